Source: an optimization exercise on an open RTL-to-GDS flow (aim: small area, a short achievable clock period and few clock cycles). Production flows keep margins and buffers that such runs may drop.
Function was checked by simulation only, so behaviour that the tests miss may differ from the original.
The runs stand in the order in which they began. Some may have run side by side, so a run need not build on the results above it, and the first need not be the original design.
The series may have gaps, and a smaller design here may also do less where the tests do not look.
Power and IR drop assume default switching activity.

[flow/design.v]
module sbse (
    input  wire        clk,
    input  wire        rst,
    input  wire        go,
    input  wire [19:0] start,
    input  wire [19:0] stop,
    output wire        ready,
    output wire        done,
    output reg         err,
    output reg  [19:0] count,
    output reg  [39:0] sum
);
    localparam SEGW     = 256;           
    localparam SPTW     = 342;           
    localparam STOP_MAX = 20'hFFFF9;     
    localparam S_IDLE     = 4'd0,
               S_CHECK    = 4'd1,
               S_SQRT     = 4'd2,
               S_ORC_INIT = 4'd3,
               S_ORC_NEXT = 4'd4,
               S_ORC_MARK = 4'd5,
               S_SEG_INIT = 4'd6,
               S_SEG_NEXT = 4'd7,
               S_SEG_DIV  = 4'd8,
               S_SEG_SEEK = 4'd9,
               S_SEG_MARK = 4'd10,
               S_RED      = 4'd11,
               S_DONE     = 4'd12,
               S_RANGE    = 4'd13;
    reg [3:0]  state;
    reg [19:0] r_start, r_stop;
    reg [18:0] jlo, jhi;           
    reg [18:0] st_div3, sp_div3;   
    reg [9:0]  root;               
    reg [3:0]  sq_bit;
    reg [8:0]  q;                  
    reg [9:0]  mi;
    reg [1:0]  mk;
    reg [11:0] mt;
    reg [20:0] mc;
    reg [20:0] mj;
    reg [11:0] mij;
    reg [SPTW-1:0] spt;            
    reg [SEGW-1:0] sb;             
    reg [18:0] j0;                 
    reg [8:0]  red_l;              
    reg [18:0] dnum;
    reg [11:0] drem;
    reg [4:0]  dcnt;
    function [20:0] wval;          
        input [18:0] i;
        begin
            wval = 3 * {2'b00, i} + 21'd1 + {20'd0, i[0]};
        end
    endfunction
    wire [1:0]  nx_k  = 2'd3 - mk;
    wire [20:0] nx_c  = mc + 4 * nx_k * mi;
    wire [11:0] nx_t  = mt + 4 * nx_k;
    wire [11:0] nx_ij = 2 * mi * (2'd3 - nx_k) + 12'd1;
    wire [18:0] seg_hi = j0 + SEGW - 1;
    wire [18:0] jlo_a   = (wval(st_div3) < {1'b0, r_start}) ? st_div3 + 1 : st_div3;
    wire [18:0] jlo_c   = (jlo_a == 19'd0) ? 19'd1 : jlo_a;
    wire [18:0] jhi_c   = (wval(sp_div3) > {1'b0, r_stop}) ? sp_div3 - 1 : sp_div3;
    wire [19:0] sq_try  = {10'd0, root | (10'd1 << sq_bit)};
    wire [19:0] sq_sq   = sq_try[9:0] * sq_try[9:0];
    wire [18:0] red_abs = j0 + {10'd0, red_l};
    wire [18:0] seg_off = mj[18:0] - j0;
    wire [12:0] dtry = {drem, dnum[18]} ;
    wire        dge  = dtry >= {1'b0, mt};
    assign ready = (state == S_IDLE) || (state == S_DONE);
    assign done  = (state == S_DONE);
    always @(posedge clk) begin
        if (rst) begin
            state <= S_IDLE;
            err   <= 1'b0;
            count <= 20'd0;
            sum   <= 40'd0;
        end else begin
            case (state)
            S_IDLE, S_DONE: begin
                if (go) begin
                    r_start <= start;
                    r_stop  <= stop;
                    state   <= S_CHECK;
                end
            end
            S_CHECK: begin
                err     <= 1'b0;
                count   <= 20'd0;
                sum     <= 40'd0;
                st_div3 <= r_start / 3;
                sp_div3 <= r_stop / 3;
                if (r_start == 20'd0 || r_start > r_stop || r_stop > STOP_MAX) begin
                    err   <= 1'b1;
                    state <= S_DONE;
                end else begin
                    count <= ((r_start <= 2 && r_stop >= 2) ? 20'd1 : 20'd0)
                           + ((r_start <= 3 && r_stop >= 3) ? 20'd1 : 20'd0);
                    sum   <= ((r_start <= 2 && r_stop >= 2) ? 40'd2 : 40'd0)
                           + ((r_start <= 3 && r_stop >= 3) ? 40'd3 : 40'd0);
                    state <= S_RANGE;
                end
            end
            S_RANGE: begin
                jlo    <= jlo_c;
                jhi    <= jhi_c;
                root   <= 10'd0;
                sq_bit <= 4'd9;
                if (jhi_c < jlo_c)
                    state <= S_DONE;
                else
                    state <= S_SQRT;
            end
            S_SQRT: begin
                if (sq_sq <= r_stop)
                    root <= sq_try[9:0];
                if (sq_bit == 4'd0)
                    state <= S_ORC_INIT;
                else
                    sq_bit <= sq_bit - 4'd1;
            end
            S_ORC_INIT: begin
                q     <= root / 3;
                spt   <= {{(SPTW-1){1'b1}}, 1'b0};
                mi    <= 10'd1;
                mc    <= 21'd0;
                mk    <= 2'd1;
                mt    <= 12'd2;
                state <= S_ORC_NEXT;
            end
            S_ORC_NEXT: begin
                if ({1'b0, mi} > {2'b00, q} || nx_c > {12'd0, q}) begin
                    j0    <= jlo;
                    state <= S_SEG_INIT;
                end else begin
                    mk  <= nx_k;
                    mc  <= nx_c;
                    mt  <= nx_t;
                    mj  <= nx_c;
                    mij <= nx_ij;
                    mi  <= mi + 10'd1;
                    if (spt[mi])
                        state <= S_ORC_MARK;
                end
            end
            S_ORC_MARK: begin
                if (mj <= {12'd0, q}) begin
                    spt[mj] <= 1'b0;
                    mj      <= mj + {9'd0, mij};
                    mij     <= mt - mij;
                end else begin
                    state <= S_ORC_NEXT;
                end
            end
            S_SEG_INIT: begin
                sb    <= {SEGW{1'b1}};
                mi    <= 10'd1;
                mc    <= 21'd0;
                mk    <= 2'd1;
                mt    <= 12'd2;
                state <= S_SEG_NEXT;
            end
            S_SEG_NEXT: begin
                if ({1'b0, mi} > {2'b00, q} || nx_c > {2'b00, seg_hi}) begin
                    red_l <= 9'd0;
                    state <= S_RED;
                end else begin
                    mk  <= nx_k;
                    mc  <= nx_c;
                    mt  <= nx_t;
                    mj  <= nx_c;
                    mij <= nx_ij;
                    mi  <= mi + 10'd1;
                    if (spt[mi]) begin
                        if (nx_c < {2'b00, j0}) begin
                            dnum  <= j0 - 19'd1 - nx_c[18:0];
                            drem  <= 12'd0;
                            dcnt  <= 5'd0;
                            state <= S_SEG_DIV;
                        end else begin
                            state <= S_SEG_MARK;
                        end
                    end
                end
            end
            S_SEG_DIV: begin
                dnum <= {dnum[17:0], 1'b0};
                drem <= dge ? (dtry - {1'b0, mt}) : dtry[11:0];
                dcnt <= dcnt + 5'd1;
                if (dcnt == 5'd18)
                    state <= S_SEG_SEEK;
            end
            S_SEG_SEEK: begin
                if ({2'b00, j0} - 21'd1 - {9'd0, drem} + {9'd0, mij} < {2'b00, j0}) begin
                    mj  <= {2'b00, j0} - 21'd1 - {9'd0, drem} + {9'd0, mij} + {9'd0, mt - mij};
                    mij <= mij;
                end else begin
                    mj  <= {2'b00, j0} - 21'd1 - {9'd0, drem} + {9'd0, mij};
                    mij <= mt - mij;
                end
                state <= S_SEG_MARK;
            end
            S_SEG_MARK: begin
                if (mj <= {2'b00, seg_hi}) begin
                    sb[seg_off[7:0]] <= 1'b0;
                    mj  <= mj + {9'd0, mij};
                    mij <= mt - mij;
                end else begin
                    state <= S_SEG_NEXT;
                end
            end
            S_RED: begin
                if (red_abs <= jhi && sb[red_l[7:0]]) begin
                    count <= count + 20'd1;
                    sum   <= sum + {19'd0, wval(red_abs)};
                end
                if (red_l == SEGW - 1 || red_abs >= jhi) begin
                    if (red_abs >= jhi) begin
                        state <= S_DONE;
                    end else begin
                        j0    <= j0 + SEGW;
                        state <= S_SEG_INIT;
                    end
                end else begin
                    red_l <= red_l + 9'd1;
                end
            end
            default: state <= S_IDLE;
            endcase
        end
    end
endmodule
[flow/run.sh]
#!/bin/bash
# synth_recipe.tcl (not shown) runs the flow's synth.tcl, then flattens the netlist and writes it again
# the make line also repeats each setting of config.mk as NAME=value (left out here)
make -C /OpenROAD-flow-scripts/flow DESIGN_CONFIG=/design/flow/config.mk WORK_HOME=/design/flow/orfs CLKGATE_MAP_FILE= SYNTH_SCRIPT=/design/flow/synth_recipe.tcl finish
[flow/config.mk]
export PLATFORM = sky130hd
export DESIGN_NAME = sbse
export DESIGN_NICKNAME = sbse
export VERILOG_FILES = /design/flow/design.v
export SDC_FILE = /design/flow/constraint.sdc
export NUM_CORES = 4
export LEC_CHECK = 0
export CAP_MARGIN = 20
export CORE_MARGIN = 2
export CORE_UTILIZATION = 40
export PLACE_DENSITY = 0.6
export SLEW_MARGIN = 20
[flow/constraint.sdc]
create_clock -name core_clock -period 12.0 [get_ports {clk}]
set_input_delay 2.4000 -clock core_clock [delete_from_list [all_inputs] [get_ports {clk}]]
set_output_delay 2.4000 -clock core_clock [all_outputs]
set_load 0.01 [all_outputs]
==> flow_summary.json, run 1 <==
{
  "coreArea_mm2": 0.166,
  "worstSetupStartpointType": "flip-flop",
  "nets": 7390,
  "end_kind": "flip-flop",
  "drtIter0Drc": 5381,
  "gp_congestion": 0.926,
  "crit_required_ns": 12.59,
  "ys_seq_area_frac": 0.412,
  "grt_max_degree": 235,
  "fmax_mhz": 114,
  "rsz0062_at_grt": "false",
  "slowest_stage": "or4b_2",
  "initial_core_util": 0.401,
  "arrival_ns": 9.36,
  "ys.flop_type": "edfxtp_1",
  "postCtsResizedCells": 0,
  "cts_tree": "built",
  "final_area_mm2": 0.0736,
  "dr_total_vias": 51600,
  "worstSetupEndpoint": "state[1]",
  "path_class": "flip-flop to flip-flop",
  "cts.path.max_buffers": 3,
  "timing.final.crit_share": 0.731,
  "rows": 150,
  "yosysWarnings": 1,
  "final_common_cell": "nand2_1",
  "portBuffers": 105,
  "root_buffer": "clkbuf_16",
  "globalRouteOverflowTotal": 0,
  "htreeDepth": 3,
  "hold-worst-slack_ns": 0.474,
  "final_util": 0.442,
  "antenna_found_initial": 4,
  "grt_pass1_wl_um": 287000,
  "power.density_mw_per_mm2": 195,
  "drc": 0,
  "finalSetupViolations": 0,
  "worst_r2r_endpoint": "state[1]",
  "cts_setup_buffers": 0,
  "grt_pass1_vias": 49900,
  "netlist_area_mm2": 0.0668,
  "async_flop_share": 0,
  "drtPass1Iterations": 6,
  "clkTransAtPathRegs_ns": 0.07,
  "synth.area.top_cells": "edfxtp_1 39%, ha_1 11%, mux4_2 6.5%",
  "cts_hold_buf": 0,
  "drive_gt1_frac": 0.0754,
  "ys_types": 99,
  "slew_violations": 0,
  "max_stage_delay_ns": 0.58,
  "r2r-start": "sp_div3[2]",
  "ir_drop_mv": 0.184,
  "synth-edff-count": 874,
  "vias_per_cell": 5.74,
  "cts.sinks": 939,
  "dp_hpwl_um": 129000,
  "ios": 106,
  "worst_pin_slew_ns": 1.19,
  "clk_latency_ns": 0.78,
  "synth.top_cell.area_share": 0.393,
  "setup_tns_ns": 0,
  "hold_class": "flip-flop to flip-flop",
  "insertedDiodeCount": 0,
  "fin_crit_ns": 8.78,
  "cts_made_buffers": 107,
  "synth_area_leader_cell": "edfxtp_1",
  "ant_nets": 0,
  "syn_area_per_cell_um2": 9.89,
  "wl_per_cell_um": 20.4,
  "r2r_setup_slack_ns": 3.22,
  "syn_inst": 6756,
  "most-common-layout-cells": "973 x nand2_1, 874 x edfxtp_1, 814 x o21ai_0",
  "crit_top_cell": "o21ai_0",
  "place_area_mm2": 0.0700,
  "outcome": "finished clean",
  "fp.dieH_um": 413,
  "die_w_um": 413,
  "synth_seq_cells": 939,
  "max-slew-margin-rel": 0.205,
  "p_leak_nw": 25.2,
  "reg2reg_depth": 43,
  "hold_viol": 0,
  "worst_clock_skew_ns": 0.0687,
  "grt_usage": 0.212,
  "wl_um": 183000,
  "fill_cells": 15700,
  "area_growth_pct": 10.1,
  "die_area_mm2": 0.170,
  "crit_fanout": 11,
  "crit_start": "sp_div3[2]",
  "cap_violations": 0
}
-- how the worst min path moves through the flow --
stage,startpoint,to,slack (ns),cells after the start
6_report,jlo[18],j0[18],0.47,2
5_1_grt,sum[12],sum[12],0.50,2
4_1_cts,jlo[14],j0[14],0.48,2
3_5_place_dp,sum[12],sum[12],0.47,2
3_3_place_gp,sum[16],sum[16],0.46,2
2_1_floorplan,jlo[9],j0[9],0.49,2
-- cells by family (layout without fill, tap and decap cells) --
| group | after synthesis | after routing | synth area share |
|---|---|---|---|
| AND/OR/NAND/NOR | 2147 | 2147 | 0.145 |
| multiplexers | 245 | 245 | 0.0732 |
| flip-flops | 939 | 939 | 0.412 |
| XOR/XNOR | 387 | 387 | 0.0509 |
| AO/OA/AOI/OAI | 1620 | 1620 | 0.145 |
| adder cells (fa/ha/maj) | 646 | 646 | 0.129 |
| buffers and inverters | 772 | 809 | 0.0440 |
-- synthesized netlist by cell type (10+ instances only) --
cell         n
nand2_1    981
o31ai_1     25
buf_1       27
clkbuf_1   291
nor4_1      33
nor2b_1     78
nor2_1     461
a211oi_1    37
a2111oi_0   10
edfxtp_1   874
buf_2       13
and2_1      51
nand3_1    140
nor3_1      99
o21a_1      57
o22ai_1     20
dfxtp_1     65
and4_1      12
ha_1       574
a21o_1      87
nor3b_1     18
a21boi_0    29
a221oi_1    10
o21bai_1    50
inv_1      421
mux4_2     193
o211ai_1    24
a21oi_1    292
fa_1        72
nand4_1     71
mux2i_1     43
o221ai_1    25
xnor2_1    262
and3_1      46
xor2_1     124
nand2b_1    49
clkinv_1    10
a31oi_1     27
or3_1       40
or2_2       22
o21ai_0    814
-- power by group --
group          leakage [nW]  internal (mW)  switching, mW
combinational          16.4           2.62           4.19
clock                  1.71           1.90           1.45
sequential             7.16           3.90          0.302
total                  25.2           8.42           5.94
-- area by class of cell --
type	instances	area (um2)	share of cell area
sequential	939	27500	0.374
timing repair buffer	173	1650	0.0224
clock buffer	134	2830	0.0384
inverter	435	1640	0.0222
clock inverter	67	726	0.00986
multi-input combinational	5045	36500	0.495
tap	2204	2760	0.0375
-- registers in the layout, indices dropped and copies added, names as in the netlist, 5 cells and up --
register  cells
sp_div3      19
root         10
jhi          19
st_div3      19
mi           10
sb          256
q             9
sum          40
mj           21
drem         12
spt         342
mc           19
dnum         19
mt           10
count        20
dcnt          5
j0           19
r_start      20
jlo          19
red_l         9
mij          11
r_stop       20
-- worst max-delay path: cells and delay by family (launching register included) --
family / cells / cell delay [ns]
AOI/OAI and AO/OA: 24 / 4.53
xor gates and xnor gates: 2 / 0.41
adders and majority gates: 4 / 1.36
buffers and inverters: 3 / 0.23
DFF: 1 / 0.42
and+or+nand+nor: 10 / 1.66
-- per-stage QoR --
stage	setup slack (ns)	cells	power [mW]
2_1_floorplan	0.787	6756	9.16
4_1_cts	3.29	8996	14.4
3_5_place_dp	3.32	8795	11.0
3_3_place_gp	3.39	8792	10.8
6_report	3.22	8997	14.4
5_1_grt	2.32	8997	15.4
-- layer usage --
metal  vias to the layer above  GRT usage  wire (um)
met3                       271     0.0274      11100
met1                     25300      0.304      83600
li1                      24400          -          -
met5                         -          0          0
met2                      1690      0.333      83700
met4                         0     0.0606       5050
Testbench counts, summed over its fixed seeds: cycles 831,935.
==> run 2, diff against run 1 <==
==> flow/design.v (replaced) <==
module sbse (
    input  wire        clk,
    input  wire        rst,
    input  wire        go,
    input  wire [19:0] start,
    input  wire [19:0] stop,
    output wire        ready,
    output wire        done,
    output reg         err,
    output reg  [19:0] count,
    output reg  [39:0] sum
);
    localparam STOP_MAX = 20'hFFFF9;     
    localparam NPRIME   = 8'd170;        
    localparam S_IDLE  = 3'd0,
               S_CHECK = 3'd1,
               S_SETUP = 3'd2,
               S_RANGE = 3'd3,
               S_SEG   = 3'd4,
               S_SIEVE = 3'd5,
               S_READ  = 3'd6,
               S_FLUSH = 3'd7;
    reg [2:0]  state;
    reg        done_q, ready_q;
    assign done  = done_q;
    assign ready = ready_q;
    reg [19:0] r_start, r_stop;
    reg [19:0] qs, qe;             
    reg [1:0]  rs, re;             
    reg [9:0]  root;               
    reg [12:0] srem;
    reg [3:0]  step;
    reg [18:0] j0;                 
    reg [18:0] jhi;                
    reg [8:0]  seg_len;            
    reg        seg_last;
    reg [4:0]  nw;                 
    reg [3:0]  ridx;
    reg [255:0] sb;                
    function [9:0] rom_p;
        input [7:0] idx;
        begin
            case (idx)
            8'd0: rom_p = 10'd5;
            8'd1: rom_p = 10'd7;
            8'd2: rom_p = 10'd11;
            8'd3: rom_p = 10'd13;
            8'd4: rom_p = 10'd17;
            8'd5: rom_p = 10'd19;
            8'd6: rom_p = 10'd23;
            8'd7: rom_p = 10'd29;
            8'd8: rom_p = 10'd31;
            8'd9: rom_p = 10'd37;
            8'd10: rom_p = 10'd41;
            8'd11: rom_p = 10'd43;
            8'd12: rom_p = 10'd47;
            8'd13: rom_p = 10'd53;
            8'd14: rom_p = 10'd59;
            8'd15: rom_p = 10'd61;
            8'd16: rom_p = 10'd67;
            8'd17: rom_p = 10'd71;
            8'd18: rom_p = 10'd73;
            8'd19: rom_p = 10'd79;
            8'd20: rom_p = 10'd83;
            8'd21: rom_p = 10'd89;
            8'd22: rom_p = 10'd97;
            8'd23: rom_p = 10'd101;
            8'd24: rom_p = 10'd103;
            8'd25: rom_p = 10'd107;
            8'd26: rom_p = 10'd109;
            8'd27: rom_p = 10'd113;
            8'd28: rom_p = 10'd127;
            8'd29: rom_p = 10'd131;
            8'd30: rom_p = 10'd137;
            8'd31: rom_p = 10'd139;
            8'd32: rom_p = 10'd149;
            8'd33: rom_p = 10'd151;
            8'd34: rom_p = 10'd157;
            8'd35: rom_p = 10'd163;
            8'd36: rom_p = 10'd167;
            8'd37: rom_p = 10'd173;
            8'd38: rom_p = 10'd179;
            8'd39: rom_p = 10'd181;
            8'd40: rom_p = 10'd191;
            8'd41: rom_p = 10'd193;
            8'd42: rom_p = 10'd197;
            8'd43: rom_p = 10'd199;
            8'd44: rom_p = 10'd211;
            8'd45: rom_p = 10'd223;
            8'd46: rom_p = 10'd227;
            8'd47: rom_p = 10'd229;
            8'd48: rom_p = 10'd233;
            8'd49: rom_p = 10'd239;
            8'd50: rom_p = 10'd241;
            8'd51: rom_p = 10'd251;
            8'd52: rom_p = 10'd257;
            8'd53: rom_p = 10'd263;
            8'd54: rom_p = 10'd269;
            8'd55: rom_p = 10'd271;
            8'd56: rom_p = 10'd277;
            8'd57: rom_p = 10'd281;
            8'd58: rom_p = 10'd283;
            8'd59: rom_p = 10'd293;
            8'd60: rom_p = 10'd307;
            8'd61: rom_p = 10'd311;
            8'd62: rom_p = 10'd313;
            8'd63: rom_p = 10'd317;
            8'd64: rom_p = 10'd331;
            8'd65: rom_p = 10'd337;
            8'd66: rom_p = 10'd347;
            8'd67: rom_p = 10'd349;
            8'd68: rom_p = 10'd353;
            8'd69: rom_p = 10'd359;
            8'd70: rom_p = 10'd367;
            8'd71: rom_p = 10'd373;
            8'd72: rom_p = 10'd379;
            8'd73: rom_p = 10'd383;
            8'd74: rom_p = 10'd389;
            8'd75: rom_p = 10'd397;
            8'd76: rom_p = 10'd401;
            8'd77: rom_p = 10'd409;
            8'd78: rom_p = 10'd419;
            8'd79: rom_p = 10'd421;
            8'd80: rom_p = 10'd431;
            8'd81: rom_p = 10'd433;
            8'd82: rom_p = 10'd439;
            8'd83: rom_p = 10'd443;
            8'd84: rom_p = 10'd449;
            8'd85: rom_p = 10'd457;
            8'd86: rom_p = 10'd461;
            8'd87: rom_p = 10'd463;
            8'd88: rom_p = 10'd467;
            8'd89: rom_p = 10'd479;
            8'd90: rom_p = 10'd487;
            8'd91: rom_p = 10'd491;
            8'd92: rom_p = 10'd499;
            8'd93: rom_p = 10'd503;
            8'd94: rom_p = 10'd509;
            8'd95: rom_p = 10'd521;
            8'd96: rom_p = 10'd523;
            8'd97: rom_p = 10'd541;
            8'd98: rom_p = 10'd547;
            8'd99: rom_p = 10'd557;
            8'd100: rom_p = 10'd563;
            8'd101: rom_p = 10'd569;
            8'd102: rom_p = 10'd571;
            8'd103: rom_p = 10'd577;
            8'd104: rom_p = 10'd587;
            8'd105: rom_p = 10'd593;
            8'd106: rom_p = 10'd599;
            8'd107: rom_p = 10'd601;
            8'd108: rom_p = 10'd607;
            8'd109: rom_p = 10'd613;
            8'd110: rom_p = 10'd617;
            8'd111: rom_p = 10'd619;
            8'd112: rom_p = 10'd631;
            8'd113: rom_p = 10'd641;
            8'd114: rom_p = 10'd643;
            8'd115: rom_p = 10'd647;
            8'd116: rom_p = 10'd653;
            8'd117: rom_p = 10'd659;
            8'd118: rom_p = 10'd661;
            8'd119: rom_p = 10'd673;
            8'd120: rom_p = 10'd677;
            8'd121: rom_p = 10'd683;
            8'd122: rom_p = 10'd691;
            8'd123: rom_p = 10'd701;
            8'd124: rom_p = 10'd709;
            8'd125: rom_p = 10'd719;
            8'd126: rom_p = 10'd727;
            8'd127: rom_p = 10'd733;
            8'd128: rom_p = 10'd739;
            8'd129: rom_p = 10'd743;
            8'd130: rom_p = 10'd751;
            8'd131: rom_p = 10'd757;
            8'd132: rom_p = 10'd761;
            8'd133: rom_p = 10'd769;
            8'd134: rom_p = 10'd773;
            8'd135: rom_p = 10'd787;
            8'd136: rom_p = 10'd797;
            8'd137: rom_p = 10'd809;
            8'd138: rom_p = 10'd811;
            8'd139: rom_p = 10'd821;
            8'd140: rom_p = 10'd823;
            8'd141: rom_p = 10'd827;
            8'd142: rom_p = 10'd829;
            8'd143: rom_p = 10'd839;
            8'd144: rom_p = 10'd853;
            8'd145: rom_p = 10'd857;
            8'd146: rom_p = 10'd859;
            8'd147: rom_p = 10'd863;
            8'd148: rom_p = 10'd877;
            8'd149: rom_p = 10'd881;
            8'd150: rom_p = 10'd883;
            8'd151: rom_p = 10'd887;
            8'd152: rom_p = 10'd907;
            8'd153: rom_p = 10'd911;
            8'd154: rom_p = 10'd919;
            8'd155: rom_p = 10'd929;
            8'd156: rom_p = 10'd937;
            8'd157: rom_p = 10'd941;
            8'd158: rom_p = 10'd947;
            8'd159: rom_p = 10'd953;
            8'd160: rom_p = 10'd967;
            8'd161: rom_p = 10'd971;
            8'd162: rom_p = 10'd977;
            8'd163: rom_p = 10'd983;
            8'd164: rom_p = 10'd991;
            8'd165: rom_p = 10'd997;
            8'd166: rom_p = 10'd1009;
            8'd167: rom_p = 10'd1013;
            8'd168: rom_p = 10'd1019;
            8'd169: rom_p = 10'd1021;
            default: rom_p = 10'd1023;
            endcase
        end
    endfunction
    function [3:0] div3_step;      
        input [1:0] r;
        input [1:0] d;
        reg [3:0] v;
        begin
            v = {r, d};
            if (v >= 4'd9)      div3_step = {2'd3, v[1:0] - 2'd1};
            else if (v >= 4'd6) div3_step = {2'd2, v[1:0] - 2'd2};
            else if (v >= 4'd3) div3_step = {2'd1, v[1:0] - 2'd3};
            else                div3_step = {2'd0, v[1:0]};
        end
    endfunction
    wire [3:0]  ds_s  = div3_step(rs, r_start[19:18]);
    wire [3:0]  ds_e  = div3_step(re, r_stop[19:18]);
    wire [12:0] sq_r  = {srem[10:0], r_stop[19:18]};
    wire [12:0] sq_t  = {1'b0, root, 2'b01};
    wire        sq_ge = sq_r >= sq_t;
    wire [19:0] jlo_a = (rs == 2'd2 && !qs[0]) ? qs + 20'd1 : qs;
    wire [18:0] jlo_c = (jlo_a == 20'd0) ? 19'd1 : jlo_a[18:0];
    wire        hi_dec = ({1'b0, re} < 3'd1 + {2'b00, qe[0]});
    wire [19:0] jhi_a = hi_dec ? qe - 20'd1 : qe;    
    wire        empty = jhi_a[19] || (jhi_a[18:0] < jlo_c);
    wire [19:0] len_c = {1'b0, jhi} - {1'b0, j0} + 20'd1;
    function [9:0] dstep;
        input [9:0] r;
        input       b;
        input [9:0] p;
        reg [10:0] t;
        begin
            t = {r, b};
            dstep = (t >= {1'b0, p}) ? (t - {1'b0, p}) : t[9:0];
        end
    endfunction
    function [8:0] div3_10;        
        input [9:0] p;
        reg [1:0] r;
        reg [9:0] q;
        reg [2:0] v;
        integer i;
        begin
            r = 2'd0;
            for (i = 9; i >= 0; i = i - 1) begin
                v = {r, p[i]};
                q[i] = (v >= 3'd3);
                r = (v >= 3'd3) ? v - 3'd3 : v[1:0];
            end
            div3_10 = q[8:0];
        end
    endfunction
    reg        issuing;
    reg [7:0]  pi;
    reg [8:0]  pv;                 
    reg [9:0]  pp [0:8];           
    reg [9:0]  pr [1:8];           
    reg [8:0]  pa7, pa8;           
    reg [10:0] pb8;                
    reg        fv;
    reg [11:0] fA, fB;
    reg [10:0] ft;
    reg        busy;
    reg [11:0] mA, mB;
    reg [10:0] mt;
    wire stall = fv & busy;
    wire [9:0] rom_q   = rom_p(pi);
    wire       iss_ok  = issuing && (pi != NPRIME) && (rom_q <= root);
    wire [10:0] fR   = {pr[8], j0[0]};                  
    wire [10:0] f_t  = {pp[8], 1'b0};
    wire [11:0] dA   = {3'd0, pa8} - {1'b0, fR};
    wire [11:0] dB   = {1'b0, pb8} - {1'b0, fR};
    wire        skipA = (j0[18:9] == 10'd0) && (j0[8:0] <= pa8);
    wire [11:0] offA = (dA[11] || skipA) ? dA + {1'b0, f_t} : dA;
    wire [11:0] offB = dB[11] ? dB + {1'b0, f_t} : dB;
    wire        act   = busy | fv;
    wire [11:0] posA  = busy ? mA : fA;
    wire [11:0] posB  = busy ? mB : fB;
    wire [10:0] post  = busy ? mt : ft;
    wire        mkA   = act && (posA < {3'd0, seg_len});
    wire        mkB   = act && (posB < {3'd0, seg_len});
    wire [11:0] nA    = posA + {1'b0, post};
    wire [11:0] nB    = posB + {1'b0, post};
    wire        more  = act && ((nA < {3'd0, seg_len}) || (nB < {3'd0, seg_len}));
    wire pipe_empty = !issuing && (pv == 9'd0) && !fv && !busy;
    reg        rv1, rv2;
    reg [15:0] rm;
    reg [20:0] rbase;              
    reg [25:0] rprod;
    reg [4:0]  rc;
    wire [15:0] rword = sb[{ridx, 4'd0} +: 16];
    wire [8:0]  rpos0 = {1'b0, ridx, 4'd0};
    reg  [15:0] rmask;
    integer k;
    always @(*) begin
        for (k = 0; k < 16; k = k + 1)
            rmask[k] = (rpos0 + k) < seg_len;
    end
    reg [4:0] c_w;
    reg [9:0] e_w;
    always @(*) begin
        c_w = 5'd0;
        e_w = 10'd0;
        for (k = 0; k < 16; k = k + 1) begin
            c_w = c_w + {4'd0, rm[k]};
            if (rm[k])
                e_w = e_w + 10'd3 * k + 10'd1 + {9'd0, j0[0] ^ k[0]};
        end
    end
    wire set_all = (state == S_CHECK);
    integer s;
    always @(posedge clk) begin
        for (s = 0; s < 256; s = s + 1) begin
            if (set_all || (state == S_READ && ridx == s[7:4]))
                sb[s] <= 1'b1;
            else if ((mkA && posA[7:0] == s[7:0]) || (mkB && posB[7:0] == s[7:0]))
                sb[s] <= 1'b0;
        end
        if (!stall) begin
            pp[0] <= rom_q;
            pr[1] <= dstep(dstep({8'd0, j0[18:17]}, j0[16], pp[0]), j0[15], pp[0]);
            pr[2] <= dstep(dstep(pr[1], j0[14], pp[1]), j0[13], pp[1]);
            pr[3] <= dstep(dstep(pr[2], j0[12], pp[2]), j0[11], pp[2]);
            pr[4] <= dstep(dstep(pr[3], j0[10], pp[3]), j0[9],  pp[3]);
            pr[5] <= dstep(dstep(pr[4], j0[8],  pp[4]), j0[7],  pp[4]);
            pr[6] <= dstep(dstep(pr[5], j0[6],  pp[5]), j0[5],  pp[5]);
            pr[7] <= dstep(dstep(pr[6], j0[4],  pp[6]), j0[3],  pp[6]);
            pr[8] <= dstep(dstep(pr[7], j0[2],  pp[7]), j0[1],  pp[7]);
            for (s = 1; s < 9; s = s + 1)
                pp[s] <= pp[s-1];
            pa7 <= div3_10(pp[6]);
            pa8 <= pa7;
            pb8 <= 11'd5 * {2'd0, pa7} + 11'd1 + {9'd0, pa7[0], 1'b0};
            fA  <= offA;
            fB  <= offB;
            ft  <= f_t;
        end
        if (!busy) begin
            mA <= nA;
            mB <= nB;
            mt <= post;
        end else begin
            mA <= nA;
            mB <= nB;
        end
        rm    <= rword & rmask;
        rprod <= {21'd0, c_w} * {5'd0, rbase} + {16'd0, e_w};
        rc    <= c_w;
        if (rv1)
            rbase <= rbase + 21'd48;
        if (rst) begin
            state   <= S_IDLE;
            done_q  <= 1'b0;
            ready_q <= 1'b1;
            err     <= 1'b0;
            count   <= 20'd0;
            sum     <= 40'd0;
            issuing <= 1'b0;
            pv      <= 9'd0;
            fv      <= 1'b0;
            busy    <= 1'b0;
            rv1     <= 1'b0;
            rv2     <= 1'b0;
        end else begin
            if (!stall) begin
                pv <= {pv[7:0], iss_ok};
                fv <= pv[8];
                if (issuing) begin
                    if (iss_ok) pi <= pi + 8'd1;
                    else        issuing <= 1'b0;
                end
            end
            busy <= more;
            rv1 <= (state == S_READ);
            rv2 <= rv1;
            if (rv2) begin
                count <= count + {15'd0, rc};
                sum   <= sum + {14'd0, rprod};
            end
            case (state)
            S_IDLE: begin
                if (go) begin
                    r_start <= start;
                    r_stop  <= stop;
                    state   <= S_CHECK;
                    done_q  <= 1'b0;
                    ready_q <= 1'b0;
                end
            end
            S_CHECK: begin
                qs   <= 20'd0;  rs <= 2'd0;
                qe   <= 20'd0;  re <= 2'd0;
                root <= 10'd0;  srem <= 13'd0;
                step <= 4'd0;
                if (r_start == 20'd0 || r_start > r_stop || r_stop > STOP_MAX) begin
                    err     <= 1'b1;
                    count   <= 20'd0;
                    sum     <= 40'd0;
                    state   <= S_IDLE;
                    done_q  <= 1'b1;
                    ready_q <= 1'b1;
                end else begin
                    err   <= 1'b0;
                    count <= ((r_start <= 20'd2 && r_stop >= 20'd2) ? 20'd1 : 20'd0)
                           + ((r_start <= 20'd3 && r_stop >= 20'd3) ? 20'd1 : 20'd0);
                    sum   <= ((r_start <= 20'd2 && r_stop >= 20'd2) ? 40'd2 : 40'd0)
                           + ((r_start <= 20'd3 && r_stop >= 20'd3) ? 40'd3 : 40'd0);
                    state <= S_SETUP;
                end
            end
            S_SETUP: begin
                qs <= {qs[17:0], ds_s[3:2]};
                rs <= ds_s[1:0];
                qe <= {qe[17:0], ds_e[3:2]};
                re <= ds_e[1:0];
                if (sq_ge) begin
                    srem <= sq_r - sq_t;
                    root <= {root[8:0], 1'b1};
                end else begin
                    srem <= sq_r;
                    root <= {root[8:0], 1'b0};
                end
                r_start <= {r_start[17:0], 2'b00};
                r_stop  <= {r_stop[17:0], 2'b00};
                step    <= step + 4'd1;
                if (step == 4'd9)
                    state <= S_RANGE;
            end
            S_RANGE: begin
                j0    <= jlo_c;
                jhi   <= jhi_a[18:0];
                rbase <= {2'b00, jlo_c} + {1'b0, jlo_c, 1'b0};
                if (empty) begin
                    state   <= S_IDLE;
                    done_q  <= 1'b1;
                    ready_q <= 1'b1;
                end else
                    state <= S_SEG;
            end
            S_SEG: begin
                seg_len  <= (len_c >= 20'd256) ? 9'd256 : len_c[8:0];
                seg_last <= (len_c <= 20'd256);
                nw       <= (len_c >= 20'd256) ? 5'd16 : ({1'b0, len_c[7:4]} + {4'd0, |len_c[3:0]});
                pi       <= 8'd0;
                issuing  <= 1'b1;
                ridx     <= 4'd0;
                state    <= S_SIEVE;
            end
            S_SIEVE: begin
                if (pipe_empty)
                    state <= S_READ;
            end
            S_READ: begin
                ridx <= ridx + 4'd1;
                if ({1'b0, ridx} == nw - 5'd1) begin
                    if (seg_last)
                        state <= S_FLUSH;
                    else begin
                        j0    <= j0 + 19'd256;
                        state <= S_SEG;
                    end
                end
            end
            S_FLUSH: begin
                if (!rv1 && !rv2) begin
                    state   <= S_IDLE;
                    done_q  <= 1'b1;
                    ready_q <= 1'b1;
                end
            end
            endcase
        end
    end
endmodule
==> flow_summary.json, run 2 <==
{
  "final_util": 0.458,
  "synth.area.top_cells": "edfxtp_1 21%, dfxtp_1 15%, ha_1 12%",
  "area_growth_pct": 14.2,
  "coreArea_mm2": 0.145,
  "wl_per_cell_um": 18.5,
  "cts_made_buffers": 99,
  "syn_inst": 6061,
  "ys.flop_type": "dfxtp_1",
  "hold_viol": 0,
  "ff_latch_area_mm2": 0.0210,
  "dp_hpwl_um": 113000,
  "clkTransAtPathRegs_ns": 0.06,
  "vias_per_cell": 5.51,
  "fp.dieH_um": 386,
  "drtIter0Drc": 2987,
  "slew_violations": 0,
  "layout_setup_ws_ns": -0.603,
  "hold-worst-slack_ns": 0.443,
  "cts_tree": "built",
  "worst_clock_skew_ns": 0.0640,
  "violatedChecks": "setup timing",
  "crit_fanout": 4,
  "end_kind": "flip-flop",
  "initial_core_util": 0.402,
  "nets": 6938,
  "dr_total_vias": 45400,
  "slowest_stage": "fa_1",
  "ant_nets": 0,
  "clk_latency_ns": 0.73,
  "dp_slack_ns": -0.622,
  "outcome": "complete, but fails checks",
  "finalSetupViolations": 7,
  "synth-edff-count": 412,
  "multiInputGateArea_mm2": 0.0352,
  "ir_drop_mv": 0.903,
  "max_stage_delay_ns": 0.56,
  "fmax_mhz": 79.3,
  "synth_top_cells_by_count": "552 x ha_1, 509 x inv_1, 453 x nor2_1, 433 x dfxtp_1, 413 x nand2_1",
  "die_area_mm2": 0.149,
  "netlist_area_mm2": 0.0583,
  "grt_usage": 0.203,
  "timing.final.crit_share": 1.05,
  "cap_violations": 0,
  "root_buffer": "clkbuf_16",
  "globalRouteOverflowTotal": 0,
  "wl_um": 152000,
  "ios": 106,
  "antenna_found_initial": 0,
  "grt_max_degree": 99,
  "synth.top_cell.area_share": 0.212,
  "rsz0062_at_grt": "true",
  "yosysMostFrequentCell": "ha_1",
  "grt_pass1_vias": 45200,
  "gp_congestion": 0.851,
  "synth_area_leader_cell": "edfxtp_1",
  "arrival_ns": 13.23,
  "hold_class": "flip-flop to flip-flop",
  "place_area_mm2": 0.0627,
  "portBuffers": 105,
  "cts.path.max_buffers": 3,
  "htreeDepth": 3,
  "worst_pin_slew_ns": 1.18,
  "rows": 140,
  "syn_area_per_cell_um2": 9.62,
  "final_area_mm2": 0.0666,
  "power.density_mw_per_mm2": 234,
  "ys_types": 110,
  "drc": 0,
  "path_class": "flip-flop to flip-flop",
  "max-slew-margin-rel": 0.207,
  "grt_pass1_wl_um": 246000,
  "fin_crit_ns": 12.60,
  "yosysWarnings": 3,
  "crit_top_cell": "a21oi_2",
  "fill_cells": 13700,
  "die_w_um": 386,
  "worstSetupStartpointType": "flip-flop",
  "synth_seq_cells": 845,
  "p_leak_nw": 27.4,
  "ys_seq_area_frac": 0.361,
  "drtPass1Iterations": 5,
  "crit_required_ns": 12.63,
  "cts.sinks": 845,
  "async_flop_share": 0
}
run 2: timing repair:
action | CTS | global route
pin swaps | 57 | 63
setup buffers | 21 | 14
endpoints found under the setup margin | 9 | 14
hold buffers | 0 | 0
gates resized for setup | 16 | 31
run 2: power breakdown:
part           internal [mW]  switching (mW)  total, mW
logic                   4.56            4.42       8.98
clock network           1.75            1.32       3.07
registers               3.40           0.144       3.54
run 2: final timing paths:
path | from | to | slack [ns] | cells past startpoint
worst min-delay path | pp[3][6] | pp[4][6] | 0.44 | 0
worst min register to register | pp[3][6] | pp[4][6] | 0.44 | 0
worst max-delay path | rm[1] | rprod[25] | -0.60 | 69
worst max register to register | rm[1] | rprod[25] | -0.60 | 69
run 2: logic make-up after synthesis:
family                   synth area share
AO/OA/AOI/OAI                       0.192
XOR/XNOR                           0.0681
adder cells (fa/ha/maj)             0.154
buffers and inverters              0.0496
flip-flops                          0.361
multiplexers                       0.0558
other                           0.0000643
AND/OR/NAND/NOR                     0.119
run 2: critical path: cells and delay by family, from the launching register on:
family | cells | cell delay (ns)
adder cells (fa/ha/maj) | 15 | 4.50
AO/OA/AOI/OAI | 23 | 3.17
multiplexers | 8 | 1.79
AND/OR/NAND/NOR | 10 | 1.02
XOR/XNOR | 6 | 0.97
buffers and inverters | 7 | 0.70
flip-flops | 1 | 0.33
run 2: metrics by stage:
| stage | setup TNS [ns] | std cells | total power [mW] |
|---|---|---|---|
| 2_1_floorplan | -0.321 | 6061 | 9.04 |
| 3_3_place_gp | -1.23 | 8027 | 11.5 |
| 3_5_place_dp | -3.38 | 8029 | 11.6 |
| 4_1_cts | -3.37 | 8237 | 15.0 |
| 5_1_grt | -8.92 | 8244 | 16.9 |
| 6_report | -2.90 | 8245 | 15.6 |
run 2: cell type report:
cell class / instances / area share
diodes: 1 / 0.0000376
clock buffers: 140 / 0.0425
clock inverters: 48 / 0.00711
inverters: 515 / 0.0292
multi-input cells: 4452 / 0.528
flip-flops and latches: 845 / 0.316
well taps: 1917 / 0.0360
repair buffers: 327 / 0.0409
run 2: per-layer routing:
layer  GRT usage  up-vias  part of all wire
li1            -    22200                 -
met1       0.270    22100              0.45
met2       0.346      948              0.48
met3      0.0269      218             0.044
met4      0.0541        0             0.024
met5           0        -                 0
Testbench counts for the RTL of run 2, summed over its fixed seeds: cycles 62,118.
==> run 3, diff against run 2 <==
==> flow/design.v (replaced) <==
module sbse (
    input  wire        clk,
    input  wire        rst,
    input  wire        go,
    input  wire [19:0] start,
    input  wire [19:0] stop,
    output wire        ready,
    output wire        done,
    output reg         err,
    output reg  [19:0] count,
    output reg  [39:0] sum
);
    localparam STOP_MAX = 20'hFFFF9;     
    localparam NPRIME   = 8'd170;        
    localparam ND       = 16;            
    localparam S_IDLE   = 4'd0,
               S_CHECK  = 4'd1,
               S_CHECK2 = 4'd2,
               S_SETUP  = 4'd3,
               S_RANGE  = 4'd4,
               S_RANGE2 = 4'd5,
               S_RANGE3 = 4'd6,
               S_SEG    = 4'd7,
               S_SIEVE  = 4'd8,
               S_READ   = 4'd9,
               S_FLUSH  = 4'd10,
               S_FIN0   = 4'd11,
               S_MUL    = 4'd12,
               S_LAST   = 4'd13,
               S_RANGE4 = 4'd14;
    reg [3:0]  state;
    reg        done_q, ready_q;
    assign done  = done_q;
    assign ready = ready_q;
    reg [19:0] r_start, r_stop;    
    reg [1:0]  rs, re;             
    reg [9:0]  root;               
    reg [12:0] srem;
    reg [4:0]  step;
    reg [1:0]  n23;                
    reg [2:0]  s23;                
    reg        bad;
    reg [18:0] j0;                 
    reg [18:0] jhi;                
    reg [19:0] rlen;               
    reg [8:0]  seg_len;            
    reg        seg_last;
    reg [4:0]  nw;                 
    reg [3:0]  ridx;
    reg        rd_on;              
    reg [8:0]  rd_len;
    reg [4:0]  rd_nw;
    reg [255:0] sb;                
    integer k, s;
    reg [7:0] rom_a;
    reg [9:0] rom_q;
    always @(*) begin
        case (rom_a)
            8'd0: rom_q = 10'd5;
            8'd1: rom_q = 10'd7;
            8'd2: rom_q = 10'd11;
            8'd3: rom_q = 10'd13;
            8'd4: rom_q = 10'd17;
            8'd5: rom_q = 10'd19;
            8'd6: rom_q = 10'd23;
            8'd7: rom_q = 10'd29;
            8'd8: rom_q = 10'd31;
            8'd9: rom_q = 10'd37;
            8'd10: rom_q = 10'd41;
            8'd11: rom_q = 10'd43;
            8'd12: rom_q = 10'd47;
            8'd13: rom_q = 10'd53;
            8'd14: rom_q = 10'd59;
            8'd15: rom_q = 10'd61;
            8'd16: rom_q = 10'd67;
            8'd17: rom_q = 10'd71;
            8'd18: rom_q = 10'd73;
            8'd19: rom_q = 10'd79;
            8'd20: rom_q = 10'd83;
            8'd21: rom_q = 10'd89;
            8'd22: rom_q = 10'd97;
            8'd23: rom_q = 10'd101;
            8'd24: rom_q = 10'd103;
            8'd25: rom_q = 10'd107;
            8'd26: rom_q = 10'd109;
            8'd27: rom_q = 10'd113;
            8'd28: rom_q = 10'd127;
            8'd29: rom_q = 10'd131;
            8'd30: rom_q = 10'd137;
            8'd31: rom_q = 10'd139;
            8'd32: rom_q = 10'd149;
            8'd33: rom_q = 10'd151;
            8'd34: rom_q = 10'd157;
            8'd35: rom_q = 10'd163;
            8'd36: rom_q = 10'd167;
            8'd37: rom_q = 10'd173;
            8'd38: rom_q = 10'd179;
            8'd39: rom_q = 10'd181;
            8'd40: rom_q = 10'd191;
            8'd41: rom_q = 10'd193;
            8'd42: rom_q = 10'd197;
            8'd43: rom_q = 10'd199;
            8'd44: rom_q = 10'd211;
            8'd45: rom_q = 10'd223;
            8'd46: rom_q = 10'd227;
            8'd47: rom_q = 10'd229;
            8'd48: rom_q = 10'd233;
            8'd49: rom_q = 10'd239;
            8'd50: rom_q = 10'd241;
            8'd51: rom_q = 10'd251;
            8'd52: rom_q = 10'd257;
            8'd53: rom_q = 10'd263;
            8'd54: rom_q = 10'd269;
            8'd55: rom_q = 10'd271;
            8'd56: rom_q = 10'd277;
            8'd57: rom_q = 10'd281;
            8'd58: rom_q = 10'd283;
            8'd59: rom_q = 10'd293;
            8'd60: rom_q = 10'd307;
            8'd61: rom_q = 10'd311;
            8'd62: rom_q = 10'd313;
            8'd63: rom_q = 10'd317;
            8'd64: rom_q = 10'd331;
            8'd65: rom_q = 10'd337;
            8'd66: rom_q = 10'd347;
            8'd67: rom_q = 10'd349;
            8'd68: rom_q = 10'd353;
            8'd69: rom_q = 10'd359;
            8'd70: rom_q = 10'd367;
            8'd71: rom_q = 10'd373;
            8'd72: rom_q = 10'd379;
            8'd73: rom_q = 10'd383;
            8'd74: rom_q = 10'd389;
            8'd75: rom_q = 10'd397;
            8'd76: rom_q = 10'd401;
            8'd77: rom_q = 10'd409;
            8'd78: rom_q = 10'd419;
            8'd79: rom_q = 10'd421;
            8'd80: rom_q = 10'd431;
            8'd81: rom_q = 10'd433;
            8'd82: rom_q = 10'd439;
            8'd83: rom_q = 10'd443;
            8'd84: rom_q = 10'd449;
            8'd85: rom_q = 10'd457;
            8'd86: rom_q = 10'd461;
            8'd87: rom_q = 10'd463;
            8'd88: rom_q = 10'd467;
            8'd89: rom_q = 10'd479;
            8'd90: rom_q = 10'd487;
            8'd91: rom_q = 10'd491;
            8'd92: rom_q = 10'd499;
            8'd93: rom_q = 10'd503;
            8'd94: rom_q = 10'd509;
            8'd95: rom_q = 10'd521;
            8'd96: rom_q = 10'd523;
            8'd97: rom_q = 10'd541;
            8'd98: rom_q = 10'd547;
            8'd99: rom_q = 10'd557;
            8'd100: rom_q = 10'd563;
            8'd101: rom_q = 10'd569;
            8'd102: rom_q = 10'd571;
            8'd103: rom_q = 10'd577;
            8'd104: rom_q = 10'd587;
            8'd105: rom_q = 10'd593;
            8'd106: rom_q = 10'd599;
            8'd107: rom_q = 10'd601;
            8'd108: rom_q = 10'd607;
            8'd109: rom_q = 10'd613;
            8'd110: rom_q = 10'd617;
            8'd111: rom_q = 10'd619;
            8'd112: rom_q = 10'd631;
            8'd113: rom_q = 10'd641;
            8'd114: rom_q = 10'd643;
            8'd115: rom_q = 10'd647;
            8'd116: rom_q = 10'd653;
            8'd117: rom_q = 10'd659;
            8'd118: rom_q = 10'd661;
            8'd119: rom_q = 10'd673;
            8'd120: rom_q = 10'd677;
            8'd121: rom_q = 10'd683;
            8'd122: rom_q = 10'd691;
            8'd123: rom_q = 10'd701;
            8'd124: rom_q = 10'd709;
            8'd125: rom_q = 10'd719;
            8'd126: rom_q = 10'd727;
            8'd127: rom_q = 10'd733;
            8'd128: rom_q = 10'd739;
            8'd129: rom_q = 10'd743;
            8'd130: rom_q = 10'd751;
            8'd131: rom_q = 10'd757;
            8'd132: rom_q = 10'd761;
            8'd133: rom_q = 10'd769;
            8'd134: rom_q = 10'd773;
            8'd135: rom_q = 10'd787;
            8'd136: rom_q = 10'd797;
            8'd137: rom_q = 10'd809;
            8'd138: rom_q = 10'd811;
            8'd139: rom_q = 10'd821;
            8'd140: rom_q = 10'd823;
            8'd141: rom_q = 10'd827;
            8'd142: rom_q = 10'd829;
            8'd143: rom_q = 10'd839;
            8'd144: rom_q = 10'd853;
            8'd145: rom_q = 10'd857;
            8'd146: rom_q = 10'd859;
            8'd147: rom_q = 10'd863;
            8'd148: rom_q = 10'd877;
            8'd149: rom_q = 10'd881;
            8'd150: rom_q = 10'd883;
            8'd151: rom_q = 10'd887;
            8'd152: rom_q = 10'd907;
            8'd153: rom_q = 10'd911;
            8'd154: rom_q = 10'd919;
            8'd155: rom_q = 10'd929;
            8'd156: rom_q = 10'd937;
            8'd157: rom_q = 10'd941;
            8'd158: rom_q = 10'd947;
            8'd159: rom_q = 10'd953;
            8'd160: rom_q = 10'd967;
            8'd161: rom_q = 10'd971;
            8'd162: rom_q = 10'd977;
            8'd163: rom_q = 10'd983;
            8'd164: rom_q = 10'd991;
            8'd165: rom_q = 10'd997;
            8'd166: rom_q = 10'd1009;
            8'd167: rom_q = 10'd1013;
            8'd168: rom_q = 10'd1019;
            8'd169: rom_q = 10'd1021;
        default: rom_q = 10'd1023;
        endcase
    end
    function [3:0] div3_step;      
        input [1:0] r;
        input [1:0] d;
        reg [3:0] v;
        begin
            v = {r, d};
            if (v >= 4'd9)      div3_step = {2'd3, v[1:0] - 2'd1};
            else if (v >= 4'd6) div3_step = {2'd2, v[1:0] - 2'd2};
            else if (v >= 4'd3) div3_step = {2'd1, v[1:0] - 2'd3};
            else                div3_step = {2'd0, v[1:0]};
        end
    endfunction
    function [8:0] div3_10;        
        input [9:0] p;
        reg [3:0] d;
        reg [1:0] r;
        reg [9:0] q;
        integer i;
        begin
            r = 2'd0;
            for (i = 4; i >= 0; i = i - 1) begin
                d = div3_step(r, p[2*i +: 2]);
                q[2*i +: 2] = d[3:2];
                r = d[1:0];
            end
            div3_10 = q[8:0];
        end
    endfunction
    wire [3:0]  ds_s  = div3_step(rs, r_start[19:18]);
    wire [3:0]  ds_e  = div3_step(re, r_stop[19:18]);
    wire [12:0] sq_r  = {srem[10:0], r_stop[19:18]};
    wire [12:0] sq_t  = {1'b0, root, 2'b01};
    wire [12:0] sq_d  = sq_r - sq_t;
    reg        issuing;
    reg [7:0]  pi, pi1;
    reg [9:0]  nextp;
    reg        cut;                
    reg        gap;
    reg [12:0] bx2;
    reg [11:0] bt;
    wire iss_ok = issuing && !gap && !cut && (pi != NPRIME);
    always @(*) rom_a = iss_ok ? pi1 : pi;
    reg [ND:0] dv;
    reg [9:0]  dp0, dp1, dp2, dp3, dp4, dp5, dp6, dp7, dp8, dp9, dp10, dp11, dp12, dp13, dp14, dp15, dp16;
    wire [1:0] dr0 = j0[18:17];
    reg [2:0]  dr1;
    reg [3:0]  dr2;
    reg [4:0]  dr3;
    reg [5:0]  dr4;
    reg [6:0]  dr5;
    reg [7:0]  dr6;
    reg [8:0]  dr7;
    reg [9:0]  dr8;
    reg [9:0]  dr9;
    reg [9:0]  dr10;
    reg [9:0]  dr11;
    reg [9:0]  dr12;
    reg [9:0]  dr13;
    reg [9:0]  dr14;
    reg [9:0]  dr15;
    reg [9:0]  dr16;
    reg [8:0]  da15, da16;         
    reg [10:0] db16;               
    wire [2:0] dv1 = {dr0, j0[16]};
    wire [3:0] dd1 = {1'b0, dv1} - {1'b0, dp0[2:0]};
    wire       ds1 = (dp0[9:3] == 7'd0) && !dd1[3];
    wire [3:0] dv2 = {dr1, j0[15]};
    wire [4:0] dd2 = {1'b0, dv2} - {1'b0, dp1[3:0]};
    wire       ds2 = (dp1[9:4] == 6'd0) && !dd2[4];
    wire [4:0] dv3 = {dr2, j0[14]};
    wire [5:0] dd3 = {1'b0, dv3} - {1'b0, dp2[4:0]};
    wire       ds3 = (dp2[9:5] == 5'd0) && !dd3[5];
    wire [5:0] dv4 = {dr3, j0[13]};
    wire [6:0] dd4 = {1'b0, dv4} - {1'b0, dp3[5:0]};
    wire       ds4 = (dp3[9:6] == 4'd0) && !dd4[6];
    wire [6:0] dv5 = {dr4, j0[12]};
    wire [7:0] dd5 = {1'b0, dv5} - {1'b0, dp4[6:0]};
    wire       ds5 = (dp4[9:7] == 3'd0) && !dd5[7];
    wire [7:0] dv6 = {dr5, j0[11]};
    wire [8:0] dd6 = {1'b0, dv6} - {1'b0, dp5[7:0]};
    wire       ds6 = (dp5[9:8] == 2'd0) && !dd6[8];
    wire [8:0] dv7 = {dr6, j0[10]};
    wire [9:0] dd7 = {1'b0, dv7} - {1'b0, dp6[8:0]};
    wire       ds7 = (dp6[9:9] == 1'd0) && !dd7[9];
    wire [9:0] dv8 = {dr7, j0[9]};
    wire [10:0] dd8 = {1'b0, dv8} - {1'b0, dp7[9:0]};
    wire       ds8 = !dd8[10];
    wire [10:0] dv9 = {dr8, j0[8]};
    wire [11:0] dd9 = {1'b0, dv9} - {2'b00, dp8};
    wire [10:0] dv10 = {dr9, j0[7]};
    wire [11:0] dd10 = {1'b0, dv10} - {2'b00, dp9};
    wire [10:0] dv11 = {dr10, j0[6]};
    wire [11:0] dd11 = {1'b0, dv11} - {2'b00, dp10};
    wire [10:0] dv12 = {dr11, j0[5]};
    wire [11:0] dd12 = {1'b0, dv12} - {2'b00, dp11};
    wire [10:0] dv13 = {dr12, j0[4]};
    wire [11:0] dd13 = {1'b0, dv13} - {2'b00, dp12};
    wire [10:0] dv14 = {dr13, j0[3]};
    wire [11:0] dd14 = {1'b0, dv14} - {2'b00, dp13};
    wire [10:0] dv15 = {dr14, j0[2]};
    wire [11:0] dd15 = {1'b0, dv15} - {2'b00, dp14};
    wire [10:0] dv16 = {dr15, j0[1]};
    wire [11:0] dd16 = {1'b0, dv16} - {2'b00, dp15};
    reg        f1v, f1skip;
    reg [11:0] f1A, f1B;
    reg [10:0] f1t;
    wire [10:0] fR    = {dr16, j0[0]};                
    wire        skipA = (j0[18:9] == 10'd0) && (j0[8:0] <= da16);
    reg        f2v;
    reg [12:0] f2A, f2B, f2A2, f2B2;
    reg [11:0] f2t2;
    wire [12:0] f1At  = {f1A[11], f1A} + {2'b0, f1t};
    wire [12:0] f1Bt  = {f1B[11], f1B} + {2'b0, f1t};
    wire [12:0] f1At2 = {f1A[11], f1A} + {1'b0, f1t, 1'b0};
    wire [12:0] f1Bt2 = {f1B[11], f1B} + {1'b0, f1t, 1'b0};
    wire        f1cA  = f1A[11] || f1skip;
    reg [12:0] mA, mB, mA2, mB2;
    reg [11:0] mt2;
    wire        inA  = mA  < {4'd0, seg_len};
    wire        inB  = mB  < {4'd0, seg_len};
    wire        inA2 = mA2 < {4'd0, seg_len};
    wire        inB2 = mB2 < {4'd0, seg_len};
    reg [15:0] rowA, colA, rowB, colB, rowA2, colA2, rowB2, colB2;
    always @(*) begin
        for (k = 0; k < 16; k = k + 1) begin
            rowA[k]  = inA  && (mA[7:4]  == k);
            colA[k]  = (mA[3:0]  == k);
            rowB[k]  = inB  && (mB[7:4]  == k);
            colB[k]  = (mB[3:0]  == k);
            rowA2[k] = inA2 && (mA2[7:4] == k);
            colA2[k] = (mA2[3:0] == k);
            rowB2[k] = inB2 && (mB2[7:4] == k);
            colB2[k] = (mB2[3:0] == k);
        end
    end
    wire pipe_empty = !issuing && (dv == {(ND+1){1'b0}}) && !f1v && !f2v && !inA && !inB;
    reg        rv1, rv2, rv3, rv4, rv5;
    reg [4:0]  r2c;
    reg [7:0]  r2ci;
    reg [3:0]  r2par;
    reg [6:0]  rc3;
    reg        mbit, in_mul;
    reg [15:0] rm;
    reg [3:0]  q_ev, q_od, q_b1, q_b2, q_b3;
    reg [4:0]  rc;
    reg [9:0]  re_w;
    reg [22:0] k48;                
    reg [23:0] rx;                 
    reg        scy;                
    wire [15:0] rword = sb[{ridx, 4'd0} +: 16];
    reg  [15:0] rmask;
    always @(*) begin
        for (k = 0; k < 16; k = k + 1)
            rmask[k] = rd_len[8] || (ridx < rd_len[7:4]) ||
                       (ridx == rd_len[7:4] && k < rd_len[3:0]);
    end
    function [3:0] pc8;
        input [7:0] x;
        begin
            pc8 = {3'd0, x[0]} + {3'd0, x[1]} + {3'd0, x[2]} + {3'd0, x[3]}
                + {3'd0, x[4]} + {3'd0, x[5]} + {3'd0, x[6]} + {3'd0, x[7]};
        end
    endfunction
    wire [4:0] c_w   = {1'b0, q_ev} + {1'b0, q_od};
    wire [7:0] ci_w  = {4'd0, q_od} + {3'd0, q_b1, 1'b0} + {2'd0, q_b2, 2'b0} + {1'd0, q_b3, 3'b0};
    wire [9:0] e_w   = {1'b0, r2ci, 1'b0} + {2'b0, r2ci} + {5'd0, r2c} + {6'd0, r2par};
    wire [39:0] sum_op  = in_mul ? (mbit ? {r_stop, r_start} : 40'd0)
                                 : (rv5 ? {{16{rx[23]}}, rx} : 40'd0);
    wire [20:0] sum_lo  = {1'b0, sum[19:0]} + {1'b0, sum_op[19:0]};
    wire [19:0] sum_hi  = sum[39:20] + sum_op[39:20] + {19'd0, scy};
    wire [16:0] cnt_op  = (state == S_LAST) ? {15'd0, n23} : (rv4 ? {12'd0, rc} : 17'd0);
    wire [16:0] cnt_nx  = count[16:0] + cnt_op;
    wire [18:0] last_w = j0 + {10'd0, rd_nw - 5'd1, 4'd0};
    wire set_all = (state == S_CHECK);
    reg [15:0] set_w;
    always @(*) begin
        for (k = 0; k < 16; k = k + 1)
            set_w[k] = set_all || (rd_on && ridx == k);
    end
    always @(posedge clk) begin
        for (s = 0; s < 256; s = s + 1)
            sb[s] <= ~set_w[s/16] & (sb[s] | (rowA[s/16] & colA[s%16]) | (rowB[s/16] & colB[s%16]) |
                                             (rowA2[s/16] & colA2[s%16]) | (rowB2[s/16] & colB2[s%16]));
        nextp <= rom_q;
        cut   <= (nextp > root);
        if (iss_ok) begin
            gap <= ({nextp, 2'b00} < {3'd0, seg_len});
            bx2 <= {nextp, 3'b000};
            bt  <= {nextp, 2'b00};
        end else if (gap) begin
            gap <= (bx2 < {4'd0, seg_len});
            bx2 <= bx2 + bt;
        end
        dp0 <= nextp;
        dr1 <= ds1 ? dd1[2:0] : dv1;
        dp1 <= dp0;
        dr2 <= ds2 ? dd2[3:0] : dv2;
        dp2 <= dp1;
        dr3 <= ds3 ? dd3[4:0] : dv3;
        dp3 <= dp2;
        dr4 <= ds4 ? dd4[5:0] : dv4;
        dp4 <= dp3;
        dr5 <= ds5 ? dd5[6:0] : dv5;
        dp5 <= dp4;
        dr6 <= ds6 ? dd6[7:0] : dv6;
        dp6 <= dp5;
        dr7 <= ds7 ? dd7[8:0] : dv7;
        dp7 <= dp6;
        dr8 <= ds8 ? dd8[9:0] : dv8;
        dp8 <= dp7;
        dr9 <= dd9[11] ? dv9[9:0] : dd9[9:0];
        dp9 <= dp8;
        dr10 <= dd10[11] ? dv10[9:0] : dd10[9:0];
        dp10 <= dp9;
        dr11 <= dd11[11] ? dv11[9:0] : dd11[9:0];
        dp11 <= dp10;
        dr12 <= dd12[11] ? dv12[9:0] : dd12[9:0];
        dp12 <= dp11;
        dr13 <= dd13[11] ? dv13[9:0] : dd13[9:0];
        dp13 <= dp12;
        dr14 <= dd14[11] ? dv14[9:0] : dd14[9:0];
        dp14 <= dp13;
        dr15 <= dd15[11] ? dv15[9:0] : dd15[9:0];
        dp15 <= dp14;
        dr16 <= dd16[11] ? dv16[9:0] : dd16[9:0];
        dp16 <= dp15;
        da15 <= div3_10(dp14);
        da16 <= da15;
        db16 <= {da15, 2'b00} + {2'b00, da15} + 11'd1 + {9'd0, da15[0], 1'b0};
        f1A    <= {3'd0, da16} - {1'b0, fR};
        f1B    <= {1'b0, db16} - {1'b0, fR};
        f1t    <= {dp16, 1'b0};
        f1skip <= skipA;
        f2A    <= f1cA    ? f1At  : {1'b0, f1A};
        f2A2   <= f1cA    ? f1At2 : f1At;
        f2B    <= f1B[11] ? f1Bt  : {1'b0, f1B};
        f2B2   <= f1B[11] ? f1Bt2 : f1Bt;
        f2t2   <= {f1t, 1'b0};
        if (f2v) begin
            mA  <= f2A;
            mA2 <= f2A2;
            mB  <= f2B;
            mB2 <= f2B2;
            mt2 <= f2t2;
        end else begin
            if (inA) begin
                mA  <= mA  + {1'b0, mt2};
                mA2 <= mA2 + {1'b0, mt2};
            end
            if (inB) begin
                mB  <= mB  + {1'b0, mt2};
                mB2 <= mB2 + {1'b0, mt2};
            end
        end
        rm   <= ~rword & rmask;
        q_ev <= pc8({rm[14], rm[12], rm[10], rm[8], rm[6], rm[4], rm[2], rm[0]});
        q_od <= pc8({rm[15], rm[13], rm[11], rm[9], rm[7], rm[5], rm[3], rm[1]});
        q_b1 <= pc8({rm[15:14], rm[11:10], rm[7:6], rm[3:2]});
        q_b2 <= pc8({rm[15:12], rm[7:4]});
        q_b3 <= pc8(rm[15:8]);
        r2c   <= c_w;
        r2ci  <= ci_w;
        r2par <= j0[0] ? q_ev : q_od;
        rc    <= r2c;
        rc3   <= {2'b00, r2c} + {1'b0, r2c, 1'b0};
        re_w  <= e_w;
        if (rst) begin
            state   <= S_IDLE;
            done_q  <= 1'b0;
            ready_q <= 1'b1;
            err     <= 1'b0;
            count   <= 20'd0;
            sum     <= 40'd0;
            issuing <= 1'b0;
            dv      <= {(ND+1){1'b0}};
            f1v     <= 1'b0;
            f2v     <= 1'b0;
            rv1     <= 1'b0;
            rd_on   <= 1'b0;
            in_mul  <= 1'b0;
            rv2     <= 1'b0;
            rv3     <= 1'b0;
            rv4     <= 1'b0;
            rv5     <= 1'b0;
            scy     <= 1'b0;
        end else begin
            dv  <= {dv[ND-1:0], iss_ok};
            f1v <= dv[ND];
            f2v <= f1v;
            if (iss_ok) begin
                pi  <= pi1;
                pi1 <= pi1 + 8'd1;
            end
            if (issuing && !iss_ok && !gap)
                issuing <= 1'b0;
            rv1 <= rd_on;
            if (rd_on) begin
                ridx <= ridx + 4'd1;
                if ({1'b0, ridx} == rd_nw - 5'd1)
                    rd_on <= 1'b0;
            end
            rv2 <= rv1;
            rv3 <= rv2;
            rv4 <= rv3;
            rv5 <= rv4;
            if (rv4 || state == S_LAST)
                count <= {3'd0, cnt_nx};
            if (rv4) begin
                k48 <= k48 + {12'd0, rc3, 4'd0};
                rx  <= {14'd0, re_w} - {1'b0, k48};
            end
            if (rv5 || in_mul || state == S_FLUSH || state == S_FIN0) begin
                sum <= {sum_hi, sum_lo[19:0]};
                scy <= sum_lo[20];
            end
            case (state)
            S_IDLE: begin
                if (go) begin
                    r_start <= start;
                    r_stop  <= stop;
                    state   <= S_CHECK;
                    done_q  <= 1'b0;
                    ready_q <= 1'b0;
                end
            end
            S_CHECK: begin
                rs   <= 2'd0;
                re   <= 2'd0;
                root <= 10'd0;
                srem <= 13'd0;
                step <= 5'd0;
                count <= 20'd0;
                k48  <= 23'd0;
                bad  <= (r_start == 20'd0) || (r_start > r_stop) || (r_stop > STOP_MAX);
                n23  <= ((r_start <= 20'd2 && r_stop >= 20'd2) ? 2'd1 : 2'd0)
                      + ((r_start <= 20'd3 && r_stop >= 20'd3) ? 2'd1 : 2'd0);
                s23  <= ((r_start <= 20'd2 && r_stop >= 20'd2) ? 3'd2 : 3'd0)
                      + ((r_start <= 20'd3 && r_stop >= 20'd3) ? 3'd3 : 3'd0);
                state <= S_CHECK2;
            end
            S_CHECK2: begin
                err <= bad;
                sum <= bad ? 40'd0 : {37'd0, s23};
                scy <= 1'b0;
                if (bad) begin
                    state   <= S_IDLE;
                    done_q  <= 1'b1;
                    ready_q <= 1'b1;
                end else
                    state <= S_SETUP;
            end
            S_SETUP: begin
                rs <= ds_s[1:0];
                re <= ds_e[1:0];
                if (!sq_d[12]) begin
                    srem <= sq_d;
                    root <= {root[8:0], 1'b1};
                end else begin
                    srem <= sq_r;
                    root <= {root[8:0], 1'b0};
                end
                r_start <= {r_start[17:0], ds_s[3:2]};
                r_stop  <= {r_stop[17:0], ds_e[3:2]};
                step    <= step + 5'd1;
                if (step == 5'd9)
                    state <= S_RANGE;
            end
            S_RANGE: begin
                j0  <= (rs == 2'd2 && !r_start[0]) ? r_start[18:0] + 19'd1 : r_start[18:0];
                jhi <= ({1'b0, re} < 3'd1 + {2'b00, r_stop[0]}) ? r_stop[18:0] : r_stop[18:0] + 19'd1;
                state <= S_RANGE2;
            end
            S_RANGE2: begin
                if (j0 == 19'd0)
                    j0 <= 19'd1;
                state <= S_RANGE4;
            end
            S_RANGE4: begin
                rlen  <= {1'b0, jhi} - {1'b0, j0};
                state <= S_RANGE3;
            end
            S_RANGE3: begin
                if (rlen[19] || rlen == 20'd0) begin
                    count   <= {18'd0, n23};
                    state   <= S_IDLE;
                    done_q  <= 1'b1;
                    ready_q <= 1'b1;
                end else
                    state <= S_SEG;
                pi  <= 8'd0;
                pi1 <= 8'd1;
            end
            S_SEG: begin
                seg_len  <= (rlen[19:8] != 12'd0) ? 9'd256 : rlen[8:0];
                seg_last <= (rlen[19:8] == 12'd0) || (rlen == 20'd256);
                nw       <= (rlen[19:8] != 12'd0) ? 5'd16 : ({1'b0, rlen[7:4]} + {4'd0, |rlen[3:0]});
                issuing  <= 1'b1;
                gap      <= 1'b0;
                cut      <= 1'b0;
                mA       <= 13'h1FFF;
                mB       <= 13'h1FFF;
                mA2      <= 13'h1FFF;
                mB2      <= 13'h1FFF;
                state    <= S_SIEVE;
            end
            S_SIEVE: begin
                if (pipe_empty) begin
                    rd_on  <= 1'b1;
                    ridx   <= 4'd0;
                    rd_len <= seg_len;
                    rd_nw  <= nw;
                    if (seg_last)
                        state <= S_READ;
                    else begin
                        j0    <= j0 + 19'd256;
                        rlen  <= rlen - 20'd256;
                        pi    <= 8'd0;
                        pi1   <= 8'd1;
                        state <= S_SEG;
                    end
                end
            end
            S_READ: begin
                if (!rd_on)
                    state <= S_FLUSH;
            end
            S_FLUSH: begin
                {r_stop, r_start} <= {21'd0, last_w};
                if (!rv1 && !rv2 && !rv3 && !rv4 && !rv5)
                    state <= S_FIN0;
            end
            S_FIN0: begin
                {r_stop, r_start} <= {19'd0, {2'b00, r_start[18:0]} + {1'b0, r_start[18:0], 1'b0}};
                step   <= 5'd1;
                mbit   <= count[0];
                in_mul <= 1'b1;
                state  <= S_MUL;
            end
            S_MUL: begin
                {r_stop, r_start} <= {r_stop[18:0], r_start, 1'b0};
                step <= step + 5'd1;
                mbit <= count[step];
                if (step == 5'd17) begin
                    in_mul <= 1'b0;
                    state  <= S_LAST;
                end
            end
            S_LAST: begin
                sum     <= {sum_hi, sum_lo[19:0]};
                state   <= S_IDLE;
                done_q  <= 1'b1;
                ready_q <= 1'b1;
            end
            default: state <= S_IDLE;
            endcase
        end
    end
endmodule
==> flow_summary.json, run 3 <==
{
  "outcome": "finished clean",
  "wl_met1_um": 95500,
  "cap_violations": 0,
  "synth_comb_area_leader": "compound AO/OA/AOI/OAI gates",
  "ios": 106,
  "cts.path.max_buffers": 3,
  "largest_reg_flops": 256,
  "finalSetupViolations": 0,
  "async_flop_share": 0,
  "cts_setup_buffers": 0,
  "arrival_ns": 5.12,
  "synth.area.top_cells": "dfxtp_1 27%, edfxtp_1 11%, ha_1 10%",
  "rows": 149,
  "grt_pass1_vias": 56800,
  "clkTransAtPathRegs_ns": 0.06,
  "antenna_found_initial": 3,
  "timing.final.crit_share": 0.392,
  "die_area_mm2": 0.170,
  "largest-register": "sb",
  "place_area_mm2": 0.0704,
  "cts_hold_buf": 0,
  "vias_per_cell": 6.08,
  "synth_area_leader_cell": "dfxtp_1",
  "synth-simple-area-share": 0.145,
  "wl_met2_um": 102000,
  "finalPower_mw": 17.9,
  "slew_violations": 0,
  "clk_latency_ns": 0.80,
  "wl_per_cell_um": 24.8,
  "area_growth_pct": 12.9,
  "ys_types": 89,
  "top_regs": "sb x256, sum x40, rx x24",
  "synth-edff-count": 253,
  "dr_total_vias": 58200,
  "globalRouteOverflowTotal": 0,
  "stdcell_count": 9571,
  "setup_tns_ns": 0,
  "hold_viol": 0,
  "dp_slack_ns": 7.19,
  "synth_mux_area_frac": 0.0503,
  "final_area_mm2": 0.0753,
  "synth_compound_area_frac": 0.196,
  "grt_max_degree": 93,
  "final_util": 0.455,
  "wl_um": 237000,
  "ys.flop_type": "dfxtp_1",
  "synth-xor-area-share": 0.0522,
  "fill_cells": 15700,
  "top_layer": "met5",
  "drive_gt1_frac": 0.0959,
  "htreeDepth": 4,
  "dp_hpwl_um": 164000,
  "cts_made_buffers": 134,
  "drtPass1Iterations": 12,
  "end_kind": "flip-flop",
  "path_class": "flip-flop to flip-flop",
  "nets": 7927,
  "place_inst": 9319,
  "yosysMostFrequentCell": "dfxtp_1",
  "hold_class": "flip-flop to flip-flop",
  "synth_top_cells_by_count": "896 x dfxtp_1, 666 x nand2_1, 544 x ha_1, 493 x inv_1, 492 x nor2_1",
  "crit_fanout": 66,
  "grt_usage": 0.273,
  "ff_latch_area_mm2": 0.0255,
  "max-slew-margin-rel": 0.141,
  "crit_required_ns": 12.42,
  "drc": 0,
  "initial_core_util": 0.403,
  "rsz0062_at_grt": "false",
  "power.density_mw_per_mm2": 238,
  "synthAdderAreaFrac": 0.123,
  "die_w_um": 412,
  "worst_clock_skew_ns": 0.0331,
  "coreArea_mm2": 0.165,
  "worst_pin_slew_ns": 1.29,
  "worstSetupStartpointType": "flip-flop",
  "ant_nets": 0,
  "postCtsResizedCells": 0,
  "ys_seq_area_frac": 0.383,
  "fp.dieH_um": 412,
  "yosysWarnings": 1,
  "final_common_cell": "dfxtp_1",
  "grt_pass1_wl_um": 354000,
  "layout_setup_ws_ns": 7.30,
  "cts.sinks": 1149,
  "fmax_mhz": 213,
  "wl_met3_um": 25000,
  "drtIter0Drc": 7343,
  "syn_area_per_cell_um2": 9.19,
  "ir_drop_mv": 0.160,
  "p_leak_nw": 30.0,
  "fin_crit_ns": 4.70,
  "synth_seq_cells": 1149,
  "hold-worst-slack_ns": 0.325,
  "portBuffers": 105,
  "root_buffer": "clkbuf_16",
  "netlist_area_mm2": 0.0667,
  "gp_congestion": 1.04,
  "most-common-layout-cells": "895 x dfxtp_1, 662 x nand2_1, 544 x ha_1",
  "multiInputGateArea_mm2": 0.0382,
  "syn_inst": 7259,
  "synth.top_cell.area_share": 0.269,
  "cts_tree": "built"
}
[run 3: layout make-up]
cell class                      count  share of cell area
Timing Repair Buffer              257              0.0293
Clock inverter                     75              0.0142
Sequential cell                  1149               0.339
Inverter                          497              0.0248
Clock buffer                      173              0.0496
Antenna cell                        1           0.0000332
Multi-Input combinational cell   5230               0.507
Tap cell                         2189              0.0364
[run 3: layer usage]
| layer | vias to the layer above | GRT usage |
|---|---|---|
| met3 | 818 | 0.0785 |
| met5 | - | 0 |
| met4 | 4 | 0.142 |
| met2 | 3206 | 0.416 |
| li1 | 26300 | - |
| met1 | 27800 | 0.349 |
[run 3: path summary, 6_finish.rpt]
| kind | start | endpoint | slack [ns] | cells past startpoint |
|---|---|---|---|---|
| setup / recovery | mB[1] | rlen[17] | 7.30 | 11 |
| hold / removal | dp16[3] | f1t[4] | 0.33 | 0 |
| setup reg to reg | mB[1] | rlen[17] | 7.30 | 11 |
| hold reg to reg | dp16[3] | f1t[4] | 0.33 | 0 |
[run 3: logic make-up after synthesis]
| logic type | after synthesis |
|---|---|
| fa+ha+maj | 615 |
| mux | 217 |
| flops | 1149 |
| xor+xnor | 396 |
| compound gates | 1936 |
| simple gates | 2066 |
| buf+inv | 880 |
[run 3: worst max-delay path: stages, from the launching register on]
cell and delay (ns):
dfxtp_1 0.74, ha_1 0.29, a21o_1 0.10, a21o_1 0.11, a21o_1 0.13, a21oi_1 0.07, o2111ai_1 0.68, and2_2 0.28
buf_4 0.75, nand3_1 0.30, nor2_1 0.28, a41o_1 0.57
[run 3: where the power goes]
part	total [mW]	switching [mW]	internal (mW)
Clock	4.44	1.83	2.61
Sequential	5.85	0.802	5.05
Combinational	7.64	4.34	3.29
Total	17.9	6.97	10.9
Testbench counts for the RTL of run 3, summed over its fixed seeds: cycles 49,793.
==> run 4, diff against run 3 <==
--- a/flow/design.v
+++ b/flow/design.v
@@ -402,7 +402,40 @@
     wire [16:0] cnt_op  = (state == S_LAST) ? {15'd0, n23} : (rv4 ? {12'd0, rc} : 17'd0);
     wire [16:0] cnt_nx  = count[16:0] + cnt_op;
     wire [18:0] last_w = j0 + {10'd0, rd_nw - 5'd1, 4'd0};
-    wire set_all = (state == S_CHECK);
+    reg [3:0]  ph5, ph7;
+    reg [4:0]  ph11, ph13;
+    reg [15:0] pat, pat_q;         
+    always @(*) begin
+        for (k = 0; k < 16; k = k + 1)
+            pat[k] = (ph5_x  == (1  + 10 * 2 - k) % 10) || (ph5_x  == (8  + 10 * 2 - k) % 10) ||
+                     (ph7_x  == (2  + 14 * 2 - k) % 14) || (ph7_x  == (11 + 14 * 2 - k) % 14) ||
+                     (ph11_x == (3  + 22 - k) % 22)     || (ph11_x == (18 + 22 - k) % 22) ||
+                     (ph13_x == (4  + 26 - k) % 26)     || (ph13_x == (21 + 26 - k) % 26);
+    end
+    wire [3:0] ph5_n  = (ph5  >= 4'd4)  ? ph5  - 4'd4  : ph5  + 4'd6;     
+    wire [3:0] ph7_n  = (ph7  >= 4'd12) ? ph7  - 4'd12 : ph7  + 4'd2;     
+    wire [4:0] ph11_n = (ph11 >= 5'd6)  ? ph11 - 5'd6  : ph11 + 5'd16;    
+    wire [4:0] ph13_n = (ph13 >= 5'd10) ? ph13 - 5'd10 : ph13 + 5'd16;    
+    reg [3:0]  ph5_x, ph7_x;
+    reg [4:0]  ph11_x, ph13_x;
+    always @(*) begin
+        ph5_x  = ph5;
+        ph7_x  = ph7;
+        ph11_x = ph11;
+        ph13_x = ph13;
+        if (dv[ND]) begin
+            if (dp16 == 10'd5)  ph5_x  = (fR[3:0] >= 4'd4) ? fR[3:0] - 4'd4 : fR[3:0] + 4'd6;
+            if (dp16 == 10'd7)  ph7_x  = (fR[3:0] >= 4'd10) ? fR[3:0] - 4'd10 : fR[3:0] + 4'd4;
+            if (dp16 == 10'd11) ph11_x = (fR[4:0] >= 5'd8) ? fR[4:0] - 5'd8 : fR[4:0] + 5'd14;
+            if (dp16 == 10'd13) ph13_x = (fR[4:0] >= 5'd4) ? fR[4:0] - 5'd4 : fR[4:0] + 5'd22;
+        end else if (rd_on) begin
+            ph5_x  = ph5_n;
+            ph7_x  = ph7_n;
+            ph11_x = ph11_n;
+            ph13_x = ph13_n;
+        end
+    end
+    wire set_all = (state == S_CHECK2);
     reg [15:0] set_w;
     always @(*) begin
         for (k = 0; k < 16; k = k + 1)
@@ -410,8 +443,9 @@
     end
     always @(posedge clk) begin
         for (s = 0; s < 256; s = s + 1)
-            sb[s] <= ~set_w[s/16] & (sb[s] | (rowA[s/16] & colA[s%16]) | (rowB[s/16] & colB[s%16]) |
-                                             (rowA2[s/16] & colA2[s%16]) | (rowB2[s/16] & colB2[s%16]));
+            sb[s] <= (set_w[s/16] ? pat_q[s%16] : sb[s]) |
+                     (rowA[s/16] & colA[s%16]) | (rowB[s/16] & colB[s%16]) |
+                     (rowA2[s/16] & colA2[s%16]) | (rowB2[s/16] & colB2[s%16]);
         nextp <= rom_q;
         cut   <= (nextp > root);
         if (iss_ok) begin
@@ -458,6 +492,11 @@
         da15 <= div3_10(dp14);
         da16 <= da15;
         db16 <= {da15, 2'b00} + {2'b00, da15} + 11'd1 + {9'd0, da15[0], 1'b0};
+        pat_q <= (state == S_CHECK) ? 16'd0 : pat;
+        ph5  <= ph5_x;
+        ph7  <= ph7_x;
+        ph11 <= ph11_x;
+        ph13 <= ph13_x;
         f1A    <= {3'd0, da16} - {1'b0, fR};
         f1B    <= {1'b0, db16} - {1'b0, fR};
         f1t    <= {dp16, 1'b0};
@@ -645,8 +684,8 @@
                     else begin
                         j0    <= j0 + 19'd256;
                         rlen  <= rlen - 20'd256;
-                        pi    <= 8'd0;
-                        pi1   <= 8'd1;
+                        pi    <= 8'd4;
+                        pi1   <= 8'd5;
                         state <= S_SEG;
                     end
                 end
==> flow_summary.json, run 4 <==
{
  "synth_area_leader_cell": "dfxtp_1",
  "fill_cells": 16600,
  "dp_slack_ns": 6.70,
  "end_kind": "output port",
  "place_area_mm2": 0.0742,
  "p_leak_nw": 32.1,
  "largest_reg_flops": 256,
  "hold_class": "flip-flop to flip-flop",
  "power.density_mw_per_mm2": 271,
  "final_common_cell": "dfxtp_1",
  "grt_usage": 0.271,
  "syn_inst": 7555,
  "antenna_found_initial": 10,
  "path_class": "flip-flop to output port",
  "ant_nets": 0,
  "arrival_ns": 2.15,
  "vias_per_cell": 6.02,
  "ys_types": 94,
  "portBuffers": 105,
  "postCtsResizedCells": 0,
  "synth_seq_cells": 1183,
  "cts.sinks": 1183,
  "drtPass1Iterations": 9,
  "reg2reg_depth": 12,
  "area_growth_pct": 12.7,
  "async_flop_share": 0,
  "r2r_setup_slack_ns": 7.50,
  "fin_crit_ns": 4.55,
  "max_stage_delay_ns": 0.71,
  "cap_violations": 0,
  "die_area_mm2": 0.179,
  "cp_num_buf_inv": 1,
  "drive_gt1_frac": 0.0944,
  "holdPathStages": 0,
  "crit_required_ns": 9.60,
  "finalSetupViolations": 0,
  "cts_tree": "built",
  "grt_max_degree": 102,
  "htreeDepth": 4,
  "worst_clock_skew_ns": 0.0644,
  "timing.final.crit_share": 0.379,
  "synth.top_cell.area_share": 0.265,
  "coreArea_mm2": 0.174,
  "drc": 0,
  "yosysWarnings": 1,
  "stdcell_count": 9995,
  "r2r-start": "seg_len[1]",
  "ir_drop_mv": 0.170,
  "min_from": "f1B[0]",
  "place_inst": 9733,
  "yosysMostFrequentCell": "dfxtp_1",
  "top_regs": "sb x256, sum x40, rx x24",
  "layout_setup_ws_ns": 7.45,
  "fmax_mhz": 220,
  "synth_top_cells_by_count": "930 x dfxtp_1, 627 x nand2_1, 613 x nor2_1, 557 x ha_1, 533 x a21oi_1",
  "cts.path.max_buffers": 3,
  "root_buffer": "clkbuf_16",
  "netlist_area_mm2": 0.0702,
  "dr_total_vias": 60100,
  "wl_per_cell_um": 25.0,
  "path_cells": "clkdlybuf4s50_1",
  "worst_pin_slew_ns": 1.30,
  "dp_hpwl_um": 175000,
  "hold_viol": 0,
  "ios": 106,
  "ys.flop_type": "dfxtp_1",
  "grt_pass1_vias": 58700,
  "rsz0062_at_grt": "false",
  "synth-edff-count": 253,
  "critical-path-top-delay-family": "buffers and inverters",
  "fp.dieH_um": 423,
  "worst_r2r_endpoint": "sb[123]",
  "setup_tns_ns": 0,
  "cts_hold_buf": 0,
  "outcome": "finished clean",
  "clk_latency_ns": 0.82,
  "nets": 8228,
  "cts_setup_buffers": 0,
  "hold_end": "f2B2[0]",
  "final_area_mm2": 0.0791,
  "grt_pass1_wl_um": 371000,
  "slew_violations": 0,
  "wl_um": 250000,
  "synth.area.top_cells": "dfxtp_1 27%, edfxtp_1 11%, ha_1 9.9%",
  "syn_area_per_cell_um2": 9.29,
  "initial_core_util": 0.403,
  "crit_fanout": 3,
  "gp_congestion": 1.01,
  "clkTransAtPathRegs_ns": 0.06,
  "globalRouteOverflowTotal": 0,
  "largest-register": "sb",
  "rows": 153,
  "max-slew-margin-rel": 0.132,
  "ys_seq_area_frac": 0.373,
  "drtIter0Drc": 6879,
  "most-common-layout-cells": "929 x dfxtp_1, 624 x nand2_1, 598 x nor2_1",
  "cts_made_buffers": 140,
  "worstSetupStartpointType": "flip-flop",
  "die_w_um": 423,
  "slowest_stage": "clkdlybuf4s50_1"
}
## run 4: changes by cell type after synthesis, sizes merged, moves of 39 or more
cell	change
mux2i	+193
a21oi	+123
nor2	+120
o221ai	-119
nor3	-102
a21o	-96
a31oi	-74
o21ai	-68
o211ai	+67
a221oi	+50
a32oi	+50
mux2	+46
a31o	-45
nand2	-39
## run 4: per-stage QoR
step	hold WS, ns	power [mW]	utilization
6_report	0.329	21.4	0.454
5_1_grt	0.338	22.9	0.454
4_1_cts	0.332	21.4	0.453
3_5_place_dp	0.321	16.9	0.426
3_3_place_gp	0.317	16.6	0.425
2_1_floorplan	0.310	13.9	-
## run 4: worst max path at each step
| stage | startpoint | endpoint | slack [ns] | cells past startpoint |
|---|---|---|---|---|
| 4_1_cts | sum[1] | sum[1] | 7.36 | 1 |
| 2_1_floorplan | rst | jhi[0] | 6.85 | 3 |
| 3_3_place_gp | rst | mB2[12] | 6.73 | 8 |
| 6_report | sum[2] | sum[2] | 7.45 | 1 |
| 5_1_grt | state[0] | count[16] | 7.19 | 16 |
| 3_5_place_dp | rst | mB2[12] | 6.70 | 8 |
## run 4: area by class of cell
| class | instances | area (um2) | area share |
|---|---|---|---|
| Sequential cell | 1183 | 26200 | 0.331 |
| Tap cell | 2325 | 2910 | 0.0368 |
| Antenna cell | 2 | 5.00 | 0.0000633 |
| Timing Repair Buffer | 255 | 2290 | 0.0290 |
| Multi-Input combinational cell | 5455 | 41000 | 0.518 |
| Clock inverter | 50 | 672 | 0.00849 |
| Clock buffer | 203 | 4100 | 0.0518 |
| Inverter | 522 | 1960 | 0.0248 |
## run 4: kinds of logic (layout without fill, tap and decap cells)
logic type                 Yosys count  count (layout)  synth area share
muxes                              456             456            0.0828
DFF                               1183            1183             0.373
AOI/OAI and AO/OA                 1962            1962             0.191
and+or+nand+nor                   1996            1996             0.131
other                                0               2                 0
buffers and inverters              917            1030            0.0500
adders and majority gates          628             628             0.120
xor gates and xnor gates           413             413            0.0518
## run 4: routing by layer
metal / part of all wire / track usage / vias up
li1: - / - / 27400
met1: 0.40 / 0.338 / 28900
met2: 0.45 / 0.432 / 3031
met3: 0.092 / 0.0656 / 775
met4: 0.060 / 0.144 / 8
met5: 0.00020 / 0.00215 / -
## run 4: where the power goes
part	switching, mW	total [mW]	internal, mW
sequential	1.27	6.89	5.62
combinational	5.57	10.1	4.57
clock	1.89	4.41	2.52
Testbench counts for the RTL of run 4, summed over its fixed seeds: cycles 43,868.
==> run 5, diff against run 4 <==
--- a/flow/design.v
+++ b/flow/design.v
@@ -27,7 +27,8 @@
                S_FIN0   = 4'd11,
                S_MUL    = 4'd12,
                S_LAST   = 4'd13,
-               S_RANGE4 = 4'd14;
+               S_RANGE4 = 4'd14,
+               S_LAST2  = 4'd15;
     reg [3:0]  state;
     reg        done_q, ready_q;
     assign done  = done_q;
@@ -347,10 +348,15 @@
     wire        f1cA  = f1A[11] || f1skip;
     reg [12:0] mA, mB, mA2, mB2;
     reg [11:0] mt2;
-    wire        inA  = mA  < {4'd0, seg_len};
-    wire        inB  = mB  < {4'd0, seg_len};
-    wire        inA2 = mA2 < {4'd0, seg_len};
-    wire        inB2 = mB2 < {4'd0, seg_len};
+    reg         inA, inB, inA2, inB2;      
+    wire [12:0] mA_x  = f2v ? f2A  : (mA  + {1'b0, mt2});
+    wire [12:0] mB_x  = f2v ? f2B  : (mB  + {1'b0, mt2});
+    wire [12:0] mA2_x = f2v ? f2A2 : (mA2 + {1'b0, mt2});
+    wire [12:0] mB2_x = f2v ? f2B2 : (mB2 + {1'b0, mt2});
+    wire        inA_x  = (state != S_SEG) && (f2v || inA) && (mA_x  < {4'd0, seg_len});
+    wire        inB_x  = (state != S_SEG) && (f2v || inB) && (mB_x  < {4'd0, seg_len});
+    wire        inA2_x = (state != S_SEG) && (f2v || inA) && (mA2_x < {4'd0, seg_len});
+    wire        inB2_x = (state != S_SEG) && (f2v || inB) && (mB2_x < {4'd0, seg_len});
     reg [15:0] rowA, colA, rowB, colB, rowA2, colA2, rowB2, colB2;
     always @(*) begin
         for (k = 0; k < 16; k = k + 1) begin
@@ -376,7 +382,7 @@
     reg [4:0]  rc;
     reg [9:0]  re_w;
     reg [22:0] k48;                
-    reg [23:0] rx;                 
+    reg [39:0] rx;                 
     reg        scy;                
     wire [15:0] rword = sb[{ridx, 4'd0} +: 16];
     reg  [15:0] rmask;
@@ -395,10 +401,8 @@
     wire [4:0] c_w   = {1'b0, q_ev} + {1'b0, q_od};
     wire [7:0] ci_w  = {4'd0, q_od} + {3'd0, q_b1, 1'b0} + {2'd0, q_b2, 2'b0} + {1'd0, q_b3, 3'b0};
     wire [9:0] e_w   = {1'b0, r2ci, 1'b0} + {2'b0, r2ci} + {5'd0, r2c} + {6'd0, r2par};
-    wire [39:0] sum_op  = in_mul ? (mbit ? {r_stop, r_start} : 40'd0)
-                                 : (rv5 ? {{16{rx[23]}}, rx} : 40'd0);
-    wire [20:0] sum_lo  = {1'b0, sum[19:0]} + {1'b0, sum_op[19:0]};
-    wire [19:0] sum_hi  = sum[39:20] + sum_op[39:20] + {19'd0, scy};
+    wire [20:0] sum_lo  = {1'b0, sum[19:0]} + {1'b0, rx[19:0]};
+    wire [19:0] sum_hi  = sum[39:20] + rx[39:20] + {19'd0, scy};
     wire [16:0] cnt_op  = (state == S_LAST) ? {15'd0, n23} : (rv4 ? {12'd0, rc} : 17'd0);
     wire [16:0] cnt_nx  = count[16:0] + cnt_op;
     wire [18:0] last_w = j0 + {10'd0, rd_nw - 5'd1, 4'd0};
@@ -456,6 +460,10 @@
             gap <= (bx2 < {4'd0, seg_len});
             bx2 <= bx2 + bt;
         end
+        if (state == S_SEG) begin
+            gap <= 1'b0;
+            cut <= 1'b0;
+        end
         dp0 <= nextp;
         dr1 <= ds1 ? dd1[2:0] : dv1;
         dp1 <= dp0;
@@ -506,21 +514,15 @@
         f2B    <= f1B[11] ? f1Bt  : {1'b0, f1B};
         f2B2   <= f1B[11] ? f1Bt2 : f1Bt;
         f2t2   <= {f1t, 1'b0};
-        if (f2v) begin
-            mA  <= f2A;
-            mA2 <= f2A2;
-            mB  <= f2B;
-            mB2 <= f2B2;
+        if (f2v)
             mt2 <= f2t2;
-        end else begin
-            if (inA) begin
-                mA  <= mA  + {1'b0, mt2};
-                mA2 <= mA2 + {1'b0, mt2};
-            end
-            if (inB) begin
-                mB  <= mB  + {1'b0, mt2};
-                mB2 <= mB2 + {1'b0, mt2};
-            end
+        if (f2v || inA) begin
+            mA  <= mA_x;
+            mA2 <= mA2_x;
+        end
+        if (f2v || inB) begin
+            mB  <= mB_x;
+            mB2 <= mB2_x;
         end
         rm   <= ~rword & rmask;
         q_ev <= pc8({rm[14], rm[12], rm[10], rm[8], rm[6], rm[4], rm[2], rm[0]});
@@ -534,84 +536,54 @@
         rc    <= r2c;
         rc3   <= {2'b00, r2c} + {1'b0, r2c, 1'b0};
         re_w  <= e_w;
+    end
+    always @(posedge clk) begin
         if (rst) begin
             state   <= S_IDLE;
             done_q  <= 1'b0;
             ready_q <= 1'b1;
-            err     <= 1'b0;
-            count   <= 20'd0;
-            sum     <= 40'd0;
             issuing <= 1'b0;
             dv      <= {(ND+1){1'b0}};
             f1v     <= 1'b0;
             f2v     <= 1'b0;
-            rv1     <= 1'b0;
             rd_on   <= 1'b0;
             in_mul  <= 1'b0;
+            rv1     <= 1'b0;
             rv2     <= 1'b0;
             rv3     <= 1'b0;
             rv4     <= 1'b0;
             rv5     <= 1'b0;
-            scy     <= 1'b0;
+            inA     <= 1'b0;
+            inB     <= 1'b0;
+            inA2    <= 1'b0;
+            inB2    <= 1'b0;
         end else begin
             dv  <= {dv[ND-1:0], iss_ok};
             f1v <= dv[ND];
             f2v <= f1v;
-            if (iss_ok) begin
-                pi  <= pi1;
-                pi1 <= pi1 + 8'd1;
-            end
+            inA  <= inA_x;
+            inB  <= inB_x;
+            inA2 <= inA2_x;
+            inB2 <= inB2_x;
             if (issuing && !iss_ok && !gap)
                 issuing <= 1'b0;
+            if (rd_on && {1'b0, ridx} == rd_nw - 5'd1)
+                rd_on <= 1'b0;
             rv1 <= rd_on;
-            if (rd_on) begin
-                ridx <= ridx + 4'd1;
-                if ({1'b0, ridx} == rd_nw - 5'd1)
-                    rd_on <= 1'b0;
-            end
             rv2 <= rv1;
             rv3 <= rv2;
             rv4 <= rv3;
             rv5 <= rv4;
-            if (rv4 || state == S_LAST)
-                count <= {3'd0, cnt_nx};
-            if (rv4) begin
-                k48 <= k48 + {12'd0, rc3, 4'd0};
-                rx  <= {14'd0, re_w} - {1'b0, k48};
-            end
-            if (rv5 || in_mul || state == S_FLUSH || state == S_FIN0) begin
-                sum <= {sum_hi, sum_lo[19:0]};
-                scy <= sum_lo[20];
-            end
             case (state)
             S_IDLE: begin
                 if (go) begin
-                    r_start <= start;
-                    r_stop  <= stop;
                     state   <= S_CHECK;
                     done_q  <= 1'b0;
                     ready_q <= 1'b0;
                 end
             end
-            S_CHECK: begin
-                rs   <= 2'd0;
-                re   <= 2'd0;
-                root <= 10'd0;
-                srem <= 13'd0;
-                step <= 5'd0;
-                count <= 20'd0;
-                k48  <= 23'd0;
-                bad  <= (r_start == 20'd0) || (r_start > r_stop) || (r_stop > STOP_MAX);
-                n23  <= ((r_start <= 20'd2 && r_stop >= 20'd2) ? 2'd1 : 2'd0)
-                      + ((r_start <= 20'd3 && r_stop >= 20'd3) ? 2'd1 : 2'd0);
-                s23  <= ((r_start <= 20'd2 && r_stop >= 20'd2) ? 3'd2 : 3'd0)
-                      + ((r_start <= 20'd3 && r_stop >= 20'd3) ? 3'd3 : 3'd0);
-                state <= S_CHECK2;
-            end
+            S_CHECK:  state <= S_CHECK2;
             S_CHECK2: begin
-                err <= bad;
-                sum <= bad ? 40'd0 : {37'd0, s23};
-                scy <= 1'b0;
                 if (bad) begin
                     state   <= S_IDLE;
                     done_q  <= 1'b1;
@@ -619,104 +591,42 @@
                 end else
                     state <= S_SETUP;
             end
-            S_SETUP: begin
-                rs <= ds_s[1:0];
-                re <= ds_e[1:0];
-                if (!sq_d[12]) begin
-                    srem <= sq_d;
-                    root <= {root[8:0], 1'b1};
-                end else begin
-                    srem <= sq_r;
-                    root <= {root[8:0], 1'b0};
-                end
-                r_start <= {r_start[17:0], ds_s[3:2]};
-                r_stop  <= {r_stop[17:0], ds_e[3:2]};
-                step    <= step + 5'd1;
-                if (step == 5'd9)
-                    state <= S_RANGE;
-            end
-            S_RANGE: begin
-                j0  <= (rs == 2'd2 && !r_start[0]) ? r_start[18:0] + 19'd1 : r_start[18:0];
-                jhi <= ({1'b0, re} < 3'd1 + {2'b00, r_stop[0]}) ? r_stop[18:0] : r_stop[18:0] + 19'd1;
-                state <= S_RANGE2;
-            end
-            S_RANGE2: begin
-                if (j0 == 19'd0)
-                    j0 <= 19'd1;
-                state <= S_RANGE4;
-            end
-            S_RANGE4: begin
-                rlen  <= {1'b0, jhi} - {1'b0, j0};
-                state <= S_RANGE3;
-            end
+            S_SETUP:  if (step == 5'd9) state <= S_RANGE;
+            S_RANGE:  state <= S_RANGE2;
+            S_RANGE2: state <= S_RANGE4;
+            S_RANGE4: state <= S_RANGE3;
             S_RANGE3: begin
                 if (rlen[19] || rlen == 20'd0) begin
-                    count   <= {18'd0, n23};
                     state   <= S_IDLE;
                     done_q  <= 1'b1;
                     ready_q <= 1'b1;
                 end else
                     state <= S_SEG;
-                pi  <= 8'd0;
-                pi1 <= 8'd1;
             end
             S_SEG: begin
-                seg_len  <= (rlen[19:8] != 12'd0) ? 9'd256 : rlen[8:0];
-                seg_last <= (rlen[19:8] == 12'd0) || (rlen == 20'd256);
-                nw       <= (rlen[19:8] != 12'd0) ? 5'd16 : ({1'b0, rlen[7:4]} + {4'd0, |rlen[3:0]});
-                issuing  <= 1'b1;
-                gap      <= 1'b0;
-                cut      <= 1'b0;
-                mA       <= 13'h1FFF;
-                mB       <= 13'h1FFF;
-                mA2      <= 13'h1FFF;
-                mB2      <= 13'h1FFF;
-                state    <= S_SIEVE;
+                issuing <= 1'b1;
+                state   <= S_SIEVE;
             end
             S_SIEVE: begin
                 if (pipe_empty) begin
-                    rd_on  <= 1'b1;
-                    ridx   <= 4'd0;
-                    rd_len <= seg_len;
-                    rd_nw  <= nw;
-                    if (seg_last)
-                        state <= S_READ;
-                    else begin
-                        j0    <= j0 + 19'd256;
-                        rlen  <= rlen - 20'd256;
-                        pi    <= 8'd4;
-                        pi1   <= 8'd5;
-                        state <= S_SEG;
-                    end
+                    rd_on <= 1'b1;
+                    state <= seg_last ? S_READ : S_SEG;
                 end
             end
-            S_READ: begin
-                if (!rd_on)
-                    state <= S_FLUSH;
-            end
-            S_FLUSH: begin
-                {r_stop, r_start} <= {21'd0, last_w};
-                if (!rv1 && !rv2 && !rv3 && !rv4 && !rv5)
-                    state <= S_FIN0;
-            end
+            S_READ:  if (!rd_on) state <= S_FLUSH;
+            S_FLUSH: if (!rv1 && !rv2 && !rv3 && !rv4 && !rv5) state <= S_FIN0;
             S_FIN0: begin
-                {r_stop, r_start} <= {19'd0, {2'b00, r_start[18:0]} + {1'b0, r_start[18:0], 1'b0}};
-                step   <= 5'd1;
-                mbit   <= count[0];
                 in_mul <= 1'b1;
                 state  <= S_MUL;
             end
             S_MUL: begin
-                {r_stop, r_start} <= {r_stop[18:0], r_start, 1'b0};
-                step <= step + 5'd1;
-                mbit <= count[step];
                 if (step == 5'd17) begin
                     in_mul <= 1'b0;
                     state  <= S_LAST;
                 end
             end
-            S_LAST: begin
-                sum     <= {sum_hi, sum_lo[19:0]};
+            S_LAST:  state <= S_LAST2;
+            S_LAST2: begin
                 state   <= S_IDLE;
                 done_q  <= 1'b1;
                 ready_q <= 1'b1;
@@ -725,4 +635,113 @@
             endcase
         end
     end
+    always @(posedge clk) begin
+        if (iss_ok) begin
+            pi  <= pi1;
+            pi1 <= pi1 + 8'd1;
+        end
+        if (rd_on)
+            ridx <= ridx + 4'd1;
+        if (rv4 || state == S_LAST)
+            count <= {3'd0, cnt_nx};
+        if (rv4)
+            k48 <= k48 + {12'd0, rc3, 4'd0};
+        if (in_mul)
+            rx <= mbit ? {r_stop, r_start} : 40'd0;
+        else if (rv4)
+            rx <= {{16{1'b0}}, 14'd0, re_w} - {17'd0, k48};
+        else
+            rx <= 40'd0;
+        if (state != S_IDLE) begin
+            sum <= {sum_hi, sum_lo[19:0]};
+            scy <= sum_lo[20];
+        end
+        case (state)
+        S_IDLE: begin
+            if (go) begin
+                r_start <= start;
+                r_stop  <= stop;
+            end
+        end
+        S_CHECK: begin
+            rs   <= 2'd0;
+            re   <= 2'd0;
+            root <= 10'd0;
+            srem <= 13'd0;
+            step <= 5'd0;
+            count <= 20'd0;
+            k48  <= 23'd0;
+            bad  <= (r_start == 20'd0) || (r_start > r_stop) || (r_stop > STOP_MAX);
+            n23  <= ((r_start <= 20'd2 && r_stop >= 20'd2) ? 2'd1 : 2'd0)
+                  + ((r_start <= 20'd3 && r_stop >= 20'd3) ? 2'd1 : 2'd0);
+            s23  <= ((r_start <= 20'd2 && r_stop >= 20'd2) ? 3'd2 : 3'd0)
+                  + ((r_start <= 20'd3 && r_stop >= 20'd3) ? 3'd3 : 3'd0);
+        end
+        S_CHECK2: begin
+            err <= bad;
+            sum <= bad ? 40'd0 : {37'd0, s23};
+            scy <= 1'b0;
+            count <= 20'd0;
+        end
+        S_SETUP: begin
+            rs <= ds_s[1:0];
+            re <= ds_e[1:0];
+            if (!sq_d[12]) begin
+                srem <= sq_d;
+                root <= {root[8:0], 1'b1};
+            end else begin
+                srem <= sq_r;
+                root <= {root[8:0], 1'b0};
+            end
+            r_start <= {r_start[17:0], ds_s[3:2]};
+            r_stop  <= {r_stop[17:0], ds_e[3:2]};
+            step    <= step + 5'd1;
+        end
+        S_RANGE: begin
+            j0  <= (rs == 2'd2 && !r_start[0]) ? r_start[18:0] + 19'd1 : r_start[18:0];
+            jhi <= ({1'b0, re} < 3'd1 + {2'b00, r_stop[0]}) ? r_stop[18:0] : r_stop[18:0] + 19'd1;
+        end
+        S_RANGE2: begin
+            if (j0 == 19'd0)
+                j0 <= 19'd1;
+        end
+        S_RANGE4: rlen <= {1'b0, jhi} - {1'b0, j0};
+        S_RANGE3: begin
+            if (rlen[19] || rlen == 20'd0)
+                count <= {18'd0, n23};
+            pi  <= 8'd0;
+            pi1 <= 8'd1;
+        end
+        S_SEG: begin
+            seg_len  <= (rlen[19:8] != 12'd0) ? 9'd256 : rlen[8:0];
+            seg_last <= (rlen[19:8] == 12'd0) || (rlen == 20'd256);
+            nw       <= (rlen[19:8] != 12'd0) ? 5'd16 : ({1'b0, rlen[7:4]} + {4'd0, |rlen[3:0]});
+        end
+        S_SIEVE: begin
+            if (pipe_empty) begin
+                ridx   <= 4'd0;
+                rd_len <= seg_len;
+                rd_nw  <= nw;
+                if (!seg_last) begin
+                    j0    <= j0 + 19'd256;
+                    rlen  <= rlen - 20'd256;
+                    pi    <= 8'd4;
+                    pi1   <= 8'd5;
+                end
+            end
+        end
+        S_FLUSH: {r_stop, r_start} <= {21'd0, last_w};
+        S_FIN0: begin
+            {r_stop, r_start} <= {19'd0, {2'b00, r_start[18:0]} + {1'b0, r_start[18:0], 1'b0}};
+            step <= 5'd1;
+            mbit <= count[0];
+        end
+        S_MUL: begin
+            {r_stop, r_start} <= {r_stop[18:0], r_start, 1'b0};
+            step <= step + 5'd1;
+            mbit <= count[step];
+        end
+        default: ;
+        endcase
+    end
 endmodule
==> flow_summary.json, run 5 <==
{
  "gp_congestion": 1.01,
  "nets": 8067,
  "clkPwrFrac": 0.235,
  "clk_latency_ns": 0.81,
  "ant_nets": 0,
  "synth.top_cell.area_share": 0.262,
  "cap_violations": 0,
  "p_sw_frac": 0.379,
  "yosysWarnings": 1,
  "synth_compound_area_frac": 0.182,
  "min_from": "f1B[0]",
  "r2r-start": "gap",
  "ir_drop_mv": 0.150,
  "max-slew-margin-rel": 0.172,
  "globalRouteOverflowTotal": 0,
  "initial_core_util": 0.404,
  "cts_tree": "built",
  "path_cells": "clkdlybuf4s50_1",
  "ys_seq_area_frac": 0.383,
  "coreArea_mm2": 0.174,
  "worst_pin_slew_ns": 1.24,
  "wl_um": 241000,
  "hold_end": "f2B2[0]",
  "area_growth_pct": 12.5,
  "final_common_cell": "dfxtp_1",
  "arrival_ns": 1.85,
  "finalSetupViolations": 0,
  "rsz0062_at_grt": "false",
  "path_class": "flip-flop to output port",
  "grt_pass1_wl_um": 362000,
  "r2r_setup_slack_ns": 7.91,
  "p_int_mw": 11.8,
  "ios": 106,
  "power.density_mw_per_mm2": 240,
  "hold_class": "flip-flop to flip-flop",
  "worstSetupStartpointType": "flip-flop",
  "slowest_stage": "clkdlybuf4s50_1",
  "synth_top_cells_by_count": "920 x dfxtp_1, 664 x nand2_1, 557 x ha_1, 525 x nor2_1, 512 x inv_1",
  "root_buffer": "clkbuf_16",
  "holdPathStages": 0,
  "cts.path.max_buffers": 3,
  "drtPass1Iterations": 12,
  "p_sw_mw": 7.18,
  "seq_power_share": 0.349,
  "largest_reg_flops": 256,
  "top_regs": "sb x256, rx x40, sum x40",
  "max_stage_delay_ns": 0.59,
  "hold-worst-slack_ns": 0.319,
  "die_w_um": 423,
  "drive_gt1_frac": 0.0968,
  "netlist_area_mm2": 0.0703,
  "portBuffers": 105,
  "synth-edff-count": 283,
  "cts_hold_buf": 0,
  "grt_max_degree": 68,
  "crit_required_ns": 9.60,
  "synthAdderAreaFrac": 0.120,
  "synth_area_leader_cell": "dfxtp_1",
  "outcome": "finished clean",
  "timing.final.crit_share": 0.354,
  "slew_violations": 0,
  "antenna_found_initial": 5,
  "end_kind": "output port",
  "reg2reg_depth": 13,
  "fp.dieH_um": 423,
  "synth-simple-area-share": 0.129,
  "postCtsResizedCells": 0,
  "ys_types": 109,
  "cp_num_buf_inv": 1,
  "fmax_mhz": 235,
  "drc": 0,
  "die_area_mm2": 0.179,
  "finalPower_mw": 19.0,
  "cts.sinks": 1203,
  "ys.flop_type": "dfxtp_1",
  "dp_hpwl_um": 165000,
  "rows": 153,
  "cts_setup_buffers": 0,
  "dr_total_vias": 59500,
  "critical-path-top-delay-family": "buffers and inverters",
  "vias_per_cell": 6.05,
  "drtIter0Drc": 6711,
  "cts_made_buffers": 139,
  "p_comb_frac": 0.416,
  "synth_seq_cells": 1203,
  "setup_tns_ns": 0,
  "final_util": 0.454,
  "largest-register": "sb",
  "syn_inst": 7386,
  "syn_area_per_cell_um2": 9.52,
  "synth_comb_area_leader": "compound AO/OA/AOI/OAI gates",
  "fin_crit_ns": 4.25,
  "wl_per_cell_um": 24.5,
  "synth.area.top_cells": "dfxtp_1 26%, edfxtp_1 12%, ha_1 9.9%",
  "crit_fanout": 6,
  "most-common-layout-cells": "916 x dfxtp_1, 654 x nand2_1, 557 x ha_1",
  "worst_clock_skew_ns": 0.0273,
  "hold_viol": 0,
  "htreeDepth": 4,
  "worst_r2r_endpoint": "nextp[4]",
  "p_leak_nw": 30.8,
  "clkTransAtPathRegs_ns": 0.06,
  "async_flop_share": 0,
  "grt_pass1_vias": 58600,
  "grt_usage": 0.262,
  "yosysMostFrequentCell": "dfxtp_1",
  "synth_mux_area_frac": 0.0876,
  "synth-xor-area-share": 0.0506
}
run 5: cell types whose count changed after synthesis, moves of 32 or more:
cell,delta
mux2i_1,+56
o21a_1,-32
nor2_1,-88
a32oi_1,-47
nand2_1,+37
a22oi_1,+238
a21oi_1,-203
a211o_1,-48
o2bb2ai_1,-32
o211ai_1,-89
o2111ai_1,+208
o221ai_1,-67
a221oi_1,-67
run 5: logic make-up (layout without fill, tap and decap cells):
group / after synthesis / count (layout)
buffers and inverters: 885 / 1009
adder cells (fa/ha/maj): 629 / 629
flip-flops: 1203 / 1203
AO/OA/AOI/OAI: 1830 / 1830
XOR/XNOR: 406 / 406
other: 0 / 2
multiplexers: 492 / 492
AND/OR/NAND/NOR: 1941 / 1941
run 5: area by class of cell:
cell class                      count  area (um2)
Fill cell                       16500       95100
Multi-Input combinational cell   5298       40500
Sequential cell                  1203       26900
Clock buffer                      202        4070
Tap cell                         2325        2910
Timing Repair Buffer              232        2020
Inverter                          521        1960
Clock inverter                     54         706
Antenna cell                        2        5.00
run 5: power groups by stage:
| stage | Clock [mW] | Combinational (mW) | Sequential [mW] |
|---|---|---|---|
| finish | 4.45 | 7.88 | 6.62 |
| CTS | 4.53 | 7.87 | 6.58 |
| global placement | 0 | 7.58 | 6.64 |
| global route | 4.69 | 8.81 | 6.72 |
| detailed placement | 0 | 7.78 | 6.65 |
| floorplan | 0 | 6.01 | 6.11 |
run 5: per-layer routing:
| layer | global-route usage | part of all wire | vias to the layer above |
|---|---|---|---|
| met5 | 0.00296 | 0.00050 | - |
| met4 | 0.124 | 0.057 | 4 |
| met3 | 0.0673 | 0.093 | 896 |
| met2 | 0.411 | 0.44 | 2931 |
| met1 | 0.336 | 0.41 | 28700 |
| li1 | - | - | 27000 |
run 5: worst max path at each step:
| stage | start | end | depth (start not counted) |
|---|---|---|---|
| global route | gap | nextp[2] | 13 |
| global placement | rst | inA | 7 |
| detailed placement | rst | inA | 7 |
| floorplan | go | r_start[0] | 3 |
| CTS | count[10] | count[10] | 1 |
| finish | count[10] | count[10] | 1 |
run 5: stage by stage:
stage	setup WS [ns]	cell area, um2	std cells
2_1_floorplan	6.95	70300	7386
3_3_place_gp	7.67	74200	9576
3_5_place_dp	7.67	74300	9579
4_1_cts	7.71	79000	9835
5_1_grt	7.67	79100	9835
6_report	7.75	79100	9837
Testbench counts for the RTL of run 5, summed over its fixed seeds: cycles 43,932.
==> run 6, diff against run 5 <==
--- a/flow/design.v
+++ b/flow/design.v
@@ -12,7 +12,7 @@
 );
     localparam STOP_MAX = 20'hFFFF9;     
     localparam NPRIME   = 8'd170;        
-    localparam ND       = 16;            
+    localparam ND       = 14;       
     localparam S_IDLE   = 4'd0,
                S_CHECK  = 4'd1,
                S_CHECK2 = 4'd2,
@@ -265,19 +265,18 @@
     wire [12:0] sq_d  = sq_r - sq_t;
     reg        issuing;
     reg [7:0]  pi, pi1;
-    reg [9:0]  nextp;
-    reg        cut;                
-    reg        gap;
-    reg [12:0] bx2;
+    reg        pend;               
+    reg        gapr;
+    reg [13:0] bx;
     reg [11:0] bt;
-    wire iss_ok = issuing && !gap && !cut && (pi != NPRIME);
-    always @(*) rom_a = iss_ok ? pi1 : pi;
+    wire cut     = dp0 > root;
+    wire gap_now = dv[0] ? ({dp0, 2'b00} < {3'd0, seg_len}) : gapr;
+    wire iss_ok  = issuing && !gap_now && !cut && !pend;
+    always @(*) rom_a = pi;
     reg [ND:0] dv;
-    reg [9:0]  dp0, dp1, dp2, dp3, dp4, dp5, dp6, dp7, dp8, dp9, dp10, dp11, dp12, dp13, dp14, dp15, dp16;
+    reg [9:0]  dp0, dp1, dp2, dp3, dp4, dp5, dp6, dp7, dp8, dp9, dp10, dp11, dp12, dp13, dp14;
     wire [1:0] dr0 = j0[18:17];
-    reg [2:0]  dr1;
     reg [3:0]  dr2;
-    reg [4:0]  dr3;
     reg [5:0]  dr4;
     reg [6:0]  dr5;
     reg [7:0]  dr6;
@@ -291,52 +290,56 @@
     reg [9:0]  dr14;
     reg [9:0]  dr15;
     reg [9:0]  dr16;
+    wire [9:0] dpA = dp12, dpL = dp14;
+    wire [9:0] drL = dr16;
     reg [8:0]  da15, da16;         
     reg [10:0] db16;               
     wire [2:0] dv1 = {dr0, j0[16]};
     wire [3:0] dd1 = {1'b0, dv1} - {1'b0, dp0[2:0]};
     wire       ds1 = (dp0[9:3] == 7'd0) && !dd1[3];
+    wire [2:0] dr1 = ds1 ? dd1[2:0] : dv1;
     wire [3:0] dv2 = {dr1, j0[15]};
-    wire [4:0] dd2 = {1'b0, dv2} - {1'b0, dp1[3:0]};
-    wire       ds2 = (dp1[9:4] == 6'd0) && !dd2[4];
+    wire [4:0] dd2 = {1'b0, dv2} - {1'b0, dp0[3:0]};
+    wire       ds2 = (dp0[9:4] == 6'd0) && !dd2[4];
     wire [4:0] dv3 = {dr2, j0[14]};
-    wire [5:0] dd3 = {1'b0, dv3} - {1'b0, dp2[4:0]};
-    wire       ds3 = (dp2[9:5] == 5'd0) && !dd3[5];
+    wire [5:0] dd3 = {1'b0, dv3} - {1'b0, dp1[4:0]};
+    wire       ds3 = (dp1[9:5] == 5'd0) && !dd3[5];
+    wire [4:0] dr3 = ds3 ? dd3[4:0] : dv3;
     wire [5:0] dv4 = {dr3, j0[13]};
-    wire [6:0] dd4 = {1'b0, dv4} - {1'b0, dp3[5:0]};
-    wire       ds4 = (dp3[9:6] == 4'd0) && !dd4[6];
+    wire [6:0] dd4 = {1'b0, dv4} - {1'b0, dp1[5:0]};
+    wire       ds4 = (dp1[9:6] == 4'd0) && !dd4[6];
     wire [6:0] dv5 = {dr4, j0[12]};
-    wire [7:0] dd5 = {1'b0, dv5} - {1'b0, dp4[6:0]};
-    wire       ds5 = (dp4[9:7] == 3'd0) && !dd5[7];
+    wire [7:0] dd5 = {1'b0, dv5} - {1'b0, dp2[6:0]};
+    wire       ds5 = (dp2[9:7] == 3'd0) && !dd5[7];
     wire [7:0] dv6 = {dr5, j0[11]};
-    wire [8:0] dd6 = {1'b0, dv6} - {1'b0, dp5[7:0]};
-    wire       ds6 = (dp5[9:8] == 2'd0) && !dd6[8];
+    wire [8:0] dd6 = {1'b0, dv6} - {1'b0, dp3[7:0]};
+    wire       ds6 = (dp3[9:8] == 2'd0) && !dd6[8];
     wire [8:0] dv7 = {dr6, j0[10]};
-    wire [9:0] dd7 = {1'b0, dv7} - {1'b0, dp6[8:0]};
-    wire       ds7 = (dp6[9:9] == 1'd0) && !dd7[9];
+    wire [9:0] dd7 = {1'b0, dv7} - {1'b0, dp4[8:0]};
+    wire       ds7 = (dp4[9:9] == 1'd0) && !dd7[9];
     wire [9:0] dv8 = {dr7, j0[9]};
-    wire [10:0] dd8 = {1'b0, dv8} - {1'b0, dp7[9:0]};
+    wire [10:0] dd8 = {1'b0, dv8} - {1'b0, dp5[9:0]};
     wire       ds8 = !dd8[10];
     wire [10:0] dv9 = {dr8, j0[8]};
-    wire [11:0] dd9 = {1'b0, dv9} - {2'b00, dp8};
+    wire [11:0] dd9 = {1'b0, dv9} - {2'b00, dp6};
     wire [10:0] dv10 = {dr9, j0[7]};
-    wire [11:0] dd10 = {1'b0, dv10} - {2'b00, dp9};
+    wire [11:0] dd10 = {1'b0, dv10} - {2'b00, dp7};
     wire [10:0] dv11 = {dr10, j0[6]};
-    wire [11:0] dd11 = {1'b0, dv11} - {2'b00, dp10};
+    wire [11:0] dd11 = {1'b0, dv11} - {2'b00, dp8};
     wire [10:0] dv12 = {dr11, j0[5]};
-    wire [11:0] dd12 = {1'b0, dv12} - {2'b00, dp11};
+    wire [11:0] dd12 = {1'b0, dv12} - {2'b00, dp9};
     wire [10:0] dv13 = {dr12, j0[4]};
-    wire [11:0] dd13 = {1'b0, dv13} - {2'b00, dp12};
+    wire [11:0] dd13 = {1'b0, dv13} - {2'b00, dp10};
     wire [10:0] dv14 = {dr13, j0[3]};
-    wire [11:0] dd14 = {1'b0, dv14} - {2'b00, dp13};
+    wire [11:0] dd14 = {1'b0, dv14} - {2'b00, dp11};
     wire [10:0] dv15 = {dr14, j0[2]};
-    wire [11:0] dd15 = {1'b0, dv15} - {2'b00, dp14};
+    wire [11:0] dd15 = {1'b0, dv15} - {2'b00, dp12};
     wire [10:0] dv16 = {dr15, j0[1]};
-    wire [11:0] dd16 = {1'b0, dv16} - {2'b00, dp15};
+    wire [11:0] dd16 = {1'b0, dv16} - {2'b00, dp13};
     reg        f1v, f1skip;
     reg [11:0] f1A, f1B;
     reg [10:0] f1t;
-    wire [10:0] fR    = {dr16, j0[0]};                
+    wire [10:0] fR    = {drL, j0[0]};                
     wire        skipA = (j0[18:9] == 10'd0) && (j0[8:0] <= da16);
     reg        f2v;
     reg [12:0] f2A, f2B, f2A2, f2B2;
@@ -348,15 +351,18 @@
     wire        f1cA  = f1A[11] || f1skip;
     reg [12:0] mA, mB, mA2, mB2;
     reg [11:0] mt2;
+    reg [13:0] mlm;                
+    reg [13:0] f2lm;
     reg         inA, inB, inA2, inB2;      
     wire [12:0] mA_x  = f2v ? f2A  : (mA  + {1'b0, mt2});
     wire [12:0] mB_x  = f2v ? f2B  : (mB  + {1'b0, mt2});
     wire [12:0] mA2_x = f2v ? f2A2 : (mA2 + {1'b0, mt2});
     wire [12:0] mB2_x = f2v ? f2B2 : (mB2 + {1'b0, mt2});
-    wire        inA_x  = (state != S_SEG) && (f2v || inA) && (mA_x  < {4'd0, seg_len});
-    wire        inB_x  = (state != S_SEG) && (f2v || inB) && (mB_x  < {4'd0, seg_len});
-    wire        inA2_x = (state != S_SEG) && (f2v || inA) && (mA2_x < {4'd0, seg_len});
-    wire        inB2_x = (state != S_SEG) && (f2v || inB) && (mB2_x < {4'd0, seg_len});
+    wire        mlm_ok = !mlm[13];
+    wire        inA_x  = (state != S_SEG) && (f2v ? (f2A  < {4'd0, seg_len}) : (inA && mlm_ok && (mA  < mlm[12:0])));
+    wire        inB_x  = (state != S_SEG) && (f2v ? (f2B  < {4'd0, seg_len}) : (inB && mlm_ok && (mB  < mlm[12:0])));
+    wire        inA2_x = (state != S_SEG) && (f2v ? (f2A2 < {4'd0, seg_len}) : (inA && mlm_ok && (mA2 < mlm[12:0])));
+    wire        inB2_x = (state != S_SEG) && (f2v ? (f2B2 < {4'd0, seg_len}) : (inB && mlm_ok && (mB2 < mlm[12:0])));
     reg [15:0] rowA, colA, rowB, colB, rowA2, colA2, rowB2, colB2;
     always @(*) begin
         for (k = 0; k < 16; k = k + 1) begin
@@ -402,8 +408,10 @@
     wire [7:0] ci_w  = {4'd0, q_od} + {3'd0, q_b1, 1'b0} + {2'd0, q_b2, 2'b0} + {1'd0, q_b3, 3'b0};
     wire [9:0] e_w   = {1'b0, r2ci, 1'b0} + {2'b0, r2ci} + {5'd0, r2c} + {6'd0, r2par};
     wire [20:0] sum_lo  = {1'b0, sum[19:0]} + {1'b0, rx[19:0]};
-    wire [19:0] sum_hi  = sum[39:20] + rx[39:20] + {19'd0, scy};
-    wire [16:0] cnt_op  = (state == S_LAST) ? {15'd0, n23} : (rv4 ? {12'd0, rc} : 17'd0);
+    wire [20:0] sum_hc  = {sum[39:20], 1'b1} + {rx[39:20], scy};
+    wire [19:0] sum_hi  = sum_hc[20:1];
+    reg         lastf;
+    wire [16:0] cnt_op  = lastf ? {15'd0, n23} : (rv4 ? {12'd0, rc} : 17'd0);
     wire [16:0] cnt_nx  = count[16:0] + cnt_op;
     wire [18:0] last_w = j0 + {10'd0, rd_nw - 5'd1, 4'd0};
     reg [3:0]  ph5, ph7;
@@ -427,17 +435,22 @@
         ph7_x  = ph7;
         ph11_x = ph11;
         ph13_x = ph13;
-        if (dv[ND]) begin
-            if (dp16 == 10'd5)  ph5_x  = (fR[3:0] >= 4'd4) ? fR[3:0] - 4'd4 : fR[3:0] + 4'd6;
-            if (dp16 == 10'd7)  ph7_x  = (fR[3:0] >= 4'd10) ? fR[3:0] - 4'd10 : fR[3:0] + 4'd4;
-            if (dp16 == 10'd11) ph11_x = (fR[4:0] >= 5'd8) ? fR[4:0] - 5'd8 : fR[4:0] + 5'd14;
-            if (dp16 == 10'd13) ph13_x = (fR[4:0] >= 5'd4) ? fR[4:0] - 5'd4 : fR[4:0] + 5'd22;
-        end else if (rd_on) begin
-            ph5_x  = ph5_n;
-            ph7_x  = ph7_n;
+        if (dv[ND] && dpL == 10'd5)
+            ph5_x = (fR[3:0] >= 4'd4) ? fR[3:0] - 4'd4 : fR[3:0] + 4'd6;
+        else if (rd_on)
+            ph5_x = ph5_n;
+        if (dv[ND] && dpL == 10'd7)
+            ph7_x = (fR[3:0] >= 4'd10) ? fR[3:0] - 4'd10 : fR[3:0] + 4'd4;
+        else if (rd_on)
+            ph7_x = ph7_n;
+        if (dv[ND] && dpL == 10'd11)
+            ph11_x = (fR[4:0] >= 5'd8) ? fR[4:0] - 5'd8 : fR[4:0] + 5'd14;
+        else if (rd_on)
             ph11_x = ph11_n;
+        if (dv[ND] && dpL == 10'd13)
+            ph13_x = (fR[4:0] >= 5'd4) ? fR[4:0] - 5'd4 : fR[4:0] + 5'd22;
+        else if (rd_on)
             ph13_x = ph13_n;
-        end
     end
     wire set_all = (state == S_CHECK2);
     reg [15:0] set_w;
@@ -450,54 +463,46 @@
             sb[s] <= (set_w[s/16] ? pat_q[s%16] : sb[s]) |
                      (rowA[s/16] & colA[s%16]) | (rowB[s/16] & colB[s%16]) |
                      (rowA2[s/16] & colA2[s%16]) | (rowB2[s/16] & colB2[s%16]);
-        nextp <= rom_q;
-        cut   <= (nextp > root);
-        if (iss_ok) begin
-            gap <= ({nextp, 2'b00} < {3'd0, seg_len});
-            bx2 <= {nextp, 3'b000};
-            bt  <= {nextp, 2'b00};
-        end else if (gap) begin
-            gap <= (bx2 < {4'd0, seg_len});
-            bx2 <= bx2 + bt;
-        end
-        if (state == S_SEG) begin
-            gap <= 1'b0;
-            cut <= 1'b0;
+        if (dv[0]) begin
+            gapr <= ({dp0, 3'b000} < {4'd0, seg_len});
+            bx   <= {1'b0, dp0, 3'b000} + {2'b00, dp0, 2'b00};
+            bt   <= {dp0, 2'b00};
+        end else begin
+            gapr <= gapr && (bx < {5'd0, seg_len});
+            bx   <= bx + {2'b00, bt};
         end
-        dp0 <= nextp;
-        dr1 <= ds1 ? dd1[2:0] : dv1;
-        dp1 <= dp0;
+        if (state == S_SEG)
+            gapr <= 1'b0;
+        dp0 <= rom_q;
         dr2 <= ds2 ? dd2[3:0] : dv2;
-        dp2 <= dp1;
-        dr3 <= ds3 ? dd3[4:0] : dv3;
-        dp3 <= dp2;
+        dp1 <= dp0;
         dr4 <= ds4 ? dd4[5:0] : dv4;
-        dp4 <= dp3;
+        dp2 <= dp1;
         dr5 <= ds5 ? dd5[6:0] : dv5;
-        dp5 <= dp4;
+        dp3 <= dp2;
         dr6 <= ds6 ? dd6[7:0] : dv6;
-        dp6 <= dp5;
+        dp4 <= dp3;
         dr7 <= ds7 ? dd7[8:0] : dv7;
-        dp7 <= dp6;
+        dp5 <= dp4;
         dr8 <= ds8 ? dd8[9:0] : dv8;
-        dp8 <= dp7;
+        dp6 <= dp5;
         dr9 <= dd9[11] ? dv9[9:0] : dd9[9:0];
-        dp9 <= dp8;
+        dp7 <= dp6;
         dr10 <= dd10[11] ? dv10[9:0] : dd10[9:0];
-        dp10 <= dp9;
+        dp8 <= dp7;
         dr11 <= dd11[11] ? dv11[9:0] : dd11[9:0];
-        dp11 <= dp10;
+        dp9 <= dp8;
         dr12 <= dd12[11] ? dv12[9:0] : dd12[9:0];
-        dp12 <= dp11;
+        dp10 <= dp9;
         dr13 <= dd13[11] ? dv13[9:0] : dd13[9:0];
-        dp13 <= dp12;
+        dp11 <= dp10;
         dr14 <= dd14[11] ? dv14[9:0] : dd14[9:0];
-        dp14 <= dp13;
+        dp12 <= dp11;
         dr15 <= dd15[11] ? dv15[9:0] : dd15[9:0];
-        dp15 <= dp14;
+        dp13 <= dp12;
         dr16 <= dd16[11] ? dv16[9:0] : dd16[9:0];
-        dp16 <= dp15;
-        da15 <= div3_10(dp14);
+        dp14 <= dp13;
+        da15 <= div3_10(dpA);
         da16 <= da15;
         db16 <= {da15, 2'b00} + {2'b00, da15} + 11'd1 + {9'd0, da15[0], 1'b0};
         pat_q <= (state == S_CHECK) ? 16'd0 : pat;
@@ -507,15 +512,18 @@
         ph13 <= ph13_x;
         f1A    <= {3'd0, da16} - {1'b0, fR};
         f1B    <= {1'b0, db16} - {1'b0, fR};
-        f1t    <= {dp16, 1'b0};
+        f1t    <= {dpL, 1'b0};
         f1skip <= skipA;
         f2A    <= f1cA    ? f1At  : {1'b0, f1A};
         f2A2   <= f1cA    ? f1At2 : f1At;
         f2B    <= f1B[11] ? f1Bt  : {1'b0, f1B};
         f2B2   <= f1B[11] ? f1Bt2 : f1Bt;
         f2t2   <= {f1t, 1'b0};
-        if (f2v)
+        f2lm   <= {5'd0, seg_len} - {2'b00, f1t, 1'b0};
+        if (f2v) begin
             mt2 <= f2t2;
+            mlm <= f2lm;
+        end
         if (f2v || inA) begin
             mA  <= mA_x;
             mA2 <= mA2_x;
@@ -565,7 +573,7 @@
             inB  <= inB_x;
             inA2 <= inA2_x;
             inB2 <= inB2_x;
-            if (issuing && !iss_ok && !gap)
+            if (issuing && !gap_now && (cut || pend))
                 issuing <= 1'b0;
             if (rd_on && {1'b0, ridx} == rd_nw - 5'd1)
                 rd_on <= 1'b0;
@@ -637,12 +645,14 @@
     end
     always @(posedge clk) begin
         if (iss_ok) begin
-            pi  <= pi1;
-            pi1 <= pi1 + 8'd1;
+            pi   <= pi1;
+            pi1  <= pi1 + 8'd1;
+            pend <= (pi1 == NPRIME);
         end
         if (rd_on)
             ridx <= ridx + 4'd1;
-        if (rv4 || state == S_LAST)
+        lastf <= (state == S_MUL) && (step == 5'd17);
+        if (rv4 || lastf)
             count <= {3'd0, cnt_nx};
         if (rv4)
             k48 <= k48 + {12'd0, rc3, 4'd0};
@@ -709,8 +719,9 @@
         S_RANGE3: begin
             if (rlen[19] || rlen == 20'd0)
                 count <= {18'd0, n23};
-            pi  <= 8'd0;
-            pi1 <= 8'd1;
+            pi   <= 8'd0;
+            pi1  <= 8'd1;
+            pend <= 1'b0;
         end
         S_SEG: begin
             seg_len  <= (rlen[19:8] != 12'd0) ? 9'd256 : rlen[8:0];
@@ -727,6 +738,7 @@
                     rlen  <= rlen - 20'd256;
                     pi    <= 8'd4;
                     pi1   <= 8'd5;
+                    pend  <= 1'b0;
                 end
             end
         end
==> flow/flow/run.sh (new file) <==
#!/bin/bash
# The standard layout (standard.sh), with the input and output port
# buffers chosen as sky130_fd_sc_hd__buf_4 instead of the resizer's default.
# The full make output goes to standard.log; ORFS keeps its per-step logs
# under orfs/logs.
set -euo pipefail
export BUFFER_PORTS_ARGS="-buffer_cell sky130_fd_sc_hd__buf_4"
bash standard.sh > standard.log 2>&1
==> flow/standard.sh (new file) <==
#!/bin/bash
# synth_recipe.tcl (not shown) runs the flow's synth.tcl, then flattens the netlist and writes it again
# the make line also repeats each setting of config.mk as NAME=value (left out here)
make -C /OpenROAD-flow-scripts/flow DESIGN_CONFIG=/design/flow/config.mk WORK_HOME=/design/flow/orfs CLKGATE_MAP_FILE= SYNTH_SCRIPT=/design/flow/synth_recipe.tcl "${@:-finish}"
removed: flow/run.sh
==> flow_summary.json, run 6 <==
{
  "outcome": "finished clean",
  "fin_crit_ns": 4.19,
  "drtPass1Iterations": 10,
  "setup_tns_ns": 0,
  "final_common_cell": "dfxtp_1",
  "most-common-layout-cells": "902 x dfxtp_1, 702 x nand2_1, 636 x ha_1",
  "finalPower_mw": 18.1,
  "arrival_ns": 4.80,
  "grt_max_degree": 83,
  "p_leak_nw": 32.1,
  "largest_reg_flops": 256,
  "coreArea_mm2": 0.176,
  "worst_clock_skew_ns": 0.0515,
  "rsz0062_at_grt": "false",
  "fill_cells": 16900,
  "finalSetupViolations": 0,
  "reg2reg_depth": 9,
  "portBuffers": 105,
  "max_stage_delay_ns": 0.79,
  "gp_congestion": 1.01,
  "slowest_stage": "o41ai_1",
  "crit_required_ns": 12.61,
  "die_area_mm2": 0.181,
  "worstSetupEndpoint": "pat_q[10]",
  "synth.top_cell.area_share": 0.256,
  "crit_start": "j0[0]",
  "worst_pin_slew_ns": 1.29,
  "worst_r2r_endpoint": "pat_q[10]",
  "rows": 154,
  "die_w_um": 426,
  "largest-register": "sb",
  "path_cells": "buf_4, o41ai_1, mux2i_1, mux2i_1, inv_2, nand2_1, o22ai_1, a2111oi_0, a31oi_1",
  "place_area_mm2": 0.0749,
  "ir_drop_mv": 0.186,
  "synth-edff-count": 284,
  "root_buffer": "clkbuf_16",
  "r2r-start": "j0[0]",
  "globalRouteOverflowTotal": 0,
  "end_kind": "flip-flop",
  "async_flop_share": 0,
  "slew_violations": 0,
  "synth_top_cells_by_count": "908 x dfxtp_1, 707 x nand2_1, 636 x ha_1, 535 x nor2_1, 523 x inv_1",
  "grt_pass1_wl_um": 360000,
  "synth_area_leader_cell": "dfxtp_1",
  "netlist_area_mm2": 0.0711,
  "worstSetupStartpointType": "flip-flop",
  "ys_seq_area_frac": 0.375,
  "cts_hold_buf": 0,
  "power.density_mw_per_mm2": 227,
  "dp_hpwl_um": 164000,
  "final_area_mm2": 0.0797,
  "yosysWarnings": 1,
  "layout_setup_ws_ns": 7.81,
  "crit_top_cell": "mux2i_1",
  "dr_total_vias": 60200,
  "clk_latency_ns": 0.81,
  "synth_seq_cells": 1192,
  "drc": 0,
  "ios": 106,
  "synth.area.top_cells": "dfxtp_1 26%, edfxtp_1 12%, ha_1 11%",
  "drtIter0Drc": 6424,
  "yosysMostFrequentCell": "dfxtp_1",
  "syn_inst": 7592,
  "grt_pass1_vias": 59200,
  "cts_tree": "built",
  "hold_viol": 0,
  "clkTransAtPathRegs_ns": 0.06,
  "r2r_setup_slack_ns": 7.81,
  "nets": 8372,
  "wl_um": 239000,
  "dp_slack_ns": 7.84,
  "vias_per_cell": 5.98,
  "wl_per_cell_um": 23.7,
  "ant_nets": 0,
  "area_growth_pct": 12.0,
  "crit_fanout": 11,
  "cap_violations": 0,
  "top_regs": "sb x256, rx x40, sum x40",
  "cts_setup_buffers": 0,
  "cts_made_buffers": 140,
  "fmax_mhz": 239,
  "timing.final.crit_share": 0.349,
  "path_class": "flip-flop to flip-flop",
  "cts.sinks": 1192,
  "postCtsResizedCells": 0,
  "drive_gt1_frac": 0.0923,
  "ys_types": 84,
  "multiInputGateArea_mm2": 0.0414,
  "hold_class": "flip-flop to flip-flop",
  "htreeDepth": 4,
  "initial_core_util": 0.403,
  "fp.dieH_um": 426,
  "cts.path.max_buffers": 3,
  "final_util": 0.452,
  "antenna_found_initial": 6,
  "max-slew-margin-rel": 0.135,
  "grt_usage": 0.257,
  "ff_latch_area_mm2": 0.0267,
  "ys.flop_type": "dfxtp_1",
  "syn_area_per_cell_um2": 9.37
}
[run 6: cell count changes after synthesis, moves of 28 or more]
cell / previous run / this run
xor2_1: 112 / 140
nand2_1: 664 / 707
mux2_2: 120 / 34
o21ai_1: 7 / 36
mux2_1: 0 / 72
a21o_1: 124 / 159
nand2b_1: 52 / 100
ha_1: 557 / 636
a21oi_1: 330 / 421
[run 6: stage by stage]
step,instances,hold slack [ns]
floorplan,7592,0.310
global placement,9816,0.315
detailed placement,9817,0.313
CTS,10100,0.326
global route,10100,0.329
finish,10100,0.325
[run 6: critical path, delay by kind of cell (launching register included)]
kind                   cells  cell delay (ns)
AOI/OAI and AO/OA          4             1.67
buffers and inverters      2             0.55
muxes                      2             0.95
and+or+nand+nor            1             0.16
DFF                        1             0.70
[run 6: worst min path at each step]
| stage | endpoint | cells after the start | slack (ns) | start |
|---|---|---|---|---|
| finish | f2B2[0] | 0 | 0.33 | f1B[0] |
| global route | f2B2[0] | 0 | 0.33 | f1B[0] |
| floorplan | f2A2[0] | 0 | 0.31 | f1A[0] |
| global placement | f2B2[0] | 0 | 0.31 | f1B[0] |
| detailed placement | f2B2[0] | 0 | 0.31 | f1B[0] |
| CTS | f2B2[0] | 0 | 0.33 | f1B[0] |
[run 6: final cells by class]
class | instances | share of cell area
clock inverter | 58 | 0.00887
timing repair buffer | 243 | 0.0230
multi-input combinational | 5505 | 0.520
antenna | 5 | 0.000157
clock buffer | 190 | 0.0504
inverter | 538 | 0.0253
sequential | 1192 | 0.335
tap | 2340 | 0.0367
[run 6: where the power goes]
group	total [mW]	switching [mW]	internal, mW
combinational	7.21	3.81	3.40
sequential	6.41	1.01	5.39
clock	4.44	1.79	2.65
total	18.1	6.62	11.4
[run 6: cells by family (layout without fill, tap and decap cells)]
group / after synthesis / in the layout / synth area share
AOI/OAI and AO/OA: 1867 / 1867 / 0.177
xor gates and xnor gates: 412 / 412 / 0.0507
adders and majority gates: 709 / 709 / 0.132
buffers and inverters: 895 / 1029 / 0.0474
DFF: 1192 / 1192 / 0.375
muxes: 484 / 484 / 0.0854
other: 0 / 5 / 0
and+or+nand+nor: 2033 / 2033 / 0.132
[run 6: routing by layer]
layer / vias to the layer above / part of all wire / GRT usage
met3: 777 / 0.096 / 0.0622
met1: 29000 / 0.41 / 0.331
met4: 6 / 0.056 / 0.127
met5: - / 0.00011 / 0
met2: 2964 / 0.44 / 0.404
li1: 27500 / - / -
Testbench counts for the RTL of run 6, summed over its fixed seeds: cycles 43,404.
==> run 7, diff against run 6 <==
==> flow/run.sh (new file) <==
#!/bin/bash
# synth_recipe.tcl (not shown) runs the flow's synth.tcl, then flattens the netlist and writes it again
# the make line also repeats each setting of config.mk as NAME=value (left out here)
make -C /OpenROAD-flow-scripts/flow DESIGN_CONFIG=/design/flow/config.mk WORK_HOME=/design/flow/orfs CLKGATE_MAP_FILE= SYNTH_SCRIPT=/design/flow/synth_recipe.tcl finish
removed: flow/flow/run.sh
removed: flow/standard.sh
==> flow_summary.json, run 7 <==
{
  "fp.dieH_um": 426,
  "worst_clock_skew_ns": 0.0681,
  "root_buffer": "clkbuf_16",
  "cts_made_buffers": 142,
  "postCtsResizedCells": 0,
  "synth_area_leader_cell": "dfxtp_1",
  "dp_hpwl_um": 163000,
  "ir_drop_mv": 0.155,
  "path_class": "flip-flop to output port",
  "cts_tree": "built",
  "portBuffers": 105,
  "ys_seq_area_frac": 0.375,
  "wl_um": 235000,
  "vias_per_cell": 5.92,
  "layout_setup_ws_ns": 7.79,
  "synth-edff-count": 284,
  "grt_most_used_layer": "met2",
  "worst_pin_slew_ns": 1.32,
  "syn_inst": 7592,
  "max_stage_delay_ns": 0.59,
  "drive_gt1_frac": 0.0787,
  "wl_per_cell_um": 23.3,
  "syn_area_per_cell_um2": 9.37,
  "rows": 154,
  "arrival_ns": 1.81,
  "use_met3": 0.0637,
  "yosysWarnings": 1,
  "path_cells": "clkdlybuf4s50_1",
  "setup_tns_ns": 0,
  "p_leak_nw": 32.0,
  "slew_violations": 0,
  "hold_viol": 0,
  "largest-register": "sb",
  "netlist_area_mm2": 0.0711,
  "gr-usage-met1": 0.321,
  "cap_violations": 0,
  "nets": 8369,
  "worstSetupStartpointType": "flip-flop",
  "gp_congestion": 1.02,
  "dp_slack_ns": 7.84,
  "top_regs": "sb x256, rx x40, sum x40",
  "grt_max_degree": 76,
  "slowest_stage": "clkdlybuf4s50_1",
  "fin_crit_ns": 4.21,
  "ys.flop_type": "dfxtp_1",
  "clkTransAtPathRegs_ns": 0.06,
  "ant_nets": 0,
  "final_common_cell": "dfxtp_1",
  "antenna_found_initial": 8,
  "most-common-layout-cells": "902 x dfxtp_1, 698 x nand2_1, 636 x ha_1",
  "synth_top_cells_by_count": "908 x dfxtp_1, 707 x nand2_1, 636 x ha_1, 535 x nor2_1, 523 x inv_1",
  "cp_num_buf_inv": 1,
  "drc": 0,
  "die_area_mm2": 0.181,
  "grt_usage": 0.254,
  "power.density_mw_per_mm2": 226,
  "htreeDepth": 4,
  "synth_seq_cells": 1192,
  "coreArea_mm2": 0.176,
  "largest_reg_flops": 256,
  "crit_required_ns": 9.60,
  "rsz0062_at_grt": "false",
  "hold_class": "flip-flop to flip-flop",
  "async_flop_share": 0,
  "initial_core_util": 0.403,
  "max-slew-margin-rel": 0.119,
  "drtIter0Drc": 6377,
  "outcome": "finished clean",
  "synth.top_cell.area_share": 0.256,
  "drtPass1Iterations": 13,
  "ios": 106,
  "timing.final.crit_share": 0.351,
  "cts_hold_buf": 0,
  "fill_cells": 16800,
  "cts_setup_buffers": 0,
  "area_growth_pct": 12.7,
  "yosysMostFrequentCell": "dfxtp_1",
  "crit_fanout": 6,
  "cts.path.max_buffers": 3,
  "grt_pass1_vias": 58900,
  "finalSetupViolations": 0,
  "end_kind": "output port",
  "finalPower_mw": 18.1,
  "fmax_mhz": 238,
  "dr_total_vias": 59700,
  "clk_latency_ns": 0.83,
  "met2_usage": 0.398,
  "globalRouteOverflowTotal": 0,
  "synth.area.top_cells": "dfxtp_1 26%, edfxtp_1 12%, ha_1 11%",
  "ys_types": 84,
  "cts.sinks": 1192,
  "grt_pass1_wl_um": 355000,
  "die_w_um": 426,
  "critical-path-top-delay-family": "buffers and inverters"
}
## run 7: area by class of cell
class / count / area (um2) / share of cell area
antenna: 5 / 12.5 / 0.000156
multi-input combinational: 5505 / 41500 / 0.517
inverter: 538 / 2020 / 0.0252
sequential: 1192 / 26700 / 0.333
clock inverter: 60 / 832 / 0.0104
timing repair buffer: 238 / 2140 / 0.0267
clock buffer: 202 / 4050 / 0.0506
tap: 2340 / 2930 / 0.0365
## run 7: path summary, 6_finish.rpt
path            start  slack [ns]         to  cells after the start
min reg2reg    dp1[6]        0.34     dp2[6]                      0
min            dp1[6]        0.34     dp2[6]                      0
max reg2reg   dr16[1]        7.85  pat_q[10]                     11
max          count[7]        7.79   count[7]                      1
## run 7: cells by family (layout without fill, tap and decap cells)
family / count (synthesis) / count (layout) / synth area share
buf+inv: 895 / 1038 / 0.0474
compound gates: 1867 / 1867 / 0.177
simple gates: 2033 / 2033 / 0.132
fa+ha+maj: 709 / 709 / 0.132
xor+xnor: 412 / 412 / 0.0507
flops: 1192 / 1192 / 0.375
mux: 484 / 484 / 0.0854
other cells: 0 / 5 / 0
## run 7: routing by layer
layer	share of wire	vias up
li1	-	27600
met1	0.40	28400
met2	0.44	2860
met3	0.093	789
met4	0.060	8
met5	0.00036	-
## run 7: power breakdown
| group | total [mW] | leakage (nW) | switching (mW) | internal [mW] |
|---|---|---|---|---|
| logic | 7.22 | 19.6 | 3.80 | 3.42 |
| clock network | 4.51 | 2.38 | 1.84 | 2.67 |
| registers | 6.39 | 10.1 | 0.996 | 5.39 |
| total | 18.1 | 32.0 | 6.64 | 11.5 |
## run 7: worst register-to-register path, cell delays in order (launching register included)
cell       delay, ns
dfxtp_1         0.39
inv_1           0.28
ha_1            0.22
inv_1           0.06
o41ai_1         0.84
mux2i_1         0.21
mux2i_1         0.74
inv_2           0.23
nand2_1         0.15
o22ai_1         0.11
a2111oi_0       0.64
a31oi_1         0.15
## run 7: per-stage QoR
step,hold WS (ns),cell area [um2],instances,util
2_1_floorplan,0.310,71100,7592,-
3_3_place_gp,0.329,75000,9802,0.425
3_5_place_dp,0.330,75200,9809,0.426
4_1_cts,0.344,80100,10100,0.454
5_1_grt,0.351,80200,10100,0.454
6_report,0.345,80200,10100,0.454
==> run 8, diff against run 7 <==
--- a/flow/design.v
+++ b/flow/design.v
@@ -12,7 +12,7 @@
 );
     localparam STOP_MAX = 20'hFFFF9;     
     localparam NPRIME   = 8'd170;        
-    localparam ND       = 14;       
+    localparam ND       = 15;       
     localparam S_IDLE   = 4'd0,
                S_CHECK  = 4'd1,
                S_CHECK2 = 4'd2,
@@ -31,6 +31,7 @@
                S_LAST2  = 4'd15;
     reg [3:0]  state;
     reg        done_q, ready_q;
+    reg        l2;
     assign done  = done_q;
     assign ready = ready_q;
     reg [19:0] r_start, r_stop;    
@@ -42,7 +43,6 @@
     reg [2:0]  s23;                
     reg        bad;
     reg [18:0] j0;                 
-    reg [18:0] jhi;                
     reg [19:0] rlen;               
     reg [8:0]  seg_len;            
     reg        seg_last;
@@ -270,13 +270,15 @@
     reg [13:0] bx;
     reg [11:0] bt;
     wire cut     = dp0 > root;
-    wire gap_now = dv[0] ? ({dp0, 2'b00} < {3'd0, seg_len}) : gapr;
+    wire dp0_big = (dp0[9:4] != 6'd0);
+    wire gap_now = dv[0] ? (dp0_big && ({dp0, 2'b00} < {3'd0, seg_len})) : gapr;
     wire iss_ok  = issuing && !gap_now && !cut && !pend;
     always @(*) rom_a = pi;
     reg [ND:0] dv;
-    reg [9:0]  dp0, dp1, dp2, dp3, dp4, dp5, dp6, dp7, dp8, dp9, dp10, dp11, dp12, dp13, dp14;
+    reg [9:0]  dp0, dp1, dp2, dp3, dp4, dp5, dp6, dp7, dp8, dp9, dp10, dp11, dp12, dp13, dp14, dp15;
     wire [1:0] dr0 = j0[18:17];
     reg [3:0]  dr2;
+    reg [4:0]  dr3;
     reg [5:0]  dr4;
     reg [6:0]  dr5;
     reg [7:0]  dr6;
@@ -290,7 +292,7 @@
     reg [9:0]  dr14;
     reg [9:0]  dr15;
     reg [9:0]  dr16;
-    wire [9:0] dpA = dp12, dpL = dp14;
+    wire [9:0] dpA = dp13, dpL = dp15;
     wire [9:0] drL = dr16;
     reg [8:0]  da15, da16;         
     reg [10:0] db16;               
@@ -304,38 +306,37 @@
     wire [4:0] dv3 = {dr2, j0[14]};
     wire [5:0] dd3 = {1'b0, dv3} - {1'b0, dp1[4:0]};
     wire       ds3 = (dp1[9:5] == 5'd0) && !dd3[5];
-    wire [4:0] dr3 = ds3 ? dd3[4:0] : dv3;
     wire [5:0] dv4 = {dr3, j0[13]};
-    wire [6:0] dd4 = {1'b0, dv4} - {1'b0, dp1[5:0]};
-    wire       ds4 = (dp1[9:6] == 4'd0) && !dd4[6];
+    wire [6:0] dd4 = {1'b0, dv4} - {1'b0, dp2[5:0]};
+    wire       ds4 = (dp2[9:6] == 4'd0) && !dd4[6];
     wire [6:0] dv5 = {dr4, j0[12]};
-    wire [7:0] dd5 = {1'b0, dv5} - {1'b0, dp2[6:0]};
-    wire       ds5 = (dp2[9:7] == 3'd0) && !dd5[7];
+    wire [7:0] dd5 = {1'b0, dv5} - {1'b0, dp3[6:0]};
+    wire       ds5 = (dp3[9:7] == 3'd0) && !dd5[7];
     wire [7:0] dv6 = {dr5, j0[11]};
-    wire [8:0] dd6 = {1'b0, dv6} - {1'b0, dp3[7:0]};
-    wire       ds6 = (dp3[9:8] == 2'd0) && !dd6[8];
+    wire [8:0] dd6 = {1'b0, dv6} - {1'b0, dp4[7:0]};
+    wire       ds6 = (dp4[9:8] == 2'd0) && !dd6[8];
     wire [8:0] dv7 = {dr6, j0[10]};
-    wire [9:0] dd7 = {1'b0, dv7} - {1'b0, dp4[8:0]};
-    wire       ds7 = (dp4[9:9] == 1'd0) && !dd7[9];
+    wire [9:0] dd7 = {1'b0, dv7} - {1'b0, dp5[8:0]};
+    wire       ds7 = (dp5[9:9] == 1'd0) && !dd7[9];
     wire [9:0] dv8 = {dr7, j0[9]};
-    wire [10:0] dd8 = {1'b0, dv8} - {1'b0, dp5[9:0]};
+    wire [10:0] dd8 = {1'b0, dv8} - {1'b0, dp6[9:0]};
     wire       ds8 = !dd8[10];
     wire [10:0] dv9 = {dr8, j0[8]};
-    wire [11:0] dd9 = {1'b0, dv9} - {2'b00, dp6};
+    wire [11:0] dd9 = {1'b0, dv9} - {2'b00, dp7};
     wire [10:0] dv10 = {dr9, j0[7]};
-    wire [11:0] dd10 = {1'b0, dv10} - {2'b00, dp7};
+    wire [11:0] dd10 = {1'b0, dv10} - {2'b00, dp8};
     wire [10:0] dv11 = {dr10, j0[6]};
-    wire [11:0] dd11 = {1'b0, dv11} - {2'b00, dp8};
+    wire [11:0] dd11 = {1'b0, dv11} - {2'b00, dp9};
     wire [10:0] dv12 = {dr11, j0[5]};
-    wire [11:0] dd12 = {1'b0, dv12} - {2'b00, dp9};
+    wire [11:0] dd12 = {1'b0, dv12} - {2'b00, dp10};
     wire [10:0] dv13 = {dr12, j0[4]};
-    wire [11:0] dd13 = {1'b0, dv13} - {2'b00, dp10};
+    wire [11:0] dd13 = {1'b0, dv13} - {2'b00, dp11};
     wire [10:0] dv14 = {dr13, j0[3]};
-    wire [11:0] dd14 = {1'b0, dv14} - {2'b00, dp11};
+    wire [11:0] dd14 = {1'b0, dv14} - {2'b00, dp12};
     wire [10:0] dv15 = {dr14, j0[2]};
-    wire [11:0] dd15 = {1'b0, dv15} - {2'b00, dp12};
+    wire [11:0] dd15 = {1'b0, dv15} - {2'b00, dp13};
     wire [10:0] dv16 = {dr15, j0[1]};
-    wire [11:0] dd16 = {1'b0, dv16} - {2'b00, dp13};
+    wire [11:0] dd16 = {1'b0, dv16} - {2'b00, dp14};
     reg        f1v, f1skip;
     reg [11:0] f1A, f1B;
     reg [10:0] f1t;
@@ -389,7 +390,8 @@
     reg [9:0]  re_w;
     reg [22:0] k48;                
     reg [39:0] rx;                 
-    reg        scy;                
+    reg        sc1, sc2;           
+    reg        ccy;                
     wire [15:0] rword = sb[{ridx, 4'd0} +: 16];
     reg  [15:0] rmask;
     always @(*) begin
@@ -407,22 +409,26 @@
     wire [4:0] c_w   = {1'b0, q_ev} + {1'b0, q_od};
     wire [7:0] ci_w  = {4'd0, q_od} + {3'd0, q_b1, 1'b0} + {2'd0, q_b2, 2'b0} + {1'd0, q_b3, 3'b0};
     wire [9:0] e_w   = {1'b0, r2ci, 1'b0} + {2'b0, r2ci} + {5'd0, r2c} + {6'd0, r2par};
-    wire [20:0] sum_lo  = {1'b0, sum[19:0]} + {1'b0, rx[19:0]};
-    wire [20:0] sum_hc  = {sum[39:20], 1'b1} + {rx[39:20], scy};
-    wire [19:0] sum_hi  = sum_hc[20:1];
+    wire [14:0] sum_p0  = {1'b0, sum[13:0]} + {1'b0, rx[13:0]};
+    wire [14:0] sum_p1  = {1'b0, sum[26:14], 1'b1} + {1'b0, rx[26:14], sc1};
+    wire [13:0] sum_p2  = {sum[39:27], 1'b1} + {rx[39:27], sc2};
     reg         lastf;
-    wire [16:0] cnt_op  = lastf ? {15'd0, n23} : (rv4 ? {12'd0, rc} : 17'd0);
-    wire [16:0] cnt_nx  = count[16:0] + cnt_op;
+    wire [4:0]  cnt_op  = lastf ? {3'd0, n23} : (rv4 ? rc : 5'd0);
+    wire [6:0]  cnt_lo  = {1'b0, count[5:0]} + {2'b00, cnt_op[4:0]};
     wire [18:0] last_w = j0 + {10'd0, rd_nw - 5'd1, 4'd0};
     reg [3:0]  ph5, ph7;
     reg [4:0]  ph11, ph13;
-    reg [15:0] pat, pat_q;         
+    reg [15:0] pat;                
+    reg        pat_en, first_seg;   
+    reg [3:0]  exm;                
+    reg [3:0]  cap;                
     always @(*) begin
         for (k = 0; k < 16; k = k + 1)
-            pat[k] = (ph5_x  == (1  + 10 * 2 - k) % 10) || (ph5_x  == (8  + 10 * 2 - k) % 10) ||
-                     (ph7_x  == (2  + 14 * 2 - k) % 14) || (ph7_x  == (11 + 14 * 2 - k) % 14) ||
-                     (ph11_x == (3  + 22 - k) % 22)     || (ph11_x == (18 + 22 - k) % 22) ||
-                     (ph13_x == (4  + 26 - k) % 26)     || (ph13_x == (21 + 26 - k) % 26);
+            pat[k] = !(pat_en && ridx == 4'd0 && k < 4 && exm[k%4]) && (
+                     (cap[0] && ((ph5  == (1  + 10 * 2 - k) % 10) || (ph5  == (8  + 10 * 2 - k) % 10))) ||
+                     (cap[1] && ((ph7  == (2  + 14 * 2 - k) % 14) || (ph7  == (11 + 14 * 2 - k) % 14))) ||
+                     (cap[2] && ((ph11 == (3  + 22 - k) % 22)     || (ph11 == (18 + 22 - k) % 22))) ||
+                     (cap[3] && ((ph13 == (4  + 26 - k) % 26)     || (ph13 == (21 + 26 - k) % 26))));
     end
     wire [3:0] ph5_n  = (ph5  >= 4'd4)  ? ph5  - 4'd4  : ph5  + 4'd6;     
     wire [3:0] ph7_n  = (ph7  >= 4'd12) ? ph7  - 4'd12 : ph7  + 4'd2;     
@@ -436,19 +442,19 @@
         ph11_x = ph11;
         ph13_x = ph13;
         if (dv[ND] && dpL == 10'd5)
-            ph5_x = (fR[3:0] >= 4'd4) ? fR[3:0] - 4'd4 : fR[3:0] + 4'd6;
+            ph5_x = fR[3:0];
         else if (rd_on)
             ph5_x = ph5_n;
         if (dv[ND] && dpL == 10'd7)
-            ph7_x = (fR[3:0] >= 4'd10) ? fR[3:0] - 4'd10 : fR[3:0] + 4'd4;
+            ph7_x = fR[3:0];
         else if (rd_on)
             ph7_x = ph7_n;
         if (dv[ND] && dpL == 10'd11)
-            ph11_x = (fR[4:0] >= 5'd8) ? fR[4:0] - 5'd8 : fR[4:0] + 5'd14;
+            ph11_x = fR[4:0];
         else if (rd_on)
             ph11_x = ph11_n;
         if (dv[ND] && dpL == 10'd13)
-            ph13_x = (fR[4:0] >= 5'd4) ? fR[4:0] - 5'd4 : fR[4:0] + 5'd22;
+            ph13_x = fR[4:0];
         else if (rd_on)
             ph13_x = ph13_n;
     end
@@ -460,11 +466,11 @@
     end
     always @(posedge clk) begin
         for (s = 0; s < 256; s = s + 1)
-            sb[s] <= (set_w[s/16] ? pat_q[s%16] : sb[s]) |
+            sb[s] <= (!set_w[s/16] & sb[s]) |
                      (rowA[s/16] & colA[s%16]) | (rowB[s/16] & colB[s%16]) |
                      (rowA2[s/16] & colA2[s%16]) | (rowB2[s/16] & colB2[s%16]);
         if (dv[0]) begin
-            gapr <= ({dp0, 3'b000} < {4'd0, seg_len});
+            gapr <= dp0_big && ({dp0, 3'b000} < {4'd0, seg_len});
             bx   <= {1'b0, dp0, 3'b000} + {2'b00, dp0, 2'b00};
             bt   <= {dp0, 2'b00};
         end else begin
@@ -476,36 +482,41 @@
         dp0 <= rom_q;
         dr2 <= ds2 ? dd2[3:0] : dv2;
         dp1 <= dp0;
-        dr4 <= ds4 ? dd4[5:0] : dv4;
+        dr3 <= ds3 ? dd3[4:0] : dv3;
         dp2 <= dp1;
-        dr5 <= ds5 ? dd5[6:0] : dv5;
+        dr4 <= ds4 ? dd4[5:0] : dv4;
         dp3 <= dp2;
-        dr6 <= ds6 ? dd6[7:0] : dv6;
+        dr5 <= ds5 ? dd5[6:0] : dv5;
         dp4 <= dp3;
-        dr7 <= ds7 ? dd7[8:0] : dv7;
+        dr6 <= ds6 ? dd6[7:0] : dv6;
         dp5 <= dp4;
-        dr8 <= ds8 ? dd8[9:0] : dv8;
+        dr7 <= ds7 ? dd7[8:0] : dv7;
         dp6 <= dp5;
-        dr9 <= dd9[11] ? dv9[9:0] : dd9[9:0];
+        dr8 <= ds8 ? dd8[9:0] : dv8;
         dp7 <= dp6;
-        dr10 <= dd10[11] ? dv10[9:0] : dd10[9:0];
+        dr9 <= dd9[11] ? dv9[9:0] : dd9[9:0];
         dp8 <= dp7;
-        dr11 <= dd11[11] ? dv11[9:0] : dd11[9:0];
+        dr10 <= dd10[11] ? dv10[9:0] : dd10[9:0];
         dp9 <= dp8;
-        dr12 <= dd12[11] ? dv12[9:0] : dd12[9:0];
+        dr11 <= dd11[11] ? dv11[9:0] : dd11[9:0];
         dp10 <= dp9;
-        dr13 <= dd13[11] ? dv13[9:0] : dd13[9:0];
+        dr12 <= dd12[11] ? dv12[9:0] : dd12[9:0];
         dp11 <= dp10;
-        dr14 <= dd14[11] ? dv14[9:0] : dd14[9:0];
+        dr13 <= dd13[11] ? dv13[9:0] : dd13[9:0];
         dp12 <= dp11;
-        dr15 <= dd15[11] ? dv15[9:0] : dd15[9:0];
+        dr14 <= dd14[11] ? dv14[9:0] : dd14[9:0];
         dp13 <= dp12;
-        dr16 <= dd16[11] ? dv16[9:0] : dd16[9:0];
+        dr15 <= dd15[11] ? dv15[9:0] : dd15[9:0];
         dp14 <= dp13;
+        dr16 <= dd16[11] ? dv16[9:0] : dd16[9:0];
+        dp15 <= dp14;
         da15 <= div3_10(dpA);
         da16 <= da15;
         db16 <= {da15, 2'b00} + {2'b00, da15} + 11'd1 + {9'd0, da15[0], 1'b0};
-        pat_q <= (state == S_CHECK) ? 16'd0 : pat;
+        if (state == S_RANGE3)
+            cap <= 4'd0;
+        else if (dv[ND])
+            cap <= cap | {dpL == 10'd13, dpL == 10'd11, dpL == 10'd7, dpL == 10'd5};
         ph5  <= ph5_x;
         ph7  <= ph7_x;
         ph11 <= ph11_x;
@@ -532,7 +543,7 @@
             mB  <= mB_x;
             mB2 <= mB2_x;
         end
-        rm   <= ~rword & rmask;
+        rm   <= ~(rword | pat) & rmask;
         q_ev <= pc8({rm[14], rm[12], rm[10], rm[8], rm[6], rm[4], rm[2], rm[0]});
         q_od <= pc8({rm[15], rm[13], rm[11], rm[9], rm[7], rm[5], rm[3], rm[1]});
         q_b1 <= pc8({rm[15:14], rm[11:10], rm[7:6], rm[3:2]});
@@ -567,7 +578,7 @@
             inB2    <= 1'b0;
         end else begin
             dv  <= {dv[ND-1:0], iss_ok};
-            f1v <= dv[ND];
+            f1v <= dv[ND] && (dpL[9:4] != 6'd0);
             f2v <= f1v;
             inA  <= inA_x;
             inB  <= inB_x;
@@ -633,11 +644,17 @@
                     state  <= S_LAST;
                 end
             end
-            S_LAST:  state <= S_LAST2;
-            S_LAST2: begin
-                state   <= S_IDLE;
-                done_q  <= 1'b1;
-                ready_q <= 1'b1;
+            S_LAST: begin
+                l2    <= 1'b0;
+                state <= S_LAST2;
+            end
+            S_LAST2: begin               
+                l2 <= 1'b1;
+                if (l2) begin
+                    state   <= S_IDLE;
+                    done_q  <= 1'b1;
+                    ready_q <= 1'b1;
+                end
             end
             default: state <= S_IDLE;
             endcase
@@ -652,8 +669,11 @@
         if (rd_on)
             ridx <= ridx + 4'd1;
         lastf <= (state == S_MUL) && (step == 5'd17);
-        if (rv4 || lastf)
-            count <= {3'd0, cnt_nx};
+        if (state != S_IDLE) begin
+            count[5:0]   <= cnt_lo[5:0];
+            ccy          <= cnt_lo[6];
+            count[16:6]  <= count[16:6] + {10'd0, ccy};
+        end
         if (rv4)
             k48 <= k48 + {12'd0, rc3, 4'd0};
         if (in_mul)
@@ -663,8 +683,9 @@
         else
             rx <= 40'd0;
         if (state != S_IDLE) begin
-            sum <= {sum_hi, sum_lo[19:0]};
-            scy <= sum_lo[20];
+            sum <= {sum_p2[13:1], sum_p1[13:1], sum_p0[13:0]};
+            sc1 <= sum_p0[14];
+            sc2 <= sum_p1[14];
         end
         case (state)
         S_IDLE: begin
@@ -680,6 +701,7 @@
             srem <= 13'd0;
             step <= 5'd0;
             count <= 20'd0;
+            ccy  <= 1'b0;
             k48  <= 23'd0;
             bad  <= (r_start == 20'd0) || (r_start > r_stop) || (r_stop > STOP_MAX);
             n23  <= ((r_start <= 20'd2 && r_stop >= 20'd2) ? 2'd1 : 2'd0)
@@ -690,7 +712,9 @@
         S_CHECK2: begin
             err <= bad;
             sum <= bad ? 40'd0 : {37'd0, s23};
-            scy <= 1'b0;
+            sc1 <= 1'b0;
+            sc2 <= 1'b0;
+            ccy <= 1'b0;
             count <= 20'd0;
         end
         S_SETUP: begin
@@ -709,19 +733,23 @@
         end
         S_RANGE: begin
             j0  <= (rs == 2'd2 && !r_start[0]) ? r_start[18:0] + 19'd1 : r_start[18:0];
-            jhi <= ({1'b0, re} < 3'd1 + {2'b00, r_stop[0]}) ? r_stop[18:0] : r_stop[18:0] + 19'd1;
+            rlen <= {1'b0, ({1'b0, re} < 3'd1 + {2'b00, r_stop[0]}) ? r_stop[18:0] : r_stop[18:0] + 19'd1};
         end
         S_RANGE2: begin
             if (j0 == 19'd0)
                 j0 <= 19'd1;
         end
-        S_RANGE4: rlen <= {1'b0, jhi} - {1'b0, j0};
+        S_RANGE4: rlen <= rlen - {1'b0, j0};
         S_RANGE3: begin
             if (rlen[19] || rlen == 20'd0)
                 count <= {18'd0, n23};
+            ccy <= 1'b0;
             pi   <= 8'd0;
             pi1  <= 8'd1;
             pend <= 1'b0;
+            first_seg <= 1'b1;
+            for (k = 0; k < 4; k = k + 1)
+                exm[k] <= (j0 <= 4 - k);
         end
         S_SEG: begin
             seg_len  <= (rlen[19:8] != 12'd0) ? 9'd256 : rlen[8:0];
@@ -730,13 +758,15 @@
         end
         S_SIEVE: begin
             if (pipe_empty) begin
+                pat_en    <= first_seg;
+                first_seg <= 1'b0;
                 ridx   <= 4'd0;
                 rd_len <= seg_len;
                 rd_nw  <= nw;
                 if (!seg_last) begin
                     j0    <= j0 + 19'd256;
                     rlen  <= rlen - 20'd256;
-                    pi    <= 8'd4;
+                    pi    <= 8'd4;       
                     pi1   <= 8'd5;
                     pend  <= 1'b0;
                 end
==> flow/flow/run.sh (new file) <==
#!/bin/bash
# The standard layout (standard.sh), with the input and output port
# buffers chosen as sky130_fd_sc_hd__buf_4 instead of the resizer's default.
# The full make output goes to standard.log; ORFS keeps its per-step logs
# under orfs/logs.
set -euo pipefail
export BUFFER_PORTS_ARGS="-buffer_cell sky130_fd_sc_hd__buf_4"
bash standard.sh > standard.log 2>&1
==> flow/standard.sh (new file) <==
#!/bin/bash
# synth_recipe.tcl (not shown) runs the flow's synth.tcl, then flattens the netlist and writes it again
# the make line also repeats each setting of config.mk as NAME=value (left out here)
make -C /OpenROAD-flow-scripts/flow DESIGN_CONFIG=/design/flow/config.mk WORK_HOME=/design/flow/orfs CLKGATE_MAP_FILE= SYNTH_SCRIPT=/design/flow/synth_recipe.tcl "${@:-finish}"
removed: flow/run.sh
==> flow_summary.json, run 8 <==
{
  "yosysWarnings": 1,
  "cp_num_buf_inv": 1,
  "outcome": "finished clean",
  "crit_required_ns": 9.60,
  "dr_total_vias": 58000,
  "grt_pass1_wl_um": 336000,
  "dp_hpwl_um": 159000,
  "hold-worst-slack_ns": 0.340,
  "p_comb_frac": 0.348,
  "drc": 0,
  "largest_reg_flops": 256,
  "netlist_area_mm2": 0.0694,
  "grt_pass1_vias": 57100,
  "arrival_ns": 1.42,
  "root_buffer": "clkbuf_16",
  "power.density_mw_per_mm2": 195,
  "cts_tree": "built",
  "ir_drop_mv": 0.134,
  "slowest_stage": "edfxtp_1",
  "ant_nets": 0,
  "ys.flop_type": "dfxtp_1",
  "seq_power_share": 0.364,
  "fin_crit_ns": 3.82,
  "most-common-layout-cells": "887 x dfxtp_1, 645 x nand2_1, 637 x ha_1",
  "postCtsResizedCells": 0,
  "path_class": "flip-flop to output port",
  "wl_um": 221000,
  "rows": 152,
  "p_sw_frac": 0.349,
  "hold_viol": 0,
  "htreeDepth": 4,
  "path_cells": "buf_4",
  "timing.final.crit_share": 0.318,
  "synth_seq_cells": 1182,
  "cts.sinks": 1182,
  "hold_class": "flip-flop to flip-flop",
  "finalSetupViolations": 0,
  "syn_inst": 7502,
  "antenna_found_initial": 6,
  "ys_types": 102,
  "globalRouteOverflowTotal": 0,
  "yosysMostFrequentCell": "dfxtp_1",
  "fmax_mhz": 262,
  "cap_violations": 0,
  "cts_made_buffers": 140,
  "fill_cells": 16400,
  "synth-edff-count": 290,
  "async_flop_share": 0,
  "synth_area_leader_cell": "dfxtp_1",
  "p_leak_nw": 31.7,
  "grt_max_degree": 74,
  "ys_seq_area_frac": 0.383,
  "drtIter0Drc": 5785,
  "p_int_mw": 9.86,
  "portBuffers": 102,
  "synth.area.top_cells": "dfxtp_1 26%, edfxtp_1 13%, ha_1 11%",
  "cts.path.max_buffers": 3,
  "die_w_um": 421,
  "dp_slack_ns": 8.18,
  "die_area_mm2": 0.177,
  "nets": 8268,
  "layout_setup_ws_ns": 8.18,
  "wl_per_cell_um": 22.2,
  "critical-path-top-delay-family": "flip-flops",
  "worstSetupStartpointType": "flip-flop",
  "gp_congestion": 0.981,
  "cts_hold_buf": 0,
  "synth.top_cell.area_share": 0.257,
  "largest-register": "sb",
  "slew_violations": 0,
  "vias_per_cell": 5.84,
  "grt_usage": 0.244,
  "initial_core_util": 0.403,
  "p_sw_mw": 5.29,
  "worst_clock_skew_ns": 0.0408,
  "top_regs": "sb x256, rx x40, sum x40",
  "drtPass1Iterations": 9,
  "clk_latency_ns": 0.79,
  "clkPwrFrac": 0.288,
  "fp.dieH_um": 421,
  "max_stage_delay_ns": 0.45,
  "end_kind": "output port",
  "cts_setup_buffers": 0,
  "max-slew-margin-rel": 0.161,
  "rsz0062_at_grt": "false",
  "area_growth_pct": 12.1,
  "synth_top_cells_by_count": "892 x dfxtp_1, 645 x nand2_1, 637 x ha_1, 563 x inv_1, 558 x nor2_1",
  "finalPower_mw": 15.1,
  "crit_fanout": 2,
  "clkTransAtPathRegs_ns": 0.06,
  "ios": 106,
  "final_common_cell": "dfxtp_1",
  "syn_area_per_cell_um2": 9.25,
  "worst_pin_slew_ns": 1.25,
  "coreArea_mm2": 0.172,
  "drive_gt1_frac": 0.103,
  "setup_tns_ns": 0
}
[run 8: cell count changes after synthesis, sizes merged, moves of 21 or more]
cell,change
o21a,-21
o22ai,+77
nand2,-62
a211o,+47
o2111ai,-239
a21oi,-45
mux2i,-235
inv,+30
nor2,+23
a22oi,+163
nand2b,-26
nand3,+170
[run 8: path summary, 6_finish.rpt]
path	startpoint	end	depth (start not counted)	slack, ns
max	sum[39]	sum[39]	1	8.18
min	f1A[0]	f2A2[0]	0	0.34
max reg2reg	j0[0]	rlen[18]	12	8.19
min reg2reg	f1A[0]	f2A2[0]	0	0.34
[run 8: kinds of logic after synthesis]
kind of cell               count (synthesis)  synth area share
and+or+nand+nor                         2131             0.143
AOI/OAI and AO/OA                       1915             0.185
DFF                                     1182             0.383
buffers and inverters                    918            0.0502
adders and majority gates                711             0.136
xor gates and xnor gates                 403            0.0508
muxes                                    241            0.0520
other                                      1         0.0000540
[run 8: routing by layer]
layer,part of all wire,routed length (um),GRT usage,vias to the layer above
met4,0.047,10400,0.112,0
met2,0.46,102000,0.400,2454
met3,0.077,17100,0.0463,548
met1,0.41,91400,0.310,27900
li1,-,-,-,27100
met5,0,0,0,-
[run 8: per-stage QoR]
step	area, um2	utilization	std cells
floorplan	69400	-	7504
global route	77800	0.452	9938
global placement	72900	0.424	9676
finish	77800	0.452	9940
CTS	77700	0.452	9935
detailed placement	73000	0.424	9679
[run 8: cell type report]
class / count / area, um2 / share of cell area
well taps: 2310 / 2890 / 0.0371
clock buffers: 209 / 4180 / 0.0538
diodes: 2 / 5.00 / 0.0000643
multi-input cells: 5404 / 39900 / 0.512
repair buffers: 220 / 1670 / 0.0214
inverters: 566 / 2120 / 0.0273
clock inverters: 47 / 526 / 0.00675
flip-flops and latches: 1182 / 26600 / 0.341
[run 8: power groups by stage]
stage / logic [mW] / clock network [mW] / registers, mW
floorplan: 4.06 / 0 / 5.33
global placement: 5.10 / 0 / 5.58
detailed placement: 5.23 / 0 / 5.60
CTS: 5.29 / 4.44 / 5.52
global route: 5.91 / 4.60 / 5.60
finish: 5.27 / 4.36 / 5.52
Testbench counts for the RTL of run 8, summed over its fixed seeds: cycles 41,994.
==> run 9, diff against run 8 <==
==> flow/run.sh (new file) <==
#!/bin/bash
# synth_recipe.tcl (not shown) runs the flow's synth.tcl, then flattens the netlist and writes it again
# the make line also repeats each setting of config.mk as NAME=value (left out here)
make -C /OpenROAD-flow-scripts/flow DESIGN_CONFIG=/design/flow/config.mk WORK_HOME=/design/flow/orfs CLKGATE_MAP_FILE= SYNTH_SCRIPT=/design/flow/synth_recipe.tcl finish
removed: flow/flow/run.sh
removed: flow/standard.sh
==> flow_summary.json, run 9 <==
{
  "outcome": "finished clean",
  "drc": 0,
  "yosysMostFrequentCell": "dfxtp_1",
  "cts_made_buffers": 137,
  "grt_pass1_wl_um": 335000,
  "cts.sinks": 1182,
  "globalRouteOverflowTotal": 0,
  "nets": 8261,
  "critical-path-top-delay-family": "buffers and inverters",
  "fill_cells": 16300,
  "cts_tree": "built",
  "largest-register": "sb",
  "drtIter0Drc": 6412,
  "arrival_ns": 1.84,
  "worstSetupStartpointType": "flip-flop",
  "synth_area_leader_cell": "dfxtp_1",
  "place_area_mm2": 0.0732,
  "hold_viol": 0,
  "syn_inst": 7502,
  "final_common_cell": "dfxtp_1",
  "slowest_stage": "clkdlybuf4s50_1",
  "gp_congestion": 0.999,
  "drtPass1Iterations": 10,
  "grt_max_degree": 73,
  "insertedDiodeCount": 0,
  "async_flop_share": 0,
  "synth-edff-count": 290,
  "syn_area_per_cell_um2": 9.25,
  "synth_seq_cells": 1182,
  "rsz0062_at_grt": "false",
  "ios": 106,
  "largest_reg_flops": 256,
  "grt_usage": 0.243,
  "cts_setup_buffers": 0,
  "root_buffer": "clkbuf_16",
  "drive_gt1_frac": 0.0887,
  "coreArea_mm2": 0.172,
  "fp.dieH_um": 421,
  "setup_tns_ns": 0,
  "area_growth_pct": 12.3,
  "finalPower_mw": 15.1,
  "wl_per_cell_um": 22.1,
  "postCtsResizedCells": 0,
  "end_kind": "output port",
  "yosysWarnings": 1,
  "p_leak_nw": 31.5,
  "htreeDepth": 4,
  "clk_latency_ns": 0.79,
  "synth.area.top_cells": "dfxtp_1 26%, edfxtp_1 13%, ha_1 11%",
  "clkTransAtPathRegs_ns": 0.06,
  "max_stage_delay_ns": 0.59,
  "worst_pin_slew_ns": 1.31,
  "dp_hpwl_um": 157000,
  "rows": 152,
  "hold-worst-slack_ns": 0.330,
  "max-slew-margin-rel": 0.126,
  "die_area_mm2": 0.177,
  "grt_pass1_vias": 57200,
  "path_class": "flip-flop to output port",
  "hold_class": "flip-flop to flip-flop",
  "power.density_mw_per_mm2": 194,
  "top_regs": "sb x256, rx x40, sum x40",
  "finalSetupViolations": 0,
  "fmax_mhz": 236,
  "crit_required_ns": 9.60,
  "dr_total_vias": 58200,
  "ys_types": 102,
  "cts_hold_buf": 0,
  "portBuffers": 102,
  "path_cells": "clkdlybuf4s50_1",
  "cap_violations": 0,
  "ir_drop_mv": 0.116,
  "ys_seq_area_frac": 0.383,
  "synth.top_cell.area_share": 0.257,
  "timing.final.crit_share": 0.353,
  "ys.flop_type": "dfxtp_1",
  "final_util": 0.453,
  "slew_violations": 0,
  "initial_core_util": 0.403,
  "worst_clock_skew_ns": 0.0477,
  "cp_num_buf_inv": 1,
  "cts.path.max_buffers": 3,
  "netlist_area_mm2": 0.0694,
  "r2r_setup_slack_ns": 7.86,
  "synth_top_cells_by_count": "892 x dfxtp_1, 645 x nand2_1, 637 x ha_1, 563 x inv_1, 558 x nor2_1",
  "fin_crit_ns": 4.24,
  "final_area_mm2": 0.0780,
  "ant_nets": 0,
  "die_w_um": 421,
  "antenna_found_initial": 2,
  "crit_fanout": 5,
  "wl_um": 219000,
  "vias_per_cell": 5.87,
  "most-common-layout-cells": "887 x dfxtp_1, 645 x nand2_1, 637 x ha_1"
}
run 9: cell counts after synthesis:
Identical to the previous run, type by type.
run 9: path summary, 6_finish.rpt:
check / to / start / depth (start not counted)
setup / recovery: count[0] / count[0] / 1
hold / removal: f2B2[0] / f1B[0] / 0
hold reg to reg: f2B2[0] / f1B[0] / 0
setup reg to reg: rd_len[7] / state[3] / 5
run 9: power breakdown:
group / internal (mW) / switching, mW
sequential: 4.88 / 0.681
clock: 2.46 / 1.82
combinational: 2.44 / 2.82
run 9: logic make-up (layout without fill, tap and decap cells):
| kind of cell | after synthesis | in the layout | share of synthesized area |
|---|---|---|---|
| AO/OA/AOI/OAI | 1915 | 1915 | 0.185 |
| XOR/XNOR | 403 | 403 | 0.0508 |
| adder cells (fa/ha/maj) | 711 | 711 | 0.136 |
| buffers and inverters | 918 | 1031 | 0.0502 |
| flip-flops | 1182 | 1182 | 0.383 |
| multiplexers | 241 | 241 | 0.0520 |
| other | 1 | 3 | 0.0000540 |
| AND/OR/NAND/NOR | 2131 | 2131 | 0.143 |
run 9: final cells by class:
type                       instances  area, um2  share of cell area
clock buffer                     187       3930              0.0505
sequential                      1182      26600               0.341
timing repair buffer             216       1870              0.0240
clock inverter                    62        697             0.00894
multi-input combinational       5404      39900               0.511
tap                             2310       2890              0.0371
inverter                         566       2120              0.0273
run 9: layer usage:
| layer | up-vias | part of all wire | global-route usage |
|---|---|---|---|
| met3 | 667 | 0.080 | 0.0448 |
| li1 | 27100 | - | - |
| met5 | - | 0.00014 | 0 |
| met1 | 27800 | 0.41 | 0.311 |
| met2 | 2669 | 0.46 | 0.393 |
| met4 | 4 | 0.053 | 0.120 |
run 9: worst register-to-register path: stages (launching register included):
cell and delay [ns]:
dfxtp_1 0.94, nand2b_1 0.35, nor2_1 0.80, inv_1 0.62, or2_2 0.49, inv_1 0.56
run 9: per-stage QoR:
step	setup WS, ns	instances
final	7.76	9927
after global placement	7.68	9674
after CTS	7.71	9924
after detailed placement	7.72	9675
after floorplan	6.95	7504
after global routing	7.59	9927
==> run 10, diff against run 9 <==
--- a/flow/design.v
+++ b/flow/design.v
@@ -13,23 +13,23 @@
     localparam STOP_MAX = 20'hFFFF9;     
     localparam NPRIME   = 8'd170;        
     localparam ND       = 15;       
-    localparam S_IDLE   = 4'd0,
-               S_CHECK  = 4'd1,
-               S_CHECK2 = 4'd2,
-               S_SETUP  = 4'd3,
-               S_RANGE  = 4'd4,
-               S_RANGE2 = 4'd5,
-               S_RANGE3 = 4'd6,
-               S_SEG    = 4'd7,
-               S_SIEVE  = 4'd8,
-               S_READ   = 4'd9,
-               S_FLUSH  = 4'd10,
-               S_FIN0   = 4'd11,
-               S_MUL    = 4'd12,
-               S_LAST   = 4'd13,
-               S_RANGE4 = 4'd14,
-               S_LAST2  = 4'd15;
-    reg [3:0]  state;
+    localparam S_IDLE   = 0,
+               S_CHECK  = 1,
+               S_CHECK2 = 2,
+               S_SETUP  = 3,
+               S_RANGE  = 4,
+               S_RANGE2 = 5,
+               S_RANGE3 = 6,
+               S_SEG    = 7,
+               S_SIEVE  = 8,
+               S_READ   = 9,
+               S_FLUSH  = 10,
+               S_FIN0   = 11,
+               S_MUL    = 12,
+               S_LAST   = 13,
+               S_RANGE4 = 14,
+               S_LAST2  = 15;
+    reg [15:0] state;              
     reg        done_q, ready_q;
     reg        l2;
     assign done  = done_q;
@@ -360,10 +360,10 @@
     wire [12:0] mA2_x = f2v ? f2A2 : (mA2 + {1'b0, mt2});
     wire [12:0] mB2_x = f2v ? f2B2 : (mB2 + {1'b0, mt2});
     wire        mlm_ok = !mlm[13];
-    wire        inA_x  = (state != S_SEG) && (f2v ? (f2A  < {4'd0, seg_len}) : (inA && mlm_ok && (mA  < mlm[12:0])));
-    wire        inB_x  = (state != S_SEG) && (f2v ? (f2B  < {4'd0, seg_len}) : (inB && mlm_ok && (mB  < mlm[12:0])));
-    wire        inA2_x = (state != S_SEG) && (f2v ? (f2A2 < {4'd0, seg_len}) : (inA && mlm_ok && (mA2 < mlm[12:0])));
-    wire        inB2_x = (state != S_SEG) && (f2v ? (f2B2 < {4'd0, seg_len}) : (inB && mlm_ok && (mB2 < mlm[12:0])));
+    wire        inA_x  = (!state[S_SEG]) && (f2v ? (f2A  < {4'd0, seg_len}) : (inA && mlm_ok && (mA  < mlm[12:0])));
+    wire        inB_x  = (!state[S_SEG]) && (f2v ? (f2B  < {4'd0, seg_len}) : (inB && mlm_ok && (mB  < mlm[12:0])));
+    wire        inA2_x = (!state[S_SEG]) && (f2v ? (f2A2 < {4'd0, seg_len}) : (inA && mlm_ok && (mA2 < mlm[12:0])));
+    wire        inB2_x = (!state[S_SEG]) && (f2v ? (f2B2 < {4'd0, seg_len}) : (inB && mlm_ok && (mB2 < mlm[12:0])));
     reg [15:0] rowA, colA, rowB, colB, rowA2, colA2, rowB2, colB2;
     always @(*) begin
         for (k = 0; k < 16; k = k + 1) begin
@@ -458,7 +458,7 @@
         else if (rd_on)
             ph13_x = ph13_n;
     end
-    wire set_all = (state == S_CHECK2);
+    wire set_all = (state[S_CHECK2]);
     reg [15:0] set_w;
     always @(*) begin
         for (k = 0; k < 16; k = k + 1)
@@ -477,7 +477,7 @@
             gapr <= gapr && (bx < {5'd0, seg_len});
             bx   <= bx + {2'b00, bt};
         end
-        if (state == S_SEG)
+        if (state[S_SEG])
             gapr <= 1'b0;
         dp0 <= rom_q;
         dr2 <= ds2 ? dd2[3:0] : dv2;
@@ -513,7 +513,7 @@
         da15 <= div3_10(dpA);
         da16 <= da15;
         db16 <= {da15, 2'b00} + {2'b00, da15} + 11'd1 + {9'd0, da15[0], 1'b0};
-        if (state == S_RANGE3)
+        if (state[S_RANGE3])
             cap <= 4'd0;
         else if (dv[ND])
             cap <= cap | {dpL == 10'd13, dpL == 10'd11, dpL == 10'd7, dpL == 10'd5};
@@ -558,7 +558,7 @@
     end
     always @(posedge clk) begin
         if (rst) begin
-            state   <= S_IDLE;
+            state   <= 16'd1 << S_IDLE;
             done_q  <= 1'b0;
             ready_q <= 1'b1;
             issuing <= 1'b0;
@@ -593,70 +593,70 @@
             rv3 <= rv2;
             rv4 <= rv3;
             rv5 <= rv4;
-            case (state)
-            S_IDLE: begin
+            case (1'b1)
+            state[S_IDLE]: begin
                 if (go) begin
-                    state   <= S_CHECK;
+                    state   <= 16'd1 << S_CHECK;
                     done_q  <= 1'b0;
                     ready_q <= 1'b0;
                 end
             end
-            S_CHECK:  state <= S_CHECK2;
-            S_CHECK2: begin
+            state[S_CHECK]:  state <= 16'd1 << S_CHECK2;
+            state[S_CHECK2]: begin
                 if (bad) begin
-                    state   <= S_IDLE;
+                    state   <= 16'd1 << S_IDLE;
                     done_q  <= 1'b1;
                     ready_q <= 1'b1;
                 end else
-                    state <= S_SETUP;
+                    state <= 16'd1 << S_SETUP;
             end
-            S_SETUP:  if (step == 5'd9) state <= S_RANGE;
-            S_RANGE:  state <= S_RANGE2;
-            S_RANGE2: state <= S_RANGE4;
-            S_RANGE4: state <= S_RANGE3;
-            S_RANGE3: begin
+            state[S_SETUP]:  if (step == 5'd9) state <= 16'd1 << S_RANGE;
+            state[S_RANGE]:  state <= 16'd1 << S_RANGE2;
+            state[S_RANGE2]: state <= 16'd1 << S_RANGE4;
+            state[S_RANGE4]: state <= 16'd1 << S_RANGE3;
+            state[S_RANGE3]: begin
                 if (rlen[19] || rlen == 20'd0) begin
-                    state   <= S_IDLE;
+                    state   <= 16'd1 << S_IDLE;
                     done_q  <= 1'b1;
                     ready_q <= 1'b1;
                 end else
-                    state <= S_SEG;
+                    state <= 16'd1 << S_SEG;
             end
-            S_SEG: begin
+            state[S_SEG]: begin
                 issuing <= 1'b1;
-                state   <= S_SIEVE;
+                state   <= 16'd1 << S_SIEVE;
             end
-            S_SIEVE: begin
+            state[S_SIEVE]: begin
                 if (pipe_empty) begin
                     rd_on <= 1'b1;
-                    state <= seg_last ? S_READ : S_SEG;
+                    state <= seg_last ? (16'd1 << S_READ) : (16'd1 << S_SEG);
                 end
             end
-            S_READ:  if (!rd_on) state <= S_FLUSH;
-            S_FLUSH: if (!rv1 && !rv2 && !rv3 && !rv4 && !rv5) state <= S_FIN0;
-            S_FIN0: begin
+            state[S_READ]:  if (!rd_on) state <= 16'd1 << S_FLUSH;
+            state[S_FLUSH]: if (!rv1 && !rv2 && !rv3 && !rv4 && !rv5) state <= 16'd1 << S_FIN0;
+            state[S_FIN0]: begin
                 in_mul <= 1'b1;
-                state  <= S_MUL;
+                state  <= 16'd1 << S_MUL;
             end
-            S_MUL: begin
+            state[S_MUL]: begin
                 if (step == 5'd17) begin
                     in_mul <= 1'b0;
-                    state  <= S_LAST;
+                    state  <= 16'd1 << S_LAST;
                 end
             end
-            S_LAST: begin
+            state[S_LAST]: begin
                 l2    <= 1'b0;
-                state <= S_LAST2;
+                state <= 16'd1 << S_LAST2;
             end
-            S_LAST2: begin               
+            state[S_LAST2]: begin               
                 l2 <= 1'b1;
                 if (l2) begin
-                    state   <= S_IDLE;
+                    state   <= 16'd1 << S_IDLE;
                     done_q  <= 1'b1;
                     ready_q <= 1'b1;
                 end
             end
-            default: state <= S_IDLE;
+            default: state <= 16'd1 << S_IDLE;
             endcase
         end
     end
@@ -668,8 +668,8 @@
         end
         if (rd_on)
             ridx <= ridx + 4'd1;
-        lastf <= (state == S_MUL) && (step == 5'd17);
-        if (state != S_IDLE) begin
+        lastf <= (state[S_MUL]) && (step == 5'd17);
+        if (!state[S_IDLE]) begin
             count[5:0]   <= cnt_lo[5:0];
             ccy          <= cnt_lo[6];
             count[16:6]  <= count[16:6] + {10'd0, ccy};
@@ -682,19 +682,19 @@
             rx <= {{16{1'b0}}, 14'd0, re_w} - {17'd0, k48};
         else
             rx <= 40'd0;
-        if (state != S_IDLE) begin
+        if (!state[S_IDLE]) begin
             sum <= {sum_p2[13:1], sum_p1[13:1], sum_p0[13:0]};
             sc1 <= sum_p0[14];
             sc2 <= sum_p1[14];
         end
-        case (state)
-        S_IDLE: begin
+        case (1'b1)
+        state[S_IDLE]: begin
             if (go) begin
                 r_start <= start;
                 r_stop  <= stop;
             end
         end
-        S_CHECK: begin
+        state[S_CHECK]: begin
             rs   <= 2'd0;
             re   <= 2'd0;
             root <= 10'd0;
@@ -709,7 +709,7 @@
             s23  <= ((r_start <= 20'd2 && r_stop >= 20'd2) ? 3'd2 : 3'd0)
                   + ((r_start <= 20'd3 && r_stop >= 20'd3) ? 3'd3 : 3'd0);
         end
-        S_CHECK2: begin
+        state[S_CHECK2]: begin
             err <= bad;
             sum <= bad ? 40'd0 : {37'd0, s23};
             sc1 <= 1'b0;
@@ -717,7 +717,7 @@
             ccy <= 1'b0;
             count <= 20'd0;
         end
-        S_SETUP: begin
+        state[S_SETUP]: begin
             rs <= ds_s[1:0];
             re <= ds_e[1:0];
             if (!sq_d[12]) begin
@@ -731,16 +731,16 @@
             r_stop  <= {r_stop[17:0], ds_e[3:2]};
             step    <= step + 5'd1;
         end
-        S_RANGE: begin
+        state[S_RANGE]: begin
             j0  <= (rs == 2'd2 && !r_start[0]) ? r_start[18:0] + 19'd1 : r_start[18:0];
             rlen <= {1'b0, ({1'b0, re} < 3'd1 + {2'b00, r_stop[0]}) ? r_stop[18:0] : r_stop[18:0] + 19'd1};
         end
-        S_RANGE2: begin
+        state[S_RANGE2]: begin
             if (j0 == 19'd0)
                 j0 <= 19'd1;
         end
-        S_RANGE4: rlen <= rlen - {1'b0, j0};
-        S_RANGE3: begin
+        state[S_RANGE4]: rlen <= rlen - {1'b0, j0};
+        state[S_RANGE3]: begin
             if (rlen[19] || rlen == 20'd0)
                 count <= {18'd0, n23};
             ccy <= 1'b0;
@@ -751,12 +751,12 @@
             for (k = 0; k < 4; k = k + 1)
                 exm[k] <= (j0 <= 4 - k);
         end
-        S_SEG: begin
+        state[S_SEG]: begin
             seg_len  <= (rlen[19:8] != 12'd0) ? 9'd256 : rlen[8:0];
             seg_last <= (rlen[19:8] == 12'd0) || (rlen == 20'd256);
             nw       <= (rlen[19:8] != 12'd0) ? 5'd16 : ({1'b0, rlen[7:4]} + {4'd0, |rlen[3:0]});
         end
-        S_SIEVE: begin
+        state[S_SIEVE]: begin
             if (pipe_empty) begin
                 pat_en    <= first_seg;
                 first_seg <= 1'b0;
@@ -772,13 +772,13 @@
                 end
             end
         end
-        S_FLUSH: {r_stop, r_start} <= {21'd0, last_w};
-        S_FIN0: begin
+        state[S_FLUSH]: {r_stop, r_start} <= {21'd0, last_w};
+        state[S_FIN0]: begin
             {r_stop, r_start} <= {19'd0, {2'b00, r_start[18:0]} + {1'b0, r_start[18:0], 1'b0}};
             step <= 5'd1;
             mbit <= count[0];
         end
-        S_MUL: begin
+        state[S_MUL]: begin
             {r_stop, r_start} <= {r_stop[18:0], r_start, 1'b0};
             step <= step + 5'd1;
             mbit <= count[step];
==> flow/flow/run.sh (new file) <==
#!/bin/bash
# The standard layout (standard.sh), with the input and output port
# buffers chosen as sky130_fd_sc_hd__buf_4 instead of the resizer's default.
# The full make output goes to standard.log; ORFS keeps its per-step logs
# under orfs/logs.
set -euo pipefail
export BUFFER_PORTS_ARGS="-buffer_cell sky130_fd_sc_hd__buf_4"
bash standard.sh > standard.log 2>&1
==> flow/standard.sh (new file) <==
#!/bin/bash
# synth_recipe.tcl (not shown) runs the flow's synth.tcl, then flattens the netlist and writes it again
# the make line also repeats each setting of config.mk as NAME=value (left out here)
make -C /OpenROAD-flow-scripts/flow DESIGN_CONFIG=/design/flow/config.mk WORK_HOME=/design/flow/orfs CLKGATE_MAP_FILE= SYNTH_SCRIPT=/design/flow/synth_recipe.tcl "${@:-finish}"
removed: flow/run.sh
==> flow_summary.json, run 10 <==
{
  "crit_fanout": 16,
  "cts_tree": "built",
  "hold_viol": 0,
  "synth-edff-count": 250,
  "largest-register": "sb",
  "ir_drop_mv": 0.127,
  "cts_made_buffers": 138,
  "max-slew-margin-rel": 0.116,
  "largest_reg_flops": 256,
  "fin_crit_ns": 4.12,
  "ant_nets": 0,
  "synth_area_leader_cell": "dfxtp_1",
  "coreArea_mm2": 0.170,
  "vias_per_cell": 5.99,
  "clk_latency_ns": 0.78,
  "rows": 151,
  "async_flop_share": 0,
  "finalSetupViolations": 0,
  "antenna_found_initial": 5,
  "layout_setup_ws_ns": 7.88,
  "cts_hold_buf": 0,
  "syn_area_per_cell_um2": 9.58,
  "path_cells": "ha_1, inv_1, fa_1, a21o_1, a21oi_1, o21ai_1, a221oi_2, o21ai_0, a2111o_1, a41oi_1, xnor2_1, a211oi_1, a21oi_1",
  "fmax_mhz": 243,
  "drtIter0Drc": 6438,
  "worstSetupStartpointType": "flip-flop",
  "grt_max_degree": 106,
  "p_leak_nw": 31.0,
  "crit_required_ns": 12.51,
  "grt_usage": 0.245,
  "rsz0062_at_grt": "false",
  "synth.area.top_cells": "dfxtp_1 28%, ha_1 12%, edfxtp_1 11%",
  "wl_um": 220000,
  "max_stage_delay_ns": 0.89,
  "htreeDepth": 4,
  "ios": 106,
  "path_class": "flip-flop to flip-flop",
  "yosysWarnings": 1,
  "most-common-layout-cells": "936 x dfxtp_1, 639 x ha_1, 514 x nor2_1",
  "cts_setup_buffers": 0,
  "nets": 7887,
  "initial_core_util": 0.404,
  "cts.sinks": 1194,
  "globalRouteOverflowTotal": 0,
  "power.density_mw_per_mm2": 165,
  "ys.flop_type": "dfxtp_1",
  "postCtsResizedCells": 0,
  "grt_pass1_wl_um": 332000,
  "end_kind": "flip-flop",
  "portBuffers": 102,
  "slew_violations": 0,
  "root_buffer": "clkbuf_16",
  "crit_top_cell": "a21oi_1",
  "clkTransAtPathRegs_ns": 0.06,
  "synth.top_cell.area_share": 0.276,
  "drtPass1Iterations": 9,
  "finalPower_mw": 12.6,
  "die_w_um": 418,
  "dp_slack_ns": 7.86,
  "netlist_area_mm2": 0.0685,
  "synth_top_cells_by_count": "944 x dfxtp_1, 639 x ha_1, 547 x nor2_1, 507 x inv_1, 488 x nand2_1",
  "dr_total_vias": 56700,
  "cts.path.max_buffers": 3,
  "ys_types": 92,
  "wl_per_cell_um": 23.2,
  "synth_seq_cells": 1194,
  "fill_cells": 16100,
  "outcome": "finished clean",
  "cap_violations": 0,
  "top_regs": "sb x256, rx x40, sum x40",
  "setup_tns_ns": 0,
  "worst_pin_slew_ns": 1.32,
  "worst_clock_skew_ns": 0.0271,
  "slowest_stage": "edfxtp_1",
  "die_area_mm2": 0.175,
  "hold_class": "flip-flop to flip-flop",
  "yosysMostFrequentCell": "dfxtp_1",
  "grt_pass1_vias": 56000,
  "timing.final.crit_share": 0.343,
  "dp_hpwl_um": 155000,
  "gp_congestion": 1.00,
  "arrival_ns": 4.63,
  "fp.dieH_um": 418,
  "area_growth_pct": 11.4,
  "ys_seq_area_frac": 0.385,
  "final_common_cell": "dfxtp_1",
  "drive_gt1_frac": 0.103,
  "drc": 0,
  "syn_inst": 7156
}
-- run 10: per-layer routing --
layer  vias up  global-route usage  routed length (um)
met4         7               0.119               11500
met5         -             0.00389                 125
li1      26300                   -                   -
met3       701              0.0560               17900
met1     27300               0.306               90300
met2      2393               0.397              100000
-- run 10: final timing paths --
check | start | to | slack, ns | cells past startpoint
max reg2reg | j0[0] | rlen[18] | 7.88 | 13
min reg2reg | f1B[0] | f2B2[0] | 0.32 | 0
min | f1B[0] | f2B2[0] | 0.32 | 0
max | j0[0] | rlen[18] | 7.88 | 13
-- run 10: logic make-up (layout without fill, tap and decap cells) --
logic type / after synthesis / after routing / share of synthesized area
AO/OA/AOI/OAI: 1939 / 1939 / 0.198
XOR/XNOR: 434 / 434 / 0.0556
adder cells (fa/ha/maj): 712 / 712 / 0.138
buffers and inverters: 877 / 962 / 0.0484
flip-flops: 1194 / 1194 / 0.385
multiplexers: 249 / 249 / 0.0545
other: 2 / 6 / 0.000110
AND/OR/NAND/NOR: 1749 / 1749 / 0.120
-- run 10: final cells by class --
type / instances / area [um2] / share of cell area
flip-flops and latches: 1194 / 26400 / 0.346
well taps: 2218 / 2780 / 0.0363
clock buffers: 193 / 3970 / 0.0520
clock inverters: 59 / 629 / 0.00824
multi-input cells: 5088 / 39100 / 0.512
diodes: 1 / 2.50 / 0.0000328
inverters: 513 / 1930 / 0.0252
repair buffers: 197 / 1550 / 0.0203
-- run 10: per-stage QoR --
stage / utilization / instances / hold slack (ns) / instance area [um2]
floorplan: - / 7159 / 0.310 / 68600
global placement: 0.422 / 9202 / 0.313 / 71600
detailed placement: 0.422 / 9209 / 0.312 / 71700
CTS: 0.449 / 9461 / 0.320 / 76300
global route: 0.450 / 9462 / 0.331 / 76400
finish: 0.450 / 9463 / 0.317 / 76400
-- run 10: worst max-delay path: cells and delay by family (launching register included) --
family / cells / cell delay [ns]
AO/OA/AOI/OAI: 9 / 2.13
XOR/XNOR: 1 / 0.09
adder cells (fa/ha/maj): 2 / 0.69
buffers and inverters: 1 / 0.06
flip-flops: 1 / 0.89
-- run 10: power breakdown --
group	internal, mW	switching (mW)
Combinational	1.61	1.68
Sequential	4.61	0.412
Clock	2.49	1.80
Testbench counts for the RTL of run 10, summed over its fixed seeds: cycles 41,994.
==> run 11, diff against run 10 <==
--- a/flow/config.mk
+++ b/flow/config.mk
@@ -7,6 +7,6 @@
 export LEC_CHECK = 0
 export CAP_MARGIN = 20
 export CORE_MARGIN = 2
-export CORE_UTILIZATION = 40
-export PLACE_DENSITY = 0.6
+export CORE_UTILIZATION = 55
+export PLACE_DENSITY = 0.7
 export SLEW_MARGIN = 20
==> flow_summary.json, run 11 <==
{
  "ant_nets": 0,
  "worst_clock_skew_ns": 0.0376,
  "wl_um": 211000,
  "clkTransAtPathRegs_ns": 0.06,
  "slowest_stage": "nor2b_2",
  "grt_usage": 0.324,
  "crit_fanout": 22,
  "initial_core_util": 0.554,
  "globalRouteOverflowTotal": 0,
  "worst_pin_slew_ns": 1.38,
  "worstSetupStartpointType": "flip-flop",
  "hold-worst-slack_ns": 0.327,
  "r2r_setup_slack_ns": 8.04,
  "setup_tns_ns": 0,
  "arrival_ns": 4.58,
  "crit_required_ns": 12.62,
  "ys.flop_type": "dfxtp_1",
  "grt_pass1_vias": 56400,
  "syn_area_per_cell_um2": 9.58,
  "worst_r2r_endpoint": "pi1[4]",
  "nets": 7870,
  "max-slew-margin-rel": 0.0818,
  "final_common_cell": "dfxtp_1",
  "layout_setup_ws_ns": 8.04,
  "fin_crit_ns": 3.96,
  "finalPower_mw": 12.4,
  "most-common-layout-cells": "936 x dfxtp_1, 639 x ha_1, 516 x nor2_1",
  "clk_latency_ns": 0.78,
  "gp_congestion": 1.04,
  "cts_hold_buf": 0,
  "hold_class": "flip-flop to flip-flop",
  "fmax_mhz": 252,
  "synth-edff-count": 250,
  "largest_reg_flops": 256,
  "cts.path.max_buffers": 3,
  "vias_per_cell": 6.54,
  "synth_top_cells_by_count": "944 x dfxtp_1, 639 x ha_1, 547 x nor2_1, 507 x inv_1, 488 x nand2_1",
  "drtPass1Iterations": 14,
  "crit_top_cell": "o21a_1",
  "timing.final.crit_share": 0.330,
  "dp_hpwl_um": 146000,
  "critical_path_depth": 11,
  "dr_total_vias": 57900,
  "worstSetupEndpoint": "pi1[4]",
  "die_area_mm2": 0.127,
  "cts_setup_buffers": 0,
  "synthAdderAreaFrac": 0.138,
  "coreArea_mm2": 0.124,
  "drive_gt1_frac": 0.0978,
  "place_inst": 8613,
  "drc": 0,
  "portBuffers": 102,
  "cts_made_buffers": 135,
  "root_buffer": "clkbuf_16",
  "path_cells": "ha_1, nor2b_1, o21a_1, o21a_1, o21a_1, o21a_1, o21ai_0, nor2b_2, nand4_1, xor2_1, nor2_1",
  "reg2reg_depth": 11,
  "synth-simple-area-share": 0.120,
  "synth_comb_area_leader": "compound AO/OA/AOI/OAI gates",
  "slew_violations": 0,
  "grt_pass1_wl_um": 323000,
  "cp_num_buf_inv": 0,
  "die_w_um": 357,
  "rsz0062_at_grt": "false",
  "htreeDepth": 4,
  "path_class": "flip-flop to flip-flop",
  "synth.top_cell.area_share": 0.276,
  "p_leak_nw": 30.8,
  "synth_compound_area_frac": 0.198,
  "stdcell_count": 8858,
  "drtIter0Drc": 8178,
  "finalSetupViolations": 0,
  "outcome": "finished clean",
  "fp.dieH_um": 357,
  "wl_per_cell_um": 23.8,
  "synth-xor-area-share": 0.0556,
  "syn_inst": 7156,
  "rows": 129,
  "antenna_found_initial": 7,
  "ys_types": 92,
  "ios": 106,
  "max_stage_delay_ns": 1.00,
  "grt_max_degree": 94,
  "area_growth_pct": 9.72,
  "synth_seq_cells": 1194,
  "largest-register": "sb",
  "hold_viol": 0,
  "synth.area.top_cells": "dfxtp_1 28%, ha_1 12%, edfxtp_1 11%",
  "async_flop_share": 0,
  "yosysMostFrequentCell": "dfxtp_1",
  "end_kind": "flip-flop",
  "ir_drop_mv": 0.156,
  "crit_start": "dp0[2]",
  "cts.sinks": 1194,
  "synth_area_leader_cell": "dfxtp_1",
  "dp_slack_ns": 7.92,
  "yosysWarnings": 1,
  "cap_violations": 0,
  "power.density_mw_per_mm2": 165,
  "ys_seq_area_frac": 0.385,
  "postCtsResizedCells": 0,
  "netlist_area_mm2": 0.0685,
  "r2r-start": "dp0[2]",
  "top_regs": "sb x256, rx x40, sum x40",
  "critical-path-top-delay-family": "simple AND/OR/NAND/NOR gates",
  "cts_tree": "built",
  "synth_mux_area_frac": 0.0545
}
[run 11: worst min path at each step]
stage / startpoint / end / slack, ns / cells after the start
6_report: f1B[0] / f2B2[0] / 0.33 / 0
5_1_grt: f1B[0] / f2B2[0] / 0.33 / 0
4_1_cts: f1B[0] / f2B2[0] / 0.33 / 0
3_5_place_dp: f1B[0] / f2B2[0] / 0.31 / 0
3_3_place_gp: f1B[0] / f2B2[0] / 0.31 / 0
2_1_floorplan: f1A[0] / f2A2[0] / 0.31 / 0
[run 11: layout make-up]
type / instances / area (um2)
Fill cell: 10500 / 48400
Sequential cell: 1194 / 26400
Clock inverter: 34 / 273
Timing Repair Buffer: 183 / 1400
Clock buffer: 207 / 4060
Multi-Input combinational cell: 5088 / 39100
Inverter: 513 / 1930
Tap cell: 1637 / 2050
Antenna cell: 2 / 5.00
[run 11: kinds of logic (layout without fill, tap and decap cells)]
family,after synthesis,after routing
buffers and inverters,877,937
DFF,1194,1194
and+or+nand+nor,1749,1749
muxes,249,249
adders and majority gates,712,712
AOI/OAI and AO/OA,1939,1939
xor gates and xnor gates,434,434
other,2,7
[run 11: worst reg2reg max path: stages (launching register included)]
cell and delay (ns):
dfxtp_1 0.68, ha_1 0.35, nor2b_1 0.14, o21a_1 0.17, o21a_1 0.16, o21a_1 0.17
o21a_1 0.17, o21ai_0 0.48, nor2b_2 1.00, nand4_1 0.25, xor2_1 0.18, nor2_1 0.05
[run 11: per-layer routing]
metal	vias to the layer above	part of all wire	track usage
li1	26200	-	-
met3	833	0.10	0.0866
met5	-	0.00070	0.00704
met4	10	0.051	0.143
met1	27700	0.40	0.411
met2	3157	0.45	0.517
[run 11: where the power goes]
group	internal (mW)	switching (mW)	total [mW]
Combinational	1.61	1.67	3.28
Clock	2.36	1.72	4.08
Sequential	4.61	0.421	5.03
Total	8.57	3.81	12.4
[run 11: metrics by stage]
stage | utilization | area (um2)
after floorplan | - | 68600
after global placement | 0.572 | 70700
after detailed placement | 0.573 | 70800
after CTS | 0.608 | 75100
after global routing | 0.608 | 75200
final | 0.608 | 75200
==> run 12, diff against run 11 <==
--- a/flow/design.v
+++ b/flow/design.v
@@ -12,7 +12,7 @@
 );
     localparam STOP_MAX = 20'hFFFF9;     
     localparam NPRIME   = 8'd170;        
-    localparam ND       = 15;       
+    localparam ND       = 16;       
     localparam S_IDLE   = 0,
                S_CHECK  = 1,
                S_CHECK2 = 2,
@@ -43,13 +43,14 @@
     reg [2:0]  s23;                
     reg        bad;
     reg [18:0] j0;                 
+    reg        rlb;
     reg [19:0] rlen;               
     reg [8:0]  seg_len;            
     reg        seg_last;
     reg [4:0]  nw;                 
     reg [3:0]  ridx;
     reg        rd_on;              
-    reg [8:0]  rd_len;
+    reg [8:0]  rd_len;             
     reg [4:0]  rd_nw;
     reg [255:0] sb;                
     integer k, s;
@@ -270,13 +271,14 @@
     reg [13:0] bx;
     reg [11:0] bt;
     wire cut     = dp0 > root;
-    wire dp0_big = (dp0[9:4] != 6'd0);
+    wire dp0_big = (dp0[9:5] != 5'd0);
     wire gap_now = dv[0] ? (dp0_big && ({dp0, 2'b00} < {3'd0, seg_len})) : gapr;
     wire iss_ok  = issuing && !gap_now && !cut && !pend;
     always @(*) rom_a = pi;
     reg [ND:0] dv;
-    reg [9:0]  dp0, dp1, dp2, dp3, dp4, dp5, dp6, dp7, dp8, dp9, dp10, dp11, dp12, dp13, dp14, dp15;
+    reg [9:0]  dp0, dp1, dp2, dp3, dp4, dp5, dp6, dp7, dp8, dp9, dp10, dp11, dp12, dp13, dp14, dp15, dp16;
     wire [1:0] dr0 = j0[18:17];
+    reg [2:0]  dr1;
     reg [3:0]  dr2;
     reg [4:0]  dr3;
     reg [5:0]  dr4;
@@ -292,51 +294,50 @@
     reg [9:0]  dr14;
     reg [9:0]  dr15;
     reg [9:0]  dr16;
-    wire [9:0] dpA = dp13, dpL = dp15;
+    wire [9:0] dpA = dp14, dpL = dp16;
     wire [9:0] drL = dr16;
     reg [8:0]  da15, da16;         
     reg [10:0] db16;               
     wire [2:0] dv1 = {dr0, j0[16]};
     wire [3:0] dd1 = {1'b0, dv1} - {1'b0, dp0[2:0]};
     wire       ds1 = (dp0[9:3] == 7'd0) && !dd1[3];
-    wire [2:0] dr1 = ds1 ? dd1[2:0] : dv1;
     wire [3:0] dv2 = {dr1, j0[15]};
-    wire [4:0] dd2 = {1'b0, dv2} - {1'b0, dp0[3:0]};
-    wire       ds2 = (dp0[9:4] == 6'd0) && !dd2[4];
+    wire [4:0] dd2 = {1'b0, dv2} - {1'b0, dp1[3:0]};
+    wire       ds2 = (dp1[9:4] == 6'd0) && !dd2[4];
     wire [4:0] dv3 = {dr2, j0[14]};
-    wire [5:0] dd3 = {1'b0, dv3} - {1'b0, dp1[4:0]};
-    wire       ds3 = (dp1[9:5] == 5'd0) && !dd3[5];
+    wire [5:0] dd3 = {1'b0, dv3} - {1'b0, dp2[4:0]};
+    wire       ds3 = (dp2[9:5] == 5'd0) && !dd3[5];
     wire [5:0] dv4 = {dr3, j0[13]};
-    wire [6:0] dd4 = {1'b0, dv4} - {1'b0, dp2[5:0]};
-    wire       ds4 = (dp2[9:6] == 4'd0) && !dd4[6];
+    wire [6:0] dd4 = {1'b0, dv4} - {1'b0, dp3[5:0]};
+    wire       ds4 = (dp3[9:6] == 4'd0) && !dd4[6];
     wire [6:0] dv5 = {dr4, j0[12]};
-    wire [7:0] dd5 = {1'b0, dv5} - {1'b0, dp3[6:0]};
-    wire       ds5 = (dp3[9:7] == 3'd0) && !dd5[7];
+    wire [7:0] dd5 = {1'b0, dv5} - {1'b0, dp4[6:0]};
+    wire       ds5 = (dp4[9:7] == 3'd0) && !dd5[7];
     wire [7:0] dv6 = {dr5, j0[11]};
-    wire [8:0] dd6 = {1'b0, dv6} - {1'b0, dp4[7:0]};
-    wire       ds6 = (dp4[9:8] == 2'd0) && !dd6[8];
+    wire [8:0] dd6 = {1'b0, dv6} - {1'b0, dp5[7:0]};
+    wire       ds6 = (dp5[9:8] == 2'd0) && !dd6[8];
     wire [8:0] dv7 = {dr6, j0[10]};
-    wire [9:0] dd7 = {1'b0, dv7} - {1'b0, dp5[8:0]};
-    wire       ds7 = (dp5[9:9] == 1'd0) && !dd7[9];
+    wire [9:0] dd7 = {1'b0, dv7} - {1'b0, dp6[8:0]};
+    wire       ds7 = (dp6[9:9] == 1'd0) && !dd7[9];
     wire [9:0] dv8 = {dr7, j0[9]};
-    wire [10:0] dd8 = {1'b0, dv8} - {1'b0, dp6[9:0]};
+    wire [10:0] dd8 = {1'b0, dv8} - {1'b0, dp7[9:0]};
     wire       ds8 = !dd8[10];
     wire [10:0] dv9 = {dr8, j0[8]};
-    wire [11:0] dd9 = {1'b0, dv9} - {2'b00, dp7};
+    wire [11:0] dd9 = {1'b0, dv9} - {2'b00, dp8};
     wire [10:0] dv10 = {dr9, j0[7]};
-    wire [11:0] dd10 = {1'b0, dv10} - {2'b00, dp8};
+    wire [11:0] dd10 = {1'b0, dv10} - {2'b00, dp9};
     wire [10:0] dv11 = {dr10, j0[6]};
-    wire [11:0] dd11 = {1'b0, dv11} - {2'b00, dp9};
+    wire [11:0] dd11 = {1'b0, dv11} - {2'b00, dp10};
     wire [10:0] dv12 = {dr11, j0[5]};
-    wire [11:0] dd12 = {1'b0, dv12} - {2'b00, dp10};
+    wire [11:0] dd12 = {1'b0, dv12} - {2'b00, dp11};
     wire [10:0] dv13 = {dr12, j0[4]};
-    wire [11:0] dd13 = {1'b0, dv13} - {2'b00, dp11};
+    wire [11:0] dd13 = {1'b0, dv13} - {2'b00, dp12};
     wire [10:0] dv14 = {dr13, j0[3]};
-    wire [11:0] dd14 = {1'b0, dv14} - {2'b00, dp12};
+    wire [11:0] dd14 = {1'b0, dv14} - {2'b00, dp13};
     wire [10:0] dv15 = {dr14, j0[2]};
-    wire [11:0] dd15 = {1'b0, dv15} - {2'b00, dp13};
+    wire [11:0] dd15 = {1'b0, dv15} - {2'b00, dp14};
     wire [10:0] dv16 = {dr15, j0[1]};
-    wire [11:0] dd16 = {1'b0, dv16} - {2'b00, dp14};
+    wire [11:0] dd16 = {1'b0, dv16} - {2'b00, dp15};
     reg        f1v, f1skip;
     reg [11:0] f1A, f1B;
     reg [10:0] f1t;
@@ -377,7 +378,7 @@
             colB2[k] = (mB2[3:0] == k);
         end
     end
-    wire pipe_empty = !issuing && (dv == {(ND+1){1'b0}}) && !f1v && !f2v && !inA && !inB;
+    wire pipe_empty = !issuing && (dv == {(ND+1){1'b0}}) && !f1v && !f2v && !inA && !inB && !rd_on;
     reg        rv1, rv2, rv3, rv4, rv5;
     reg [4:0]  r2c;
     reg [7:0]  r2ci;
@@ -396,8 +397,7 @@
     reg  [15:0] rmask;
     always @(*) begin
         for (k = 0; k < 16; k = k + 1)
-            rmask[k] = rd_len[8] || (ridx < rd_len[7:4]) ||
-                       (ridx == rd_len[7:4] && k < rd_len[3:0]);
+            rmask[k] = (rd_len[8:4] != 5'd0) || (k < rd_len[3:0]);
     end
     function [3:0] pc8;
         input [7:0] x;
@@ -413,50 +413,193 @@
     wire [14:0] sum_p1  = {1'b0, sum[26:14], 1'b1} + {1'b0, rx[26:14], sc1};
     wire [13:0] sum_p2  = {sum[39:27], 1'b1} + {rx[39:27], sc2};
     reg         lastf;
+    reg [4:0]   mhi;                
+    reg [4:0]   msb_c;
+    always @(*) begin
+        msb_c = 5'd0;
+        for (k = 0; k < 17; k = k + 1)
+            if (count[k]) msb_c = k;
+    end
+    wire        mul_end = (step == 5'd17) || (step > mhi);
     wire [4:0]  cnt_op  = lastf ? {3'd0, n23} : (rv4 ? rc : 5'd0);
     wire [6:0]  cnt_lo  = {1'b0, count[5:0]} + {2'b00, cnt_op[4:0]};
     wire [18:0] last_w = j0 + {10'd0, rd_nw - 5'd1, 4'd0};
-    reg [3:0]  ph5, ph7;
-    reg [4:0]  ph11, ph13;
     reg [15:0] pat;                
     reg        pat_en, first_seg;   
-    reg [3:0]  exm;                
-    reg [3:0]  cap;                
-    always @(*) begin
-        for (k = 0; k < 16; k = k + 1)
-            pat[k] = !(pat_en && ridx == 4'd0 && k < 4 && exm[k%4]) && (
-                     (cap[0] && ((ph5  == (1  + 10 * 2 - k) % 10) || (ph5  == (8  + 10 * 2 - k) % 10))) ||
-                     (cap[1] && ((ph7  == (2  + 14 * 2 - k) % 14) || (ph7  == (11 + 14 * 2 - k) % 14))) ||
-                     (cap[2] && ((ph11 == (3  + 22 - k) % 22)     || (ph11 == (18 + 22 - k) % 22))) ||
-                     (cap[3] && ((ph13 == (4  + 26 - k) % 26)     || (ph13 == (21 + 26 - k) % 26))));
-    end
-    wire [3:0] ph5_n  = (ph5  >= 4'd4)  ? ph5  - 4'd4  : ph5  + 4'd6;     
-    wire [3:0] ph7_n  = (ph7  >= 4'd12) ? ph7  - 4'd12 : ph7  + 4'd2;     
-    wire [4:0] ph11_n = (ph11 >= 5'd6)  ? ph11 - 5'd6  : ph11 + 5'd16;    
+    reg [9:0]  exm;                
+    reg [8:0]  cap;                
+    reg [3:0]  ph5, ph5_x;
+    wire [3:0] ph5_n = (ph5 >= 4'd4) ? ph5 - 4'd4 : ph5 + 4'd6;    
+    reg [3:0]  ph7, ph7_x;
+    wire [3:0] ph7_n = (ph7 >= 4'd12) ? ph7 - 4'd12 : ph7 + 4'd2;    
+    reg [4:0]  ph11, ph11_x;
+    wire [4:0] ph11_n = (ph11 >= 5'd6) ? ph11 - 5'd6 : ph11 + 5'd16;    
+    reg [4:0]  ph13, ph13_x;
     wire [4:0] ph13_n = (ph13 >= 5'd10) ? ph13 - 5'd10 : ph13 + 5'd16;    
-    reg [3:0]  ph5_x, ph7_x;
-    reg [4:0]  ph11_x, ph13_x;
+    reg [5:0]  ph17, ph17_x;
+    wire [5:0] ph17_n = (ph17 >= 6'd18) ? ph17 - 6'd18 : ph17 + 6'd16;    
+    reg [5:0]  ph19, ph19_x;
+    wire [5:0] ph19_n = (ph19 >= 6'd22) ? ph19 - 6'd22 : ph19 + 6'd16;    
+    reg [5:0]  ph23, ph23_x;
+    wire [5:0] ph23_n = (ph23 >= 6'd30) ? ph23 - 6'd30 : ph23 + 6'd16;    
+    reg [5:0]  ph29, ph29_x;
+    wire [5:0] ph29_n = (ph29 >= 6'd42) ? ph29 - 6'd42 : ph29 + 6'd16;    
+    reg [5:0]  ph31, ph31_x;
+    wire [5:0] ph31_n = (ph31 >= 6'd46) ? ph31 - 6'd46 : ph31 + 6'd16;    
     always @(*) begin
-        ph5_x  = ph5;
-        ph7_x  = ph7;
-        ph11_x = ph11;
-        ph13_x = ph13;
-        if (dv[ND] && dpL == 10'd5)
-            ph5_x = fR[3:0];
-        else if (rd_on)
-            ph5_x = ph5_n;
-        if (dv[ND] && dpL == 10'd7)
-            ph7_x = fR[3:0];
-        else if (rd_on)
-            ph7_x = ph7_n;
-        if (dv[ND] && dpL == 10'd11)
-            ph11_x = fR[4:0];
-        else if (rd_on)
-            ph11_x = ph11_n;
-        if (dv[ND] && dpL == 10'd13)
-            ph13_x = fR[4:0];
-        else if (rd_on)
-            ph13_x = ph13_n;
+        pat[0] = !(pat_en && ridx == 4'd0 && exm[0]) && ((cap[0] && (ph5 == 1 || ph5 == 8)) ||
+                  (cap[1] && (ph7 == 2 || ph7 == 11)) ||
+                  (cap[2] && (ph11 == 3 || ph11 == 18)) ||
+                  (cap[3] && (ph13 == 4 || ph13 == 21)) ||
+                  (cap[4] && (ph17 == 5 || ph17 == 28)) ||
+                  (cap[5] && (ph19 == 6 || ph19 == 31)) ||
+                  (cap[6] && (ph23 == 7 || ph23 == 38)) ||
+                  (cap[7] && (ph29 == 9 || ph29 == 48)) ||
+                  (cap[8] && (ph31 == 10 || ph31 == 51)));
+        pat[1] = !(pat_en && ridx == 4'd0 && exm[1]) && ((cap[0] && (ph5 == 0 || ph5 == 7)) ||
+                  (cap[1] && (ph7 == 1 || ph7 == 10)) ||
+                  (cap[2] && (ph11 == 2 || ph11 == 17)) ||
+                  (cap[3] && (ph13 == 3 || ph13 == 20)) ||
+                  (cap[4] && (ph17 == 4 || ph17 == 27)) ||
+                  (cap[5] && (ph19 == 5 || ph19 == 30)) ||
+                  (cap[6] && (ph23 == 6 || ph23 == 37)) ||
+                  (cap[7] && (ph29 == 8 || ph29 == 47)) ||
+                  (cap[8] && (ph31 == 9 || ph31 == 50)));
+        pat[2] = !(pat_en && ridx == 4'd0 && exm[2]) && ((cap[0] && (ph5 == 9 || ph5 == 6)) ||
+                  (cap[1] && (ph7 == 0 || ph7 == 9)) ||
+                  (cap[2] && (ph11 == 1 || ph11 == 16)) ||
+                  (cap[3] && (ph13 == 2 || ph13 == 19)) ||
+                  (cap[4] && (ph17 == 3 || ph17 == 26)) ||
+                  (cap[5] && (ph19 == 4 || ph19 == 29)) ||
+                  (cap[6] && (ph23 == 5 || ph23 == 36)) ||
+                  (cap[7] && (ph29 == 7 || ph29 == 46)) ||
+                  (cap[8] && (ph31 == 8 || ph31 == 49)));
+        pat[3] = !(pat_en && ridx == 4'd0 && exm[3]) && ((cap[0] && (ph5 == 8 || ph5 == 5)) ||
+                  (cap[1] && (ph7 == 13 || ph7 == 8)) ||
+                  (cap[2] && (ph11 == 0 || ph11 == 15)) ||
+                  (cap[3] && (ph13 == 1 || ph13 == 18)) ||
+                  (cap[4] && (ph17 == 2 || ph17 == 25)) ||
+                  (cap[5] && (ph19 == 3 || ph19 == 28)) ||
+                  (cap[6] && (ph23 == 4 || ph23 == 35)) ||
+                  (cap[7] && (ph29 == 6 || ph29 == 45)) ||
+                  (cap[8] && (ph31 == 7 || ph31 == 48)));
+        pat[4] = !(pat_en && ridx == 4'd0 && exm[4]) && ((cap[0] && (ph5 == 7 || ph5 == 4)) ||
+                  (cap[1] && (ph7 == 12 || ph7 == 7)) ||
+                  (cap[2] && (ph11 == 21 || ph11 == 14)) ||
+                  (cap[3] && (ph13 == 0 || ph13 == 17)) ||
+                  (cap[4] && (ph17 == 1 || ph17 == 24)) ||
+                  (cap[5] && (ph19 == 2 || ph19 == 27)) ||
+                  (cap[6] && (ph23 == 3 || ph23 == 34)) ||
+                  (cap[7] && (ph29 == 5 || ph29 == 44)) ||
+                  (cap[8] && (ph31 == 6 || ph31 == 47)));
+        pat[5] = !(pat_en && ridx == 4'd0 && exm[5]) && ((cap[0] && (ph5 == 6 || ph5 == 3)) ||
+                  (cap[1] && (ph7 == 11 || ph7 == 6)) ||
+                  (cap[2] && (ph11 == 20 || ph11 == 13)) ||
+                  (cap[3] && (ph13 == 25 || ph13 == 16)) ||
+                  (cap[4] && (ph17 == 0 || ph17 == 23)) ||
+                  (cap[5] && (ph19 == 1 || ph19 == 26)) ||
+                  (cap[6] && (ph23 == 2 || ph23 == 33)) ||
+                  (cap[7] && (ph29 == 4 || ph29 == 43)) ||
+                  (cap[8] && (ph31 == 5 || ph31 == 46)));
+        pat[6] = !(pat_en && ridx == 4'd0 && exm[6]) && ((cap[0] && (ph5 == 5 || ph5 == 2)) ||
+                  (cap[1] && (ph7 == 10 || ph7 == 5)) ||
+                  (cap[2] && (ph11 == 19 || ph11 == 12)) ||
+                  (cap[3] && (ph13 == 24 || ph13 == 15)) ||
+                  (cap[4] && (ph17 == 33 || ph17 == 22)) ||
+                  (cap[5] && (ph19 == 0 || ph19 == 25)) ||
+                  (cap[6] && (ph23 == 1 || ph23 == 32)) ||
+                  (cap[7] && (ph29 == 3 || ph29 == 42)) ||
+                  (cap[8] && (ph31 == 4 || ph31 == 45)));
+        pat[7] = !(pat_en && ridx == 4'd0 && exm[7]) && ((cap[0] && (ph5 == 4 || ph5 == 1)) ||
+                  (cap[1] && (ph7 == 9 || ph7 == 4)) ||
+                  (cap[2] && (ph11 == 18 || ph11 == 11)) ||
+                  (cap[3] && (ph13 == 23 || ph13 == 14)) ||
+                  (cap[4] && (ph17 == 32 || ph17 == 21)) ||
+                  (cap[5] && (ph19 == 37 || ph19 == 24)) ||
+                  (cap[6] && (ph23 == 0 || ph23 == 31)) ||
+                  (cap[7] && (ph29 == 2 || ph29 == 41)) ||
+                  (cap[8] && (ph31 == 3 || ph31 == 44)));
+        pat[8] = !(pat_en && ridx == 4'd0 && exm[8]) && ((cap[0] && (ph5 == 3 || ph5 == 0)) ||
+                  (cap[1] && (ph7 == 8 || ph7 == 3)) ||
+                  (cap[2] && (ph11 == 17 || ph11 == 10)) ||
+                  (cap[3] && (ph13 == 22 || ph13 == 13)) ||
+                  (cap[4] && (ph17 == 31 || ph17 == 20)) ||
+                  (cap[5] && (ph19 == 36 || ph19 == 23)) ||
+                  (cap[6] && (ph23 == 45 || ph23 == 30)) ||
+                  (cap[7] && (ph29 == 1 || ph29 == 40)) ||
+                  (cap[8] && (ph31 == 2 || ph31 == 43)));
+        pat[9] = !(pat_en && ridx == 4'd0 && exm[9]) && ((cap[0] && (ph5 == 2 || ph5 == 9)) ||
+                  (cap[1] && (ph7 == 7 || ph7 == 2)) ||
+                  (cap[2] && (ph11 == 16 || ph11 == 9)) ||
+                  (cap[3] && (ph13 == 21 || ph13 == 12)) ||
+                  (cap[4] && (ph17 == 30 || ph17 == 19)) ||
+                  (cap[5] && (ph19 == 35 || ph19 == 22)) ||
+                  (cap[6] && (ph23 == 44 || ph23 == 29)) ||
+                  (cap[7] && (ph29 == 0 || ph29 == 39)) ||
+                  (cap[8] && (ph31 == 1 || ph31 == 42)));
+        pat[10] = ((cap[0] && (ph5 == 1 || ph5 == 8)) ||
+                  (cap[1] && (ph7 == 6 || ph7 == 1)) ||
+                  (cap[2] && (ph11 == 15 || ph11 == 8)) ||
+                  (cap[3] && (ph13 == 20 || ph13 == 11)) ||
+                  (cap[4] && (ph17 == 29 || ph17 == 18)) ||
+                  (cap[5] && (ph19 == 34 || ph19 == 21)) ||
+                  (cap[6] && (ph23 == 43 || ph23 == 28)) ||
+                  (cap[7] && (ph29 == 57 || ph29 == 38)) ||
+                  (cap[8] && (ph31 == 0 || ph31 == 41)));
+        pat[11] = ((cap[0] && (ph5 == 0 || ph5 == 7)) ||
+                  (cap[1] && (ph7 == 5 || ph7 == 0)) ||
+                  (cap[2] && (ph11 == 14 || ph11 == 7)) ||
+                  (cap[3] && (ph13 == 19 || ph13 == 10)) ||
+                  (cap[4] && (ph17 == 28 || ph17 == 17)) ||
+                  (cap[5] && (ph19 == 33 || ph19 == 20)) ||
+                  (cap[6] && (ph23 == 42 || ph23 == 27)) ||
+                  (cap[7] && (ph29 == 56 || ph29 == 37)) ||
+                  (cap[8] && (ph31 == 61 || ph31 == 40)));
+        pat[12] = ((cap[0] && (ph5 == 9 || ph5 == 6)) ||
+                  (cap[1] && (ph7 == 4 || ph7 == 13)) ||
+                  (cap[2] && (ph11 == 13 || ph11 == 6)) ||
+                  (cap[3] && (ph13 == 18 || ph13 == 9)) ||
+                  (cap[4] && (ph17 == 27 || ph17 == 16)) ||
+                  (cap[5] && (ph19 == 32 || ph19 == 19)) ||
+                  (cap[6] && (ph23 == 41 || ph23 == 26)) ||
+                  (cap[7] && (ph29 == 55 || ph29 == 36)) ||
+                  (cap[8] && (ph31 == 60 || ph31 == 39)));
+        pat[13] = ((cap[0] && (ph5 == 8 || ph5 == 5)) ||
+                  (cap[1] && (ph7 == 3 || ph7 == 12)) ||
+                  (cap[2] && (ph11 == 12 || ph11 == 5)) ||
+                  (cap[3] && (ph13 == 17 || ph13 == 8)) ||
+                  (cap[4] && (ph17 == 26 || ph17 == 15)) ||
+                  (cap[5] && (ph19 == 31 || ph19 == 18)) ||
+                  (cap[6] && (ph23 == 40 || ph23 == 25)) ||
+                  (cap[7] && (ph29 == 54 || ph29 == 35)) ||
+                  (cap[8] && (ph31 == 59 || ph31 == 38)));
+        pat[14] = ((cap[0] && (ph5 == 7 || ph5 == 4)) ||
+                  (cap[1] && (ph7 == 2 || ph7 == 11)) ||
+                  (cap[2] && (ph11 == 11 || ph11 == 4)) ||
+                  (cap[3] && (ph13 == 16 || ph13 == 7)) ||
+                  (cap[4] && (ph17 == 25 || ph17 == 14)) ||
+                  (cap[5] && (ph19 == 30 || ph19 == 17)) ||
+                  (cap[6] && (ph23 == 39 || ph23 == 24)) ||
+                  (cap[7] && (ph29 == 53 || ph29 == 34)) ||
+                  (cap[8] && (ph31 == 58 || ph31 == 37)));
+        pat[15] = ((cap[0] && (ph5 == 6 || ph5 == 3)) ||
+                  (cap[1] && (ph7 == 1 || ph7 == 10)) ||
+                  (cap[2] && (ph11 == 10 || ph11 == 3)) ||
+                  (cap[3] && (ph13 == 15 || ph13 == 6)) ||
+                  (cap[4] && (ph17 == 24 || ph17 == 13)) ||
+                  (cap[5] && (ph19 == 29 || ph19 == 16)) ||
+                  (cap[6] && (ph23 == 38 || ph23 == 23)) ||
+                  (cap[7] && (ph29 == 52 || ph29 == 33)) ||
+                  (cap[8] && (ph31 == 57 || ph31 == 36)));
+        ph5_x = (dv[ND] && dpL == 10'd5) ? fR[3:0] : rd_on ? ph5_n : ph5;
+        ph7_x = (dv[ND] && dpL == 10'd7) ? fR[3:0] : rd_on ? ph7_n : ph7;
+        ph11_x = (dv[ND] && dpL == 10'd11) ? fR[4:0] : rd_on ? ph11_n : ph11;
+        ph13_x = (dv[ND] && dpL == 10'd13) ? fR[4:0] : rd_on ? ph13_n : ph13;
+        ph17_x = (dv[ND] && dpL == 10'd17) ? fR[5:0] : rd_on ? ph17_n : ph17;
+        ph19_x = (dv[ND] && dpL == 10'd19) ? fR[5:0] : rd_on ? ph19_n : ph19;
+        ph23_x = (dv[ND] && dpL == 10'd23) ? fR[5:0] : rd_on ? ph23_n : ph23;
+        ph29_x = (dv[ND] && dpL == 10'd29) ? fR[5:0] : rd_on ? ph29_n : ph29;
+        ph31_x = (dv[ND] && dpL == 10'd31) ? fR[5:0] : rd_on ? ph31_n : ph31;
     end
     wire set_all = (state[S_CHECK2]);
     reg [15:0] set_w;
@@ -480,47 +623,54 @@
         if (state[S_SEG])
             gapr <= 1'b0;
         dp0 <= rom_q;
-        dr2 <= ds2 ? dd2[3:0] : dv2;
+        dr1 <= ds1 ? dd1[2:0] : dv1;
         dp1 <= dp0;
-        dr3 <= ds3 ? dd3[4:0] : dv3;
+        dr2 <= ds2 ? dd2[3:0] : dv2;
         dp2 <= dp1;
-        dr4 <= ds4 ? dd4[5:0] : dv4;
+        dr3 <= ds3 ? dd3[4:0] : dv3;
         dp3 <= dp2;
-        dr5 <= ds5 ? dd5[6:0] : dv5;
+        dr4 <= ds4 ? dd4[5:0] : dv4;
         dp4 <= dp3;
-        dr6 <= ds6 ? dd6[7:0] : dv6;
+        dr5 <= ds5 ? dd5[6:0] : dv5;
         dp5 <= dp4;
-        dr7 <= ds7 ? dd7[8:0] : dv7;
+        dr6 <= ds6 ? dd6[7:0] : dv6;
         dp6 <= dp5;
-        dr8 <= ds8 ? dd8[9:0] : dv8;
+        dr7 <= ds7 ? dd7[8:0] : dv7;
         dp7 <= dp6;
-        dr9 <= dd9[11] ? dv9[9:0] : dd9[9:0];
+        dr8 <= ds8 ? dd8[9:0] : dv8;
         dp8 <= dp7;
-        dr10 <= dd10[11] ? dv10[9:0] : dd10[9:0];
+        dr9 <= dd9[11] ? dv9[9:0] : dd9[9:0];
         dp9 <= dp8;
-        dr11 <= dd11[11] ? dv11[9:0] : dd11[9:0];
+        dr10 <= dd10[11] ? dv10[9:0] : dd10[9:0];
         dp10 <= dp9;
-        dr12 <= dd12[11] ? dv12[9:0] : dd12[9:0];
+        dr11 <= dd11[11] ? dv11[9:0] : dd11[9:0];
         dp11 <= dp10;
-        dr13 <= dd13[11] ? dv13[9:0] : dd13[9:0];
+        dr12 <= dd12[11] ? dv12[9:0] : dd12[9:0];
         dp12 <= dp11;
-        dr14 <= dd14[11] ? dv14[9:0] : dd14[9:0];
+        dr13 <= dd13[11] ? dv13[9:0] : dd13[9:0];
         dp13 <= dp12;
-        dr15 <= dd15[11] ? dv15[9:0] : dd15[9:0];
+        dr14 <= dd14[11] ? dv14[9:0] : dd14[9:0];
         dp14 <= dp13;
-        dr16 <= dd16[11] ? dv16[9:0] : dd16[9:0];
+        dr15 <= dd15[11] ? dv15[9:0] : dd15[9:0];
         dp15 <= dp14;
+        dr16 <= dd16[11] ? dv16[9:0] : dd16[9:0];
+        dp16 <= dp15;
         da15 <= div3_10(dpA);
         da16 <= da15;
         db16 <= {da15, 2'b00} + {2'b00, da15} + 11'd1 + {9'd0, da15[0], 1'b0};
         if (state[S_RANGE3])
-            cap <= 4'd0;
+            cap <= 9'd0;
         else if (dv[ND])
-            cap <= cap | {dpL == 10'd13, dpL == 10'd11, dpL == 10'd7, dpL == 10'd5};
-        ph5  <= ph5_x;
-        ph7  <= ph7_x;
+            cap <= cap | {dpL == 10'd31, dpL == 10'd29, dpL == 10'd23, dpL == 10'd19, dpL == 10'd17, dpL == 10'd13, dpL == 10'd11, dpL == 10'd7, dpL == 10'd5};
+        ph5 <= ph5_x;
+        ph7 <= ph7_x;
         ph11 <= ph11_x;
         ph13 <= ph13_x;
+        ph17 <= ph17_x;
+        ph19 <= ph19_x;
+        ph23 <= ph23_x;
+        ph29 <= ph29_x;
+        ph31 <= ph31_x;
         f1A    <= {3'd0, da16} - {1'b0, fR};
         f1B    <= {1'b0, db16} - {1'b0, fR};
         f1t    <= {dpL, 1'b0};
@@ -578,7 +728,7 @@
             inB2    <= 1'b0;
         end else begin
             dv  <= {dv[ND-1:0], iss_ok};
-            f1v <= dv[ND] && (dpL[9:4] != 6'd0);
+            f1v <= dv[ND] && (dpL[9:5] != 5'd0);
             f2v <= f1v;
             inA  <= inA_x;
             inB  <= inB_x;
@@ -639,7 +789,7 @@
                 state  <= 16'd1 << S_MUL;
             end
             state[S_MUL]: begin
-                if (step == 5'd17) begin
+                if (mul_end) begin
                     in_mul <= 1'b0;
                     state  <= 16'd1 << S_LAST;
                 end
@@ -666,9 +816,11 @@
             pi1  <= pi1 + 8'd1;
             pend <= (pi1 == NPRIME);
         end
-        if (rd_on)
-            ridx <= ridx + 4'd1;
-        lastf <= (state[S_MUL]) && (step == 5'd17);
+        if (rd_on) begin
+            ridx   <= ridx + 4'd1;
+            rd_len <= (rd_len[8:4] != 5'd0) ? rd_len - 9'd16 : 9'd0;
+        end
+        lastf <= (state[S_MUL]) && mul_end;
         if (!state[S_IDLE]) begin
             count[5:0]   <= cnt_lo[5:0];
             ccy          <= cnt_lo[6];
@@ -732,14 +884,12 @@
             step    <= step + 5'd1;
         end
         state[S_RANGE]: begin
-            j0  <= (rs == 2'd2 && !r_start[0]) ? r_start[18:0] + 19'd1 : r_start[18:0];
+            j0  <= (r_start[18:0] == 19'd0) ? 19'd1 :
+                   (rs == 2'd2 && !r_start[0]) ? r_start[18:0] + 19'd1 : r_start[18:0];
             rlen <= {1'b0, ({1'b0, re} < 3'd1 + {2'b00, r_stop[0]}) ? r_stop[18:0] : r_stop[18:0] + 19'd1};
         end
-        state[S_RANGE2]: begin
-            if (j0 == 19'd0)
-                j0 <= 19'd1;
-        end
-        state[S_RANGE4]: rlen <= rlen - {1'b0, j0};
+        state[S_RANGE2]: {rlb, rlen[9:0]} <= {1'b0, rlen[9:0]} - {1'b0, j0[9:0]};
+        state[S_RANGE4]: rlen[19:10] <= rlen[19:10] - {1'b0, j0[18:10]} - {9'd0, rlb};
         state[S_RANGE3]: begin
             if (rlen[19] || rlen == 20'd0)
                 count <= {18'd0, n23};
@@ -748,8 +898,16 @@
             pi1  <= 8'd1;
             pend <= 1'b0;
             first_seg <= 1'b1;
-            for (k = 0; k < 4; k = k + 1)
-                exm[k] <= (j0 <= 4 - k);
+            exm[0] <= (j0 == 19'd1) || (j0 == 19'd2) || (j0 == 19'd3) || (j0 == 19'd4) || (j0 == 19'd5) || (j0 == 19'd6) || (j0 == 19'd7) || (j0 == 19'd9) || (j0 == 19'd10);
+            exm[1] <= (j0 == 19'd1) || (j0 == 19'd2) || (j0 == 19'd3) || (j0 == 19'd4) || (j0 == 19'd5) || (j0 == 19'd6) || (j0 == 19'd8) || (j0 == 19'd9);
+            exm[2] <= (j0 == 19'd1) || (j0 == 19'd2) || (j0 == 19'd3) || (j0 == 19'd4) || (j0 == 19'd5) || (j0 == 19'd7) || (j0 == 19'd8);
+            exm[3] <= (j0 == 19'd1) || (j0 == 19'd2) || (j0 == 19'd3) || (j0 == 19'd4) || (j0 == 19'd6) || (j0 == 19'd7);
+            exm[4] <= (j0 == 19'd1) || (j0 == 19'd2) || (j0 == 19'd3) || (j0 == 19'd5) || (j0 == 19'd6);
+            exm[5] <= (j0 == 19'd1) || (j0 == 19'd2) || (j0 == 19'd4) || (j0 == 19'd5);
+            exm[6] <= (j0 == 19'd1) || (j0 == 19'd3) || (j0 == 19'd4);
+            exm[7] <= (j0 == 19'd2) || (j0 == 19'd3);
+            exm[8] <= (j0 == 19'd1) || (j0 == 19'd2);
+            exm[9] <= (j0 == 19'd1);
         end
         state[S_SEG]: begin
             seg_len  <= (rlen[19:8] != 12'd0) ? 9'd256 : rlen[8:0];
@@ -766,8 +924,8 @@
                 if (!seg_last) begin
                     j0    <= j0 + 19'd256;
                     rlen  <= rlen - 20'd256;
-                    pi    <= 8'd4;       
-                    pi1   <= 8'd5;
+                    pi    <= 8'd9;       
+                    pi1   <= 8'd10;
                     pend  <= 1'b0;
                 end
             end
@@ -777,6 +935,7 @@
             {r_stop, r_start} <= {19'd0, {2'b00, r_start[18:0]} + {1'b0, r_start[18:0], 1'b0}};
             step <= 5'd1;
             mbit <= count[0];
+            mhi  <= msb_c;
         end
         state[S_MUL]: begin
             {r_stop, r_start} <= {r_stop[18:0], r_start, 1'b0};
--- a/flow/config.mk
+++ b/flow/config.mk
@@ -7,6 +7,6 @@
 export LEC_CHECK = 0
 export CAP_MARGIN = 20
 export CORE_MARGIN = 2
-export CORE_UTILIZATION = 55
-export PLACE_DENSITY = 0.7
+export CORE_UTILIZATION = 40
+export PLACE_DENSITY = 0.6
 export SLEW_MARGIN = 20
==> flow_summary.json, run 12 <==
{
  "ff_latch_area_mm2": 0.0280,
  "rsz0062_at_grt": "false",
  "fmax_mhz": 251,
  "worst_pin_slew_ns": 1.19,
  "crit_required_ns": 9.60,
  "coreArea_mm2": 0.186,
  "hold_class": "flip-flop to flip-flop",
  "cp_num_buf_inv": 1,
  "ios": 106,
  "cts.sinks": 1254,
  "wl_um": 244000,
  "largest_reg_flops": 256,
  "netlist_area_mm2": 0.0750,
  "worst_clock_skew_ns": 0.0465,
  "final_util": 0.451,
  "grt_usage": 0.248,
  "cap_violations": 0,
  "most-common-layout-cells": "963 x dfxtp_1, 760 x nand2_1, 664 x ha_1",
  "crit_start": "count[16]",
  "setup_tns_ns": 0,
  "clk_latency_ns": 0.82,
  "max_stage_delay_ns": 0.54,
  "drive_gt1_frac": 0.0972,
  "fill_cells": 17700,
  "root_buffer": "clkbuf_16",
  "cts_setup_buffers": 0,
  "largest-register": "sb",
  "async_flop_share": 0,
  "yosysWarnings": 1,
  "final_common_cell": "dfxtp_1",
  "slew_violations": 0,
  "postCtsResizedCells": 0,
  "htreeDepth": 4,
  "outcome": "finished clean",
  "fin_crit_ns": 3.98,
  "ant_nets": 0,
  "synth_top_cells_by_count": "971 x dfxtp_1, 760 x nand2_1, 664 x ha_1, 593 x inv_1, 585 x nor2_1",
  "vias_per_cell": 5.87,
  "syn_area_per_cell_um2": 9.01,
  "place_area_mm2": 0.0785,
  "synth_area_leader_cell": "dfxtp_1",
  "rows": 158,
  "cts_hold_buf": 0,
  "cts_made_buffers": 149,
  "wl_per_cell_um": 22.4,
  "clkTransAtPathRegs_ns": 0.06,
  "portBuffers": 102,
  "drc": 0,
  "reg2reg_depth": 8,
  "power.density_mw_per_mm2": 195,
  "path_cells": "buf_4",
  "finalSetupViolations": 0,
  "synth_seq_cells": 1254,
  "ys_seq_area_frac": 0.372,
  "holdPathStages": 0,
  "area_growth_pct": 11.8,
  "worst_r2r_endpoint": "j0[14]",
  "grt_pass1_wl_um": 374000,
  "synth.top_cell.area_share": 0.259,
  "arrival_ns": 1.58,
  "critical-path-top-delay-family": "flip-flops",
  "die_w_um": 437,
  "fp.dieH_um": 437,
  "globalRouteOverflowTotal": 0,
  "max-slew-margin-rel": 0.205,
  "ys_types": 107,
  "cts.path.max_buffers": 3,
  "hold-worst-slack_ns": 0.329,
  "gp_congestion": 1.02,
  "final_area_mm2": 0.0839,
  "grt_max_degree": 75,
  "multiInputGateArea_mm2": 0.0436,
  "top_regs": "sb x256, rx x40, sum x40",
  "slowest_stage": "dfxtp_1",
  "path_class": "flip-flop to output port",
  "dp_hpwl_um": 182000,
  "ir_drop_mv": 0.156,
  "synth-edff-count": 283,
  "worstSetupStartpointType": "flip-flop",
  "dr_total_vias": 63800,
  "hold_end": "dp10[1]",
  "r2r_setup_slack_ns": 8.26,
  "p_leak_nw": 34.9,
  "drtIter0Drc": 6570,
  "yosysMostFrequentCell": "dfxtp_1",
  "min_from": "dp9[1]",
  "ys.flop_type": "dfxtp_1",
  "r2r-start": "f2v",
  "crit_fanout": 9,
  "synth.area.top_cells": "dfxtp_1 26%, edfxtp_1 11%, ha_1 11%",
  "cts_tree": "built",
  "antenna_found_initial": 8,
  "die_area_mm2": 0.191,
  "nets": 9053,
  "drtPass1Iterations": 8,
  "hold_viol": 0,
  "grt_pass1_vias": 62300,
  "syn_inst": 8332,
  "initial_core_util": 0.404,
  "timing.final.crit_share": 0.331,
  "end_kind": "output port"
}
## run 12: cell types whose count changed in the layout (fill, tap and decap cells not counted), sizes merged, moves of 36 or more
| cell | change |
|---|---|
| nand2 | +273 |
| nor2 | +36 |
| nand3 | +232 |
| a221oi | -58 |
| a222oi | -159 |
| a22oi | +327 |
| a21oi | +41 |
| o22ai | +138 |
| inv | +85 |
| buf | +42 |
| nor3 | +74 |
| o221ai | -243 |
| o21ai | +53 |
| a211o | +61 |
## run 12: worst register-to-register path: cells and delay by family, from the launching register on
family | cells | cell delay, ns
simple gates | 8 | 2.85
flops | 1 | 0.52
## run 12: power by group
group          total, mW  switching (mW)  leakage [nW]  internal [mW]
sequential          5.81           0.669          10.5           5.14
combinational       5.62            2.94          21.7           2.69
clock               4.89            1.96          2.61           2.93
total               16.3            5.56          34.9           10.8
## run 12: through the flow
| step | setup slack [ns] | std cells | total power [mW] |
|---|---|---|---|
| CTS | 7.94 | 10900 | 16.4 |
| finish | 8.02 | 10900 | 16.3 |
| global route | 7.93 | 10900 | 17.4 |
| floorplan | 6.96 | 8335 | 10.0 |
| detailed placement | 8.13 | 10600 | 11.5 |
| global placement | 8.12 | 10600 | 11.3 |
## run 12: cells by family (layout without fill, tap and decap cells)
| family | after synthesis | count (layout) | share of synthesized area |
|---|---|---|---|
| AO/OA/AOI/OAI | 2204 | 2204 | 0.195 |
| XOR/XNOR | 422 | 422 | 0.0493 |
| adder cells (fa/ha/maj) | 739 | 739 | 0.131 |
| buffers and inverters | 1037 | 1099 | 0.0522 |
| flip-flops | 1254 | 1254 | 0.372 |
| multiplexers | 245 | 245 | 0.0488 |
| other | 2 | 7 | 0.000100 |
| AND/OR/NAND/NOR | 2429 | 2429 | 0.152 |
## run 12: worst max-delay path by stage
stage	end	slack, ns	cells after the start
finish	count[16]	8.02	1
detailed placement	state[15]	8.13	8
floorplan	r_start[0]	6.96	3
global route	j0[11]	7.93	8
CTS	count[16]	7.94	1
global placement	state[15]	8.12	8
## run 12: cell type report
cell class                 count  share of cell area
sequential                  1254               0.333
inverter                     597              0.0267
clock inverter                66              0.0108
antenna                        2           0.0000597
clock buffer                 211              0.0526
timing repair buffer         225              0.0202
multi-input combinational   6044               0.519
tap                         2480              0.0370
## run 12: per-layer routing
| layer | vias to the layer above | wire length, um | GRT usage |
|---|---|---|---|
| li1 | 29900 | - | - |
| met1 | 30700 | 104000 | 0.320 |
| met2 | 2625 | 112000 | 0.405 |
| met3 | 621 | 16400 | 0.0420 |
| met4 | 2 | 11600 | 0.116 |
| met5 | - | 20 | 0 |
Testbench counts for the RTL of run 12, summed over its fixed seeds: cycles 37,983.
==> run 13, diff against run 12 <==
--- a/flow/config.mk
+++ b/flow/config.mk
@@ -8,5 +8,6 @@
 export CAP_MARGIN = 20
 export CORE_MARGIN = 2
 export CORE_UTILIZATION = 40
+export CTS_BUF_LIST = sky130_fd_sc_hd__clkbuf_4 sky130_fd_sc_hd__clkbuf_8
 export PLACE_DENSITY = 0.6
 export SLEW_MARGIN = 20
==> flow_summary.json, run 13 <==
{
  "power.density_mw_per_mm2": 190,
  "path_cells": "buf_4",
  "dr_total_vias": 64300,
  "initial_core_util": 0.404,
  "synth_top_cells_by_count": "971 x dfxtp_1, 760 x nand2_1, 664 x ha_1, 593 x inv_1, 585 x nor2_1",
  "cts.path.max_buffers": 3,
  "dp_hpwl_um": 182000,
  "ant_nets": 0,
  "grt_usage": 0.248,
  "synth_mux_area_frac": 0.0488,
  "drc": 0,
  "worst_clock_skew_ns": 0.0807,
  "cap_violations": 0,
  "crit_required_ns": 9.60,
  "fill_cells": 17800,
  "die_area_mm2": 0.191,
  "p_leak_nw": 34.8,
  "drtPass1Iterations": 6,
  "final_common_cell": "dfxtp_1",
  "max-slew-margin-rel": 0.197,
  "htreeDepth": 4,
  "grt_max_degree": 75,
  "cts_made_buffers": 219,
  "async_flop_share": 0,
  "synthAdderAreaFrac": 0.131,
  "ys.flop_type": "dfxtp_1",
  "yosysWarnings": 1,
  "cp_num_buf_inv": 1,
  "synth-xor-area-share": 0.0493,
  "arrival_ns": 1.77,
  "cts_tree": "built",
  "end_kind": "output port",
  "fp.dieH_um": 437,
  "grt_pass1_vias": 62900,
  "slowest_stage": "dfxtp_1",
  "ys_seq_area_frac": 0.372,
  "vias_per_cell": 5.84,
  "finalSetupViolations": 0,
  "critical-path-top-delay-family": "flip-flops",
  "synth-edff-count": 283,
  "synth-simple-area-share": 0.152,
  "max_stage_delay_ns": 0.55,
  "grt_pass1_wl_um": 375000,
  "ir_drop_mv": 0.126,
  "final_util": 0.449,
  "synth_comb_area_leader": "compound AO/OA/AOI/OAI gates",
  "gp_congestion": 1.02,
  "synth.top_cell.area_share": 0.259,
  "ys_types": 107,
  "synth_area_leader_cell": "dfxtp_1",
  "synth.area.top_cells": "dfxtp_1 26%, edfxtp_1 11%, ha_1 11%",
  "fmax_mhz": 240,
  "rows": 158,
  "synth_seq_cells": 1254,
  "path_class": "flip-flop to output port",
  "coreArea_mm2": 0.186,
  "drive_gt1_frac": 0.113,
  "outcome": "finished clean",
  "worst_pin_slew_ns": 1.20,
  "postCtsResizedCells": 0,
  "area_growth_pct": 11.2,
  "nets": 9122,
  "cts_setup_buffers": 0,
  "largest_reg_flops": 256,
  "rsz0062_at_grt": "false",
  "root_buffer": "clkbuf_8",
  "syn_inst": 8332,
  "globalRouteOverflowTotal": 0,
  "portBuffers": 102,
  "antenna_found_initial": 10,
  "netlist_area_mm2": 0.0750,
  "synth_compound_area_frac": 0.195,
  "dp_slack_ns": 8.13,
  "most-common-layout-cells": "963 x dfxtp_1, 760 x nand2_1, 664 x ha_1",
  "place_area_mm2": 0.0785,
  "cts_hold_buf": 0,
  "hold_viol": 0,
  "clk_latency_ns": 1.00,
  "wl_per_cell_um": 22.2,
  "largest-register": "sb",
  "fin_crit_ns": 4.17,
  "drtIter0Drc": 6463,
  "clkTransAtPathRegs_ns": 0.06,
  "cts.sinks": 1254,
  "worstSetupStartpointType": "flip-flop",
  "die_w_um": 437,
  "setup_tns_ns": 0,
  "layout_setup_ws_ns": 7.83,
  "ios": 106,
  "final_area_mm2": 0.0835,
  "yosysMostFrequentCell": "dfxtp_1",
  "slew_violations": 0,
  "wl_um": 244000,
  "timing.final.crit_share": 0.347,
  "hold_class": "flip-flop to flip-flop",
  "syn_area_per_cell_um2": 9.01,
  "crit_fanout": 9,
  "hold-worst-slack_ns": 0.327,
  "top_regs": "sb x256, rx x40, sum x40"
}
-- run 13: cell counts after synthesis --
No cell type changed its count.
-- run 13: kinds of logic (layout without fill, tap and decap cells) --
logic type | after synthesis | after routing
AOI/OAI and AO/OA | 2204 | 2204
and+or+nand+nor | 2429 | 2429
adders and majority gates | 739 | 739
other | 2 | 12
xor gates and xnor gates | 422 | 422
buffers and inverters | 1037 | 1220
muxes | 245 | 245
DFF | 1254 | 1254
-- run 13: final cells by class --
cell class	instances	area, um2	share of cell area
multi-input combinational	6044	43600	0.522
clock inverter	56	594	0.00712
clock buffer	343	4330	0.0519
antenna	7	17.5	0.000210
inverter	597	2240	0.0268
timing repair buffer	224	1690	0.0202
tap	2480	3100	0.0372
sequential	1254	28000	0.335
-- run 13: final timing paths --
check | from | to | slack [ns] | cells past startpoint
worst min register to register | f1B[0] | f2B2[0] | 0.33 | 0
worst min-delay path | f1B[0] | f2B2[0] | 0.33 | 0
worst max register to register | f2v | j0[13] | 8.27 | 8
worst max-delay path | count[16] | count[16] | 7.83 | 1
-- run 13: per-layer routing --
| metal | global-route usage | routed length [um] |
|---|---|---|
| met3 | 0.0455 | 18800 |
| met4 | 0.118 | 11600 |
| met2 | 0.403 | 112000 |
| met1 | 0.319 | 101000 |
| met5 | 0 | 20 |
-- run 13: worst reg2reg max path: stages, from the launching register on --
cell      delay (ns)
dfxtp_4         0.52
or2_2           0.69
nor3_1          0.24
nand3_1         0.21
nand3b_1        0.29
or3_1           0.41
nor3_1          0.16
nor2_1          0.06
nor2_1          0.80
-- run 13: metrics by stage --
step / std cells / total power, mW
4_1_cts: 11000 / 16.0
6_report: 11000 / 15.8
3_5_place_dp: 10600 / 11.5
3_3_place_gp: 10600 / 11.3
5_1_grt: 11000 / 17.0
2_1_floorplan: 8335 / 10.0
-- run 13: power by group --
group / internal (mW) / switching, mW / leakage (nW)
sequential: 5.14 / 0.670 / 10.5
combinational: 2.69 / 2.93 / 21.7
clock: 2.49 / 1.91 / 2.61
==> run 14, diff against run 13 <==
--- a/flow/design.v
+++ b/flow/design.v
@@ -31,7 +31,7 @@
                S_LAST2  = 15;
     reg [15:0] state;              
     reg        done_q, ready_q;
-    reg        l2;
+    reg [1:0]  l2;
     assign done  = done_q;
     assign ready = ready_q;
     reg [19:0] r_start, r_stop;    
@@ -43,7 +43,8 @@
     reg [2:0]  s23;                
     reg        bad;
     reg [18:0] j0;                 
-    reg        rlb;
+    reg        rlb, emp;
+    wire [10:0] rlen_hi = {rlen[19:10], 1'b1} + {~{1'b0, j0[18:10]}, !rlb};    
     reg [19:0] rlen;               
     reg [8:0]  seg_len;            
     reg        seg_last;
@@ -391,7 +392,7 @@
     reg [9:0]  re_w;
     reg [22:0] k48;                
     reg [39:0] rx;                 
-    reg        sc1, sc2;           
+    reg        sc1, sc2, sc3;      
     reg        ccy;                
     wire [15:0] rword = sb[{ridx, 4'd0} +: 16];
     reg  [15:0] rmask;
@@ -409,9 +410,10 @@
     wire [4:0] c_w   = {1'b0, q_ev} + {1'b0, q_od};
     wire [7:0] ci_w  = {4'd0, q_od} + {3'd0, q_b1, 1'b0} + {2'd0, q_b2, 2'b0} + {1'd0, q_b3, 3'b0};
     wire [9:0] e_w   = {1'b0, r2ci, 1'b0} + {2'b0, r2ci} + {5'd0, r2c} + {6'd0, r2par};
-    wire [14:0] sum_p0  = {1'b0, sum[13:0]} + {1'b0, rx[13:0]};
-    wire [14:0] sum_p1  = {1'b0, sum[26:14], 1'b1} + {1'b0, rx[26:14], sc1};
-    wire [13:0] sum_p2  = {sum[39:27], 1'b1} + {rx[39:27], sc2};
+    wire [10:0] sum_p0  = {1'b0, sum[9:0]} + {1'b0, rx[9:0]};
+    wire [11:0] sum_p1  = {1'b0, sum[19:10], 1'b1} + {1'b0, rx[19:10], sc1};
+    wire [11:0] sum_p2  = {1'b0, sum[29:20], 1'b1} + {1'b0, rx[29:20], sc2};
+    wire [10:0] sum_p3  = {sum[39:30], 1'b1} + {rx[39:30], sc3};
     reg         lastf;
     reg [4:0]   mhi;                
     reg [4:0]   msb_c;
@@ -765,7 +767,7 @@
             state[S_RANGE2]: state <= 16'd1 << S_RANGE4;
             state[S_RANGE4]: state <= 16'd1 << S_RANGE3;
             state[S_RANGE3]: begin
-                if (rlen[19] || rlen == 20'd0) begin
+                if (emp) begin
                     state   <= 16'd1 << S_IDLE;
                     done_q  <= 1'b1;
                     ready_q <= 1'b1;
@@ -795,12 +797,12 @@
                 end
             end
             state[S_LAST]: begin
-                l2    <= 1'b0;
+                l2    <= 2'd0;
                 state <= 16'd1 << S_LAST2;
             end
             state[S_LAST2]: begin               
-                l2 <= 1'b1;
-                if (l2) begin
+                l2 <= l2 + 2'd1;
+                if (l2 == 2'd2) begin
                     state   <= 16'd1 << S_IDLE;
                     done_q  <= 1'b1;
                     ready_q <= 1'b1;
@@ -835,9 +837,10 @@
         else
             rx <= 40'd0;
         if (!state[S_IDLE]) begin
-            sum <= {sum_p2[13:1], sum_p1[13:1], sum_p0[13:0]};
-            sc1 <= sum_p0[14];
-            sc2 <= sum_p1[14];
+            sum <= {sum_p3[10:1], sum_p2[10:1], sum_p1[10:1], sum_p0[9:0]};
+            sc1 <= sum_p0[10];
+            sc2 <= sum_p1[11];
+            sc3 <= sum_p2[11];
         end
         case (1'b1)
         state[S_IDLE]: begin
@@ -866,6 +869,7 @@
             sum <= bad ? 40'd0 : {37'd0, s23};
             sc1 <= 1'b0;
             sc2 <= 1'b0;
+            sc3 <= 1'b0;
             ccy <= 1'b0;
             count <= 20'd0;
         end
@@ -884,14 +888,16 @@
             step    <= step + 5'd1;
         end
         state[S_RANGE]: begin
-            j0  <= (r_start[18:0] == 19'd0) ? 19'd1 :
-                   (rs == 2'd2 && !r_start[0]) ? r_start[18:0] + 19'd1 : r_start[18:0];
+            j0  <= r_start[18:0] + {18'd0, (r_start[18:0] == 19'd0) || (rs == 2'd2 && !r_start[0])};
             rlen <= {1'b0, ({1'b0, re} < 3'd1 + {2'b00, r_stop[0]}) ? r_stop[18:0] : r_stop[18:0] + 19'd1};
         end
-        state[S_RANGE2]: {rlb, rlen[9:0]} <= {1'b0, rlen[9:0]} - {1'b0, j0[9:0]};
-        state[S_RANGE4]: rlen[19:10] <= rlen[19:10] - {1'b0, j0[18:10]} - {9'd0, rlb};
+        state[S_RANGE2]: begin
+            {rlb, rlen[9:0]} <= {1'b0, rlen[9:0]} - {1'b0, j0[9:0]};
+            emp <= (rlen[18:0] <= j0);                      
+        end
+        state[S_RANGE4]: rlen[19:10] <= rlen_hi[10:1];
         state[S_RANGE3]: begin
-            if (rlen[19] || rlen == 20'd0)
+            if (emp)
                 count <= {18'd0, n23};
             ccy <= 1'b0;
             pi   <= 8'd0;
--- a/flow/config.mk
+++ b/flow/config.mk
@@ -8,6 +8,5 @@
 export CAP_MARGIN = 20
 export CORE_MARGIN = 2
 export CORE_UTILIZATION = 40
-export CTS_BUF_LIST = sky130_fd_sc_hd__clkbuf_4 sky130_fd_sc_hd__clkbuf_8
 export PLACE_DENSITY = 0.6
 export SLEW_MARGIN = 20
==> flow_summary.json, run 14 <==
{
  "nets": 9038,
  "path_class": "flip-flop to output port",
  "p_leak_nw": 34.0,
  "timing.final.crit_share": 0.331,
  "grt_max_degree": 80,
  "fp.dieH_um": 435,
  "cts_tree": "built",
  "p_sw_mw": 5.21,
  "synthAdderAreaFrac": 0.131,
  "grt_usage": 0.257,
  "ys_seq_area_frac": 0.376,
  "slew_violations": 0,
  "clk_latency_ns": 0.81,
  "ys.flop_type": "dfxtp_1",
  "synth_seq_cells": 1257,
  "die_w_um": 435,
  "synth-xor-area-share": 0.0509,
  "ff_latch_area_mm2": 0.0280,
  "final_common_cell": "dfxtp_1",
  "dr_total_vias": 63700,
  "seq_power_share": 0.374,
  "layout_setup_ws_ns": 8.03,
  "die_area_mm2": 0.190,
  "crit_fanout": 1,
  "grt_pass1_vias": 61900,
  "synth_mux_area_frac": 0.0407,
  "portBuffers": 102,
  "cts_setup_buffers": 0,
  "syn_inst": 8361,
  "drtIter0Drc": 7041,
  "synth_comb_area_leader": "compound AO/OA/AOI/OAI gates",
  "drive_gt1_frac": 0.0841,
  "cts.sinks": 1257,
  "area_growth_pct": 11.3,
  "synth.area.top_cells": "dfxtp_1 26%, edfxtp_1 11%, ha_1 11%",
  "p_comb_frac": 0.315,
  "max_stage_delay_ns": 0.54,
  "most-common-layout-cells": "962 x dfxtp_1, 741 x nand2_1, 660 x ha_1",
  "drtPass1Iterations": 7,
  "largest-register": "sb",
  "coreArea_mm2": 0.185,
  "fin_crit_ns": 3.97,
  "ir_drop_mv": 0.165,
  "vias_per_cell": 5.87,
  "worst_pin_slew_ns": 1.30,
  "stdcell_count": 10900,
  "cts.path.max_buffers": 3,
  "initial_core_util": 0.402,
  "synth_area_leader_cell": "dfxtp_1",
  "top_regs": "sb x256, rx x40, sum x40",
  "yosysWarnings": 1,
  "multiInputGateArea_mm2": 0.0429,
  "worst_clock_skew_ns": 0.0554,
  "ant_nets": 0,
  "cts_made_buffers": 146,
  "antenna_found_initial": 8,
  "async_flop_share": 0,
  "cts_hold_buf": 0,
  "synth-edff-count": 285,
  "worstSetupStartpointType": "flip-flop",
  "grt_pass1_wl_um": 379000,
  "root_buffer": "clkbuf_16",
  "htreeDepth": 4,
  "synth-simple-area-share": 0.152,
  "drc": 0,
  "clkTransAtPathRegs_ns": 0.06,
  "ys_types": 104,
  "p_int_mw": 9.99,
  "synth_top_cells_by_count": "972 x dfxtp_1, 741 x nand2_1, 661 x nor2_1, 660 x ha_1, 618 x a21oi_1",
  "ios": 106,
  "hold-worst-slack_ns": 0.332,
  "syn_area_per_cell_um2": 8.91,
  "yosysMostFrequentCell": "dfxtp_1",
  "globalRouteOverflowTotal": 0,
  "clkPwrFrac": 0.311,
  "synth_compound_area_frac": 0.195,
  "path_cells": "buf_4",
  "place_inst": 10600,
  "largest_reg_flops": 256,
  "postCtsResizedCells": 0,
  "rsz0062_at_grt": "false",
  "critical-path-top-delay-family": "flip-flops",
  "rows": 158,
  "dp_hpwl_um": 184000,
  "max-slew-margin-rel": 0.134,
  "final_util": 0.447,
  "synth.top_cell.area_share": 0.261,
  "power.density_mw_per_mm2": 183,
  "cp_num_buf_inv": 1,
  "fmax_mhz": 252,
  "end_kind": "output port",
  "fill_cells": 17900,
  "hold_class": "flip-flop to flip-flop",
  "finalSetupViolations": 0,
  "setup_tns_ns": 0,
  "slowest_stage": "edfxtp_1",
  "crit_required_ns": 9.60,
  "netlist_area_mm2": 0.0745,
  "dp_slack_ns": 8.04,
  "gp_congestion": 0.993,
  "wl_per_cell_um": 23.1,
  "cap_violations": 0,
  "outcome": "finished clean",
  "p_sw_frac": 0.343,
  "hold_viol": 0,
  "wl_um": 251000,
  "arrival_ns": 1.57
}
-- run 14: path summary, 6_finish.rpt --
check	startpoint	endpoint	slack [ns]	cells after the start
worst max-delay path	err	err	8.03	1
worst min-delay path	f1B[0]	f2B2[0]	0.33	0
worst max register to register	f2v	rlen[18]	8.08	9
worst min register to register	f1B[0]	f2B2[0]	0.33	0
-- run 14: power groups by stage --
stage / registers (mW) / clock network, mW / logic (mW)
floorplan: 5.44 / 0 / 3.64
global placement: 5.77 / 0 / 4.62
detailed placement: 5.77 / 0 / 4.72
CTS: 5.69 / 4.79 / 4.80
global route: 5.75 / 4.97 / 5.43
finish: 5.69 / 4.73 / 4.78
-- run 14: logic make-up (layout without fill, tap and decap cells) --
| group | Yosys count | in the layout |
|---|---|---|
| AOI/OAI and AO/OA | 2267 | 2267 |
| xor gates and xnor gates | 427 | 427 |
| adders and majority gates | 735 | 735 |
| buffers and inverters | 1047 | 1065 |
| DFF | 1257 | 1257 |
| muxes | 187 | 187 |
| other | 2 | 6 |
| and+or+nand+nor | 2439 | 2439 |
-- run 14: final cells by class --
class / count / area share
tap: 2480 / 0.0374
clock buffer: 205 / 0.0512
antenna: 1 / 0.0000302
sequential: 1257 / 0.338
inverter: 608 / 0.0275
multi-input combinational: 6060 / 0.518
timing repair buffer: 187 / 0.0171
clock inverter: 65 / 0.0104
-- run 14: metrics by stage --
step / total power, mW / cell area, um2
2_1_floorplan: 9.09 / 74500
3_3_place_gp: 10.4 / 77600
3_5_place_dp: 10.5 / 77700
4_1_cts: 15.3 / 82800
5_1_grt: 16.1 / 82900
6_report: 15.2 / 82900
-- run 14: worst register-to-register path, stage by stage, from the launching register on --
cell,delay [ns]
dfxtp_4,0.50
or2_2,0.65
or4_1,0.56
nor2_1,0.16
nand2_1,0.18
nor4_1,0.53
nor2_1,0.08
nor2_1,0.11
nor2_1,0.05
nor2_1,0.70
-- run 14: routing by layer --
layer / share of wire / track usage
met1: 0.42 / 0.332
met3: 0.079 / 0.0473
met2: 0.46 / 0.422
met4: 0.043 / 0.105
met5: 0.000048 / 0
Testbench counts for the RTL of run 14, summed over its fixed seeds: cycles 38,047.
==> run 15, diff against run 14 <==
--- a/flow/config.mk
+++ b/flow/config.mk
@@ -7,6 +7,6 @@
 export LEC_CHECK = 0
 export CAP_MARGIN = 20
 export CORE_MARGIN = 2
-export CORE_UTILIZATION = 40
-export PLACE_DENSITY = 0.6
+export CORE_UTILIZATION = 50
+export PLACE_DENSITY = 0.65
 export SLEW_MARGIN = 20
==> flow_summary.json, run 15 <==
{
  "outcome": "finished clean",
  "max-slew-margin-rel": 0.153,
  "power.density_mw_per_mm2": 181,
  "holdPathStages": 0,
  "timing.final.crit_share": 0.330,
  "syn_inst": 8361,
  "yosysMostFrequentCell": "dfxtp_1",
  "seq_power_share": 0.381,
  "synth_seq_cells": 1257,
  "drtPass1Iterations": 9,
  "p_sw_frac": 0.339,
  "vias_per_cell": 6.19,
  "hold_viol": 0,
  "hold_end": "f2A2[0]",
  "ys_types": 104,
  "final_util": 0.555,
  "ios": 106,
  "dp_hpwl_um": 180000,
  "wl_um": 243000,
  "ant_nets": 0,
  "syn_area_per_cell_um2": 8.91,
  "grt_max_degree": 78,
  "p_int_mw": 9.84,
  "portBuffers": 102,
  "ff_latch_area_mm2": 0.0280,
  "reg2reg_depth": 7,
  "rsz0062_at_grt": "false",
  "hold_class": "flip-flop to flip-flop",
  "path_class": "flip-flop to flip-flop",
  "cts_hold_buf": 0,
  "yosysWarnings": 1,
  "p_comb_frac": 0.313,
  "min_from": "f1A[0]",
  "clk_latency_ns": 0.81,
  "clkTransAtPathRegs_ns": 0.06,
  "htreeDepth": 4,
  "dr_total_vias": 63900,
  "initial_core_util": 0.504,
  "cts_made_buffers": 145,
  "multiInputGateArea_mm2": 0.0429,
  "worst_clock_skew_ns": 0.0360,
  "globalRouteOverflowTotal": 0,
  "arrival_ns": 4.39,
  "die_area_mm2": 0.152,
  "worst_r2r_endpoint": "j0[8]",
  "final_common_cell": "dfxtp_1",
  "gp_congestion": 1.03,
  "cts.sinks": 1257,
  "wl_per_cell_um": 23.5,
  "cts_tree": "built",
  "top_regs": "sb x256, rx x40, sum x40",
  "finalPower_mw": 14.9,
  "end_kind": "flip-flop",
  "p_leak_nw": 33.9,
  "antenna_found_initial": 5,
  "r2r-start": "f2v",
  "r2r_setup_slack_ns": 8.03,
  "synth-edff-count": 285,
  "largest-register": "sb",
  "drc": 0,
  "worstSetupStartpointType": "flip-flop",
  "most-common-layout-cells": "963 x dfxtp_1, 741 x nand2_1, 660 x ha_1",
  "grt_pass1_wl_um": 371000,
  "rows": 141,
  "grt_usage": 0.314,
  "synth_top_cells_by_count": "972 x dfxtp_1, 741 x nand2_1, 661 x nor2_1, 660 x ha_1, 618 x a21oi_1",
  "final_area_mm2": 0.0820,
  "netlist_area_mm2": 0.0745,
  "worst_pin_slew_ns": 1.27,
  "fmax_mhz": 252,
  "drive_gt1_frac": 0.0843,
  "cts_setup_buffers": 0,
  "grt_pass1_vias": 62400,
  "cap_violations": 0,
  "stdcell_count": 10300,
  "place_inst": 10000,
  "nets": 9043,
  "synth.area.top_cells": "dfxtp_1 26%, edfxtp_1 11%, ha_1 11%",
  "cts.path.max_buffers": 3,
  "die_w_um": 390,
  "drtIter0Drc": 6669,
  "finalSetupViolations": 0,
  "async_flop_share": 0,
  "synth_area_leader_cell": "dfxtp_1",
  "slew_violations": 0,
  "postCtsResizedCells": 0,
  "ys_seq_area_frac": 0.376,
  "ir_drop_mv": 0.188,
  "largest_reg_flops": 256,
  "p_sw_mw": 5.04,
  "crit_fanout": 55,
  "coreArea_mm2": 0.148,
  "fin_crit_ns": 3.97,
  "clkPwrFrac": 0.307,
  "fp.dieH_um": 390,
  "setup_tns_ns": 0,
  "ys.flop_type": "dfxtp_1",
  "root_buffer": "clkbuf_16",
  "area_growth_pct": 10.1,
  "synth.top_cell.area_share": 0.261,
  "fill_cells": 13200,
  "place_area_mm2": 0.0770,
  "crit_required_ns": 12.43
}
==> run 15: power by group through the flow <==
stage	clock network, mW	registers [mW]	logic, mW
5_1_grt	4.78	5.72	5.30
3_5_place_dp	0	5.74	4.58
2_1_floorplan	0	5.44	3.64
3_3_place_gp	0	5.73	4.45
6_report	4.56	5.66	4.65
4_1_cts	4.61	5.66	4.66
==> run 15: area by class of cell <==
class	count	share of cell area
inverters	608	0.0278
clock buffers	200	0.0514
repair buffers	193	0.0178
diodes	5	0.000153
flip-flops and latches	1257	0.342
well taps	1930	0.0294
multi-input cells	6060	0.523
clock inverters	69	0.00877
==> run 15: stage by stage <==
| step | hold WS (ns) | setup WS (ns) |
|---|---|---|
| after CTS | 0.330 | 8.00 |
| after global placement | 0.312 | 8.04 |
| final | 0.329 | 8.03 |
| after global routing | 0.340 | 7.73 |
| after detailed placement | 0.312 | 8.03 |
| after floorplan | 0.310 | 7.43 |
==> run 15: worst max-delay path, stage by stage (launching register included) <==
cell and delay (ns):
dfxtp_4 0.52, or2_2 0.64, or4_1 0.63, nor2_1 0.20
nand2_1 0.18, nor4_1 0.51, a21oi_1 0.13, nor2_1 0.73
==> run 15: worst max-delay path by stage <==
stage	endpoint	slack, ns	start	cells past startpoint
floorplan	r_start[0]	7.43	go	3
detailed placement	j0[12]	8.03	f2v	7
global route	rlen[19]	7.73	f2v	9
finish	j0[8]	8.03	f2v	7
CTS	j0[8]	8.00	f2v	7
global placement	rlen[18]	8.04	f2v	9
==> run 15: cell families after synthesis <==
| family | synth area share |
|---|---|
| buffers and inverters | 0.0531 |
| DFF | 0.376 |
| adders and majority gates | 0.131 |
| and+or+nand+nor | 0.152 |
| AOI/OAI and AO/OA | 0.195 |
| other | 0.000101 |
| xor gates and xnor gates | 0.0509 |
| muxes | 0.0407 |
==> run 15: metal layers <==
metal,wire (um),GRT usage,part of all wire
met1,100000,0.405,0.41
met2,112000,0.509,0.46
met3,19200,0.0584,0.079
met4,11800,0.143,0.049
met5,0,0,0
==> run 16, diff against run 15 <==
--- a/flow/design.v
+++ b/flow/design.v
@@ -28,8 +28,10 @@
                S_MUL    = 12,
                S_LAST   = 13,
                S_RANGE4 = 14,
-               S_LAST2  = 15;
-    reg [15:0] state;              
+               S_LAST2  = 15,
+               S_RANGE0 = 16,
+               S_RANGE5 = 17;
+    reg [17:0] state;              
     reg        done_q, ready_q;
     reg [1:0]  l2;
     assign done  = done_q;
@@ -43,8 +45,9 @@
     reg [2:0]  s23;                
     reg        bad;
     reg [18:0] j0;                 
-    reg        rlb, emp;
-    wire [10:0] rlen_hi = {rlen[19:10], 1'b1} + {~{1'b0, j0[18:10]}, !rlb};    
+    reg        rlb, emp, jinc, hinc;
+    wire [8:0]  rlen_mid = {1'b0, rlen[13:7], 1'b1} + {1'b0, ~j0[13:7], !rlb};    
+    wire [6:0]  rlen_top = {rlen[19:14], 1'b1} + {~{1'b0, j0[18:14]}, !rlb};
     reg [19:0] rlen;               
     reg [8:0]  seg_len;            
     reg        seg_last;
@@ -710,7 +713,7 @@
     end
     always @(posedge clk) begin
         if (rst) begin
-            state   <= 16'd1 << S_IDLE;
+            state   <= 18'd1 << S_IDLE;
             done_q  <= 1'b0;
             ready_q <= 1'b1;
             issuing <= 1'b0;
@@ -748,67 +751,62 @@
             case (1'b1)
             state[S_IDLE]: begin
                 if (go) begin
-                    state   <= 16'd1 << S_CHECK;
+                    state   <= 18'd1 << S_CHECK;
                     done_q  <= 1'b0;
                     ready_q <= 1'b0;
                 end
             end
-            state[S_CHECK]:  state <= 16'd1 << S_CHECK2;
+            state[S_CHECK]:  state <= 18'd1 << S_CHECK2;
             state[S_CHECK2]: begin
                 if (bad) begin
-                    state   <= 16'd1 << S_IDLE;
+                    state   <= 18'd1 << S_IDLE;
                     done_q  <= 1'b1;
                     ready_q <= 1'b1;
                 end else
-                    state <= 16'd1 << S_SETUP;
-            end
-            state[S_SETUP]:  if (step == 5'd9) state <= 16'd1 << S_RANGE;
-            state[S_RANGE]:  state <= 16'd1 << S_RANGE2;
-            state[S_RANGE2]: state <= 16'd1 << S_RANGE4;
-            state[S_RANGE4]: state <= 16'd1 << S_RANGE3;
-            state[S_RANGE3]: begin
-                if (emp) begin
-                    state   <= 16'd1 << S_IDLE;
-                    done_q  <= 1'b1;
-                    ready_q <= 1'b1;
-                end else
-                    state <= 16'd1 << S_SEG;
+                    state <= 18'd1 << S_SETUP;
             end
+            state[S_SETUP]:  if (step == 5'd9) state <= 18'd1 << S_RANGE0;
+            state[S_RANGE0]: state <= 18'd1 << S_RANGE;
+            state[S_RANGE]:  state <= 18'd1 << S_RANGE2;
+            state[S_RANGE2]: state <= 18'd1 << S_RANGE4;
+            state[S_RANGE4]: state <= 18'd1 << S_RANGE5;
+            state[S_RANGE5]: state <= 18'd1 << S_RANGE3;
+            state[S_RANGE3]: state <= emp ? (18'd1 << S_LAST) : (18'd1 << S_SEG);
             state[S_SEG]: begin
                 issuing <= 1'b1;
-                state   <= 16'd1 << S_SIEVE;
+                state   <= 18'd1 << S_SIEVE;
             end
             state[S_SIEVE]: begin
                 if (pipe_empty) begin
                     rd_on <= 1'b1;
-                    state <= seg_last ? (16'd1 << S_READ) : (16'd1 << S_SEG);
+                    state <= seg_last ? (18'd1 << S_READ) : (18'd1 << S_SEG);
                 end
             end
-            state[S_READ]:  if (!rd_on) state <= 16'd1 << S_FLUSH;
-            state[S_FLUSH]: if (!rv1 && !rv2 && !rv3 && !rv4 && !rv5) state <= 16'd1 << S_FIN0;
+            state[S_READ]:  if (!rd_on) state <= 18'd1 << S_FLUSH;
+            state[S_FLUSH]: if (!rv1 && !rv2 && !rv3 && !rv4 && !rv5) state <= 18'd1 << S_FIN0;
             state[S_FIN0]: begin
                 in_mul <= 1'b1;
-                state  <= 16'd1 << S_MUL;
+                state  <= 18'd1 << S_MUL;
             end
             state[S_MUL]: begin
                 if (mul_end) begin
                     in_mul <= 1'b0;
-                    state  <= 16'd1 << S_LAST;
+                    state  <= 18'd1 << S_LAST;
                 end
             end
             state[S_LAST]: begin
                 l2    <= 2'd0;
-                state <= 16'd1 << S_LAST2;
+                state <= 18'd1 << S_LAST2;
             end
             state[S_LAST2]: begin               
                 l2 <= l2 + 2'd1;
                 if (l2 == 2'd2) begin
-                    state   <= 16'd1 << S_IDLE;
+                    state   <= 18'd1 << S_IDLE;
                     done_q  <= 1'b1;
                     ready_q <= 1'b1;
                 end
             end
-            default: state <= 16'd1 << S_IDLE;
+            default: state <= 18'd1 << S_IDLE;
             endcase
         end
     end
@@ -822,7 +820,8 @@
             ridx   <= ridx + 4'd1;
             rd_len <= (rd_len[8:4] != 5'd0) ? rd_len - 9'd16 : 9'd0;
         end
-        lastf <= (state[S_MUL]) && mul_end;
+        lastf <= ((state[S_MUL]) && mul_end) || (state[S_RANGE3] && emp);
+        err   <= bad;
         if (!state[S_IDLE]) begin
             count[5:0]   <= cnt_lo[5:0];
             ccy          <= cnt_lo[6];
@@ -855,8 +854,6 @@
             root <= 10'd0;
             srem <= 13'd0;
             step <= 5'd0;
-            count <= 20'd0;
-            ccy  <= 1'b0;
             k48  <= 23'd0;
             bad  <= (r_start == 20'd0) || (r_start > r_stop) || (r_stop > STOP_MAX);
             n23  <= ((r_start <= 20'd2 && r_stop >= 20'd2) ? 2'd1 : 2'd0)
@@ -865,7 +862,6 @@
                   + ((r_start <= 20'd3 && r_stop >= 20'd3) ? 3'd3 : 3'd0);
         end
         state[S_CHECK2]: begin
-            err <= bad;
             sum <= bad ? 40'd0 : {37'd0, s23};
             sc1 <= 1'b0;
             sc2 <= 1'b0;
@@ -887,18 +883,24 @@
             r_stop  <= {r_stop[17:0], ds_e[3:2]};
             step    <= step + 5'd1;
         end
+        state[S_RANGE0]: begin
+            jinc <= (r_start[18:0] == 19'd0) || (rs == 2'd2 && !r_start[0]);
+            hinc <= !({1'b0, re} < 3'd1 + {2'b00, r_stop[0]});
+        end
         state[S_RANGE]: begin
-            j0  <= r_start[18:0] + {18'd0, (r_start[18:0] == 19'd0) || (rs == 2'd2 && !r_start[0])};
-            rlen <= {1'b0, ({1'b0, re} < 3'd1 + {2'b00, r_stop[0]}) ? r_stop[18:0] : r_stop[18:0] + 19'd1};
+            j0   <= r_start[18:0] + {18'd0, jinc};
+            rlen <= {1'b0, r_stop[18:0] + {18'd0, hinc}};
         end
         state[S_RANGE2]: begin
-            {rlb, rlen[9:0]} <= {1'b0, rlen[9:0]} - {1'b0, j0[9:0]};
+            {rlb, rlen[6:0]} <= {1'b0, rlen[6:0]} - {1'b0, j0[6:0]};
             emp <= (rlen[18:0] <= j0);                      
         end
-        state[S_RANGE4]: rlen[19:10] <= rlen_hi[10:1];
+        state[S_RANGE4]: begin
+            rlen[13:7] <= rlen_mid[7:1];
+            rlb        <= !rlen_mid[8];
+        end
+        state[S_RANGE5]: rlen[19:14] <= rlen_top[6:1];
         state[S_RANGE3]: begin
-            if (emp)
-                count <= {18'd0, n23};
             ccy <= 1'b0;
             pi   <= 8'd0;
             pi1  <= 8'd1;
--- a/flow/config.mk
+++ b/flow/config.mk
@@ -7,6 +7,6 @@
 export LEC_CHECK = 0
 export CAP_MARGIN = 20
 export CORE_MARGIN = 2
-export CORE_UTILIZATION = 50
-export PLACE_DENSITY = 0.65
+export CORE_UTILIZATION = 40
+export PLACE_DENSITY = 0.6
 export SLEW_MARGIN = 20
==> flow_summary.json, run 16 <==
{
  "nets": 8956,
  "yosysWarnings": 1,
  "p_int_mw": 9.73,
  "clkTransAtPathRegs_ns": 0.06,
  "fin_crit_ns": 3.92,
  "async_flop_share": 0,
  "postCtsResizedCells": 0,
  "wl_um": 248000,
  "globalRouteOverflowTotal": 0,
  "synth_top_cells_by_count": "975 x dfxtp_1, 728 x nand2_1, 662 x ha_1, 582 x inv_1, 554 x nor2_1",
  "synth_seq_cells": 1261,
  "root_buffer": "clkbuf_16",
  "min_from": "f1B[0]",
  "cts_tree": "built",
  "most-common-layout-cells": "968 x dfxtp_1, 728 x nand2_1, 662 x ha_1",
  "ir_drop_mv": 0.144,
  "final_common_cell": "dfxtp_1",
  "worst_pin_slew_ns": 1.28,
  "path_cells": "buf_4",
  "grt_max_degree": 75,
  "max-slew-margin-rel": 0.143,
  "end_kind": "output port",
  "ant_nets": 0,
  "critical-path-top-delay-family": "flip-flops",
  "die_w_um": 437,
  "p_comb_frac": 0.292,
  "grt_usage": 0.253,
  "hold_class": "flip-flop to flip-flop",
  "cts_made_buffers": 148,
  "grt_pass1_wl_um": 379000,
  "ys.flop_type": "dfxtp_1",
  "clkPwrFrac": 0.328,
  "path_class": "flip-flop to output port",
  "fill_cells": 17800,
  "hold_end": "f2B2[0]",
  "antenna_found_initial": 8,
  "die_area_mm2": 0.191,
  "slowest_stage": "dfxtp_1",
  "outcome": "finished clean",
  "grt_pass1_vias": 63400,
  "cp_num_buf_inv": 1,
  "r2r-start": "f2v",
  "synth.top_cell.area_share": 0.261,
  "drive_gt1_frac": 0.0939,
  "wl_per_cell_um": 23.0,
  "rsz0062_at_grt": "false",
  "synth-edff-count": 286,
  "cap_violations": 0,
  "fmax_mhz": 255,
  "cts.path.max_buffers": 3,
  "seq_power_share": 0.380,
  "finalPower_mw": 14.4,
  "yosysMostFrequentCell": "dfxtp_1",
  "ff_latch_area_mm2": 0.0281,
  "ys_seq_area_frac": 0.375,
  "largest-register": "sb",
  "largest_reg_flops": 256,
  "hold-worst-slack_ns": 0.327,
  "p_leak_nw": 34.6,
  "holdPathStages": 0,
  "p_sw_frac": 0.324,
  "p_sw_mw": 4.67,
  "gp_congestion": 0.961,
  "timing.final.crit_share": 0.327,
  "arrival_ns": 1.52,
  "finalSetupViolations": 0,
  "vias_per_cell": 5.95,
  "drc": 0,
  "coreArea_mm2": 0.186,
  "cts_setup_buffers": 0,
  "synth.area.top_cells": "dfxtp_1 26%, edfxtp_1 11%, ha_1 11%",
  "dr_total_vias": 64100,
  "syn_area_per_cell_um2": 9.07,
  "portBuffers": 102,
  "worst_clock_skew_ns": 0.0728,
  "fp.dieH_um": 437,
  "htreeDepth": 4,
  "rows": 158,
  "multiInputGateArea_mm2": 0.0434,
  "drtPass1Iterations": 9,
  "clk_latency_ns": 0.82,
  "reg2reg_depth": 8,
  "netlist_area_mm2": 0.0749,
  "dp_hpwl_um": 178000,
  "worst_r2r_endpoint": "j0[15]",
  "syn_inst": 8259,
  "crit_required_ns": 9.60,
  "ios": 106,
  "cts.sinks": 1261,
  "initial_core_util": 0.403,
  "ys_types": 93,
  "max_stage_delay_ns": 0.53,
  "cts_hold_buf": 0,
  "top_regs": "sb x256, rx x40, sum x40",
  "area_growth_pct": 11.6,
  "hold_viol": 0,
  "synth_area_leader_cell": "dfxtp_1",
  "power.density_mw_per_mm2": 172,
  "r2r_setup_slack_ns": 8.09,
  "worstSetupStartpointType": "flip-flop",
  "slew_violations": 0,
  "setup_tns_ns": 0,
  "drtIter0Drc": 6857,
  "crit_fanout": 8
}
-- run 16: changes by cell type in the layout (fill, tap and decap cells not counted), sizes merged, moves of 15 or more --
cell	delta
mux2	+53
a22o	+22
a21boi	+15
a21oi	-157
a22oi	+64
nor3	+25
o21bai	-24
inv	-24
nor2	-108
-- run 16: metal layers --
metal / wire (um) / part of all wire / GRT usage / up-vias
li1: - / - / - / 29700
met1: 101000 / 0.41 / 0.317 / 31000
met2: 114000 / 0.46 / 0.409 / 2737
met3: 19200 / 0.077 / 0.0520 / 732
met4: 14000 / 0.056 / 0.132 / 12
met5: 180 / 0.00073 / 0.00403 / -
-- run 16: cells by family (layout without fill, tap and decap cells) --
group,Yosys count,after routing,share of synthesized area
muxes,246,246,0.0490
and+or+nand+nor,2316,2316,0.145
buffers and inverters,1031,1068,0.0519
adders and majority gates,738,738,0.131
AOI/OAI and AO/OA,2240,2240,0.198
xor gates and xnor gates,425,425,0.0497
other,2,7,0.000100
DFF,1261,1261,0.375
-- run 16: how the worst max path moves through the flow --
stage,slack (ns),startpoint,endpoint,cells past startpoint
after floorplan,6.97,go,r_start[0],3
after global placement,8.13,go,state[13],7
final,8.08,count[16],count[16],1
after detailed placement,8.01,f2v,j0[16],8
after global routing,7.80,f2v,j0[15],8
after CTS,8.01,count[16],count[16],1
-- run 16: metrics by stage --
step                      cell area, um2  setup WS, ns   util  instances
after detailed placement           78300          8.01  0.421      10500
after global routing               83600          7.80  0.450      10800
final                              83600          8.08  0.450      10800
after global placement             78200          8.13  0.421      10500
after CTS                          83400          8.01  0.449      10800
after floorplan                    74900          6.97      -       8262
-- run 16: final cells by class --
cell class | count | share of cell area
diodes | 2 | 0.0000599
clock buffers | 208 | 0.0510
well taps | 2480 | 0.0371
repair buffers | 205 | 0.0190
multi-input cells | 5970 | 0.520
inverters | 589 | 0.0264
flip-flops and latches | 1261 | 0.336
clock inverters | 66 | 0.0104
-- run 16: power by group through the flow --
stage | combinational (mW) | clock [mW] | sequential [mW]
global route | 4.80 | 4.97 | 5.53
global placement | 4.06 | 0 | 5.54
floorplan | 3.29 | 0 | 5.34
CTS | 4.24 | 4.80 | 5.47
finish | 4.21 | 4.72 | 5.46
detailed placement | 4.17 | 0 | 5.55
Testbench counts for the RTL of run 16, summed over its fixed seeds: cycles 38,175.
==> run 17, diff against run 16 <==
--- a/flow/config.mk
+++ b/flow/config.mk
@@ -7,6 +7,6 @@
 export LEC_CHECK = 0
 export CAP_MARGIN = 20
 export CORE_MARGIN = 2
-export CORE_UTILIZATION = 40
-export PLACE_DENSITY = 0.6
+export CORE_UTILIZATION = 50
+export PLACE_DENSITY = 0.65
 export SLEW_MARGIN = 20
==> flow_summary.json, run 17 <==
{
  "yosysMostFrequentCell": "dfxtp_1",
  "fill_cells": 13400,
  "synth_top_cells_by_count": "975 x dfxtp_1, 728 x nand2_1, 662 x ha_1, 582 x inv_1, 554 x nor2_1",
  "worst_clock_skew_ns": 0.0627,
  "reg2reg_depth": 8,
  "rsz0062_at_grt": "false",
  "cts.sinks": 1261,
  "synth_area_leader_cell": "dfxtp_1",
  "holdPathStages": 0,
  "cts_hold_buf": 0,
  "cts_tree": "built",
  "grt_max_degree": 89,
  "slowest_stage": "dfxtp_1",
  "p_leak_nw": 34.4,
  "largest_reg_flops": 256,
  "place_area_mm2": 0.0775,
  "fp.dieH_um": 391,
  "finalSetupViolations": 0,
  "wl_um": 248000,
  "hold_viol": 0,
  "crit_required_ns": 9.60,
  "cts_made_buffers": 146,
  "grt_usage": 0.319,
  "top_regs": "sb x256, rx x40, sum x40",
  "drc": 0,
  "cts.path.max_buffers": 3,
  "antenna_found_initial": 7,
  "portBuffers": 102,
  "rows": 142,
  "clkTransAtPathRegs_ns": 0.06,
  "crit_fanout": 6,
  "coreArea_mm2": 0.149,
  "fin_crit_ns": 4.05,
  "synth_seq_cells": 1261,
  "globalRouteOverflowTotal": 0,
  "slew_violations": 0,
  "layout_setup_ws_ns": 7.95,
  "gp_congestion": 1.03,
  "largest-register": "sb",
  "final_common_cell": "dfxtp_1",
  "finalPower_mw": 14.2,
  "wl_per_cell_um": 24.3,
  "ff_latch_area_mm2": 0.0281,
  "critical-path-top-delay-family": "flip-flops",
  "cap_violations": 0,
  "syn_inst": 8259,
  "ys.flop_type": "dfxtp_1",
  "cp_num_buf_inv": 1,
  "power.density_mw_per_mm2": 172,
  "ys_types": 93,
  "nets": 8938,
  "netlist_area_mm2": 0.0749,
  "dp_hpwl_um": 183000,
  "synth.top_cell.area_share": 0.261,
  "dp_slack_ns": 8.13,
  "arrival_ns": 1.65,
  "setup_tns_ns": 0,
  "synth.area.top_cells": "dfxtp_1 26%, edfxtp_1 11%, ha_1 11%",
  "ir_drop_mv": 0.154,
  "ios": 106,
  "root_buffer": "clkbuf_16",
  "htreeDepth": 4,
  "cts_setup_buffers": 0,
  "postCtsResizedCells": 0,
  "max_stage_delay_ns": 0.66,
  "hold_class": "flip-flop to flip-flop",
  "critical_path_depth": 1,
  "drtIter0Drc": 7370,
  "initial_core_util": 0.502,
  "most-common-layout-cells": "968 x dfxtp_1, 728 x nand2_1, 662 x ha_1",
  "worstSetupStartpointType": "flip-flop",
  "end_kind": "output port",
  "timing.final.crit_share": 0.337,
  "dr_total_vias": 64600,
  "clk_latency_ns": 0.80,
  "final_area_mm2": 0.0825,
  "drtPass1Iterations": 8,
  "die_area_mm2": 0.153,
  "async_flop_share": 0,
  "ant_nets": 0,
  "grt_pass1_wl_um": 378000,
  "vias_per_cell": 6.32,
  "die_w_um": 391,
  "yosysWarnings": 1,
  "multiInputGateArea_mm2": 0.0434,
  "outcome": "finished clean",
  "synth-edff-count": 286,
  "area_growth_pct": 10.1,
  "grt_pass1_vias": 62500,
  "ys_seq_area_frac": 0.375,
  "fmax_mhz": 247,
  "path_cells": "buf_4",
  "syn_area_per_cell_um2": 9.07,
  "drive_gt1_frac": 0.0910,
  "path_class": "flip-flop to output port",
  "final_util": 0.553,
  "worst_pin_slew_ns": 1.26,
  "max-slew-margin-rel": 0.159
}
## run 17: final cells by class
type,instances,share of cell area
Tap cell,1944,0.0295
Multi-Input combinational cell,5970,0.526
Sequential cell,1261,0.341
Antenna cell,5,0.000152
Inverter,589,0.0268
Clock inverter,46,0.00737
Clock buffer,217,0.0516
Timing Repair Buffer,189,0.0172
## run 17: kinds of logic after synthesis
kind of cell | count (synthesis) | share of synthesized area
other | 2 | 0.000100
adder cells (fa/ha/maj) | 738 | 0.131
XOR/XNOR | 425 | 0.0497
flip-flops | 1261 | 0.375
AO/OA/AOI/OAI | 2240 | 0.198
multiplexers | 246 | 0.0490
AND/OR/NAND/NOR | 2316 | 0.145
buffers and inverters | 1031 | 0.0519
## run 17: power by group
| part | total (mW) | switching [mW] | internal [mW] |
|---|---|---|---|
| combinational | 4.16 | 2.16 | 2.00 |
| sequential | 5.47 | 0.507 | 4.97 |
| clock | 4.53 | 1.88 | 2.64 |
## run 17: stage by stage
stage / cells / hold slack [ns]
floorplan: 8262 / 0.310
global placement: 9951 / 0.313
detailed placement: 9952 / 0.312
CTS: 10200 / 0.319
global route: 10200 / 0.320
finish: 10200 / 0.316
## run 17: worst paths after layout
kind,from,to,slack (ns)
worst max-delay path,count[1],count[1],7.95
worst min-delay path,f1B[0],f2B2[0],0.32
worst max register to register,f2v,j0[8],8.21
worst min register to register,f1B[0],f2B2[0],0.32
## run 17: layer usage
metal | wire length (um) | global-route usage
met5 | 43 | 0.000957
met4 | 12400 | 0.147
met1 | 100000 | 0.412
met2 | 112000 | 0.506
met3 | 24100 | 0.0757
==> run 18, diff against run 17 <==
--- a/flow/design.v
+++ b/flow/design.v
@@ -382,7 +382,8 @@
             colB2[k] = (mB2[3:0] == k);
         end
     end
-    wire pipe_empty = !issuing && (dv == {(ND+1){1'b0}}) && !f1v && !f2v && !inA && !inB && !rd_on;
+    wire pipe_now   = !issuing && (dv == {(ND+1){1'b0}}) && !f1v && !f2v && !inA && !inB && !rd_on;
+    reg  pipe_empty;               
     reg        rv1, rv2, rv3, rv4, rv5;
     reg [4:0]  r2c;
     reg [7:0]  r2ci;
@@ -821,12 +822,11 @@
             rd_len <= (rd_len[8:4] != 5'd0) ? rd_len - 9'd16 : 9'd0;
         end
         lastf <= ((state[S_MUL]) && mul_end) || (state[S_RANGE3] && emp);
+        pipe_empty <= pipe_now && !state[S_SEG] && !(state[S_SIEVE] && pipe_empty);
         err   <= bad;
-        if (!state[S_IDLE]) begin
-            count[5:0]   <= cnt_lo[5:0];
-            ccy          <= cnt_lo[6];
-            count[16:6]  <= count[16:6] + {10'd0, ccy};
-        end
+        count[5:0]   <= cnt_lo[5:0];
+        ccy          <= cnt_lo[6];
+        count[16:6]  <= count[16:6] + {10'd0, ccy};
         if (rv4)
             k48 <= k48 + {12'd0, rc3, 4'd0};
         if (in_mul)
@@ -835,12 +835,10 @@
             rx <= {{16{1'b0}}, 14'd0, re_w} - {17'd0, k48};
         else
             rx <= 40'd0;
-        if (!state[S_IDLE]) begin
-            sum <= {sum_p3[10:1], sum_p2[10:1], sum_p1[10:1], sum_p0[9:0]};
-            sc1 <= sum_p0[10];
-            sc2 <= sum_p1[11];
-            sc3 <= sum_p2[11];
-        end
+        sum <= {sum_p3[10:1], sum_p2[10:1], sum_p1[10:1], sum_p0[9:0]};
+        sc1 <= sum_p0[10];
+        sc2 <= sum_p1[11];
+        sc3 <= sum_p2[11];
         case (1'b1)
         state[S_IDLE]: begin
             if (go) begin
--- a/flow/config.mk
+++ b/flow/config.mk
@@ -7,6 +7,6 @@
 export LEC_CHECK = 0
 export CAP_MARGIN = 20
 export CORE_MARGIN = 2
-export CORE_UTILIZATION = 50
-export PLACE_DENSITY = 0.65
+export CORE_UTILIZATION = 40
+export PLACE_DENSITY = 0.6
 export SLEW_MARGIN = 20
==> flow_summary.json, run 18 <==
{
  "synth_top_cells_by_count": "976 x dfxtp_1, 713 x nand2_1, 662 x ha_1, 624 x nor2_1, 582 x inv_1",
  "synth.top_cell.area_share": 0.262,
  "synth_compound_area_frac": 0.191,
  "portBuffers": 102,
  "critical_path_depth": 1,
  "power.density_mw_per_mm2": 188,
  "async_flop_share": 0,
  "largest_reg_flops": 256,
  "grt_usage": 0.257,
  "gp_congestion": 1.01,
  "globalRouteOverflowTotal": 0,
  "largest-register": "sb",
  "fin_crit_ns": 3.91,
  "grt_max_degree": 81,
  "dp_hpwl_um": 182000,
  "cts_made_buffers": 148,
  "cts.sinks": 1262,
  "timing.final.crit_share": 0.326,
  "clk_latency_ns": 0.81,
  "most-common-layout-cells": "967 x dfxtp_1, 712 x nand2_1, 662 x ha_1",
  "end_kind": "output port",
  "fmax_mhz": 255,
  "wl_um": 252000,
  "postCtsResizedCells": 0,
  "place_area_mm2": 0.0782,
  "fp.dieH_um": 436,
  "ys_seq_area_frac": 0.377,
  "die_area_mm2": 0.190,
  "hold_end": "dp12[5]",
  "htreeDepth": 4,
  "drive_gt1_frac": 0.0978,
  "wl_per_cell_um": 23.3,
  "holdPathStages": 0,
  "antenna_found_initial": 3,
  "place_inst": 10500,
  "top_regs": "sb x256, rx x40, sum x40",
  "hold_class": "flip-flop to flip-flop",
  "min_from": "dp11[5]",
  "slew_violations": 0,
  "path_cells": "buf_4",
  "initial_core_util": 0.403,
  "path_class": "flip-flop to output port",
  "synth-edff-count": 286,
  "synth_comb_area_leader": "compound AO/OA/AOI/OAI gates",
  "layout_setup_ws_ns": 8.09,
  "crit_fanout": 8,
  "ys.flop_type": "dfxtp_1",
  "finalSetupViolations": 0,
  "die_w_um": 436,
  "setup_tns_ns": 0,
  "max_stage_delay_ns": 0.53,
  "cap_violations": 0,
  "ant_nets": 0,
  "rsz0062_at_grt": "false",
  "cts_hold_buf": 0,
  "synth.area.top_cells": "dfxtp_1 26%, edfxtp_1 12%, ha_1 11%",
  "r2r_setup_slack_ns": 8.17,
  "coreArea_mm2": 0.185,
  "p_leak_nw": 34.4,
  "hold_viol": 0,
  "outcome": "finished clean",
  "yosysMostFrequentCell": "dfxtp_1",
  "cts_tree": "built",
  "slowest_stage": "dfxtp_1",
  "drc": 0,
  "vias_per_cell": 5.90,
  "syn_area_per_cell_um2": 9.05,
  "worst_pin_slew_ns": 1.30,
  "finalPower_mw": 15.7,
  "final_area_mm2": 0.0834,
  "netlist_area_mm2": 0.0746,
  "ys_types": 97,
  "stdcell_count": 10800,
  "worst_r2r_endpoint": "mB2[12]",
  "synth_mux_area_frac": 0.0487,
  "clkTransAtPathRegs_ns": 0.06,
  "syn_inst": 8248,
  "max-slew-margin-rel": 0.134,
  "arrival_ns": 1.51,
  "area_growth_pct": 11.8,
  "worstSetupStartpointType": "flip-flop",
  "crit_required_ns": 9.60,
  "cp_num_buf_inv": 1,
  "ios": 106,
  "drtPass1Iterations": 8,
  "grt_pass1_wl_um": 382000,
  "synth-xor-area-share": 0.0502,
  "synthAdderAreaFrac": 0.131,
  "final_common_cell": "dfxtp_1",
  "grt_pass1_vias": 62300,
  "synth_seq_cells": 1262,
  "rows": 158,
  "nets": 8991,
  "cts_setup_buffers": 0,
  "worst_clock_skew_ns": 0.0437,
  "cts.path.max_buffers": 3,
  "critical-path-top-delay-family": "flip-flops",
  "dp_slack_ns": 7.37,
  "reg2reg_depth": 11,
  "synth-simple-area-share": 0.151,
  "yosysWarnings": 1,
  "r2r-start": "mB2[2]",
  "dr_total_vias": 63800,
  "synth_area_leader_cell": "dfxtp_1",
  "ir_drop_mv": 0.174,
  "drtIter0Drc": 6478,
  "root_buffer": "clkbuf_16"
}
-- run 18: cell count changes in the layout (fill, tap and decap cells not counted), moves of 19 or more --
cell / delta
a22o_1: -37
nor2_1: +73
a22oi_1: -55
buf_4: +25
nor3_1: +19
a21oi_1: +32
-- run 18: metrics by stage --
step	hold WS, ns	util
finish	0.346	0.450
floorplan	0.310	-
global placement	0.333	0.421
global route	0.347	0.450
detailed placement	0.336	0.422
CTS	0.343	0.449
-- run 18: kinds of logic (layout without fill, tap and decap cells) --
logic type | Yosys count | after routing
and+or+nand+nor | 2400 | 2400
buffers and inverters | 1006 | 1089
muxes | 243 | 243
adders and majority gates | 738 | 738
AOI/OAI and AO/OA | 2169 | 2169
DFF | 1262 | 1262
other | 2 | 7
xor gates and xnor gates | 428 | 428
-- run 18: layout make-up --
class                      instances  area (um2)
antenna                            2        5.00
clock buffer                     211        4340
clock inverter                    63         753
fill                           17900      102000
inverter                         590        2210
multi-input combinational       5983       43100
sequential                      1262       28100
tap                             2480        3100
timing repair buffer             225        1760
-- run 18: power breakdown --
| group | switching (mW) | leakage, nW | total [mW] | internal [mW] |
|---|---|---|---|---|
| Combinational | 2.68 | 21.2 | 5.18 | 2.50 |
| Sequential | 0.630 | 10.7 | 5.79 | 5.16 |
| Clock | 1.95 | 2.50 | 4.71 | 2.76 |
-- run 18: worst max-delay path by stage --
stage | slack [ns] | from | end
final | 8.09 | count[16] | count[16]
after global routing | 7.94 | go | state[13]
after CTS | 8.00 | count[16] | count[16]
after detailed placement | 7.37 | go | state[13]
after global placement | 7.41 | go | state[13]
after floorplan | 7.87 | go | state[13]
-- run 18: metal layers --
layer  global-route usage  vias up  wire [um]
met3               0.0513      672      20300
met5                    0        -         22
li1                     -    29600          -
met4                0.123        4      12900
met2                0.412     2842     115000
met1                0.332    30700     104000
Testbench counts for the RTL of run 18, summed over its fixed seeds: cycles 38,439.
==> run 19, diff against run 18 <==
--- a/flow/design.v
+++ b/flow/design.v
@@ -28,12 +28,11 @@
                S_MUL    = 12,
                S_LAST   = 13,
                S_RANGE4 = 14,
-               S_LAST2  = 15,
-               S_RANGE0 = 16,
-               S_RANGE5 = 17;
-    reg [17:0] state;              
+               S_LAST2  = 15;
+    reg [15:0] state;              
     reg        done_q, ready_q;
-    reg [1:0]  l2;
+    reg        l2;
+    reg        acc;                
     assign done  = done_q;
     assign ready = ready_q;
     reg [19:0] r_start, r_stop;    
@@ -45,9 +44,7 @@
     reg [2:0]  s23;                
     reg        bad;
     reg [18:0] j0;                 
-    reg        rlb, emp, jinc, hinc;
-    wire [8:0]  rlen_mid = {1'b0, rlen[13:7], 1'b1} + {1'b0, ~j0[13:7], !rlb};    
-    wire [6:0]  rlen_top = {rlen[19:14], 1'b1} + {~{1'b0, j0[18:14]}, !rlb};
+    reg        rlb;
     reg [19:0] rlen;               
     reg [8:0]  seg_len;            
     reg        seg_last;
@@ -382,8 +379,7 @@
             colB2[k] = (mB2[3:0] == k);
         end
     end
-    wire pipe_now   = !issuing && (dv == {(ND+1){1'b0}}) && !f1v && !f2v && !inA && !inB && !rd_on;
-    reg  pipe_empty;               
+    wire pipe_empty = !issuing && (dv == {(ND+1){1'b0}}) && !f1v && !f2v && !inA && !inB && !rd_on;
     reg        rv1, rv2, rv3, rv4, rv5;
     reg [4:0]  r2c;
     reg [7:0]  r2ci;
@@ -396,7 +392,7 @@
     reg [9:0]  re_w;
     reg [22:0] k48;                
     reg [39:0] rx;                 
-    reg        sc1, sc2, sc3;      
+    reg        sc1, sc2;           
     reg        ccy;                
     wire [15:0] rword = sb[{ridx, 4'd0} +: 16];
     reg  [15:0] rmask;
@@ -414,10 +410,9 @@
     wire [4:0] c_w   = {1'b0, q_ev} + {1'b0, q_od};
     wire [7:0] ci_w  = {4'd0, q_od} + {3'd0, q_b1, 1'b0} + {2'd0, q_b2, 2'b0} + {1'd0, q_b3, 3'b0};
     wire [9:0] e_w   = {1'b0, r2ci, 1'b0} + {2'b0, r2ci} + {5'd0, r2c} + {6'd0, r2par};
-    wire [10:0] sum_p0  = {1'b0, sum[9:0]} + {1'b0, rx[9:0]};
-    wire [11:0] sum_p1  = {1'b0, sum[19:10], 1'b1} + {1'b0, rx[19:10], sc1};
-    wire [11:0] sum_p2  = {1'b0, sum[29:20], 1'b1} + {1'b0, rx[29:20], sc2};
-    wire [10:0] sum_p3  = {sum[39:30], 1'b1} + {rx[39:30], sc3};
+    wire [14:0] sum_p0  = {1'b0, sum[13:0]} + {1'b0, rx[13:0]};
+    wire [14:0] sum_p1  = {1'b0, sum[26:14], 1'b1} + {1'b0, rx[26:14], sc1};
+    wire [13:0] sum_p2  = {sum[39:27], 1'b1} + {rx[39:27], sc2};
     reg         lastf;
     reg [4:0]   mhi;                
     reg [4:0]   msb_c;
@@ -714,7 +709,8 @@
     end
     always @(posedge clk) begin
         if (rst) begin
-            state   <= 18'd1 << S_IDLE;
+            state   <= 16'd1 << S_IDLE;
+            acc     <= 1'b0;
             done_q  <= 1'b0;
             ready_q <= 1'b1;
             issuing <= 1'b0;
@@ -751,63 +747,71 @@
             rv5 <= rv4;
             case (1'b1)
             state[S_IDLE]: begin
-                if (go) begin
-                    state   <= 18'd1 << S_CHECK;
+                if (acc) begin
+                    acc   <= 1'b0;
+                    state <= 16'd1 << S_CHECK;
+                end else if (go) begin
+                    acc     <= 1'b1;
                     done_q  <= 1'b0;
                     ready_q <= 1'b0;
                 end
             end
-            state[S_CHECK]:  state <= 18'd1 << S_CHECK2;
+            state[S_CHECK]:  state <= 16'd1 << S_CHECK2;
             state[S_CHECK2]: begin
                 if (bad) begin
-                    state   <= 18'd1 << S_IDLE;
+                    state   <= 16'd1 << S_IDLE;
                     done_q  <= 1'b1;
                     ready_q <= 1'b1;
                 end else
-                    state <= 18'd1 << S_SETUP;
+                    state <= 16'd1 << S_SETUP;
+            end
+            state[S_SETUP]:  if (step == 5'd9) state <= 16'd1 << S_RANGE;
+            state[S_RANGE]:  state <= 16'd1 << S_RANGE2;
+            state[S_RANGE2]: state <= 16'd1 << S_RANGE4;
+            state[S_RANGE4]: state <= 16'd1 << S_RANGE3;
+            state[S_RANGE3]: begin
+                if (rlen[19] || rlen == 20'd0) begin
+                    state   <= 16'd1 << S_IDLE;
+                    done_q  <= 1'b1;
+                    ready_q <= 1'b1;
+                end else
+                    state <= 16'd1 << S_SEG;
             end
-            state[S_SETUP]:  if (step == 5'd9) state <= 18'd1 << S_RANGE0;
-            state[S_RANGE0]: state <= 18'd1 << S_RANGE;
-            state[S_RANGE]:  state <= 18'd1 << S_RANGE2;
-            state[S_RANGE2]: state <= 18'd1 << S_RANGE4;
-            state[S_RANGE4]: state <= 18'd1 << S_RANGE5;
-            state[S_RANGE5]: state <= 18'd1 << S_RANGE3;
-            state[S_RANGE3]: state <= emp ? (18'd1 << S_LAST) : (18'd1 << S_SEG);
             state[S_SEG]: begin
                 issuing <= 1'b1;
-                state   <= 18'd1 << S_SIEVE;
+                state   <= 16'd1 << S_SIEVE;
             end
             state[S_SIEVE]: begin
                 if (pipe_empty) begin
                     rd_on <= 1'b1;
-                    state <= seg_last ? (18'd1 << S_READ) : (18'd1 << S_SEG);
+                    state <= seg_last ? (16'd1 << S_READ) : (16'd1 << S_SEG);
                 end
             end
-            state[S_READ]:  if (!rd_on) state <= 18'd1 << S_FLUSH;
-            state[S_FLUSH]: if (!rv1 && !rv2 && !rv3 && !rv4 && !rv5) state <= 18'd1 << S_FIN0;
+            state[S_READ]:  if (!rd_on) state <= 16'd1 << S_FLUSH;
+            state[S_FLUSH]: if (!rv1 && !rv2 && !rv3 && !rv4 && !rv5) state <= 16'd1 << S_FIN0;
             state[S_FIN0]: begin
                 in_mul <= 1'b1;
-                state  <= 18'd1 << S_MUL;
+                state  <= 16'd1 << S_MUL;
             end
             state[S_MUL]: begin
                 if (mul_end) begin
                     in_mul <= 1'b0;
-                    state  <= 18'd1 << S_LAST;
+                    state  <= 16'd1 << S_LAST;
                 end
             end
             state[S_LAST]: begin
-                l2    <= 2'd0;
-                state <= 18'd1 << S_LAST2;
+                l2    <= 1'b0;
+                state <= 16'd1 << S_LAST2;
             end
             state[S_LAST2]: begin               
-                l2 <= l2 + 2'd1;
-                if (l2 == 2'd2) begin
-                    state   <= 18'd1 << S_IDLE;
+                l2 <= 1'b1;
+                if (l2) begin
+                    state   <= 16'd1 << S_IDLE;
                     done_q  <= 1'b1;
                     ready_q <= 1'b1;
                 end
             end
-            default: state <= 18'd1 << S_IDLE;
+            default: state <= 16'd1 << S_IDLE;
             endcase
         end
     end
@@ -821,12 +825,12 @@
             ridx   <= ridx + 4'd1;
             rd_len <= (rd_len[8:4] != 5'd0) ? rd_len - 9'd16 : 9'd0;
         end
-        lastf <= ((state[S_MUL]) && mul_end) || (state[S_RANGE3] && emp);
-        pipe_empty <= pipe_now && !state[S_SEG] && !(state[S_SIEVE] && pipe_empty);
-        err   <= bad;
-        count[5:0]   <= cnt_lo[5:0];
-        ccy          <= cnt_lo[6];
-        count[16:6]  <= count[16:6] + {10'd0, ccy};
+        lastf <= (state[S_MUL]) && mul_end;
+        if (!state[S_IDLE]) begin
+            count[5:0]   <= cnt_lo[5:0];
+            ccy          <= cnt_lo[6];
+            count[16:6]  <= count[16:6] + {10'd0, ccy};
+        end
         if (rv4)
             k48 <= k48 + {12'd0, rc3, 4'd0};
         if (in_mul)
@@ -835,13 +839,14 @@
             rx <= {{16{1'b0}}, 14'd0, re_w} - {17'd0, k48};
         else
             rx <= 40'd0;
-        sum <= {sum_p3[10:1], sum_p2[10:1], sum_p1[10:1], sum_p0[9:0]};
-        sc1 <= sum_p0[10];
-        sc2 <= sum_p1[11];
-        sc3 <= sum_p2[11];
+        if (!state[S_IDLE]) begin
+            sum <= {sum_p2[13:1], sum_p1[13:1], sum_p0[13:0]};
+            sc1 <= sum_p0[14];
+            sc2 <= sum_p1[14];
+        end
         case (1'b1)
         state[S_IDLE]: begin
-            if (go) begin
+            if (go && ready_q) begin
                 r_start <= start;
                 r_stop  <= stop;
             end
@@ -852,6 +857,8 @@
             root <= 10'd0;
             srem <= 13'd0;
             step <= 5'd0;
+            count <= 20'd0;
+            ccy  <= 1'b0;
             k48  <= 23'd0;
             bad  <= (r_start == 20'd0) || (r_start > r_stop) || (r_stop > STOP_MAX);
             n23  <= ((r_start <= 20'd2 && r_stop >= 20'd2) ? 2'd1 : 2'd0)
@@ -860,10 +867,10 @@
                   + ((r_start <= 20'd3 && r_stop >= 20'd3) ? 3'd3 : 3'd0);
         end
         state[S_CHECK2]: begin
+            err <= bad;
             sum <= bad ? 40'd0 : {37'd0, s23};
             sc1 <= 1'b0;
             sc2 <= 1'b0;
-            sc3 <= 1'b0;
             ccy <= 1'b0;
             count <= 20'd0;
         end
@@ -881,24 +888,16 @@
             r_stop  <= {r_stop[17:0], ds_e[3:2]};
             step    <= step + 5'd1;
         end
-        state[S_RANGE0]: begin
-            jinc <= (r_start[18:0] == 19'd0) || (rs == 2'd2 && !r_start[0]);
-            hinc <= !({1'b0, re} < 3'd1 + {2'b00, r_stop[0]});
-        end
         state[S_RANGE]: begin
-            j0   <= r_start[18:0] + {18'd0, jinc};
-            rlen <= {1'b0, r_stop[18:0] + {18'd0, hinc}};
-        end
-        state[S_RANGE2]: begin
-            {rlb, rlen[6:0]} <= {1'b0, rlen[6:0]} - {1'b0, j0[6:0]};
-            emp <= (rlen[18:0] <= j0);                      
-        end
-        state[S_RANGE4]: begin
-            rlen[13:7] <= rlen_mid[7:1];
-            rlb        <= !rlen_mid[8];
+            j0  <= (r_start[18:0] == 19'd0) ? 19'd1 :
+                   (rs == 2'd2 && !r_start[0]) ? r_start[18:0] + 19'd1 : r_start[18:0];
+            rlen <= {1'b0, ({1'b0, re} < 3'd1 + {2'b00, r_stop[0]}) ? r_stop[18:0] : r_stop[18:0] + 19'd1};
         end
-        state[S_RANGE5]: rlen[19:14] <= rlen_top[6:1];
+        state[S_RANGE2]: {rlb, rlen[9:0]} <= {1'b0, rlen[9:0]} - {1'b0, j0[9:0]};
+        state[S_RANGE4]: rlen[19:10] <= rlen[19:10] - {1'b0, j0[18:10]} - {9'd0, rlb};
         state[S_RANGE3]: begin
+            if (rlen[19] || rlen == 20'd0)
+                count <= {18'd0, n23};
             ccy <= 1'b0;
             pi   <= 8'd0;
             pi1  <= 8'd1;
==> flow_summary.json, run 19 <==
{
  "p_leak_nw": 34.8,
  "htreeDepth": 4,
  "most-common-layout-cells": "965 x dfxtp_1, 740 x nand2_1, 664 x ha_1",
  "worstSetupStartpointType": "flip-flop",
  "ant_nets": 0,
  "netlist_area_mm2": 0.0749,
  "synth.area.top_cells": "dfxtp_1 26%, edfxtp_1 11%, ha_1 11%",
  "grt_pass1_vias": 63200,
  "crit_start": "count[16]",
  "multiInputGateArea_mm2": 0.0435,
  "largest_reg_flops": 256,
  "finalPower_mw": 16.3,
  "hold_class": "flip-flop to flip-flop",
  "largest-register": "sb",
  "grt_max_degree": 74,
  "worst_pin_slew_ns": 1.21,
  "slew_violations": 0,
  "critical_path_depth": 1,
  "yosysMostFrequentCell": "dfxtp_1",
  "coreArea_mm2": 0.186,
  "r2r-start": "state[0]",
  "clkTransAtPathRegs_ns": 0.06,
  "fin_crit_ns": 3.95,
  "grt_usage": 0.251,
  "outcome": "finished clean",
  "cts_hold_buf": 0,
  "root_buffer": "clkbuf_16",
  "syn_inst": 8291,
  "r2r_setup_slack_ns": 8.13,
  "yosysWarnings": 1,
  "slowest_stage": "dfxtp_1",
  "ys_types": 103,
  "path_cells": "buf_4",
  "timing.final.crit_share": 0.329,
  "area_growth_pct": 11.4,
  "synth_area_leader_cell": "dfxtp_1",
  "insertedDiodeCount": 0,
  "portBuffers": 102,
  "wl_per_cell_um": 22.7,
  "final_util": 0.449,
  "cts_made_buffers": 147,
  "top_regs": "sb x256, rx x40, sum x40",
  "worst_r2r_endpoint": "l2",
  "dp_hpwl_um": 181000,
  "cts.sinks": 1255,
  "dr_total_vias": 64200,
  "fill_cells": 17700,
  "globalRouteOverflowTotal": 0,
  "nets": 9024,
  "antenna_found_initial": 4,
  "wl_um": 246000,
  "ir_drop_mv": 0.136,
  "synth.top_cell.area_share": 0.260,
  "grt_pass1_wl_um": 377000,
  "cts_setup_buffers": 0,
  "drtIter0Drc": 6612,
  "drc": 0,
  "stdcell_count": 10800,
  "max_stage_delay_ns": 0.57,
  "worst_clock_skew_ns": 0.0563,
  "cp_num_buf_inv": 1,
  "power.density_mw_per_mm2": 196,
  "hold_viol": 0,
  "cts.path.max_buffers": 3,
  "ys.flop_type": "dfxtp_1",
  "initial_core_util": 0.403,
  "drtPass1Iterations": 14,
  "reg2reg_depth": 7,
  "postCtsResizedCells": 0,
  "critical-path-top-delay-family": "flip-flops",
  "max-slew-margin-rel": 0.196,
  "clk_latency_ns": 0.80,
  "end_kind": "output port",
  "synth_seq_cells": 1255,
  "drive_gt1_frac": 0.0925,
  "vias_per_cell": 5.93,
  "die_area_mm2": 0.191,
  "setup_tns_ns": 0,
  "final_common_cell": "dfxtp_1",
  "async_flop_share": 0,
  "fmax_mhz": 253,
  "arrival_ns": 1.55,
  "die_w_um": 437,
  "crit_required_ns": 9.60,
  "fp.dieH_um": 437,
  "cap_violations": 0,
  "gp_congestion": 0.996,
  "place_inst": 10600,
  "ff_latch_area_mm2": 0.0280,
  "finalSetupViolations": 0,
  "hold-worst-slack_ns": 0.329,
  "worstSetupEndpoint": "count[16]",
  "ys_seq_area_frac": 0.373,
  "rows": 158,
  "syn_area_per_cell_um2": 9.03,
  "path_class": "flip-flop to output port",
  "crit_fanout": 8,
  "synth_top_cells_by_count": "972 x dfxtp_1, 740 x nand2_1, 664 x ha_1, 640 x nor2_1, 596 x inv_1",
  "rsz0062_at_grt": "false",
  "ios": 106,
  "synth-edff-count": 283,
  "cts_tree": "built"
}
==> run 19: metal layers <==
layer  GRT usage  vias up  part of all wire
met5           0        -           0.00011
met4       0.114        4             0.048
met3      0.0479      744             0.083
met2       0.410     2945              0.46
met1       0.319    30700              0.41
li1            -    29800                 -
==> run 19: power by group <==
part	internal (mW)	switching [mW]
clock network	2.69	1.91
registers	5.17	0.690
logic	2.76	3.09
==> run 19: how the worst min path moves through the flow <==
stage                start       to  slack (ns)  cells past startpoint
finish              f1B[0]  f2B2[0]        0.33                      0
global route        f1B[0]  f2B2[0]        0.34                      0
CTS                 f1B[0]  f2B2[0]        0.33                      0
detailed placement  f1B[0]  f2B2[0]        0.31                      0
global placement    f1B[0]  f2B2[0]        0.31                      0
floorplan           f1A[0]  f2A2[0]        0.31                      0
==> run 19: logic make-up after synthesis <==
logic type / after synthesis / share of synthesized area
fa+ha+maj: 739 / 0.131
other cells: 2 / 0.000100
xor+xnor: 425 / 0.0497
simple gates: 2412 / 0.150
compound gates: 2208 / 0.197
mux: 237 / 0.0481
flops: 1255 / 0.373
buf+inv: 1013 / 0.0511
==> run 19: layout make-up <==
type,instances,area share
clock buffer,205,0.0505
clock inverter,61,0.00877
inverter,602,0.0271
multi-input combinational,6026,0.522
sequential,1255,0.335
tap,2480,0.0372
timing repair buffer,210,0.0193
==> run 19: stage by stage <==
stage,worst slack [ns],area [um2]
2_1_floorplan,7.44,74900
3_3_place_gp,8.01,78200
3_5_place_dp,8.22,78400
4_1_cts,8.00,83300
5_1_grt,7.87,83400
6_report,8.05,83400
Testbench counts for the RTL of run 19, summed over its fixed seeds: cycles 38,047.
==> run 20, diff against run 19 <==
--- a/flow/design.v
+++ b/flow/design.v
@@ -28,10 +28,12 @@
                S_MUL    = 12,
                S_LAST   = 13,
                S_RANGE4 = 14,
-               S_LAST2  = 15;
-    reg [15:0] state;              
+               S_LAST2  = 15,
+               S_RANGE0 = 16,
+               S_RANGE5 = 17;
+    reg [17:0] state;              
     reg        done_q, ready_q;
-    reg        l2;
+    reg [1:0]  l2;
     reg        acc;                
     assign done  = done_q;
     assign ready = ready_q;
@@ -44,7 +46,9 @@
     reg [2:0]  s23;                
     reg        bad;
     reg [18:0] j0;                 
-    reg        rlb;
+    reg        rlb, emp, jinc, hinc;
+    wire [8:0]  rlen_mid = {1'b0, rlen[13:7], 1'b1} + {1'b0, ~j0[13:7], !rlb};    
+    wire [6:0]  rlen_top = {rlen[19:14], 1'b1} + {~{1'b0, j0[18:14]}, !rlb};
     reg [19:0] rlen;               
     reg [8:0]  seg_len;            
     reg        seg_last;
@@ -379,7 +383,8 @@
             colB2[k] = (mB2[3:0] == k);
         end
     end
-    wire pipe_empty = !issuing && (dv == {(ND+1){1'b0}}) && !f1v && !f2v && !inA && !inB && !rd_on;
+    wire pipe_now   = !issuing && (dv == {(ND+1){1'b0}}) && !f1v && !f2v && !inA && !inB && !rd_on;
+    reg  pipe_empty;               
     reg        rv1, rv2, rv3, rv4, rv5;
     reg [4:0]  r2c;
     reg [7:0]  r2ci;
@@ -392,7 +397,7 @@
     reg [9:0]  re_w;
     reg [22:0] k48;                
     reg [39:0] rx;                 
-    reg        sc1, sc2;           
+    reg        sc1, sc2, sc3;      
     reg        ccy;                
     wire [15:0] rword = sb[{ridx, 4'd0} +: 16];
     reg  [15:0] rmask;
@@ -410,9 +415,10 @@
     wire [4:0] c_w   = {1'b0, q_ev} + {1'b0, q_od};
     wire [7:0] ci_w  = {4'd0, q_od} + {3'd0, q_b1, 1'b0} + {2'd0, q_b2, 2'b0} + {1'd0, q_b3, 3'b0};
     wire [9:0] e_w   = {1'b0, r2ci, 1'b0} + {2'b0, r2ci} + {5'd0, r2c} + {6'd0, r2par};
-    wire [14:0] sum_p0  = {1'b0, sum[13:0]} + {1'b0, rx[13:0]};
-    wire [14:0] sum_p1  = {1'b0, sum[26:14], 1'b1} + {1'b0, rx[26:14], sc1};
-    wire [13:0] sum_p2  = {sum[39:27], 1'b1} + {rx[39:27], sc2};
+    wire [10:0] sum_p0  = {1'b0, sum[9:0]} + {1'b0, rx[9:0]};
+    wire [11:0] sum_p1  = {1'b0, sum[19:10], 1'b1} + {1'b0, rx[19:10], sc1};
+    wire [11:0] sum_p2  = {1'b0, sum[29:20], 1'b1} + {1'b0, rx[29:20], sc2};
+    wire [10:0] sum_p3  = {sum[39:30], 1'b1} + {rx[39:30], sc3};
     reg         lastf;
     reg [4:0]   mhi;                
     reg [4:0]   msb_c;
@@ -709,7 +715,7 @@
     end
     always @(posedge clk) begin
         if (rst) begin
-            state   <= 16'd1 << S_IDLE;
+            state   <= 18'd1 << S_IDLE;
             acc     <= 1'b0;
             done_q  <= 1'b0;
             ready_q <= 1'b1;
@@ -749,69 +755,64 @@
             state[S_IDLE]: begin
                 if (acc) begin
                     acc   <= 1'b0;
-                    state <= 16'd1 << S_CHECK;
+                    state <= 18'd1 << S_CHECK;
                 end else if (go) begin
                     acc     <= 1'b1;
                     done_q  <= 1'b0;
                     ready_q <= 1'b0;
                 end
             end
-            state[S_CHECK]:  state <= 16'd1 << S_CHECK2;
+            state[S_CHECK]:  state <= 18'd1 << S_CHECK2;
             state[S_CHECK2]: begin
                 if (bad) begin
-                    state   <= 16'd1 << S_IDLE;
+                    state   <= 18'd1 << S_IDLE;
                     done_q  <= 1'b1;
                     ready_q <= 1'b1;
                 end else
-                    state <= 16'd1 << S_SETUP;
-            end
-            state[S_SETUP]:  if (step == 5'd9) state <= 16'd1 << S_RANGE;
-            state[S_RANGE]:  state <= 16'd1 << S_RANGE2;
-            state[S_RANGE2]: state <= 16'd1 << S_RANGE4;
-            state[S_RANGE4]: state <= 16'd1 << S_RANGE3;
-            state[S_RANGE3]: begin
-                if (rlen[19] || rlen == 20'd0) begin
-                    state   <= 16'd1 << S_IDLE;
-                    done_q  <= 1'b1;
-                    ready_q <= 1'b1;
-                end else
-                    state <= 16'd1 << S_SEG;
+                    state <= 18'd1 << S_SETUP;
             end
+            state[S_SETUP]:  if (step == 5'd9) state <= 18'd1 << S_RANGE0;
+            state[S_RANGE0]: state <= 18'd1 << S_RANGE;
+            state[S_RANGE]:  state <= 18'd1 << S_RANGE2;
+            state[S_RANGE2]: state <= 18'd1 << S_RANGE4;
+            state[S_RANGE4]: state <= 18'd1 << S_RANGE5;
+            state[S_RANGE5]: state <= 18'd1 << S_RANGE3;
+            state[S_RANGE3]: state <= emp ? (18'd1 << S_LAST) : (18'd1 << S_SEG);
             state[S_SEG]: begin
                 issuing <= 1'b1;
-                state   <= 16'd1 << S_SIEVE;
+                state   <= 18'd1 << S_SIEVE;
             end
             state[S_SIEVE]: begin
                 if (pipe_empty) begin
                     rd_on <= 1'b1;
-                    state <= seg_last ? (16'd1 << S_READ) : (16'd1 << S_SEG);
+                    state <= seg_last ? (18'd1 << S_READ) : (18'd1 << S_SEG);
                 end
             end
-            state[S_READ]:  if (!rd_on) state <= 16'd1 << S_FLUSH;
-            state[S_FLUSH]: if (!rv1 && !rv2 && !rv3 && !rv4 && !rv5) state <= 16'd1 << S_FIN0;
+            state[S_READ]:  if (!rd_on) state <= 18'd1 << S_FLUSH;
+            state[S_FLUSH]: if (!rv1 && !rv2 && !rv3 && !rv4 && !rv5) state <= 18'd1 << S_FIN0;
             state[S_FIN0]: begin
                 in_mul <= 1'b1;
-                state  <= 16'd1 << S_MUL;
+                state  <= 18'd1 << S_MUL;
             end
             state[S_MUL]: begin
                 if (mul_end) begin
                     in_mul <= 1'b0;
-                    state  <= 16'd1 << S_LAST;
+                    state  <= 18'd1 << S_LAST;
                 end
             end
             state[S_LAST]: begin
-                l2    <= 1'b0;
-                state <= 16'd1 << S_LAST2;
+                l2    <= 2'd0;
+                state <= 18'd1 << S_LAST2;
             end
             state[S_LAST2]: begin               
-                l2 <= 1'b1;
-                if (l2) begin
-                    state   <= 16'd1 << S_IDLE;
+                l2 <= l2 + 2'd1;
+                if (l2 == 2'd2) begin
+                    state   <= 18'd1 << S_IDLE;
                     done_q  <= 1'b1;
                     ready_q <= 1'b1;
                 end
             end
-            default: state <= 16'd1 << S_IDLE;
+            default: state <= 18'd1 << S_IDLE;
             endcase
         end
     end
@@ -825,12 +826,12 @@
             ridx   <= ridx + 4'd1;
             rd_len <= (rd_len[8:4] != 5'd0) ? rd_len - 9'd16 : 9'd0;
         end
-        lastf <= (state[S_MUL]) && mul_end;
-        if (!state[S_IDLE]) begin
-            count[5:0]   <= cnt_lo[5:0];
-            ccy          <= cnt_lo[6];
-            count[16:6]  <= count[16:6] + {10'd0, ccy};
-        end
+        lastf <= ((state[S_MUL]) && mul_end) || (state[S_RANGE3] && emp);
+        pipe_empty <= pipe_now && !state[S_SEG] && !(state[S_SIEVE] && pipe_empty);
+        err   <= bad;
+        count[5:0]   <= cnt_lo[5:0];
+        ccy          <= cnt_lo[6];
+        count[16:6]  <= count[16:6] + {10'd0, ccy};
         if (rv4)
             k48 <= k48 + {12'd0, rc3, 4'd0};
         if (in_mul)
@@ -839,11 +840,10 @@
             rx <= {{16{1'b0}}, 14'd0, re_w} - {17'd0, k48};
         else
             rx <= 40'd0;
-        if (!state[S_IDLE]) begin
-            sum <= {sum_p2[13:1], sum_p1[13:1], sum_p0[13:0]};
-            sc1 <= sum_p0[14];
-            sc2 <= sum_p1[14];
-        end
+        sum <= {sum_p3[10:1], sum_p2[10:1], sum_p1[10:1], sum_p0[9:0]};
+        sc1 <= sum_p0[10];
+        sc2 <= sum_p1[11];
+        sc3 <= sum_p2[11];
         case (1'b1)
         state[S_IDLE]: begin
             if (go && ready_q) begin
@@ -857,8 +857,6 @@
             root <= 10'd0;
             srem <= 13'd0;
             step <= 5'd0;
-            count <= 20'd0;
-            ccy  <= 1'b0;
             k48  <= 23'd0;
             bad  <= (r_start == 20'd0) || (r_start > r_stop) || (r_stop > STOP_MAX);
             n23  <= ((r_start <= 20'd2 && r_stop >= 20'd2) ? 2'd1 : 2'd0)
@@ -867,10 +865,10 @@
                   + ((r_start <= 20'd3 && r_stop >= 20'd3) ? 3'd3 : 3'd0);
         end
         state[S_CHECK2]: begin
-            err <= bad;
             sum <= bad ? 40'd0 : {37'd0, s23};
             sc1 <= 1'b0;
             sc2 <= 1'b0;
+            sc3 <= 1'b0;
             ccy <= 1'b0;
             count <= 20'd0;
         end
@@ -888,16 +886,24 @@
             r_stop  <= {r_stop[17:0], ds_e[3:2]};
             step    <= step + 5'd1;
         end
+        state[S_RANGE0]: begin
+            jinc <= (r_start[18:0] == 19'd0) || (rs == 2'd2 && !r_start[0]);
+            hinc <= !({1'b0, re} < 3'd1 + {2'b00, r_stop[0]});
+        end
         state[S_RANGE]: begin
-            j0  <= (r_start[18:0] == 19'd0) ? 19'd1 :
-                   (rs == 2'd2 && !r_start[0]) ? r_start[18:0] + 19'd1 : r_start[18:0];
-            rlen <= {1'b0, ({1'b0, re} < 3'd1 + {2'b00, r_stop[0]}) ? r_stop[18:0] : r_stop[18:0] + 19'd1};
+            j0   <= r_start[18:0] + {18'd0, jinc};
+            rlen <= {1'b0, r_stop[18:0] + {18'd0, hinc}};
+        end
+        state[S_RANGE2]: begin
+            {rlb, rlen[6:0]} <= {1'b0, rlen[6:0]} - {1'b0, j0[6:0]};
+            emp <= (rlen[18:0] <= j0);                      
+        end
+        state[S_RANGE4]: begin
+            rlen[13:7] <= rlen_mid[7:1];
+            rlb        <= !rlen_mid[8];
         end
-        state[S_RANGE2]: {rlb, rlen[9:0]} <= {1'b0, rlen[9:0]} - {1'b0, j0[9:0]};
-        state[S_RANGE4]: rlen[19:10] <= rlen[19:10] - {1'b0, j0[18:10]} - {9'd0, rlb};
+        state[S_RANGE5]: rlen[19:14] <= rlen_top[6:1];
         state[S_RANGE3]: begin
-            if (rlen[19] || rlen == 20'd0)
-                count <= {18'd0, n23};
             ccy <= 1'b0;
             pi   <= 8'd0;
             pi1  <= 8'd1;
==> flow_summary.json, run 20 <==
{
  "ys_seq_area_frac": 0.377,
  "slew_violations": 0,
  "netlist_area_mm2": 0.0747,
  "multiInputGateArea_mm2": 0.0431,
  "yosysMostFrequentCell": "dfxtp_1",
  "ff_latch_area_mm2": 0.0282,
  "fp.dieH_um": 436,
  "vias_per_cell": 5.85,
  "ios": 106,
  "stdcell_count": 10800,
  "critical-path-top-delay-family": "simple AND/OR/NAND/NOR gates",
  "hold_class": "flip-flop to flip-flop",
  "final_common_cell": "dfxtp_1",
  "cts.sinks": 1263,
  "hold_viol": 0,
  "top_regs": "sb x256, rx x40, sum x40",
  "largest_reg_flops": 256,
  "clkTransAtPathRegs_ns": 0.06,
  "grt_pass1_wl_um": 372000,
  "timing.final.crit_share": 0.331,
  "max-slew-margin-rel": 0.190,
  "yosysWarnings": 1,
  "hold-worst-slack_ns": 0.327,
  "ys_types": 92,
  "end_kind": "flip-flop",
  "path_class": "flip-flop to flip-flop",
  "fmax_mhz": 252,
  "dp_hpwl_um": 181000,
  "setup_tns_ns": 0,
  "worst_clock_skew_ns": 0.0522,
  "largest-register": "sb",
  "die_area_mm2": 0.190,
  "synth_area_leader_cell": "dfxtp_1",
  "power.density_mw_per_mm2": 173,
  "drtPass1Iterations": 6,
  "crit_required_ns": 12.65,
  "slowest_stage": "dfxtp_1",
  "p_leak_nw": 34.2,
  "cts_tree": "built",
  "area_growth_pct": 11.4,
  "fill_cells": 17900,
  "drtIter0Drc": 5753,
  "synth-edff-count": 286,
  "path_cells": "inv_1, ha_1, o21a_1, nor3_1, o22ai_1, and4_4, nor4_2, mux2_2, mux2i_1, o221ai_1, or2_1",
  "drc": 0,
  "coreArea_mm2": 0.185,
  "gr-usage-met1": 0.323,
  "postCtsResizedCells": 0,
  "rsz0062_at_grt": "false",
  "cap_violations": 0,
  "grt_usage": 0.250,
  "htreeDepth": 4,
  "wl_um": 245000,
  "die_w_um": 436,
  "outcome": "finished clean",
  "max_stage_delay_ns": 0.59,
  "layout_setup_ws_ns": 8.03,
  "ys.flop_type": "dfxtp_1",
  "grt_pass1_vias": 61500,
  "place_inst": 10500,
  "worst_pin_slew_ns": 1.21,
  "globalRouteOverflowTotal": 0,
  "synth.top_cell.area_share": 0.262,
  "worstSetupStartpointType": "flip-flop",
  "portBuffers": 102,
  "arrival_ns": 4.62,
  "dr_total_vias": 63200,
  "syn_inst": 8254,
  "cp_num_buf_inv": 1,
  "clk_latency_ns": 0.81,
  "fin_crit_ns": 3.97,
  "initial_core_util": 0.403,
  "finalSetupViolations": 0,
  "synth.area.top_cells": "dfxtp_1 26%, edfxtp_1 12%, ha_1 11%",
  "dp_slack_ns": 8.04,
  "grt_most_used_layer": "met2",
  "cts_setup_buffers": 0,
  "most-common-layout-cells": "968 x dfxtp_1, 712 x nand2_1, 662 x ha_1",
  "antenna_found_initial": 8,
  "final_util": 0.449,
  "syn_area_per_cell_um2": 9.05,
  "wl_per_cell_um": 22.7,
  "cts.path.max_buffers": 3,
  "use_met3": 0.0417,
  "drive_gt1_frac": 0.0946,
  "root_buffer": "clkbuf_16",
  "cts_hold_buf": 0,
  "nets": 8978,
  "gp_congestion": 0.968,
  "crit_fanout": 12,
  "ant_nets": 0,
  "ir_drop_mv": 0.138,
  "async_flop_share": 0,
  "cts_made_buffers": 147,
  "synth_top_cells_by_count": "977 x dfxtp_1, 712 x nand2_1, 662 x ha_1, 637 x nor2_1, 590 x inv_1",
  "met2_usage": 0.404,
  "grt_max_degree": 79,
  "rows": 158,
  "synth_seq_cells": 1263
}
==> run 20: report_power, final <==
group / switching [mW] / internal (mW) / leakage [nW] / total, mW
Combinational: 2.14 / 2.01 / 21.1 / 4.15
Sequential: 0.555 / 5.02 / 10.6 / 5.58
Clock: 1.91 / 2.79 / 2.48 / 4.70
Total: 4.61 / 9.82 / 34.2 / 14.4
==> run 20: path summary, 6_finish.rpt <==
check / from / endpoint / slack, ns / cells past startpoint
worst max-delay path: dp14[6] / da15[1] / 8.03 / 11
worst min-delay path: f1A[0] / f2A2[0] / 0.33 / 0
worst max register to register: dp14[6] / da15[1] / 8.03 / 11
worst min register to register: f1A[0] / f2A2[0] / 0.33 / 0
==> run 20: final cells by class <==
class                           count  area share
Multi-Input combinational cell   5975       0.518
Timing Repair Buffer              216      0.0195
Inverter                          594      0.0268
Clock buffer                      217      0.0529
Sequential cell                  1263       0.338
Clock inverter                     51     0.00749
Antenna cell                        3   0.0000902
Tap cell                         2480      0.0373
==> run 20: logic make-up (layout without fill, tap and decap cells) <==
family                     count (synthesis)  after routing  synth area share
AOI/OAI and AO/OA                       2156           2156             0.190
xor gates and xnor gates                 441            441            0.0517
buffers and inverters                   1019           1078            0.0515
muxes                                    249            249            0.0496
and+or+nand+nor                         2386           2386             0.149
adders and majority gates                738            738             0.131
other                                      2              8          0.000101
DFF                                     1263           1263             0.377
==> run 20: routing by layer <==
layer  vias up  share of wire
met5         -        0.00020
met4         8          0.053
met3       641          0.074
met2      2621           0.46
met1     30400           0.42
li1      29500              -
==> run 20: through the flow <==
step                      total power [mW]  instance area, um2
final                                 14.4               83200
after global routing                  15.3               83200
after CTS                             14.5               83200
after detailed placement              9.81               78200
after global placement                9.67               78100
after floorplan                       8.65               74700
Testbench counts for the RTL of run 20, summed over its fixed seeds: cycles 38,503.

## port drivers added, routing unchanged
How much do the figures lean on ideal ports? The routed layouts below were timed once more, with nothing changed but the port constraints. Step 1 (the two cells are an assumption about what drives the block):
set clk [get_ports {clk}]
set_driving_cell -lib_cell sky130_fd_sc_hd__clkbuf_16 $clk
set_driving_cell -lib_cell sky130_fd_sc_hd__buf_2 [delete_from_list [all_inputs] $clk]
Step 2, shift: input delay + t, output delay - t, t = (earliest + latest rising clock arrival at the registers) / 2. This alone moves slack from input paths to output paths. a / b / c = ideal ports / drivers / drivers and shift; a / b = the first two.
run | t (ns) | setup slack, ns | worst setup path at the end | worst data-port slew with drivers (ns) | cell pins on the clock port's net
run 1 | 0.835 | 3.224 / 3.224 / 3.224 | register to register | 0.08 | 1
run 3 | 0.873 | 7.298 / 7.298 / 7.298 | input to register | 0.11 | 1
run 4 | 0.873 | 7.450 / 7.363 / 6.871 | input to register | 0.10 | 1
run 5 | 0.871 | 7.748 / 7.672 / 7.609 | input to register | 0.09 | 1
run 6 | 0.869 | 7.809 / 7.809 / 7.809 | register to register | 0.09 | 1
run 7 | 0.879 | 7.791 / 7.704 / 7.783 | input to register | 0.10 | 1
run 8 | 0.861 | 8.179 / 8.088 / 8.060 | input to register | 0.12 | 1
run 9 | 0.863 | 7.758 / 7.671 / 7.723 | input to register | 0.07 | 1
run 10 | 0.859 | 7.881 / 7.881 / 7.881 | register to register | 0.10 | 1
run 11 | 0.841 | 8.038 / 8.009 / 7.828 | input to register | 0.09 | 1
run 12 | 0.882 | 8.023 / 7.933 / 7.989 | input to register | 0.14 | 1
run 13 | 1.050 | 7.830 / 7.745 / 8.014 | input to register | 0.15 | 1
run 14 | 0.872 | 8.031 / 7.943 / 7.993 | input to register | 0.10 | 1
run 15 | 0.883 | 8.035 / 8.011 / 8.035 | register to register | 0.12 | 1
run 16 | 0.879 | 8.075 / 7.982 / 8.059 | input to register | 0.12 | 1
run 17 | 0.859 | 7.951 / 7.865 / 8.064 | input to register | 0.10 | 1
run 18 | 0.882 | 8.085 / 7.995 / 7.253 | input to register | 0.14 | 1
run 19 | 0.867 | 8.048 / 7.953 / 8.131 | register to register | 0.08 | 1
run 20 | 0.875 | 8.030 / 8.016 / 7.903 | input to register | 0.13 | 1
After both steps every run listed still meets setup and hold. The setup slack of run 18, which loses most, moves by -0.090 ns with the drivers and by -0.832 ns with both steps.
